This is an optimization exercise on Yosys and OpenROAD, whose aim is small area, a short achievable clock period and few clock cycles, not a production implementation.
Where RTL was checked, it was by simulation tests only, not by an equivalence proof against the original.
Order is by start time. A run may have started before the one above it ended, and the first run may already hold edits.
Some runs may be left out. An edit can pass the tests and still lose a function that they never use.
For runs 12, 16 and 25, only the layout was checked, not whether the RTL still works.

===== flow/design.v =====
module mml_voice (
    input  wire        clk,
    input  wire        rst,         
    input  wire        in_valid,
    input  wire [7:0]  in_byte,
    input  wire        in_last,     
    output reg         in_ready,
    output reg         out_valid,
    input  wire        out_ready,
    output reg  [1:0]  out_kind,    
    output reg  [18:0] out_freq,    
    output reg  [28:0] out_dur,     
    output reg  [1:0]  out_fill,    
    output reg  [3:0]  out_vol,     
    output reg  [2:0]  out_err,     
    output reg         out_fg       
);
  localparam [1:0] K_TONE = 2'd0, K_END = 2'd1, K_ERR = 2'd2;
  localparam [2:0] E_MISSING_NUM = 3'd1, E_NOTE_RANGE = 3'd2,
                   E_ZERO_LEN    = 3'd3, E_ZERO_TEMPO = 3'd4,
                   E_BAD_ACC     = 3'd5, E_BAD_M      = 3'd6,
                   E_BAD_CMD     = 3'd7;
  localparam [2:0] C_L = 3'd0, C_T = 3'd1, C_O = 3'd2, C_V = 3'd3,
                   C_N = 3'd4, C_NOTE = 3'd5, C_P = 3'd6;
  localparam [3:0] S_CMD  = 4'd0,   
                   S_ACC  = 4'd1,   
                   S_NUM  = 4'd2,   
                   S_DOT  = 4'd3,   
                   S_M    = 4'd4,   
                   S_FIN  = 4'd5,   
                   S_DIV  = 4'd6,   
                   S_TONE = 4'd7,   
                   S_END  = 4'd8,   
                   S_ERR  = 4'd9,   
                   S_SKIP = 4'd10;  
  reg [2:0]  oct;
  reg        eff_valid;
  reg [2:0]  eff;
  reg [15:0] len_n;
  reg [15:0] tempo_n;
  reg [1:0]  speed;
  reg [3:0]  vol;
  reg        fg;
  reg [3:0]  state;
  reg        str_done;    
  reg [2:0]  cmd;
  reg [6:0]  letter;      
  reg [3:0]  semi;        
  reg [15:0] num;         
  reg        have_num;
  reg        dotted;
  reg [6:0]  tone_t;
  reg        tone_rest;
  reg [3:0]  tone_vol;
  reg [31:0] divisor;
  reg [28:0] dividend;
  reg [31:0] rem;
  reg [28:0] quot;
  reg [4:0]  div_cnt;
  wire [7:0] fb = (in_byte >= 8'h61 && in_byte <= 8'h7a) ? in_byte - 8'h20 : in_byte;
  wire       is_digit = (in_byte >= 8'h30 && in_byte <= 8'h39);
  wire [3:0] digit = in_byte[3:0];
  wire [20:0] num_next_w = num * 21'd10 + digit;
  wire [15:0] num_next = (num_next_w > 21'd65535) ? 16'hffff : num_next_w[15:0];
  wire [2:0]  cur_oct = eff_valid ? eff : oct;
  wire [15:0] note_len = have_num ? num : len_n;
  wire [18:0] rom_freq;
  mml_freq_rom u_rom (.t(tone_t), .freq_chz(rom_freq));
  function [3:0] base_semi(input [7:0] l);
    case (l)
      8'h43: base_semi = 4'd0;    
      8'h44: base_semi = 4'd2;    
      8'h45: base_semi = 4'd4;    
      8'h46: base_semi = 4'd5;    
      8'h47: base_semi = 4'd7;    
      8'h41: base_semi = 4'd9;    
      default: base_semi = 4'd11;  
    endcase
  endfunction
  always @(*) begin
    in_ready = 1'b0;
    case (state)
      S_CMD:  in_ready = 1'b1;
      S_SKIP: in_ready = 1'b1;
      S_ACC:  in_ready = !str_done && (in_byte == 8'h23 || in_byte == 8'h2b || in_byte == 8'h2d) &&
                         !((in_byte == 8'h2d) && (letter == 7'h43 || letter == 7'h46)) &&
                         !((in_byte != 8'h2d) && (letter == 7'h45 || letter == 7'h42));
      S_NUM:  in_ready = !str_done && is_digit;
      S_DOT:  in_ready = !str_done && (in_byte == 8'h2e);
      S_M:    in_ready = !str_done && (fb == 8'h4e || fb == 8'h4c || fb == 8'h53 ||
                                       fb == 8'h46 || fb == 8'h42);
      default: in_ready = 1'b0;
    endcase
  end
  wire take = in_valid && in_ready;
  always @(*) begin
    out_valid = (state == S_TONE) || (state == S_END) || (state == S_ERR);
    out_kind  = (state == S_TONE) ? K_TONE : (state == S_END) ? K_END : K_ERR;
    out_freq  = tone_rest ? 19'd0 : rom_freq;
    out_dur   = quot;
    out_fill  = speed;
    out_vol   = tone_vol;
    out_fg    = fg;
  end
  always @(posedge clk) begin
    if (rst) begin
      oct       <= 3'd4;
      eff_valid <= 1'b0;
      eff       <= 3'd0;
      len_n     <= 16'd4;
      tempo_n   <= 16'd120;
      speed     <= 2'd0;
      vol       <= 4'd15;
      fg        <= 1'b1;
      state     <= S_CMD;
      str_done  <= 1'b0;
      cmd       <= C_L;
      letter    <= 7'd0;
      semi      <= 4'd0;
      num       <= 16'd0;
      have_num  <= 1'b0;
      dotted    <= 1'b0;
      tone_t    <= 7'd0;
      tone_rest <= 1'b0;
      tone_vol  <= 4'd0;
      divisor   <= 32'd0;
      dividend  <= 29'd0;
      rem       <= 32'd0;
      quot      <= 29'd0;
      div_cnt   <= 5'd0;
      out_err   <= 3'd0;
    end else begin
      case (state)
        S_CMD: if (in_valid) begin
          str_done <= in_last;
          num      <= 16'd0;
          have_num <= 1'b0;
          dotted   <= 1'b0;
          case (fb)
            8'h3b: state <= in_last ? S_END : S_CMD;              
            8'h3e: begin                                          
              eff_valid <= 1'b1;
              eff       <= (cur_oct == 3'd6) ? 3'd6 : cur_oct + 3'd1;
              state     <= in_last ? S_END : S_CMD;
            end
            8'h3c: begin                                          
              eff_valid <= 1'b1;
              eff       <= (cur_oct == 3'd0) ? 3'd0 : cur_oct - 3'd1;
              state     <= in_last ? S_END : S_CMD;
            end
            8'h4c: begin cmd <= C_L; state <= S_NUM; end
            8'h54: begin cmd <= C_T; state <= S_NUM; end
            8'h4f: begin cmd <= C_O; state <= S_NUM; end
            8'h56: begin cmd <= C_V; state <= S_NUM; end
            8'h4e: begin cmd <= C_N; state <= S_NUM; end
            8'h50: begin cmd <= C_P; state <= S_NUM; end
            8'h41, 8'h42, 8'h43, 8'h44, 8'h45, 8'h46, 8'h47: begin
              cmd    <= C_NOTE;
              letter <= fb[6:0];
              semi   <= base_semi(fb);
              state  <= S_ACC;
            end
            8'h4d: state <= S_M;
            default: begin
              out_err <= E_BAD_CMD;
              state   <= S_ERR;
            end
          endcase
        end
        S_ACC: begin
          if (str_done) state <= S_NUM;
          else if (in_valid) begin
            if (in_ready) begin
              str_done <= in_last;
              semi     <= (in_byte == 8'h2d) ? semi - 4'd1 : semi + 4'd1;
              state    <= S_NUM;
            end else if (in_byte == 8'h23 || in_byte == 8'h2b || in_byte == 8'h2d) begin
              out_err <= E_BAD_ACC;
              state   <= S_ERR;
            end else begin
              state <= S_NUM;
            end
          end
        end
        S_NUM: begin
          if (str_done) state <= (cmd == C_N || cmd == C_NOTE || cmd == C_P) ? S_DOT : S_FIN;
          else if (in_valid) begin
            if (take) begin
              str_done <= in_last;
              num      <= num_next;
              have_num <= 1'b1;
            end else begin
              state <= (cmd == C_N || cmd == C_NOTE || cmd == C_P) ? S_DOT : S_FIN;
            end
          end
        end
        S_DOT: begin
          if (str_done) state <= S_FIN;
          else if (in_valid) begin
            if (take) begin
              str_done <= in_last;
              dotted   <= 1'b1;
            end
            state <= S_FIN;
          end
        end
        S_M: begin
          if (str_done) begin
            out_err <= E_BAD_M;
            state   <= S_ERR;
          end else if (in_valid) begin
            if (take) begin
              str_done <= in_last;
              case (fb)
                8'h4e: speed <= 2'd0;
                8'h4c: speed <= 2'd1;
                8'h53: speed <= 2'd2;
                8'h46: fg    <= 1'b1;
                default: fg  <= 1'b0;
              endcase
              state <= in_last ? S_END : S_CMD;
            end else begin
              out_err <= E_BAD_M;
              state   <= S_ERR;
            end
          end
        end
        S_FIN: begin
          dividend <= dotted ? 29'd360000000 : 29'd240000000;
          case (cmd)
            C_L: begin
              if (!have_num)      begin out_err <= E_MISSING_NUM; state <= S_ERR; end
              else if (num == 0)  begin out_err <= E_ZERO_LEN;    state <= S_ERR; end
              else begin len_n <= num; state <= str_done ? S_END : S_CMD; end
            end
            C_T: begin
              if (!have_num)      begin out_err <= E_MISSING_NUM; state <= S_ERR; end
              else if (num == 0)  begin out_err <= E_ZERO_TEMPO;  state <= S_ERR; end
              else begin tempo_n <= num; state <= str_done ? S_END : S_CMD; end
            end
            C_O: begin
              if (!have_num) begin out_err <= E_MISSING_NUM; state <= S_ERR; end
              else begin
                oct       <= (num > 16'd6) ? 3'd6 : num[2:0];
                eff_valid <= 1'b0;
                state     <= str_done ? S_END : S_CMD;
              end
            end
            C_V: begin
              if (!have_num) begin out_err <= E_MISSING_NUM; state <= S_ERR; end
              else begin
                vol   <= (num > 16'd15) ? 4'd15 : num[3:0];
                state <= str_done ? S_END : S_CMD;
              end
            end
            C_N: begin
              if (!have_num)        begin out_err <= E_MISSING_NUM; state <= S_ERR; end
              else if (num > 16'd84) begin out_err <= E_NOTE_RANGE; state <= S_ERR; end
              else begin
                eff_valid <= 1'b0;
                tone_rest <= (num == 16'd0);
                tone_t    <= num[6:0] - 7'd1;
                tone_vol  <= (num == 16'd0) ? 4'd0 : vol;
                divisor   <= len_n * tempo_n;
                state     <= S_DIV;
              end
            end
            default: begin   
              if (have_num && num == 16'd0) begin out_err <= E_ZERO_LEN; state <= S_ERR; end
              else begin
                eff_valid <= 1'b0;
                tone_rest <= (cmd == C_P);
                tone_t    <= cur_oct * 7'd12 + semi;
                tone_vol  <= vol;
                divisor   <= note_len * tempo_n;
                state     <= S_DIV;
              end
            end
          endcase
          rem     <= 32'd0;
          quot    <= 29'd0;
          div_cnt <= 5'd28;
        end
        S_DIV: begin : div_step
          reg [32:0] trial;
          trial = {rem, dividend[div_cnt]};
          if (trial >= {1'b0, divisor}) begin
            rem           <= trial[31:0] - divisor;
            quot[div_cnt] <= 1'b1;
          end else begin
            rem <= trial[31:0];
          end
          if (div_cnt == 5'd0) state <= S_TONE;
          else div_cnt <= div_cnt - 5'd1;
        end
        S_TONE: if (out_ready) state <= str_done ? S_END : S_CMD;
        S_END: if (out_ready) begin
          str_done <= 1'b0;
          state    <= S_CMD;
        end
        S_ERR: if (out_ready) begin
          state    <= str_done ? S_CMD : S_SKIP;
          str_done <= 1'b0;
        end
        S_SKIP: if (in_valid && in_last) state <= S_CMD;
        default: state <= S_CMD;
      endcase
    end
  end
endmodule
module mml_freq_rom (
    input  wire [6:0]  t,
    output reg  [18:0] freq_chz
);
  always @(*) begin
    case (t)
      7'd0: freq_chz = 19'd1635;
      7'd1: freq_chz = 19'd1732;
      7'd2: freq_chz = 19'd1835;
      7'd3: freq_chz = 19'd1945;
      7'd4: freq_chz = 19'd2060;
      7'd5: freq_chz = 19'd2183;
      7'd6: freq_chz = 19'd2312;
      7'd7: freq_chz = 19'd2450;
      7'd8: freq_chz = 19'd2596;
      7'd9: freq_chz = 19'd2750;
      7'd10: freq_chz = 19'd2914;
      7'd11: freq_chz = 19'd3087;
      7'd12: freq_chz = 19'd3270;
      7'd13: freq_chz = 19'd3465;
      7'd14: freq_chz = 19'd3671;
      7'd15: freq_chz = 19'd3889;
      7'd16: freq_chz = 19'd4120;
      7'd17: freq_chz = 19'd4365;
      7'd18: freq_chz = 19'd4625;
      7'd19: freq_chz = 19'd4900;
      7'd20: freq_chz = 19'd5191;
      7'd21: freq_chz = 19'd5500;
      7'd22: freq_chz = 19'd5827;
      7'd23: freq_chz = 19'd6174;
      7'd24: freq_chz = 19'd6541;
      7'd25: freq_chz = 19'd6930;
      7'd26: freq_chz = 19'd7342;
      7'd27: freq_chz = 19'd7778;
      7'd28: freq_chz = 19'd8241;
      7'd29: freq_chz = 19'd8731;
      7'd30: freq_chz = 19'd9250;
      7'd31: freq_chz = 19'd9800;
      7'd32: freq_chz = 19'd10383;
      7'd33: freq_chz = 19'd11000;
      7'd34: freq_chz = 19'd11654;
      7'd35: freq_chz = 19'd12347;
      7'd36: freq_chz = 19'd13081;
      7'd37: freq_chz = 19'd13859;
      7'd38: freq_chz = 19'd14683;
      7'd39: freq_chz = 19'd15556;
      7'd40: freq_chz = 19'd16481;
      7'd41: freq_chz = 19'd17461;
      7'd42: freq_chz = 19'd18500;
      7'd43: freq_chz = 19'd19600;
      7'd44: freq_chz = 19'd20765;
      7'd45: freq_chz = 19'd22000;
      7'd46: freq_chz = 19'd23308;
      7'd47: freq_chz = 19'd24694;
      7'd48: freq_chz = 19'd26163;
      7'd49: freq_chz = 19'd27718;
      7'd50: freq_chz = 19'd29366;
      7'd51: freq_chz = 19'd31113;
      7'd52: freq_chz = 19'd32963;
      7'd53: freq_chz = 19'd34923;
      7'd54: freq_chz = 19'd36999;
      7'd55: freq_chz = 19'd39200;
      7'd56: freq_chz = 19'd41530;
      7'd57: freq_chz = 19'd44000;
      7'd58: freq_chz = 19'd46616;
      7'd59: freq_chz = 19'd49388;
      7'd60: freq_chz = 19'd52325;
      7'd61: freq_chz = 19'd55437;
      7'd62: freq_chz = 19'd58733;
      7'd63: freq_chz = 19'd62225;
      7'd64: freq_chz = 19'd65926;
      7'd65: freq_chz = 19'd69846;
      7'd66: freq_chz = 19'd73999;
      7'd67: freq_chz = 19'd78399;
      7'd68: freq_chz = 19'd83061;
      7'd69: freq_chz = 19'd88000;
      7'd70: freq_chz = 19'd93233;
      7'd71: freq_chz = 19'd98777;
      7'd72: freq_chz = 19'd104650;
      7'd73: freq_chz = 19'd110873;
      7'd74: freq_chz = 19'd117466;
      7'd75: freq_chz = 19'd124451;
      7'd76: freq_chz = 19'd131851;
      7'd77: freq_chz = 19'd139691;
      7'd78: freq_chz = 19'd147998;
      7'd79: freq_chz = 19'd156798;
      7'd80: freq_chz = 19'd166122;
      7'd81: freq_chz = 19'd176000;
      7'd82: freq_chz = 19'd186466;
      7'd83: freq_chz = 19'd197553;
      default: freq_chz = 19'd0;
    endcase
  end
endmodule

===== flow/run.sh =====
#!/bin/bash
# synth_recipe.tcl (not shown) runs the flow's synth.tcl, then flattens the netlist and writes it again
# the make line also repeats each setting of config.mk as NAME=value (left out here)
make -C /OpenROAD-flow-scripts/flow DESIGN_CONFIG=/design/flow/config.mk WORK_HOME=/design/flow/orfs CLKGATE_MAP_FILE= SYNTH_SCRIPT=/design/flow/synth_recipe.tcl finish

===== flow/config.mk =====
export PLATFORM = sky130hd
export DESIGN_NAME = mml_voice
export DESIGN_NICKNAME = mml_voice
export VERILOG_FILES = /design/flow/design.v
export SDC_FILE = /design/flow/constraint.sdc
export NUM_CORES = 4
export LEC_CHECK = 0
export CAP_MARGIN = 20
export CORE_MARGIN = 2
export CORE_UTILIZATION = 40
export SLEW_MARGIN = 20

===== flow/constraint.sdc =====
create_clock -name core_clock -period 10.0 [get_ports {clk}]
set_input_delay 2.0000 -clock core_clock [delete_from_list [all_inputs] [get_ports {clk}]]
set_output_delay 2.0000 -clock core_clock [all_outputs]
set_load 0.01 [all_outputs]

==> report_table.html, run 1 <==
<table>
<tr><th>Metric</th><th>Value</th></tr>
<tr><th colspan="2">Worst setup path</th></tr>
<tr><td>Crit Reg-Reg Endpoint</td><td>divisor[31]$_SDFFE_PP0P_</td></tr>
<tr><td>Arrival time worst endpoint</td><td>8.15 ns</td></tr>
<tr><td>Startpoint of the most critical register-to-register path</td><td>have_num$_SDFFE_PP0P_</td></tr>
<tr><td>Classification of the worst setup path</td><td>reg -&gt; reg</td></tr>
<tr><td>Worst-path fanout max</td><td>23</td></tr>
<tr><td>WP data required</td><td>10.48 ns</td></tr>
<tr><td>Worst reg2reg path depth</td><td>24</td></tr>
<tr><td>Critical path launch point</td><td>have_num$_SDFFE_PP0P_</td></tr>
<tr><td>Critical path endpoint category</td><td>flip-flop</td></tr>
<tr><td>R2r setup slk</td><td>2.34 ns</td></tr>
<tr><td>Kind of launch point of the worst setup path</td><td>flip-flop</td></tr>
<tr><th colspan="2">Timing</th></tr>
<tr><td>Final hold violation count</td><td>0</td></tr>
<tr><td>Final Setup Violations</td><td>0</td></tr>
<tr><td>Final worst path period need</td><td>7.66 ns</td></tr>
<tr><td>Max Freq</td><td>0.131 GHz</td></tr>
<tr><td>Relative slew margins</td><td>31.6%</td></tr>
<tr><td>Total negative slack for setup checks</td><td>0 ns</td></tr>
<tr><td>Slew at the pin with the worst max-slew slack</td><td>1.02 ns</td></tr>
<tr><td>Setup repair after global routing missed its margin</td><td>false</td></tr>
<tr><td>Max Slew Vio Count</td><td>0</td></tr>
<tr><td>Worst clock skew</td><td>0.0113 ns</td></tr>
<tr><td>Post-route fraction of the period consumed by the critical path</td><td>76.6%</td></tr>
<tr><th colspan="2">Drt</th></tr>
<tr><td>Drt initial violations</td><td>1950</td></tr>
<tr><td>Wirelength per Cell</td><td>18.8 um</td></tr>
<tr><td>Count of vias placed by the detailed router</td><td>27500</td></tr>
<tr><td>Drc violations</td><td>0</td></tr>
<tr><td>Post-detailed-route via-to-cell ratio</td><td>5.50</td></tr>
<tr><td>1st-pass router iterations</td><td>6</td></tr>
<tr><td>Final Routed Wirelength</td><td>94000 um</td></tr>
<tr><td>Routed Antenna Nets</td><td>0</td></tr>
<tr><th colspan="2">Synthesis</th></tr>
<tr><td>Combined area of all synthesized cells</td><td>32400 sq um</td></tr>
<tr><td>Fraction of the yosys area taken by sequential cells</td><td>13.4%</td></tr>
<tr><td>Dominant cells by area after synthesis</td><td>fa_1, dfxtp_1, ha_1, inv_1, nand2_1</td></tr>
<tr><td>Share of the synthesized area in the top cell type</td><td>24.4%</td></tr>
<tr><td>YS warnings</td><td>2</td></tr>
<tr><td>Most used flip-flop cell after synthesis</td><td>dfxtp_1</td></tr>
<tr><td>Top cell type by total area after synthesis</td><td>fa_1</td></tr>
<tr><td>Average cell area after synthesis</td><td>8.13 sq um</td></tr>
<tr><td>Yosys cell types</td><td>105</td></tr>
<tr><td>Total of flip-flops plus latches after synthesis</td><td>217</td></tr>
<tr><td>Number of flops mapped to enable cells by yosys</td><td>0</td></tr>
<tr><td>Synth Instances</td><td>3979</td></tr>
<tr><td>Net count of the mapped netlist</td><td>4691</td></tr>
<tr><td>Async set-reset flop share out of synthesis</td><td>0%</td></tr>
<tr><th colspan="2">Worst hold path</th></tr>
<tr><td>Hold wc startpoint</td><td>tone_vol[0]$_SDFFE_PP0P_</td></tr>
<tr><td>Hold path depth</td><td>2</td></tr>
<tr><td>Worst hold endpoint</td><td>tone_vol[0]$_SDFFE_PP0P_</td></tr>
<tr><td>Class of the most critical hold timing path</td><td>reg -&gt; reg</td></tr>
<tr><th colspan="2">Global route</th></tr>
<tr><td>First-pass GRT wire length</td><td>151000 um</td></tr>
<tr><td>Global-route total usage across every layer</td><td>22.7%</td></tr>
<tr><td>Largest net degree at the start of global routing</td><td>70</td></tr>
<tr><td>GRT Residual Overflow</td><td>0</td></tr>
<tr><td>Vias in the first global route</td><td>27200</td></tr>
<tr><td>Number of antenna violations at the first check in global routing</td><td>0</td></tr>
<tr><th colspan="2">Clocking</th></tr>
<tr><td>Post-CTS Resized</td><td>0</td></tr>
<tr><td>Root Driver</td><td>clkbuf_16</td></tr>
<tr><td>Number of buffers added to fix hold violations after cts</td><td>0</td></tr>
<tr><td>Maximum clock insertion buffer count</td><td>3</td></tr>
<tr><td>Clock sinks</td><td>217</td></tr>
<tr><td>Clock insertion delay at the later pin of the skew report</td><td>0.57 ns</td></tr>
<tr><td>Number of levels in the clock H-tree</td><td>1</td></tr>
<tr><td>Clock Pin Slew Worst Setup and Hold Paths</td><td>0.06 ns</td></tr>
<tr><td>CTS buffer count</td><td>28</td></tr>
<tr><td>Post-CTS repair timing setup buffer count</td><td>0</td></tr>
<tr><td>TritonCTS clock tree</td><td>done</td></tr>
<tr><th colspan="2">Floorplan</th></tr>
<tr><td>Overall die width</td><td>288 um</td></tr>
<tr><td>Die boundary height</td><td>288 um</td></tr>
<tr><td>Starting density of the core</td><td>40.3%</td></tr>
<tr><td>Area of the core region</td><td>80300 sq um</td></tr>
<tr><td>Count of pins on the block boundary</td><td>75</td></tr>
<tr><td>Die footprint</td><td>83200 sq um</td></tr>
<tr><td>Placement Rows</td><td>104</td></tr>
<tr><th colspan="2">Cells and area</th></tr>
<tr><td>Net total in the final layout</td><td>4629</td></tr>
<tr><td>Proportion of layout cells with a drive suffix above 1</td><td>4.75%</td></tr>
<tr><td>Antenna Cells</td><td>0</td></tr>
<tr><td>Post-synthesis to final-layout area growth</td><td>7.71%</td></tr>
<tr><th colspan="2">Placed design</th></tr>
<tr><td>Post-detailed-placement half-perimeter wirelength</td><td>70400 um</td></tr>
<tr><td>Count of buffers inserted at the top-level ports</td><td>73</td></tr>
<tr><td>Global placement routability congestion</td><td>0.915</td></tr>
<tr><th colspan="2">Run status</th></tr>
<tr><td>Status</td><td>complete, no violations</td></tr>
<tr><th colspan="2">Flow run</th></tr>
<tr><td>Number of max-cap violations</td><td>0</td></tr>
</table>
-- state kept, by name, summed over array words and instances (netlist names), 2 cells and up --
name and flops:
eff 3, rem 32, rom_freq 18, state 4
semi 4, tone_vol 4, cmd 3, len_n 16
out_err 3, letter 7, speed 2, tempo_n 16
oct 3, dividend 3, num 16, quot 29
div_cnt 5, divisor 32, vol 4, tone_t 7
-- worst max-delay path: stages, from the launching register on --
cell and delay, ns:
dfxtp_1 0.34, buf_4 0.35, mux2_2 0.60, and2_1 0.27
fa_1 0.53, inv_1 0.05, fa_1 0.56, fa_1 0.43
fa_1 0.49, inv_1 0.06, fa_1 0.55, inv_1 0.06
fa_1 0.54, inv_1 0.05, ha_1 0.35, nand2_1 0.11
nor4_1 0.27, nor2_1 0.10, a21oi_1 0.36, o22ai_1 0.26
o31ai_1 0.51, a311oi_1 0.20, xnor2_1 0.18, a21oi_1 0.08
a211oi_1 0.24
-- metal layers --
layer | vias up | GRT usage, % | share of wire (%)
met5 | - | 0 | 0
met4 | 0 | 6.72 | 3.2
met3 | 187 | 2.73 | 6.3
met2 | 932 | 37.0 | 46
met1 | 13400 | 31.5 | 44
li1 | 13000 | - | -
-- cell families (layout without fill, tap and decap cells) --
| logic type | count (synthesis) | in the layout | synth area share [%] |
|---|---|---|---|
| other | 1 | 1 | 0.0116 |
| xor gates and xnor gates | 122 | 122 | 3.30 |
| adders and majority gates | 699 | 699 | 36.2 |
| DFF | 217 | 217 | 13.4 |
| AOI/OAI and AO/OA | 758 | 758 | 15.6 |
| muxes | 43 | 43 | 1.45 |
| buffers and inverters | 780 | 740 | 9.43 |
| and+or+nand+nor | 1359 | 1359 | 20.6 |
-- synth_stat cells (25+ instances only) --
library cell	number
nor3_1	67
and2_1	246
nand2b_1	28
a21o_1	66
xor2_1	47
buf_2	27
a21oi_1	212
dfxtp_1	217
nand3_1	67
a31oi_1	45
inv_1	554
ha_1	305
o21ai_0	130
nor2_1	196
xnor2_1	75
clkbuf_1	169
nor2b_1	50
a211oi_1	49
fa_1	394
o211ai_1	25
nand2_1	549
-- placed cells by master, fill, tap and decap left out, types with 18 or more instances in the layout --
cell,instances
nand2b_1,28
xor2_1,47
nor2_1,195
nor3_1,65
o211ai_1,25
o21a_1,19
dfxtp_1,217
mux2i_1,21
a31oi_1,45
a21o_1,66
clkbuf_16,29
xnor2_1,75
inv_1,554
and3_1,20
buf_4,57
fa_1,394
o21ai_0,129
and2_1,246
mux2_2,21
clkdlybuf4s50_1,72
nand2_1,549
a211oi_1,49
nor2b_1,50
a21oi_1,212
nand3_1,67
ha_1,305
nor3b_1,19
a211o_1,18
-- how the worst max path moves through the flow --
stage / to / slack [ns] / depth (start not counted)
after floorplan: divisor[31]$_SDFFE_PP0P_ / 2.65 / 25
after global placement: divisor[31]$_SDFFE_PP0P_ / 2.54 / 21
after global routing: divisor[31]$_SDFFE_PP0P_ / 2.00 / 24
after detailed placement: divisor[31]$_SDFFE_PP0P_ / 2.45 / 24
after CTS: divisor[31]$_SDFFE_PP0P_ / 2.42 / 24
final: divisor[31]$_SDFFE_PP0P_ / 2.34 / 24
-- metrics by stage --
stage / cells / worst slack, ns / util, % / area (sq um) / hold slack (ns)
finish: 4999 / 2.34 / 43.4 / 34900 / 0.453
global route: 4999 / 2.00 / 43.4 / 34900 / 0.471
CTS: 4999 / 2.42 / 43.4 / 34900 / 0.454
detailed placement: 4947 / 2.45 / 42.2 / 33900 / 0.445
global placement: 4947 / 2.54 / 42.2 / 33900 / 0.440
floorplan: 3979 / 2.65 / - / 32400 / 0.431
-- final cells by class --
cell class | instances | area, sq um
inverters | 559 | 2110
flip-flops and latches | 217 | 4340
well taps | 1060 | 1330
clock inverters | 15 | 128
repair buffers | 129 | 1150
clock buffers | 37 | 806
multi-input cells | 2982 | 25000
fillers | 8033 | 45400
Testbench counts, summed over its fixed seeds: cycles 192,292.
Power of run 1 is not shown: the default activity estimate is doubtful for this run.
==> run 2, diff against run 1 <==
==> flow/design.v (replaced) <==
module mml_voice (
    input  wire        clk,
    input  wire        rst,         
    input  wire        in_valid,
    input  wire [7:0]  in_byte,
    input  wire        in_last,     
    output reg         in_ready,
    output reg         out_valid,
    input  wire        out_ready,
    output reg  [1:0]  out_kind,    
    output reg  [18:0] out_freq,    
    output reg  [28:0] out_dur,     
    output reg  [1:0]  out_fill,    
    output reg  [3:0]  out_vol,     
    output reg  [2:0]  out_err,     
    output reg         out_fg       
);
  localparam [1:0] K_TONE = 2'd0, K_END = 2'd1, K_ERR = 2'd2;
  localparam [2:0] E_MISSING_NUM = 3'd1, E_NOTE_RANGE = 3'd2,
                   E_ZERO_LEN    = 3'd3, E_ZERO_TEMPO = 3'd4,
                   E_BAD_ACC     = 3'd5, E_BAD_M      = 3'd6,
                   E_BAD_CMD     = 3'd7;
  localparam [3:0] U_NOP  = 4'd0,    
                   U_GT   = 4'd1,    
                   U_LT   = 4'd2,    
                   U_L    = 4'd3,
                   U_T    = 4'd4,
                   U_O    = 4'd5,
                   U_V    = 4'd6,
                   U_N    = 4'd7,
                   U_NOTE = 4'd8,    
                   U_P    = 4'd9,
                   U_M    = 4'd10,   
                   U_ERR  = 4'd11,   
                   U_SKIP = 4'd12,   
                   U_ENDP = 4'd13;   
  localparam [28:0] K240 = 29'd240000000, K360 = 29'd360000000;
  reg [7:0] b_byte;
  reg       b_last;
  reg       b_valid;
  reg [7:0] s_byte;
  reg       s_last;
  reg       s_valid;
  reg [2:0]  oct;
  reg        eff_valid;
  reg [2:0]  eff;
  reg [15:0] len_n;
  reg [1:0]  speed;
  reg [3:0]  vol;
  reg        fg;
  reg [27:0] q240;        
  reg [28:0] q360;        
  reg [3:0]  cmd;
  reg        str_done;    
  reg        fresh;       
  reg [3:0]  semi;
  reg [15:0] num;
  reg        have_num;
  reg        dotted;
  reg        divt;        
  reg        divl;        
  reg [4:0]  dcnt;
  reg [15:0] rem_a;
  reg [15:0] rem_b;
  reg        zvol;        
  wire [7:0] fb       = (b_byte >= 8'h61 && b_byte <= 8'h7a) ? b_byte - 8'h20 : b_byte;
  wire       is_digit = (b_byte >= 8'h30 && b_byte <= 8'h39);
  wire       is_sharp = (b_byte == 8'h23 || b_byte == 8'h2b);
  wire       is_flat  = (b_byte == 8'h2d);
  wire       is_dot   = (b_byte == 8'h2e);
  wire [19:0] num_next_w = {num, 3'b000} + {num, 1'b0} + b_byte[3:0];
  wire [15:0] num_next   = (num_next_w[19:16] != 4'd0) ? 16'hffff : num_next_w[15:0];
  wire [2:0]  cur_oct = eff_valid ? eff : oct;
  reg cont;
  always @(*) begin
    case (cmd)
      U_L, U_T, U_O, U_V: cont = is_digit;
      U_N, U_P:           cont = !dotted && (is_digit || is_dot);
      U_NOTE:             cont = (fresh && (is_sharp || is_flat)) ||
                                 (!dotted && (is_digit || is_dot));
      U_M:                cont = 1'b1;
      default:            cont = 1'b0;
    endcase
  end
  wire        use_num = have_num && (cmd != U_N);
  wire [15:0] len_sel = use_num ? num : len_n;
  reg       len_pow2;
  reg [3:0] len_k;
  reg       seen;
  integer   i;
  always @(*) begin
    len_pow2 = 1'b0;
    seen     = 1'b0;
    len_k    = 4'd0;
    for (i = 0; i < 16; i = i + 1) begin
      if (len_sel[i]) begin
        len_pow2 = !seen;
        seen     = 1'b1;
      end
      if (len_sel[i]) len_k = len_k | i[3:0];
    end
  end
  wire [28:0] q_sel     = dotted ? q360 : {1'b0, q240};
  wire [28:0] dur_shift = q_sel >> len_k;
  wire [6:0]  t_note = cur_oct * 7'd12 + {3'd0, semi};
  wire [6:0]  t_sel  = (cmd == U_N) ? num[6:0] - 7'd1 : t_note;
  wire [18:0] rom_freq;
  mml_freq_rom u_rom (.t(t_sel), .freq_chz(rom_freq));
  wire        is_rest = (cmd == U_P) || (cmd == U_N && num == 16'd0);
  function [3:0] base_semi(input [7:0] l);
    case (l)
      8'h43: base_semi = 4'd0;    
      8'h44: base_semi = 4'd2;    
      8'h45: base_semi = 4'd4;    
      8'h46: base_semi = 4'd5;    
      8'h47: base_semi = 4'd7;    
      8'h41: base_semi = 4'd9;    
      default: base_semi = 4'd11;  
    endcase
  endfunction
  reg [4:0]  t_cnt0;
  reg [15:0] t_rema0, t_remb0;
  always @(*) begin
    if (num[15:12] != 4'd0) begin
      t_cnt0 = 5'd16; t_rema0 = K240 >> 17; t_remb0 = K360 >> 17;
    end else if (num[11:8] != 4'd0) begin
      t_cnt0 = 5'd20; t_rema0 = K240 >> 21; t_remb0 = K360 >> 21;
    end else if (num[7] != 1'b0) begin
      t_cnt0 = 5'd21; t_rema0 = K240 >> 22; t_remb0 = K360 >> 22;
    end else if (num[6] != 1'b0) begin
      t_cnt0 = 5'd22; t_rema0 = K240 >> 23; t_remb0 = K360 >> 23;
    end else if (num[5] != 1'b0) begin
      t_cnt0 = 5'd23; t_rema0 = K240 >> 24; t_remb0 = K360 >> 24;
    end else begin
      t_cnt0 = 5'd28; t_rema0 = 16'd0;      t_remb0 = 16'd0;
    end
  end
  wire        bit_a   = divt ? K240[dcnt] : out_dur[28];
  wire        bit_b   = K360[dcnt];
  wire [16:0] trial_a = {rem_a, bit_a};
  wire [16:0] trial_b = {rem_b, bit_b};
  wire [17:0] diff_a  = {1'b0, trial_a} - {2'b00, len_sel};
  wire [17:0] diff_b  = {1'b0, trial_b} - {2'b00, num};
  wire        qa      = !diff_a[17];
  wire        qb      = !diff_b[17];
  wire out_free = !out_valid || out_ready;
  wire busy     = divl || (divt && dcnt != 5'd0);
  wire adv      = out_free && !busy;
  always @(*) begin
    in_ready = !s_valid;
    out_fill = speed;
    out_fg   = fg;
    out_vol  = zvol ? 4'd0 : vol;
  end
  reg        consume;      
  reg        start;        
  reg        emit_tone;
  reg        emit_end;
  reg        emit_err;
  reg [2:0]  err_code;
  reg        go_skip;      
  reg        fin;          
  reg        fin_ok;
  always @(*) begin
    consume   = 1'b0;
    start     = 1'b0;
    emit_tone = 1'b0;
    emit_end  = 1'b0;
    emit_err  = 1'b0;
    err_code  = E_BAD_CMD;
    go_skip   = 1'b0;
    fin       = 1'b0;
    fin_ok    = 1'b0;
    if (adv) begin
      case (cmd)
        U_SKIP: consume = b_valid;
        U_ENDP: begin
          emit_end = 1'b1;
          start    = b_valid;
        end
        U_ERR: begin
          emit_err = 1'b1;
          err_code = out_err;
          go_skip  = !str_done && b_valid;
        end
        default: begin
          fin = str_done || (b_valid && !cont);
          if (fin) begin
            fin_ok = 1'b1;
            case (cmd)
              U_L: begin
                if (!have_num)     begin fin_ok = 1'b0; err_code = E_MISSING_NUM; end
                else if (num == 0) begin fin_ok = 1'b0; err_code = E_ZERO_LEN; end
              end
              U_T: begin
                if (!have_num)     begin fin_ok = 1'b0; err_code = E_MISSING_NUM; end
                else if (num == 0) begin fin_ok = 1'b0; err_code = E_ZERO_TEMPO; end
              end
              U_O, U_V: begin
                if (!have_num)     begin fin_ok = 1'b0; err_code = E_MISSING_NUM; end
              end
              U_N: begin
                if (!have_num)          begin fin_ok = 1'b0; err_code = E_MISSING_NUM; end
                else if (num > 16'd84)  begin fin_ok = 1'b0; err_code = E_NOTE_RANGE; end
              end
              U_NOTE, U_P: begin
                if (have_num && num == 0) begin fin_ok = 1'b0; err_code = E_ZERO_LEN; end
              end
              U_M: begin fin_ok = 1'b0; err_code = E_BAD_M; end
              default: ;
            endcase
            if (!fin_ok) begin
              emit_err = 1'b1;
              go_skip  = !str_done;
            end else if (cmd == U_T) begin
            end else if (cmd == U_N || cmd == U_NOTE || cmd == U_P) begin
              if (len_pow2) begin
                emit_tone = 1'b1;
                if (!str_done) start = 1'b1;
              end
            end else begin
              if (str_done) begin
                emit_end = 1'b1;
                start    = b_valid;
              end else begin
                start = 1'b1;
              end
            end
          end else begin
            consume = b_valid;
          end
        end
      endcase
    end
    if (start || go_skip) consume = 1'b1;
  end
  wire ldiv = fin && fin_ok && (cmd == U_N || cmd == U_NOTE || cmd == U_P) && !len_pow2;
  wire tdiv = fin && fin_ok && (cmd == U_T);
  always @(posedge clk) begin
    if (rst) begin
      b_valid   <= 1'b0;
      s_valid   <= 1'b0;
      b_byte    <= 8'd0;
      b_last    <= 1'b0;
      s_byte    <= 8'd0;
      s_last    <= 1'b0;
      oct       <= 3'd4;
      eff_valid <= 1'b0;
      eff       <= 3'd0;
      len_n     <= 16'd4;
      speed     <= 2'd0;
      vol       <= 4'd15;
      fg        <= 1'b1;
      q240      <= 28'd2000000;
      q360      <= 29'd3000000;
      cmd       <= U_NOP;
      str_done  <= 1'b0;
      fresh     <= 1'b0;
      semi      <= 4'd0;
      num       <= 16'd0;
      have_num  <= 1'b0;
      dotted    <= 1'b0;
      divt      <= 1'b0;
      divl      <= 1'b0;
      dcnt      <= 5'd0;
      rem_a     <= 16'd0;
      rem_b     <= 16'd0;
      zvol      <= 1'b0;
      out_valid <= 1'b0;
      out_kind  <= K_TONE;
      out_freq  <= 19'd0;
      out_dur   <= 29'd0;
      out_err   <= 3'd0;
    end else begin
      if (consume) begin
        if (s_valid) begin
          b_byte  <= s_byte;
          b_last  <= s_last;
          s_valid <= 1'b0;
        end else begin
          b_valid <= in_valid;
          b_byte  <= in_byte;
          b_last  <= in_last;
        end
      end else if (!b_valid) begin
        b_valid <= in_valid;
        b_byte  <= in_byte;
        b_last  <= in_last;
      end else if (!s_valid) begin
        s_valid <= in_valid;
        s_byte  <= in_byte;
        s_last  <= in_last;
      end
      if (out_free) out_valid <= 1'b0;
      if (emit_tone) begin
        out_valid <= 1'b1;
        out_kind  <= K_TONE;
        out_freq  <= is_rest ? 19'd0 : rom_freq;
        out_dur   <= dur_shift;
        zvol      <= (cmd == U_N) && (num == 16'd0);
      end
      if (emit_end) begin
        out_valid <= 1'b1;
        out_kind  <= K_END;
      end
      if (emit_err) begin
        out_valid <= 1'b1;
        out_kind  <= K_ERR;
        out_err   <= err_code;
      end
      if (fin && fin_ok) begin
        case (cmd)
          U_GT: begin
            eff_valid <= 1'b1;
            eff       <= (cur_oct == 3'd6) ? 3'd6 : cur_oct + 3'd1;
          end
          U_LT: begin
            eff_valid <= 1'b1;
            eff       <= (cur_oct == 3'd0) ? 3'd0 : cur_oct - 3'd1;
          end
          U_L: len_n <= num;
          U_O: begin
            oct       <= (num > 16'd6) ? 3'd6 : num[2:0];
            eff_valid <= 1'b0;
          end
          U_V: vol <= (num > 16'd15) ? 4'd15 : num[3:0];
          U_N, U_NOTE, U_P: eff_valid <= 1'b0;
          default: ;
        endcase
      end
      if (emit_tone && str_done) cmd <= U_ENDP;
      if (emit_err && !str_done && !go_skip) cmd <= U_SKIP;
      if (go_skip) begin
        cmd <= b_last ? U_NOP : U_SKIP;
        str_done <= 1'b0;
      end
      if (cmd == U_SKIP && consume && b_last) cmd <= U_NOP;
      if (start) begin
        str_done <= b_last;
        num      <= 16'd0;
        have_num <= 1'b0;
        dotted   <= 1'b0;
        fresh    <= 1'b0;
        case (fb)
          8'h3b: cmd <= U_NOP;
          8'h3e: cmd <= U_GT;
          8'h3c: cmd <= U_LT;
          8'h4c: cmd <= U_L;
          8'h54: cmd <= U_T;
          8'h4f: cmd <= U_O;
          8'h56: cmd <= U_V;
          8'h4e: cmd <= U_N;
          8'h50: cmd <= U_P;
          8'h4d: cmd <= U_M;
          8'h41, 8'h42, 8'h43, 8'h44, 8'h45, 8'h46, 8'h47: begin
            cmd   <= U_NOTE;
            semi  <= base_semi(fb);
            fresh <= 1'b1;
          end
          default: begin
            cmd     <= U_ERR;
            out_err <= E_BAD_CMD;
          end
        endcase
      end
      if (emit_end && !start) begin
        cmd      <= U_NOP;
        str_done <= 1'b0;
      end
      if (emit_err && str_done) begin
        cmd      <= U_NOP;
        str_done <= 1'b0;
      end
      if (consume && !start && !go_skip && cmd != U_SKIP) begin
        str_done <= b_last;
        fresh    <= 1'b0;
        if (cmd == U_M) begin
          case (fb)
            8'h4e: begin speed <= 2'd0; cmd <= U_NOP; end
            8'h4c: begin speed <= 2'd1; cmd <= U_NOP; end
            8'h53: begin speed <= 2'd2; cmd <= U_NOP; end
            8'h46: begin fg    <= 1'b1; cmd <= U_NOP; end
            8'h42: begin fg    <= 1'b0; cmd <= U_NOP; end
            default: begin cmd <= U_ERR; out_err <= E_BAD_M; end
          endcase
        end else if (is_digit) begin
          num      <= num_next;
          have_num <= 1'b1;
        end else if (is_dot) begin
          dotted <= 1'b1;
        end else begin
          if ((is_flat && (semi == 4'd0 || semi == 4'd5)) ||
              (is_sharp && (semi == 4'd4 || semi == 4'd11))) begin
            cmd     <= U_ERR;
            out_err <= E_BAD_ACC;
          end else begin
            semi <= is_flat ? semi - 4'd1 : semi + 4'd1;
          end
        end
      end
      if (tdiv) begin
        divt  <= 1'b1;
        dcnt  <= t_cnt0;
        rem_a <= t_rema0;
        rem_b <= t_remb0;
        q240  <= 28'd0;
        q360  <= 29'd0;
        cmd   <= U_NOP;
      end
      if (divt) begin
        rem_a <= qa ? diff_a[15:0] : trial_a[15:0];
        rem_b <= qb ? diff_b[15:0] : trial_b[15:0];
        q240  <= {q240[26:0], qa};
        q360  <= {q360[27:0], qb};
        dcnt  <= dcnt - 5'd1;
        if (dcnt == 5'd0) divt <= 1'b0;
      end
      if (ldiv) begin
        divl     <= 1'b1;
        dcnt     <= 5'd28;
        rem_a    <= 16'd0;
        out_dur  <= q_sel;
        out_kind <= K_TONE;
        out_freq <= is_rest ? 19'd0 : rom_freq;
        zvol     <= (cmd == U_N) && (num == 16'd0);
      end
      if (divl) begin
        rem_a   <= qa ? diff_a[15:0] : trial_a[15:0];
        out_dur <= {out_dur[27:0], qa};
        dcnt    <= dcnt - 5'd1;
        if (dcnt == 5'd0) begin
          divl      <= 1'b0;
          out_valid <= 1'b1;
          cmd       <= str_done ? U_ENDP : U_NOP;
        end
      end
    end
  end
endmodule
module mml_freq_rom (
    input  wire [6:0]  t,
    output reg  [18:0] freq_chz
);
  always @(*) begin
    case (t)
      7'd0: freq_chz = 19'd1635;
      7'd1: freq_chz = 19'd1732;
      7'd2: freq_chz = 19'd1835;
      7'd3: freq_chz = 19'd1945;
      7'd4: freq_chz = 19'd2060;
      7'd5: freq_chz = 19'd2183;
      7'd6: freq_chz = 19'd2312;
      7'd7: freq_chz = 19'd2450;
      7'd8: freq_chz = 19'd2596;
      7'd9: freq_chz = 19'd2750;
      7'd10: freq_chz = 19'd2914;
      7'd11: freq_chz = 19'd3087;
      7'd12: freq_chz = 19'd3270;
      7'd13: freq_chz = 19'd3465;
      7'd14: freq_chz = 19'd3671;
      7'd15: freq_chz = 19'd3889;
      7'd16: freq_chz = 19'd4120;
      7'd17: freq_chz = 19'd4365;
      7'd18: freq_chz = 19'd4625;
      7'd19: freq_chz = 19'd4900;
      7'd20: freq_chz = 19'd5191;
      7'd21: freq_chz = 19'd5500;
      7'd22: freq_chz = 19'd5827;
      7'd23: freq_chz = 19'd6174;
      7'd24: freq_chz = 19'd6541;
      7'd25: freq_chz = 19'd6930;
      7'd26: freq_chz = 19'd7342;
      7'd27: freq_chz = 19'd7778;
      7'd28: freq_chz = 19'd8241;
      7'd29: freq_chz = 19'd8731;
      7'd30: freq_chz = 19'd9250;
      7'd31: freq_chz = 19'd9800;
      7'd32: freq_chz = 19'd10383;
      7'd33: freq_chz = 19'd11000;
      7'd34: freq_chz = 19'd11654;
      7'd35: freq_chz = 19'd12347;
      7'd36: freq_chz = 19'd13081;
      7'd37: freq_chz = 19'd13859;
      7'd38: freq_chz = 19'd14683;
      7'd39: freq_chz = 19'd15556;
      7'd40: freq_chz = 19'd16481;
      7'd41: freq_chz = 19'd17461;
      7'd42: freq_chz = 19'd18500;
      7'd43: freq_chz = 19'd19600;
      7'd44: freq_chz = 19'd20765;
      7'd45: freq_chz = 19'd22000;
      7'd46: freq_chz = 19'd23308;
      7'd47: freq_chz = 19'd24694;
      7'd48: freq_chz = 19'd26163;
      7'd49: freq_chz = 19'd27718;
      7'd50: freq_chz = 19'd29366;
      7'd51: freq_chz = 19'd31113;
      7'd52: freq_chz = 19'd32963;
      7'd53: freq_chz = 19'd34923;
      7'd54: freq_chz = 19'd36999;
      7'd55: freq_chz = 19'd39200;
      7'd56: freq_chz = 19'd41530;
      7'd57: freq_chz = 19'd44000;
      7'd58: freq_chz = 19'd46616;
      7'd59: freq_chz = 19'd49388;
      7'd60: freq_chz = 19'd52325;
      7'd61: freq_chz = 19'd55437;
      7'd62: freq_chz = 19'd58733;
      7'd63: freq_chz = 19'd62225;
      7'd64: freq_chz = 19'd65926;
      7'd65: freq_chz = 19'd69846;
      7'd66: freq_chz = 19'd73999;
      7'd67: freq_chz = 19'd78399;
      7'd68: freq_chz = 19'd83061;
      7'd69: freq_chz = 19'd88000;
      7'd70: freq_chz = 19'd93233;
      7'd71: freq_chz = 19'd98777;
      7'd72: freq_chz = 19'd104650;
      7'd73: freq_chz = 19'd110873;
      7'd74: freq_chz = 19'd117466;
      7'd75: freq_chz = 19'd124451;
      7'd76: freq_chz = 19'd131851;
      7'd77: freq_chz = 19'd139691;
      7'd78: freq_chz = 19'd147998;
      7'd79: freq_chz = 19'd156798;
      7'd80: freq_chz = 19'd166122;
      7'd81: freq_chz = 19'd176000;
      7'd82: freq_chz = 19'd186466;
      7'd83: freq_chz = 19'd197553;
      default: freq_chz = 19'd0;
    endcase
  end
endmodule
==> run 2 against run 1 <==
Still clean on timing, DRC and antenna. Clock-buffer cell count rose by 3. Synthesized cell count fell by 41%. Via count fell by 34%. Area after synthesis fell by 44%. Cell area fell by 43%. First-iteration DRC count fell by 9.0%. Critical path depth fell by 9. Clock skew rose by 0.0092 ns. Flip-flop and latch count rose by 11. Register-to-register slack improved by 2.1 ns. Core utilization rose by 1.4 points. Global-route usage rose by 2.9 points. Highest routed layer unchanged.
==> report_table.html, run 2 <==
<table>
<tr><th>Metric</th><th>Value</th></tr>
<tr><th colspan="2">Clocking</th></tr>
<tr><td>TritonCTS clock tree</td><td>done</td></tr>
<tr><td>Post-CTS repair timing setup buffer count</td><td>0 (unchanged)</td></tr>
<tr><td>CTS buffer count</td><td>27 (-3.6%)</td></tr>
<tr><td>Maximum clock insertion buffer count</td><td>3 (unchanged)</td></tr>
<tr><td>Clock Pin Slew Worst Setup and Hold Paths</td><td>0.06 ns (about the same)</td></tr>
<tr><td>Post-CTS Resized</td><td>0 (unchanged)</td></tr>
<tr><td>Number of levels in the clock H-tree</td><td>1 (unchanged)</td></tr>
<tr><td>Number of buffers added to fix hold violations after cts</td><td>0 (unchanged)</td></tr>
<tr><td>Clock insertion delay at the later pin of the skew report</td><td>0.57 ns (about the same)</td></tr>
<tr><td>Root Driver</td><td>clkbuf_16</td></tr>
<tr><td>Clock sinks</td><td>228 (+5.1%)</td></tr>
<tr><th colspan="2">Global route</th></tr>
<tr><td>Global-route total usage across every layer</td><td>25.6% (+2.9 points)</td></tr>
<tr><td>GRT Residual Overflow</td><td>0 (unchanged)</td></tr>
<tr><td>First-pass GRT wire length</td><td>98100 um (-35%)</td></tr>
<tr><td>Largest net degree at the start of global routing</td><td>85 (+21%)</td></tr>
<tr><td>Vias in the first global route</td><td>17300 (-36%)</td></tr>
<tr><td>Number of antenna violations at the first check in global routing</td><td>0 (unchanged)</td></tr>
<tr><th colspan="2">Synthesis</th></tr>
<tr><td>Most used flip-flop cell after synthesis</td><td>dfxtp_1</td></tr>
<tr><td>YS warnings</td><td>2 (unchanged)</td></tr>
<tr><td>Synth Instances</td><td>2352 (-41%)</td></tr>
<tr><td>Fraction of the yosys area taken by sequential cells</td><td>25.3% (+12 points)</td></tr>
<tr><td>Combined area of all synthesized cells</td><td>18000 sq um (-44%)</td></tr>
<tr><td>Cell with the most instances after synthesis</td><td>nand2_1</td></tr>
<tr><td>Dominant cells by area after synthesis</td><td>dfxtp_1, mux2i_1, ha_1, a21oi_1, nand2_1</td></tr>
<tr><td>Async set-reset flop share out of synthesis</td><td>0% (unchanged)</td></tr>
<tr><td>Net count of the mapped netlist</td><td>2463 (-47%)</td></tr>
<tr><td>Yosys cell types</td><td>94 (-10%)</td></tr>
<tr><td>Share of the synthesized area in the top cell type</td><td>25.3% (+0.95 points)</td></tr>
<tr><td>Total of flip-flops plus latches after synthesis</td><td>228 (+5.1%)</td></tr>
<tr><td>Most frequent cells after synthesis</td><td>nand2_1, dfxtp_1, nor2_1, a21oi_1, mux2i_1</td></tr>
<tr><td>Number of flops mapped to enable cells by yosys</td><td>0 (unchanged)</td></tr>
<tr><td>Top cell type by total area after synthesis</td><td>dfxtp_1</td></tr>
<tr><td>Average cell area after synthesis</td><td>7.66 sq um (-5.8%)</td></tr>
<tr><th colspan="2">Floorplan</th></tr>
<tr><td>Die footprint</td><td>46800 sq um (-44%)</td></tr>
<tr><td>Placement Rows</td><td>77 (-26%)</td></tr>
<tr><td>Overall die width</td><td>216 um (-25%)</td></tr>
<tr><td>Die boundary height</td><td>216 um (-25%)</td></tr>
<tr><td>Starting density of the core</td><td>40.7% (+0.36 points)</td></tr>
<tr><td>Area of the core region</td><td>44300 sq um (-45%)</td></tr>
<tr><td>Count of pins on the block boundary</td><td>75 (unchanged)</td></tr>
<tr><th colspan="2">Worst setup path</th></tr>
<tr><td>Arrival time worst endpoint</td><td>5.97 ns (-2.18 ns)</td></tr>
<tr><td>WP data required</td><td>10.40 ns (-0.08 ns)</td></tr>
<tr><td>Crit Reg-Reg Endpoint</td><td>out_dur[5]$_SDFFE_PP0P_</td></tr>
<tr><td>Worst-path fanout max</td><td>23 (unchanged)</td></tr>
<tr><td>Critical path endpoint category</td><td>flip-flop</td></tr>
<tr><td>Worst reg2reg path depth</td><td>15 (-38%)</td></tr>
<tr><td>R2r setup slk</td><td>4.43 ns (+2.09 ns)</td></tr>
<tr><td>Startpoint of the most critical register-to-register path</td><td>have_num$_SDFF_PP0_</td></tr>
<tr><td>Kind of launch point of the worst setup path</td><td>flip-flop</td></tr>
<tr><td>Classification of the worst setup path</td><td>reg -&gt; reg</td></tr>
<tr><th colspan="2">Timing</th></tr>
<tr><td>Final hold violation count</td><td>0 (unchanged)</td></tr>
<tr><td>Final worst path period need</td><td>5.57 ns (-2.09 ns)</td></tr>
<tr><td>Relative slew margins</td><td>26.0% (-5.7 points)</td></tr>
<tr><td>Setup repair after global routing missed its margin</td><td>false</td></tr>
<tr><td>Post-route fraction of the period consumed by the critical path</td><td>55.7% (-21 points)</td></tr>
<tr><td>Final Setup Violations</td><td>0 (unchanged)</td></tr>
<tr><td>Slew at the pin with the worst max-slew slack</td><td>1.10 ns (+0.0720 ns)</td></tr>
<tr><td>Worst clock skew</td><td>0.0205 ns (+0.00921 ns)</td></tr>
<tr><td>Max Slew Vio Count</td><td>0 (unchanged)</td></tr>
<tr><td>Max Freq</td><td>0.180 GHz (+38%)</td></tr>
<tr><td>Total negative slack for setup checks</td><td>0 ns (unchanged)</td></tr>
<tr><th colspan="2">Cells and area</th></tr>
<tr><td>Antenna Cells</td><td>0 (unchanged)</td></tr>
<tr><td>Post-synthesis to final-layout area growth</td><td>10.1%</td></tr>
<tr><td>Net total in the final layout</td><td>2409 (-48%)</td></tr>
<tr><td>Proportion of layout cells with a drive suffix above 1</td><td>6.04% (+1.3 points)</td></tr>
<tr><td>Commonest cells after routing, fill and taps aside</td><td>nand2_1, dfxtp_1, nor2_1, a21oi_1, mux2i_1</td></tr>
<tr><td>Cell Count, Final, Fillers Out</td><td>2910 (-42%)</td></tr>
<tr><td>Fillers</td><td>4528 (-44%)</td></tr>
<tr><td>Commonest non-fill, non-tap cell in the layout</td><td>nand2_1</td></tr>
<tr><td>Largest registers ranked by flip-flop count</td><td>out_dur x29, q360 x29, q240 x28</td></tr>
<tr><th colspan="2">Worst hold path</th></tr>
<tr><td>Hold wc startpoint</td><td>out_freq[5]$_SDFFE_PP0P_</td></tr>
<tr><td>Hold path depth</td><td>2 (unchanged)</td></tr>
<tr><td>Worst hold endpoint</td><td>out_freq[5]$_SDFFE_PP0P_</td></tr>
<tr><td>Class of the most critical hold timing path</td><td>reg -&gt; reg</td></tr>
<tr><th colspan="2">Drt</th></tr>
<tr><td>Wirelength per Cell</td><td>21.2 um (+13%)</td></tr>
<tr><td>Final Routed Wirelength</td><td>61700 um (-34%)</td></tr>
<tr><td>Drc violations</td><td>0 (unchanged)</td></tr>
<tr><td>Drt initial violations</td><td>1775 (-9.0%)</td></tr>
<tr><td>Post-detailed-route via-to-cell ratio</td><td>6.24 (+13%)</td></tr>
<tr><td>Routed Antenna Nets</td><td>0 (unchanged)</td></tr>
<tr><td>1st-pass router iterations</td><td>5 (-1)</td></tr>
<tr><td>Count of vias placed by the detailed router</td><td>18200 (-34%)</td></tr>
<tr><th colspan="2">Run status</th></tr>
<tr><td>Status</td><td>complete, no violations</td></tr>
<tr><th colspan="2">Placed design</th></tr>
<tr><td>Count of buffers inserted at the top-level ports</td><td>73 (unchanged)</td></tr>
<tr><td>Global placement routability congestion</td><td>0.947 (+3.6%)</td></tr>
<tr><td>Post-detailed-placement half-perimeter wirelength</td><td>43800 um (-38%)</td></tr>
<tr><td>Placed cell count</td><td>2861 (-42%)</td></tr>
<tr><th colspan="2">Flow run</th></tr>
<tr><td>Number of max-cap violations</td><td>0 (unchanged)</td></tr>
</table>
[run 2: changes by cell type in the layout (fill, tap and decap cells not counted), moves of 40 or more]
cell	delta
xnor2_1	-40
nand2_1	-316
ha_1	-214
fa_1	-387
inv_1	-492
a21o_1	-48
and2_1	-221
mux2i_1	+151
[run 2: layout make-up]
cell class,instances,area (sq um),share of cell area [%]
flip-flops and latches,228,4570,23.0
well taps,592,741,3.73
clock buffers,40,774,3.90
repair buffers,105,972,4.90
inverters,65,244,1.23
multi-input cells,1871,12500,62.8
clock inverters,9,81.3,0.410
[run 2: worst max-delay path by stage]
stage | startpoint | to | slack, ns | depth (start not counted)
2_1_floorplan | cmd[0]$_SDFF_PP0_ | semi[2]$_SDFF_PP0_ | 5.29 | 18
3_3_place_gp | have_num$_SDFF_PP0_ | out_dur[4]$_SDFFE_PP0P_ | 4.68 | 15
3_5_place_dp | have_num$_SDFF_PP0_ | out_dur[11]$_SDFFE_PP0P_ | 4.54 | 15
4_1_cts | have_num$_SDFF_PP0_ | out_dur[11]$_SDFFE_PP0P_ | 4.53 | 15
5_1_grt | have_num$_SDFF_PP0_ | rem_a[15]$_SDFFE_PP0P_ | 4.12 | 16
6_report | have_num$_SDFF_PP0_ | out_dur[5]$_SDFFE_PP0P_ | 4.43 | 15
[run 2: critical path: stages (launching register included)]
cell and delay, ns:
dfxtp_1 0.30, buf_4 0.26, clkinv_1 0.54, nor2_2 0.24, buf_4 0.32, mux2i_1 0.44, ha_1 0.27, nor3b_1 0.53
o2111ai_1 0.26, a221oi_1 0.33, o2bb2ai_1 0.10, and4_1 0.28, or2_2 0.46, and2_0 0.35, nand2_1 0.49, o221ai_1 0.21
[run 2: layer usage]
layer	global-route usage [%]	vias up	share of wire, %
li1	-	8624	-
met1	34.7	8717	45
met2	41.4	704	45
met3	3.62	119	6.9
met4	8.95	0	3.1
met5	0	-	0
[run 2: kinds of logic (layout without fill, tap and decap cells)]
family                     Yosys count  after routing  share of synthesized area [%]
buffers and inverters              253            219                           5.69
xor gates and xnor gates            50             50                           2.43
DFF                                228            228                           25.3
adders and majority gates           98             98                           7.09
and+or+nand+nor                    774            774                           20.4
AOI/OAI and AO/OA                  751            751                           27.9
other                                1              1                         0.0208
muxes                              197            197                           11.1
[run 2: through the flow]
stage          utilization [%]  hold slack (ns)  area (sq um)  worst slack (ns)
6_report                  44.8            0.461         19900              4.43
2_1_floorplan                -            0.442         18000              5.29
3_5_place_dp              42.8            0.456         19000              4.54
4_1_cts                   44.8            0.469         19800              4.53
3_3_place_gp              42.8            0.447         19000              4.68
5_1_grt                   44.8            0.483         19900              4.12
Testbench counts for the RTL of run 2, summed over its fixed seeds: cycles 19,320.
Power of run 2 is not shown: the default activity estimate is doubtful for this run.
==> run 3, diff against run 2 <==
==> flow/design.v (replaced) <==
module mml_voice (
    input  wire        clk,
    input  wire        rst,         
    input  wire        in_valid,
    input  wire [7:0]  in_byte,
    input  wire        in_last,     
    output reg         in_ready,
    output reg         out_valid,
    input  wire        out_ready,
    output reg  [1:0]  out_kind,    
    output reg  [18:0] out_freq,    
    output reg  [28:0] out_dur,     
    output reg  [1:0]  out_fill,    
    output reg  [3:0]  out_vol,     
    output reg  [2:0]  out_err,     
    output reg         out_fg       
);
  localparam [1:0] K_TONE = 2'd0, K_END = 2'd1, K_ERR = 2'd2;
  localparam [2:0] E_MISSING_NUM = 3'd1, E_NOTE_RANGE = 3'd2,
                   E_ZERO_LEN    = 3'd3, E_ZERO_TEMPO = 3'd4,
                   E_BAD_ACC     = 3'd5, E_BAD_M      = 3'd6,
                   E_BAD_CMD     = 3'd7;
  localparam [3:0] U_NOP  = 4'd0,    
                   U_GT   = 4'd1,    
                   U_LT   = 4'd2,    
                   U_L    = 4'd3,
                   U_T    = 4'd4,
                   U_O    = 4'd5,
                   U_V    = 4'd6,
                   U_N    = 4'd7,
                   U_NOTE = 4'd8,    
                   U_P    = 4'd9,
                   U_M    = 4'd10,   
                   U_ERR  = 4'd11,   
                   U_SKIP = 4'd12;   
  localparam [29:0] K240 = 30'd240000000, K360 = 30'd360000000;
  reg [7:0] b_byte;
  reg       b_last;
  reg       b_valid;
  reg [7:0] s_byte;
  reg       s_last;
  reg       s_valid;
  reg [2:0]  oct;
  reg        eff_valid;
  reg [2:0]  eff;
  reg [15:0] len_n;
  reg [3:0]  len_k_n;     
  reg        len_p2_n;    
  reg [1:0]  speed;
  reg [3:0]  vol;
  reg        fg;
  reg [27:0] q240;        
  reg [28:0] q360;        
  reg [3:0]  cmd;
  reg        str_done;    
  reg        fresh;       
  reg [3:0]  semi;        
  reg [15:0] num;
  reg        have_num;
  reg        dotted;
  reg        divt;        
  reg        divl;        
  reg [3:0]  dcnt;
  reg        zvol;        
  reg        endq;        
  wire       lower    = (b_byte >= 8'h61 && b_byte <= 8'h7a);
  wire [7:0] fb       = {b_byte[7:6], b_byte[5] & !lower, b_byte[4:0]};
  wire       is_digit = (b_byte >= 8'h30 && b_byte <= 8'h39);
  wire       is_sharp = (b_byte == 8'h23 || b_byte == 8'h2b);
  wire       is_flat  = (b_byte == 8'h2d);
  wire       is_dot   = (b_byte == 8'h2e);
  wire [19:0] num_next_w = {num, 3'b000} + {num, 1'b0} + b_byte[3:0];
  wire [15:0] num_next   = (num_next_w[19:16] != 4'd0) ? 16'hffff : num_next_w[15:0];
  wire [2:0]  cur_oct = eff_valid ? eff : oct;
  reg cont;
  always @(*) begin
    case (cmd)
      U_L, U_T, U_O, U_V: cont = is_digit;
      U_N, U_P:           cont = !dotted && (is_digit || is_dot);
      U_NOTE:             cont = (fresh && (is_sharp || is_flat)) ||
                                 (!dotted && (is_digit || is_dot));
      U_M:                cont = 1'b1;
      default:            cont = 1'b0;
    endcase
  end
  function [4:0] pow2_k(input [15:0] x);    
    reg [7:0] any1, two1;
    reg [3:0] any2, two2;
    reg [1:0] any3, two3;
    reg       any4, two4;
    integer   j;
    begin
      for (j = 0; j < 8; j = j + 1) begin
        any1[j] = x[2*j] | x[2*j+1];
        two1[j] = x[2*j] & x[2*j+1];
      end
      for (j = 0; j < 4; j = j + 1) begin
        any2[j] = any1[2*j] | any1[2*j+1];
        two2[j] = two1[2*j] | two1[2*j+1] | (any1[2*j] & any1[2*j+1]);
      end
      for (j = 0; j < 2; j = j + 1) begin
        any3[j] = any2[2*j] | any2[2*j+1];
        two3[j] = two2[2*j] | two2[2*j+1] | (any2[2*j] & any2[2*j+1]);
      end
      any4 = any3[0] | any3[1];
      two4 = two3[0] | two3[1] | (any3[0] & any3[1]);
      pow2_k[4] = any4 & !two4;
      pow2_k[0] = x[1] | x[3] | x[5] | x[7] | x[9] | x[11] | x[13] | x[15];
      pow2_k[1] = x[2] | x[3] | x[6] | x[7] | x[10] | x[11] | x[14] | x[15];
      pow2_k[2] = x[4] | x[5] | x[6] | x[7] | x[12] | x[13] | x[14] | x[15];
      pow2_k[3] = |x[15:8];
    end
  endfunction
  wire [4:0]  num_pk   = pow2_k(num);
  wire        use_num  = have_num && (cmd != U_N);
  wire [15:0] len_sel  = use_num ? num : len_n;
  wire        len_pow2 = use_num ? num_pk[4]   : len_p2_n;
  wire [3:0]  len_k    = use_num ? num_pk[3:0] : len_k_n;
  wire [28:0] q_sel     = dotted ? q360 : {1'b0, q240};
  wire [28:0] dur_shift = q_sel >> len_k;
  wire [6:0]  u_note = cur_oct * 7'd12 + {3'd0, semi};
  wire [6:0]  u_sel  = (cmd == U_N) ? num[6:0] : u_note;
  wire [18:0] rom_freq;
  mml_freq_rom u_rom (.u(u_sel), .freq_chz(rom_freq));
  wire        is_rest = (cmd == U_P) || (cmd == U_N && num == 16'd0);
  function [3:0] base_semi1(input [7:0] l);
    case (l)
      8'h43: base_semi1 = 4'd1;    
      8'h44: base_semi1 = 4'd3;    
      8'h45: base_semi1 = 4'd5;    
      8'h46: base_semi1 = 4'd6;    
      8'h47: base_semi1 = 4'd8;    
      8'h41: base_semi1 = 4'd10;   
      default: base_semi1 = 4'd12;  
    endcase
  endfunction
  reg [3:0]  t_cnt0;
  reg [15:0] t_rema0, t_remb0;
  always @(*) begin
    if (num[15:12] != 4'd0) begin
      t_cnt0 = 4'd8;  t_rema0 = K240 >> 18; t_remb0 = K360 >> 18;
    end else if (num[11:7] != 5'd0) begin
      t_cnt0 = 4'd10; t_rema0 = K240 >> 22; t_remb0 = K360 >> 22;
    end else if (num[6:5] != 2'd0) begin
      t_cnt0 = 4'd11; t_rema0 = K240 >> 24; t_remb0 = K360 >> 24;
    end else begin
      t_cnt0 = 4'd14; t_rema0 = 16'd0;      t_remb0 = 16'd0;
    end
  end
  function [17:0] step2(input [15:0] r, input b1, input b0, input [15:0] d);
    reg [16:0] t1, t2;
    reg [17:0] s1, s2;
    reg [15:0] r1, r2;
    reg        q1, q0;
    begin
      t1 = {r, b1};
      s1 = {1'b0, t1} - {2'b00, d};
      q1 = !s1[17];
      r1 = q1 ? s1[15:0] : t1[15:0];
      t2 = {r1, b0};
      s2 = {1'b0, t2} - {2'b00, d};
      q0 = !s2[17];
      r2 = q0 ? s2[15:0] : t2[15:0];
      step2 = {q1, q0, r2};
    end
  endfunction
  wire [4:0]  dbit  = {dcnt, 1'b0};
  wire        a_b1  = divt ? K240[dbit + 5'd1] : out_dur[28];
  wire        a_b0  = divt ? K240[dbit]        : out_dur[27];
  wire [17:0] st_a  = step2(out_freq[15:0], a_b1, a_b0, len_sel);
  wire [17:0] st_b  = step2(out_dur[15:0], K360[dbit + 5'd1], K360[dbit], num);
  wire out_free = !out_valid || out_ready;
  wire busy     = divl || (divt && dcnt != 4'd0);
  wire adv      = out_free && !busy;
  always @(*) begin
    in_ready = !s_valid;
    out_fill = speed;
    out_vol  = zvol ? 4'd0 : vol;
  end
  reg        consume;      
  reg        start;        
  reg        go_skip;      
  reg        emit_tone;
  reg        emit_end;
  reg        emit_err;
  reg [2:0]  err_code;
  reg        fin;          
  reg        fin_ok;
  reg        tdiv;         
  reg        ldiv;         
  always @(*) begin
    consume   = 1'b0;
    start     = 1'b0;
    go_skip   = 1'b0;
    emit_tone = 1'b0;
    emit_end  = 1'b0;
    emit_err  = 1'b0;
    err_code  = out_err;
    fin       = 1'b0;
    fin_ok    = 1'b0;
    tdiv      = 1'b0;
    ldiv      = 1'b0;
    if (adv) begin
      case (cmd)
        U_SKIP: consume = b_valid;
        U_ERR: begin
          emit_err = 1'b1;
          go_skip  = !str_done && b_valid;
        end
        default: begin
          fin = str_done || (b_valid && !cont);
          if (fin) begin
            fin_ok = 1'b1;
            case (cmd)
              U_L: begin
                if (!have_num)     begin fin_ok = 1'b0; err_code = E_MISSING_NUM; end
                else if (num == 0) begin fin_ok = 1'b0; err_code = E_ZERO_LEN; end
              end
              U_T: begin
                if (!have_num)     begin fin_ok = 1'b0; err_code = E_MISSING_NUM; end
                else if (num == 0) begin fin_ok = 1'b0; err_code = E_ZERO_TEMPO; end
              end
              U_O, U_V: begin
                if (!have_num)     begin fin_ok = 1'b0; err_code = E_MISSING_NUM; end
              end
              U_N: begin
                if (!have_num)          begin fin_ok = 1'b0; err_code = E_MISSING_NUM; end
                else if (num > 16'd84)  begin fin_ok = 1'b0; err_code = E_NOTE_RANGE; end
              end
              U_NOTE, U_P: begin
                if (have_num && num == 0) begin fin_ok = 1'b0; err_code = E_ZERO_LEN; end
              end
              U_M: begin fin_ok = 1'b0; err_code = E_BAD_M; end
              default: ;
            endcase
            if (!fin_ok) begin
              emit_err = 1'b1;
              go_skip  = !str_done;
            end else if (cmd == U_T) begin
              tdiv = 1'b1;                  
            end else if (cmd == U_N || cmd == U_NOTE || cmd == U_P) begin
              if (len_pow2) begin
                emit_tone = 1'b1;
                start     = b_valid;
              end else begin
                ldiv = 1'b1;
              end
            end else begin
              emit_end = str_done;
              start    = b_valid;
            end
          end else begin
            consume = b_valid;
          end
        end
      endcase
      if (endq && (emit_tone || emit_end || emit_err || tdiv || ldiv)) begin
        consume   = 1'b0;
        start     = 1'b0;
        go_skip   = 1'b0;
        emit_tone = 1'b0;
        emit_end  = 1'b0;
        emit_err  = 1'b0;
        fin       = 1'b0;
        tdiv      = 1'b0;
        ldiv      = 1'b0;
      end
    end
    if (start || go_skip) consume = 1'b1;
  end
  always @(posedge clk) begin
    if (consume) begin
      if (s_valid) begin
        b_byte  <= s_byte;
        b_last  <= s_last;
        s_valid <= 1'b0;
      end else begin
        b_valid <= in_valid;
        b_byte  <= in_byte;
        b_last  <= in_last;
      end
    end else if (!b_valid) begin
      b_valid <= in_valid;
      b_byte  <= in_byte;
      b_last  <= in_last;
    end else if (!s_valid) begin
      s_valid <= in_valid;
      s_byte  <= in_byte;
      s_last  <= in_last;
    end
    if (out_valid && out_ready) begin
      if (endq) begin
        out_kind <= K_END;
        out_fg   <= fg;
        endq     <= 1'b0;
      end else begin
        out_valid <= 1'b0;
      end
    end
    if (emit_tone) begin
      out_valid <= 1'b1;
      out_kind  <= K_TONE;
      out_freq  <= is_rest ? 19'd0 : rom_freq;
      out_dur   <= dur_shift;
      zvol      <= (cmd == U_N) && (num == 16'd0);
      endq      <= str_done;
    end
    if (emit_end) begin
      out_valid <= 1'b1;
      out_kind  <= K_END;
      out_fg    <= fg;
    end
    if (emit_err) begin
      out_valid <= 1'b1;
      out_kind  <= K_ERR;
      out_err   <= err_code;
      out_fg    <= fg;
    end
    if (fin && fin_ok) begin
      case (cmd)
        U_GT: begin
          eff_valid <= 1'b1;
          eff       <= (cur_oct == 3'd6) ? 3'd6 : cur_oct + 3'd1;
        end
        U_LT: begin
          eff_valid <= 1'b1;
          eff       <= (cur_oct == 3'd0) ? 3'd0 : cur_oct - 3'd1;
        end
        U_L: begin
          len_n    <= num;
          len_k_n  <= num_pk[3:0];
          len_p2_n <= num_pk[4];
        end
        U_O: begin
          oct       <= (num > 16'd6) ? 3'd6 : num[2:0];
          eff_valid <= 1'b0;
        end
        U_V: vol <= (num > 16'd15) ? 4'd15 : num[3:0];
        U_N, U_NOTE, U_P: if (!ldiv) eff_valid <= 1'b0;
        default: ;
      endcase
    end
    if ((emit_tone || emit_end) && !start) begin
      cmd      <= U_NOP;
      str_done <= 1'b0;
    end
    if (emit_err) begin
      if (str_done) begin
        cmd      <= U_NOP;
        str_done <= 1'b0;
      end else if (!go_skip) begin
        cmd <= U_SKIP;
      end
    end
    if (go_skip) begin
      cmd      <= b_last ? U_NOP : U_SKIP;
      str_done <= 1'b0;
    end
    if (cmd == U_SKIP && consume && b_last) cmd <= U_NOP;
    if (start) begin
      str_done <= b_last;
      num      <= 16'd0;
      have_num <= 1'b0;
      dotted   <= 1'b0;
      fresh    <= 1'b0;
      case (fb)
        8'h3b: cmd <= U_NOP;
        8'h3e: cmd <= U_GT;
        8'h3c: cmd <= U_LT;
        8'h4c: cmd <= U_L;
        8'h54: cmd <= U_T;
        8'h4f: cmd <= U_O;
        8'h56: cmd <= U_V;
        8'h4e: cmd <= U_N;
        8'h50: cmd <= U_P;
        8'h4d: cmd <= U_M;
        8'h41, 8'h42, 8'h43, 8'h44, 8'h45, 8'h46, 8'h47: begin
          cmd   <= U_NOTE;
          semi  <= base_semi1(fb);
          fresh <= 1'b1;
        end
        default: begin
          cmd     <= U_ERR;
          out_err <= E_BAD_CMD;
        end
      endcase
    end
    if (consume && !start && !go_skip && cmd != U_SKIP) begin
      str_done <= b_last;
      fresh    <= 1'b0;
      if (cmd == U_M) begin
        case (fb)
          8'h4e: begin speed <= 2'd0; cmd <= U_NOP; end
          8'h4c: begin speed <= 2'd1; cmd <= U_NOP; end
          8'h53: begin speed <= 2'd2; cmd <= U_NOP; end
          8'h46: begin fg    <= 1'b1; cmd <= U_NOP; end
          8'h42: begin fg    <= 1'b0; cmd <= U_NOP; end
          default: begin cmd <= U_ERR; out_err <= E_BAD_M; end
        endcase
      end else if (is_digit) begin
        num      <= num_next;
        have_num <= 1'b1;
      end else if (is_dot) begin
        dotted <= 1'b1;
      end else begin
        if ((is_flat && (semi == 4'd1 || semi == 4'd6)) ||
            (is_sharp && (semi == 4'd5 || semi == 4'd12))) begin
          cmd     <= U_ERR;
          out_err <= E_BAD_ACC;
        end else begin
          semi <= is_flat ? semi - 4'd1 : semi + 4'd1;
        end
      end
    end
    if (tdiv) begin
      divt           <= 1'b1;
      dcnt           <= t_cnt0;
      out_freq[15:0] <= t_rema0;
      out_dur[15:0]  <= t_remb0;
      q240           <= 28'd0;
      q360           <= 29'd0;
      cmd            <= U_NOP;
    end
    if (divt) begin
      out_freq[15:0] <= st_a[15:0];
      out_dur[15:0]  <= st_b[15:0];
      q240           <= {q240[25:0], st_a[17:16]};
      q360           <= {q360[26:0], st_b[17:16]};
      dcnt           <= dcnt - 4'd1;
      if (dcnt == 4'd0) divt <= 1'b0;
    end
    if (ldiv) begin
      divl           <= 1'b1;
      dcnt           <= 4'd13;
      out_freq[15:0] <= {15'd0, q_sel[28]};
      out_dur        <= {q_sel[27:0], 1'b0};
    end
    if (divl) begin
      out_freq[15:0] <= st_a[15:0];
      out_dur        <= {out_dur[26:0], st_a[17:16]};
      dcnt           <= dcnt - 4'd1;
      if (dcnt == 4'd0) begin
        divl      <= 1'b0;
        out_valid <= 1'b1;
        out_kind  <= K_TONE;
        out_freq  <= is_rest ? 19'd0 : rom_freq;
        zvol      <= (cmd == U_N) && (num == 16'd0);
        endq      <= str_done;
        eff_valid <= 1'b0;
        cmd       <= U_NOP;
        str_done  <= 1'b0;
      end
    end
    if (rst) begin
      b_valid   <= 1'b0;
      s_valid   <= 1'b0;
      oct       <= 3'd4;
      eff_valid <= 1'b0;
      len_n     <= 16'd4;
      len_k_n   <= 4'd2;
      len_p2_n  <= 1'b1;
      speed     <= 2'd0;
      vol       <= 4'd15;
      fg        <= 1'b1;
      q240      <= 28'd2000000;
      q360      <= 29'd3000000;
      cmd       <= U_NOP;
      str_done  <= 1'b0;
      divt      <= 1'b0;
      divl      <= 1'b0;
      out_valid <= 1'b0;
      endq      <= 1'b0;
    end
  end
endmodule
module mml_freq_rom (
    input  wire [6:0]  u,
    output reg  [18:0] freq_chz
);
  always @(*) begin
    case (u)
      7'd1: freq_chz = 19'd1635;
      7'd2: freq_chz = 19'd1732;
      7'd3: freq_chz = 19'd1835;
      7'd4: freq_chz = 19'd1945;
      7'd5: freq_chz = 19'd2060;
      7'd6: freq_chz = 19'd2183;
      7'd7: freq_chz = 19'd2312;
      7'd8: freq_chz = 19'd2450;
      7'd9: freq_chz = 19'd2596;
      7'd10: freq_chz = 19'd2750;
      7'd11: freq_chz = 19'd2914;
      7'd12: freq_chz = 19'd3087;
      7'd13: freq_chz = 19'd3270;
      7'd14: freq_chz = 19'd3465;
      7'd15: freq_chz = 19'd3671;
      7'd16: freq_chz = 19'd3889;
      7'd17: freq_chz = 19'd4120;
      7'd18: freq_chz = 19'd4365;
      7'd19: freq_chz = 19'd4625;
      7'd20: freq_chz = 19'd4900;
      7'd21: freq_chz = 19'd5191;
      7'd22: freq_chz = 19'd5500;
      7'd23: freq_chz = 19'd5827;
      7'd24: freq_chz = 19'd6174;
      7'd25: freq_chz = 19'd6541;
      7'd26: freq_chz = 19'd6930;
      7'd27: freq_chz = 19'd7342;
      7'd28: freq_chz = 19'd7778;
      7'd29: freq_chz = 19'd8241;
      7'd30: freq_chz = 19'd8731;
      7'd31: freq_chz = 19'd9250;
      7'd32: freq_chz = 19'd9800;
      7'd33: freq_chz = 19'd10383;
      7'd34: freq_chz = 19'd11000;
      7'd35: freq_chz = 19'd11654;
      7'd36: freq_chz = 19'd12347;
      7'd37: freq_chz = 19'd13081;
      7'd38: freq_chz = 19'd13859;
      7'd39: freq_chz = 19'd14683;
      7'd40: freq_chz = 19'd15556;
      7'd41: freq_chz = 19'd16481;
      7'd42: freq_chz = 19'd17461;
      7'd43: freq_chz = 19'd18500;
      7'd44: freq_chz = 19'd19600;
      7'd45: freq_chz = 19'd20765;
      7'd46: freq_chz = 19'd22000;
      7'd47: freq_chz = 19'd23308;
      7'd48: freq_chz = 19'd24694;
      7'd49: freq_chz = 19'd26163;
      7'd50: freq_chz = 19'd27718;
      7'd51: freq_chz = 19'd29366;
      7'd52: freq_chz = 19'd31113;
      7'd53: freq_chz = 19'd32963;
      7'd54: freq_chz = 19'd34923;
      7'd55: freq_chz = 19'd36999;
      7'd56: freq_chz = 19'd39200;
      7'd57: freq_chz = 19'd41530;
      7'd58: freq_chz = 19'd44000;
      7'd59: freq_chz = 19'd46616;
      7'd60: freq_chz = 19'd49388;
      7'd61: freq_chz = 19'd52325;
      7'd62: freq_chz = 19'd55437;
      7'd63: freq_chz = 19'd58733;
      7'd64: freq_chz = 19'd62225;
      7'd65: freq_chz = 19'd65926;
      7'd66: freq_chz = 19'd69846;
      7'd67: freq_chz = 19'd73999;
      7'd68: freq_chz = 19'd78399;
      7'd69: freq_chz = 19'd83061;
      7'd70: freq_chz = 19'd88000;
      7'd71: freq_chz = 19'd93233;
      7'd72: freq_chz = 19'd98777;
      7'd73: freq_chz = 19'd104650;
      7'd74: freq_chz = 19'd110873;
      7'd75: freq_chz = 19'd117466;
      7'd76: freq_chz = 19'd124451;
      7'd77: freq_chz = 19'd131851;
      7'd78: freq_chz = 19'd139691;
      7'd79: freq_chz = 19'd147998;
      7'd80: freq_chz = 19'd156798;
      7'd81: freq_chz = 19'd166122;
      7'd82: freq_chz = 19'd176000;
      7'd83: freq_chz = 19'd186466;
      7'd84: freq_chz = 19'd197553;
      default: freq_chz = 19'd0;
    endcase
  end
endmodule
==> run 3 against run 2 <==
Die area increased by 4.0%. Critical endpoint is now out_freq[1]$_DFFE_PP_. Fmax decreased by 35%. Critical path depth is 6 higher. Non-clock buffer count grew 3. Synthesized cell count grew 2.9%. Via count up 4.7%. Highest routed layer unchanged. Area after synthesis rose by 4.1%. Worst setup slack got worse by 3.0 ns. Register-to-register slack lost 3.0 ns. Cell area up 5.5%. Sequential share of layout area down 0.22 points.
==> report_table.html, run 3 <==
<table>
<tr><th>Metric</th><th>Value</th></tr>
<tr><th colspan="2">Timing</th></tr>
<tr><td>Final Setup Violations</td><td>0 (unchanged)</td></tr>
<tr><td>Max Freq</td><td>0.116 GHz (-35%)</td></tr>
<tr><td>Max Slew Vio Count</td><td>0 (unchanged)</td></tr>
<tr><td>Relative slew margins</td><td>26.0% (+0.026 points)</td></tr>
<tr><td>Final worst path period need</td><td>8.61 ns (+3.04 ns)</td></tr>
<tr><td>Final hold violation count</td><td>0 (unchanged)</td></tr>
<tr><td>Total negative slack for setup checks</td><td>0 ns (unchanged)</td></tr>
<tr><td>Post-route fraction of the period consumed by the critical path</td><td>86.1% (+30 points)</td></tr>
<tr><td>Worst clock skew</td><td>0.0151 ns (-0.00536 ns)</td></tr>
<tr><td>Setup repair after global routing missed its margin</td><td>false</td></tr>
<tr><td>Slew at the pin with the worst max-slew slack</td><td>1.11 ns (+0.0139 ns)</td></tr>
<tr><th colspan="2">Clocking</th></tr>
<tr><td>Clock insertion delay at the later pin of the skew report</td><td>0.58 ns (about the same)</td></tr>
<tr><td>CTS buffer count</td><td>27 (unchanged)</td></tr>
<tr><td>Post-CTS Resized</td><td>0 (unchanged)</td></tr>
<tr><td>Root Driver</td><td>clkbuf_16</td></tr>
<tr><td>Clock Pin Slew Worst Setup and Hold Paths</td><td>0.06 ns (about the same)</td></tr>
<tr><td>TritonCTS clock tree</td><td>done</td></tr>
<tr><td>Number of buffers added to fix hold violations after cts</td><td>0 (unchanged)</td></tr>
<tr><td>Number of levels in the clock H-tree</td><td>1 (unchanged)</td></tr>
<tr><td>Post-CTS repair timing setup buffer count</td><td>0 (unchanged)</td></tr>
<tr><td>Maximum clock insertion buffer count</td><td>3 (unchanged)</td></tr>
<tr><td>Clock sinks</td><td>203 (-11%)</td></tr>
<tr><th colspan="2">Cells and area</th></tr>
<tr><td>Commonest non-fill, non-tap cell in the layout</td><td>a21oi_1</td></tr>
<tr><td>Proportion of layout cells with a drive suffix above 1</td><td>8.01% (+2.0 points)</td></tr>
<tr><td>Largest registers ranked by flip-flop count</td><td>out_dur x29, q360 x29, q240 x28</td></tr>
<tr><td>Final design instance area without fill</td><td>21000 sq um (+5.5%)</td></tr>
<tr><td>Final core utilization</td><td>45.1% (+0.31 points)</td></tr>
<tr><td>Fillers</td><td>4714 (+4.1%)</td></tr>
<tr><td>Antenna Cells</td><td>0 (unchanged)</td></tr>
<tr><td>Net total in the final layout</td><td>2534 (+5.2%)</td></tr>
<tr><td>Commonest cells after routing, fill and taps aside</td><td>a21oi_1, nand2_1, nor2_1, o21ai_0, dfxtp_1</td></tr>
<tr><td>Post-synthesis to final-layout area growth</td><td>11.7%</td></tr>
<tr><th colspan="2">Drt</th></tr>
<tr><td>1st-pass router iterations</td><td>6 (+1)</td></tr>
<tr><td>Drt initial violations</td><td>2039 (+15%)</td></tr>
<tr><td>Count of vias placed by the detailed router</td><td>19000 (+4.7%)</td></tr>
<tr><td>Wirelength per Cell</td><td>21.7 um (+2.2%)</td></tr>
<tr><td>Final Routed Wirelength</td><td>65400 um (+6.0%)</td></tr>
<tr><td>Drc violations</td><td>0 (unchanged)</td></tr>
<tr><td>Post-detailed-route via-to-cell ratio</td><td>6.30 (+0.98%)</td></tr>
<tr><td>Routed Antenna Nets</td><td>0 (unchanged)</td></tr>
<tr><th colspan="2">Global route</th></tr>
<tr><td>Largest net degree at the start of global routing</td><td>99 (+16%)</td></tr>
<tr><td>Vias in the first global route</td><td>17500 (+0.67%)</td></tr>
<tr><td>Global-route total usage across every layer</td><td>26.2% (+0.57 points)</td></tr>
<tr><td>First-pass GRT wire length</td><td>101000 um (+2.7%)</td></tr>
<tr><td>GRT Residual Overflow</td><td>0 (unchanged)</td></tr>
<tr><td>Number of antenna violations at the first check in global routing</td><td>0 (unchanged)</td></tr>
<tr><th colspan="2">Flow run</th></tr>
<tr><td>Number of max-cap violations</td><td>0 (unchanged)</td></tr>
<tr><th colspan="2">Worst hold path</th></tr>
<tr><td>Class of the most critical hold timing path</td><td>reg -&gt; reg</td></tr>
<tr><td>Worst hold endpoint</td><td>q360[25]$_SDFFE_PP0P_</td></tr>
<tr><td>Hold path depth</td><td>2 (unchanged)</td></tr>
<tr><td>Hold wc startpoint</td><td>q360[23]$_SDFFE_PP0P_</td></tr>
<tr><th colspan="2">Worst setup path</th></tr>
<tr><td>Classification of the worst setup path</td><td>reg -&gt; reg</td></tr>
<tr><td>Buf+Inv Stages, Crit Path</td><td>0 (-3)</td></tr>
<tr><td>Slowest-stage cell, CP</td><td>dfxtp_1</td></tr>
<tr><td>Critical path endpoint category</td><td>flip-flop</td></tr>
<tr><td>Arrival time worst endpoint</td><td>8.94 ns (+2.97 ns)</td></tr>
<tr><td>Worst-path fanout max</td><td>25 (+8.7%)</td></tr>
<tr><td>Slowest stage delay, CP</td><td>0.81 ns (+0.27 ns)</td></tr>
<tr><td>Startpoint of the most critical register-to-register path</td><td>cmd[2]$_SDFF_PP0_</td></tr>
<tr><td>Family with the most delay on the worst path</td><td>compound AO/OA/AOI/OAI gates</td></tr>
<tr><td>Worst reg2reg path depth</td><td>21 (+6)</td></tr>
<tr><td>Worst path cell trace</td><td>nand4b_1 -&gt; nand2_1 -&gt; mux2i_1 -&gt; ha_1 -&gt; nor2b_1 -&gt; o31a_1 -&gt; o41a_1 -&gt; a41o_1 -&gt; o21a_1 -&gt; a211o_1 -&gt; mux2_1 -&gt; ha_1 -&gt; o21a_1 -&gt; o31a_1 -&gt; o41a_1 -&gt; o41ai_1 -&gt; o311ai_0 -&gt; nand3_1 -&gt; nand2_1 -&gt; mux2_2 -&gt; o311a_1</td></tr>
<tr><td>Kind of launch point of the worst setup path</td><td>flip-flop</td></tr>
<tr><td>R2r setup slk</td><td>1.39 ns (-3.04 ns)</td></tr>
<tr><td>Crit Reg-Reg Endpoint</td><td>out_freq[1]$_DFFE_PP_</td></tr>
<tr><td>WP data required</td><td>10.32 ns (-0.08 ns)</td></tr>
<tr><th colspan="2">Synthesis</th></tr>
<tr><td>Yosys cell types</td><td>96 (+2.1%)</td></tr>
<tr><td>Average cell area after synthesis</td><td>7.75 sq um (+1.2%)</td></tr>
<tr><td>Cell with the most instances after synthesis</td><td>a21oi_1</td></tr>
<tr><td>Total of flip-flops plus latches after synthesis</td><td>203 (-11%)</td></tr>
<tr><td>Number of flops mapped to enable cells by yosys</td><td>71 (+71)</td></tr>
<tr><td>Top cell type by total area after synthesis</td><td>dfxtp_1</td></tr>
<tr><td>Async set-reset flop share out of synthesis</td><td>0% (unchanged)</td></tr>
<tr><td>Dominant cells by area after synthesis</td><td>dfxtp_1, edfxtp_1, ha_1, a21oi_1, mux2i_1</td></tr>
<tr><td>Most used flip-flop cell after synthesis</td><td>dfxtp_1</td></tr>
<tr><td>YS warnings</td><td>2 (unchanged)</td></tr>
<tr><td>Share of the synthesized area in the top cell type</td><td>14.1% (-11 points)</td></tr>
<tr><td>Combined area of all synthesized cells</td><td>18800 sq um (+4.1%)</td></tr>
<tr><td>Most frequent cells after synthesis</td><td>a21oi_1, nand2_1, nor2_1, o21ai_0, dfxtp_1</td></tr>
<tr><td>Net count of the mapped netlist</td><td>2565 (+4.1%)</td></tr>
<tr><td>Synth Instances</td><td>2420 (+2.9%)</td></tr>
<tr><td>Fraction of the yosys area taken by sequential cells</td><td>25.5% (+0.13 points)</td></tr>
<tr><th colspan="2">Run status</th></tr>
<tr><td>Status</td><td>complete, no violations</td></tr>
<tr><th colspan="2">Floorplan</th></tr>
<tr><td>Count of pins on the block boundary</td><td>75 (unchanged)</td></tr>
<tr><td>Placement Rows</td><td>79 (+2.6%)</td></tr>
<tr><td>Area of the core region</td><td>46500 sq um (+4.8%)</td></tr>
<tr><td>Starting density of the core</td><td>40.4% (-0.29 points)</td></tr>
<tr><td>Die footprint</td><td>48600 sq um (+4.0%)</td></tr>
<tr><td>Overall die width</td><td>221 um (+2.0%)</td></tr>
<tr><td>Die boundary height</td><td>221 um (+2.0%)</td></tr>
<tr><th colspan="2">Placed design</th></tr>
<tr><td>Placed cell area</td><td>19900 sq um (+4.8%)</td></tr>
<tr><td>Global placement routability congestion</td><td>0.963 (+1.7%)</td></tr>
<tr><td>Count of buffers inserted at the top-level ports</td><td>74 (+1.4%)</td></tr>
<tr><td>Post-detailed-placement half-perimeter wirelength</td><td>48100 um (+9.7%)</td></tr>
</table>
==> run 3: per-stage QoR <==
step | std cells | setup slack [ns] | hold WS (ns)
5_1_grt | 3017 | 0.897 | 0.484
3_5_place_dp | 2967 | 1.46 | 0.459
4_1_cts | 3017 | 1.44 | 0.465
2_1_floorplan | 2420 | 2.91 | 0.408
6_report | 3017 | 1.39 | 0.463
3_3_place_gp | 2967 | 1.60 | 0.453
==> run 3: area by class of cell <==
cell class                 instances  area (sq um)  area share [%]
clock buffer                      32           768            3.67
clock inverter                    18           284            1.36
inverter                          66           248            1.18
multi-input combinational       1983         13100            62.6
sequential                       203          4780            22.8
tap                              607           759            3.62
timing repair buffer             108           993            4.74
==> run 3: cells by family after synthesis <==
family,synth area share (%)
AO/OA/AOI/OAI,28.2
adder cells (fa/ha/maj),9.12
buffers and inverters,4.80
multiplexers,8.90
flip-flops,25.5
AND/OR/NAND/NOR,20.4
XOR/XNOR,3.08
==> run 3: worst max-delay path by stage <==
stage               slack, ns               from  cells after the start                     to
floorplan                2.91  cmd[1]$_SDFF_PP0_                     23   out_dur[0]$_DFFE_PP_
global placement         1.60  cmd[2]$_SDFF_PP0_                     21  out_freq[2]$_DFFE_PP_
detailed placement       1.46  cmd[2]$_SDFF_PP0_                     21  out_freq[1]$_DFFE_PP_
CTS                      1.44  cmd[2]$_SDFF_PP0_                     21  out_freq[1]$_DFFE_PP_
global route             0.90  cmd[2]$_SDFF_PP0_                     21  out_freq[1]$_DFFE_PP_
finish                   1.39  cmd[2]$_SDFF_PP0_                     21  out_freq[1]$_DFFE_PP_
==> run 3: metal layers <==
metal / share of wire, % / vias to the layer above / track usage, %
li1: - / 8982 / -
met4: 2.9 / 0 / 7.58
met1: 45 / 9010 / 37.9
met2: 43 / 907 / 39.4
met5: 0 / - / 0
met3: 9.0 / 118 / 4.84
==> run 3: worst register-to-register path: stages, from the launching register on <==
cell and delay [ns]:
dfxtp_1 0.81, nand4b_1 0.25, nand2_1 0.18, mux2i_1 0.81
ha_1 0.38, nor2b_1 0.14, o31a_1 0.27, o41a_1 0.37
a41o_1 0.31, o21a_1 0.21, a211o_1 0.58, mux2_1 0.45
ha_1 0.35, o21a_1 0.20, o31a_1 0.13, o41a_1 0.36
o41ai_1 0.62, o311ai_0 0.31, nand3_1 0.24, nand2_1 0.56
mux2_2 0.51, o311a_1 0.31
Testbench counts for the RTL of run 3, summed over its fixed seeds: cycles 16,114.
Power of run 3 is not shown: the default activity estimate is doubtful for this run.
==> run 4, diff against run 3 <==
--- a/flow/config.mk
+++ b/flow/config.mk
@@ -8,4 +8,5 @@
 export CAP_MARGIN = 20
 export CORE_MARGIN = 2
 export CORE_UTILIZATION = 40
+export SETUP_SLACK_MARGIN = 5
 export SLEW_MARGIN = 20
==> run 4 against run 3 <==
Still clean. Cell area is 7.9% higher. Clock skew rose by 0.0095 ns. Global-route usage is 1.5 points higher. Critical path depth stayed put. Clock-buffer cell count grew 7. Area after synthesis did not move. Non-clock buffer count up 106.
==> report_table.html, run 4 <==
<table>
<tr><th>Metric</th><th>Value</th></tr>
<tr><th colspan="2">Global route</th></tr>
<tr><td>Largest net degree at the start of global routing</td><td>97 (-2.0%)</td></tr>
<tr><td>GRT Residual Overflow</td><td>0 (unchanged)</td></tr>
<tr><td>Number of antenna violations at the first check in global routing</td><td>1 (+1)</td></tr>
<tr><td>First-pass GRT wire length</td><td>106000 um (+5.7%)</td></tr>
<tr><td>Global-route total usage across every layer</td><td>27.7% (+1.5 points)</td></tr>
<tr><td>Vias in the first global route</td><td>18300 (+4.8%)</td></tr>
<tr><th colspan="2">Worst setup path</th></tr>
<tr><td>Startpoint of the most critical register-to-register path</td><td>cmd[3]$_SDFF_PP0_</td></tr>
<tr><td>Worst reg2reg path depth</td><td>21 (unchanged)</td></tr>
<tr><td>Kind of launch point of the worst setup path</td><td>flip-flop</td></tr>
<tr><td>Worst-path fanout max</td><td>7 (-72%)</td></tr>
<tr><td>Worst setup path endpoint</td><td>out_freq[1]$_DFFE_PP_</td></tr>
<tr><td>Critical path launch point</td><td>cmd[3]$_SDFF_PP0_</td></tr>
<tr><td>WP data required</td><td>10.31 ns (about the same)</td></tr>
<tr><td>Crit Reg-Reg Endpoint</td><td>out_freq[1]$_DFFE_PP_</td></tr>
<tr><td>R2r setup slk</td><td>4.03 ns (+2.65 ns)</td></tr>
<tr><td>Arrival time worst endpoint</td><td>6.28 ns (-2.66 ns)</td></tr>
<tr><td>Classification of the worst setup path</td><td>reg -&gt; reg</td></tr>
<tr><td>Critical path endpoint category</td><td>flip-flop</td></tr>
<tr><th colspan="2">Timing</th></tr>
<tr><td>Relative slew margins</td><td>25.0% (-0.95 points)</td></tr>
<tr><td>Max Freq</td><td>0.168 GHz (+44%)</td></tr>
<tr><td>Max Slew Vio Count</td><td>0 (unchanged)</td></tr>
<tr><td>Setup repair after global routing missed its margin</td><td>true</td></tr>
<tr><td>Post-route fraction of the period consumed by the critical path</td><td>59.7% (-26 points)</td></tr>
<tr><td>Final Setup Violations</td><td>0 (unchanged)</td></tr>
<tr><td>Slew at the pin with the worst max-slew slack</td><td>1.12 ns (+0.0143 ns)</td></tr>
<tr><td>Total negative slack for setup checks</td><td>0 ns (unchanged)</td></tr>
<tr><td>Final worst slack</td><td>4.03 ns (+2.65 ns)</td></tr>
<tr><td>Final-layout worst hold slack</td><td>0.457 ns (-0.00645 ns)</td></tr>
<tr><td>Final hold violation count</td><td>0 (unchanged)</td></tr>
<tr><td>Worst clock skew</td><td>0.0246 ns (+0.00950 ns)</td></tr>
<tr><td>Final worst path period need</td><td>5.97 ns (-2.65 ns)</td></tr>
<tr><th colspan="2">Cells and area</th></tr>
<tr><td>Proportion of layout cells with a drive suffix above 1</td><td>16.6% (+8.6 points)</td></tr>
<tr><td>Final design instance area without fill</td><td>22600 sq um (+7.9%)</td></tr>
<tr><td>Net total in the final layout</td><td>2641 (+4.2%)</td></tr>
<tr><td>Commonest non-fill, non-tap cell in the layout</td><td>a21oi_1</td></tr>
<tr><td>Largest registers ranked by flip-flop count</td><td>out_dur x29, q360 x29, q240 x28</td></tr>
<tr><td>Post-synthesis to final-layout area growth</td><td>20.5%</td></tr>
<tr><td>Antenna Cells</td><td>0 (unchanged)</td></tr>
<tr><td>Commonest cells after routing, fill and taps aside</td><td>a21oi_1, nand2_1, nor2_1, o21ai_0, buf_4</td></tr>
<tr><th colspan="2">Floorplan</th></tr>
<tr><td>Overall die width</td><td>221 um (unchanged)</td></tr>
<tr><td>Count of pins on the block boundary</td><td>75 (unchanged)</td></tr>
<tr><td>Die footprint</td><td>48600 sq um (unchanged)</td></tr>
<tr><td>Die boundary height</td><td>221 um (unchanged)</td></tr>
<tr><td>Starting density of the core</td><td>40.4% (unchanged)</td></tr>
<tr><td>Placement Rows</td><td>79 (unchanged)</td></tr>
<tr><td>Area of the core region</td><td>46500 sq um (unchanged)</td></tr>
<tr><th colspan="2">Drt</th></tr>
<tr><td>Met2 layer wire length in the routed design</td><td>30500 um (+9.1%)</td></tr>
<tr><td>Routed Antenna Nets</td><td>0 (unchanged)</td></tr>
<tr><td>Wirelength per Cell</td><td>22.5 um (+3.8%)</td></tr>
<tr><td>Top metal layer carrying routed signals</td><td>met5</td></tr>
<tr><td>Met3 WL post-DR</td><td>6140 um (+4.1%)</td></tr>
<tr><td>Count of vias placed by the detailed router</td><td>20100 (+5.5%)</td></tr>
<tr><td>Drt initial violations</td><td>2287 (+12%)</td></tr>
<tr><td>1st-pass router iterations</td><td>6 (unchanged)</td></tr>
<tr><td>Metal-1 WL</td><td>31200 um (+5.6%)</td></tr>
<tr><td>Drc violations</td><td>0 (unchanged)</td></tr>
<tr><td>Final Routed Wirelength</td><td>70200 um (+7.5%)</td></tr>
<tr><td>Post-detailed-route via-to-cell ratio</td><td>6.43 (+2.0%)</td></tr>
<tr><th colspan="2">Placed design</th></tr>
<tr><td>Count of buffers inserted at the top-level ports</td><td>74 (unchanged)</td></tr>
<tr><td>Placed cell area</td><td>20000 sq um (+0.62%)</td></tr>
<tr><td>Post-detailed-placement half-perimeter wirelength</td><td>48300 um (+0.35%)</td></tr>
<tr><td>Global placement routability congestion</td><td>0.979 (+1.7%)</td></tr>
<tr><td>Pre-CTS WS</td><td>2.07 ns (+0.609 ns)</td></tr>
<tr><th colspan="2">Synthesis</th></tr>
<tr><td>Most used flip-flop cell after synthesis</td><td>dfxtp_1</td></tr>
<tr><td>Fraction of the yosys area taken by sequential cells</td><td>25.5% (unchanged)</td></tr>
<tr><td>Combined area of all synthesized cells</td><td>18800 sq um (unchanged)</td></tr>
<tr><td>Dominant cells by area after synthesis</td><td>dfxtp_1, edfxtp_1, ha_1, a21oi_1, mux2i_1</td></tr>
<tr><td>Async set-reset flop share out of synthesis</td><td>0% (unchanged)</td></tr>
<tr><td>Number of flops mapped to enable cells by yosys</td><td>71 (unchanged)</td></tr>
<tr><td>Synth Instances</td><td>2420 (unchanged)</td></tr>
<tr><td>Share of the synthesized area in the top cell type</td><td>14.1% (unchanged)</td></tr>
<tr><td>Yosys cell types</td><td>96 (unchanged)</td></tr>
<tr><td>Net count of the mapped netlist</td><td>2565 (unchanged)</td></tr>
<tr><td>YS warnings</td><td>2 (unchanged)</td></tr>
<tr><td>Average cell area after synthesis</td><td>7.75 sq um (unchanged)</td></tr>
<tr><td>Fraction of the mapped netlist area in simple logic gates</td><td>20.4% (unchanged)</td></tr>
<tr><td>Most frequent cells after synthesis</td><td>a21oi_1, nand2_1, nor2_1, o21ai_0, dfxtp_1</td></tr>
<tr><td>Total of flip-flops plus latches after synthesis</td><td>203 (unchanged)</td></tr>
<tr><td>Cell with the most instances after synthesis</td><td>a21oi_1</td></tr>
<tr><td>Adder and majority gate portion of the synthesized area</td><td>9.12% (unchanged)</td></tr>
<tr><td>Post-synthesis xor/xnor area fraction</td><td>3.08% (unchanged)</td></tr>
<tr><td>Synthesized-area fraction occupied by ao, oa, aoi and oai cells</td><td>28.2% (unchanged)</td></tr>
<tr><td>Top cell type by total area after synthesis</td><td>dfxtp_1</td></tr>
<tr><td>Largest family of logic cells by synthesized area</td><td>compound AO/OA/AOI/OAI gates</td></tr>
<tr><td>Mux cell area share after synthesis</td><td>8.90% (unchanged)</td></tr>
<tr><th colspan="2">Clocking</th></tr>
<tr><td>Number of buffers added to fix hold violations after cts</td><td>0 (unchanged)</td></tr>
<tr><td>Clock Pin Slew Worst Setup and Hold Paths</td><td>0.06 ns (about the same)</td></tr>
<tr><td>Maximum clock insertion buffer count</td><td>3 (unchanged)</td></tr>
<tr><td>Root Driver</td><td>clkbuf_16</td></tr>
<tr><td>CTS buffer count</td><td>26 (-3.7%)</td></tr>
<tr><td>Clock sinks</td><td>203 (unchanged)</td></tr>
<tr><td>Clock insertion delay at the later pin of the skew report</td><td>0.56 ns (-0.02 ns)</td></tr>
<tr><td>TritonCTS clock tree</td><td>done</td></tr>
<tr><td>Number of levels in the clock H-tree</td><td>1 (unchanged)</td></tr>
<tr><th colspan="2">Worst hold path</th></tr>
<tr><td>Hold wc startpoint</td><td>fg$_SDFFE_PP1P_</td></tr>
<tr><td>Class of the most critical hold timing path</td><td>reg -&gt; reg</td></tr>
<tr><th colspan="2">Run status</th></tr>
<tr><td>Status</td><td>complete, no violations</td></tr>
<tr><th colspan="2">Flow run</th></tr>
<tr><td>Number of max-cap violations</td><td>0 (unchanged)</td></tr>
</table>
-- run 4: cell types whose count changed in the layout (fill, tap and decap cells not counted), moves of 12 or more --
cell / before / now
a21oi_1: 250 / 238
dfxtp_1: 130 / 118
ha_4: 0 / 13
mux2i_1: 93 / 80
o21ai_0: 181 / 163
buf_4: 35 / 128
ha_1: 124 / 105
-- run 4: cells by family after synthesis --
group                    after synthesis
AO/OA/AOI/OAI                        823
buffers and inverters                234
multiplexers                         157
XOR/XNOR                              66
adder cells (fa/ha/maj)              132
flip-flops                           203
AND/OR/NAND/NOR                      805
-- run 4: worst max-delay path, stage by stage (launching register included) --
cell and delay, ns:
dfxtp_4 0.35, nand4b_1 0.32, nand2_8 0.23, mux2i_4 0.29, ha_1 0.27, nor2b_4 0.13, o31a_1 0.27, o41a_1 0.33
a41o_1 0.22, o21a_1 0.23, a211o_4 0.41, mux2_4 0.34, ha_4 0.24, o21a_1 0.19, o31a_1 0.13, o41a_1 0.38
o41ai_4 0.35, o311ai_2 0.15, nand3_2 0.14, nand2_4 0.11, mux2_4 0.33, o311a_1 0.29
-- run 4: repair_timing --
action                                  in CTS  in global routing
endpoints found under the setup margin      65                 34
setup buffers                               83                 23
gates cloned                                 2                  0
resized for setup                          105                 76
pin swaps                                   44                 48
-- run 4: final cells by class --
type                       instances  area [sq um]
sequential                       203          4810
fill                            4463         23800
clock inverter                     9          80.1
clock buffer                      39           898
inverter                          66           255
timing repair buffer             214          1860
multi-input combinational       1985         13900
tap                              607           759
-- run 4: metal layers --
metal,GRT usage [%],vias to the layer above
met2,42.2,1034
met5,0,-
met3,3.93,168
li1,-,9212
met1,40.2,9655
met4,8.38,2
-- run 4: metrics by stage --
stage	instances	utilization (%)
2_1_floorplan	2420	-
3_3_place_gp	2967	43.1
3_5_place_dp	2967	43.1
4_1_cts	3100	47.6
5_1_grt	3123	48.7
6_report	3123	48.7
-- run 4: worst min-delay path by stage --
stage          cells after the start                    end  slack (ns)
2_1_floorplan                      0       out_fg$_DFFE_PP_        0.41
3_3_place_gp                       2  q240[26]$_SDFFE_PP0P_        0.46
3_5_place_dp                       0       out_fg$_DFFE_PP_        0.46
4_1_cts                            0       out_fg$_DFFE_PP_        0.46
5_1_grt                            0       out_fg$_DFFE_PP_        0.46
6_report                           0       out_fg$_DFFE_PP_        0.46
Power of run 4 is not shown: the default activity estimate is doubtful for this run.
==> run 5, diff against run 4 <==
--- a/flow/design.v
+++ b/flow/design.v
@@ -60,9 +60,9 @@
   reg        dotted;
   reg        divt;        
   reg        divl;        
-  reg [3:0]  dcnt;
-  reg        zvol;        
+  reg [4:0]  dcnt;
   reg        endq;        
+  reg [2:0]  errc;        
   wire       lower    = (b_byte >= 8'h61 && b_byte <= 8'h7a);
   wire [7:0] fb       = {b_byte[7:6], b_byte[5] & !lower, b_byte[4:0]};
   wire       is_digit = (b_byte >= 8'h30 && b_byte <= 8'h39);
@@ -134,49 +134,41 @@
       default: base_semi1 = 4'd12;  
     endcase
   endfunction
-  reg [3:0]  t_cnt0;
+  reg [4:0]  t_cnt0;
   reg [15:0] t_rema0, t_remb0;
   always @(*) begin
     if (num[15:12] != 4'd0) begin
-      t_cnt0 = 4'd8;  t_rema0 = K240 >> 18; t_remb0 = K360 >> 18;
-    end else if (num[11:7] != 5'd0) begin
-      t_cnt0 = 4'd10; t_rema0 = K240 >> 22; t_remb0 = K360 >> 22;
-    end else if (num[6:5] != 2'd0) begin
-      t_cnt0 = 4'd11; t_rema0 = K240 >> 24; t_remb0 = K360 >> 24;
+      t_cnt0 = 5'd16; t_rema0 = K240 >> 17; t_remb0 = K360 >> 17;
+    end else if (num[11:8] != 4'd0) begin
+      t_cnt0 = 5'd20; t_rema0 = K240 >> 21; t_remb0 = K360 >> 21;
+    end else if (num[7] != 1'b0) begin
+      t_cnt0 = 5'd21; t_rema0 = K240 >> 22; t_remb0 = K360 >> 22;
+    end else if (num[6] != 1'b0) begin
+      t_cnt0 = 5'd22; t_rema0 = K240 >> 23; t_remb0 = K360 >> 23;
+    end else if (num[5] != 1'b0) begin
+      t_cnt0 = 5'd23; t_rema0 = K240 >> 24; t_remb0 = K360 >> 24;
     end else begin
-      t_cnt0 = 4'd14; t_rema0 = 16'd0;      t_remb0 = 16'd0;
+      t_cnt0 = 5'd28; t_rema0 = 16'd0;      t_remb0 = 16'd0;
     end
   end
-  function [17:0] step2(input [15:0] r, input b1, input b0, input [15:0] d);
-    reg [16:0] t1, t2;
-    reg [17:0] s1, s2;
-    reg [15:0] r1, r2;
-    reg        q1, q0;
+  function [16:0] step1(input [15:0] r, input b, input [15:0] d);
+    reg [16:0] t;
+    reg [17:0] sd;
+    reg        q;
     begin
-      t1 = {r, b1};
-      s1 = {1'b0, t1} - {2'b00, d};
-      q1 = !s1[17];
-      r1 = q1 ? s1[15:0] : t1[15:0];
-      t2 = {r1, b0};
-      s2 = {1'b0, t2} - {2'b00, d};
-      q0 = !s2[17];
-      r2 = q0 ? s2[15:0] : t2[15:0];
-      step2 = {q1, q0, r2};
+      t  = {r, b};
+      sd = {1'b0, t} - {2'b00, d};
+      q  = !sd[17];
+      step1 = {q, q ? sd[15:0] : t[15:0]};
     end
   endfunction
-  wire [4:0]  dbit  = {dcnt, 1'b0};
-  wire        a_b1  = divt ? K240[dbit + 5'd1] : out_dur[28];
-  wire        a_b0  = divt ? K240[dbit]        : out_dur[27];
-  wire [17:0] st_a  = step2(out_freq[15:0], a_b1, a_b0, len_sel);
-  wire [17:0] st_b  = step2(out_dur[15:0], K360[dbit + 5'd1], K360[dbit], num);
+  wire        a_b   = divt ? K240[dcnt] : out_dur[28];
+  wire [16:0] st_a  = step1(out_freq[15:0], a_b, len_sel);
+  wire [16:0] st_b  = step1(out_dur[15:0], K360[dcnt], num);
   wire out_free = !out_valid || out_ready;
-  wire busy     = divl || (divt && dcnt != 4'd0);
-  wire adv      = out_free && !busy;
-  always @(*) begin
-    in_ready = !s_valid;
-    out_fill = speed;
-    out_vol  = zvol ? 4'd0 : vol;
-  end
+  wire busy     = divl || (divt && dcnt != 5'd0);
+  wire adv      = !busy;
+  always @(*) in_ready = !s_valid;
   reg        consume;      
   reg        start;        
   reg        go_skip;      
@@ -195,7 +187,7 @@
     emit_tone = 1'b0;
     emit_end  = 1'b0;
     emit_err  = 1'b0;
-    err_code  = out_err;
+    err_code  = errc;
     fin       = 1'b0;
     fin_ok    = 1'b0;
     tdiv      = 1'b0;
@@ -254,7 +246,7 @@
           end
         end
       endcase
-      if (endq && (emit_tone || emit_end || emit_err || tdiv || ldiv)) begin
+      if ((endq || !out_free) && (emit_tone || emit_end || emit_err || tdiv || ldiv)) begin
         consume   = 1'b0;
         start     = 1'b0;
         go_skip   = 1'b0;
@@ -291,7 +283,6 @@
     if (out_valid && out_ready) begin
       if (endq) begin
         out_kind <= K_END;
-        out_fg   <= fg;
         endq     <= 1'b0;
       end else begin
         out_valid <= 1'b0;
@@ -302,7 +293,9 @@
       out_kind  <= K_TONE;
       out_freq  <= is_rest ? 19'd0 : rom_freq;
       out_dur   <= dur_shift;
-      zvol      <= (cmd == U_N) && (num == 16'd0);
+      out_fill  <= speed;
+      out_vol   <= ((cmd == U_N) && (num == 16'd0)) ? 4'd0 : vol;
+      out_fg    <= fg;          
       endq      <= str_done;
     end
     if (emit_end) begin
@@ -380,8 +373,8 @@
           fresh <= 1'b1;
         end
         default: begin
-          cmd     <= U_ERR;
-          out_err <= E_BAD_CMD;
+          cmd  <= U_ERR;
+          errc <= E_BAD_CMD;
         end
       endcase
     end
@@ -395,7 +388,7 @@
           8'h53: begin speed <= 2'd2; cmd <= U_NOP; end
           8'h46: begin fg    <= 1'b1; cmd <= U_NOP; end
           8'h42: begin fg    <= 1'b0; cmd <= U_NOP; end
-          default: begin cmd <= U_ERR; out_err <= E_BAD_M; end
+          default: begin cmd <= U_ERR; errc <= E_BAD_M; end
         endcase
       end else if (is_digit) begin
         num      <= num_next;
@@ -405,8 +398,8 @@
       end else begin
         if ((is_flat && (semi == 4'd1 || semi == 4'd6)) ||
             (is_sharp && (semi == 4'd5 || semi == 4'd12))) begin
-          cmd     <= U_ERR;
-          out_err <= E_BAD_ACC;
+          cmd  <= U_ERR;
+          errc <= E_BAD_ACC;
         end else begin
           semi <= is_flat ? semi - 4'd1 : semi + 4'd1;
         end
@@ -424,27 +417,29 @@
     if (divt) begin
       out_freq[15:0] <= st_a[15:0];
       out_dur[15:0]  <= st_b[15:0];
-      q240           <= {q240[25:0], st_a[17:16]};
-      q360           <= {q360[26:0], st_b[17:16]};
-      dcnt           <= dcnt - 4'd1;
-      if (dcnt == 4'd0) divt <= 1'b0;
+      q240           <= {q240[26:0], st_a[16]};
+      q360           <= {q360[27:0], st_b[16]};
+      dcnt           <= dcnt - 5'd1;
+      if (dcnt == 5'd0) divt <= 1'b0;
     end
     if (ldiv) begin
       divl           <= 1'b1;
-      dcnt           <= 4'd13;
-      out_freq[15:0] <= {15'd0, q_sel[28]};
-      out_dur        <= {q_sel[27:0], 1'b0};
+      dcnt           <= 5'd28;
+      out_freq[15:0] <= 16'd0;
+      out_dur        <= q_sel;
     end
     if (divl) begin
       out_freq[15:0] <= st_a[15:0];
-      out_dur        <= {out_dur[26:0], st_a[17:16]};
-      dcnt           <= dcnt - 4'd1;
-      if (dcnt == 4'd0) begin
+      out_dur        <= {out_dur[27:0], st_a[16]};
+      dcnt           <= dcnt - 5'd1;
+      if (dcnt == 5'd0) begin
         divl      <= 1'b0;
         out_valid <= 1'b1;
         out_kind  <= K_TONE;
         out_freq  <= is_rest ? 19'd0 : rom_freq;
-        zvol      <= (cmd == U_N) && (num == 16'd0);
+        out_fill  <= speed;
+        out_vol   <= ((cmd == U_N) && (num == 16'd0)) ? 4'd0 : vol;
+        out_fg    <= fg;
         endq      <= str_done;
         eff_valid <= 1'b0;
         cmd       <= U_NOP;
--- a/flow/config.mk
+++ b/flow/config.mk
@@ -8,5 +8,4 @@
 export CAP_MARGIN = 20
 export CORE_MARGIN = 2
 export CORE_UTILIZATION = 40
-export SETUP_SLACK_MARGIN = 5
 export SLEW_MARGIN = 20
==> run 5 against run 4 <==
Still clean. Core utilization shrank 3.7 points. Via count shrank 18%. Non-clock buffer count shrank 113. First-iteration DRC count shrank 12%.
==> report_table.html, run 5 <==
<table>
<tr><th>Metric</th><th>Value</th></tr>
<tr><th colspan="2">Worst setup path</th></tr>
<tr><td>Worst reg2reg path depth</td><td>14 (-33%)</td></tr>
<tr><td>Classification of the worst setup path</td><td>in -&gt; reg</td></tr>
<tr><td>WP data required</td><td>10.26 ns (-0.05 ns)</td></tr>
<tr><td>Critical path endpoint category</td><td>flip-flop</td></tr>
<tr><td>Crit Reg-Reg Endpoint</td><td>out_freq[0]$_DFFE_PP_</td></tr>
<tr><td>Arrival time worst endpoint</td><td>5.31 ns (-0.97 ns)</td></tr>
<tr><td>Kind of launch point of the worst setup path</td><td>input port</td></tr>
<tr><td>R2r setup slk</td><td>5.06 ns (+1.03 ns)</td></tr>
<tr><td>Slowest stage delay, CP</td><td>0.67 ns (+0.26 ns)</td></tr>
<tr><td>Slowest-stage cell, CP</td><td>a21boi_2</td></tr>
<tr><td>Worst path cell trace</td><td>clkdlybuf4s50_1 -&gt; nor2b_1 -&gt; o32ai_1 -&gt; and2_1 -&gt; nand3_1 -&gt; nor3_4 -&gt; buf_4 -&gt; nor2_1 -&gt; a21boi_2 -&gt; o221ai_1</td></tr>
<tr><td>Worst-path fanout max</td><td>31 (+24)</td></tr>
<tr><td>Startpoint of the most critical register-to-register path</td><td>cmd[2]$_SDFF_PP0_</td></tr>
<tr><th colspan="2">Synthesis</th></tr>
<tr><td>Dominant cells by area after synthesis</td><td>dfxtp_1, edfxtp_1, ha_1, mux2i_1, a21oi_1</td></tr>
<tr><td>Fraction of the yosys area taken by sequential cells</td><td>29.4% (+3.9 points)</td></tr>
<tr><td>Total of flip-flops plus latches after synthesis</td><td>212 (+4.4%)</td></tr>
<tr><td>Share of the synthesized area in the top cell type</td><td>16.3% (+2.2 points)</td></tr>
<tr><td>Top cell type by total area after synthesis</td><td>dfxtp_1</td></tr>
<tr><td>Average cell area after synthesis</td><td>8.20 sq um (+5.8%)</td></tr>
<tr><td>Most used flip-flop cell after synthesis</td><td>dfxtp_1</td></tr>
<tr><td>Async set-reset flop share out of synthesis</td><td>0% (unchanged)</td></tr>
<tr><td>Number of flops mapped to enable cells by yosys</td><td>74 (+4.2%)</td></tr>
<tr><td>Cell with the most instances after synthesis</td><td>nor2_1</td></tr>
<tr><td>Yosys cell types</td><td>102 (+6.3%)</td></tr>
<tr><td>Synth Instances</td><td>2069 (-15%)</td></tr>
<tr><td>Net count of the mapped netlist</td><td>2181 (-15%)</td></tr>
<tr><td>Combined area of all synthesized cells</td><td>17000 sq um (-9.5%)</td></tr>
<tr><td>Most frequent cells after synthesis</td><td>nor2_1, nand2_1, a21oi_1, dfxtp_1, o21ai_0</td></tr>
<tr><td>YS warnings</td><td>2 (unchanged)</td></tr>
<tr><th colspan="2">Floorplan</th></tr>
<tr><td>Die footprint</td><td>44100 sq um (-9.4%)</td></tr>
<tr><td>Starting density of the core</td><td>40.5% (+0.077 points)</td></tr>
<tr><td>Area of the core region</td><td>41900 sq um (-9.7%)</td></tr>
<tr><td>Die boundary height</td><td>210 um (-4.8%)</td></tr>
<tr><td>Count of pins on the block boundary</td><td>75 (unchanged)</td></tr>
<tr><td>Placement Rows</td><td>75 (-5.1%)</td></tr>
<tr><td>Overall die width</td><td>210 um (-4.8%)</td></tr>
<tr><th colspan="2">Cells and area</th></tr>
<tr><td>Commonest non-fill, non-tap cell in the layout</td><td>nor2_1</td></tr>
<tr><td>Net total in the final layout</td><td>2156 (-18%)</td></tr>
<tr><td>Commonest cells after routing, fill and taps aside</td><td>nor2_1, nand2_1, a21oi_1, dfxtp_1, o21ai_0</td></tr>
<tr><td>Proportion of layout cells with a drive suffix above 1</td><td>8.05% (-8.6 points)</td></tr>
<tr><td>Largest registers ranked by flip-flop count</td><td>out_dur x29, q360 x29, q240 x28</td></tr>
<tr><td>Post-synthesis to final-layout area growth</td><td>11.0%</td></tr>
<tr><td>Antenna Cells</td><td>0 (unchanged)</td></tr>
<tr><td>Cell Count, Final, Fillers Out</td><td>2602 (-17%)</td></tr>
<tr><th colspan="2">Drt</th></tr>
<tr><td>Drc violations</td><td>0 (unchanged)</td></tr>
<tr><td>Wirelength per Cell</td><td>21.2 um (-5.9%)</td></tr>
<tr><td>Routed Antenna Nets</td><td>0 (unchanged)</td></tr>
<tr><td>1st-pass router iterations</td><td>6 (unchanged)</td></tr>
<tr><td>Drt initial violations</td><td>2022 (-12%)</td></tr>
<tr><td>Final Routed Wirelength</td><td>55100 um (-22%)</td></tr>
<tr><td>Post-detailed-route via-to-cell ratio</td><td>6.30 (-2.0%)</td></tr>
<tr><td>Count of vias placed by the detailed router</td><td>16400 (-18%)</td></tr>
<tr><th colspan="2">Worst hold path</th></tr>
<tr><td>Worst hold endpoint</td><td>out_freq[17]$_DFF_P_</td></tr>
<tr><td>Hold wc startpoint</td><td>out_freq[17]$_DFF_P_</td></tr>
<tr><td>Hold path depth</td><td>2 (+2)</td></tr>
<tr><td>Class of the most critical hold timing path</td><td>reg -&gt; reg</td></tr>
<tr><th colspan="2">Flow run</th></tr>
<tr><td>Number of max-cap violations</td><td>0 (unchanged)</td></tr>
<tr><th colspan="2">Timing</th></tr>
<tr><td>Max Slew Vio Count</td><td>0 (unchanged)</td></tr>
<tr><td>Final worst path period need</td><td>5.04 ns (-0.925 ns)</td></tr>
<tr><td>Post-route fraction of the period consumed by the critical path</td><td>50.4% (-9.3 points)</td></tr>
<tr><td>Final hold violation count</td><td>0 (unchanged)</td></tr>
<tr><td>Final Setup Violations</td><td>0 (unchanged)</td></tr>
<tr><td>Setup repair after global routing missed its margin</td><td>false</td></tr>
<tr><td>Slew at the pin with the worst max-slew slack</td><td>1.04 ns (-0.0879 ns)</td></tr>
<tr><td>Final worst slack</td><td>4.96 ns (+0.925 ns)</td></tr>
<tr><td>Max Freq</td><td>0.198 GHz (+18%)</td></tr>
<tr><td>Worst clock skew</td><td>0.0315 ns (+0.00691 ns)</td></tr>
<tr><td>Total negative slack for setup checks</td><td>0 ns (unchanged)</td></tr>
<tr><td>Relative slew margins</td><td>30.9% (+5.9 points)</td></tr>
<tr><th colspan="2">Placed design</th></tr>
<tr><td>Global placement routability congestion</td><td>0.955 (-2.5%)</td></tr>
<tr><td>Count of buffers inserted at the top-level ports</td><td>74 (unchanged)</td></tr>
<tr><td>Pre-CTS WS</td><td>4.45 ns (+2.38 ns)</td></tr>
<tr><td>Post-detailed-placement half-perimeter wirelength</td><td>39400 um (-18%)</td></tr>
<tr><td>Placed cell count</td><td>2555 (-14%)</td></tr>
<tr><th colspan="2">Global route</th></tr>
<tr><td>Number of antenna violations at the first check in global routing</td><td>0 (-1)</td></tr>
<tr><td>GRT Residual Overflow</td><td>0 (unchanged)</td></tr>
<tr><td>Largest net degree at the start of global routing</td><td>98 (+1.0%)</td></tr>
<tr><td>First-pass GRT wire length</td><td>86600 um (-19%)</td></tr>
<tr><td>Vias in the first global route</td><td>15200 (-17%)</td></tr>
<tr><td>Global-route total usage across every layer</td><td>24.2% (-3.4 points)</td></tr>
<tr><th colspan="2">Clocking</th></tr>
<tr><td>TritonCTS clock tree</td><td>done</td></tr>
<tr><td>Post-CTS Resized</td><td>0 (-100%)</td></tr>
<tr><td>Number of buffers added to fix hold violations after cts</td><td>0 (unchanged)</td></tr>
<tr><td>Clock sinks</td><td>212 (+4.4%)</td></tr>
<tr><td>CTS buffer count</td><td>25 (-3.8%)</td></tr>
<tr><td>Root Driver</td><td>clkbuf_16</td></tr>
<tr><td>Clock Pin Slew Worst Setup and Hold Paths</td><td>0.06 ns (about the same)</td></tr>
<tr><td>Post-CTS repair timing setup buffer count</td><td>0 (-100%)</td></tr>
<tr><td>Clock insertion delay at the later pin of the skew report</td><td>0.57 ns (about the same)</td></tr>
<tr><td>Maximum clock insertion buffer count</td><td>3 (unchanged)</td></tr>
<tr><td>Number of levels in the clock H-tree</td><td>1 (unchanged)</td></tr>
<tr><th colspan="2">Run status</th></tr>
<tr><td>Status</td><td>complete, no violations</td></tr>
</table>
-- run 5: changes by cell type in the layout (fill, tap and decap cells not counted), sizes merged, moves of 17 or more --
cell	before	now
nor2b	35	13
nand3	116	59
o21ai	183	132
buf	141	28
ha	124	93
a21o	36	18
a22oi	17	51
a21oi	250	178
mux2	58	41
nand2	238	177
mux2i	97	114
xnor2	43	26
-- run 5: kinds of logic (layout without fill, tap and decap cells) --
| kind of cell | count (synthesis) | count (layout) | synth area share (%) |
|---|---|---|---|
| AO/OA/AOI/OAI | 675 | 675 | 26.8 |
| AND/OR/NAND/NOR | 658 | 658 | 18.7 |
| buffers and inverters | 227 | 221 | 5.54 |
| flip-flops | 212 | 212 | 29.4 |
| multiplexers | 159 | 159 | 10.1 |
| adder cells (fa/ha/maj) | 99 | 99 | 7.56 |
| XOR/XNOR | 39 | 39 | 2.01 |
-- run 5: worst max-delay path, delay by kind of cell --
family	cells	cell delay, ns
simple gates	5	1.37
compound gates	3	1.02
buf+inv	2	0.90
-- run 5: cell type report --
cell class | instances | area [sq um]
fillers | 4100 | 23100
multi-input cells | 1630 | 11100
inverters | 74 | 278
well taps | 539 | 674
clock inverters | 14 | 194
repair buffers | 101 | 958
flip-flops and latches | 212 | 4990
clock buffers | 32 | 652
-- run 5: layer usage --
metal | global-route usage [%] | wire [um]
met1 | 33.1 | 24100
met2 | 39.7 | 25300
met3 | 3.28 | 4020
met4 | 7.61 | 1600
met5 | 0 | 0
-- run 5: per-stage QoR --
step | hold WS [ns] | util, % | area, sq um
after floorplan | 0.427 | - | 17000
after global placement | 0.437 | 42.8 | 18000
after detailed placement | 0.443 | 42.8 | 18000
after CTS | 0.455 | 44.9 | 18800
after global routing | 0.492 | 44.9 | 18800
final | 0.449 | 44.9 | 18800
-- run 5: worst max path at each step --
stage                                  from                endpoint  cells past startpoint
after floorplan           cmd[2]$_SDFF_PP0_  out_freq[13]$_DFFE_PP_                     16
after CTS                         out_ready   out_freq[1]$_DFFE_PP_                     10
after detailed placement          out_ready   out_freq[0]$_DFFE_PP_                     10
after global routing              out_ready   out_freq[1]$_DFFE_PP_                     10
final                             out_ready   out_freq[1]$_DFFE_PP_                     10
after global placement            out_ready   out_freq[8]$_DFFE_PP_                     10
Testbench counts for the RTL of run 5, summed over its fixed seeds: cycles 18,967.
Power of run 5 is not shown: the default activity estimate is doubtful for this run.
==> run 6, diff against run 5 <==
--- a/flow/config.mk
+++ b/flow/config.mk
@@ -8,4 +8,5 @@
 export CAP_MARGIN = 20
 export CORE_MARGIN = 2
 export CORE_UTILIZATION = 40
+export SETUP_SLACK_MARGIN = 5
 export SLEW_MARGIN = 20
==> run 6 against run 5 <==
Register-to-register slack improved by 0.20 ns. Worst setup slack improved by 0.30 ns. Core utilization up 0.060 points. Sequential share of layout area hardly changed. Fmax grew 6.3%. Clock-buffer cell count is the same. Flip-flop and latch count did not move. Synthesized cell count is the same. Cell count unchanged. Worst hold slack is essentially flat. Highest routed layer unchanged.
==> report_table.html, run 6 <==
<table>
<tr><th>Metric</th><th>Value</th></tr>
<tr><th colspan="2">Synthesis</th></tr>
<tr><td>Yosys cell types</td><td>102 (unchanged)</td></tr>
<tr><td>Synthesized-area fraction occupied by ao, oa, aoi and oai cells</td><td>26.8% (unchanged)</td></tr>
<tr><td>Adder and majority gate portion of the synthesized area</td><td>7.56% (unchanged)</td></tr>
<tr><td>Largest family of logic cells by synthesized area</td><td>compound AO/OA/AOI/OAI gates</td></tr>
<tr><td>Post-synthesis xor/xnor area fraction</td><td>2.01% (unchanged)</td></tr>
<tr><td>Average cell area after synthesis</td><td>8.20 sq um (unchanged)</td></tr>
<tr><td>Net count of the mapped netlist</td><td>2181 (unchanged)</td></tr>
<tr><td>Cell with the most instances after synthesis</td><td>nor2_1</td></tr>
<tr><td>Top cell type by total area after synthesis</td><td>dfxtp_1</td></tr>
<tr><td>Fraction of the yosys area taken by sequential cells</td><td>29.4% (unchanged)</td></tr>
<tr><td>Total of flip-flops plus latches after synthesis</td><td>212 (unchanged)</td></tr>
<tr><td>Most used flip-flop cell after synthesis</td><td>dfxtp_1</td></tr>
<tr><td>Fraction of the mapped netlist area in simple logic gates</td><td>18.7% (unchanged)</td></tr>
<tr><td>Most frequent cells after synthesis</td><td>nor2_1, nand2_1, a21oi_1, dfxtp_1, o21ai_0</td></tr>
<tr><td>Combined area of all synthesized cells</td><td>17000 sq um (unchanged)</td></tr>
<tr><td>Share of the synthesized area in the top cell type</td><td>16.3% (unchanged)</td></tr>
<tr><td>Dominant cells by area after synthesis</td><td>dfxtp_1, edfxtp_1, ha_1, mux2i_1, a21oi_1</td></tr>
<tr><td>YS warnings</td><td>2 (unchanged)</td></tr>
<tr><td>Number of flops mapped to enable cells by yosys</td><td>74 (unchanged)</td></tr>
<tr><td>Synth Instances</td><td>2069 (unchanged)</td></tr>
<tr><td>Mux cell area share after synthesis</td><td>10.1% (unchanged)</td></tr>
<tr><td>Async set-reset flop share out of synthesis</td><td>0% (unchanged)</td></tr>
<tr><th colspan="2">Cells and area</th></tr>
<tr><td>Commonest cells after routing, fill and taps aside</td><td>nor2_1, nand2_1, a21oi_1, dfxtp_1, o21ai_0</td></tr>
<tr><td>Net total in the final layout</td><td>2156 (unchanged)</td></tr>
<tr><td>Antenna Cells</td><td>0 (unchanged)</td></tr>
<tr><td>Proportion of layout cells with a drive suffix above 1</td><td>8.34% (+0.29 points)</td></tr>
<tr><td>Commonest non-fill, non-tap cell in the layout</td><td>nor2_1</td></tr>
<tr><td>Largest registers ranked by flip-flop count</td><td>out_dur x29, q360 x29, q240 x28</td></tr>
<tr><td>Post-synthesis to final-layout area growth</td><td>11.2%</td></tr>
<tr><th colspan="2">Flow run</th></tr>
<tr><td>Number of max-cap violations</td><td>0 (unchanged)</td></tr>
<tr><th colspan="2">Drt</th></tr>
<tr><td>Routed Antenna Nets</td><td>0 (unchanged)</td></tr>
<tr><td>1st-pass router iterations</td><td>9 (+3)</td></tr>
<tr><td>Wirelength per Cell</td><td>21.2 um (+0.22%)</td></tr>
<tr><td>Drc violations</td><td>0 (unchanged)</td></tr>
<tr><td>Drt initial violations</td><td>1910 (-5.5%)</td></tr>
<tr><td>Count of vias placed by the detailed router</td><td>16400 (+0.085%)</td></tr>
<tr><td>Post-detailed-route via-to-cell ratio</td><td>6.31 (about the same)</td></tr>
<tr><td>Final Routed Wirelength</td><td>55200 um (+0.22%)</td></tr>
<tr><th colspan="2">Worst setup path</th></tr>
<tr><td>Classification of the worst setup path</td><td>reg -&gt; reg</td></tr>
<tr><td>Worst setup path endpoint</td><td>out_freq[0]$_DFFE_PP_</td></tr>
<tr><td>Slowest stage delay, CP</td><td>0.82 ns (+0.15 ns)</td></tr>
<tr><td>R2r setup slk</td><td>5.26 ns (+0.20 ns)</td></tr>
<tr><td>Most prevalent standard cell on the critical path</td><td>buf_4</td></tr>
<tr><td>Buf+Inv Stages, Crit Path</td><td>2 (unchanged)</td></tr>
<tr><td>Worst path cell trace</td><td>nand4b_1 -&gt; nand2_1 -&gt; buf_4 -&gt; mux2i_1 -&gt; ha_1 -&gt; nor2b_1 -&gt; o31a_1 -&gt; o211a_1 -&gt; nor3_1 -&gt; nor2_1 -&gt; a21oi_2 -&gt; buf_4 -&gt; mux2_2 -&gt; o221ai_1</td></tr>
<tr><td>Critical path endpoint category</td><td>flip-flop</td></tr>
<tr><td>Family with the most delay on the worst path</td><td>simple AND/OR/NAND/NOR gates</td></tr>
<tr><td>Logic depth of the worst path, buffers included</td><td>14 (+4)</td></tr>
<tr><td>WP data required</td><td>10.38 ns (+0.12 ns)</td></tr>
<tr><td>Crit Reg-Reg Endpoint</td><td>out_freq[0]$_DFFE_PP_</td></tr>
<tr><td>Kind of launch point of the worst setup path</td><td>flip-flop</td></tr>
<tr><td>Slowest-stage cell, CP</td><td>dfxtp_1</td></tr>
<tr><td>Critical path launch point</td><td>cmd[1]$_SDFF_PP0_</td></tr>
<tr><td>Arrival time worst endpoint</td><td>5.12 ns (-0.19 ns)</td></tr>
<tr><td>Startpoint of the most critical register-to-register path</td><td>cmd[1]$_SDFF_PP0_</td></tr>
<tr><td>Worst reg2reg path depth</td><td>14 (unchanged)</td></tr>
<tr><td>Worst-path fanout max</td><td>28 (-9.7%)</td></tr>
<tr><th colspan="2">Clocking</th></tr>
<tr><td>Clock sinks</td><td>212 (unchanged)</td></tr>
<tr><td>TritonCTS clock tree</td><td>done</td></tr>
<tr><td>Clock insertion delay at the later pin of the skew report</td><td>0.57 ns (about the same)</td></tr>
<tr><td>Number of levels in the clock H-tree</td><td>1 (unchanged)</td></tr>
<tr><td>Root Driver</td><td>clkbuf_16</td></tr>
<tr><td>CTS buffer count</td><td>25 (unchanged)</td></tr>
<tr><td>Maximum clock insertion buffer count</td><td>3 (unchanged)</td></tr>
<tr><td>Number of buffers added to fix hold violations after cts</td><td>0 (unchanged)</td></tr>
<tr><td>Clock Pin Slew Worst Setup and Hold Paths</td><td>0.07 ns (about the same)</td></tr>
<tr><th colspan="2">Timing</th></tr>
<tr><td>Final worst path period need</td><td>4.74 ns (-0.298 ns)</td></tr>
<tr><td>Final-layout worst hold slack</td><td>0.449 ns (-0.0000520 ns)</td></tr>
<tr><td>Max Freq</td><td>0.211 GHz (+6.3%)</td></tr>
<tr><td>Setup repair after global routing missed its margin</td><td>false</td></tr>
<tr><td>Final Setup Violations</td><td>0 (unchanged)</td></tr>
<tr><td>Max Slew Vio Count</td><td>0 (unchanged)</td></tr>
<tr><td>Total negative slack for setup checks</td><td>0 ns (unchanged)</td></tr>
<tr><td>Worst clock skew</td><td>0.0298 ns (-0.00171 ns)</td></tr>
<tr><td>Slew at the pin with the worst max-slew slack</td><td>1.04 ns (+0.00156 ns)</td></tr>
<tr><td>Final hold violation count</td><td>0 (unchanged)</td></tr>
<tr><td>Relative slew margins</td><td>30.8% (-0.10 points)</td></tr>
<tr><td>Post-route fraction of the period consumed by the critical path</td><td>47.4% (-3.0 points)</td></tr>
<tr><th colspan="2">Floorplan</th></tr>
<tr><td>Die footprint</td><td>44100 sq um (unchanged)</td></tr>
<tr><td>Area of the core region</td><td>41900 sq um (unchanged)</td></tr>
<tr><td>Starting density of the core</td><td>40.5% (unchanged)</td></tr>
<tr><td>Overall die width</td><td>210 um (unchanged)</td></tr>
<tr><td>Die boundary height</td><td>210 um (unchanged)</td></tr>
<tr><td>Placement Rows</td><td>75 (unchanged)</td></tr>
<tr><td>Count of pins on the block boundary</td><td>75 (unchanged)</td></tr>
<tr><th colspan="2">Placed design</th></tr>
<tr><td>Post-detailed-placement half-perimeter wirelength</td><td>39400 um (unchanged)</td></tr>
<tr><td>Global placement routability congestion</td><td>0.955 (unchanged)</td></tr>
<tr><td>Count of buffers inserted at the top-level ports</td><td>74 (unchanged)</td></tr>
<tr><th colspan="2">Global route</th></tr>
<tr><td>Number of antenna violations at the first check in global routing</td><td>0 (unchanged)</td></tr>
<tr><td>First-pass GRT wire length</td><td>86600 um (unchanged)</td></tr>
<tr><td>Largest net degree at the start of global routing</td><td>98 (unchanged)</td></tr>
<tr><td>Vias in the first global route</td><td>15200 (unchanged)</td></tr>
<tr><td>Global-route total usage across every layer</td><td>24.2% (unchanged)</td></tr>
<tr><td>GRT Residual Overflow</td><td>0 (unchanged)</td></tr>
<tr><th colspan="2">Worst hold path</th></tr>
<tr><td>Class of the most critical hold timing path</td><td>reg -&gt; reg</td></tr>
<tr><th colspan="2">Run status</th></tr>
<tr><td>Status</td><td>complete, no violations</td></tr>
</table>
run 6: cell counts after synthesis:
Identical to the previous run, type by type.
run 6: metal layers:
layer | vias up | track usage [%] | share of wire (%)
li1 | 7754 | - | -
met1 | 7847 | 33.1 | 44
met2 | 695 | 39.7 | 46
met3 | 110 | 3.28 | 7.6
met4 | 0 | 7.61 | 2.9
met5 | - | 0 | 0
run 6: how the worst min path moves through the flow:
stage / end / cells after the start / start / slack (ns)
global placement: out_freq[17]$_DFF_P_ / 2 / out_freq[17]$_DFF_P_ / 0.44
CTS: out_freq[17]$_DFF_P_ / 2 / out_freq[17]$_DFF_P_ / 0.46
global route: out_freq[17]$_DFF_P_ / 2 / out_freq[17]$_DFF_P_ / 0.49
floorplan: errc[2]$_DFF_P_ / 1 / errc[2]$_DFF_P_ / 0.43
detailed placement: out_freq[17]$_DFF_P_ / 2 / out_freq[17]$_DFF_P_ / 0.44
finish: out_freq[17]$_DFF_P_ / 2 / out_freq[17]$_DFF_P_ / 0.45
run 6: stage by stage:
stage,utilization [%],std cells,setup slack [ns],area [sq um]
finish,45.0,2602,5.26,18900
detailed placement,42.8,2555,4.45,18000
floorplan,-,2069,5.47,17000
global route,45.0,2602,5.01,18900
global placement,42.8,2555,4.49,18000
CTS,44.9,2601,5.01,18800
run 6: area by class of cell:
cell class	instances	area, sq um
clock buffer	32	652
inverter	74	278
multi-input combinational	1630	11100
sequential	212	4990
timing repair buffer	101	958
clock inverter	14	194
tap	539	674
fill	4097	23100
run 6: cells by family after synthesis:
kind of cell / Yosys count
AND/OR/NAND/NOR: 658
multiplexers: 159
buffers and inverters: 227
flip-flops: 212
AO/OA/AOI/OAI: 675
adder cells (fa/ha/maj): 99
XOR/XNOR: 39
run 6: what timing repair did:
item | in CTS | in global routing
resized for setup | 0 | 7
setup buffers | 0 | 0
setup endpoints to repair | 0 | 19
run 6: worst reg2reg max path, cell delays in order (launching register included):
cell	delay [ns]
dfxtp_1	0.82
nand4b_1	0.20
nand2_1	0.44
buf_4	0.38
mux2i_1	0.34
ha_1	0.29
nor2b_1	0.14
o31a_1	0.29
o211a_1	0.26
nor3_1	0.25
nor2_1	0.15
a21oi_2	0.13
buf_4	0.30
mux2_2	0.39
o221ai_1	0.18
Power of run 6 is not shown: the default activity estimate is doubtful for this run.
==> run 7, diff against run 6 <==
--- a/flow/design.v
+++ b/flow/design.v
@@ -57,6 +57,7 @@
   reg [3:0]  semi;        
   reg [15:0] num;
   reg        have_num;
+  reg        have_len;    
   reg        dotted;
   reg        divt;        
   reg        divl;        
@@ -69,8 +70,9 @@
   wire       is_sharp = (b_byte == 8'h23 || b_byte == 8'h2b);
   wire       is_flat  = (b_byte == 8'h2d);
   wire       is_dot   = (b_byte == 8'h2e);
-  wire [19:0] num_next_w = {num, 3'b000} + {num, 1'b0} + b_byte[3:0];
-  wire [15:0] num_next   = (num_next_w[19:16] != 4'd0) ? 16'hffff : num_next_w[15:0];
+  wire [15:0] num_x10d = {num[12:0], 3'b000} + {num[14:0], 1'b0} + {12'd0, b_byte[3:0]};
+  wire        num_sat  = (num > 16'd6553) || (num == 16'd6553 && b_byte[3:0] > 4'd5);
+  wire [15:0] num_next = num_sat ? 16'hffff : num_x10d;
   wire [2:0]  cur_oct = eff_valid ? eff : oct;
   reg cont;
   always @(*) begin
@@ -112,10 +114,9 @@
     end
   endfunction
   wire [4:0]  num_pk   = pow2_k(num);
-  wire        use_num  = have_num && (cmd != U_N);
-  wire [15:0] len_sel  = use_num ? num : len_n;
-  wire        len_pow2 = use_num ? num_pk[4]   : len_p2_n;
-  wire [3:0]  len_k    = use_num ? num_pk[3:0] : len_k_n;
+  wire [15:0] len_sel  = have_len ? num : len_n;
+  wire        len_pow2 = have_len ? num_pk[4]   : len_p2_n;
+  wire [3:0]  len_k    = have_len ? num_pk[3:0] : len_k_n;
   wire [28:0] q_sel     = dotted ? q360 : {1'b0, q240};
   wire [28:0] dur_shift = q_sel >> len_k;
   wire [6:0]  u_note = cur_oct * 7'd12 + {3'd0, semi};
@@ -354,6 +355,7 @@
       str_done <= b_last;
       num      <= 16'd0;
       have_num <= 1'b0;
+      have_len <= 1'b0;
       dotted   <= 1'b0;
       fresh    <= 1'b0;
       case (fb)
@@ -393,6 +395,7 @@
       end else if (is_digit) begin
         num      <= num_next;
         have_num <= 1'b1;
+        have_len <= (cmd != U_N);
       end else if (is_dot) begin
         dotted <= 1'b1;
       end else begin
==> run 7 against run 6 <==
Critical endpoint is now out_freq[13]$_DFFE_PP_. Via count down 2.7%. Highest routed layer unchanged. Wire length down 3.4%. Still clean. Cell count down 1.2%. Flip-flop and latch count up 1. Synthesized cell count down 1.6%. First-iteration DRC count down 0.42%. Register-to-register slack about the same. Clock-buffer cell count up 1. Largest cell class unchanged. Area after synthesis down 1.1%. Die area down 1.1%.
==> report_table.html, run 7 <==
<table>
<tr><th>Metric</th><th>Value</th></tr>
<tr><th colspan="2">Drt</th></tr>
<tr><td>Metal-1 WL</td><td>24200 um (+0.51%)</td></tr>
<tr><td>Count of vias placed by the detailed router</td><td>16000 (-2.7%)</td></tr>
<tr><td>Top metal layer carrying routed signals</td><td>met4</td></tr>
<tr><td>Routed Antenna Nets</td><td>0 (unchanged)</td></tr>
<tr><td>Met2 layer wire length in the routed design</td><td>23600 um (-7.2%)</td></tr>
<tr><td>Post-detailed-route via-to-cell ratio</td><td>6.21 (-1.5%)</td></tr>
<tr><td>Met3 WL post-DR</td><td>3910 um (-6.4%)</td></tr>
<tr><td>Final Routed Wirelength</td><td>53300 um (-3.4%)</td></tr>
<tr><td>Wirelength per Cell</td><td>20.7 um (-2.2%)</td></tr>
<tr><td>Drc violations</td><td>0 (unchanged)</td></tr>
<tr><td>1st-pass router iterations</td><td>6 (-3)</td></tr>
<tr><td>Drt initial violations</td><td>1902 (-0.42%)</td></tr>
<tr><th colspan="2">Global route</th></tr>
<tr><td>Largest net degree at the start of global routing</td><td>89 (-9.2%)</td></tr>
<tr><td>First-pass GRT wire length</td><td>83900 um (-3.1%)</td></tr>
<tr><td>GRT Residual Overflow</td><td>0 (unchanged)</td></tr>
<tr><td>Vias in the first global route</td><td>14900 (-2.2%)</td></tr>
<tr><td>Global-route total usage across every layer</td><td>23.7% (-0.56 points)</td></tr>
<tr><td>Number of antenna violations at the first check in global routing</td><td>0 (unchanged)</td></tr>
<tr><th colspan="2">Placed design</th></tr>
<tr><td>Count of buffers inserted at the top-level ports</td><td>74 (unchanged)</td></tr>
<tr><td>Pre-CTS WS</td><td>4.50 ns (+0.0526 ns)</td></tr>
<tr><td>Global placement routability congestion</td><td>0.948 (-0.71%)</td></tr>
<tr><td>Post-detailed-placement half-perimeter wirelength</td><td>38300 um (-2.8%)</td></tr>
<tr><th colspan="2">Clocking</th></tr>
<tr><td>TritonCTS clock tree</td><td>done</td></tr>
<tr><td>Root Driver</td><td>clkbuf_16</td></tr>
<tr><td>Maximum clock insertion buffer count</td><td>3 (unchanged)</td></tr>
<tr><td>Post-CTS repair timing setup buffer count</td><td>0 (unchanged)</td></tr>
<tr><td>CTS buffer count</td><td>28 (+12%)</td></tr>
<tr><td>Clock sinks</td><td>213 (+0.47%)</td></tr>
<tr><td>Clock Pin Slew Worst Setup and Hold Paths</td><td>0.07 ns (about the same)</td></tr>
<tr><td>Number of levels in the clock H-tree</td><td>1 (unchanged)</td></tr>
<tr><td>Clock insertion delay at the later pin of the skew report</td><td>0.58 ns (about the same)</td></tr>
<tr><td>Post-CTS Resized</td><td>0 (unchanged)</td></tr>
<tr><td>Number of buffers added to fix hold violations after cts</td><td>0 (unchanged)</td></tr>
<tr><th colspan="2">Worst setup path</th></tr>
<tr><td>Classification of the worst setup path</td><td>reg -&gt; reg</td></tr>
<tr><td>Arrival time worst endpoint</td><td>5.05 ns (-0.07 ns)</td></tr>
<tr><td>WP data required</td><td>10.31 ns (-0.07 ns)</td></tr>
<tr><td>Worst-path fanout max</td><td>17 (-39%)</td></tr>
<tr><td>Critical path endpoint category</td><td>flip-flop</td></tr>
<tr><td>Kind of launch point of the worst setup path</td><td>flip-flop</td></tr>
<tr><th colspan="2">Synthesis</th></tr>
<tr><td>Fraction of the yosys area taken by sequential cells</td><td>29.8% (+0.45 points)</td></tr>
<tr><td>Synth Instances</td><td>2035 (-1.6%)</td></tr>
<tr><td>Net count of the mapped netlist</td><td>2142 (-1.8%)</td></tr>
<tr><td>Average cell area after synthesis</td><td>8.25 sq um (+0.55%)</td></tr>
<tr><td>Cell with the most instances after synthesis</td><td>nand2_1</td></tr>
<tr><td>Total of flip-flops plus latches after synthesis</td><td>213 (+0.47%)</td></tr>
<tr><td>Yosys cell types</td><td>109 (+6.9%)</td></tr>
<tr><td>Number of flops mapped to enable cells by yosys</td><td>74 (unchanged)</td></tr>
<tr><td>Share of the synthesized area in the top cell type</td><td>16.6% (+0.30 points)</td></tr>
<tr><td>Combined area of all synthesized cells</td><td>16800 sq um (-1.1%)</td></tr>
<tr><td>Top cell type by total area after synthesis</td><td>dfxtp_1</td></tr>
<tr><td>Most used flip-flop cell after synthesis</td><td>dfxtp_1</td></tr>
<tr><td>YS warnings</td><td>2 (unchanged)</td></tr>
<tr><td>Async set-reset flop share out of synthesis</td><td>0% (unchanged)</td></tr>
<tr><td>Most frequent cells after synthesis</td><td>nand2_1, nor2_1, a21oi_1, dfxtp_1, mux2i_1</td></tr>
<tr><td>Dominant cells by area after synthesis</td><td>dfxtp_1, edfxtp_1, mux2i_1, ha_1, nand2_1</td></tr>
<tr><th colspan="2">Timing</th></tr>
<tr><td>Worst clock skew</td><td>0.0413 ns (+0.0115 ns)</td></tr>
<tr><td>Final Setup Violations</td><td>0 (unchanged)</td></tr>
<tr><td>Slew at the pin with the worst max-slew slack</td><td>1.10 ns (+0.0645 ns)</td></tr>
<tr><td>Final worst slack</td><td>5.26 ns (+0.00170 ns)</td></tr>
<tr><td>Post-route fraction of the period consumed by the critical path</td><td>47.4% (about the same)</td></tr>
<tr><td>Final hold violation count</td><td>0 (unchanged)</td></tr>
<tr><td>Relative slew margins</td><td>25.9% (-4.9 points)</td></tr>
<tr><td>Total negative slack for setup checks</td><td>0 ns (unchanged)</td></tr>
<tr><td>Max Freq</td><td>0.211 GHz (about the same)</td></tr>
<tr><td>Final worst path period need</td><td>4.74 ns (-0.00170 ns)</td></tr>
<tr><td>Setup repair after global routing missed its margin</td><td>true</td></tr>
<tr><td>Max Slew Vio Count</td><td>0 (unchanged)</td></tr>
<tr><th colspan="2">Cells and area</th></tr>
<tr><td>Net total in the final layout</td><td>2117 (-1.8%)</td></tr>
<tr><td>Proportion of layout cells with a drive suffix above 1</td><td>8.51% (+0.18 points)</td></tr>
<tr><td>Post-synthesis to final-layout area growth</td><td>11.9%</td></tr>
<tr><td>Largest registers ranked by flip-flop count</td><td>out_dur x29, q360 x29, q240 x28</td></tr>
<tr><td>Final core utilization</td><td>45.1% (+0.085 points)</td></tr>
<tr><td>Antenna Cells</td><td>0 (unchanged)</td></tr>
<tr><td>Commonest non-fill, non-tap cell in the layout</td><td>nand2_1</td></tr>
<tr><td>Commonest cells after routing, fill and taps aside</td><td>nand2_1, nor2_1, a21oi_1, dfxtp_1, o21ai_0</td></tr>
<tr><th colspan="2">Worst hold path</th></tr>
<tr><td>Class of the most critical hold timing path</td><td>reg -&gt; reg</td></tr>
<tr><th colspan="2">Floorplan</th></tr>
<tr><td>Die boundary height</td><td>209 um (-0.54%)</td></tr>
<tr><td>Starting density of the core</td><td>40.3% (-0.17 points)</td></tr>
<tr><td>Die footprint</td><td>43600 sq um (-1.1%)</td></tr>
<tr><td>Count of pins on the block boundary</td><td>75 (unchanged)</td></tr>
<tr><td>Overall die width</td><td>209 um (-0.54%)</td></tr>
<tr><td>Placement Rows</td><td>75 (unchanged)</td></tr>
<tr><td>Area of the core region</td><td>41700 sq um (-0.67%)</td></tr>
<tr><th colspan="2">Flow run</th></tr>
<tr><td>Number of max-cap violations</td><td>0 (unchanged)</td></tr>
<tr><th colspan="2">Run status</th></tr>
<tr><td>Status</td><td>complete, no violations</td></tr>
</table>
[run 7: cells by family after synthesis]
| group | count (synthesis) | synth area share, % |
|---|---|---|
| buffers and inverters | 213 | 5.39 |
| XOR/XNOR | 45 | 2.35 |
| multiplexers | 159 | 10.2 |
| AND/OR/NAND/NOR | 653 | 18.3 |
| adder cells (fa/ha/maj) | 94 | 7.28 |
| AO/OA/AOI/OAI | 658 | 26.6 |
| flip-flops | 213 | 29.8 |
[run 7: final cells by class]
type / count / area (sq um)
Inverter: 60 / 225
Fill cell: 4111 / 22900
Clock buffer: 33 / 772
Multi-Input combinational cell: 1609 / 10900
Timing Repair Buffer: 98 / 916
Tap cell: 539 / 674
Sequential cell: 213 / 5010
Clock inverter: 19 / 238
[run 7: stage by stage]
step / hold WS, ns / cell area (sq um) / cells
after floorplan: 0.427 / 16800 / 2035
after global placement: 0.438 / 17800 / 2519
after detailed placement: 0.441 / 17800 / 2519
after CTS: 0.454 / 18800 / 2571
after global routing: 0.474 / 18800 / 2571
final: 0.451 / 18800 / 2571
[run 7: worst paths after layout]
kind | from | cells after the start | slack, ns | end
setup / recovery | cmd[2]$_SDFF_PP0_ | 13 | 5.26 | out_freq[13]$_DFFE_PP_
hold / removal | out_vol[1]$_DFF_P_ | 2 | 0.45 | out_vol[1]$_DFF_P_
setup reg to reg | cmd[2]$_SDFF_PP0_ | 13 | 5.26 | out_freq[13]$_DFFE_PP_
hold reg to reg | out_vol[1]$_DFF_P_ | 2 | 0.45 | out_vol[1]$_DFF_P_
[run 7: routing by layer]
| layer | GRT usage, % | up-vias |
|---|---|---|
| met2 | 36.8 | 639 |
| met5 | 0 | - |
| li1 | - | 7564 |
| met4 | 8.28 | 0 |
| met3 | 3.71 | 112 |
| met1 | 33.3 | 7649 |
[run 7: worst max-delay path: stages, from the launching register on]
cell	delay, ns
dfxtp_1	0.73
nand4b_4	0.45
mux2_2	0.60
clkinv_1	0.45
ha_1	0.51
nor2b_1	0.21
mux2i_1	0.26
a32oi_1	0.17
nand2_1	0.11
a2111oi_0	0.08
a211oi_1	0.51
nor2_1	0.10
a31oi_1	0.15
o221ai_1	0.14
Testbench counts for the RTL of run 7, summed over its fixed seeds: cycles 18,967.
Power of run 7 is not shown: the default activity estimate is doubtful for this run.
==> run 8, diff against run 7 <==
--- a/flow/design.v
+++ b/flow/design.v
@@ -20,6 +20,12 @@
                    E_ZERO_LEN    = 3'd3, E_ZERO_TEMPO = 3'd4,
                    E_BAD_ACC     = 3'd5, E_BAD_M      = 3'd6,
                    E_BAD_CMD     = 3'd7;
+  localparam [4:0] C_SHARP = 5'd10, C_FLAT = 5'd11, C_DOT = 5'd12,
+                   C_SEMI  = 5'd13, C_GT   = 5'd14, C_LT  = 5'd15,
+                   C_B     = 5'd17, C_F    = 5'd21,
+                   C_L     = 5'd23, C_T    = 5'd24, C_O   = 5'd25,
+                   C_V     = 5'd26, C_N    = 5'd27, C_P   = 5'd28,
+                   C_M     = 5'd29, C_S    = 5'd30, C_X   = 5'd31;
   localparam [3:0] U_NOP  = 4'd0,    
                    U_GT   = 4'd1,    
                    U_LT   = 4'd2,    
@@ -34,17 +40,43 @@
                    U_ERR  = 4'd11,   
                    U_SKIP = 4'd12;   
   localparam [29:0] K240 = 30'd240000000, K360 = 30'd360000000;
-  reg [7:0] b_byte;
+  function [4:0] classify(input [7:0] b);
+    reg [7:0] f;
+    begin
+      f = (b >= 8'h61 && b <= 8'h7a) ? {b[7:6], 1'b0, b[4:0]} : b;
+      if (f >= 8'h30 && f <= 8'h39) classify = {1'b0, f[3:0]};
+      else case (f)
+        8'h23, 8'h2b: classify = C_SHARP;
+        8'h2d: classify = C_FLAT;
+        8'h2e: classify = C_DOT;
+        8'h3b: classify = C_SEMI;
+        8'h3e: classify = C_GT;
+        8'h3c: classify = C_LT;
+        8'h41, 8'h42, 8'h43, 8'h44, 8'h45, 8'h46, 8'h47:
+               classify = {2'b10, f[2:0] - 3'd1};
+        8'h4c: classify = C_L;
+        8'h54: classify = C_T;
+        8'h4f: classify = C_O;
+        8'h56: classify = C_V;
+        8'h4e: classify = C_N;
+        8'h50: classify = C_P;
+        8'h4d: classify = C_M;
+        8'h53: classify = C_S;
+        default: classify = C_X;
+      endcase
+    end
+  endfunction
+  reg [4:0] b_cls;
   reg       b_last;
   reg       b_valid;
-  reg [7:0] s_byte;
+  reg [4:0] s_cls;
   reg       s_last;
   reg       s_valid;
+  wire [4:0] in_cls = classify(in_byte);
   reg [2:0]  oct;
-  reg        eff_valid;
-  reg [2:0]  eff;
+  reg [2:0]  coct;        
   reg [15:0] len_n;
-  reg [3:0]  len_k_n;     
+  reg [2:0]  len_k_n;     
   reg        len_p2_n;    
   reg [1:0]  speed;
   reg [3:0]  vol;
@@ -64,16 +96,13 @@
   reg [4:0]  dcnt;
   reg        endq;        
   reg [2:0]  errc;        
-  wire       lower    = (b_byte >= 8'h61 && b_byte <= 8'h7a);
-  wire [7:0] fb       = {b_byte[7:6], b_byte[5] & !lower, b_byte[4:0]};
-  wire       is_digit = (b_byte >= 8'h30 && b_byte <= 8'h39);
-  wire       is_sharp = (b_byte == 8'h23 || b_byte == 8'h2b);
-  wire       is_flat  = (b_byte == 8'h2d);
-  wire       is_dot   = (b_byte == 8'h2e);
-  wire [15:0] num_x10d = {num[12:0], 3'b000} + {num[14:0], 1'b0} + {12'd0, b_byte[3:0]};
-  wire        num_sat  = (num > 16'd6553) || (num == 16'd6553 && b_byte[3:0] > 4'd5);
+  wire       is_digit = !b_cls[4] && (b_cls[3:0] <= 4'd9);
+  wire       is_sharp = (b_cls == C_SHARP);
+  wire       is_flat  = (b_cls == C_FLAT);
+  wire       is_dot   = (b_cls == C_DOT);
+  wire [15:0] num_x10d = {num[12:0], 3'b000} + {num[14:0], 1'b0} + {12'd0, b_cls[3:0]};
+  wire        num_sat  = (num > 16'd6553) || (num == 16'd6553 && b_cls[3:0] > 4'd5);
   wire [15:0] num_next = num_sat ? 16'hffff : num_x10d;
-  wire [2:0]  cur_oct = eff_valid ? eff : oct;
   reg cont;
   always @(*) begin
     case (cmd)
@@ -85,54 +114,48 @@
       default:            cont = 1'b0;
     endcase
   end
-  function [4:0] pow2_k(input [15:0] x);    
-    reg [7:0] any1, two1;
-    reg [3:0] any2, two2;
-    reg [1:0] any3, two3;
-    reg       any4, two4;
+  function [3:0] pow2_k(input [15:0] x);    
+    reg [3:0] any1, two1;
+    reg [1:0] any2, two2;
+    reg       any3, two3;
     integer   j;
     begin
-      for (j = 0; j < 8; j = j + 1) begin
+      for (j = 0; j < 4; j = j + 1) begin
         any1[j] = x[2*j] | x[2*j+1];
         two1[j] = x[2*j] & x[2*j+1];
       end
-      for (j = 0; j < 4; j = j + 1) begin
+      for (j = 0; j < 2; j = j + 1) begin
         any2[j] = any1[2*j] | any1[2*j+1];
         two2[j] = two1[2*j] | two1[2*j+1] | (any1[2*j] & any1[2*j+1]);
       end
-      for (j = 0; j < 2; j = j + 1) begin
-        any3[j] = any2[2*j] | any2[2*j+1];
-        two3[j] = two2[2*j] | two2[2*j+1] | (any2[2*j] & any2[2*j+1]);
-      end
-      any4 = any3[0] | any3[1];
-      two4 = two3[0] | two3[1] | (any3[0] & any3[1]);
-      pow2_k[4] = any4 & !two4;
-      pow2_k[0] = x[1] | x[3] | x[5] | x[7] | x[9] | x[11] | x[13] | x[15];
-      pow2_k[1] = x[2] | x[3] | x[6] | x[7] | x[10] | x[11] | x[14] | x[15];
-      pow2_k[2] = x[4] | x[5] | x[6] | x[7] | x[12] | x[13] | x[14] | x[15];
-      pow2_k[3] = |x[15:8];
+      any3 = any2[0] | any2[1];
+      two3 = two2[0] | two2[1] | (any2[0] & any2[1]);
+      pow2_k[3] = any3 & !two3 & (x[15:8] == 8'd0);
+      pow2_k[0] = x[1] | x[3] | x[5] | x[7];
+      pow2_k[1] = x[2] | x[3] | x[6] | x[7];
+      pow2_k[2] = x[4] | x[5] | x[6] | x[7];
     end
   endfunction
-  wire [4:0]  num_pk   = pow2_k(num);
+  wire [3:0]  num_pk   = pow2_k(num);
   wire [15:0] len_sel  = have_len ? num : len_n;
-  wire        len_pow2 = have_len ? num_pk[4]   : len_p2_n;
-  wire [3:0]  len_k    = have_len ? num_pk[3:0] : len_k_n;
+  wire        len_pow2 = have_len ? num_pk[3]   : len_p2_n;
+  wire [2:0]  len_k    = have_len ? num_pk[2:0] : len_k_n;
   wire [28:0] q_sel     = dotted ? q360 : {1'b0, q240};
   wire [28:0] dur_shift = q_sel >> len_k;
-  wire [6:0]  u_note = cur_oct * 7'd12 + {3'd0, semi};
-  wire [6:0]  u_sel  = (cmd == U_N) ? num[6:0] : u_note;
+  wire [6:0]  u_note   = coct * 7'd12 + {3'd0, semi};
+  wire [6:0]  u_sel    = (cmd == U_N) ? num[6:0] : (cmd == U_P) ? 7'd0 : u_note;
   wire [18:0] rom_freq;
   mml_freq_rom u_rom (.u(u_sel), .freq_chz(rom_freq));
-  wire        is_rest = (cmd == U_P) || (cmd == U_N && num == 16'd0);
-  function [3:0] base_semi1(input [7:0] l);
+  wire [3:0]  tone_vol = ((cmd == U_N) && (num[6:0] == 7'd0)) ? 4'd0 : vol;
+  function [3:0] base_semi1(input [2:0] l);
     case (l)
-      8'h43: base_semi1 = 4'd1;    
-      8'h44: base_semi1 = 4'd3;    
-      8'h45: base_semi1 = 4'd5;    
-      8'h46: base_semi1 = 4'd6;    
-      8'h47: base_semi1 = 4'd8;    
-      8'h41: base_semi1 = 4'd10;   
-      default: base_semi1 = 4'd12;  
+      3'd0: base_semi1 = 4'd10;   
+      3'd1: base_semi1 = 4'd12;   
+      3'd2: base_semi1 = 4'd1;    
+      3'd3: base_semi1 = 4'd3;    
+      3'd4: base_semi1 = 4'd5;    
+      3'd5: base_semi1 = 4'd6;    
+      default: base_semi1 = 4'd8;  
     endcase
   endfunction
   reg [4:0]  t_cnt0;
@@ -166,119 +189,116 @@
   wire        a_b   = divt ? K240[dcnt] : out_dur[28];
   wire [16:0] st_a  = step1(out_freq[15:0], a_b, len_sel);
   wire [16:0] st_b  = step1(out_dur[15:0], K360[dcnt], num);
-  wire out_free = !out_valid || out_ready;
-  wire busy     = divl || (divt && dcnt != 5'd0);
-  wire adv      = !busy;
-  always @(*) in_ready = !s_valid;
-  reg        consume;      
-  reg        start;        
-  reg        go_skip;      
-  reg        emit_tone;
-  reg        emit_end;
-  reg        emit_err;
+  wire busy = divl || (divt && dcnt != 5'd0);
+  always @(*) begin
+    in_ready = !s_valid;
+    out_err  = out_vol[2:0];    
+  end
+  reg        w_consume;    
+  reg        w_start;      
+  reg        w_skip;       
+  reg        w_tone;
+  reg        w_end;
+  reg        w_err;
+  reg        w_fin;        
+  reg        w_tdiv;       
+  reg        w_ldiv;       
   reg [2:0]  err_code;
-  reg        fin;          
-  reg        fin_ok;
-  reg        tdiv;         
-  reg        ldiv;         
   always @(*) begin
-    consume   = 1'b0;
-    start     = 1'b0;
-    go_skip   = 1'b0;
-    emit_tone = 1'b0;
-    emit_end  = 1'b0;
-    emit_err  = 1'b0;
+    w_consume = 1'b0;
+    w_start   = 1'b0;
+    w_skip    = 1'b0;
+    w_tone    = 1'b0;
+    w_end     = 1'b0;
+    w_err     = 1'b0;
+    w_fin     = 1'b0;
+    w_tdiv    = 1'b0;
+    w_ldiv    = 1'b0;
     err_code  = errc;
-    fin       = 1'b0;
-    fin_ok    = 1'b0;
-    tdiv      = 1'b0;
-    ldiv      = 1'b0;
-    if (adv) begin
+    if (!busy) begin
       case (cmd)
-        U_SKIP: consume = b_valid;
+        U_SKIP: w_consume = b_valid;
         U_ERR: begin
-          emit_err = 1'b1;
-          go_skip  = !str_done && b_valid;
+          w_err  = 1'b1;
+          w_skip = !str_done && b_valid;
         end
         default: begin
-          fin = str_done || (b_valid && !cont);
-          if (fin) begin
-            fin_ok = 1'b1;
+          if (str_done || (b_valid && !cont)) begin
+            w_fin = 1'b1;
             case (cmd)
               U_L: begin
-                if (!have_num)     begin fin_ok = 1'b0; err_code = E_MISSING_NUM; end
-                else if (num == 0) begin fin_ok = 1'b0; err_code = E_ZERO_LEN; end
+                if (!have_num)     begin w_fin = 1'b0; err_code = E_MISSING_NUM; end
+                else if (num == 0) begin w_fin = 1'b0; err_code = E_ZERO_LEN; end
               end
               U_T: begin
-                if (!have_num)     begin fin_ok = 1'b0; err_code = E_MISSING_NUM; end
-                else if (num == 0) begin fin_ok = 1'b0; err_code = E_ZERO_TEMPO; end
+                if (!have_num)     begin w_fin = 1'b0; err_code = E_MISSING_NUM; end
+                else if (num == 0) begin w_fin = 1'b0; err_code = E_ZERO_TEMPO; end
               end
               U_O, U_V: begin
-                if (!have_num)     begin fin_ok = 1'b0; err_code = E_MISSING_NUM; end
+                if (!have_num)     begin w_fin = 1'b0; err_code = E_MISSING_NUM; end
               end
               U_N: begin
-                if (!have_num)          begin fin_ok = 1'b0; err_code = E_MISSING_NUM; end
-                else if (num > 16'd84)  begin fin_ok = 1'b0; err_code = E_NOTE_RANGE; end
+                if (!have_num)          begin w_fin = 1'b0; err_code = E_MISSING_NUM; end
+                else if (num > 16'd84)  begin w_fin = 1'b0; err_code = E_NOTE_RANGE; end
               end
               U_NOTE, U_P: begin
-                if (have_num && num == 0) begin fin_ok = 1'b0; err_code = E_ZERO_LEN; end
+                if (have_num && num == 0) begin w_fin = 1'b0; err_code = E_ZERO_LEN; end
               end
-              U_M: begin fin_ok = 1'b0; err_code = E_BAD_M; end
+              U_M: begin w_fin = 1'b0; err_code = E_BAD_M; end
               default: ;
             endcase
-            if (!fin_ok) begin
-              emit_err = 1'b1;
-              go_skip  = !str_done;
+            if (!w_fin) begin
+              w_err  = 1'b1;
+              w_skip = !str_done;
             end else if (cmd == U_T) begin
-              tdiv = 1'b1;                  
+              w_tdiv = 1'b1;                  
             end else if (cmd == U_N || cmd == U_NOTE || cmd == U_P) begin
               if (len_pow2) begin
-                emit_tone = 1'b1;
-                start     = b_valid;
+                w_tone  = 1'b1;
+                w_start = b_valid;
               end else begin
-                ldiv = 1'b1;
+                w_ldiv = 1'b1;
               end
             end else begin
-              emit_end = str_done;
-              start    = b_valid;
+              w_end   = str_done;
+              w_start = b_valid;
             end
           end else begin
-            consume = b_valid;
+            w_consume = b_valid;
           end
         end
       endcase
-      if ((endq || !out_free) && (emit_tone || emit_end || emit_err || tdiv || ldiv)) begin
-        consume   = 1'b0;
-        start     = 1'b0;
-        go_skip   = 1'b0;
-        emit_tone = 1'b0;
-        emit_end  = 1'b0;
-        emit_err  = 1'b0;
-        fin       = 1'b0;
-        tdiv      = 1'b0;
-        ldiv      = 1'b0;
-      end
     end
-    if (start || go_skip) consume = 1'b1;
   end
+  wire needs_out = w_tone || w_end || w_err || w_tdiv || w_ldiv;
+  wire go        = !(needs_out && (endq || (out_valid && !out_ready)));
+  wire start     = w_start && go;
+  wire go_skip   = w_skip && go;
+  wire consume   = (w_consume || w_start || w_skip) && go;
+  wire emit_tone = w_tone && go;
+  wire emit_end  = w_end && go;
+  wire emit_err  = w_err && go;
+  wire fin       = w_fin && go;
+  wire tdiv      = w_tdiv && go;
+  wire ldiv      = w_ldiv && go;
   always @(posedge clk) begin
     if (consume) begin
       if (s_valid) begin
-        b_byte  <= s_byte;
+        b_cls   <= s_cls;
         b_last  <= s_last;
         s_valid <= 1'b0;
       end else begin
         b_valid <= in_valid;
-        b_byte  <= in_byte;
+        b_cls   <= in_cls;
         b_last  <= in_last;
       end
     end else if (!b_valid) begin
       b_valid <= in_valid;
-      b_byte  <= in_byte;
+      b_cls   <= in_cls;
       b_last  <= in_last;
     end else if (!s_valid) begin
       s_valid <= in_valid;
-      s_byte  <= in_byte;
+      s_cls   <= in_cls;
       s_last  <= in_last;
     end
     if (out_valid && out_ready) begin
@@ -292,10 +312,10 @@
     if (emit_tone) begin
       out_valid <= 1'b1;
       out_kind  <= K_TONE;
-      out_freq  <= is_rest ? 19'd0 : rom_freq;
+      out_freq  <= rom_freq;
       out_dur   <= dur_shift;
       out_fill  <= speed;
-      out_vol   <= ((cmd == U_N) && (num == 16'd0)) ? 4'd0 : vol;
+      out_vol   <= tone_vol;
       out_fg    <= fg;          
       endq      <= str_done;
     end
@@ -305,32 +325,26 @@
       out_fg    <= fg;
     end
     if (emit_err) begin
-      out_valid <= 1'b1;
-      out_kind  <= K_ERR;
-      out_err   <= err_code;
-      out_fg    <= fg;
+      out_valid      <= 1'b1;
+      out_kind       <= K_ERR;
+      out_vol[2:0]   <= err_code;
+      out_fg         <= fg;
     end
-    if (fin && fin_ok) begin
+    if (fin) begin
       case (cmd)
-        U_GT: begin
-          eff_valid <= 1'b1;
-          eff       <= (cur_oct == 3'd6) ? 3'd6 : cur_oct + 3'd1;
-        end
-        U_LT: begin
-          eff_valid <= 1'b1;
-          eff       <= (cur_oct == 3'd0) ? 3'd0 : cur_oct - 3'd1;
-        end
+        U_GT: coct <= (coct == 3'd6) ? 3'd6 : coct + 3'd1;
+        U_LT: coct <= (coct == 3'd0) ? 3'd0 : coct - 3'd1;
         U_L: begin
           len_n    <= num;
-          len_k_n  <= num_pk[3:0];
-          len_p2_n <= num_pk[4];
+          len_k_n  <= num_pk[2:0];
+          len_p2_n <= num_pk[3];
         end
         U_O: begin
-          oct       <= (num > 16'd6) ? 3'd6 : num[2:0];
-          eff_valid <= 1'b0;
+          oct  <= (num > 16'd6) ? 3'd6 : num[2:0];
+          coct <= (num > 16'd6) ? 3'd6 : num[2:0];
         end
         U_V: vol <= (num > 16'd15) ? 4'd15 : num[3:0];
-        U_N, U_NOTE, U_P: if (!ldiv) eff_valid <= 1'b0;
+        U_N, U_NOTE, U_P: if (!ldiv) coct <= oct;
         default: ;
       endcase
     end
@@ -358,20 +372,20 @@
       have_len <= 1'b0;
       dotted   <= 1'b0;
       fresh    <= 1'b0;
-      case (fb)
-        8'h3b: cmd <= U_NOP;
-        8'h3e: cmd <= U_GT;
-        8'h3c: cmd <= U_LT;
-        8'h4c: cmd <= U_L;
-        8'h54: cmd <= U_T;
-        8'h4f: cmd <= U_O;
-        8'h56: cmd <= U_V;
-        8'h4e: cmd <= U_N;
-        8'h50: cmd <= U_P;
-        8'h4d: cmd <= U_M;
-        8'h41, 8'h42, 8'h43, 8'h44, 8'h45, 8'h46, 8'h47: begin
+      casez (b_cls)
+        C_SEMI: cmd <= U_NOP;
+        C_GT:   cmd <= U_GT;
+        C_LT:   cmd <= U_LT;
+        C_L:    cmd <= U_L;
+        C_T:    cmd <= U_T;
+        C_O:    cmd <= U_O;
+        C_V:    cmd <= U_V;
+        C_N:    cmd <= U_N;
+        C_P:    cmd <= U_P;
+        C_M:    cmd <= U_M;
+        5'b10000, 5'b10001, 5'b10010, 5'b10011, 5'b10100, 5'b10101, 5'b10110: begin
           cmd   <= U_NOTE;
-          semi  <= base_semi1(fb);
+          semi  <= base_semi1(b_cls[2:0]);
           fresh <= 1'b1;
         end
         default: begin
@@ -384,12 +398,12 @@
       str_done <= b_last;
       fresh    <= 1'b0;
       if (cmd == U_M) begin
-        case (fb)
-          8'h4e: begin speed <= 2'd0; cmd <= U_NOP; end
-          8'h4c: begin speed <= 2'd1; cmd <= U_NOP; end
-          8'h53: begin speed <= 2'd2; cmd <= U_NOP; end
-          8'h46: begin fg    <= 1'b1; cmd <= U_NOP; end
-          8'h42: begin fg    <= 1'b0; cmd <= U_NOP; end
+        case (b_cls)
+          C_N: begin speed <= 2'd0; cmd <= U_NOP; end
+          C_L: begin speed <= 2'd1; cmd <= U_NOP; end
+          C_S: begin speed <= 2'd2; cmd <= U_NOP; end
+          C_F: begin fg    <= 1'b1; cmd <= U_NOP; end
+          C_B: begin fg    <= 1'b0; cmd <= U_NOP; end
           default: begin cmd <= U_ERR; errc <= E_BAD_M; end
         endcase
       end else if (is_digit) begin
@@ -439,12 +453,12 @@
         divl      <= 1'b0;
         out_valid <= 1'b1;
         out_kind  <= K_TONE;
-        out_freq  <= is_rest ? 19'd0 : rom_freq;
+        out_freq  <= rom_freq;
         out_fill  <= speed;
-        out_vol   <= ((cmd == U_N) && (num == 16'd0)) ? 4'd0 : vol;
+        out_vol   <= tone_vol;
         out_fg    <= fg;
         endq      <= str_done;
-        eff_valid <= 1'b0;
+        coct      <= oct;
         cmd       <= U_NOP;
         str_done  <= 1'b0;
       end
@@ -453,9 +467,9 @@
       b_valid   <= 1'b0;
       s_valid   <= 1'b0;
       oct       <= 3'd4;
-      eff_valid <= 1'b0;
+      coct      <= 3'd4;
       len_n     <= 16'd4;
-      len_k_n   <= 4'd2;
+      len_k_n   <= 3'd2;
       len_p2_n  <= 1'b1;
       speed     <= 2'd0;
       vol       <= 4'd15;
--- a/flow/config.mk
+++ b/flow/config.mk
@@ -5,6 +5,7 @@
 export SDC_FILE = /design/flow/constraint.sdc
 export NUM_CORES = 4
 export LEC_CHECK = 0
+export ABC_AREA = 1
 export CAP_MARGIN = 20
 export CORE_MARGIN = 2
 export CORE_UTILIZATION = 40
==> run 8 against run 7 <==
Still clean on timing, DRC and antenna. Worst hold slack worse by 0.019 ns. Via count is 10% higher. Critical path depth is 3 lower. Area after synthesis is 1.3% lower. Synthesized cell count is 27% higher. Clock skew is 0.015 ns lower. Worst setup slack better by 0.37 ns. Core utilization is 0.51 points higher. Die area is 1.2% lower. Fmax is 8.4% higher. Flip-flop and latch count is 11 lower. Largest cell class unchanged.
==> report_table.html, run 8 <==
<table>
<tr><th>Metric</th><th>Value</th></tr>
<tr><th colspan="2">Synthesis</th></tr>
<tr><td>Total of flip-flops plus latches after synthesis</td><td>202 (-5.2%)</td></tr>
<tr><td>Cell with the most instances after synthesis</td><td>nand2_1</td></tr>
<tr><td>Synth Instances</td><td>2578 (+27%)</td></tr>
<tr><td>Fraction of the yosys area taken by sequential cells</td><td>28.1% (-1.7 points)</td></tr>
<tr><td>YS warnings</td><td>2 (unchanged)</td></tr>
<tr><td>Share of the synthesized area in the top cell type</td><td>17.0% (+0.39 points)</td></tr>
<tr><td>Number of flops mapped to enable cells by yosys</td><td>62 (-16%)</td></tr>
<tr><td>Average cell area after synthesis</td><td>6.43 sq um (-22%)</td></tr>
<tr><td>Most used flip-flop cell after synthesis</td><td>dfxtp_1</td></tr>
<tr><td>Async set-reset flop share out of synthesis</td><td>0% (unchanged)</td></tr>
<tr><td>Top cell type by total area after synthesis</td><td>nand2_1</td></tr>
<tr><td>Net count of the mapped netlist</td><td>2691 (+26%)</td></tr>
<tr><td>Dominant cells by area after synthesis</td><td>nand2_1, dfxtp_1, edfxtp_1, o21ai_0, ha_1</td></tr>
<tr><td>Yosys cell types</td><td>63 (-42%)</td></tr>
<tr><td>Combined area of all synthesized cells</td><td>16600 sq um (-1.3%)</td></tr>
<tr><td>Most frequent cells after synthesis</td><td>nand2_1, inv_1, o21ai_0, a21oi_1, nor2_1</td></tr>
<tr><th colspan="2">Global route</th></tr>
<tr><td>Number of antenna violations at the first check in global routing</td><td>0 (unchanged)</td></tr>
<tr><td>GRT Residual Overflow</td><td>0 (unchanged)</td></tr>
<tr><td>First-pass GRT wire length</td><td>88400 um (+5.3%)</td></tr>
<tr><td>Global-route met3 utilization</td><td>3.60% (-0.11 points)</td></tr>
<tr><td>Global-route total usage across every layer</td><td>25.0% (+1.4 points)</td></tr>
<tr><td>Met1 track demand over resource</td><td>35.6% (+2.3 points)</td></tr>
<tr><td>Global routing's busiest layer</td><td>met2</td></tr>
<tr><td>Largest net degree at the start of global routing</td><td>64 (-28%)</td></tr>
<tr><td>Vias in the first global route</td><td>16200 (+8.9%)</td></tr>
<tr><td>Met2 Use GR</td><td>38.4% (+1.6 points)</td></tr>
<tr><th colspan="2">Placed design</th></tr>
<tr><td>Post-detailed-placement half-perimeter wirelength</td><td>41900 um (+9.2%)</td></tr>
<tr><td>Global placement routability congestion</td><td>0.934 (-1.5%)</td></tr>
<tr><td>Count of buffers inserted at the top-level ports</td><td>74 (unchanged)</td></tr>
<tr><th colspan="2">Flow run</th></tr>
<tr><td>Number of max-cap violations</td><td>0 (unchanged)</td></tr>
<tr><th colspan="2">Drt</th></tr>
<tr><td>Wirelength per Cell</td><td>17.8 um (-14%)</td></tr>
<tr><td>Count of vias placed by the detailed router</td><td>17600 (+10%)</td></tr>
<tr><td>Post-detailed-route via-to-cell ratio</td><td>5.59 (-10%)</td></tr>
<tr><td>Routed Antenna Nets</td><td>0 (unchanged)</td></tr>
<tr><td>Final Routed Wirelength</td><td>55900 um (+4.8%)</td></tr>
<tr><td>Drt initial violations</td><td>1613 (-15%)</td></tr>
<tr><td>Drc violations</td><td>0 (unchanged)</td></tr>
<tr><td>1st-pass router iterations</td><td>6 (unchanged)</td></tr>
<tr><th colspan="2">Floorplan</th></tr>
<tr><td>Starting density of the core</td><td>40.6% (+0.30 points)</td></tr>
<tr><td>Placement Rows</td><td>74 (-1.3%)</td></tr>
<tr><td>Die footprint</td><td>43100 sq um (-1.2%)</td></tr>
<tr><td>Area of the core region</td><td>40800 sq um (-2.0%)</td></tr>
<tr><td>Die boundary height</td><td>208 um (-0.62%)</td></tr>
<tr><td>Count of pins on the block boundary</td><td>75 (unchanged)</td></tr>
<tr><td>Overall die width</td><td>208 um (-0.62%)</td></tr>
<tr><th colspan="2">Clocking</th></tr>
<tr><td>Clock sinks</td><td>202 (-5.2%)</td></tr>
<tr><td>Post-CTS Resized</td><td>0 (unchanged)</td></tr>
<tr><td>TritonCTS clock tree</td><td>done</td></tr>
<tr><td>Number of buffers added to fix hold violations after cts</td><td>0 (unchanged)</td></tr>
<tr><td>Post-CTS repair timing setup buffer count</td><td>0 (unchanged)</td></tr>
<tr><td>Clock Pin Slew Worst Setup and Hold Paths</td><td>0.06 ns (about the same)</td></tr>
<tr><td>Clock insertion delay at the later pin of the skew report</td><td>0.57 ns (about the same)</td></tr>
<tr><td>Maximum clock insertion buffer count</td><td>3 (unchanged)</td></tr>
<tr><td>Number of levels in the clock H-tree</td><td>1 (unchanged)</td></tr>
<tr><td>CTS buffer count</td><td>26 (-7.1%)</td></tr>
<tr><td>Root Driver</td><td>clkbuf_16</td></tr>
<tr><th colspan="2">Timing</th></tr>
<tr><td>Relative slew margins</td><td>36.2% (+10 points)</td></tr>
<tr><td>Final-layout worst hold slack</td><td>0.432 ns (-0.0188 ns)</td></tr>
<tr><td>Max Slew Vio Count</td><td>0 (unchanged)</td></tr>
<tr><td>Post-route fraction of the period consumed by the critical path</td><td>43.7% (-3.7 points)</td></tr>
<tr><td>Final worst path period need</td><td>4.37 ns (-0.367 ns)</td></tr>
<tr><td>Final hold violation count</td><td>0 (unchanged)</td></tr>
<tr><td>Final Setup Violations</td><td>0 (unchanged)</td></tr>
<tr><td>Worst clock skew</td><td>0.0262 ns (-0.0151 ns)</td></tr>
<tr><td>Setup repair after global routing missed its margin</td><td>false</td></tr>
<tr><td>Max Freq</td><td>0.229 GHz (+8.4%)</td></tr>
<tr><td>Slew at the pin with the worst max-slew slack</td><td>0.957 ns (-0.146 ns)</td></tr>
<tr><td>Total negative slack for setup checks</td><td>0 ns (unchanged)</td></tr>
<tr><th colspan="2">Worst setup path</th></tr>
<tr><td>Arrival time worst endpoint</td><td>4.62 ns (-0.43 ns)</td></tr>
<tr><td>Critical path endpoint category</td><td>flip-flop</td></tr>
<tr><td>Classification of the worst setup path</td><td>in -&gt; reg</td></tr>
<tr><td>WP data required</td><td>10.24 ns (-0.07 ns)</td></tr>
<tr><td>Worst-path fanout max</td><td>18 (+1)</td></tr>
<tr><td>Kind of launch point of the worst setup path</td><td>input port</td></tr>
<tr><th colspan="2">Cells and area</th></tr>
<tr><td>Post-synthesis to final-layout area growth</td><td>12.3%</td></tr>
<tr><td>Commonest non-fill, non-tap cell in the layout</td><td>nand2_1</td></tr>
<tr><td>Proportion of layout cells with a drive suffix above 1</td><td>5.40% (-3.1 points)</td></tr>
<tr><td>Net total in the final layout</td><td>2705 (+28%)</td></tr>
<tr><td>Antenna Cells</td><td>0 (unchanged)</td></tr>
<tr><td>Fillers</td><td>4292 (+4.4%)</td></tr>
<tr><td>Largest registers ranked by flip-flop count</td><td>out_dur x29, q360 x29, q240 x28</td></tr>
<tr><td>Commonest cells after routing, fill and taps aside</td><td>nand2_1, inv_1, o21ai_0, a21oi_1, nor2_1</td></tr>
<tr><th colspan="2">Worst hold path</th></tr>
<tr><td>Class of the most critical hold timing path</td><td>reg -&gt; reg</td></tr>
<tr><th colspan="2">Run status</th></tr>
<tr><td>Status</td><td>complete, no violations</td></tr>
</table>
==> run 8: metal layers <==
| layer | wire [um] | vias up |
|---|---|---|
| li1 | - | 8665 |
| met1 | 26000 | 8152 |
| met2 | 23800 | 644 |
| met3 | 3840 | 105 |
| met4 | 2160 | 0 |
| met5 | 0 | - |
==> run 8: final cells by class <==
class / count / area, sq um / area share (%)
Clock buffer: 39 / 791 / 4.25
Clock inverter: 9 / 155 / 0.834
Inverter: 291 / 1100 / 5.90
Multi-Input combinational cell: 1976 / 10300 / 55.5
Sequential cell: 202 / 4670 / 25.1
Tap cell: 532 / 666 / 3.58
Timing Repair Buffer: 95 / 901 / 4.84
==> run 8: path summary, 6_finish.rpt <==
path                        start                    end  slack (ns)  cells past startpoint
max                     out_ready  out_freq[7]$_DFFE_PP_        5.63                     10
min reg2reg  out_freq[18]$_DFF_P_   out_freq[18]$_DFF_P_        0.43                      2
max reg2reg     dcnt[0]$_DFFE_PP_  out_freq[7]$_DFFE_PP_        5.65                     18
min          out_freq[18]$_DFF_P_   out_freq[18]$_DFF_P_        0.43                      2
==> run 8: logic make-up after synthesis <==
| group | Yosys count | synth area share, % |
|---|---|---|
| xor gates and xnor gates | 35 | 1.85 |
| DFF | 202 | 28.1 |
| AOI/OAI and AO/OA | 655 | 22.2 |
| and+or+nand+nor | 1174 | 29.7 |
| buffers and inverters | 400 | 9.59 |
| adders and majority gates | 100 | 7.82 |
| muxes | 12 | 0.747 |
==> run 8: through the flow <==
stage | std cells | instance area [sq um] | util (%) | setup WS [ns]
after global routing | 3144 | 18600 | 45.6 | 5.29
after floorplan | 2578 | 16600 | - | 6.15
after CTS | 3143 | 18600 | 45.5 | 5.68
after detailed placement | 3095 | 17600 | 43.2 | 5.09
final | 3144 | 18600 | 45.6 | 5.63
after global placement | 3095 | 17600 | 43.2 | 5.17
==> run 8: critical path, stage by stage <==
cell and delay [ns]:
clkdlybuf4s50_1 0.48, nand2_1 0.09, a21oi_1 0.26, inv_1 0.12, nand2_4 0.24, nand2_4 0.20, nand2_4 0.17, nor2_2 0.09
nand2_1 0.57, buf_4 0.38
Testbench counts for the RTL of run 8, summed over its fixed seeds: cycles 18,967.
Power of run 8 is not shown: the default activity estimate is doubtful for this run.
==> run 9, diff against run 8 <==
--- a/flow/design.v
+++ b/flow/design.v
@@ -90,11 +90,14 @@
   reg [15:0] num;
   reg        have_num;
   reg        have_len;    
+  reg        is_n;        
   reg        dotted;
   reg        divt;        
   reg        divl;        
+  reg        stall;       
   reg [4:0]  dcnt;
   reg        endq;        
+  reg [17:0] freq_r;      
   reg [2:0]  errc;        
   wire       is_digit = !b_cls[4] && (b_cls[3:0] <= 4'd9);
   wire       is_sharp = (b_cls == C_SHARP);
@@ -143,10 +146,10 @@
   wire [28:0] q_sel     = dotted ? q360 : {1'b0, q240};
   wire [28:0] dur_shift = q_sel >> len_k;
   wire [6:0]  u_note   = coct * 7'd12 + {3'd0, semi};
-  wire [6:0]  u_sel    = (cmd == U_N) ? num[6:0] : (cmd == U_P) ? 7'd0 : u_note;
+  wire [6:0]  u_sel    = is_n ? num[6:0] : (cmd == U_P) ? 7'd0 : u_note;
   wire [18:0] rom_freq;
   mml_freq_rom u_rom (.u(u_sel), .freq_chz(rom_freq));
-  wire [3:0]  tone_vol = ((cmd == U_N) && (num[6:0] == 7'd0)) ? 4'd0 : vol;
+  wire [3:0]  tone_vol = (is_n && (num[6:0] == 7'd0)) ? 4'd0 : vol;
   function [3:0] base_semi1(input [2:0] l);
     case (l)
       3'd0: base_semi1 = 4'd10;   
@@ -187,11 +190,12 @@
     end
   endfunction
   wire        a_b   = divt ? K240[dcnt] : out_dur[28];
-  wire [16:0] st_a  = step1(out_freq[15:0], a_b, len_sel);
+  wire [16:0] st_a  = step1(freq_r[15:0], a_b, len_sel);
   wire [16:0] st_b  = step1(out_dur[15:0], K360[dcnt], num);
-  wire busy = divl || (divt && dcnt != 5'd0);
+  wire busy = stall;
   always @(*) begin
     in_ready = !s_valid;
+    out_freq = {1'b0, freq_r};
     out_err  = out_vol[2:0];    
   end
   reg        w_consume;    
@@ -312,7 +316,7 @@
     if (emit_tone) begin
       out_valid <= 1'b1;
       out_kind  <= K_TONE;
-      out_freq  <= rom_freq;
+      freq_r    <= rom_freq[17:0];
       out_dur   <= dur_shift;
       out_fill  <= speed;
       out_vol   <= tone_vol;
@@ -372,6 +376,7 @@
       have_len <= 1'b0;
       dotted   <= 1'b0;
       fresh    <= 1'b0;
+      is_n     <= (b_cls == C_N);
       casez (b_cls)
         C_SEMI: cmd <= U_NOP;
         C_GT:   cmd <= U_GT;
@@ -424,36 +429,40 @@
     end
     if (tdiv) begin
       divt           <= 1'b1;
+      stall          <= 1'b1;
       dcnt           <= t_cnt0;
-      out_freq[15:0] <= t_rema0;
+      freq_r[15:0] <= t_rema0;
       out_dur[15:0]  <= t_remb0;
       q240           <= 28'd0;
       q360           <= 29'd0;
       cmd            <= U_NOP;
     end
     if (divt) begin
-      out_freq[15:0] <= st_a[15:0];
+      freq_r[15:0] <= st_a[15:0];
       out_dur[15:0]  <= st_b[15:0];
       q240           <= {q240[26:0], st_a[16]};
       q360           <= {q360[27:0], st_b[16]};
       dcnt           <= dcnt - 5'd1;
+      if (dcnt == 5'd1) stall <= 1'b0;    
       if (dcnt == 5'd0) divt <= 1'b0;
     end
     if (ldiv) begin
       divl           <= 1'b1;
+      stall          <= 1'b1;
       dcnt           <= 5'd28;
-      out_freq[15:0] <= 16'd0;
+      freq_r[15:0] <= 16'd0;
       out_dur        <= q_sel;
     end
     if (divl) begin
-      out_freq[15:0] <= st_a[15:0];
+      freq_r[15:0] <= st_a[15:0];
       out_dur        <= {out_dur[27:0], st_a[16]};
       dcnt           <= dcnt - 5'd1;
       if (dcnt == 5'd0) begin
         divl      <= 1'b0;
+        stall     <= 1'b0;
         out_valid <= 1'b1;
         out_kind  <= K_TONE;
-        out_freq  <= rom_freq;
+        freq_r    <= rom_freq[17:0];
         out_fill  <= speed;
         out_vol   <= tone_vol;
         out_fg    <= fg;
@@ -480,6 +489,7 @@
       str_done  <= 1'b0;
       divt      <= 1'b0;
       divl      <= 1'b0;
+      stall     <= 1'b0;
       out_valid <= 1'b0;
       endq      <= 1'b0;
     end
==> run 9 against run 8 <==
Largest cell class unchanged. Still clean on timing, DRC and antenna. Highest routed layer unchanged. Flip-flop and latch count increased by 1. Register-to-register slack got worse by 0.09 ns. Wire length increased by 1.0%.
==> report_table.html, run 9 <==
<table>
<tr><th>Metric</th><th>Value</th></tr>
<tr><th colspan="2">Floorplan</th></tr>
<tr><td>Placement Rows</td><td>74 (unchanged)</td></tr>
<tr><td>Area of the core region</td><td>40600 sq um (-0.45%)</td></tr>
<tr><td>Overall die width</td><td>207 um (-0.45%)</td></tr>
<tr><td>Die boundary height</td><td>207 um (-0.45%)</td></tr>
<tr><td>Die footprint</td><td>42700 sq um (-0.90%)</td></tr>
<tr><td>Count of pins on the block boundary</td><td>75 (unchanged)</td></tr>
<tr><td>Starting density of the core</td><td>40.4% (-0.19 points)</td></tr>
<tr><th colspan="2">Synthesis</th></tr>
<tr><td>Combined area of all synthesized cells</td><td>16400 sq um (-0.92%)</td></tr>
<tr><td>Synthesized-area fraction occupied by ao, oa, aoi and oai cells</td><td>22.4% (+0.21 points)</td></tr>
<tr><td>Largest family of logic cells by synthesized area</td><td>simple AND/OR/NAND/NOR gates</td></tr>
<tr><td>Fraction of the mapped netlist area in simple logic gates</td><td>29.7% (about the same)</td></tr>
<tr><td>Number of flops mapped to enable cells by yosys</td><td>63 (+1.6%)</td></tr>
<tr><td>Top cell type by total area after synthesis</td><td>nand2_1</td></tr>
<tr><td>Dominant cells by area after synthesis</td><td>nand2_1, dfxtp_1, edfxtp_1, o21ai_0, ha_1</td></tr>
<tr><td>Most frequent cells after synthesis</td><td>nand2_1, o21ai_0, inv_1, a21oi_1, nor2_1</td></tr>
<tr><td>Cell with the most instances after synthesis</td><td>nand2_1</td></tr>
<tr><td>Net count of the mapped netlist</td><td>2669 (-0.82%)</td></tr>
<tr><td>Adder and majority gate portion of the synthesized area</td><td>7.89% (+0.073 points)</td></tr>
<tr><td>Average cell area after synthesis</td><td>6.42 sq um (about the same)</td></tr>
<tr><td>Fraction of the yosys area taken by sequential cells</td><td>28.6% (+0.44 points)</td></tr>
<tr><td>Post-synthesis xor/xnor area fraction</td><td>1.97% (+0.12 points)</td></tr>
<tr><td>Most used flip-flop cell after synthesis</td><td>dfxtp_1</td></tr>
<tr><td>Total of flip-flops plus latches after synthesis</td><td>203 (+0.50%)</td></tr>
<tr><td>Yosys cell types</td><td>60 (-4.8%)</td></tr>
<tr><td>Share of the synthesized area in the top cell type</td><td>17.3% (+0.34 points)</td></tr>
<tr><td>Mux cell area share after synthesis</td><td>0.556% (-0.19 points)</td></tr>
<tr><td>Async set-reset flop share out of synthesis</td><td>0% (unchanged)</td></tr>
<tr><td>YS warnings</td><td>2 (unchanged)</td></tr>
<tr><td>Synth Instances</td><td>2556 (-0.85%)</td></tr>
<tr><th colspan="2">Drt</th></tr>
<tr><td>1st-pass router iterations</td><td>5 (-1)</td></tr>
<tr><td>Wirelength per Cell</td><td>18.1 um (+1.9%)</td></tr>
<tr><td>Routed Antenna Nets</td><td>0 (unchanged)</td></tr>
<tr><td>Count of vias placed by the detailed router</td><td>17600 (-0.063%)</td></tr>
<tr><td>Drc violations</td><td>0 (unchanged)</td></tr>
<tr><td>Final Routed Wirelength</td><td>56400 um (+1.0%)</td></tr>
<tr><td>Drt initial violations</td><td>2069 (+28%)</td></tr>
<tr><td>Post-detailed-route via-to-cell ratio</td><td>5.63 (+0.84%)</td></tr>
<tr><th colspan="2">Cells and area</th></tr>
<tr><td>Post-synthesis to final-layout area growth</td><td>12.1%</td></tr>
<tr><td>Fillers</td><td>4237 (-1.3%)</td></tr>
<tr><td>Antenna Cells</td><td>0 (unchanged)</td></tr>
<tr><td>Commonest non-fill, non-tap cell in the layout</td><td>nand2_1</td></tr>
<tr><td>Area of combinational cells with multiple inputs</td><td>10300 sq um (-0.48%)</td></tr>
<tr><td>Final core utilization</td><td>45.3% (-0.30 points)</td></tr>
<tr><td>Net total in the final layout</td><td>2679 (-0.96%)</td></tr>
<tr><td>Largest registers ranked by flip-flop count</td><td>out_dur x29, q360 x29, q240 x28</td></tr>
<tr><td>Register Area</td><td>4700 sq um (+0.62%)</td></tr>
<tr><td>Commonest cells after routing, fill and taps aside</td><td>nand2_1, o21ai_0, inv_1, a21oi_1, nor2_1</td></tr>
<tr><td>Proportion of layout cells with a drive suffix above 1</td><td>4.33% (-1.1 points)</td></tr>
<tr><th colspan="2">Clocking</th></tr>
<tr><td>Clock Pin Slew Worst Setup and Hold Paths</td><td>0.06 ns (about the same)</td></tr>
<tr><td>Number of buffers added to fix hold violations after cts</td><td>0 (unchanged)</td></tr>
<tr><td>Number of levels in the clock H-tree</td><td>1 (unchanged)</td></tr>
<tr><td>Root Driver</td><td>clkbuf_16</td></tr>
<tr><td>Maximum clock insertion buffer count</td><td>3 (unchanged)</td></tr>
<tr><td>Clock insertion delay at the later pin of the skew report</td><td>0.57 ns (about the same)</td></tr>
<tr><td>Post-CTS repair timing setup buffer count</td><td>0 (unchanged)</td></tr>
<tr><td>Clock sinks</td><td>203 (+0.50%)</td></tr>
<tr><td>CTS buffer count</td><td>25 (-3.8%)</td></tr>
<tr><td>TritonCTS clock tree</td><td>done</td></tr>
<tr><td>Post-CTS Resized</td><td>0 (unchanged)</td></tr>
<tr><th colspan="2">Timing</th></tr>
<tr><td>Setup repair after global routing missed its margin</td><td>false</td></tr>
<tr><td>Max Freq</td><td>0.215 GHz (-6.0%)</td></tr>
<tr><td>Final hold violation count</td><td>0 (unchanged)</td></tr>
<tr><td>Final Setup Violations</td><td>0 (unchanged)</td></tr>
<tr><td>Total negative slack for setup checks</td><td>0 ns (unchanged)</td></tr>
<tr><td>Post-route fraction of the period consumed by the critical path</td><td>46.6% (+2.8 points)</td></tr>
<tr><td>Relative slew margins</td><td>33.0% (-3.2 points)</td></tr>
<tr><td>Final worst path period need</td><td>4.66 ns (+0.281 ns)</td></tr>
<tr><td>Max Slew Vio Count</td><td>0 (unchanged)</td></tr>
<tr><td>Final worst slack</td><td>5.34 ns (-0.281 ns)</td></tr>
<tr><td>Slew at the pin with the worst max-slew slack</td><td>1.00 ns (+0.0448 ns)</td></tr>
<tr><td>Worst clock skew</td><td>0.0198 ns (-0.00647 ns)</td></tr>
<tr><th colspan="2">Worst setup path</th></tr>
<tr><td>Worst-path fanout max</td><td>23 (+5)</td></tr>
<tr><td>Slowest-stage cell, CP</td><td>nand2_1</td></tr>
<tr><td>Arrival time worst endpoint</td><td>4.85 ns (+0.23 ns)</td></tr>
<tr><td>Kind of launch point of the worst setup path</td><td>input port</td></tr>
<tr><td>WP data required</td><td>10.19 ns (-0.05 ns)</td></tr>
<tr><td>Buf+Inv Stages, Crit Path</td><td>3 (unchanged)</td></tr>
<tr><td>Worst path cell trace</td><td>clkdlybuf4s50_1 -&gt; nand2_1 -&gt; a21oi_1 -&gt; nand2_1 -&gt; buf_4 -&gt; nand2_1 -&gt; inv_1 -&gt; nand2_1</td></tr>
<tr><td>Family with the most delay on the worst path</td><td>buffers and inverters</td></tr>
<tr><td>Critical path endpoint category</td><td>flip-flop</td></tr>
<tr><td>Classification of the worst setup path</td><td>in -&gt; reg</td></tr>
<tr><td>Logic depth of the worst path, buffers included</td><td>8 (-2)</td></tr>
<tr><td>Slowest stage delay, CP</td><td>0.63 ns (+0.06 ns)</td></tr>
<tr><td>R2r setup slk</td><td>5.56 ns (-0.09 ns)</td></tr>
<tr><td>Most prevalent standard cell on the critical path</td><td>nand2_1</td></tr>
<tr><td>Worst reg2reg path depth</td><td>15 (-3)</td></tr>
<tr><th colspan="2">Global route</th></tr>
<tr><td>Global-route total usage across every layer</td><td>26.3% (+1.2 points)</td></tr>
<tr><td>GRT Residual Overflow</td><td>0 (unchanged)</td></tr>
<tr><td>Met1 track demand over resource</td><td>39.7% (+4.2 points)</td></tr>
<tr><td>Global-route met3 utilization</td><td>3.14% (-0.46 points)</td></tr>
<tr><td>Number of antenna violations at the first check in global routing</td><td>0 (unchanged)</td></tr>
<tr><td>Vias in the first global route</td><td>16000 (-1.1%)</td></tr>
<tr><td>Global routing's busiest layer</td><td>met1</td></tr>
<tr><td>First-pass GRT wire length</td><td>89400 um (+1.1%)</td></tr>
<tr><td>Met2 Use GR</td><td>39.6% (+1.2 points)</td></tr>
<tr><td>Largest net degree at the start of global routing</td><td>82 (+28%)</td></tr>
<tr><th colspan="2">Placed design</th></tr>
<tr><td>Global placement routability congestion</td><td>0.935 (about the same)</td></tr>
<tr><td>Post-detailed-placement half-perimeter wirelength</td><td>42400 um (+1.2%)</td></tr>
<tr><td>Pre-CTS WS</td><td>4.83 ns (-0.267 ns)</td></tr>
<tr><td>Count of buffers inserted at the top-level ports</td><td>73 (-1.4%)</td></tr>
<tr><th colspan="2">Flow run</th></tr>
<tr><td>Number of max-cap violations</td><td>0 (unchanged)</td></tr>
<tr><th colspan="2">Run status</th></tr>
<tr><td>Status</td><td>complete, no violations</td></tr>
<tr><th colspan="2">Worst hold path</th></tr>
<tr><td>Hold path depth</td><td>2 (unchanged)</td></tr>
<tr><td>Class of the most critical hold timing path</td><td>reg -&gt; reg</td></tr>
</table>
[run 9: cell type report]
| class | count | share of cell area, % |
|---|---|---|
| clock buffer | 28 | 3.57 |
| inverter | 257 | 5.24 |
| sequential | 203 | 25.5 |
| tap | 532 | 3.62 |
| clock inverter | 17 | 1.32 |
| timing repair buffer | 93 | 4.87 |
| multi-input combinational | 1986 | 55.9 |
[run 9: kinds of logic (layout without fill, tap and decap cells)]
logic type	Yosys count	after routing
AO/OA/AOI/OAI	660	660
buffers and inverters	367	395
XOR/XNOR	37	37
AND/OR/NAND/NOR	1179	1179
flip-flops	203	203
adder cells (fa/ha/maj)	100	100
other	1	1
multiplexers	9	9
[run 9: tightest hold or removal path, stage by stage, from the launching register on]
cell and delay [ns]:
dfxtp_1 0.31, nand2_1 0.06, nand2_1 0.04
[run 9: layer usage]
layer	part of all wire [%]	vias up	wire length [um]
li1	-	8594	-
met1	47	8143	26800
met3	7.6	87	4320
met4	2.2	0	1260
met2	43	731	24100
met5	0	-	0
[run 9: path summary, 6_finish.rpt]
check	start	endpoint
setup / recovery	out_ready	out_dur[28]$_DFFE_PP_
hold / removal	out_fill[1]$_DFF_P_	out_fill[1]$_DFF_P_
setup reg to reg	num[0]$_DFF_P_	out_dur[28]$_DFFE_PP_
hold reg to reg	out_fill[1]$_DFF_P_	out_fill[1]$_DFF_P_
[run 9: per-stage QoR]
step / hold slack (ns) / instance area, sq um / cells
after detailed placement: 0.453 / 17500 / 3070
after global routing: 0.478 / 18400 / 3116
after floorplan: 0.419 / 16400 / 2556
after global placement: 0.432 / 17500 / 3070
after CTS: 0.447 / 18400 / 3115
final: 0.459 / 18400 / 3116
Testbench counts for the RTL of run 9, summed over its fixed seeds: cycles 18,967.
Power of run 9 is not shown: the default activity estimate is doubtful for this run.
==> run 10, diff against run 9 <==
==> flow/flow/run.sh (new file) <==
#!/bin/bash
set -euo pipefail
bash standard.sh synth > synth.log 2>&1
bash standard.sh SETUP_SLACK_MARGIN=6.5 "BUFFER_PORTS_ARGS=-buffer_cell sky130_fd_sc_hd__buf_2" finish > layout.log 2>&1
==> flow/standard.sh (new file) <==
#!/bin/bash
# synth_recipe.tcl (not shown) runs the flow's synth.tcl, then flattens the netlist and writes it again
# the make line also repeats each setting of config.mk as NAME=value (left out here)
make -C /OpenROAD-flow-scripts/flow DESIGN_CONFIG=/design/flow/config.mk WORK_HOME=/design/flow/orfs CLKGATE_MAP_FILE= SYNTH_SCRIPT=/design/flow/synth_recipe.tcl "${@:-finish}"
--- a/flow/config.mk
+++ b/flow/config.mk
@@ -9,5 +9,4 @@
 export CAP_MARGIN = 20
 export CORE_MARGIN = 2
 export CORE_UTILIZATION = 40
-export SETUP_SLACK_MARGIN = 5
 export SLEW_MARGIN = 20
removed: flow/run.sh
==> run 10 against run 9 <==
Still clean on timing, DRC and antenna. Non-clock buffer count rose by 52. Cell count rose by 1.8%. Worst hold slack got worse by 0.0094 ns. Worst setup slack improved by 1.2 ns. Fmax rose by 36%.
==> report_table.html, run 10 <==
<table>
<tr><th>Metric</th><th>Value</th></tr>
<tr><th colspan="2">Run status</th></tr>
<tr><td>Status</td><td>complete, no violations</td></tr>
<tr><th colspan="2">Synthesis</th></tr>
<tr><td>Yosys cell types</td><td>60 (unchanged)</td></tr>
<tr><td>Average cell area after synthesis</td><td>6.42 sq um (unchanged)</td></tr>
<tr><td>Cell with the most instances after synthesis</td><td>nand2_1</td></tr>
<tr><td>Dominant cells by area after synthesis</td><td>nand2_1, dfxtp_1, edfxtp_1, o21ai_0, ha_1</td></tr>
<tr><td>Most frequent cells after synthesis</td><td>nand2_1, o21ai_0, inv_1, a21oi_1, nor2_1</td></tr>
<tr><td>Net count of the mapped netlist</td><td>2669 (unchanged)</td></tr>
<tr><td>Combined area of all synthesized cells</td><td>16400 sq um (unchanged)</td></tr>
<tr><td>Number of flops mapped to enable cells by yosys</td><td>63 (unchanged)</td></tr>
<tr><td>Synth Instances</td><td>2556 (unchanged)</td></tr>
<tr><td>Async set-reset flop share out of synthesis</td><td>0% (unchanged)</td></tr>
<tr><td>Share of the synthesized area in the top cell type</td><td>17.3% (unchanged)</td></tr>
<tr><td>Fraction of the yosys area taken by sequential cells</td><td>28.6% (unchanged)</td></tr>
<tr><td>Top cell type by total area after synthesis</td><td>nand2_1</td></tr>
<tr><td>Most used flip-flop cell after synthesis</td><td>dfxtp_1</td></tr>
<tr><td>Total of flip-flops plus latches after synthesis</td><td>203 (unchanged)</td></tr>
<tr><td>YS warnings</td><td>2 (unchanged)</td></tr>
<tr><th colspan="2">Drt</th></tr>
<tr><td>1st-pass router iterations</td><td>6 (+1)</td></tr>
<tr><td>Final Routed Wirelength</td><td>58300 um (+3.3%)</td></tr>
<tr><td>Routed Antenna Nets</td><td>0 (unchanged)</td></tr>
<tr><td>Drc violations</td><td>0 (unchanged)</td></tr>
<tr><td>Wirelength per Cell</td><td>18.4 um (+1.5%)</td></tr>
<tr><td>Drt initial violations</td><td>1938 (-6.3%)</td></tr>
<tr><td>Count of vias placed by the detailed router</td><td>18000 (+2.4%)</td></tr>
<tr><td>Post-detailed-route via-to-cell ratio</td><td>5.67 (+0.60%)</td></tr>
<tr><th colspan="2">Worst setup path</th></tr>
<tr><td>Worst-path fanout max</td><td>4 (-83%)</td></tr>
<tr><td>Arrival time worst endpoint</td><td>3.72 ns (-1.13 ns)</td></tr>
<tr><td>Classification of the worst setup path</td><td>reg -&gt; reg</td></tr>
<tr><td>WP data required</td><td>10.29 ns (+0.10 ns)</td></tr>
<tr><td>Crit Reg-Reg Endpoint</td><td>freq_r[10]$_DFFE_PP_</td></tr>
<tr><td>Slowest stage delay, CP</td><td>0.43 ns (-0.20 ns)</td></tr>
<tr><td>Critical path launch point</td><td>dcnt[0]$_DFFE_PP_</td></tr>
<tr><td>R2r setup slk</td><td>6.57 ns (+1.01 ns)</td></tr>
<tr><td>Startpoint of the most critical register-to-register path</td><td>dcnt[0]$_DFFE_PP_</td></tr>
<tr><td>Worst reg2reg path depth</td><td>23 (+8)</td></tr>
<tr><td>Critical path endpoint category</td><td>flip-flop</td></tr>
<tr><td>Most prevalent standard cell on the critical path</td><td>nand2_1</td></tr>
<tr><td>Worst path cell trace</td><td>inv_2 -&gt; ha_4 -&gt; inv_4 -&gt; ha_4 -&gt; a21oi_2 -&gt; o211ai_1 -&gt; o211a_1 -&gt; inv_1 -&gt; ha_2 -&gt; inv_2 -&gt; fa_2 -&gt; nand3_2 -&gt; nand2_2 -&gt; nand2_1 -&gt; o211ai_1 -&gt; a21o_1 -&gt; a21oi_2 -&gt; xor2_1 -&gt; nand2_1 -&gt; o21ai_2 -&gt; nor2_1 -&gt; a21oi_1 -&gt; nand2_1</td></tr>
<tr><td>Slowest-stage cell, CP</td><td>edfxtp_1</td></tr>
<tr><td>Kind of launch point of the worst setup path</td><td>flip-flop</td></tr>
<tr><th colspan="2">Worst hold path</th></tr>
<tr><td>Hold path depth</td><td>2 (unchanged)</td></tr>
<tr><td>Worst hold endpoint</td><td>len_n[0]$_SDFFE_PP0P_</td></tr>
<tr><td>Class of the most critical hold timing path</td><td>reg -&gt; reg</td></tr>
<tr><td>Hold wc startpoint</td><td>len_n[0]$_SDFFE_PP0P_</td></tr>
<tr><th colspan="2">Timing</th></tr>
<tr><td>Final hold violation count</td><td>0 (unchanged)</td></tr>
<tr><td>Final worst path period need</td><td>3.43 ns (-1.23 ns)</td></tr>
<tr><td>Final-layout worst hold slack</td><td>0.450 ns (-0.00940 ns)</td></tr>
<tr><td>Post-route fraction of the period consumed by the critical path</td><td>34.3% (-12 points)</td></tr>
<tr><td>Relative slew margins</td><td>34.6% (+1.5 points)</td></tr>
<tr><td>Max Slew Vio Count</td><td>0 (unchanged)</td></tr>
<tr><td>Setup repair after global routing missed its margin</td><td>true</td></tr>
<tr><td>Final Setup Violations</td><td>0 (unchanged)</td></tr>
<tr><td>Worst clock skew</td><td>0.0154 ns (-0.00437 ns)</td></tr>
<tr><td>Final worst slack</td><td>6.57 ns (+1.23 ns)</td></tr>
<tr><td>Max Freq</td><td>0.291 GHz (+36%)</td></tr>
<tr><td>Slew at the pin with the worst max-slew slack</td><td>0.977 ns (-0.0244 ns)</td></tr>
<tr><td>Total negative slack for setup checks</td><td>0 ns (unchanged)</td></tr>
<tr><th colspan="2">Clocking</th></tr>
<tr><td>TritonCTS clock tree</td><td>done</td></tr>
<tr><td>Clock insertion delay at the later pin of the skew report</td><td>0.54 ns (-0.03 ns)</td></tr>
<tr><td>Clock Pin Slew Worst Setup and Hold Paths</td><td>0.07 ns (about the same)</td></tr>
<tr><td>Clock sinks</td><td>203 (unchanged)</td></tr>
<tr><td>Number of levels in the clock H-tree</td><td>1 (unchanged)</td></tr>
<tr><td>Number of buffers added to fix hold violations after cts</td><td>0 (unchanged)</td></tr>
<tr><td>CTS buffer count</td><td>24 (-4.0%)</td></tr>
<tr><td>Root Driver</td><td>clkbuf_16</td></tr>
<tr><td>Maximum clock insertion buffer count</td><td>3 (unchanged)</td></tr>
<tr><th colspan="2">Global route</th></tr>
<tr><td>Largest net degree at the start of global routing</td><td>82 (unchanged)</td></tr>
<tr><td>Number of antenna violations at the first check in global routing</td><td>0 (unchanged)</td></tr>
<tr><td>GRT Residual Overflow</td><td>0 (unchanged)</td></tr>
<tr><td>First-pass GRT wire length</td><td>89500 um (about the same)</td></tr>
<tr><td>Global-route total usage across every layer</td><td>26.4% (+0.12 points)</td></tr>
<tr><td>Vias in the first global route</td><td>16200 (+1.3%)</td></tr>
<tr><th colspan="2">Cells and area</th></tr>
<tr><td>Net total in the final layout</td><td>2736 (+2.1%)</td></tr>
<tr><td>Antenna Cells</td><td>0 (unchanged)</td></tr>
<tr><td>Final design instance area without fill</td><td>19200 sq um (+4.3%)</td></tr>
<tr><td>Post-synthesis to final-layout area growth</td><td>16.9%</td></tr>
<tr><td>Commonest cells after routing, fill and taps aside</td><td>nand2_1, o21ai_0, inv_1, a21oi_1, nor2_1</td></tr>
<tr><td>Commonest non-fill, non-tap cell in the layout</td><td>nand2_1</td></tr>
<tr><td>Largest registers ranked by flip-flop count</td><td>out_dur x29, q360 x29, q240 x28</td></tr>
<tr><td>Proportion of layout cells with a drive suffix above 1</td><td>13.9% (+9.6 points)</td></tr>
<tr><th colspan="2">Placed design</th></tr>
<tr><td>Pre-CTS WS</td><td>5.17 ns (+0.341 ns)</td></tr>
<tr><td>Placed cell area</td><td>17200 sq um (-1.4%)</td></tr>
<tr><td>Count of buffers inserted at the top-level ports</td><td>73 (unchanged)</td></tr>
<tr><td>Global placement routability congestion</td><td>0.945 (+1.1%)</td></tr>
<tr><td>Post-detailed-placement half-perimeter wirelength</td><td>42500 um (+0.26%)</td></tr>
<tr><th colspan="2">Floorplan</th></tr>
<tr><td>Die footprint</td><td>42700 sq um (unchanged)</td></tr>
<tr><td>Starting density of the core</td><td>40.4% (unchanged)</td></tr>
<tr><td>Overall die width</td><td>207 um (unchanged)</td></tr>
<tr><td>Die boundary height</td><td>207 um (unchanged)</td></tr>
<tr><td>Placement Rows</td><td>74 (unchanged)</td></tr>
<tr><td>Area of the core region</td><td>40600 sq um (unchanged)</td></tr>
<tr><td>Count of pins on the block boundary</td><td>75 (unchanged)</td></tr>
<tr><th colspan="2">Flow run</th></tr>
<tr><td>Number of max-cap violations</td><td>0 (unchanged)</td></tr>
</table>
==> run 10: cell types whose count changed in the layout (fill, tap and decap cells not counted), sizes merged <==
cell,previous run,this run
buf,21,142
clkdlybuf4s50,72,0
clkinvlp,3,13
inv,255,248
clkinv,11,8
nand2,766,769
clkbuf,28,35
bufinv,5,2
==> run 10: critical path, delay by kind of cell, from the launching register on <==
kind                       cells  cell delay, ns
AOI/OAI and AO/OA              8            1.03
adders and majority gates      4            0.82
and+or+nand+nor                6            0.43
DFF                            1            0.43
buffers and inverters          4            0.27
xor gates and xnor gates       1            0.17
==> run 10: worst max-delay path by stage <==
stage / to / slack, ns
final: freq_r[10]$_DFFE_PP_ / 6.57
after global routing: freq_r[10]$_DFFE_PP_ / 6.38
after CTS: out_dur[3]$_DFFE_PP_ / 6.47
after detailed placement: out_dur[24]$_DFFE_PP_ / 5.17
after global placement: out_dur[23]$_DFFE_PP_ / 5.25
after floorplan: b_cls[2]$_DFFE_PN_ / 6.46
==> run 10: layout make-up <==
| type | instances | area [sq um] |
|---|---|---|
| multi-input cells | 1989 | 10900 |
| repair inverters | 3 | 20.0 |
| repair buffers | 145 | 1040 |
| clock inverters | 11 | 124 |
| well taps | 532 | 666 |
| inverters | 257 | 1040 |
| flip-flops and latches | 203 | 4710 |
| clock buffers | 32 | 694 |
| fillers | 4176 | 21500 |
==> run 10: cell families (layout without fill, tap and decap cells) <==
group,after synthesis,after routing,share of synthesized area (%)
AO/OA/AOI/OAI,660,660,22.4
XOR/XNOR,37,37,1.97
other,1,1,0.0228
multiplexers,9,9,0.556
flip-flops,203,203,28.6
adder cells (fa/ha/maj),100,100,7.89
buffers and inverters,367,448,8.89
AND/OR/NAND/NOR,1179,1182,29.7
==> run 10: per-layer routing <==
| layer | track usage [%] | share of wire, % | vias up |
|---|---|---|---|
| met2 | 40.5 | 43 | 798 |
| met5 | 0 | 0 | - |
| met3 | 3.01 | 8.3 | 120 |
| met1 | 38.5 | 46 | 8319 |
| met4 | 8.09 | 3.3 | 0 |
| li1 | - | - | 8741 |
==> run 10: repair_timing <==
item	CTS	global route
setup buffers	11	40
cloned	2	6
gates resized for setup	77	116
pin swaps	12	37
endpoints found under the setup margin	177	153
==> run 10: through the flow <==
stage          instances  utilization [%]
5_1_grt             3172             47.2
3_3_place_gp        3070             42.4
3_5_place_dp        3070             42.4
2_1_floorplan       2556                -
6_report            3172             47.2
4_1_cts             3126             45.2
Power of run 10 is not shown: the default activity estimate is doubtful for this run.
==> run 11, diff against run 10 <==
==> flow/flow/run.sh (replaced) <==
#!/bin/bash
set -euo pipefail
bash standard.sh synth > synth.log 2>&1
bash standard.sh SETUP_SLACK_MARGIN=7.5 "BUFFER_PORTS_ARGS=-buffer_cell sky130_fd_sc_hd__buf_1" finish > layout.log 2>&1
==> run 11 against run 10 <==
Still clean. Synthesized cell count is the same. Clock-buffer cell count increased by 1. Worst setup slack got worse by 0.069 ns. Die area did not move. Fmax shrank 2.0%. Via count increased by 13%. Critical path depth unchanged. Cell count grew 9.4%. Clock skew increased by 0.0046 ns.
==> report_table.html, run 11 <==
<table>
<tr><th>Metric</th><th>Value</th></tr>
<tr><th colspan="2">Floorplan</th></tr>
<tr><td>Area of the core region</td><td>40600 sq um (unchanged)</td></tr>
<tr><td>Count of pins on the block boundary</td><td>75 (unchanged)</td></tr>
<tr><td>Placement Rows</td><td>74 (unchanged)</td></tr>
<tr><td>Die boundary height</td><td>207 um (unchanged)</td></tr>
<tr><td>Overall die width</td><td>207 um (unchanged)</td></tr>
<tr><td>Die footprint</td><td>42700 sq um (unchanged)</td></tr>
<tr><td>Starting density of the core</td><td>40.4% (unchanged)</td></tr>
<tr><th colspan="2">Drt</th></tr>
<tr><td>Count of vias placed by the detailed router</td><td>20300 (+13%)</td></tr>
<tr><td>Routed Antenna Nets</td><td>0 (unchanged)</td></tr>
<tr><td>Drt initial violations</td><td>2326 (+20%)</td></tr>
<tr><td>Post-detailed-route via-to-cell ratio</td><td>5.84 (+3.1%)</td></tr>
<tr><td>Drc violations</td><td>0 (unchanged)</td></tr>
<tr><td>Final Routed Wirelength</td><td>72100 um (+24%)</td></tr>
<tr><td>1st-pass router iterations</td><td>8 (+2)</td></tr>
<tr><td>Wirelength per Cell</td><td>20.8 um (+13%)</td></tr>
<tr><th colspan="2">Placed design</th></tr>
<tr><td>Post-detailed-placement half-perimeter wirelength</td><td>43100 um (+1.4%)</td></tr>
<tr><td>Count of buffers inserted at the top-level ports</td><td>73 (unchanged)</td></tr>
<tr><td>Global placement routability congestion</td><td>0.968 (+2.4%)</td></tr>
<tr><th colspan="2">Worst setup path</th></tr>
<tr><td>Critical path launch point</td><td>dcnt[0]$_DFFE_PP_</td></tr>
<tr><td>Kind of launch point of the worst setup path</td><td>flip-flop</td></tr>
<tr><td>WP data required</td><td>10.30 ns (about the same)</td></tr>
<tr><td>Critical path endpoint category</td><td>flip-flop</td></tr>
<tr><td>Worst setup path endpoint</td><td>out_dur[10]$_DFFE_PP_</td></tr>
<tr><td>Arrival time worst endpoint</td><td>3.80 ns (+0.08 ns)</td></tr>
<tr><td>Startpoint of the most critical register-to-register path</td><td>dcnt[0]$_DFFE_PP_</td></tr>
<tr><td>Crit Reg-Reg Endpoint</td><td>out_dur[10]$_DFFE_PP_</td></tr>
<tr><td>R2r setup slk</td><td>6.50 ns (-0.07 ns)</td></tr>
<tr><td>Worst-path fanout max</td><td>6 (+2)</td></tr>
<tr><td>Classification of the worst setup path</td><td>reg -&gt; reg</td></tr>
<tr><td>Worst reg2reg path depth</td><td>23 (unchanged)</td></tr>
<tr><th colspan="2">Timing</th></tr>
<tr><td>Final Setup Violations</td><td>0 (unchanged)</td></tr>
<tr><td>Setup repair after global routing missed its margin</td><td>true</td></tr>
<tr><td>Slew at the pin with the worst max-slew slack</td><td>1.34 ns (+0.361 ns)</td></tr>
<tr><td>Max Freq</td><td>0.286 GHz (-2.0%)</td></tr>
<tr><td>Post-route fraction of the period consumed by the critical path</td><td>35.0% (+0.69 points)</td></tr>
<tr><td>Final-layout worst hold slack</td><td>0.457 ns (+0.00779 ns)</td></tr>
<tr><td>Final worst path period need</td><td>3.50 ns (+0.0694 ns)</td></tr>
<tr><td>Worst clock skew</td><td>0.0200 ns (+0.00457 ns)</td></tr>
<tr><td>Relative slew margins</td><td>10.4% (-24 points)</td></tr>
<tr><td>Total negative slack for setup checks</td><td>0 ns (unchanged)</td></tr>
<tr><td>Max Slew Vio Count</td><td>0 (unchanged)</td></tr>
<tr><td>Final hold violation count</td><td>0 (unchanged)</td></tr>
<tr><th colspan="2">Flow run</th></tr>
<tr><td>Number of max-cap violations</td><td>0 (unchanged)</td></tr>
<tr><th colspan="2">Clocking</th></tr>
<tr><td>Clock insertion delay at the later pin of the skew report</td><td>0.56 ns (+0.02 ns)</td></tr>
<tr><td>Clock Pin Slew Worst Setup and Hold Paths</td><td>0.06 ns (about the same)</td></tr>
<tr><td>CTS buffer count</td><td>25 (+4.2%)</td></tr>
<tr><td>Number of levels in the clock H-tree</td><td>1 (unchanged)</td></tr>
<tr><td>Root Driver</td><td>clkbuf_16</td></tr>
<tr><td>TritonCTS clock tree</td><td>done</td></tr>
<tr><td>Clock sinks</td><td>203 (unchanged)</td></tr>
<tr><td>Maximum clock insertion buffer count</td><td>3 (unchanged)</td></tr>
<tr><th colspan="2">Synthesis</th></tr>
<tr><td>Fraction of the yosys area taken by sequential cells</td><td>28.6% (unchanged)</td></tr>
<tr><td>Dominant cells by area after synthesis</td><td>nand2_1, dfxtp_1, edfxtp_1, o21ai_0, ha_1</td></tr>
<tr><td>Synthesized-area fraction occupied by ao, oa, aoi and oai cells</td><td>22.4% (unchanged)</td></tr>
<tr><td>Number of flops mapped to enable cells by yosys</td><td>63 (unchanged)</td></tr>
<tr><td>Average cell area after synthesis</td><td>6.42 sq um (unchanged)</td></tr>
<tr><td>Top cell type by total area after synthesis</td><td>nand2_1</td></tr>
<tr><td>Largest family of logic cells by synthesized area</td><td>simple AND/OR/NAND/NOR gates</td></tr>
<tr><td>Most used flip-flop cell after synthesis</td><td>dfxtp_1</td></tr>
<tr><td>Cell with the most instances after synthesis</td><td>nand2_1</td></tr>
<tr><td>Post-synthesis xor/xnor area fraction</td><td>1.97% (unchanged)</td></tr>
<tr><td>Async set-reset flop share out of synthesis</td><td>0% (unchanged)</td></tr>
<tr><td>Synth Instances</td><td>2556 (unchanged)</td></tr>
<tr><td>Combined area of all synthesized cells</td><td>16400 sq um (unchanged)</td></tr>
<tr><td>Fraction of the mapped netlist area in simple logic gates</td><td>29.7% (unchanged)</td></tr>
<tr><td>Adder and majority gate portion of the synthesized area</td><td>7.89% (unchanged)</td></tr>
<tr><td>Net count of the mapped netlist</td><td>2669 (unchanged)</td></tr>
<tr><td>YS warnings</td><td>2 (unchanged)</td></tr>
<tr><td>Most frequent cells after synthesis</td><td>nand2_1, o21ai_0, inv_1, a21oi_1, nor2_1</td></tr>
<tr><td>Mux cell area share after synthesis</td><td>0.556% (unchanged)</td></tr>
<tr><td>Total of flip-flops plus latches after synthesis</td><td>203 (unchanged)</td></tr>
<tr><td>Yosys cell types</td><td>60 (unchanged)</td></tr>
<tr><td>Share of the synthesized area in the top cell type</td><td>17.3% (unchanged)</td></tr>
<tr><th colspan="2">Worst hold path</th></tr>
<tr><td>Class of the most critical hold timing path</td><td>reg -&gt; reg</td></tr>
<tr><td>Hold wc startpoint</td><td>speed[0]$_SDFFE_PP0P_</td></tr>
<tr><th colspan="2">Cells and area</th></tr>
<tr><td>Antenna Cells</td><td>0 (unchanged)</td></tr>
<tr><td>Commonest cells after routing, fill and taps aside</td><td>nand2_1, buf_4, inv_1, o21ai_0, a21oi_1</td></tr>
<tr><td>Post-synthesis to final-layout area growth</td><td>52.1%</td></tr>
<tr><td>Fillers</td><td>3477 (-17%)</td></tr>
<tr><td>Net total in the final layout</td><td>3032 (+11%)</td></tr>
<tr><td>Commonest non-fill, non-tap cell in the layout</td><td>nand2_1</td></tr>
<tr><td>Largest registers ranked by flip-flop count</td><td>out_dur x29, q360 x29, q240 x28</td></tr>
<tr><td>Proportion of layout cells with a drive suffix above 1</td><td>36.4% (+22 points)</td></tr>
<tr><th colspan="2">Global route</th></tr>
<tr><td>GRT Residual Overflow</td><td>0 (unchanged)</td></tr>
<tr><td>Vias in the first global route</td><td>18400 (+13%)</td></tr>
<tr><td>Global-route total usage across every layer</td><td>31.0% (+4.6 points)</td></tr>
<tr><td>Largest net degree at the start of global routing</td><td>77 (-6.1%)</td></tr>
<tr><td>Number of antenna violations at the first check in global routing</td><td>0 (unchanged)</td></tr>
<tr><td>First-pass GRT wire length</td><td>104000 um (+16%)</td></tr>
<tr><th colspan="2">Run status</th></tr>
<tr><td>Status</td><td>complete, no violations</td></tr>
</table>
## run 11: cell counts after synthesis
Identical to the previous run, type by type.
## run 11: worst min-delay path by stage
| stage | slack (ns) | to | cells after the start |
|---|---|---|---|
| 2_1_floorplan | 0.43 | len_n[0]$_SDFFE_PP0P_ | 2 |
| 3_3_place_gp | 0.43 | freq_r[16]$_DFF_P_ | 2 |
| 3_5_place_dp | 0.43 | out_fill[1]$_DFF_P_ | 2 |
| 4_1_cts | 0.45 | out_fill[1]$_DFF_P_ | 2 |
| 5_1_grt | 0.48 | fresh$_SDFFE_PP0P_ | 2 |
| 6_report | 0.46 | out_fill[0]$_DFF_P_ | 2 |
## run 11: kinds of logic (layout without fill, tap and decap cells)
family,Yosys count,after routing
multiplexers,9,9
flip-flops,203,203
adder cells (fa/ha/maj),100,100
other,1,1
AO/OA/AOI/OAI,660,661
buffers and inverters,367,733
AND/OR/NAND/NOR,1179,1194
XOR/XNOR,37,37
## run 11: timing repair
| action | 4_1_cts | 5_1_grt |
|---|---|---|
| setup buffers | 204 | 106 |
| setup endpoints to repair | 323 | 324 |
| pin swaps | 116 | 175 |
| resized for setup | 541 | 448 |
| hold buffers | 0 | 0 |
| cloned | 33 | 15 |
## run 11: per-layer routing
metal  GRT usage, %  part of all wire (%)  up-vias
met5              0                     0        -
met4           12.9                   4.9        0
met3           6.20                   9.8      231
met2           47.4                    44     1076
met1           42.4                    41     9583
li1               -                     -     9378
## run 11: final cells by class
cell class                      count  area [sq um]  share of cell area [%]
Multi-Input combinational cell   2002         13300                    53.2
Sequential cell                   203          4760                    19.1
Timing Repair Buffer              410          3980                    15.9
Inverter                          257          1230                    4.94
Clock buffer                       33           707                    2.83
Tap cell                          532           666                    2.67
Timing Repair inverter             20           277                    1.11
Clock inverter                     13          82.6                   0.331
## run 11: metrics by stage
step	util [%]	instances	setup WS [ns]	instance area (sq um)
CTS	54.9	3349	6.57	22300
finish	61.4	3470	6.50	25000
floorplan	-	2556	6.47	17200
detailed placement	43.3	3066	5.74	17600
global placement	43.3	3066	5.80	17600
global route	61.4	3470	6.32	25000
## run 11: worst max-delay path: stages, from the launching register on
cell and delay, ns:
edfxtp_1 0.42, buf_6 0.14, buf_6 0.12, ha_1 0.18, nand2_1 0.06, inv_1 0.05
o21ai_2 0.14, a32oi_2 0.10, ha_2 0.24, fa_2 0.38, nor2_2 0.11, o21ai_2 0.10
nand2_2 0.10, nand2_1 0.07, nand2_1 0.08, a21oi_2 0.07, o21ai_2 0.19, nand2_1 0.10
nand3_1 0.08, nand3_1 0.10, o211ai_1 0.16, nand3_1 0.12, nand2_1 0.08, nand2_1 0.05
Power of run 11 is not shown: the default activity estimate is doubtful for this run.
==> run 12, diff against run 11 <==
--- a/flow/design.v
+++ b/flow/design.v
@@ -189,9 +189,10 @@
       step1 = {q, q ? sd[15:0] : t[15:0]};
     end
   endfunction
+  wire [15:0] t_st  = {out_fg, freq_r[17:16], out_dur[28:16]};
   wire        a_b   = divt ? K240[dcnt] : out_dur[28];
-  wire [16:0] st_a  = step1(freq_r[15:0], a_b, len_sel);
-  wire [16:0] st_b  = step1(out_dur[15:0], K360[dcnt], num);
+  wire [16:0] st_a  = step1(freq_r[15:0], a_b, divt ? t_st : len_sel);
+  wire [16:0] st_b  = step1(out_dur[15:0], K360[dcnt], t_st);
   wire busy = stall;
   always @(*) begin
     in_ready = !s_valid;
@@ -255,7 +256,8 @@
               w_err  = 1'b1;
               w_skip = !str_done;
             end else if (cmd == U_T) begin
-              w_tdiv = 1'b1;                  
+              w_tdiv  = 1'b1;
+              w_start = b_valid && !str_done;   
             end else if (cmd == U_N || cmd == U_NOTE || cmd == U_P) begin
               if (len_pow2) begin
                 w_tone  = 1'b1;
@@ -275,7 +277,7 @@
     end
   end
   wire needs_out = w_tone || w_end || w_err || w_tdiv || w_ldiv;
-  wire go        = !(needs_out && (endq || (out_valid && !out_ready)));
+  wire go        = !(needs_out && (endq || divt || (out_valid && !out_ready)));
   wire start     = w_start && go;
   wire go_skip   = w_skip && go;
   wire consume   = (w_consume || w_start || w_skip) && go;
@@ -429,13 +431,13 @@
     end
     if (tdiv) begin
       divt           <= 1'b1;
-      stall          <= 1'b1;
       dcnt           <= t_cnt0;
-      freq_r[15:0] <= t_rema0;
-      out_dur[15:0]  <= t_remb0;
+      freq_r         <= {num[14:13], t_rema0};
+      out_dur        <= {num[12:0], t_remb0};
+      out_fg         <= num[15];
       q240           <= 28'd0;
       q360           <= 29'd0;
-      cmd            <= U_NOP;
+      if (!start) cmd <= U_NOP;
     end
     if (divt) begin
       freq_r[15:0] <= st_a[15:0];
@@ -443,7 +445,6 @@
       q240           <= {q240[26:0], st_a[16]};
       q360           <= {q360[27:0], st_b[16]};
       dcnt           <= dcnt - 5'd1;
-      if (dcnt == 5'd1) stall <= 1'b0;    
       if (dcnt == 5'd0) divt <= 1'b0;
     end
     if (ldiv) begin
==> flow/flow/run.sh (replaced) <==
#!/bin/bash
set -euo pipefail
bash standard.sh synth > synth.log 2>&1
bash standard.sh SETUP_SLACK_MARGIN=6.5 "BUFFER_PORTS_ARGS=-buffer_cell sky130_fd_sc_hd__buf_2" finish > layout.log 2>&1
==> run 12 against run 11 <==
Still clean on timing, DRC and antenna. Clock-buffer cell count is 3 higher. Core utilization is 15 points lower. Synthesized cell count is 3.6% higher. Via count is 7.7% lower. Flip-flop and latch count stayed put. Cell count is 6.3% lower. Critical path type unchanged.
==> report_table.html, run 12 <==
<table>
<tr><th>Metric</th><th>Value</th></tr>
<tr><th colspan="2">Worst setup path</th></tr>
<tr><td>Buf+Inv Stages, Crit Path</td><td>4 (+1)</td></tr>
<tr><td>Startpoint of the most critical register-to-register path</td><td>dcnt[1]$_DFFE_PP_</td></tr>
<tr><td>Slowest stage delay, CP</td><td>0.40 ns (-0.02 ns)</td></tr>
<tr><td>Kind of launch point of the worst setup path</td><td>flip-flop</td></tr>
<tr><td>Crit Reg-Reg Endpoint</td><td>freq_r[10]$_DFFE_PP_</td></tr>
<tr><td>Critical path endpoint category</td><td>flip-flop</td></tr>
<tr><td>R2r setup slk</td><td>6.48 ns (-0.02 ns)</td></tr>
<tr><td>WP data required</td><td>10.30 ns (about the same)</td></tr>
<tr><td>Worst-path fanout max</td><td>4 (-2)</td></tr>
<tr><td>Family with the most delay on the worst path</td><td>compound AO/OA/AOI/OAI gates</td></tr>
<tr><td>Most prevalent standard cell on the critical path</td><td>nand2_1</td></tr>
<tr><td>Arrival time worst endpoint</td><td>3.82 ns (+0.02 ns)</td></tr>
<tr><td>Classification of the worst setup path</td><td>reg -&gt; reg</td></tr>
<tr><td>Worst reg2reg path depth</td><td>25 (+8.7%)</td></tr>
<tr><td>Slowest-stage cell, CP</td><td>edfxtp_1</td></tr>
<tr><th colspan="2">Synthesis</th></tr>
<tr><td>Async set-reset flop share out of synthesis</td><td>0% (unchanged)</td></tr>
<tr><td>Most used flip-flop cell after synthesis</td><td>dfxtp_1</td></tr>
<tr><td>Synth Instances</td><td>2648 (+3.6%)</td></tr>
<tr><td>YS warnings</td><td>2 (unchanged)</td></tr>
<tr><td>Yosys cell types</td><td>68 (+13%)</td></tr>
<tr><td>Combined area of all synthesized cells</td><td>17100 sq um (+4.0%)</td></tr>
<tr><td>Share of the synthesized area in the top cell type</td><td>16.4% (-0.89 points)</td></tr>
<tr><td>Top cell type by total area after synthesis</td><td>dfxtp_1</td></tr>
<tr><td>Average cell area after synthesis</td><td>6.45 sq um (+0.39%)</td></tr>
<tr><td>Number of flops mapped to enable cells by yosys</td><td>63 (unchanged)</td></tr>
<tr><td>Total of flip-flops plus latches after synthesis</td><td>203 (unchanged)</td></tr>
<tr><td>Dominant cells by area after synthesis</td><td>dfxtp_1, nand2_1, edfxtp_1, o21ai_0, ha_1</td></tr>
<tr><td>Cell with the most instances after synthesis</td><td>nand2_1</td></tr>
<tr><td>Fraction of the yosys area taken by sequential cells</td><td>27.5% (-1.1 points)</td></tr>
<tr><td>Most frequent cells after synthesis</td><td>nand2_1, o21ai_0, inv_1, a21oi_1, nor2_1</td></tr>
<tr><td>Net count of the mapped netlist</td><td>2761 (+3.4%)</td></tr>
<tr><th colspan="2">Drt</th></tr>
<tr><td>Drt initial violations</td><td>1917 (-18%)</td></tr>
<tr><td>Count of vias placed by the detailed router</td><td>18700 (-7.7%)</td></tr>
<tr><td>Drc violations</td><td>0 (unchanged)</td></tr>
<tr><td>Final Routed Wirelength</td><td>62600 um (-13%)</td></tr>
<tr><td>1st-pass router iterations</td><td>6 (-2)</td></tr>
<tr><td>Wirelength per Cell</td><td>19.2 um (-7.4%)</td></tr>
<tr><td>Routed Antenna Nets</td><td>0 (unchanged)</td></tr>
<tr><td>Post-detailed-route via-to-cell ratio</td><td>5.75 (-1.5%)</td></tr>
<tr><th colspan="2">Floorplan</th></tr>
<tr><td>Die footprint</td><td>44400 sq um (+3.9%)</td></tr>
<tr><td>Die boundary height</td><td>211 um (+1.9%)</td></tr>
<tr><td>Placement Rows</td><td>75 (+1.4%)</td></tr>
<tr><td>Starting density of the core</td><td>40.6% (+0.22 points)</td></tr>
<tr><td>Count of pins on the block boundary</td><td>75 (unchanged)</td></tr>
<tr><td>Overall die width</td><td>211 um (+1.9%)</td></tr>
<tr><td>Area of the core region</td><td>42000 sq um (+3.4%)</td></tr>
<tr><th colspan="2">Global route</th></tr>
<tr><td>Global-route total usage across every layer</td><td>27.4% (-3.5 points)</td></tr>
<tr><td>Largest net degree at the start of global routing</td><td>65 (-16%)</td></tr>
<tr><td>First-pass GRT wire length</td><td>97300 um (-6.1%)</td></tr>
<tr><td>GRT Residual Overflow</td><td>0 (unchanged)</td></tr>
<tr><td>Number of antenna violations at the first check in global routing</td><td>1 (+1)</td></tr>
<tr><td>Vias in the first global route</td><td>17300 (-5.8%)</td></tr>
<tr><th colspan="2">Cells and area</th></tr>
<tr><td>Proportion of layout cells with a drive suffix above 1</td><td>14.0% (-22 points)</td></tr>
<tr><td>Cell Count, Final, Fillers Out</td><td>3252 (-6.3%)</td></tr>
<tr><td>Commonest non-fill, non-tap cell in the layout</td><td>nand2_1</td></tr>
<tr><td>Fillers</td><td>4310 (+24%)</td></tr>
<tr><td>Post-synthesis to final-layout area growth</td><td>15.3%</td></tr>
<tr><td>Net total in the final layout</td><td>2806 (-7.5%)</td></tr>
<tr><td>Antenna Cells</td><td>0 (unchanged)</td></tr>
<tr><td>Largest registers ranked by flip-flop count</td><td>out_dur x29, q360 x29, q240 x28</td></tr>
<tr><td>Commonest cells after routing, fill and taps aside</td><td>nand2_1, o21ai_0, inv_1, a21oi_1, nor2_1</td></tr>
<tr><th colspan="2">Timing</th></tr>
<tr><td>Max Slew Vio Count</td><td>0 (unchanged)</td></tr>
<tr><td>Final worst path period need</td><td>3.52 ns (+0.0163 ns)</td></tr>
<tr><td>Final hold violation count</td><td>0 (unchanged)</td></tr>
<tr><td>Setup repair after global routing missed its margin</td><td>true</td></tr>
<tr><td>Max Freq</td><td>0.284 GHz (-0.46%)</td></tr>
<tr><td>Relative slew margins</td><td>49.4% (+39 points)</td></tr>
<tr><td>Post-route fraction of the period consumed by the critical path</td><td>35.2% (+0.16 points)</td></tr>
<tr><td>Worst clock skew</td><td>0.0182 ns (-0.00178 ns)</td></tr>
<tr><td>Slew at the pin with the worst max-slew slack</td><td>0.752 ns (-0.587 ns)</td></tr>
<tr><td>Final Setup Violations</td><td>0 (unchanged)</td></tr>
<tr><td>Total negative slack for setup checks</td><td>0 ns (unchanged)</td></tr>
<tr><th colspan="2">Clocking</th></tr>
<tr><td>Clock insertion delay at the later pin of the skew report</td><td>0.56 ns (about the same)</td></tr>
<tr><td>Root Driver</td><td>clkbuf_16</td></tr>
<tr><td>CTS buffer count</td><td>26 (+4.0%)</td></tr>
<tr><td>Clock Pin Slew Worst Setup and Hold Paths</td><td>0.07 ns (about the same)</td></tr>
<tr><td>Number of levels in the clock H-tree</td><td>1 (unchanged)</td></tr>
<tr><td>TritonCTS clock tree</td><td>done</td></tr>
<tr><td>Number of buffers added to fix hold violations after cts</td><td>0 (unchanged)</td></tr>
<tr><td>Maximum clock insertion buffer count</td><td>3 (unchanged)</td></tr>
<tr><td>Clock sinks</td><td>203 (unchanged)</td></tr>
<tr><th colspan="2">Placed design</th></tr>
<tr><td>Global placement routability congestion</td><td>0.958 (-1.0%)</td></tr>
<tr><td>Placed cell count</td><td>3157 (+3.0%)</td></tr>
<tr><td>Post-detailed-placement half-perimeter wirelength</td><td>45500 um (+5.7%)</td></tr>
<tr><td>Count of buffers inserted at the top-level ports</td><td>73 (unchanged)</td></tr>
<tr><th colspan="2">Worst hold path</th></tr>
<tr><td>Hold wc startpoint</td><td>q360[19]$_SDFFE_PP1P_</td></tr>
<tr><td>Class of the most critical hold timing path</td><td>reg -&gt; reg</td></tr>
<tr><td>Hold path depth</td><td>2 (unchanged)</td></tr>
<tr><td>Worst hold endpoint</td><td>q360[20]$_SDFFE_PP0P_</td></tr>
<tr><th colspan="2">Flow run</th></tr>
<tr><td>Number of max-cap violations</td><td>0 (unchanged)</td></tr>
<tr><th colspan="2">Run status</th></tr>
<tr><td>Status</td><td>complete, no violations</td></tr>
</table>
run 12: cell count changes in the layout (fill, tap and decap cells not counted), sizes merged, moves of 15 or more:
cell / change
buf: -231
clkbuf: -42
inv: +35
nand2: -66
nor2: +15
o21ai: +19
run 12: worst register-to-register path: stages (launching register included):
cell and delay, ns:
edfxtp_1 0.40, inv_2 0.12, ha_4 0.16, inv_4 0.04, ha_4 0.15, a21oi_2 0.14, nand2_2 0.08, o31ai_4 0.08
o21ai_2 0.08, inv_1 0.07, ha_2 0.18, inv_2 0.05, fa_2 0.36, a21oi_4 0.17, o21bai_4 0.08, nand2_1 0.07
o211ai_1 0.12, nand2_1 0.09, nand2_1 0.06, a21oi_2 0.16, xor2_1 0.19, nand2_1 0.08, o21ai_2 0.07, nor2_1 0.06
a21oi_1 0.13, nand2_1 0.06
run 12: layout make-up:
cell class                 instances  area (sq um)  share of cell area, %
multi-input combinational       2036         11400                   57.7
sequential                       203          4710                   23.9
inverter                         295          1200                   6.10
timing repair buffer             131           870                   4.41
tap                              539           674                   3.42
clock buffer                      36           739                   3.75
clock inverter                    12           135                  0.686
run 12: how the worst max path moves through the flow:
stage | from | endpoint | slack [ns] | cells past startpoint
finish | dcnt[1]$_DFFE_PP_ | freq_r[10]$_DFFE_PP_ | 6.48 | 25
global route | dcnt[0]$_DFFE_PP_ | freq_r[10]$_DFFE_PP_ | 6.31 | 25
CTS | dcnt[1]$_DFFE_PP_ | freq_r[10]$_DFFE_PP_ | 6.39 | 25
detailed placement | out_ready | q360[5]$_SDFFE_PP0P_ | 5.07 | 11
global placement | out_ready | q240[3]$_SDFFE_PP0P_ | 5.18 | 11
floorplan | in_byte[1] | b_cls[1]$_DFFE_PN_ | 6.32 | 16
run 12: per-layer routing:
layer	part of all wire [%]	global-route usage, %	wire (um)
met3	8.0	4.33	4980
met1	45	38.5	28200
met4	3.2	8.45	2020
met2	44	43.3	27400
met5	0.014	0	9
run 12: through the flow:
stage | hold WS [ns] | utilization (%) | cell area (sq um) | setup WS (ns)
after floorplan | 0.423 | - | 17200 | 6.32
final | 0.456 | 46.9 | 19700 | 6.48
after detailed placement | 0.436 | 42.4 | 17800 | 5.07
after global placement | 0.436 | 42.4 | 17800 | 5.18
after global routing | 0.468 | 46.9 | 19700 | 6.31
after CTS | 0.454 | 45.7 | 19200 | 6.39
run 12: cell families (layout without fill, tap and decap cells):
family / count (synthesis) / in the layout / share of synthesized area, %
buffers and inverters: 413 / 474 / 9.61
AO/OA/AOI/OAI: 718 / 718 / 23.8
AND/OR/NAND/NOR: 1164 / 1168 / 28.9
multiplexers: 12 / 12 / 0.711
adder cells (fa/ha/maj): 100 / 100 / 7.59
other: 1 / 1 / 0.0220
XOR/XNOR: 37 / 37 / 1.90
flip-flops: 203 / 203 / 27.5
run 12: what timing repair did:
| item | in CTS | in global routing |
|---|---|---|
| setup buffers | 21 | 22 |
| gates cloned | 2 | 2 |
| resized for setup | 93 | 99 |
| endpoints found under the setup margin | 171 | 84 |
| pin swaps | 20 | 42 |
Power of run 12 is not shown: the default activity estimate is doubtful for this run.
==> run 13, diff against run 12 <==
--- a/flow/design.v
+++ b/flow/design.v
@@ -189,10 +189,9 @@
       step1 = {q, q ? sd[15:0] : t[15:0]};
     end
   endfunction
-  wire [15:0] t_st  = {out_fg, freq_r[17:16], out_dur[28:16]};
   wire        a_b   = divt ? K240[dcnt] : out_dur[28];
-  wire [16:0] st_a  = step1(freq_r[15:0], a_b, divt ? t_st : len_sel);
-  wire [16:0] st_b  = step1(out_dur[15:0], K360[dcnt], t_st);
+  wire [16:0] st_a  = step1(freq_r[15:0], a_b, len_sel);
+  wire [16:0] st_b  = step1(out_dur[15:0], K360[dcnt], num);
   wire busy = stall;
   always @(*) begin
     in_ready = !s_valid;
@@ -256,8 +255,7 @@
               w_err  = 1'b1;
               w_skip = !str_done;
             end else if (cmd == U_T) begin
-              w_tdiv  = 1'b1;
-              w_start = b_valid && !str_done;   
+              w_tdiv = 1'b1;                  
             end else if (cmd == U_N || cmd == U_NOTE || cmd == U_P) begin
               if (len_pow2) begin
                 w_tone  = 1'b1;
@@ -277,7 +275,7 @@
     end
   end
   wire needs_out = w_tone || w_end || w_err || w_tdiv || w_ldiv;
-  wire go        = !(needs_out && (endq || divt || (out_valid && !out_ready)));
+  wire go        = !(needs_out && (endq || (out_valid && !out_ready)));
   wire start     = w_start && go;
   wire go_skip   = w_skip && go;
   wire consume   = (w_consume || w_start || w_skip) && go;
@@ -431,13 +429,13 @@
     end
     if (tdiv) begin
       divt           <= 1'b1;
+      stall          <= 1'b1;
       dcnt           <= t_cnt0;
-      freq_r         <= {num[14:13], t_rema0};
-      out_dur        <= {num[12:0], t_remb0};
-      out_fg         <= num[15];
+      freq_r[15:0] <= t_rema0;
+      out_dur[15:0]  <= t_remb0;
       q240           <= 28'd0;
       q360           <= 29'd0;
-      if (!start) cmd <= U_NOP;
+      cmd            <= U_NOP;
     end
     if (divt) begin
       freq_r[15:0] <= st_a[15:0];
@@ -445,6 +443,7 @@
       q240           <= {q240[26:0], st_a[16]};
       q360           <= {q360[27:0], st_b[16]};
       dcnt           <= dcnt - 5'd1;
+      if (dcnt == 5'd1) stall <= 1'b0;    
       if (dcnt == 5'd0) divt <= 1'b0;
     end
     if (ldiv) begin
==> flow/flow/run.sh (replaced) <==
#!/bin/bash
set -euo pipefail
bash standard.sh synth > synth.log 2>&1
bash standard.sh SETUP_SLACK_MARGIN=6.8 "BUFFER_PORTS_ARGS=-buffer_cell sky130_fd_sc_hd__buf_2" finish > layout.log 2>&1
==> run 13 against run 12 <==
Non-clock buffer count rose by 84. Clock skew barely moved. Synthesized cell count fell by 3.5%.
==> report_table.html, run 13 <==
<table>
<tr><th>Metric</th><th>Value</th></tr>
<tr><th colspan="2">Worst setup path</th></tr>
<tr><td>Worst reg2reg path depth</td><td>21 (-16%)</td></tr>
<tr><td>WP data required</td><td>10.31 ns (about the same)</td></tr>
<tr><td>Slowest stage delay, CP</td><td>0.49 ns (+0.09 ns)</td></tr>
<tr><td>Most prevalent standard cell on the critical path</td><td>nand2_1</td></tr>
<tr><td>Worst path cell trace</td><td>inv_1 -&gt; ha_4 -&gt; a21oi_2 -&gt; o211ai_1 -&gt; o211a_1 -&gt; inv_2 -&gt; ha_4 -&gt; inv_2 -&gt; fa_2 -&gt; nand3_2 -&gt; nand2_2 -&gt; nand2_1 -&gt; o211ai_1 -&gt; a21o_1 -&gt; a21oi_2 -&gt; xor2_1 -&gt; nand2_1 -&gt; o21ai_2 -&gt; nor2_1 -&gt; a21oi_1 -&gt; nand2_1</td></tr>
<tr><td>Critical path endpoint category</td><td>flip-flop</td></tr>
<tr><td>Classification of the worst setup path</td><td>reg -&gt; reg</td></tr>
<tr><td>Arrival time worst endpoint</td><td>3.68 ns (-0.14 ns)</td></tr>
<tr><td>Kind of launch point of the worst setup path</td><td>flip-flop</td></tr>
<tr><td>Slowest-stage cell, CP</td><td>edfxtp_1</td></tr>
<tr><td>Worst-path fanout max</td><td>7 (+3)</td></tr>
<tr><th colspan="2">Clocking</th></tr>
<tr><td>Maximum clock insertion buffer count</td><td>3 (unchanged)</td></tr>
<tr><td>Clock insertion delay at the later pin of the skew report</td><td>0.55 ns (about the same)</td></tr>
<tr><td>Clock sinks</td><td>203 (unchanged)</td></tr>
<tr><td>TritonCTS clock tree</td><td>done</td></tr>
<tr><td>Number of levels in the clock H-tree</td><td>1 (unchanged)</td></tr>
<tr><td>Clock Pin Slew Worst Setup and Hold Paths</td><td>0.07 ns (about the same)</td></tr>
<tr><td>CTS buffer count</td><td>25 (-3.8%)</td></tr>
<tr><td>Root Driver</td><td>clkbuf_16</td></tr>
<tr><th colspan="2">Placed design</th></tr>
<tr><td>Global placement routability congestion</td><td>0.947 (-1.2%)</td></tr>
<tr><td>Pre-CTS WS</td><td>5.58 ns (+0.514 ns)</td></tr>
<tr><td>Placed cell area</td><td>17300 sq um (-2.6%)</td></tr>
<tr><td>Post-detailed-placement half-perimeter wirelength</td><td>42800 um (-5.9%)</td></tr>
<tr><td>Count of buffers inserted at the top-level ports</td><td>73 (unchanged)</td></tr>
<tr><th colspan="2">Timing</th></tr>
<tr><td>Post-route fraction of the period consumed by the critical path</td><td>33.7% (-1.4 points)</td></tr>
<tr><td>Worst clock skew</td><td>0.0182 ns (+0.0000691 ns)</td></tr>
<tr><td>Final hold violation count</td><td>0 (unchanged)</td></tr>
<tr><td>Setup repair after global routing missed its margin</td><td>true</td></tr>
<tr><td>Total negative slack for setup checks</td><td>0 ns (unchanged)</td></tr>
<tr><td>Slew at the pin with the worst max-slew slack</td><td>0.927 ns (+0.175 ns)</td></tr>
<tr><td>Final-layout worst hold slack</td><td>0.450 ns (-0.00549 ns)</td></tr>
<tr><td>Final Setup Violations</td><td>0 (unchanged)</td></tr>
<tr><td>Relative slew margins</td><td>38.0% (-11 points)</td></tr>
<tr><td>Final worst slack</td><td>6.63 ns (+0.144 ns)</td></tr>
<tr><td>Max Slew Vio Count</td><td>0 (unchanged)</td></tr>
<tr><td>Final worst path period need</td><td>3.37 ns (-0.144 ns)</td></tr>
<tr><td>Max Freq</td><td>0.296 GHz (+4.3%)</td></tr>
<tr><th colspan="2">Synthesis</th></tr>
<tr><td>Yosys cell types</td><td>60 (-12%)</td></tr>
<tr><td>Cell with the most instances after synthesis</td><td>nand2_1</td></tr>
<tr><td>Number of flops mapped to enable cells by yosys</td><td>63 (unchanged)</td></tr>
<tr><td>Async set-reset flop share out of synthesis</td><td>0% (unchanged)</td></tr>
<tr><td>Fraction of the yosys area taken by sequential cells</td><td>28.6% (+1.1 points)</td></tr>
<tr><td>Net count of the mapped netlist</td><td>2669 (-3.3%)</td></tr>
<tr><td>Share of the synthesized area in the top cell type</td><td>17.3% (+0.89 points)</td></tr>
<tr><td>Combined area of all synthesized cells</td><td>16400 sq um (-3.8%)</td></tr>
<tr><td>Top cell type by total area after synthesis</td><td>nand2_1</td></tr>
<tr><td>Average cell area after synthesis</td><td>6.42 sq um (-0.39%)</td></tr>
<tr><td>Total of flip-flops plus latches after synthesis</td><td>203 (unchanged)</td></tr>
<tr><td>Most frequent cells after synthesis</td><td>nand2_1, o21ai_0, inv_1, a21oi_1, nor2_1</td></tr>
<tr><td>YS warnings</td><td>2 (unchanged)</td></tr>
<tr><td>Synth Instances</td><td>2556 (-3.5%)</td></tr>
<tr><td>Most used flip-flop cell after synthesis</td><td>dfxtp_1</td></tr>
<tr><td>Dominant cells by area after synthesis</td><td>nand2_1, dfxtp_1, edfxtp_1, o21ai_0, ha_1</td></tr>
<tr><th colspan="2">Worst hold path</th></tr>
<tr><td>Class of the most critical hold timing path</td><td>reg -&gt; reg</td></tr>
<tr><td>Hold path depth</td><td>2 (unchanged)</td></tr>
<tr><th colspan="2">Drt</th></tr>
<tr><td>Routed Antenna Nets</td><td>0 (unchanged)</td></tr>
<tr><td>Final Routed Wirelength</td><td>62400 um (-0.26%)</td></tr>
<tr><td>Post-detailed-route via-to-cell ratio</td><td>5.72 (-0.53%)</td></tr>
<tr><td>Count of vias placed by the detailed router</td><td>18600 (-0.56%)</td></tr>
<tr><td>Drc violations</td><td>0 (unchanged)</td></tr>
<tr><td>Drt initial violations</td><td>2202 (+15%)</td></tr>
<tr><td>1st-pass router iterations</td><td>8 (+2)</td></tr>
<tr><td>Wirelength per Cell</td><td>19.2 um (-0.22%)</td></tr>
<tr><th colspan="2">Floorplan</th></tr>
<tr><td>Starting density of the core</td><td>40.4% (-0.22 points)</td></tr>
<tr><td>Count of pins on the block boundary</td><td>75 (unchanged)</td></tr>
<tr><td>Area of the core region</td><td>40600 sq um (-3.3%)</td></tr>
<tr><td>Die boundary height</td><td>207 um (-1.9%)</td></tr>
<tr><td>Overall die width</td><td>207 um (-1.9%)</td></tr>
<tr><td>Die footprint</td><td>42700 sq um (-3.8%)</td></tr>
<tr><td>Placement Rows</td><td>74 (-1.3%)</td></tr>
<tr><th colspan="2">Flow run</th></tr>
<tr><td>Number of max-cap violations</td><td>0 (unchanged)</td></tr>
<tr><th colspan="2">Global route</th></tr>
<tr><td>Vias in the first global route</td><td>16800 (-2.6%)</td></tr>
<tr><td>Global-route total usage across every layer</td><td>28.0% (+0.59 points)</td></tr>
<tr><td>First-pass GRT wire length</td><td>94400 um (-3.0%)</td></tr>
<tr><td>Largest net degree at the start of global routing</td><td>82 (+26%)</td></tr>
<tr><td>GRT Residual Overflow</td><td>0 (unchanged)</td></tr>
<tr><td>Number of antenna violations at the first check in global routing</td><td>0 (-1)</td></tr>
<tr><th colspan="2">Cells and area</th></tr>
<tr><td>Proportion of layout cells with a drive suffix above 1</td><td>19.6% (+5.7 points)</td></tr>
<tr><td>Largest registers ranked by flip-flop count</td><td>out_dur x29, q360 x29, q240 x28</td></tr>
<tr><td>Commonest cells after routing, fill and taps aside</td><td>nand2_1, o21ai_0, inv_1, a21oi_1, nor2_1</td></tr>
<tr><td>Final design instance area without fill</td><td>20500 sq um (+3.9%)</td></tr>
<tr><td>Fillers</td><td>4021 (-6.7%)</td></tr>
<tr><td>Post-synthesis to final-layout area growth</td><td>24.6%</td></tr>
<tr><td>Commonest non-fill, non-tap cell in the layout</td><td>nand2_1</td></tr>
<tr><td>Net total in the final layout</td><td>2813 (+0.25%)</td></tr>
<tr><td>Antenna Cells</td><td>0 (unchanged)</td></tr>
<tr><th colspan="2">Run status</th></tr>
<tr><td>Status</td><td>complete, no violations</td></tr>
</table>
[run 13: worst paths after layout]
path,startpoint,endpoint,slack [ns]
max reg2reg,dcnt[2]$_DFFE_PP_,freq_r[10]$_DFFE_PP_,6.63
max,dcnt[2]$_DFFE_PP_,freq_r[10]$_DFFE_PP_,6.63
min,out_fill[1]$_DFF_P_,out_fill[1]$_DFF_P_,0.45
min reg2reg,out_fill[1]$_DFF_P_,out_fill[1]$_DFF_P_,0.45
[run 13: area by class of cell]
cell class	count	area, sq um	share of cell area, %
multi-input cells	1991	11300	55.4
flip-flops and latches	203	4730	23.1
repair buffers	215	1730	8.45
inverters	257	1070	5.25
clock buffers	38	797	3.90
well taps	532	666	3.25
clock inverters	8	95.1	0.465
repair inverters	7	46.3	0.226
[run 13: what timing repair did]
| item | CTS | global route |
|---|---|---|
| cloned | 11 | 5 |
| resized for setup | 195 | 134 |
| hold buffers | 0 | 0 |
| setup buffers | 74 | 46 |
| setup endpoints to repair | 230 | 170 |
| pin swaps | 52 | 50 |
[run 13: metrics by stage]
| step | std cells | utilization [%] |
|---|---|---|
| after CTS | 3200 | 48.3 |
| after global placement | 3069 | 42.7 |
| final | 3251 | 50.3 |
| after global routing | 3251 | 50.3 |
| after detailed placement | 3069 | 42.7 |
| after floorplan | 2556 | - |
[run 13: kinds of logic after synthesis]
family / share of synthesized area (%)
fa+ha+maj: 7.89
buf+inv: 8.89
other cells: 0.0228
compound gates: 22.4
flops: 28.6
simple gates: 29.7
mux: 0.556
xor+xnor: 1.97
[run 13: metal layers]
layer | global-route usage, % | part of all wire [%]
met1 | 39.8 | 45
met2 | 43.0 | 43
met5 | 0 | 0
met4 | 9.36 | 3.8
met3 | 4.63 | 8.5
[run 13: critical path: cells and delay by family, from the launching register on]
kind                       cells  cell delay, ns
DFF                            1            0.49
AOI/OAI and AO/OA              8            1.06
buffers and inverters          3            0.31
adders and majority gates      3            0.68
and+or+nand+nor                6            0.41
xor gates and xnor gates       1            0.18
Testbench counts for the RTL of run 13, summed over its fixed seeds: cycles 18,967.
Power of run 13 is not shown: the default activity estimate is doubtful for this run.
==> run 14, diff against run 13 <==
==> flow/flow/run.sh (replaced) <==
#!/bin/bash
set -euo pipefail
bash standard.sh synth > synth.log 2>&1
bash standard.sh SETUP_SLACK_MARGIN=6.5 "BUFFER_PORTS_ARGS=-buffer_cell sky130_fd_sc_hd__buf_2" finish > layout.log 2>&1
--- a/flow/config.mk
+++ b/flow/config.mk
@@ -9,4 +9,5 @@
 export CAP_MARGIN = 20
 export CORE_MARGIN = 2
 export CORE_UTILIZATION = 40
+export CTS_BUF_LIST = sky130_fd_sc_hd__clkbuf_4 sky130_fd_sc_hd__clkbuf_8
 export SLEW_MARGIN = 20
==> run 14 against run 13 <==
Register-to-register slack worse by 0.08 ns. Cell count is 1.8% lower. Worst hold slack worse by 0.0013 ns. Die area stayed put. Cell area is 6.6% lower. Area after synthesis stayed put. Synthesized cell count stayed put. Flip-flop and latch count stayed put. Fmax is 2.3% lower. Clock-buffer cell count is 19 higher. Via count is 3.1% lower. Critical path type unchanged. Largest cell class unchanged.
==> report_table.html, run 14 <==
<table>
<tr><th>Metric</th><th>Value</th></tr>
<tr><th colspan="2">Drt</th></tr>
<tr><td>Drt initial violations</td><td>2091 (-5.0%)</td></tr>
<tr><td>Wirelength per Cell</td><td>18.4 um (-4.2%)</td></tr>
<tr><td>Drc violations</td><td>0 (unchanged)</td></tr>
<tr><td>Count of vias placed by the detailed router</td><td>18000 (-3.1%)</td></tr>
<tr><td>1st-pass router iterations</td><td>6 (-2)</td></tr>
<tr><td>Post-detailed-route via-to-cell ratio</td><td>5.64 (-1.3%)</td></tr>
<tr><td>Routed Antenna Nets</td><td>0 (unchanged)</td></tr>
<tr><td>Final Routed Wirelength</td><td>58700 um (-6.0%)</td></tr>
<tr><th colspan="2">Timing</th></tr>
<tr><td>Final Setup Violations</td><td>0 (unchanged)</td></tr>
<tr><td>Setup repair after global routing missed its margin</td><td>true</td></tr>
<tr><td>Final worst path period need</td><td>3.45 ns (+0.0791 ns)</td></tr>
<tr><td>Worst clock skew</td><td>0.0336 ns (+0.0153 ns)</td></tr>
<tr><td>Total negative slack for setup checks</td><td>0 ns (unchanged)</td></tr>
<tr><td>Slew at the pin with the worst max-slew slack</td><td>0.811 ns (-0.116 ns)</td></tr>
<tr><td>Relative slew margins</td><td>45.4% (+7.4 points)</td></tr>
<tr><td>Max Freq</td><td>0.290 GHz (-2.3%)</td></tr>
<tr><td>Post-route fraction of the period consumed by the critical path</td><td>34.5% (+0.79 points)</td></tr>
<tr><td>Max Slew Vio Count</td><td>0 (unchanged)</td></tr>
<tr><td>Final hold violation count</td><td>0 (unchanged)</td></tr>
<tr><td>Final worst slack</td><td>6.55 ns (-0.0791 ns)</td></tr>
<tr><th colspan="2">Worst setup path</th></tr>
<tr><td>Critical path endpoint category</td><td>flip-flop</td></tr>
<tr><td>Arrival time worst endpoint</td><td>3.80 ns (+0.12 ns)</td></tr>
<tr><td>Slowest-stage cell, CP</td><td>dfxtp_2</td></tr>
<tr><td>Worst-path fanout max</td><td>37 (+30)</td></tr>
<tr><td>Startpoint of the most critical register-to-register path</td><td>num[1]$_DFF_P_</td></tr>
<tr><td>R2r setup slk</td><td>6.55 ns (-0.08 ns)</td></tr>
<tr><td>Most prevalent standard cell on the critical path</td><td>nand2_1</td></tr>
<tr><td>Worst reg2reg path depth</td><td>17 (-19%)</td></tr>
<tr><td>Classification of the worst setup path</td><td>reg -&gt; reg</td></tr>
<tr><td>Kind of launch point of the worst setup path</td><td>flip-flop</td></tr>
<tr><td>Slowest stage delay, CP</td><td>0.40 ns (-0.09 ns)</td></tr>
<tr><td>Worst path cell trace</td><td>inv_1 -&gt; ha_1 -&gt; nand2_1 -&gt; nor2_1 -&gt; nand2_1 -&gt; nand2_4 -&gt; clkinvlp_4 -&gt; nand2_1 -&gt; o21ai_0 -&gt; o21ai_0 -&gt; nor2_1 -&gt; o21ai_0 -&gt; o21ai_0 -&gt; o21ai_0 -&gt; nand2_1 -&gt; nand2_1 -&gt; nand2_1</td></tr>
<tr><td>Crit Reg-Reg Endpoint</td><td>out_dur[4]$_DFFE_PP_</td></tr>
<tr><td>WP data required</td><td>10.35 ns (+0.04 ns)</td></tr>
<tr><th colspan="2">Synthesis</th></tr>
<tr><td>Most frequent cells after synthesis</td><td>nand2_1, o21ai_0, inv_1, a21oi_1, nor2_1</td></tr>
<tr><td>Fraction of the yosys area taken by sequential cells</td><td>28.6% (unchanged)</td></tr>
<tr><td>Dominant cells by area after synthesis</td><td>nand2_1, dfxtp_1, edfxtp_1, o21ai_0, ha_1</td></tr>
<tr><td>Combined area of all synthesized cells</td><td>16400 sq um (unchanged)</td></tr>
<tr><td>Yosys cell types</td><td>60 (unchanged)</td></tr>
<tr><td>Total of flip-flops plus latches after synthesis</td><td>203 (unchanged)</td></tr>
<tr><td>Share of the synthesized area in the top cell type</td><td>17.3% (unchanged)</td></tr>
<tr><td>Synth Instances</td><td>2556 (unchanged)</td></tr>
<tr><td>Top cell type by total area after synthesis</td><td>nand2_1</td></tr>
<tr><td>Number of flops mapped to enable cells by yosys</td><td>63 (unchanged)</td></tr>
<tr><td>Cell with the most instances after synthesis</td><td>nand2_1</td></tr>
<tr><td>Async set-reset flop share out of synthesis</td><td>0% (unchanged)</td></tr>
<tr><td>Average cell area after synthesis</td><td>6.42 sq um (unchanged)</td></tr>
<tr><td>Net count of the mapped netlist</td><td>2669 (unchanged)</td></tr>
<tr><td>YS warnings</td><td>2 (unchanged)</td></tr>
<tr><td>Most used flip-flop cell after synthesis</td><td>dfxtp_1</td></tr>
<tr><th colspan="2">Global route</th></tr>
<tr><td>GRT Residual Overflow</td><td>0 (unchanged)</td></tr>
<tr><td>Global-route total usage across every layer</td><td>26.8% (-1.2 points)</td></tr>
<tr><td>Largest net degree at the start of global routing</td><td>82 (unchanged)</td></tr>
<tr><td>Number of antenna violations at the first check in global routing</td><td>0 (unchanged)</td></tr>
<tr><td>First-pass GRT wire length</td><td>90200 um (-4.4%)</td></tr>
<tr><td>Vias in the first global route</td><td>16400 (-2.3%)</td></tr>
<tr><th colspan="2">Clocking</th></tr>
<tr><td>Clock insertion delay at the later pin of the skew report</td><td>0.61 ns (+0.06 ns)</td></tr>
<tr><td>Root Driver</td><td>clkbuf_8</td></tr>
<tr><td>Maximum clock insertion buffer count</td><td>3 (unchanged)</td></tr>
<tr><td>Number of levels in the clock H-tree</td><td>2 (+1)</td></tr>
<tr><td>Clock sinks</td><td>203 (unchanged)</td></tr>
<tr><td>CTS buffer count</td><td>39 (+56%)</td></tr>
<tr><td>TritonCTS clock tree</td><td>done</td></tr>
<tr><td>Clock Pin Slew Worst Setup and Hold Paths</td><td>0.06 ns (about the same)</td></tr>
<tr><td>Number of buffers added to fix hold violations after cts</td><td>0 (unchanged)</td></tr>
<tr><th colspan="2">Worst hold path</th></tr>
<tr><td>Class of the most critical hold timing path</td><td>reg -&gt; reg</td></tr>
<tr><td>Worst hold endpoint</td><td>out_fill[1]$_DFF_P_</td></tr>
<tr><td>Hold path depth</td><td>2 (unchanged)</td></tr>
<tr><td>Hold wc startpoint</td><td>out_fill[1]$_DFF_P_</td></tr>
<tr><th colspan="2">Floorplan</th></tr>
<tr><td>Area of the core region</td><td>40600 sq um (unchanged)</td></tr>
<tr><td>Starting density of the core</td><td>40.4% (unchanged)</td></tr>
<tr><td>Placement Rows</td><td>74 (unchanged)</td></tr>
<tr><td>Die boundary height</td><td>207 um (unchanged)</td></tr>
<tr><td>Die footprint</td><td>42700 sq um (unchanged)</td></tr>
<tr><td>Count of pins on the block boundary</td><td>75 (unchanged)</td></tr>
<tr><td>Overall die width</td><td>207 um (unchanged)</td></tr>
<tr><th colspan="2">Placed design</th></tr>
<tr><td>Placed cell count</td><td>3070 (+0.033%)</td></tr>
<tr><td>Global placement routability congestion</td><td>0.945 (-0.15%)</td></tr>
<tr><td>Count of buffers inserted at the top-level ports</td><td>73 (unchanged)</td></tr>
<tr><td>Pre-CTS WS</td><td>5.17 ns (-0.412 ns)</td></tr>
<tr><td>Placed cell area</td><td>17200 sq um (-0.62%)</td></tr>
<tr><td>Post-detailed-placement half-perimeter wirelength</td><td>42500 um (-0.78%)</td></tr>
<tr><th colspan="2">Cells and area</th></tr>
<tr><td>Proportion of layout cells with a drive suffix above 1</td><td>14.2% (-5.4 points)</td></tr>
<tr><td>Largest registers ranked by flip-flop count</td><td>out_dur x29, q360 x29, q240 x28</td></tr>
<tr><td>Commonest cells after routing, fill and taps aside</td><td>nand2_1, o21ai_0, inv_1, a21oi_1, nor2_1</td></tr>
<tr><td>Commonest non-fill, non-tap cell in the layout</td><td>nand2_1</td></tr>
<tr><td>Fillers</td><td>4220 (+4.9%)</td></tr>
<tr><td>Register Area</td><td>4710 sq um (-0.34%)</td></tr>
<tr><td>Cell Count, Final, Fillers Out</td><td>3193 (-1.8%)</td></tr>
<tr><td>Net total in the final layout</td><td>2743 (-2.5%)</td></tr>
<tr><td>Area of combinational cells with multiple inputs</td><td>10900 sq um (-4.2%)</td></tr>
<tr><td>Final design instance area without fill</td><td>19100 sq um (-6.6%)</td></tr>
<tr><td>Post-synthesis to final-layout area growth</td><td>16.4%</td></tr>
<tr><th colspan="2">Flow run</th></tr>
<tr><td>Number of max-cap violations</td><td>0 (unchanged)</td></tr>
<tr><th colspan="2">Run status</th></tr>
<tr><td>Status</td><td>complete, no violations</td></tr>
</table>
run 14: cell counts after synthesis:
Identical to the previous run, type by type.
run 14: how the worst max path moves through the flow:
stage	start	endpoint	cells past startpoint
after global placement	out_ready	out_dur[23]$_DFFE_PP_	8
after detailed placement	out_ready	out_dur[24]$_DFFE_PP_	8
after CTS	dcnt[0]$_DFFE_PP_	out_dur[3]$_DFFE_PP_	19
after floorplan	in_byte[0]	b_cls[2]$_DFFE_PN_	14
final	num[1]$_DFF_P_	out_dur[4]$_DFFE_PP_	17
after global routing	num[1]$_DFF_P_	out_dur[5]$_DFFE_PP_	15
run 14: stage by stage:
stage	hold WS [ns]	util, %
finish	0.449	47.0
global route	0.470	47.0
CTS	0.452	45.4
detailed placement	0.437	42.4
global placement	0.432	42.4
floorplan	0.419	-
run 14: timing repair:
item / CTS / global route
setup endpoints to repair: 177 / 135
cloned: 2 / 4
pin swaps: 13 / 31
gates resized for setup: 83 / 96
setup buffers: 15 / 30
run 14: layout make-up:
cell class              count  area share [%]
clock buffers              57            3.78
flip-flops and latches    203            24.6
multi-input cells        1988            56.8
repair inverters            2          0.0786
well taps                 532            3.48
clock inverters            14           0.674
repair buffers            139            5.15
inverters                 257            5.38
diodes                      1          0.0131
run 14: routing by layer:
metal / vias to the layer above / track usage, % / share of wire, %
li1: 8762 / - / -
met1: 8353 / 38.5 / 46
met2: 791 / 40.7 / 43
met3: 115 / 4.16 / 8.3
met4: 0 / 9.13 / 3.3
met5: - / 0 / 0
run 14: worst max-delay path: cells and delay by family, from the launching register on:
| family | cells | cell delay, ns |
|---|---|---|
| AOI/OAI and AO/OA | 5 | 0.82 |
| and+or+nand+nor | 9 | 1.08 |
| buffers and inverters | 2 | 0.63 |
| adders and majority gates | 1 | 0.23 |
| DFF | 1 | 0.40 |
run 14: cells by family (layout without fill, tap and decap cells):
logic type      count (synthesis)  after routing  share of synthesized area (%)
other cells                     1              2                         0.0228
flops                         203            203                           28.6
compound gates                660            660                           22.4
fa+ha+maj                     100            100                           7.89
xor+xnor                       37             37                           1.97
buf+inv                       367            469                           8.89
simple gates                 1179           1181                           29.7
mux                             9              9                          0.556
Power of run 14 is not shown: the default activity estimate is doubtful for this run.
==> run 15, diff against run 14 <==
--- a/flow/config.mk
+++ b/flow/config.mk
@@ -8,6 +8,5 @@
 export ABC_AREA = 1
 export CAP_MARGIN = 20
 export CORE_MARGIN = 2
-export CORE_UTILIZATION = 40
-export CTS_BUF_LIST = sky130_fd_sc_hd__clkbuf_4 sky130_fd_sc_hd__clkbuf_8
+export CORE_UTILIZATION = 55
 export SLEW_MARGIN = 20
==> run 15 against run 14 <==
Area after synthesis did not move. Flip-flop and latch count did not move. Clock skew fell by 0.0014 ns. Critical path depth rose by 4. Via count rose by 1.6%. Fmax fell by 0.89%. Still clean. Highest routed layer unchanged. Synthesized cell count did not move. Wire length fell by 3.0%. Register-to-register slack got worse by 0.03 ns. Largest cell class unchanged. Critical endpoint is now out_dur[10]$_DFFE_PP_. Die area fell by 27%. Worst hold slack got worse by 0.0061 ns.
==> report_table.html, run 15 <==
<table>
<tr><th>Metric</th><th>Value</th></tr>
<tr><th colspan="2">Placed design</th></tr>
<tr><td>Placed cell count</td><td>2925 (-4.7%)</td></tr>
<tr><td>Count of buffers inserted at the top-level ports</td><td>73 (unchanged)</td></tr>
<tr><td>Global placement routability congestion</td><td>0.981 (+3.8%)</td></tr>
<tr><td>Post-detailed-placement half-perimeter wirelength</td><td>40900 um (-3.8%)</td></tr>
<tr><td>Pre-CTS WS</td><td>5.25 ns (+0.0814 ns)</td></tr>
<tr><th colspan="2">Floorplan</th></tr>
<tr><td>Die footprint</td><td>31300 sq um (-27%)</td></tr>
<tr><td>Area of the core region</td><td>29500 sq um (-27%)</td></tr>
<tr><td>Die boundary height</td><td>177 um (-14%)</td></tr>
<tr><td>Placement Rows</td><td>63 (-15%)</td></tr>
<tr><td>Count of pins on the block boundary</td><td>75 (unchanged)</td></tr>
<tr><td>Starting density of the core</td><td>55.7% (+15 points)</td></tr>
<tr><td>Overall die width</td><td>177 um (-14%)</td></tr>
<tr><th colspan="2">Cells and area</th></tr>
<tr><td>Antenna Cells</td><td>0 (-1)</td></tr>
<tr><td>Commonest non-fill, non-tap cell in the layout</td><td>nand2_1</td></tr>
<tr><td>Cell Count, Final, Fillers Out</td><td>3037 (-4.9%)</td></tr>
<tr><td>Post-synthesis to final-layout area growth</td><td>15.5%</td></tr>
<tr><td>Commonest cells after routing, fill and taps aside</td><td>nand2_1, o21ai_0, inv_1, a21oi_1, nor2_1</td></tr>
<tr><td>Net total in the final layout</td><td>2741 (-0.073%)</td></tr>
<tr><td>Final core utilization</td><td>64.3% (+17 points)</td></tr>
<tr><td>Largest registers ranked by flip-flop count</td><td>out_dur x29, q360 x29, q240 x28</td></tr>
<tr><td>Proportion of layout cells with a drive suffix above 1</td><td>13.2% (-1.0 points)</td></tr>
<tr><th colspan="2">Worst setup path</th></tr>
<tr><td>Kind of launch point of the worst setup path</td><td>flip-flop</td></tr>
<tr><td>Worst-path fanout max</td><td>5 (-86%)</td></tr>
<tr><td>Worst path cell trace</td><td>inv_2 -&gt; buf_4 -&gt; ha_1 -&gt; nor2_1 -&gt; a21oi_2 -&gt; a32oi_2 -&gt; ha_2 -&gt; nand3b_1 -&gt; nand2_2 -&gt; nand4_1 -&gt; nand3_2 -&gt; nand3_1 -&gt; o211ai_1 -&gt; nand2_2 -&gt; buf_12 -&gt; nand2_4 -&gt; buf_4 -&gt; o211ai_1 -&gt; nand3_1 -&gt; nand2_1 -&gt; nand2_1</td></tr>
<tr><td>Classification of the worst setup path</td><td>reg -&gt; reg</td></tr>
<tr><td>Arrival time worst endpoint</td><td>3.80 ns (about the same)</td></tr>
<tr><td>Family with the most delay on the worst path</td><td>simple AND/OR/NAND/NOR gates</td></tr>
<tr><td>Slowest-stage cell, CP</td><td>edfxtp_1</td></tr>
<tr><td>Slowest stage delay, CP</td><td>0.40 ns (about the same)</td></tr>
<tr><td>Critical path endpoint category</td><td>flip-flop</td></tr>
<tr><td>WP data required</td><td>10.32 ns (-0.03 ns)</td></tr>
<tr><td>Buf+Inv Stages, Crit Path</td><td>4 (+2)</td></tr>
<tr><th colspan="2">Drt</th></tr>
<tr><td>Routed Antenna Nets</td><td>0 (unchanged)</td></tr>
<tr><td>Drc violations</td><td>0 (unchanged)</td></tr>
<tr><td>Final Routed Wirelength</td><td>56900 um (-3.0%)</td></tr>
<tr><td>1st-pass router iterations</td><td>7 (+1)</td></tr>
<tr><td>Wirelength per Cell</td><td>18.8 um (+2.0%)</td></tr>
<tr><td>Post-detailed-route via-to-cell ratio</td><td>6.03 (+6.8%)</td></tr>
<tr><td>Drt initial violations</td><td>2089 (-0.096%)</td></tr>
<tr><td>Count of vias placed by the detailed router</td><td>18300 (+1.6%)</td></tr>
<tr><th colspan="2">Timing</th></tr>
<tr><td>Final hold violation count</td><td>0 (unchanged)</td></tr>
<tr><td>Setup repair after global routing missed its margin</td><td>true</td></tr>
<tr><td>Final Setup Violations</td><td>0 (unchanged)</td></tr>
<tr><td>Worst clock skew</td><td>0.0322 ns (-0.00141 ns)</td></tr>
<tr><td>Final worst path period need</td><td>3.48 ns (+0.0311 ns)</td></tr>
<tr><td>Post-route fraction of the period consumed by the critical path</td><td>34.8% (+0.31 points)</td></tr>
<tr><td>Max Slew Vio Count</td><td>0 (unchanged)</td></tr>
<tr><td>Relative slew margins</td><td>40.1% (-5.3 points)</td></tr>
<tr><td>Final worst slack</td><td>6.52 ns (-0.0311 ns)</td></tr>
<tr><td>Max Freq</td><td>0.287 GHz (-0.89%)</td></tr>
<tr><td>Total negative slack for setup checks</td><td>0 ns (unchanged)</td></tr>
<tr><td>Slew at the pin with the worst max-slew slack</td><td>0.896 ns (+0.0853 ns)</td></tr>
<tr><th colspan="2">Flow run</th></tr>
<tr><td>Number of max-cap violations</td><td>0 (unchanged)</td></tr>
<tr><th colspan="2">Clocking</th></tr>
<tr><td>TritonCTS clock tree</td><td>done</td></tr>
<tr><td>Clock Pin Slew Worst Setup and Hold Paths</td><td>0.06 ns (about the same)</td></tr>
<tr><td>CTS buffer count</td><td>25 (-36%)</td></tr>
<tr><td>Number of levels in the clock H-tree</td><td>1 (-1)</td></tr>
<tr><td>Clock sinks</td><td>203 (unchanged)</td></tr>
<tr><td>Clock insertion delay at the later pin of the skew report</td><td>0.56 ns (-0.05 ns)</td></tr>
<tr><td>Number of buffers added to fix hold violations after cts</td><td>0 (unchanged)</td></tr>
<tr><td>Maximum clock insertion buffer count</td><td>3 (unchanged)</td></tr>
<tr><td>Root Driver</td><td>clkbuf_16</td></tr>
<tr><th colspan="2">Synthesis</th></tr>
<tr><td>Cell with the most instances after synthesis</td><td>nand2_1</td></tr>
<tr><td>Fraction of the yosys area taken by sequential cells</td><td>28.6% (unchanged)</td></tr>
<tr><td>Net count of the mapped netlist</td><td>2669 (unchanged)</td></tr>
<tr><td>Dominant cells by area after synthesis</td><td>nand2_1, dfxtp_1, edfxtp_1, o21ai_0, ha_1</td></tr>
<tr><td>Synthesized-area fraction occupied by ao, oa, aoi and oai cells</td><td>22.4% (unchanged)</td></tr>
<tr><td>Average cell area after synthesis</td><td>6.42 sq um (unchanged)</td></tr>
<tr><td>Top cell type by total area after synthesis</td><td>nand2_1</td></tr>
<tr><td>Fraction of the mapped netlist area in simple logic gates</td><td>29.7% (unchanged)</td></tr>
<tr><td>YS warnings</td><td>2 (unchanged)</td></tr>
<tr><td>Most used flip-flop cell after synthesis</td><td>dfxtp_1</td></tr>
<tr><td>Async set-reset flop share out of synthesis</td><td>0% (unchanged)</td></tr>
<tr><td>Largest family of logic cells by synthesized area</td><td>simple AND/OR/NAND/NOR gates</td></tr>
<tr><td>Mux cell area share after synthesis</td><td>0.556% (unchanged)</td></tr>
<tr><td>Combined area of all synthesized cells</td><td>16400 sq um (unchanged)</td></tr>
<tr><td>Synth Instances</td><td>2556 (unchanged)</td></tr>
<tr><td>Total of flip-flops plus latches after synthesis</td><td>203 (unchanged)</td></tr>
<tr><td>Share of the synthesized area in the top cell type</td><td>17.3% (unchanged)</td></tr>
<tr><td>Adder and majority gate portion of the synthesized area</td><td>7.89% (unchanged)</td></tr>
<tr><td>Post-synthesis xor/xnor area fraction</td><td>1.97% (unchanged)</td></tr>
<tr><td>Yosys cell types</td><td>60 (unchanged)</td></tr>
<tr><td>Number of flops mapped to enable cells by yosys</td><td>63 (unchanged)</td></tr>
<tr><td>Most frequent cells after synthesis</td><td>nand2_1, o21ai_0, inv_1, a21oi_1, nor2_1</td></tr>
<tr><th colspan="2">Global route</th></tr>
<tr><td>Number of antenna violations at the first check in global routing</td><td>0 (unchanged)</td></tr>
<tr><td>GRT Residual Overflow</td><td>0 (unchanged)</td></tr>
<tr><td>First-pass GRT wire length</td><td>87200 um (-3.4%)</td></tr>
<tr><td>Largest net degree at the start of global routing</td><td>82 (unchanged)</td></tr>
<tr><td>Vias in the first global route</td><td>16400 (-0.15%)</td></tr>
<tr><td>Global-route total usage across every layer</td><td>34.9% (+8.1 points)</td></tr>
<tr><th colspan="2">Run status</th></tr>
<tr><td>Status</td><td>complete, no violations</td></tr>
<tr><th colspan="2">Worst hold path</th></tr>
<tr><td>Class of the most critical hold timing path</td><td>reg -&gt; reg</td></tr>
</table>
## run 15: worst paths after layout
check / from / end / slack (ns) / cells after the start
worst max register to register: dcnt[0]$_DFFE_PP_ / out_dur[10]$_DFFE_PP_ / 6.52 / 21
worst min-delay path: out_fill[0]$_DFF_P_ / out_fill[0]$_DFF_P_ / 0.44 / 2
worst max-delay path: dcnt[0]$_DFFE_PP_ / out_dur[10]$_DFFE_PP_ / 6.52 / 21
worst min register to register: out_fill[0]$_DFF_P_ / out_fill[0]$_DFF_P_ / 0.44 / 2
## run 15: logic make-up (layout without fill, tap and decap cells)
| group | after synthesis | in the layout |
|---|---|---|
| compound gates | 660 | 661 |
| xor+xnor | 37 | 37 |
| fa+ha+maj | 100 | 100 |
| buf+inv | 367 | 454 |
| flops | 203 | 203 |
| mux | 9 | 9 |
| other cells | 1 | 1 |
| simple gates | 1179 | 1182 |
## run 15: metal layers
metal / track usage [%] / up-vias / wire length [um]
li1: - / 8760 / -
met1: 46.8 / 8414 / 23500
met2: 55.2 / 954 / 25300
met3: 6.57 / 176 / 5500
met4: 14.3 / 0 / 2580
met5: 0 / - / 0
## run 15: per-stage QoR
stage / hold WS [ns] / cell area, sq um
after floorplan: 0.419 / 16600
after global placement: 0.424 / 17000
after detailed placement: 0.431 / 17000
after CTS: 0.445 / 18200
after global routing: 0.477 / 19000
final: 0.443 / 19000
## run 15: repair_timing
action / 4_1_cts / 5_1_grt
pin swaps: 5 / 37
endpoints found under the setup margin: 167 / 169
hold endpoints to repair: 0 / 0
cloned: 5 / 8
setup buffers: 14 / 39
gates resized for setup: 67 / 98
## run 15: worst min-delay path: stages, from the launching register on
cell     delay [ns]
dfxtp_1        0.32
nand2_1        0.05
nand2_1        0.04
## run 15: layout make-up
cell class | instances | area [sq um]
fill | 2762 | 10500
clock buffer | 35 | 769
clock inverter | 11 | 101
multi-input combinational | 1990 | 10800
timing repair inverter | 6 | 42.5
timing repair buffer | 145 | 1050
inverter | 257 | 1030
sequential | 203 | 4710
tap | 390 | 488
Power of run 15 is not shown: the default activity estimate is doubtful for this run.
==> run 16, diff against run 15 <==
--- a/flow/design.v
+++ b/flow/design.v
@@ -145,10 +145,100 @@
   wire [2:0]  len_k    = have_len ? num_pk[2:0] : len_k_n;
   wire [28:0] q_sel     = dotted ? q360 : {1'b0, q240};
   wire [28:0] dur_shift = q_sel >> len_k;
-  wire [6:0]  u_note   = coct * 7'd12 + {3'd0, semi};
-  wire [6:0]  u_sel    = is_n ? num[6:0] : (cmd == U_P) ? 7'd0 : u_note;
+  function [6:0] n_os(input [6:0] n);    
+    case (n)
+      7'd1: n_os = {3'd0, 4'd1};
+      7'd2: n_os = {3'd0, 4'd2};
+      7'd3: n_os = {3'd0, 4'd3};
+      7'd4: n_os = {3'd0, 4'd4};
+      7'd5: n_os = {3'd0, 4'd5};
+      7'd6: n_os = {3'd0, 4'd6};
+      7'd7: n_os = {3'd0, 4'd7};
+      7'd8: n_os = {3'd0, 4'd8};
+      7'd9: n_os = {3'd0, 4'd9};
+      7'd10: n_os = {3'd0, 4'd10};
+      7'd11: n_os = {3'd0, 4'd11};
+      7'd12: n_os = {3'd0, 4'd12};
+      7'd13: n_os = {3'd1, 4'd1};
+      7'd14: n_os = {3'd1, 4'd2};
+      7'd15: n_os = {3'd1, 4'd3};
+      7'd16: n_os = {3'd1, 4'd4};
+      7'd17: n_os = {3'd1, 4'd5};
+      7'd18: n_os = {3'd1, 4'd6};
+      7'd19: n_os = {3'd1, 4'd7};
+      7'd20: n_os = {3'd1, 4'd8};
+      7'd21: n_os = {3'd1, 4'd9};
+      7'd22: n_os = {3'd1, 4'd10};
+      7'd23: n_os = {3'd1, 4'd11};
+      7'd24: n_os = {3'd1, 4'd12};
+      7'd25: n_os = {3'd2, 4'd1};
+      7'd26: n_os = {3'd2, 4'd2};
+      7'd27: n_os = {3'd2, 4'd3};
+      7'd28: n_os = {3'd2, 4'd4};
+      7'd29: n_os = {3'd2, 4'd5};
+      7'd30: n_os = {3'd2, 4'd6};
+      7'd31: n_os = {3'd2, 4'd7};
+      7'd32: n_os = {3'd2, 4'd8};
+      7'd33: n_os = {3'd2, 4'd9};
+      7'd34: n_os = {3'd2, 4'd10};
+      7'd35: n_os = {3'd2, 4'd11};
+      7'd36: n_os = {3'd2, 4'd12};
+      7'd37: n_os = {3'd3, 4'd1};
+      7'd38: n_os = {3'd3, 4'd2};
+      7'd39: n_os = {3'd3, 4'd3};
+      7'd40: n_os = {3'd3, 4'd4};
+      7'd41: n_os = {3'd3, 4'd5};
+      7'd42: n_os = {3'd3, 4'd6};
+      7'd43: n_os = {3'd3, 4'd7};
+      7'd44: n_os = {3'd3, 4'd8};
+      7'd45: n_os = {3'd3, 4'd9};
+      7'd46: n_os = {3'd3, 4'd10};
+      7'd47: n_os = {3'd3, 4'd11};
+      7'd48: n_os = {3'd3, 4'd12};
+      7'd49: n_os = {3'd4, 4'd1};
+      7'd50: n_os = {3'd4, 4'd2};
+      7'd51: n_os = {3'd4, 4'd3};
+      7'd52: n_os = {3'd4, 4'd4};
+      7'd53: n_os = {3'd4, 4'd5};
+      7'd54: n_os = {3'd4, 4'd6};
+      7'd55: n_os = {3'd4, 4'd7};
+      7'd56: n_os = {3'd4, 4'd8};
+      7'd57: n_os = {3'd4, 4'd9};
+      7'd58: n_os = {3'd4, 4'd10};
+      7'd59: n_os = {3'd4, 4'd11};
+      7'd60: n_os = {3'd4, 4'd12};
+      7'd61: n_os = {3'd5, 4'd1};
+      7'd62: n_os = {3'd5, 4'd2};
+      7'd63: n_os = {3'd5, 4'd3};
+      7'd64: n_os = {3'd5, 4'd4};
+      7'd65: n_os = {3'd5, 4'd5};
+      7'd66: n_os = {3'd5, 4'd6};
+      7'd67: n_os = {3'd5, 4'd7};
+      7'd68: n_os = {3'd5, 4'd8};
+      7'd69: n_os = {3'd5, 4'd9};
+      7'd70: n_os = {3'd5, 4'd10};
+      7'd71: n_os = {3'd5, 4'd11};
+      7'd72: n_os = {3'd5, 4'd12};
+      7'd73: n_os = {3'd6, 4'd1};
+      7'd74: n_os = {3'd6, 4'd2};
+      7'd75: n_os = {3'd6, 4'd3};
+      7'd76: n_os = {3'd6, 4'd4};
+      7'd77: n_os = {3'd6, 4'd5};
+      7'd78: n_os = {3'd6, 4'd6};
+      7'd79: n_os = {3'd6, 4'd7};
+      7'd80: n_os = {3'd6, 4'd8};
+      7'd81: n_os = {3'd6, 4'd9};
+      7'd82: n_os = {3'd6, 4'd10};
+      7'd83: n_os = {3'd6, 4'd11};
+      7'd84: n_os = {3'd6, 4'd12};
+      default: n_os = 7'd0;
+    endcase
+  endfunction
+  wire [6:0]  n_os_v   = n_os(num[6:0]);
+  wire [2:0]  o_sel    = is_n ? n_os_v[6:4] : coct;
+  wire [3:0]  s_sel    = is_n ? n_os_v[3:0] : (cmd == U_P) ? 4'd0 : semi;
   wire [18:0] rom_freq;
-  mml_freq_rom u_rom (.u(u_sel), .freq_chz(rom_freq));
+  mml_freq_rom u_rom (.oct(o_sel), .semi1(s_sel), .freq_chz(rom_freq));
   wire [3:0]  tone_vol = (is_n && (num[6:0] == 7'd0)) ? 4'd0 : vol;
   function [3:0] base_semi1(input [2:0] l);
     case (l)
@@ -496,96 +586,28 @@
   end
 endmodule
 module mml_freq_rom (
-    input  wire [6:0]  u,
-    output reg  [18:0] freq_chz
+    input  wire [2:0]  oct,
+    input  wire [3:0]  semi1,
+    output wire [18:0] freq_chz
 );
+  reg [18:0] b;
   always @(*) begin
-    case (u)
-      7'd1: freq_chz = 19'd1635;
-      7'd2: freq_chz = 19'd1732;
-      7'd3: freq_chz = 19'd1835;
-      7'd4: freq_chz = 19'd1945;
-      7'd5: freq_chz = 19'd2060;
-      7'd6: freq_chz = 19'd2183;
-      7'd7: freq_chz = 19'd2312;
-      7'd8: freq_chz = 19'd2450;
-      7'd9: freq_chz = 19'd2596;
-      7'd10: freq_chz = 19'd2750;
-      7'd11: freq_chz = 19'd2914;
-      7'd12: freq_chz = 19'd3087;
-      7'd13: freq_chz = 19'd3270;
-      7'd14: freq_chz = 19'd3465;
-      7'd15: freq_chz = 19'd3671;
-      7'd16: freq_chz = 19'd3889;
-      7'd17: freq_chz = 19'd4120;
-      7'd18: freq_chz = 19'd4365;
-      7'd19: freq_chz = 19'd4625;
-      7'd20: freq_chz = 19'd4900;
-      7'd21: freq_chz = 19'd5191;
-      7'd22: freq_chz = 19'd5500;
-      7'd23: freq_chz = 19'd5827;
-      7'd24: freq_chz = 19'd6174;
-      7'd25: freq_chz = 19'd6541;
-      7'd26: freq_chz = 19'd6930;
-      7'd27: freq_chz = 19'd7342;
-      7'd28: freq_chz = 19'd7778;
-      7'd29: freq_chz = 19'd8241;
-      7'd30: freq_chz = 19'd8731;
-      7'd31: freq_chz = 19'd9250;
-      7'd32: freq_chz = 19'd9800;
-      7'd33: freq_chz = 19'd10383;
-      7'd34: freq_chz = 19'd11000;
-      7'd35: freq_chz = 19'd11654;
-      7'd36: freq_chz = 19'd12347;
-      7'd37: freq_chz = 19'd13081;
-      7'd38: freq_chz = 19'd13859;
-      7'd39: freq_chz = 19'd14683;
-      7'd40: freq_chz = 19'd15556;
-      7'd41: freq_chz = 19'd16481;
-      7'd42: freq_chz = 19'd17461;
-      7'd43: freq_chz = 19'd18500;
-      7'd44: freq_chz = 19'd19600;
-      7'd45: freq_chz = 19'd20765;
-      7'd46: freq_chz = 19'd22000;
-      7'd47: freq_chz = 19'd23308;
-      7'd48: freq_chz = 19'd24694;
-      7'd49: freq_chz = 19'd26163;
-      7'd50: freq_chz = 19'd27718;
-      7'd51: freq_chz = 19'd29366;
-      7'd52: freq_chz = 19'd31113;
-      7'd53: freq_chz = 19'd32963;
-      7'd54: freq_chz = 19'd34923;
-      7'd55: freq_chz = 19'd36999;
-      7'd56: freq_chz = 19'd39200;
-      7'd57: freq_chz = 19'd41530;
-      7'd58: freq_chz = 19'd44000;
-      7'd59: freq_chz = 19'd46616;
-      7'd60: freq_chz = 19'd49388;
-      7'd61: freq_chz = 19'd52325;
-      7'd62: freq_chz = 19'd55437;
-      7'd63: freq_chz = 19'd58733;
-      7'd64: freq_chz = 19'd62225;
-      7'd65: freq_chz = 19'd65926;
-      7'd66: freq_chz = 19'd69846;
-      7'd67: freq_chz = 19'd73999;
-      7'd68: freq_chz = 19'd78399;
-      7'd69: freq_chz = 19'd83061;
-      7'd70: freq_chz = 19'd88000;
-      7'd71: freq_chz = 19'd93233;
-      7'd72: freq_chz = 19'd98777;
-      7'd73: freq_chz = 19'd104650;
-      7'd74: freq_chz = 19'd110873;
-      7'd75: freq_chz = 19'd117466;
-      7'd76: freq_chz = 19'd124451;
-      7'd77: freq_chz = 19'd131851;
-      7'd78: freq_chz = 19'd139691;
-      7'd79: freq_chz = 19'd147998;
-      7'd80: freq_chz = 19'd156798;
-      7'd81: freq_chz = 19'd166122;
-      7'd82: freq_chz = 19'd176000;
-      7'd83: freq_chz = 19'd186466;
-      7'd84: freq_chz = 19'd197553;
-      default: freq_chz = 19'd0;
+    case (semi1)
+      4'd1:  b = 19'd209300;    
+      4'd2:  b = 19'd221746;
+      4'd3:  b = 19'd234931;    
+      4'd4:  b = 19'd248901;
+      4'd5:  b = 19'd263702;    
+      4'd6:  b = 19'd279382;    
+      4'd7:  b = 19'd295995;
+      4'd8:  b = 19'd313596;    
+      4'd9:  b = 19'd332243;
+      4'd10: b = 19'd352000;    
+      4'd11: b = 19'd372931;
+      4'd12: b = 19'd395106;    
+      default: b = 19'd0;
     endcase
   end
+  wire [18:0] w = b >> (3'd6 - oct);
+  assign freq_chz = {1'b0, w[18:1]} + {18'd0, w[0]};
 endmodule
--- a/flow/config.mk
+++ b/flow/config.mk
@@ -8,5 +8,5 @@
 export ABC_AREA = 1
 export CAP_MARGIN = 20
 export CORE_MARGIN = 2
-export CORE_UTILIZATION = 55
+export CORE_UTILIZATION = 40
 export SLEW_MARGIN = 20
==> run 16 against run 15 <==
Critical path depth fell by 2. Cell area up 4.8%. Worst setup slack got worse by 0.17 ns. Via count decreased by 5.1%. Critical path type unchanged. Wire length shrank 4.6%. Die area is 36% higher.
==> report_table.html, run 16 <==
<table>
<tr><th>Metric</th><th>Value</th></tr>
<tr><th colspan="2">Global route</th></tr>
<tr><td>Largest net degree at the start of global routing</td><td>67 (-18%)</td></tr>
<tr><td>Number of antenna violations at the first check in global routing</td><td>0 (unchanged)</td></tr>
<tr><td>GRT Residual Overflow</td><td>0 (unchanged)</td></tr>
<tr><td>Vias in the first global route</td><td>15600 (-4.9%)</td></tr>
<tr><td>First-pass GRT wire length</td><td>83800 um (-3.8%)</td></tr>
<tr><td>Global-route total usage across every layer</td><td>24.5% (-10 points)</td></tr>
<tr><th colspan="2">Placed design</th></tr>
<tr><td>Global placement routability congestion</td><td>0.932 (-5.0%)</td></tr>
<tr><td>Count of buffers inserted at the top-level ports</td><td>73 (unchanged)</td></tr>
<tr><td>Post-detailed-placement half-perimeter wirelength</td><td>38800 um (-5.2%)</td></tr>
<tr><td>Placed cell area</td><td>17100 sq um (+0.51%)</td></tr>
<tr><th colspan="2">Timing</th></tr>
<tr><td>Slew at the pin with the worst max-slew slack</td><td>1.37 ns (+0.474 ns)</td></tr>
<tr><td>Post-route fraction of the period consumed by the critical path</td><td>36.5% (+1.7 points)</td></tr>
<tr><td>Total negative slack for setup checks</td><td>0 ns (unchanged)</td></tr>
<tr><td>Worst clock skew</td><td>0.0197 ns (-0.0125 ns)</td></tr>
<tr><td>Max Freq</td><td>0.274 GHz (-4.7%)</td></tr>
<tr><td>Final worst path period need</td><td>3.65 ns (+0.170 ns)</td></tr>
<tr><td>Final hold violation count</td><td>0 (unchanged)</td></tr>
<tr><td>Relative slew margins</td><td>8.31% (-32 points)</td></tr>
<tr><td>Max Slew Vio Count</td><td>0 (unchanged)</td></tr>
<tr><td>Final-layout worst hold slack</td><td>0.445 ns (+0.00193 ns)</td></tr>
<tr><td>Final Setup Violations</td><td>0 (unchanged)</td></tr>
<tr><td>Setup repair after global routing missed its margin</td><td>true</td></tr>
<tr><th colspan="2">Cells and area</th></tr>
<tr><td>Net total in the final layout</td><td>2682 (-2.2%)</td></tr>
<tr><td>Proportion of layout cells with a drive suffix above 1</td><td>20.4% (+7.2 points)</td></tr>
<tr><td>Post-synthesis to final-layout area growth</td><td>21.6%</td></tr>
<tr><td>Register Area</td><td>4860 sq um (+3.3%)</td></tr>
<tr><td>Antenna Cells</td><td>0 (unchanged)</td></tr>
<tr><td>Area of combinational cells with multiple inputs</td><td>11000 sq um (+1.8%)</td></tr>
<tr><td>Largest registers ranked by flip-flop count</td><td>out_dur x29, q360 x29, q240 x28</td></tr>
<tr><td>Fillers</td><td>4077 (+48%)</td></tr>
<tr><td>Commonest cells after routing, fill and taps aside</td><td>nand2_1, o21ai_0, inv_1, a21oi_1, nand3_1</td></tr>
<tr><td>Commonest non-fill, non-tap cell in the layout</td><td>nand2_1</td></tr>
<tr><td>Final design instance area without fill</td><td>19900 sq um (+4.8%)</td></tr>
<tr><td>Final core utilization</td><td>49.0% (-15 points)</td></tr>
<tr><th colspan="2">Worst setup path</th></tr>
<tr><td>Classification of the worst setup path</td><td>reg -&gt; reg</td></tr>
<tr><td>Worst-path fanout max</td><td>8 (+3)</td></tr>
<tr><td>Critical path endpoint category</td><td>flip-flop</td></tr>
<tr><td>WP data required</td><td>10.31 ns (about the same)</td></tr>
<tr><td>Most prevalent standard cell on the critical path</td><td>buf_4</td></tr>
<tr><td>Arrival time worst endpoint</td><td>3.96 ns (+0.16 ns)</td></tr>
<tr><td>Slowest stage delay, CP</td><td>0.41 ns (about the same)</td></tr>
<tr><td>Kind of launch point of the worst setup path</td><td>flip-flop</td></tr>
<tr><td>Slowest-stage cell, CP</td><td>edfxtp_1</td></tr>
<tr><td>Worst path cell trace</td><td>buf_4 -&gt; buf_4 -&gt; ha_1 -&gt; nor2_1 -&gt; a21oi_1 -&gt; a32oi_2 -&gt; ha_2 -&gt; buf_4 -&gt; inv_2 -&gt; a31oi_4 -&gt; o21ai_4 -&gt; and3_1 -&gt; a211o_1 -&gt; nand2_4 -&gt; nand2_8 -&gt; o21ai_0 -&gt; nand3_1 -&gt; o211ai_1 -&gt; nand2_1</td></tr>
<tr><th colspan="2">Floorplan</th></tr>
<tr><td>Die boundary height</td><td>206 um (+17%)</td></tr>
<tr><td>Overall die width</td><td>206 um (+17%)</td></tr>
<tr><td>Starting density of the core</td><td>40.3% (-15 points)</td></tr>
<tr><td>Area of the core region</td><td>40600 sq um (+38%)</td></tr>
<tr><td>Count of pins on the block boundary</td><td>75 (unchanged)</td></tr>
<tr><td>Die footprint</td><td>42500 sq um (+36%)</td></tr>
<tr><td>Placement Rows</td><td>74 (+17%)</td></tr>
<tr><th colspan="2">Worst hold path</th></tr>
<tr><td>Class of the most critical hold timing path</td><td>reg -&gt; reg</td></tr>
<tr><th colspan="2">Clocking</th></tr>
<tr><td>Clock Pin Slew Worst Setup and Hold Paths</td><td>0.07 ns (about the same)</td></tr>
<tr><td>Root Driver</td><td>clkbuf_16</td></tr>
<tr><td>Number of levels in the clock H-tree</td><td>1 (unchanged)</td></tr>
<tr><td>Clock sinks</td><td>210 (+3.4%)</td></tr>
<tr><td>TritonCTS clock tree</td><td>done</td></tr>
<tr><td>Maximum clock insertion buffer count</td><td>3 (unchanged)</td></tr>
<tr><td>Clock insertion delay at the later pin of the skew report</td><td>0.58 ns (+0.02 ns)</td></tr>
<tr><td>CTS buffer count</td><td>27 (+8.0%)</td></tr>
<tr><th colspan="2">Synthesis</th></tr>
<tr><td>Dominant cells by area after synthesis</td><td>dfxtp_1, nand2_1, edfxtp_1, o21ai_0, ha_1</td></tr>
<tr><td>Synth Instances</td><td>2462 (-3.7%)</td></tr>
<tr><td>Top cell type by total area after synthesis</td><td>dfxtp_1</td></tr>
<tr><td>Most used flip-flop cell after synthesis</td><td>dfxtp_1</td></tr>
<tr><td>Average cell area after synthesis</td><td>6.64 sq um (+3.4%)</td></tr>
<tr><td>Cell with the most instances after synthesis</td><td>nand2_1</td></tr>
<tr><td>Most frequent cells after synthesis</td><td>nand2_1, o21ai_0, inv_1, a21oi_1, nand3_1</td></tr>
<tr><td>Fraction of the yosys area taken by sequential cells</td><td>29.6% (+0.98 points)</td></tr>
<tr><td>Net count of the mapped netlist</td><td>2568 (-3.8%)</td></tr>
<tr><td>Yosys cell types</td><td>68 (+13%)</td></tr>
<tr><td>Combined area of all synthesized cells</td><td>16400 sq um (-0.43%)</td></tr>
<tr><td>Share of the synthesized area in the top cell type</td><td>18.0% (+0.69 points)</td></tr>
<tr><td>Async set-reset flop share out of synthesis</td><td>0% (unchanged)</td></tr>
<tr><td>YS warnings</td><td>2 (unchanged)</td></tr>
<tr><td>Number of flops mapped to enable cells by yosys</td><td>63 (unchanged)</td></tr>
<tr><td>Total of flip-flops plus latches after synthesis</td><td>210 (+3.4%)</td></tr>
<tr><th colspan="2">Drt</th></tr>
<tr><td>Drt initial violations</td><td>1613 (-23%)</td></tr>
<tr><td>Wirelength per Cell</td><td>17.4 um (-7.4%)</td></tr>
<tr><td>Drc violations</td><td>0 (unchanged)</td></tr>
<tr><td>Routed Antenna Nets</td><td>0 (unchanged)</td></tr>
<tr><td>Count of vias placed by the detailed router</td><td>17400 (-5.1%)</td></tr>
<tr><td>Final Routed Wirelength</td><td>54300 um (-4.6%)</td></tr>
<tr><td>1st-pass router iterations</td><td>6 (-1)</td></tr>
<tr><td>Post-detailed-route via-to-cell ratio</td><td>5.55 (-7.9%)</td></tr>
<tr><th colspan="2">Run status</th></tr>
<tr><td>Status</td><td>complete, no violations</td></tr>
<tr><th colspan="2">Flow run</th></tr>
<tr><td>Number of max-cap violations</td><td>0 (unchanged)</td></tr>
</table>
[run 16: cell count changes after synthesis, sizes merged, moves of 7 or more]
cell / before / now
inv: 253 / 286
nor2: 187 / 172
a21oi: 206 / 184
a221o: 0 / 10
dfxtp: 140 / 147
nand3: 149 / 157
o2111ai: 2 / 11
nand2: 766 / 643
nor3: 20 / 35
a21boi: 8 / 1
nand3b: 10 / 2
o21ai: 314 / 321
[run 16: cells by family (layout without fill, tap and decap cells)]
family | after synthesis | after routing | share of synthesized area (%)
flops | 210 | 210 | 29.6
xor+xnor | 41 | 41 | 2.20
other cells | 1 | 1 | 0.0229
buf+inv | 396 | 524 | 9.54
compound gates | 653 | 655 | 22.7
fa+ha+maj | 93 | 93 | 7.30
simple gates | 1061 | 1066 | 28.2
mux | 7 | 7 | 0.451
[run 16: metrics by stage]
step	instances	worst slack, ns
6_report	3129	6.35
5_1_grt	3129	6.13
4_1_cts	3056	6.31
3_5_place_dp	2974	5.15
3_3_place_gp	2973	4.69
2_1_floorplan	2462	6.26
[run 16: per-layer routing]
layer	routed length [um]	vias to the layer above	global-route usage, %
met1	24400	8064	34.1
li1	-	8586	-
met2	24100	592	38.7
met5	0	-	0
met3	3740	123	3.74
met4	1990	0	8.19
[run 16: worst max-delay path: cells and delay by family (launching register included)]
| kind | cells | cell delay [ns] |
|---|---|---|
| AO/OA/AOI/OAI | 7 | 1.35 |
| adder cells (fa/ha/maj) | 2 | 0.43 |
| buffers and inverters | 4 | 0.44 |
| flip-flops | 1 | 0.41 |
| AND/OR/NAND/NOR | 6 | 0.75 |
[run 16: cell type report]
| type | instances | area share, % |
|---|---|---|
| inverter | 289 | 5.89 |
| timing repair inverter | 1 | 0.0378 |
| timing repair buffer | 184 | 6.53 |
| clock buffer | 43 | 4.12 |
| clock inverter | 7 | 0.403 |
| tap | 532 | 3.35 |
| sequential | 210 | 24.5 |
| multi-input combinational | 1863 | 55.2 |
[run 16: path summary, 6_finish.rpt]
| path | startpoint | to | slack (ns) | cells after the start |
|---|---|---|---|---|
| worst max-delay path | dcnt[1]$_DFFE_PP_ | out_dur[11]$_DFFE_PP_ | 6.35 | 19 |
| worst max register to register | dcnt[1]$_DFFE_PP_ | out_dur[11]$_DFFE_PP_ | 6.35 | 19 |
| worst min-delay path | out_fill[1]$_DFF_P_ | out_fill[1]$_DFF_P_ | 0.44 | 2 |
| worst min register to register | out_fill[1]$_DFF_P_ | out_fill[1]$_DFF_P_ | 0.44 | 2 |
[run 16: what timing repair did]
| action | 4_1_cts | 5_1_grt |
|---|---|---|
| gates resized for setup | 92 | 219 |
| pin swaps | 28 | 74 |
| hold buffers | 0 | 0 |
| gates cloned | 4 | 4 |
| endpoints found under the setup margin | 91 | 119 |
| setup buffers | 28 | 69 |
Power of run 16 is not shown: the default activity estimate is doubtful for this run.
==> run 17, diff against run 16 <==
==> flow/design.v: back to that of run 9 <==
--- a/flow/config.mk
+++ b/flow/config.mk
@@ -9,4 +9,6 @@
 export CAP_MARGIN = 20
 export CORE_MARGIN = 2
 export CORE_UTILIZATION = 40
+export CTS_CLUSTER_DIAMETER = 60
+export CTS_CLUSTER_SIZE = 22
 export SLEW_MARGIN = 20
==> run 17 against run 16 <==
Synthesized cell count increased by 3.8%. Clock skew rose by 0.0083 ns. Via count rose by 3.3%. Cell area is 4.1% lower. Die area increased by 0.42%. Non-clock buffer count decreased by 48. Critical path depth fell by 8. Sequential share of layout area grew 0.26 points. Worst hold slack better by 0.0054 ns. Fmax is 6.2% higher. Critical path type is now in -> reg. Worst setup slack improved by 0.21 ns. Still clean.
==> report_table.html, run 17 <==
<table>
<tr><th>Metric</th><th>Value</th></tr>
<tr><th colspan="2">Cells and area</th></tr>
<tr><td>Largest registers ranked by flip-flop count</td><td>out_dur x29, q360 x29, q240 x28</td></tr>
<tr><td>Fillers</td><td>4201 (+3.0%)</td></tr>
<tr><td>Final core utilization</td><td>46.9% (-2.1 points)</td></tr>
<tr><td>Antenna Cells</td><td>0 (unchanged)</td></tr>
<tr><td>Commonest cells after routing, fill and taps aside</td><td>nand2_1, o21ai_0, inv_1, a21oi_1, nor2_1</td></tr>
<tr><td>Post-synthesis to final-layout area growth</td><td>16.1%</td></tr>
<tr><td>Net total in the final layout</td><td>2725 (+1.6%)</td></tr>
<tr><td>Proportion of layout cells with a drive suffix above 1</td><td>13.7% (-6.6 points)</td></tr>
<tr><td>Commonest non-fill, non-tap cell in the layout</td><td>nand2_1</td></tr>
<tr><th colspan="2">Timing</th></tr>
<tr><td>Final hold violation count</td><td>0 (unchanged)</td></tr>
<tr><td>Worst clock skew</td><td>0.0280 ns (+0.00828 ns)</td></tr>
<tr><td>Final Setup Violations</td><td>0 (unchanged)</td></tr>
<tr><td>Post-route fraction of the period consumed by the critical path</td><td>34.4% (-2.1 points)</td></tr>
<tr><td>Final worst path period need</td><td>3.44 ns (-0.212 ns)</td></tr>
<tr><td>Total negative slack for setup checks</td><td>0 ns (unchanged)</td></tr>
<tr><td>Max Freq</td><td>0.291 GHz (+6.2%)</td></tr>
<tr><td>Max Slew Vio Count</td><td>0 (unchanged)</td></tr>
<tr><td>Setup repair after global routing missed its margin</td><td>true</td></tr>
<tr><td>Slew at the pin with the worst max-slew slack</td><td>0.762 ns (-0.608 ns)</td></tr>
<tr><td>Relative slew margins</td><td>48.7% (+40 points)</td></tr>
<tr><th colspan="2">Worst setup path</th></tr>
<tr><td>Worst reg2reg path depth</td><td>23 (+4)</td></tr>
<tr><td>Worst-path fanout max</td><td>18 (+10)</td></tr>
<tr><td>Classification of the worst setup path</td><td>in -&gt; reg</td></tr>
<tr><td>Startpoint of the most critical register-to-register path</td><td>dcnt[0]$_DFFE_PP_</td></tr>
<tr><td>Crit Reg-Reg Endpoint</td><td>freq_r[10]$_DFFE_PP_</td></tr>
<tr><td>Critical path endpoint category</td><td>flip-flop</td></tr>
<tr><td>Kind of launch point of the worst setup path</td><td>input port</td></tr>
<tr><td>WP data required</td><td>10.26 ns (-0.05 ns)</td></tr>
<tr><td>R2r setup slk</td><td>6.59 ns (+0.24 ns)</td></tr>
<tr><td>Arrival time worst endpoint</td><td>3.70 ns (-0.26 ns)</td></tr>
<tr><th colspan="2">Clocking</th></tr>
<tr><td>Clock sinks</td><td>203 (-3.3%)</td></tr>
<tr><td>CTS buffer count</td><td>23 (-15%)</td></tr>
<tr><td>Clock insertion delay at the later pin of the skew report</td><td>0.55 ns (-0.03 ns)</td></tr>
<tr><td>TritonCTS clock tree</td><td>done</td></tr>
<tr><td>Number of levels in the clock H-tree</td><td>1 (unchanged)</td></tr>
<tr><td>Clock Pin Slew Worst Setup and Hold Paths</td><td>0.06 ns (about the same)</td></tr>
<tr><td>Root Driver</td><td>clkbuf_16</td></tr>
<tr><td>Maximum clock insertion buffer count</td><td>3 (unchanged)</td></tr>
<tr><th colspan="2">Synthesis</th></tr>
<tr><td>Number of flops mapped to enable cells by yosys</td><td>63 (unchanged)</td></tr>
<tr><td>Fraction of the yosys area taken by sequential cells</td><td>28.6% (-0.98 points)</td></tr>
<tr><td>Cell with the most instances after synthesis</td><td>nand2_1</td></tr>
<tr><td>Synth Instances</td><td>2556 (+3.8%)</td></tr>
<tr><td>YS warnings</td><td>2 (unchanged)</td></tr>
<tr><td>Combined area of all synthesized cells</td><td>16400 sq um (+0.43%)</td></tr>
<tr><td>Top cell type by total area after synthesis</td><td>nand2_1</td></tr>
<tr><td>Dominant cells by area after synthesis</td><td>nand2_1, dfxtp_1, edfxtp_1, o21ai_0, ha_1</td></tr>
<tr><td>Share of the synthesized area in the top cell type</td><td>17.3% (-0.69 points)</td></tr>
<tr><td>Most used flip-flop cell after synthesis</td><td>dfxtp_1</td></tr>
<tr><td>Async set-reset flop share out of synthesis</td><td>0% (unchanged)</td></tr>
<tr><td>Total of flip-flops plus latches after synthesis</td><td>203 (-3.3%)</td></tr>
<tr><td>Net count of the mapped netlist</td><td>2669 (+3.9%)</td></tr>
<tr><td>Average cell area after synthesis</td><td>6.42 sq um (-3.3%)</td></tr>
<tr><td>Most frequent cells after synthesis</td><td>nand2_1, o21ai_0, inv_1, a21oi_1, nor2_1</td></tr>
<tr><td>Yosys cell types</td><td>60 (-12%)</td></tr>
<tr><th colspan="2">Worst hold path</th></tr>
<tr><td>Worst hold endpoint</td><td>len_n[0]$_SDFFE_PP0P_</td></tr>
<tr><td>Hold path depth</td><td>2 (unchanged)</td></tr>
<tr><td>Hold wc startpoint</td><td>len_n[0]$_SDFFE_PP0P_</td></tr>
<tr><td>Class of the most critical hold timing path</td><td>reg -&gt; reg</td></tr>
<tr><th colspan="2">Placed design</th></tr>
<tr><td>Count of buffers inserted at the top-level ports</td><td>73 (unchanged)</td></tr>
<tr><td>Global placement routability congestion</td><td>0.945 (+1.4%)</td></tr>
<tr><td>Post-detailed-placement half-perimeter wirelength</td><td>42500 um (+9.6%)</td></tr>
<tr><th colspan="2">Floorplan</th></tr>
<tr><td>Count of pins on the block boundary</td><td>75 (unchanged)</td></tr>
<tr><td>Die footprint</td><td>42700 sq um (+0.42%)</td></tr>
<tr><td>Die boundary height</td><td>207 um (+0.21%)</td></tr>
<tr><td>Starting density of the core</td><td>40.4% (+0.081 points)</td></tr>
<tr><td>Overall die width</td><td>207 um (+0.21%)</td></tr>
<tr><td>Area of the core region</td><td>40600 sq um (+0.23%)</td></tr>
<tr><td>Placement Rows</td><td>74 (unchanged)</td></tr>
<tr><th colspan="2">Flow run</th></tr>
<tr><td>Number of max-cap violations</td><td>0 (unchanged)</td></tr>
<tr><th colspan="2">Drt</th></tr>
<tr><td>Routed Antenna Nets</td><td>0 (unchanged)</td></tr>
<tr><td>Drt initial violations</td><td>2062 (+28%)</td></tr>
<tr><td>Post-detailed-route via-to-cell ratio</td><td>5.68 (+2.3%)</td></tr>
<tr><td>Drc violations</td><td>0 (unchanged)</td></tr>
<tr><td>Wirelength per Cell</td><td>18.3 um (+5.6%)</td></tr>
<tr><td>Count of vias placed by the detailed router</td><td>17900 (+3.3%)</td></tr>
<tr><td>1st-pass router iterations</td><td>6 (unchanged)</td></tr>
<tr><td>Final Routed Wirelength</td><td>58000 um (+6.7%)</td></tr>
<tr><th colspan="2">Global route</th></tr>
<tr><td>GRT Residual Overflow</td><td>0 (unchanged)</td></tr>
<tr><td>Vias in the first global route</td><td>16200 (+3.8%)</td></tr>
<tr><td>Largest net degree at the start of global routing</td><td>82 (+22%)</td></tr>
<tr><td>First-pass GRT wire length</td><td>89300 um (+6.6%)</td></tr>
<tr><td>Global-route total usage across every layer</td><td>26.4% (+1.8 points)</td></tr>
<tr><td>Number of antenna violations at the first check in global routing</td><td>1 (+1)</td></tr>
<tr><th colspan="2">Run status</th></tr>
<tr><td>Status</td><td>complete, no violations</td></tr>
</table>
run 17: cell count changes in the layout (fill, tap and decap cells not counted), sizes merged, moves of 7 or more:
cell | before | now
o2111ai | 11 | 2
buf | 184 | 133
inv | 283 | 253
nand3b | 2 | 10
a21oi | 184 | 206
o21ai | 323 | 314
nor3 | 35 | 20
nor2 | 173 | 187
nand3 | 157 | 149
clkbuf | 43 | 30
nand2 | 647 | 769
a21boi | 1 | 8
a221o | 10 | 0
dfxtp | 147 | 140
run 17: how the worst max path moves through the flow:
| stage | startpoint | to | slack (ns) | cells past startpoint |
|---|---|---|---|---|
| floorplan | in_byte[0] | b_cls[2]$_DFFE_PN_ | 6.46 | 14 |
| global placement | out_ready | out_dur[23]$_DFFE_PP_ | 5.25 | 8 |
| detailed placement | out_ready | out_dur[24]$_DFFE_PP_ | 5.17 | 8 |
| CTS | dcnt[0]$_DFFE_PP_ | out_dur[6]$_DFFE_PP_ | 6.48 | 20 |
| global route | dcnt[0]$_DFFE_PP_ | freq_r[10]$_DFFE_PP_ | 6.42 | 23 |
| finish | out_ready | freq_r[13]$_DFFE_PP_ | 6.56 | 11 |
run 17: final cells by class:
class,instances,area [sq um],share of cell area [%]
sequential,203,4710,24.7
timing repair buffer,136,986,5.17
clock inverter,15,144,0.755
tap,532,666,3.49
multi-input combinational,1989,10900,57.2
clock buffer,27,612,3.21
inverter,257,1030,5.40
timing repair inverter,2,15.0,0.0788
run 17: critical path, cell delays in order:
cell     delay (ns)
buf_2          0.09
nand2_1        0.09
a21oi_4        0.21
inv_1          0.11
nand2_4        0.18
nand2_8        0.16
nand2_8        0.16
nor2_4         0.06
buf_12         0.14
nor2_1         0.33
o21ai_1        0.13
run 17: cell families (layout without fill, tap and decap cells):
family / count (synthesis) / after routing / share of synthesized area, %
buf+inv: 367 / 437 / 8.89
compound gates: 660 / 660 / 22.4
mux: 9 / 9 / 0.556
simple gates: 1179 / 1182 / 29.7
xor+xnor: 37 / 37 / 1.97
flops: 203 / 203 / 28.6
fa+ha+maj: 100 / 100 / 7.89
other cells: 1 / 1 / 0.0228
run 17: metal layers:
metal / track usage, % / up-vias / routed length [um]
met5: 0 / - / 0
li1: - / 8710 / -
met3: 3.11 / 104 / 4700
met2: 41.2 / 755 / 25100
met4: 6.68 / 0 / 1710
met1: 38.5 / 8374 / 26500
run 17: timing repair:
action,CTS,global route
setup endpoints to repair,171,148
setup buffers,14,28
pin swaps,13,42
cloned,3,4
gates resized for setup,80,114
hold buffers,0,0
run 17: through the flow:
step,area (sq um),hold slack [ns],std cells,setup WS (ns)
5_1_grt,19100,0.472,3161,6.42
6_report,19100,0.450,3161,6.56
4_1_cts,18400,0.451,3129,6.48
3_3_place_gp,17200,0.432,3070,5.25
3_5_place_dp,17200,0.437,3070,5.17
2_1_floorplan,16600,0.419,2556,6.46
Testbench counts for the RTL of run 17, summed over its fixed seeds: cycles 18,967.
Power of run 17 is not shown: the default activity estimate is doubtful for this run.
==> run 18, diff against run 17 <==
--- a/flow/config.mk
+++ b/flow/config.mk
@@ -9,6 +9,5 @@
 export CAP_MARGIN = 20
 export CORE_MARGIN = 2
 export CORE_UTILIZATION = 40
-export CTS_CLUSTER_DIAMETER = 60
-export CTS_CLUSTER_SIZE = 22
 export SLEW_MARGIN = 20
+export TNS_END_PERCENT = 10
==> run 18 against run 17 <==
Still clean on timing, DRC and antenna. Cell area shrank 0.45%. Via count decreased by 1.8%. Area after synthesis stayed put. First-iteration DRC count decreased by 1.5%. Wire length barely moved. Flip-flop and latch count unchanged. Clock skew shrank 0.018 ns. Critical path depth is 8 higher. Largest cell class unchanged.
==> report_table.html, run 18 <==
<table>
<tr><th>Metric</th><th>Value</th></tr>
<tr><th colspan="2">Timing</th></tr>
<tr><td>Max Freq</td><td>0.284 GHz (-2.2%)</td></tr>
<tr><td>Final-layout worst hold slack</td><td>0.446 ns (-0.00460 ns)</td></tr>
<tr><td>Final Setup Violations</td><td>0 (unchanged)</td></tr>
<tr><td>Max Slew Vio Count</td><td>0 (unchanged)</td></tr>
<tr><td>Final hold violation count</td><td>0 (unchanged)</td></tr>
<tr><td>Post-route fraction of the period consumed by the critical path</td><td>35.2% (+0.77 points)</td></tr>
<tr><td>Worst clock skew</td><td>0.00980 ns (-0.0182 ns)</td></tr>
<tr><td>Slew at the pin with the worst max-slew slack</td><td>0.809 ns (+0.0468 ns)</td></tr>
<tr><td>Relative slew margins</td><td>46.1% (-2.6 points)</td></tr>
<tr><td>Setup repair after global routing missed its margin</td><td>true</td></tr>
<tr><td>Final worst path period need</td><td>3.52 ns (+0.0765 ns)</td></tr>
<tr><td>Total negative slack for setup checks</td><td>0 ns (unchanged)</td></tr>
<tr><th colspan="2">Clocking</th></tr>
<tr><td>Clock sinks</td><td>203 (unchanged)</td></tr>
<tr><td>Maximum clock insertion buffer count</td><td>3 (unchanged)</td></tr>
<tr><td>Number of buffers added to fix hold violations after cts</td><td>0 (unchanged)</td></tr>
<tr><td>Number of levels in the clock H-tree</td><td>1 (unchanged)</td></tr>
<tr><td>Clock insertion delay at the later pin of the skew report</td><td>0.56 ns (about the same)</td></tr>
<tr><td>TritonCTS clock tree</td><td>done</td></tr>
<tr><td>Root Driver</td><td>clkbuf_16</td></tr>
<tr><td>Clock Pin Slew Worst Setup and Hold Paths</td><td>0.06 ns (about the same)</td></tr>
<tr><td>CTS buffer count</td><td>25 (+8.7%)</td></tr>
<tr><th colspan="2">Worst setup path</th></tr>
<tr><td>Worst reg2reg path depth</td><td>19 (-17%)</td></tr>
<tr><td>Worst-path fanout max</td><td>5 (-13)</td></tr>
<tr><td>Startpoint of the most critical register-to-register path</td><td>dcnt[0]$_DFFE_PP_</td></tr>
<tr><td>Crit Reg-Reg Endpoint</td><td>out_dur[3]$_DFFE_PP_</td></tr>
<tr><td>Critical path endpoint category</td><td>flip-flop</td></tr>
<tr><td>Kind of launch point of the worst setup path</td><td>flip-flop</td></tr>
<tr><td>Worst path cell trace</td><td>buf_6 -&gt; buf_4 -&gt; nor2_1 -&gt; nor2_1 -&gt; a32oi_2 -&gt; ha_2 -&gt; nand3b_1 -&gt; nand2_4 -&gt; nand4_1 -&gt; nand3_2 -&gt; nand3_1 -&gt; o211ai_1 -&gt; nand2_2 -&gt; nand2_4 -&gt; or2_2 -&gt; o211ai_1 -&gt; nand4_1 -&gt; nand2_2 -&gt; nand2_1</td></tr>
<tr><td>Family with the most delay on the worst path</td><td>simple AND/OR/NAND/NOR gates</td></tr>
<tr><td>R2r setup slk</td><td>6.48 ns (-0.11 ns)</td></tr>
<tr><td>Slowest stage delay, CP</td><td>0.43 ns (+0.10 ns)</td></tr>
<tr><td>WP data required</td><td>10.31 ns (+0.05 ns)</td></tr>
<tr><td>Classification of the worst setup path</td><td>reg -&gt; reg</td></tr>
<tr><td>Buf+Inv Stages, Crit Path</td><td>2 (-1)</td></tr>
<tr><td>Slowest-stage cell, CP</td><td>edfxtp_1</td></tr>
<tr><td>Arrival time worst endpoint</td><td>3.83 ns (+0.13 ns)</td></tr>
<tr><th colspan="2">Floorplan</th></tr>
<tr><td>Starting density of the core</td><td>40.4% (unchanged)</td></tr>
<tr><td>Overall die width</td><td>207 um (unchanged)</td></tr>
<tr><td>Die boundary height</td><td>207 um (unchanged)</td></tr>
<tr><td>Count of pins on the block boundary</td><td>75 (unchanged)</td></tr>
<tr><td>Area of the core region</td><td>40600 sq um (unchanged)</td></tr>
<tr><td>Placement Rows</td><td>74 (unchanged)</td></tr>
<tr><td>Die footprint</td><td>42700 sq um (unchanged)</td></tr>
<tr><th colspan="2">Synthesis</th></tr>
<tr><td>Synth Instances</td><td>2556 (unchanged)</td></tr>
<tr><td>Most used flip-flop cell after synthesis</td><td>dfxtp_1</td></tr>
<tr><td>YS warnings</td><td>2 (unchanged)</td></tr>
<tr><td>Number of flops mapped to enable cells by yosys</td><td>63 (unchanged)</td></tr>
<tr><td>Share of the synthesized area in the top cell type</td><td>17.3% (unchanged)</td></tr>
<tr><td>Combined area of all synthesized cells</td><td>16400 sq um (unchanged)</td></tr>
<tr><td>Average cell area after synthesis</td><td>6.42 sq um (unchanged)</td></tr>
<tr><td>Cell with the most instances after synthesis</td><td>nand2_1</td></tr>
<tr><td>Most frequent cells after synthesis</td><td>nand2_1, o21ai_0, inv_1, a21oi_1, nor2_1</td></tr>
<tr><td>Total of flip-flops plus latches after synthesis</td><td>203 (unchanged)</td></tr>
<tr><td>Fraction of the yosys area taken by sequential cells</td><td>28.6% (unchanged)</td></tr>
<tr><td>Async set-reset flop share out of synthesis</td><td>0% (unchanged)</td></tr>
<tr><td>Top cell type by total area after synthesis</td><td>nand2_1</td></tr>
<tr><td>Dominant cells by area after synthesis</td><td>nand2_1, dfxtp_1, edfxtp_1, o21ai_0, ha_1</td></tr>
<tr><td>Net count of the mapped netlist</td><td>2669 (unchanged)</td></tr>
<tr><td>Yosys cell types</td><td>60 (unchanged)</td></tr>
<tr><th colspan="2">Global route</th></tr>
<tr><td>Number of antenna violations at the first check in global routing</td><td>0 (-1)</td></tr>
<tr><td>Global-route total usage across every layer</td><td>26.5% (+0.078 points)</td></tr>
<tr><td>Vias in the first global route</td><td>16300 (+0.75%)</td></tr>
<tr><td>First-pass GRT wire length</td><td>89300 um (about the same)</td></tr>
<tr><td>Largest net degree at the start of global routing</td><td>82 (unchanged)</td></tr>
<tr><td>GRT Residual Overflow</td><td>0 (unchanged)</td></tr>
<tr><th colspan="2">Placed design</th></tr>
<tr><td>Post-detailed-placement half-perimeter wirelength</td><td>42900 um (+0.86%)</td></tr>
<tr><td>Count of buffers inserted at the top-level ports</td><td>73 (unchanged)</td></tr>
<tr><td>Global placement routability congestion</td><td>0.957 (+1.3%)</td></tr>
<tr><th colspan="2">Drt</th></tr>
<tr><td>Wirelength per Cell</td><td>18.3 um (about the same)</td></tr>
<tr><td>Final Routed Wirelength</td><td>57900 um (about the same)</td></tr>
<tr><td>Metal-1 WL</td><td>26800 um (+1.1%)</td></tr>
<tr><td>Count of vias placed by the detailed router</td><td>17600 (-1.8%)</td></tr>
<tr><td>Met2 layer wire length in the routed design</td><td>24900 um (-0.58%)</td></tr>
<tr><td>1st-pass router iterations</td><td>6 (unchanged)</td></tr>
<tr><td>Drt initial violations</td><td>2031 (-1.5%)</td></tr>
<tr><td>Met3 WL post-DR</td><td>4520 um (-3.8%)</td></tr>
<tr><td>Drc violations</td><td>0 (unchanged)</td></tr>
<tr><td>Routed Antenna Nets</td><td>0 (unchanged)</td></tr>
<tr><td>Top metal layer carrying routed signals</td><td>met4</td></tr>
<tr><td>Post-detailed-route via-to-cell ratio</td><td>5.57 (-1.8%)</td></tr>
<tr><th colspan="2">Worst hold path</th></tr>
<tr><td>Worst hold endpoint</td><td>out_fill[1]$_DFF_P_</td></tr>
<tr><td>Class of the most critical hold timing path</td><td>reg -&gt; reg</td></tr>
<tr><td>Hold path depth</td><td>2 (unchanged)</td></tr>
<tr><td>Hold wc startpoint</td><td>out_fill[1]$_DFF_P_</td></tr>
<tr><th colspan="2">Cells and area</th></tr>
<tr><td>Commonest cells after routing, fill and taps aside</td><td>nand2_1, o21ai_0, inv_1, a21oi_1, nor2_1</td></tr>
<tr><td>Post-synthesis to final-layout area growth</td><td>15.6%</td></tr>
<tr><td>Net total in the final layout</td><td>2724 (-0.037%)</td></tr>
<tr><td>Proportion of layout cells with a drive suffix above 1</td><td>12.6% (-1.1 points)</td></tr>
<tr><td>Antenna Cells</td><td>0 (unchanged)</td></tr>
<tr><td>Largest registers ranked by flip-flop count</td><td>out_dur x29, q360 x29, q240 x28</td></tr>
<tr><td>Commonest non-fill, non-tap cell in the layout</td><td>nand2_1</td></tr>
<tr><th colspan="2">Flow run</th></tr>
<tr><td>Number of max-cap violations</td><td>0 (unchanged)</td></tr>
<tr><th colspan="2">Run status</th></tr>
<tr><td>Status</td><td>complete, no violations</td></tr>
</table>
-- run 18: cell types whose count changed in the layout (fill, tap and decap cells not counted), moves of 4 or more --
| cell | delta |
|---|---|
| inv_1 | +8 |
| o21ai_1 | +8 |
| nand2_1 | +7 |
| nand2_2 | -7 |
| bufinv_16 | +5 |
| o21ai_0 | -5 |
| dfxtp_1 | +4 |
| inv_8 | -4 |
-- run 18: logic make-up (layout without fill, tap and decap cells) --
kind of cell / after synthesis / in the layout / share of synthesized area, %
muxes: 9 / 9 / 0.556
other: 1 / 1 / 0.0228
xor gates and xnor gates: 37 / 37 / 1.97
buffers and inverters: 367 / 440 / 8.89
DFF: 203 / 203 / 28.6
AOI/OAI and AO/OA: 660 / 660 / 22.4
adders and majority gates: 100 / 100 / 7.89
and+or+nand+nor: 1179 / 1180 / 29.7
-- run 18: worst max path at each step --
| stage | from | end | slack, ns | cells after the start |
|---|---|---|---|---|
| 3_3_place_gp | out_ready | out_dur[27]$_DFFE_PP_ | 5.23 | 8 |
| 3_5_place_dp | out_ready | out_dur[27]$_DFFE_PP_ | 5.21 | 8 |
| 2_1_floorplan | in_byte[2] | b_cls[4]$_DFFE_PN_ | 6.43 | 13 |
| 5_1_grt | dcnt[0]$_DFFE_PP_ | out_dur[3]$_DFFE_PP_ | 6.30 | 19 |
| 6_report | dcnt[0]$_DFFE_PP_ | out_dur[3]$_DFFE_PP_ | 6.48 | 19 |
| 4_1_cts | dcnt[0]$_DFFE_PP_ | out_dur[10]$_DFFE_PP_ | 6.38 | 22 |
-- run 18: timing repair --
item | CTS | global route
cloned | 2 | 3
gates resized for setup | 59 | 94
setup buffers | 13 | 29
endpoints found under the setup margin | 164 | 161
pin swaps | 7 | 22
-- run 18: routing by layer --
layer  vias up  track usage, %
met3        91            4.73
li1       8709               -
met4         0            8.85
met1      8119            38.0
met2       699            39.8
met5         -               0
-- run 18: worst min-delay path: cells and delay by family, from the launching register on --
kind / cells / cell delay (ns)
AND/OR/NAND/NOR: 2 / 0.09
flip-flops: 1 / 0.32
-- run 18: final cells by class --
class | instances | area, sq um
sequential | 203 | 4700
timing repair inverter | 2 | 12.5
tap | 532 | 666
fill | 4262 | 21700
clock buffer | 29 | 651
multi-input combinational | 1987 | 10700
inverter | 257 | 1010
clock inverter | 17 | 243
timing repair buffer | 135 | 965
-- run 18: per-stage QoR --
step           setup WS, ns  area (sq um)  cells  util, %
2_1_floorplan          6.43         16500   2556        -
3_3_place_gp           5.23         17200   3069     42.3
3_5_place_dp           5.21         17200   3069     42.3
4_1_cts                6.38         18400   3130     45.2
5_1_grt                6.30         19000   3162     46.7
6_report               6.48         19000   3162     46.7
Power of run 18 is not shown: the default activity estimate is doubtful for this run.
==> run 19, diff against run 18 <==
--- a/flow/config.mk
+++ b/flow/config.mk
@@ -5,9 +5,9 @@
 export SDC_FILE = /design/flow/constraint.sdc
 export NUM_CORES = 4
 export LEC_CHECK = 0
-export ABC_AREA = 1
 export CAP_MARGIN = 20
 export CORE_MARGIN = 2
 export CORE_UTILIZATION = 40
+export CTS_CLUSTER_DIAMETER = 60
+export CTS_CLUSTER_SIZE = 22
 export SLEW_MARGIN = 20
-export TNS_END_PERCENT = 10
==> run 19 against run 18 <==
Still clean on timing, DRC and antenna. Fmax decreased by 12%. Global-route usage rose by 1.1 points. Non-clock buffer count increased by 164. Sequential share of layout area decreased by 4.5 points. Worst hold slack worse by 0.0081 ns. First-iteration DRC count is 19% higher. Cell area increased by 23%. Area after synthesis increased by 7.5%. Cell count decreased by 4.6%. Core utilization is 7.0 points higher. Die area is 7.3% higher. Critical path type unchanged. Largest cell class unchanged. Highest routed layer unchanged.
==> report_table.html, run 19 <==
<table>
<tr><th>Metric</th><th>Value</th></tr>
<tr><th colspan="2">Run status</th></tr>
<tr><td>Status</td><td>complete, no violations</td></tr>
<tr><th colspan="2">Worst hold path</th></tr>
<tr><td>Class of the most critical hold timing path</td><td>reg -&gt; reg</td></tr>
<tr><th colspan="2">Global route</th></tr>
<tr><td>GRT Residual Overflow</td><td>0 (unchanged)</td></tr>
<tr><td>Largest net degree at the start of global routing</td><td>126 (+54%)</td></tr>
<tr><td>Global-route total usage across every layer</td><td>27.5% (+1.1 points)</td></tr>
<tr><td>Number of antenna violations at the first check in global routing</td><td>1 (+1)</td></tr>
<tr><td>First-pass GRT wire length</td><td>102000 um (+14%)</td></tr>
<tr><td>Vias in the first global route</td><td>17500 (+7.1%)</td></tr>
<tr><th colspan="2">Clocking</th></tr>
<tr><td>Clock insertion delay at the later pin of the skew report</td><td>0.57 ns (about the same)</td></tr>
<tr><td>Clock sinks</td><td>203 (unchanged)</td></tr>
<tr><td>Clock Pin Slew Worst Setup and Hold Paths</td><td>0.08 ns (+0.02 ns)</td></tr>
<tr><td>Number of buffers added to fix hold violations after cts</td><td>0 (unchanged)</td></tr>
<tr><td>Root Driver</td><td>clkbuf_16</td></tr>
<tr><td>CTS buffer count</td><td>26 (+4.0%)</td></tr>
<tr><td>TritonCTS clock tree</td><td>done</td></tr>
<tr><td>Number of levels in the clock H-tree</td><td>1 (unchanged)</td></tr>
<tr><td>Maximum clock insertion buffer count</td><td>3 (unchanged)</td></tr>
<tr><th colspan="2">Synthesis</th></tr>
<tr><td>Fraction of the yosys area taken by sequential cells</td><td>26.6% (-2.0 points)</td></tr>
<tr><td>Total of flip-flops plus latches after synthesis</td><td>203 (unchanged)</td></tr>
<tr><td>Cell with the most instances after synthesis</td><td>nand2_1</td></tr>
<tr><td>Combined area of all synthesized cells</td><td>17700 sq um (+7.5%)</td></tr>
<tr><td>Most used flip-flop cell after synthesis</td><td>dfxtp_1</td></tr>
<tr><td>Average cell area after synthesis</td><td>7.85 sq um (+22%)</td></tr>
<tr><td>Yosys cell types</td><td>96 (+60%)</td></tr>
<tr><td>YS warnings</td><td>2 (unchanged)</td></tr>
<tr><td>Synth Instances</td><td>2248 (-12%)</td></tr>
<tr><td>Net count of the mapped netlist</td><td>2361 (-12%)</td></tr>
<tr><td>Async set-reset flop share out of synthesis</td><td>0% (unchanged)</td></tr>
<tr><td>Number of flops mapped to enable cells by yosys</td><td>63 (unchanged)</td></tr>
<tr><td>Share of the synthesized area in the top cell type</td><td>15.9% (-1.4 points)</td></tr>
<tr><td>Most frequent cells after synthesis</td><td>nand2_1, a21oi_1, nor2_1, dfxtp_1, clkbuf_1</td></tr>
<tr><td>Dominant cells by area after synthesis</td><td>dfxtp_1, edfxtp_1, mux2i_1, ha_1, nand2_1</td></tr>
<tr><td>Top cell type by total area after synthesis</td><td>dfxtp_1</td></tr>
<tr><th colspan="2">Timing</th></tr>
<tr><td>Max Slew Vio Count</td><td>0 (unchanged)</td></tr>
<tr><td>Final hold violation count</td><td>0 (unchanged)</td></tr>
<tr><td>Total negative slack for setup checks</td><td>0 ns (unchanged)</td></tr>
<tr><td>Relative slew margins</td><td>30.0% (-16 points)</td></tr>
<tr><td>Setup repair after global routing missed its margin</td><td>true</td></tr>
<tr><td>Max Freq</td><td>0.250 GHz (-12%)</td></tr>
<tr><td>Final Setup Violations</td><td>0 (unchanged)</td></tr>
<tr><td>Final worst slack</td><td>6.00 ns (-0.481 ns)</td></tr>
<tr><td>Post-route fraction of the period consumed by the critical path</td><td>40.0% (+4.8 points)</td></tr>
<tr><td>Final worst path period need</td><td>4.00 ns (+0.481 ns)</td></tr>
<tr><td>Worst clock skew</td><td>0.0244 ns (+0.0146 ns)</td></tr>
<tr><td>Slew at the pin with the worst max-slew slack</td><td>1.05 ns (+0.241 ns)</td></tr>
<tr><th colspan="2">Placed design</th></tr>
<tr><td>Global placement routability congestion</td><td>0.981 (+2.5%)</td></tr>
<tr><td>Pre-CTS WS</td><td>4.92 ns (-0.292 ns)</td></tr>
<tr><td>Post-detailed-placement half-perimeter wirelength</td><td>43400 um (+1.3%)</td></tr>
<tr><td>Count of buffers inserted at the top-level ports</td><td>73 (unchanged)</td></tr>
<tr><th colspan="2">Worst setup path</th></tr>
<tr><td>Buf+Inv Stages, Crit Path</td><td>20 (+18)</td></tr>
<tr><td>Arrival time worst endpoint</td><td>4.41 ns (+0.58 ns)</td></tr>
<tr><td>Classification of the worst setup path</td><td>reg -&gt; reg</td></tr>
<tr><td>Most prevalent standard cell on the critical path</td><td>buf_6</td></tr>
<tr><td>Family with the most delay on the worst path</td><td>buffers and inverters</td></tr>
<tr><td>WP data required</td><td>10.41 ns (+0.10 ns)</td></tr>
<tr><td>Critical path endpoint category</td><td>flip-flop</td></tr>
<tr><td>Worst-path fanout max</td><td>2 (-3)</td></tr>
<tr><td>Slowest stage delay, CP</td><td>0.43 ns (about the same)</td></tr>
<tr><td>Slowest-stage cell, CP</td><td>edfxtp_1</td></tr>
<tr><td>Kind of launch point of the worst setup path</td><td>flip-flop</td></tr>
<tr><th colspan="2">Flow run</th></tr>
<tr><td>Number of max-cap violations</td><td>0 (unchanged)</td></tr>
<tr><th colspan="2">Drt</th></tr>
<tr><td>Drt initial violations</td><td>2414 (+19%)</td></tr>
<tr><td>Routed Antenna Nets</td><td>0 (unchanged)</td></tr>
<tr><td>Final Routed Wirelength</td><td>68900 um (+19%)</td></tr>
<tr><td>1st-pass router iterations</td><td>5 (-1)</td></tr>
<tr><td>Count of vias placed by the detailed router</td><td>19200 (+9.3%)</td></tr>
<tr><td>Post-detailed-route via-to-cell ratio</td><td>6.38 (+15%)</td></tr>
<tr><td>Wirelength per Cell</td><td>22.8 um (+25%)</td></tr>
<tr><td>Drc violations</td><td>0 (unchanged)</td></tr>
<tr><th colspan="2">Floorplan</th></tr>
<tr><td>Die footprint</td><td>45800 sq um (+7.3%)</td></tr>
<tr><td>Placement Rows</td><td>76 (+2.7%)</td></tr>
<tr><td>Die boundary height</td><td>214 um (+3.6%)</td></tr>
<tr><td>Starting density of the core</td><td>40.7% (+0.31 points)</td></tr>
<tr><td>Count of pins on the block boundary</td><td>75 (unchanged)</td></tr>
<tr><td>Overall die width</td><td>214 um (+3.6%)</td></tr>
<tr><td>Area of the core region</td><td>43400 sq um (+6.7%)</td></tr>
<tr><th colspan="2">Cells and area</th></tr>
<tr><td>Final core utilization</td><td>53.7% (+7.0 points)</td></tr>
<tr><td>Net total in the final layout</td><td>2524 (-7.3%)</td></tr>
<tr><td>Commonest non-fill, non-tap cell in the layout</td><td>nand2_1</td></tr>
<tr><td>Proportion of layout cells with a drive suffix above 1</td><td>27.7% (+15 points)</td></tr>
<tr><td>Commonest cells after routing, fill and taps aside</td><td>nand2_1, nor2_1, a21oi_1, buf_4, dfxtp_1</td></tr>
<tr><td>Antenna Cells</td><td>0 (unchanged)</td></tr>
<tr><td>Largest registers ranked by flip-flop count</td><td>out_dur x29, q360 x29, q240 x28</td></tr>
<tr><td>Post-synthesis to final-layout area growth</td><td>32.0%</td></tr>
</table>
## run 19: what timing repair did
action                     CTS  global route
resized for setup          226           203
cloned                      12             6
pin swaps                   61            85
setup buffers               94            81
setup endpoints to repair  234           192
## run 19: metrics by stage
step,instances,hold WS [ns],cell area [sq um]
after global placement,2775,0.426,18800
after global routing,3016,0.462,23300
after floorplan,2248,0.423,18100
final,3016,0.437,23300
after CTS,2929,0.440,21600
after detailed placement,2775,0.428,18800
## run 19: cell type report
type                            instances  area [sq um]
Clock buffer                           27           676
Clock inverter                         21           273
Fill cell                            3950         20100
Inverter                               78           338
Multi-Input combinational cell       1803         13800
Sequential cell                       203          4730
Tap cell                              585           732
Timing Repair Buffer                  299          2780
## run 19: cell families after synthesis
| family | after synthesis | synth area share, % |
|---|---|---|
| other cells | 1 | 0.0212 |
| compound gates | 733 | 28.2 |
| xor+xnor | 40 | 1.98 |
| mux | 156 | 9.53 |
| flops | 203 | 26.6 |
| simple gates | 764 | 20.7 |
| buf+inv | 251 | 5.57 |
| fa+ha+maj | 100 | 7.34 |
## run 19: per-layer routing
metal	global-route usage, %	vias to the layer above	wire length, um
met1	38.5	9103	28700
li1	-	8788	-
met3	4.38	241	6510
met4	11.3	0	3370
met2	42.2	1116	30300
met5	0	-	0
## run 19: final timing paths
kind	start	end	slack, ns	cells past startpoint
worst max-delay path	dcnt[0]$_DFFE_PP_	freq_r[0]$_DFFE_PP_	6.00	29
worst min-delay path	out_fill[0]$_DFF_P_	out_fill[0]$_DFF_P_	0.44	2
worst max register to register	dcnt[0]$_DFFE_PP_	freq_r[0]$_DFFE_PP_	6.00	29
worst min register to register	out_fill[0]$_DFF_P_	out_fill[0]$_DFF_P_	0.44	2
## run 19: tightest hold or removal path, cell delays in order, from the launching register on
cell	delay (ns)
dfxtp_1	0.31
nand2_1	0.05
nand2_1	0.04
Power of run 19 is not shown: the default activity estimate is doubtful for this run.
==> run 20, diff against run 19 <==
--- a/flow/config.mk
+++ b/flow/config.mk
@@ -5,9 +5,10 @@
 export SDC_FILE = /design/flow/constraint.sdc
 export NUM_CORES = 4
 export LEC_CHECK = 0
+export ABC_AREA = 1
 export CAP_MARGIN = 20
 export CORE_MARGIN = 2
 export CORE_UTILIZATION = 40
-export CTS_CLUSTER_DIAMETER = 60
-export CTS_CLUSTER_SIZE = 22
+export CTS_CLUSTER_DIAMETER = 100
+export CTS_CLUSTER_SIZE = 24
 export SLEW_MARGIN = 20
==> run 20 against run 19 <==
Core utilization shrank 7.6 points. Wire length shrank 16%. Cell count grew 4.4%. Synthesized cell count grew 14%. Critical path type unchanged.
==> report_table.html, run 20 <==
<table>
<tr><th>Metric</th><th>Value</th></tr>
<tr><th colspan="2">Synthesis</th></tr>
<tr><td>Synth Instances</td><td>2556 (+14%)</td></tr>
<tr><td>Number of flops mapped to enable cells by yosys</td><td>63 (unchanged)</td></tr>
<tr><td>Dominant cells by area after synthesis</td><td>nand2_1, dfxtp_1, edfxtp_1, o21ai_0, ha_1</td></tr>
<tr><td>Most frequent cells after synthesis</td><td>nand2_1, o21ai_0, inv_1, a21oi_1, nor2_1</td></tr>
<tr><td>Top cell type by total area after synthesis</td><td>nand2_1</td></tr>
<tr><td>Most used flip-flop cell after synthesis</td><td>dfxtp_1</td></tr>
<tr><td>Total of flip-flops plus latches after synthesis</td><td>203 (unchanged)</td></tr>
<tr><td>Combined area of all synthesized cells</td><td>16400 sq um (-7.0%)</td></tr>
<tr><td>Async set-reset flop share out of synthesis</td><td>0% (unchanged)</td></tr>
<tr><td>Fraction of the yosys area taken by sequential cells</td><td>28.6% (+2.0 points)</td></tr>
<tr><td>YS warnings</td><td>2 (unchanged)</td></tr>
<tr><td>Average cell area after synthesis</td><td>6.42 sq um (-18%)</td></tr>
<tr><td>Net count of the mapped netlist</td><td>2669 (+13%)</td></tr>
<tr><td>Cell with the most instances after synthesis</td><td>nand2_1</td></tr>
<tr><td>Share of the synthesized area in the top cell type</td><td>17.3% (+1.4 points)</td></tr>
<tr><td>Yosys cell types</td><td>60 (-38%)</td></tr>
<tr><th colspan="2">Flow run</th></tr>
<tr><td>Number of max-cap violations</td><td>0 (unchanged)</td></tr>
<tr><th colspan="2">Worst setup path</th></tr>
<tr><td>R2r setup slk</td><td>6.59 ns (+0.59 ns)</td></tr>
<tr><td>Classification of the worst setup path</td><td>reg -&gt; reg</td></tr>
<tr><td>Kind of launch point of the worst setup path</td><td>flip-flop</td></tr>
<tr><td>Critical path endpoint category</td><td>flip-flop</td></tr>
<tr><td>Slowest stage delay, CP</td><td>0.41 ns (-0.02 ns)</td></tr>
<tr><td>Most prevalent standard cell on the critical path</td><td>nand2_1</td></tr>
<tr><td>Slowest-stage cell, CP</td><td>edfxtp_1</td></tr>
<tr><td>Worst path cell trace</td><td>inv_2 -&gt; buf_4 -&gt; ha_4 -&gt; nor2_4 -&gt; a21oi_2 -&gt; a32oi_2 -&gt; ha_2 -&gt; fa_2 -&gt; nor2_2 -&gt; o21ai_2 -&gt; nand2_1 -&gt; nand2_1 -&gt; nand2_1 -&gt; a21oi_2 -&gt; o21ai_2 -&gt; nand2_1 -&gt; nand2_1 -&gt; nand2_1 -&gt; nand3_2 -&gt; o211ai_1 -&gt; nand3_1 -&gt; nand2_1 -&gt; nand2_1</td></tr>
<tr><td>Startpoint of the most critical register-to-register path</td><td>dcnt[0]$_DFFE_PP_</td></tr>
<tr><td>Worst reg2reg path depth</td><td>23 (-21%)</td></tr>
<tr><td>Arrival time worst endpoint</td><td>3.67 ns (-0.74 ns)</td></tr>
<tr><td>Worst-path fanout max</td><td>2 (unchanged)</td></tr>
<tr><td>WP data required</td><td>10.26 ns (-0.15 ns)</td></tr>
<tr><td>Crit Reg-Reg Endpoint</td><td>out_dur[10]$_DFFE_PP_</td></tr>
<tr><th colspan="2">Timing</th></tr>
<tr><td>Worst clock skew</td><td>0.0284 ns (+0.00397 ns)</td></tr>
<tr><td>Relative slew margins</td><td>47.9% (+18 points)</td></tr>
<tr><td>Max Freq</td><td>0.293 GHz (+17%)</td></tr>
<tr><td>Setup repair after global routing missed its margin</td><td>true</td></tr>
<tr><td>Final hold violation count</td><td>0 (unchanged)</td></tr>
<tr><td>Slew at the pin with the worst max-slew slack</td><td>0.774 ns (-0.276 ns)</td></tr>
<tr><td>Total negative slack for setup checks</td><td>0 ns (unchanged)</td></tr>
<tr><td>Post-route fraction of the period consumed by the critical path</td><td>34.1% (-5.9 points)</td></tr>
<tr><td>Final worst path period need</td><td>3.41 ns (-0.589 ns)</td></tr>
<tr><td>Max Slew Vio Count</td><td>0 (unchanged)</td></tr>
<tr><td>Final-layout worst hold slack</td><td>0.450 ns (+0.0123 ns)</td></tr>
<tr><td>Final Setup Violations</td><td>0 (unchanged)</td></tr>
<tr><th colspan="2">Clocking</th></tr>
<tr><td>Number of levels in the clock H-tree</td><td>1 (unchanged)</td></tr>
<tr><td>CTS buffer count</td><td>13 (-50%)</td></tr>
<tr><td>Number of buffers added to fix hold violations after cts</td><td>0 (unchanged)</td></tr>
<tr><td>Maximum clock insertion buffer count</td><td>3 (unchanged)</td></tr>
<tr><td>Clock Pin Slew Worst Setup and Hold Paths</td><td>0.11 ns (+0.03 ns)</td></tr>
<tr><td>Clock sinks</td><td>203 (unchanged)</td></tr>
<tr><td>Clock insertion delay at the later pin of the skew report</td><td>0.50 ns (-0.07 ns)</td></tr>
<tr><td>Root Driver</td><td>clkbuf_16</td></tr>
<tr><td>TritonCTS clock tree</td><td>done</td></tr>
<tr><th colspan="2">Worst hold path</th></tr>
<tr><td>Hold path depth</td><td>2 (unchanged)</td></tr>
<tr><td>Worst hold endpoint</td><td>out_fill[0]$_DFF_P_</td></tr>
<tr><td>Hold wc startpoint</td><td>speed[0]$_SDFFE_PP0P_</td></tr>
<tr><td>Class of the most critical hold timing path</td><td>reg -&gt; reg</td></tr>
<tr><th colspan="2">Global route</th></tr>
<tr><td>GRT Residual Overflow</td><td>0 (unchanged)</td></tr>
<tr><td>Vias in the first global route</td><td>16000 (-8.4%)</td></tr>
<tr><td>Number of antenna violations at the first check in global routing</td><td>0 (-1)</td></tr>
<tr><td>Largest net degree at the start of global routing</td><td>82 (-35%)</td></tr>
<tr><td>Global-route total usage across every layer</td><td>26.2% (-1.3 points)</td></tr>
<tr><td>First-pass GRT wire length</td><td>88800 um (-13%)</td></tr>
<tr><th colspan="2">Floorplan</th></tr>
<tr><td>Die boundary height</td><td>207 um (-3.5%)</td></tr>
<tr><td>Starting density of the core</td><td>40.4% (-0.31 points)</td></tr>
<tr><td>Count of pins on the block boundary</td><td>75 (unchanged)</td></tr>
<tr><td>Area of the core region</td><td>40600 sq um (-6.3%)</td></tr>
<tr><td>Overall die width</td><td>207 um (-3.5%)</td></tr>
<tr><td>Die footprint</td><td>42700 sq um (-6.8%)</td></tr>
<tr><td>Placement Rows</td><td>74 (-2.6%)</td></tr>
<tr><th colspan="2">Drt</th></tr>
<tr><td>Wirelength per Cell</td><td>18.3 um (-20%)</td></tr>
<tr><td>Met3 WL post-DR</td><td>4650 um (-29%)</td></tr>
<tr><td>Top metal layer carrying routed signals</td><td>met4</td></tr>
<tr><td>Count of vias placed by the detailed router</td><td>17800 (-7.7%)</td></tr>
<tr><td>Routed Antenna Nets</td><td>0 (unchanged)</td></tr>
<tr><td>1st-pass router iterations</td><td>7 (+2)</td></tr>
<tr><td>Metal-1 WL</td><td>26400 um (-7.9%)</td></tr>
<tr><td>Met2 layer wire length in the routed design</td><td>25100 um (-17%)</td></tr>
<tr><td>Drc violations</td><td>0 (unchanged)</td></tr>
<tr><td>Drt initial violations</td><td>1967 (-19%)</td></tr>
<tr><td>Final Routed Wirelength</td><td>57600 um (-16%)</td></tr>
<tr><td>Post-detailed-route via-to-cell ratio</td><td>5.64 (-12%)</td></tr>
<tr><th colspan="2">Cells and area</th></tr>
<tr><td>Commonest non-fill, non-tap cell in the layout</td><td>nand2_1</td></tr>
<tr><td>Net total in the final layout</td><td>2725 (+8.0%)</td></tr>
<tr><td>Cell Count, Final, Fillers Out</td><td>3148 (+4.4%)</td></tr>
<tr><td>Final core utilization</td><td>46.1% (-7.6 points)</td></tr>
<tr><td>Post-synthesis to final-layout area growth</td><td>14.1%</td></tr>
<tr><td>Antenna Cells</td><td>0 (unchanged)</td></tr>
<tr><td>Fillers</td><td>4229 (+7.1%)</td></tr>
<tr><td>Commonest cells after routing, fill and taps aside</td><td>nand2_1, o21ai_0, inv_1, a21oi_1, nor2_1</td></tr>
<tr><td>Largest registers ranked by flip-flop count</td><td>out_dur x29, q360 x29, q240 x28</td></tr>
<tr><td>Proportion of layout cells with a drive suffix above 1</td><td>13.3% (-14 points)</td></tr>
<tr><th colspan="2">Run status</th></tr>
<tr><td>Status</td><td>complete, no violations</td></tr>
<tr><th colspan="2">Placed design</th></tr>
<tr><td>Global placement routability congestion</td><td>0.945 (-3.6%)</td></tr>
<tr><td>Count of buffers inserted at the top-level ports</td><td>73 (unchanged)</td></tr>
<tr><td>Placed cell count</td><td>3070 (+11%)</td></tr>
<tr><td>Post-detailed-placement half-perimeter wirelength</td><td>42500 um (-2.2%)</td></tr>
</table>
## run 20: metal layers
metal | track usage [%] | up-vias
met1 | 38.6 | 8265
li1 | - | 8698
met3 | 2.90 | 80
met4 | 6.43 | 0
met2 | 40.8 | 724
met5 | 0 | -
## run 20: cell type report
class,count,area [sq um],share of cell area [%]
Timing Repair Buffer,145,1030,5.49
Clock buffer,14,329,1.76
Sequential cell,203,4710,25.2
Clock inverter,5,47.5,0.254
Inverter,257,1030,5.48
Timing Repair inverter,3,20.0,0.107
Multi-Input combinational cell,1989,10900,58.2
Tap cell,532,666,3.55
## run 20: repair_timing
item | 4_1_cts | 5_1_grt
gates resized for setup | 78 | 117
cloned | 2 | 5
pin swaps | 14 | 44
endpoints found under the setup margin | 196 | 154
setup buffers | 13 | 39
## run 20: critical path, delay by kind of cell, from the launching register on
kind | cells | cell delay [ns]
compound gates | 6 | 0.95
simple gates | 12 | 0.93
fa+ha+maj | 3 | 0.65
flops | 1 | 0.41
buf+inv | 2 | 0.21
## run 20: worst max path at each step
stage                                 end               from  slack (ns)  cells after the start
floorplan              b_cls[2]$_DFFE_PN_         in_byte[0]        6.46                     14
global placement    out_dur[23]$_DFFE_PP_          out_ready        5.25                      8
detailed placement  out_dur[24]$_DFFE_PP_          out_ready        5.17                      8
CTS                  freq_r[10]$_DFFE_PP_  dcnt[0]$_DFFE_PP_        6.50                     23
global route         freq_r[10]$_DFFE_PP_  dcnt[1]$_DFFE_PP_        6.41                     23
finish              out_dur[10]$_DFFE_PP_  dcnt[0]$_DFFE_PP_        6.59                     23
## run 20: cell families (layout without fill, tap and decap cells)
family,Yosys count,in the layout,share of synthesized area (%)
AOI/OAI and AO/OA,660,660,22.4
xor gates and xnor gates,37,37,1.97
adders and majority gates,100,100,7.89
buffers and inverters,367,424,8.89
DFF,203,203,28.6
muxes,9,9,0.556
other,1,1,0.0228
and+or+nand+nor,1179,1182,29.7
## run 20: metrics by stage
step           setup slack [ns]  area [sq um]
2_1_floorplan              6.46         16600
3_3_place_gp               5.25         17200
3_5_place_dp               5.17         17200
4_1_cts                    6.50         18000
5_1_grt                    6.41         18700
6_report                   6.59         18700
Power of run 20 is not shown: the default activity estimate is doubtful for this run.
==> run 21, diff against run 20 <==
==> flow/flow/run.sh (replaced) <==
#!/bin/bash
set -euo pipefail
bash standard.sh synth > synth.log 2>&1
bash standard.sh SETUP_SLACK_MARGIN=6.3 "BUFFER_PORTS_ARGS=-buffer_cell sky130_fd_sc_hd__buf_2" finish > layout.log 2>&1
==> run 21 against run 20 <==
Cell count decreased by 1.1%. Synthesized cell count stayed put. Critical path depth decreased by 12. First-iteration DRC count is 1.2% lower. Highest routed layer unchanged.
==> report_table.html, run 21 <==
<table>
<tr><th>Metric</th><th>Value</th></tr>
<tr><th colspan="2">Timing</th></tr>
<tr><td>Max Slew Vio Count</td><td>0 (unchanged)</td></tr>
<tr><td>Post-route fraction of the period consumed by the critical path</td><td>35.8% (+1.7 points)</td></tr>
<tr><td>Final worst path period need</td><td>3.58 ns (+0.171 ns)</td></tr>
<tr><td>Slew at the pin with the worst max-slew slack</td><td>0.844 ns (+0.0699 ns)</td></tr>
<tr><td>Final hold violation count</td><td>0 (unchanged)</td></tr>
<tr><td>Setup repair after global routing missed its margin</td><td>true</td></tr>
<tr><td>Worst clock skew</td><td>0.0219 ns (-0.00647 ns)</td></tr>
<tr><td>Total negative slack for setup checks</td><td>0 ns (unchanged)</td></tr>
<tr><td>Final Setup Violations</td><td>0 (unchanged)</td></tr>
<tr><td>Max Freq</td><td>0.279 GHz (-4.8%)</td></tr>
<tr><td>Relative slew margins</td><td>43.3% (-4.5 points)</td></tr>
<tr><th colspan="2">Drt</th></tr>
<tr><td>Post-detailed-route via-to-cell ratio</td><td>5.60 (-0.78%)</td></tr>
<tr><td>Final Routed Wirelength</td><td>56600 um (-1.8%)</td></tr>
<tr><td>Routed Antenna Nets</td><td>0 (unchanged)</td></tr>
<tr><td>Count of vias placed by the detailed router</td><td>17400 (-1.9%)</td></tr>
<tr><td>Drc violations</td><td>0 (unchanged)</td></tr>
<tr><td>Drt initial violations</td><td>1944 (-1.2%)</td></tr>
<tr><td>1st-pass router iterations</td><td>6 (-1)</td></tr>
<tr><td>Wirelength per Cell</td><td>18.2 um (-0.70%)</td></tr>
<tr><th colspan="2">Worst setup path</th></tr>
<tr><td>Worst reg2reg path depth</td><td>11 (-52%)</td></tr>
<tr><td>Startpoint of the most critical register-to-register path</td><td>dcnt[3]$_DFFE_PP_</td></tr>
<tr><td>Critical path launch point</td><td>dcnt[3]$_DFFE_PP_</td></tr>
<tr><td>Critical path endpoint category</td><td>flip-flop</td></tr>
<tr><td>WP data required</td><td>10.36 ns (+0.10 ns)</td></tr>
<tr><td>Worst path cell trace</td><td>nor2_1 -&gt; inv_1 -&gt; nor3_1 -&gt; inv_1 -&gt; nor2_1 -&gt; buf_4 -&gt; clkinv_1 -&gt; nand2_1 -&gt; nor2_1 -&gt; nand2_1 -&gt; a31oi_1</td></tr>
<tr><td>Kind of launch point of the worst setup path</td><td>flip-flop</td></tr>
<tr><td>Slowest-stage cell, CP</td><td>nor3_1</td></tr>
<tr><td>R2r setup slk</td><td>6.42 ns (-0.17 ns)</td></tr>
<tr><td>Crit Reg-Reg Endpoint</td><td>cmd[0]$_SDFF_PP0_</td></tr>
<tr><td>Most prevalent standard cell on the critical path</td><td>nor2_1</td></tr>
<tr><td>Classification of the worst setup path</td><td>reg -&gt; reg</td></tr>
<tr><td>Family with the most delay on the worst path</td><td>simple AND/OR/NAND/NOR gates</td></tr>
<tr><td>Logic depth of the worst path, buffers included</td><td>11 (-52%)</td></tr>
<tr><td>Buf+Inv Stages, Crit Path</td><td>4 (+2)</td></tr>
<tr><td>Slowest stage delay, CP</td><td>0.65 ns (+0.24 ns)</td></tr>
<tr><td>Worst-path fanout max</td><td>20 (+18)</td></tr>
<tr><td>Arrival time worst endpoint</td><td>3.95 ns (+0.28 ns)</td></tr>
<tr><th colspan="2">Flow run</th></tr>
<tr><td>Number of max-cap violations</td><td>0 (unchanged)</td></tr>
<tr><th colspan="2">Cells and area</th></tr>
<tr><td>Final core utilization</td><td>44.8% (-1.2 points)</td></tr>
<tr><td>Proportion of layout cells with a drive suffix above 1</td><td>10.4% (-2.9 points)</td></tr>
<tr><td>Net total in the final layout</td><td>2689 (-1.3%)</td></tr>
<tr><td>Area of combinational cells with multiple inputs</td><td>10700 sq um (-2.3%)</td></tr>
<tr><td>Register Area</td><td>4710 sq um (-0.13%)</td></tr>
<tr><td>Post-synthesis to final-layout area growth</td><td>11.0%</td></tr>
<tr><td>Fillers</td><td>4283 (+1.3%)</td></tr>
<tr><td>Antenna Cells</td><td>0 (unchanged)</td></tr>
<tr><td>Commonest cells after routing, fill and taps aside</td><td>nand2_1, o21ai_0, inv_1, a21oi_1, nor2_1</td></tr>
<tr><td>Final design instance area without fill</td><td>18200 sq um (-2.7%)</td></tr>
<tr><td>Largest registers ranked by flip-flop count</td><td>out_dur x29, q360 x29, q240 x28</td></tr>
<tr><td>Commonest non-fill, non-tap cell in the layout</td><td>nand2_1</td></tr>
<tr><td>Cell Count, Final, Fillers Out</td><td>3114 (-1.1%)</td></tr>
<tr><th colspan="2">Worst hold path</th></tr>
<tr><td>Worst hold endpoint</td><td>out_fill[1]$_DFF_P_</td></tr>
<tr><td>Class of the most critical hold timing path</td><td>reg -&gt; reg</td></tr>
<tr><td>Hold path depth</td><td>2 (unchanged)</td></tr>
<tr><td>Hold wc startpoint</td><td>out_fill[1]$_DFF_P_</td></tr>
<tr><th colspan="2">Placed design</th></tr>
<tr><td>Placed cell count</td><td>3069 (-0.033%)</td></tr>
<tr><td>Placed cell area</td><td>17100 sq um (-0.62%)</td></tr>
<tr><td>Post-detailed-placement half-perimeter wirelength</td><td>42300 um (-0.34%)</td></tr>
<tr><td>Count of buffers inserted at the top-level ports</td><td>73 (unchanged)</td></tr>
<tr><td>Global placement routability congestion</td><td>0.950 (+0.52%)</td></tr>
<tr><th colspan="2">Clocking</th></tr>
<tr><td>Clock sinks</td><td>203 (unchanged)</td></tr>
<tr><td>Root Driver</td><td>clkbuf_16</td></tr>
<tr><td>Number of levels in the clock H-tree</td><td>1 (unchanged)</td></tr>
<tr><td>TritonCTS clock tree</td><td>done</td></tr>
<tr><td>CTS buffer count</td><td>14 (+1)</td></tr>
<tr><td>Clock Pin Slew Worst Setup and Hold Paths</td><td>0.09 ns (-0.02 ns)</td></tr>
<tr><td>Maximum clock insertion buffer count</td><td>3 (unchanged)</td></tr>
<tr><td>Clock insertion delay at the later pin of the skew report</td><td>0.50 ns (about the same)</td></tr>
<tr><th colspan="2">Global route</th></tr>
<tr><td>Number of antenna violations at the first check in global routing</td><td>0 (unchanged)</td></tr>
<tr><td>First-pass GRT wire length</td><td>87600 um (-1.3%)</td></tr>
<tr><td>Global-route total usage across every layer</td><td>25.8% (-0.42 points)</td></tr>
<tr><td>Largest net degree at the start of global routing</td><td>82 (unchanged)</td></tr>
<tr><td>GRT Residual Overflow</td><td>0 (unchanged)</td></tr>
<tr><td>Vias in the first global route</td><td>15800 (-1.4%)</td></tr>
<tr><th colspan="2">Synthesis</th></tr>
<tr><td>Top cell type by total area after synthesis</td><td>nand2_1</td></tr>
<tr><td>YS warnings</td><td>2 (unchanged)</td></tr>
<tr><td>Fraction of the yosys area taken by sequential cells</td><td>28.6% (unchanged)</td></tr>
<tr><td>Synth Instances</td><td>2556 (unchanged)</td></tr>
<tr><td>Async set-reset flop share out of synthesis</td><td>0% (unchanged)</td></tr>
<tr><td>Share of the synthesized area in the top cell type</td><td>17.3% (unchanged)</td></tr>
<tr><td>Cell with the most instances after synthesis</td><td>nand2_1</td></tr>
<tr><td>Number of flops mapped to enable cells by yosys</td><td>63 (unchanged)</td></tr>
<tr><td>Average cell area after synthesis</td><td>6.42 sq um (unchanged)</td></tr>
<tr><td>Most used flip-flop cell after synthesis</td><td>dfxtp_1</td></tr>
<tr><td>Yosys cell types</td><td>60 (unchanged)</td></tr>
<tr><td>Total of flip-flops plus latches after synthesis</td><td>203 (unchanged)</td></tr>
<tr><td>Net count of the mapped netlist</td><td>2669 (unchanged)</td></tr>
<tr><td>Combined area of all synthesized cells</td><td>16400 sq um (unchanged)</td></tr>
<tr><td>Most frequent cells after synthesis</td><td>nand2_1, o21ai_0, inv_1, a21oi_1, nor2_1</td></tr>
<tr><td>Dominant cells by area after synthesis</td><td>nand2_1, dfxtp_1, edfxtp_1, o21ai_0, ha_1</td></tr>
<tr><th colspan="2">Run status</th></tr>
<tr><td>Status</td><td>complete, no violations</td></tr>
<tr><th colspan="2">Floorplan</th></tr>
<tr><td>Starting density of the core</td><td>40.4% (unchanged)</td></tr>
<tr><td>Overall die width</td><td>207 um (unchanged)</td></tr>
<tr><td>Die boundary height</td><td>207 um (unchanged)</td></tr>
<tr><td>Area of the core region</td><td>40600 sq um (unchanged)</td></tr>
<tr><td>Placement Rows</td><td>74 (unchanged)</td></tr>
<tr><td>Die footprint</td><td>42700 sq um (unchanged)</td></tr>
<tr><td>Count of pins on the block boundary</td><td>75 (unchanged)</td></tr>
</table>
-- run 21: cell counts after synthesis --
No cell type changed its count.
-- run 21: worst max-delay path by stage --
stage | to | slack [ns]
after detailed placement | out_dur[23]$_DFFE_PP_ | 5.21
final | cmd[0]$_SDFF_PP0_ | 6.42
after global routing | b_cls[2]$_DFFE_PN_ | 6.24
after floorplan | s_cls[1]$_DFFE_PP_ | 6.31
after global placement | out_dur[23]$_DFFE_PP_ | 5.27
after CTS | freq_r[10]$_DFFE_PP_ | 6.30
-- run 21: worst reg2reg max path: cells and delay by family, from the launching register on --
family	cells	cell delay, ns
AND/OR/NAND/NOR	6	1.79
buffers and inverters	4	1.07
flip-flops	1	0.54
AO/OA/AOI/OAI	1	0.05
-- run 21: repair_timing --
action                                  in CTS  in global routing
endpoints found under the setup margin     134                142
setup buffers                                2                 18
resized for setup                           37                110
endpoints found under the hold margin        0                  0
pin swaps                                    0                 25
cloned                                       1                  2
hold buffers                                 0                  0
-- run 21: cell families after synthesis --
kind of cell	synth area share, %
compound gates	22.4
xor+xnor	1.97
fa+ha+maj	7.89
buf+inv	8.89
flops	28.6
mux	0.556
other cells	0.0228
simple gates	29.7
-- run 21: layout make-up --
type | count | area share [%]
Clock buffer | 19 | 2.25
Clock inverter | 3 | 0.343
Inverter | 257 | 5.48
Multi-Input combinational cell | 1987 | 58.5
Sequential cell | 203 | 25.8
Tap cell | 532 | 3.65
Timing Repair Buffer | 111 | 3.93
Timing Repair inverter | 2 | 0.0686
-- run 21: per-layer routing --
metal	wire (um)	global-route usage, %	share of wire, %	up-vias
met5	0	0	0	-
met4	1850	7.47	3.3	0
met3	4250	3.33	7.5	88
met2	23900	38.8	42	623
met1	26600	38.3	47	8098
li1	-	-	-	8629
-- run 21: per-stage QoR --
stage	setup slack, ns	hold slack [ns]
after floorplan	6.31	0.419
after global placement	5.27	0.427
after detailed placement	5.21	0.437
after CTS	6.30	0.456
after global routing	6.24	0.481
final	6.42	0.452
Power of run 21 is not shown: the default activity estimate is doubtful for this run.
==> run 22, diff against run 21 <==
==> flow/flow/run.sh (replaced) <==
#!/bin/bash
set -euo pipefail
bash standard.sh synth > synth.log 2>&1
bash standard.sh SETUP_SLACK_MARGIN=6.5 "BUFFER_PORTS_ARGS=-buffer_cell sky130_fd_sc_hd__buf_2" finish > layout.log 2>&1
--- a/flow/config.mk
+++ b/flow/config.mk
@@ -11,4 +11,5 @@
 export CORE_UTILIZATION = 40
 export CTS_CLUSTER_DIAMETER = 100
 export CTS_CLUSTER_SIZE = 24
+export PLACE_DENSITY = 0.75
 export SLEW_MARGIN = 20
==> run 22 against run 21 <==
Sequential share of layout area shrank 1.0 points. Worst hold slack gained 0.0071 ns. Critical path depth grew 1. Critical endpoint is now out_dur[4]$_DFFE_PP_.
==> report_table.html, run 22 <==
<table>
<tr><th>Metric</th><th>Value</th></tr>
<tr><th colspan="2">Run status</th></tr>
<tr><td>Status</td><td>complete, no violations</td></tr>
<tr><th colspan="2">Cells and area</th></tr>
<tr><td>Commonest cells after routing, fill and taps aside</td><td>nand2_1, o21ai_0, inv_1, a21oi_1, nor2_1</td></tr>
<tr><td>Commonest non-fill, non-tap cell in the layout</td><td>nand2_1</td></tr>
<tr><td>Net total in the final layout</td><td>2731 (+1.6%)</td></tr>
<tr><td>Final design instance area without fill</td><td>19000 sq um (+4.2%)</td></tr>
<tr><td>Register Area</td><td>4710 sq um (+0.11%)</td></tr>
<tr><td>Antenna Cells</td><td>0 (unchanged)</td></tr>
<tr><td>Largest registers ranked by flip-flop count</td><td>out_dur x29, q360 x29, q240 x28</td></tr>
<tr><td>Fillers</td><td>4055 (-5.3%)</td></tr>
<tr><td>Area of combinational cells with multiple inputs</td><td>11000 sq um (+3.1%)</td></tr>
<tr><td>Proportion of layout cells with a drive suffix above 1</td><td>13.8% (+3.4 points)</td></tr>
<tr><td>Post-synthesis to final-layout area growth</td><td>15.6%</td></tr>
<tr><th colspan="2">Global route</th></tr>
<tr><td>First-pass GRT wire length</td><td>86800 um (-0.96%)</td></tr>
<tr><td>Number of antenna violations at the first check in global routing</td><td>1 (+1)</td></tr>
<tr><td>Global-route total usage across every layer</td><td>25.2% (-0.64 points)</td></tr>
<tr><td>Vias in the first global route</td><td>16200 (+2.4%)</td></tr>
<tr><td>GRT Residual Overflow</td><td>0 (unchanged)</td></tr>
<tr><td>Largest net degree at the start of global routing</td><td>82 (unchanged)</td></tr>
<tr><th colspan="2">Timing</th></tr>
<tr><td>Relative slew margins</td><td>37.0% (-6.3 points)</td></tr>
<tr><td>Slew at the pin with the worst max-slew slack</td><td>0.941 ns (+0.0970 ns)</td></tr>
<tr><td>Setup repair after global routing missed its margin</td><td>true</td></tr>
<tr><td>Final hold violation count</td><td>0 (unchanged)</td></tr>
<tr><td>Max Freq</td><td>0.289 GHz (+3.4%)</td></tr>
<tr><td>Total negative slack for setup checks</td><td>0 ns (unchanged)</td></tr>
<tr><td>Final-layout worst hold slack</td><td>0.459 ns (+0.00713 ns)</td></tr>
<tr><td>Worst clock skew</td><td>0.0341 ns (+0.0122 ns)</td></tr>
<tr><td>Final Setup Violations</td><td>0 (unchanged)</td></tr>
<tr><td>Max Slew Vio Count</td><td>0 (unchanged)</td></tr>
<tr><td>Final worst path period need</td><td>3.46 ns (-0.119 ns)</td></tr>
<tr><td>Post-route fraction of the period consumed by the critical path</td><td>34.6% (-1.2 points)</td></tr>
<tr><th colspan="2">Drt</th></tr>
<tr><td>Final Routed Wirelength</td><td>57300 um (+1.3%)</td></tr>
<tr><td>Wirelength per Cell</td><td>18.2 um (about the same)</td></tr>
<tr><td>Post-detailed-route via-to-cell ratio</td><td>5.76 (+2.9%)</td></tr>
<tr><td>Drc violations</td><td>0 (unchanged)</td></tr>
<tr><td>Count of vias placed by the detailed router</td><td>18200 (+4.3%)</td></tr>
<tr><td>1st-pass router iterations</td><td>6 (unchanged)</td></tr>
<tr><td>Drt initial violations</td><td>2267 (+17%)</td></tr>
<tr><td>Routed Antenna Nets</td><td>0 (unchanged)</td></tr>
<tr><th colspan="2">Synthesis</th></tr>
<tr><td>Average cell area after synthesis</td><td>6.42 sq um (unchanged)</td></tr>
<tr><td>Most frequent cells after synthesis</td><td>nand2_1, o21ai_0, inv_1, a21oi_1, nor2_1</td></tr>
<tr><td>Synth Instances</td><td>2556 (unchanged)</td></tr>
<tr><td>Dominant cells by area after synthesis</td><td>nand2_1, dfxtp_1, edfxtp_1, o21ai_0, ha_1</td></tr>
<tr><td>Top cell type by total area after synthesis</td><td>nand2_1</td></tr>
<tr><td>Share of the synthesized area in the top cell type</td><td>17.3% (unchanged)</td></tr>
<tr><td>Yosys cell types</td><td>60 (unchanged)</td></tr>
<tr><td>Async set-reset flop share out of synthesis</td><td>0% (unchanged)</td></tr>
<tr><td>Combined area of all synthesized cells</td><td>16400 sq um (unchanged)</td></tr>
<tr><td>Net count of the mapped netlist</td><td>2669 (unchanged)</td></tr>
<tr><td>YS warnings</td><td>2 (unchanged)</td></tr>
<tr><td>Total of flip-flops plus latches after synthesis</td><td>203 (unchanged)</td></tr>
<tr><td>Number of flops mapped to enable cells by yosys</td><td>63 (unchanged)</td></tr>
<tr><td>Fraction of the yosys area taken by sequential cells</td><td>28.6% (unchanged)</td></tr>
<tr><td>Most used flip-flop cell after synthesis</td><td>dfxtp_1</td></tr>
<tr><td>Cell with the most instances after synthesis</td><td>nand2_1</td></tr>
<tr><th colspan="2">Clocking</th></tr>
<tr><td>CTS buffer count</td><td>13 (-1)</td></tr>
<tr><td>Clock sinks</td><td>203 (unchanged)</td></tr>
<tr><td>Root Driver</td><td>clkbuf_16</td></tr>
<tr><td>TritonCTS clock tree</td><td>done</td></tr>
<tr><td>Number of levels in the clock H-tree</td><td>1 (unchanged)</td></tr>
<tr><td>Clock insertion delay at the later pin of the skew report</td><td>0.50 ns (about the same)</td></tr>
<tr><td>Clock Pin Slew Worst Setup and Hold Paths</td><td>0.10 ns (about the same)</td></tr>
<tr><td>Maximum clock insertion buffer count</td><td>3 (unchanged)</td></tr>
<tr><th colspan="2">Worst setup path</th></tr>
<tr><td>Most prevalent standard cell on the critical path</td><td>nand2_1</td></tr>
<tr><td>Slowest stage delay, CP</td><td>0.24 ns (-0.41 ns)</td></tr>
<tr><td>WP data required</td><td>10.25 ns (-0.11 ns)</td></tr>
<tr><td>Slowest-stage cell, CP</td><td>a21oi_2</td></tr>
<tr><td>Kind of launch point of the worst setup path</td><td>input port</td></tr>
<tr><td>Worst path cell trace</td><td>buf_2 -&gt; nand2_1 -&gt; a21oi_2 -&gt; inv_1 -&gt; nand2_4 -&gt; nand2_8 -&gt; inv_1 -&gt; nand2_1 -&gt; o21ai_0 -&gt; nand2_1 -&gt; nand2_1 -&gt; nand2_1</td></tr>
<tr><td>Classification of the worst setup path</td><td>in -&gt; reg</td></tr>
<tr><td>Arrival time worst endpoint</td><td>3.72 ns (-0.23 ns)</td></tr>
<tr><td>Worst-path fanout max</td><td>18 (-10%)</td></tr>
<tr><td>Critical path endpoint category</td><td>flip-flop</td></tr>
<tr><th colspan="2">Floorplan</th></tr>
<tr><td>Area of the core region</td><td>40600 sq um (unchanged)</td></tr>
<tr><td>Placement Rows</td><td>74 (unchanged)</td></tr>
<tr><td>Starting density of the core</td><td>40.4% (unchanged)</td></tr>
<tr><td>Die boundary height</td><td>207 um (unchanged)</td></tr>
<tr><td>Die footprint</td><td>42700 sq um (unchanged)</td></tr>
<tr><td>Count of pins on the block boundary</td><td>75 (unchanged)</td></tr>
<tr><td>Overall die width</td><td>207 um (unchanged)</td></tr>
<tr><th colspan="2">Flow run</th></tr>
<tr><td>Number of max-cap violations</td><td>0 (unchanged)</td></tr>
<tr><th colspan="2">Worst hold path</th></tr>
<tr><td>Class of the most critical hold timing path</td><td>reg -&gt; reg</td></tr>
<tr><th colspan="2">Placed design</th></tr>
<tr><td>Count of buffers inserted at the top-level ports</td><td>73 (unchanged)</td></tr>
<tr><td>Post-detailed-placement half-perimeter wirelength</td><td>40900 um (-3.4%)</td></tr>
<tr><td>Placed cell area</td><td>17200 sq um (+0.58%)</td></tr>
<tr><td>Global placement routability congestion</td><td>0.997 (+4.9%)</td></tr>
</table>
[run 22: cell counts after synthesis]
No cell type changed its count.
[run 22: routing by layer]
metal  track usage (%)  up-vias  routed length, um
li1                  -     8707                  -
met1              35.8     8382              24700
met2              39.3      946              25300
met3              3.25      150               5160
met4              8.27        2               2180
met5                 0        -                 10
[run 22: per-stage QoR]
step | util [%] | setup slack [ns] | cells
floorplan | - | 6.46 | 2556
global placement | 42.4 | 5.38 | 3069
CTS | 44.3 | 6.48 | 3108
global route | 46.7 | 6.41 | 3156
detailed placement | 42.4 | 5.27 | 3069
finish | 46.7 | 6.54 | 3156
[run 22: cells by family after synthesis]
group / count (synthesis) / synth area share [%]
AO/OA/AOI/OAI: 660 / 22.4
XOR/XNOR: 37 / 1.97
adder cells (fa/ha/maj): 100 / 7.89
buffers and inverters: 367 / 8.89
flip-flops: 203 / 28.6
multiplexers: 9 / 0.556
other: 1 / 0.0228
AND/OR/NAND/NOR: 1179 / 29.7
[run 22: area by class of cell]
cell class              instances  share of cell area (%)
well taps                     532                    3.51
flip-flops and latches        203                    24.8
repair buffers                150                    6.23
multi-input cells            1990                    57.8
clock inverters                 4                   0.257
clock buffers                  17                    1.79
repair inverters                3                  0.0923
inverters                     257                    5.46
[run 22: path summary, 6_finish.rpt]
| path | from | endpoint | slack [ns] | cells past startpoint |
|---|---|---|---|---|
| hold reg to reg | fresh$_SDFFE_PP0P_ | fresh$_SDFFE_PP0P_ | 0.46 | 2 |
| setup / recovery | out_ready | out_dur[4]$_DFFE_PP_ | 6.54 | 12 |
| hold / removal | fresh$_SDFFE_PP0P_ | fresh$_SDFFE_PP0P_ | 0.46 | 2 |
| setup reg to reg | dcnt[0]$_DFFE_PP_ | freq_r[10]$_DFFE_PP_ | 6.56 | 23 |
[run 22: critical path, delay by kind of cell]
| family | cells | cell delay [ns] |
|---|---|---|
| buffers and inverters | 3 | 0.45 |
| AND/OR/NAND/NOR | 7 | 0.80 |
| AO/OA/AOI/OAI | 2 | 0.44 |
[run 22: timing repair]
item	4_1_cts	5_1_grt
gates cloned	3	8
hold buffers	0	0
resized for setup	77	143
setup buffers	15	40
endpoints found under the setup margin	188	155
pin swaps	11	59
Power of run 22 is not shown: the default activity estimate is doubtful for this run.
==> run 23, diff against run 22 <==
==> flow/flow/run.sh (replaced) <==
#!/bin/bash
set -euo pipefail
bash standard.sh synth > synth.log 2>&1
bash standard.sh SETUP_SLACK_MARGIN=6.6 "BUFFER_PORTS_ARGS=-buffer_cell sky130_fd_sc_hd__buf_2" finish > layout.log 2>&1
--- a/flow/config.mk
+++ b/flow/config.mk
@@ -11,5 +11,4 @@
 export CORE_UTILIZATION = 40
 export CTS_CLUSTER_DIAMETER = 100
 export CTS_CLUSTER_SIZE = 24
-export PLACE_DENSITY = 0.75
 export SLEW_MARGIN = 20
==> run 23 against run 22 <==
Still clean. Fmax decreased by 2.1%. Non-clock buffer count is 22 higher. Flip-flop and latch count is the same. Worst setup slack worse by 0.075 ns. Global-route usage up 1.5 points. Cell area increased by 1.9%. Cell count up 0.70%. Synthesized cell count unchanged. Area after synthesis unchanged. Critical path type is now reg -> reg. Highest routed layer is now met4.
==> report_table.html, run 23 <==
<table>
<tr><th>Metric</th><th>Value</th></tr>
<tr><th colspan="2">Synthesis</th></tr>
<tr><td>Largest family of logic cells by synthesized area</td><td>simple AND/OR/NAND/NOR gates</td></tr>
<tr><td>Fraction of the yosys area taken by sequential cells</td><td>28.6% (unchanged)</td></tr>
<tr><td>Most frequent cells after synthesis</td><td>nand2_1, o21ai_0, inv_1, a21oi_1, nor2_1</td></tr>
<tr><td>Synthesized-area fraction occupied by ao, oa, aoi and oai cells</td><td>22.4% (unchanged)</td></tr>
<tr><td>Net count of the mapped netlist</td><td>2669 (unchanged)</td></tr>
<tr><td>Average cell area after synthesis</td><td>6.42 sq um (unchanged)</td></tr>
<tr><td>Combined area of all synthesized cells</td><td>16400 sq um (unchanged)</td></tr>
<tr><td>Cell with the most instances after synthesis</td><td>nand2_1</td></tr>
<tr><td>Total of flip-flops plus latches after synthesis</td><td>203 (unchanged)</td></tr>
<tr><td>Most used flip-flop cell after synthesis</td><td>dfxtp_1</td></tr>
<tr><td>Share of the synthesized area in the top cell type</td><td>17.3% (unchanged)</td></tr>
<tr><td>YS warnings</td><td>2 (unchanged)</td></tr>
<tr><td>Number of flops mapped to enable cells by yosys</td><td>63 (unchanged)</td></tr>
<tr><td>Synth Instances</td><td>2556 (unchanged)</td></tr>
<tr><td>Post-synthesis xor/xnor area fraction</td><td>1.97% (unchanged)</td></tr>
<tr><td>Fraction of the mapped netlist area in simple logic gates</td><td>29.7% (unchanged)</td></tr>
<tr><td>Adder and majority gate portion of the synthesized area</td><td>7.89% (unchanged)</td></tr>
<tr><td>Top cell type by total area after synthesis</td><td>nand2_1</td></tr>
<tr><td>Yosys cell types</td><td>60 (unchanged)</td></tr>
<tr><td>Mux cell area share after synthesis</td><td>0.556% (unchanged)</td></tr>
<tr><td>Async set-reset flop share out of synthesis</td><td>0% (unchanged)</td></tr>
<tr><td>Dominant cells by area after synthesis</td><td>nand2_1, dfxtp_1, edfxtp_1, o21ai_0, ha_1</td></tr>
<tr><th colspan="2">Worst setup path</th></tr>
<tr><td>Worst path cell trace</td><td>inv_2 -&gt; ha_4 -&gt; buf_4 -&gt; nor2_4 -&gt; a21oi_2 -&gt; a32oi_2 -&gt; ha_2 -&gt; buf_6 -&gt; nand3b_1 -&gt; nand2_2 -&gt; nand4_1 -&gt; nand3_2 -&gt; nand3_2 -&gt; o211ai_1 -&gt; nand2_4 -&gt; nand2_8 -&gt; or2_4 -&gt; o211ai_1 -&gt; nand4_1 -&gt; nand2_1 -&gt; nand2_1</td></tr>
<tr><td>Worst reg2reg path depth</td><td>21 (-8.7%)</td></tr>
<tr><td>Slowest stage delay, CP</td><td>0.43 ns (+0.19 ns)</td></tr>
<tr><td>Classification of the worst setup path</td><td>reg -&gt; reg</td></tr>
<tr><td>Slowest-stage cell, CP</td><td>edfxtp_1</td></tr>
<tr><td>Crit Reg-Reg Endpoint</td><td>out_dur[3]$_DFFE_PP_</td></tr>
<tr><td>Kind of launch point of the worst setup path</td><td>flip-flop</td></tr>
<tr><td>WP data required</td><td>10.25 ns (about the same)</td></tr>
<tr><td>Worst-path fanout max</td><td>7 (-11)</td></tr>
<tr><td>R2r setup slk</td><td>6.46 ns (-0.10 ns)</td></tr>
<tr><td>Critical path endpoint category</td><td>flip-flop</td></tr>
<tr><td>Startpoint of the most critical register-to-register path</td><td>dcnt[0]$_DFFE_PP_</td></tr>
<tr><td>Arrival time worst endpoint</td><td>3.78 ns (+0.06 ns)</td></tr>
<tr><th colspan="2">Cells and area</th></tr>
<tr><td>Proportion of layout cells with a drive suffix above 1</td><td>16.1% (+2.4 points)</td></tr>
<tr><td>Commonest cells after routing, fill and taps aside</td><td>nand2_1, o21ai_0, inv_1, a21oi_1, nor2_1</td></tr>
<tr><td>Net total in the final layout</td><td>2755 (+0.88%)</td></tr>
<tr><td>Post-synthesis to final-layout area growth</td><td>17.8%</td></tr>
<tr><td>Largest registers ranked by flip-flop count</td><td>out_dur x29, q360 x29, q240 x28</td></tr>
<tr><td>Commonest non-fill, non-tap cell in the layout</td><td>nand2_1</td></tr>
<tr><td>Antenna Cells</td><td>0 (unchanged)</td></tr>
<tr><th colspan="2">Drt</th></tr>
<tr><td>Drc violations</td><td>0 (unchanged)</td></tr>
<tr><td>Wirelength per Cell</td><td>18.7 um (+3.1%)</td></tr>
<tr><td>Met3 WL post-DR</td><td>4520 um (-12%)</td></tr>
<tr><td>Met2 layer wire length in the routed design</td><td>26200 um (+3.4%)</td></tr>
<tr><td>Top metal layer carrying routed signals</td><td>met4</td></tr>
<tr><td>Count of vias placed by the detailed router</td><td>18000 (-1.0%)</td></tr>
<tr><td>Metal-1 WL</td><td>27600 um (+12%)</td></tr>
<tr><td>Final Routed Wirelength</td><td>59500 um (+3.8%)</td></tr>
<tr><td>Post-detailed-route via-to-cell ratio</td><td>5.66 (-1.7%)</td></tr>
<tr><td>Drt initial violations</td><td>2127 (-6.2%)</td></tr>
<tr><td>Routed Antenna Nets</td><td>0 (unchanged)</td></tr>
<tr><td>1st-pass router iterations</td><td>6 (unchanged)</td></tr>
<tr><th colspan="2">Clocking</th></tr>
<tr><td>Clock sinks</td><td>203 (unchanged)</td></tr>
<tr><td>Number of levels in the clock H-tree</td><td>1 (unchanged)</td></tr>
<tr><td>Maximum clock insertion buffer count</td><td>3 (unchanged)</td></tr>
<tr><td>CTS buffer count</td><td>13 (unchanged)</td></tr>
<tr><td>Root Driver</td><td>clkbuf_16</td></tr>
<tr><td>TritonCTS clock tree</td><td>done</td></tr>
<tr><td>Clock Pin Slew Worst Setup and Hold Paths</td><td>0.09 ns (about the same)</td></tr>
<tr><td>Clock insertion delay at the later pin of the skew report</td><td>0.48 ns (-0.02 ns)</td></tr>
<tr><th colspan="2">Floorplan</th></tr>
<tr><td>Placement Rows</td><td>74 (unchanged)</td></tr>
<tr><td>Area of the core region</td><td>40600 sq um (unchanged)</td></tr>
<tr><td>Starting density of the core</td><td>40.4% (unchanged)</td></tr>
<tr><td>Count of pins on the block boundary</td><td>75 (unchanged)</td></tr>
<tr><td>Overall die width</td><td>207 um (unchanged)</td></tr>
<tr><td>Die footprint</td><td>42700 sq um (unchanged)</td></tr>
<tr><td>Die boundary height</td><td>207 um (unchanged)</td></tr>
<tr><th colspan="2">Timing</th></tr>
<tr><td>Final worst path period need</td><td>3.54 ns (+0.0755 ns)</td></tr>
<tr><td>Total negative slack for setup checks</td><td>0 ns (unchanged)</td></tr>
<tr><td>Final hold violation count</td><td>0 (unchanged)</td></tr>
<tr><td>Post-route fraction of the period consumed by the critical path</td><td>35.4% (+0.75 points)</td></tr>
<tr><td>Relative slew margins</td><td>23.0% (-14 points)</td></tr>
<tr><td>Final Setup Violations</td><td>0 (unchanged)</td></tr>
<tr><td>Worst clock skew</td><td>0.0205 ns (-0.0135 ns)</td></tr>
<tr><td>Final worst slack</td><td>6.46 ns (-0.0755 ns)</td></tr>
<tr><td>Max Slew Vio Count</td><td>0 (unchanged)</td></tr>
<tr><td>Max Freq</td><td>0.283 GHz (-2.1%)</td></tr>
<tr><td>Setup repair after global routing missed its margin</td><td>true</td></tr>
<tr><td>Slew at the pin with the worst max-slew slack</td><td>1.15 ns (+0.209 ns)</td></tr>
<tr><th colspan="2">Worst hold path</th></tr>
<tr><td>Class of the most critical hold timing path</td><td>reg -&gt; reg</td></tr>
<tr><td>Worst hold endpoint</td><td>out_fill[0]$_DFF_P_</td></tr>
<tr><td>Hold path depth</td><td>2 (unchanged)</td></tr>
<tr><td>Hold wc startpoint</td><td>out_fill[0]$_DFF_P_</td></tr>
<tr><th colspan="2">Placed design</th></tr>
<tr><td>Count of buffers inserted at the top-level ports</td><td>73 (unchanged)</td></tr>
<tr><td>Global placement routability congestion</td><td>0.952 (-4.5%)</td></tr>
<tr><td>Pre-CTS WS</td><td>5.53 ns (+0.261 ns)</td></tr>
<tr><td>Post-detailed-placement half-perimeter wirelength</td><td>43000 um (+5.1%)</td></tr>
<tr><th colspan="2">Global route</th></tr>
<tr><td>First-pass GRT wire length</td><td>90000 um (+3.7%)</td></tr>
<tr><td>Global-route total usage across every layer</td><td>26.6% (+1.5 points)</td></tr>
<tr><td>GRT Residual Overflow</td><td>0 (unchanged)</td></tr>
<tr><td>Largest net degree at the start of global routing</td><td>82 (unchanged)</td></tr>
<tr><td>Vias in the first global route</td><td>16000 (-0.77%)</td></tr>
<tr><td>Number of antenna violations at the first check in global routing</td><td>0 (-1)</td></tr>
<tr><th colspan="2">Flow run</th></tr>
<tr><td>Number of max-cap violations</td><td>0 (unchanged)</td></tr>
<tr><th colspan="2">Run status</th></tr>
<tr><td>Status</td><td>complete, no violations</td></tr>
</table>
==> run 23: cell types whose count changed in the layout (fill, tap and decap cells not counted), sizes merged <==
cell,previous run,this run
nor2,187,188
clkinv,2,4
o21ai,315,314
clkbuf,22,18
buf,145,168
inv,250,246
bufbuf,0,1
nand2,769,772
clkinvlp,12,13
==> run 23: per-stage QoR <==
stage | std cells | hold slack [ns] | utilization, % | instance area, sq um
after floorplan | 2556 | 0.419 | - | 16600
after global placement | 3070 | 0.433 | 42.4 | 17200
after detailed placement | 3070 | 0.437 | 42.4 | 17200
after CTS | 3123 | 0.454 | 45.1 | 18300
after global routing | 3178 | 0.467 | 47.6 | 19300
final | 3178 | 0.447 | 47.6 | 19300
==> run 23: worst max-delay path by stage <==
| stage | startpoint | end | slack, ns | cells after the start |
|---|---|---|---|---|
| global placement | out_ready | out_dur[26]$_DFFE_PP_ | 5.55 | 8 |
| global route | dcnt[0]$_DFFE_PP_ | freq_r[10]$_DFFE_PP_ | 6.38 | 23 |
| detailed placement | out_ready | out_dur[23]$_DFFE_PP_ | 5.53 | 8 |
| finish | dcnt[0]$_DFFE_PP_ | out_dur[3]$_DFFE_PP_ | 6.46 | 21 |
| CTS | dcnt[1]$_DFFE_PP_ | freq_r[10]$_DFFE_PP_ | 6.55 | 23 |
| floorplan | in_byte[0] | b_cls[2]$_DFFE_PN_ | 6.46 | 14 |
==> run 23: final cells by class <==
type | count | area, sq um
multi-input cells | 1993 | 11200
repair buffers | 172 | 1340
inverters | 257 | 1040
repair inverters | 2 | 12.5
clock inverters | 4 | 37.5
clock buffers | 15 | 343
flip-flops and latches | 203 | 4710
fillers | 4207 | 21300
well taps | 532 | 666
==> run 23: worst max-delay path, delay by kind of cell (launching register included) <==
kind	cells	cell delay, ns
AOI/OAI and AO/OA	4	0.60
adders and majority gates	2	0.44
buffers and inverters	3	0.32
DFF	1	0.43
and+or+nand+nor	12	1.52
==> run 23: cells by family after synthesis <==
family / Yosys count
and+or+nand+nor: 1179
AOI/OAI and AO/OA: 660
buffers and inverters: 367
DFF: 203
adders and majority gates: 100
xor gates and xnor gates: 37
muxes: 9
other: 1
==> run 23: timing repair <==
item	CTS	global route
gates cloned	5	8
hold buffers	0	0
pin swaps	39	57
endpoints found under the setup margin	202	217
resized for setup	126	147
setup buffers	29	47
==> run 23: metal layers <==
metal  vias to the layer above  GRT usage, %
met1                      8461          39.8
met3                        65          2.45
met5                         -             0
li1                       8761             -
met2                       715          41.3
met4                         0          5.94
Power of run 23 is not shown: the default activity estimate is doubtful for this run.
==> run 24, diff against run 23 <==
==> flow/flow/run.sh (replaced) <==
#!/bin/bash
set -euo pipefail
bash standard.sh synth > synth.log 2>&1
bash standard.sh SETUP_SLACK_MARGIN=6.5 "BUFFER_PORTS_ARGS=-buffer_cell sky130_fd_sc_hd__buf_2" finish > layout.log 2>&1
--- a/flow/config.mk
+++ b/flow/config.mk
@@ -6,9 +6,9 @@
 export NUM_CORES = 4
 export LEC_CHECK = 0
 export ABC_AREA = 1
-export CAP_MARGIN = 20
+export CAP_MARGIN = 5
 export CORE_MARGIN = 2
 export CORE_UTILIZATION = 40
 export CTS_CLUSTER_DIAMETER = 100
 export CTS_CLUSTER_SIZE = 24
-export SLEW_MARGIN = 20
+export SLEW_MARGIN = 5
==> run 24 against run 23 <==
Still clean on timing, DRC and antenna. Worst hold slack better by 0.0030 ns. First-iteration DRC count is 4.5% lower. Cell count is 1.0% lower. Clock-buffer cell count is 1 lower. Critical path type unchanged. Critical endpoint is now out_dur[10]$_DFFE_PP_. Highest routed layer unchanged.
==> report_table.html, run 24 <==
<table>
<tr><th>Metric</th><th>Value</th></tr>
<tr><th colspan="2">Run status</th></tr>
<tr><td>Status</td><td>complete, no violations</td></tr>
<tr><th colspan="2">Cells and area</th></tr>
<tr><td>Commonest cells after routing, fill and taps aside</td><td>nand2_1, o21ai_0, inv_1, a21oi_1, nor2_1</td></tr>
<tr><td>Post-synthesis to final-layout area growth</td><td>13.9%</td></tr>
<tr><td>Fillers</td><td>4230 (+0.55%)</td></tr>
<tr><td>Commonest non-fill, non-tap cell in the layout</td><td>nand2_1</td></tr>
<tr><td>Largest registers ranked by flip-flop count</td><td>out_dur x29, q360 x29, q240 x28</td></tr>
<tr><td>Proportion of layout cells with a drive suffix above 1</td><td>13.2% (-2.9 points)</td></tr>
<tr><td>Antenna Cells</td><td>0 (unchanged)</td></tr>
<tr><td>Net total in the final layout</td><td>2723 (-1.2%)</td></tr>
<tr><td>Final design instance area without fill</td><td>18700 sq um (-3.3%)</td></tr>
<tr><th colspan="2">Worst setup path</th></tr>
<tr><td>Classification of the worst setup path</td><td>reg -&gt; reg</td></tr>
<tr><td>Kind of launch point of the worst setup path</td><td>flip-flop</td></tr>
<tr><td>Worst path cell trace</td><td>inv_2 -&gt; buf_4 -&gt; ha_4 -&gt; nor2_4 -&gt; a21oi_2 -&gt; a32oi_2 -&gt; ha_2 -&gt; fa_2 -&gt; nor2_2 -&gt; o21ai_2 -&gt; nand2_1 -&gt; nand2_1 -&gt; nand2_1 -&gt; a21oi_2 -&gt; o21ai_2 -&gt; nand2_1 -&gt; nand2_1 -&gt; nand2_1 -&gt; nand3_2 -&gt; o211ai_1 -&gt; nand3_1 -&gt; nand2_1 -&gt; nand2_1</td></tr>
<tr><td>WP data required</td><td>10.26 ns (about the same)</td></tr>
<tr><td>Worst-path fanout max</td><td>2 (-5)</td></tr>
<tr><td>Critical path endpoint category</td><td>flip-flop</td></tr>
<tr><td>Arrival time worst endpoint</td><td>3.67 ns (-0.11 ns)</td></tr>
<tr><td>Family with the most delay on the worst path</td><td>compound AO/OA/AOI/OAI gates</td></tr>
<tr><td>Slowest stage delay, CP</td><td>0.41 ns (-0.02 ns)</td></tr>
<tr><td>Buf+Inv Stages, Crit Path</td><td>2 (-1)</td></tr>
<tr><td>Slowest-stage cell, CP</td><td>edfxtp_1</td></tr>
<tr><td>Most prevalent standard cell on the critical path</td><td>nand2_1</td></tr>
<tr><th colspan="2">Clocking</th></tr>
<tr><td>Number of levels in the clock H-tree</td><td>1 (unchanged)</td></tr>
<tr><td>Clock insertion delay at the later pin of the skew report</td><td>0.50 ns (+0.02 ns)</td></tr>
<tr><td>CTS buffer count</td><td>13 (unchanged)</td></tr>
<tr><td>Clock sinks</td><td>203 (unchanged)</td></tr>
<tr><td>Root Driver</td><td>clkbuf_16</td></tr>
<tr><td>TritonCTS clock tree</td><td>done</td></tr>
<tr><td>Maximum clock insertion buffer count</td><td>3 (unchanged)</td></tr>
<tr><td>Clock Pin Slew Worst Setup and Hold Paths</td><td>0.10 ns (about the same)</td></tr>
<tr><th colspan="2">Synthesis</th></tr>
<tr><td>Most frequent cells after synthesis</td><td>nand2_1, o21ai_0, inv_1, a21oi_1, nor2_1</td></tr>
<tr><td>Fraction of the yosys area taken by sequential cells</td><td>28.6% (unchanged)</td></tr>
<tr><td>Top cell type by total area after synthesis</td><td>nand2_1</td></tr>
<tr><td>Async set-reset flop share out of synthesis</td><td>0% (unchanged)</td></tr>
<tr><td>Synth Instances</td><td>2556 (unchanged)</td></tr>
<tr><td>Net count of the mapped netlist</td><td>2669 (unchanged)</td></tr>
<tr><td>Combined area of all synthesized cells</td><td>16400 sq um (unchanged)</td></tr>
<tr><td>Average cell area after synthesis</td><td>6.42 sq um (unchanged)</td></tr>
<tr><td>Cell with the most instances after synthesis</td><td>nand2_1</td></tr>
<tr><td>Total of flip-flops plus latches after synthesis</td><td>203 (unchanged)</td></tr>
<tr><td>Share of the synthesized area in the top cell type</td><td>17.3% (unchanged)</td></tr>
<tr><td>Most used flip-flop cell after synthesis</td><td>dfxtp_1</td></tr>
<tr><td>Yosys cell types</td><td>60 (unchanged)</td></tr>
<tr><td>YS warnings</td><td>2 (unchanged)</td></tr>
<tr><td>Dominant cells by area after synthesis</td><td>nand2_1, dfxtp_1, edfxtp_1, o21ai_0, ha_1</td></tr>
<tr><td>Number of flops mapped to enable cells by yosys</td><td>63 (unchanged)</td></tr>
<tr><th colspan="2">Placed design</th></tr>
<tr><td>Count of buffers inserted at the top-level ports</td><td>73 (unchanged)</td></tr>
<tr><td>Placed cell area</td><td>17200 sq um (about the same)</td></tr>
<tr><td>Global placement routability congestion</td><td>0.945 (-0.69%)</td></tr>
<tr><td>Post-detailed-placement half-perimeter wirelength</td><td>42500 um (-1.2%)</td></tr>
<tr><td>Pre-CTS WS</td><td>5.17 ns (-0.362 ns)</td></tr>
<tr><th colspan="2">Floorplan</th></tr>
<tr><td>Count of pins on the block boundary</td><td>75 (unchanged)</td></tr>
<tr><td>Overall die width</td><td>207 um (unchanged)</td></tr>
<tr><td>Placement Rows</td><td>74 (unchanged)</td></tr>
<tr><td>Starting density of the core</td><td>40.4% (unchanged)</td></tr>
<tr><td>Die footprint</td><td>42700 sq um (unchanged)</td></tr>
<tr><td>Area of the core region</td><td>40600 sq um (unchanged)</td></tr>
<tr><td>Die boundary height</td><td>207 um (unchanged)</td></tr>
<tr><th colspan="2">Timing</th></tr>
<tr><td>Final Setup Violations</td><td>0 (unchanged)</td></tr>
<tr><td>Setup repair after global routing missed its margin</td><td>true</td></tr>
<tr><td>Post-route fraction of the period consumed by the critical path</td><td>34.2% (-1.2 points)</td></tr>
<tr><td>Final worst path period need</td><td>3.42 ns (-0.122 ns)</td></tr>
<tr><td>Final hold violation count</td><td>0 (unchanged)</td></tr>
<tr><td>Worst clock skew</td><td>0.0278 ns (+0.00730 ns)</td></tr>
<tr><td>Final worst slack</td><td>6.58 ns (+0.122 ns)</td></tr>
<tr><td>Relative slew margins</td><td>46.9% (+24 points)</td></tr>
<tr><td>Total negative slack for setup checks</td><td>0 ns (unchanged)</td></tr>
<tr><td>Max Slew Vio Count</td><td>0 (unchanged)</td></tr>
<tr><td>Max Freq</td><td>0.293 GHz (+3.6%)</td></tr>
<tr><td>Slew at the pin with the worst max-slew slack</td><td>0.788 ns (-0.362 ns)</td></tr>
<tr><th colspan="2">Global route</th></tr>
<tr><td>Vias in the first global route</td><td>16000 (-0.18%)</td></tr>
<tr><td>Global-route total usage across every layer</td><td>26.2% (-0.40 points)</td></tr>
<tr><td>Number of antenna violations at the first check in global routing</td><td>0 (unchanged)</td></tr>
<tr><td>Largest net degree at the start of global routing</td><td>82 (unchanged)</td></tr>
<tr><td>GRT Residual Overflow</td><td>0 (unchanged)</td></tr>
<tr><td>First-pass GRT wire length</td><td>88800 um (-1.3%)</td></tr>
<tr><th colspan="2">Drt</th></tr>
<tr><td>Post-detailed-route via-to-cell ratio</td><td>5.64 (-0.45%)</td></tr>
<tr><td>Drc violations</td><td>0 (unchanged)</td></tr>
<tr><td>Wirelength per Cell</td><td>18.3 um (-2.3%)</td></tr>
<tr><td>Drt initial violations</td><td>2031 (-4.5%)</td></tr>
<tr><td>Count of vias placed by the detailed router</td><td>17700 (-1.5%)</td></tr>
<tr><td>1st-pass router iterations</td><td>5 (-1)</td></tr>
<tr><td>Final Routed Wirelength</td><td>57600 um (-3.3%)</td></tr>
<tr><td>Routed Antenna Nets</td><td>0 (unchanged)</td></tr>
<tr><th colspan="2">Worst hold path</th></tr>
<tr><td>Class of the most critical hold timing path</td><td>reg -&gt; reg</td></tr>
<tr><th colspan="2">Flow run</th></tr>
<tr><td>Number of max-cap violations</td><td>0 (unchanged)</td></tr>
</table>
-- run 24: cell counts after synthesis --
Identical to the previous run, type by type.
-- run 24: stage by stage --
step | cells | util [%] | hold WS [ns]
3_3_place_gp | 3070 | 42.4 | 0.432
6_report | 3146 | 46.0 | 0.450
2_1_floorplan | 2556 | - | 0.419
5_1_grt | 3146 | 46.0 | 0.474
3_5_place_dp | 3070 | 42.4 | 0.437
4_1_cts | 3104 | 44.2 | 0.451
-- run 24: area by class of cell --
class,instances,area (sq um),share of cell area [%]
repair buffers,143,1010,5.42
well taps,532,666,3.56
repair inverters,3,20.0,0.107
multi-input cells,1989,10900,58.2
clock inverters,5,47.5,0.254
inverters,257,1030,5.48
flip-flops and latches,203,4710,25.2
clock buffers,14,329,1.76
-- run 24: path summary, 6_finish.rpt --
| kind | startpoint | slack (ns) | depth (start not counted) | endpoint |
|---|---|---|---|---|
| worst max-delay path | dcnt[0]$_DFFE_PP_ | 6.58 | 23 | out_dur[10]$_DFFE_PP_ |
| worst min-delay path | speed[0]$_SDFFE_PP0P_ | 0.45 | 2 | out_fill[0]$_DFF_P_ |
| worst max register to register | dcnt[0]$_DFFE_PP_ | 6.58 | 23 | out_dur[10]$_DFFE_PP_ |
| worst min register to register | speed[0]$_SDFFE_PP0P_ | 0.45 | 2 | out_fill[0]$_DFF_P_ |
-- run 24: worst min-delay path, cell delays in order (launching register included) --
cell and delay (ns):
dfxtp_1 0.33, nand2_1 0.06, nand2_1 0.04
-- run 24: what timing repair did --
| item | in CTS | in global routing |
|---|---|---|
| setup buffers | 13 | 37 |
| hold endpoints to repair | 0 | 0 |
| gates resized for setup | 78 | 119 |
| endpoints found under the setup margin | 196 | 156 |
| hold buffers | 0 | 0 |
| cloned | 2 | 5 |
| pin swaps | 14 | 43 |
-- run 24: per-layer routing --
metal | part of all wire, % | GRT usage, %
met5 | 0 | 0
met4 | 2.5 | 6.43
met3 | 8.0 | 2.90
met2 | 43 | 40.8
met1 | 46 | 38.6
-- run 24: kinds of logic after synthesis --
group | Yosys count | synth area share [%]
multiplexers | 9 | 0.556
buffers and inverters | 367 | 8.89
adder cells (fa/ha/maj) | 100 | 7.89
flip-flops | 203 | 28.6
AND/OR/NAND/NOR | 1179 | 29.7
AO/OA/AOI/OAI | 660 | 22.4
XOR/XNOR | 37 | 1.97
other | 1 | 0.0228
Power of run 24 is not shown: the default activity estimate is doubtful for this run.
==> run 25, diff against run 24 <==
--- a/flow/design.v
+++ b/flow/design.v
@@ -166,13 +166,13 @@
   always @(*) begin
     if (num[15:12] != 4'd0) begin
       t_cnt0 = 5'd16; t_rema0 = K240 >> 17; t_remb0 = K360 >> 17;
-    end else if (num[11:8] != 4'd0) begin
+    end else if (num[11:0] >= 12'd172) begin
       t_cnt0 = 5'd20; t_rema0 = K240 >> 21; t_remb0 = K360 >> 21;
-    end else if (num[7] != 1'b0) begin
+    end else if (num[7:0] >= 8'd86) begin
       t_cnt0 = 5'd21; t_rema0 = K240 >> 22; t_remb0 = K360 >> 22;
-    end else if (num[6] != 1'b0) begin
+    end else if (num[6:0] >= 7'd43) begin
       t_cnt0 = 5'd22; t_rema0 = K240 >> 23; t_remb0 = K360 >> 23;
-    end else if (num[5] != 1'b0) begin
+    end else if (num[5:0] >= 6'd22) begin
       t_cnt0 = 5'd23; t_rema0 = K240 >> 24; t_remb0 = K360 >> 24;
     end else begin
       t_cnt0 = 5'd28; t_rema0 = 16'd0;      t_remb0 = 16'd0;
--- a/flow/config.mk
+++ b/flow/config.mk
@@ -6,9 +6,9 @@
 export NUM_CORES = 4
 export LEC_CHECK = 0
 export ABC_AREA = 1
-export CAP_MARGIN = 5
+export CAP_MARGIN = 20
 export CORE_MARGIN = 2
 export CORE_UTILIZATION = 40
 export CTS_CLUSTER_DIAMETER = 100
 export CTS_CLUSTER_SIZE = 24
-export SLEW_MARGIN = 5
+export SLEW_MARGIN = 20
==> run 25 against run 24 <==
Sequential share of layout area fell by 0.52 points. Critical path depth fell by 8. Via count rose by 1.4%. Wire length fell by 1.3%. First-iteration DRC count fell by 7.5%. Non-clock buffer count fell by 2. Worst setup slack got worse by 0.064 ns. Worst hold slack improved by 0.0032 ns. Fmax fell by 1.8%. Flip-flop and latch count did not move. Core utilization fell by 0.34 points. Largest cell class unchanged.
==> report_table.html, run 25 <==
<table>
<tr><th>Metric</th><th>Value</th></tr>
<tr><th colspan="2">Worst setup path</th></tr>
<tr><td>Kind of launch point of the worst setup path</td><td>input port</td></tr>
<tr><td>Most prevalent standard cell on the critical path</td><td>nand2_2</td></tr>
<tr><td>R2r setup slk</td><td>6.60 ns (+0.02 ns)</td></tr>
<tr><td>Worst path cell trace</td><td>buf_12 -&gt; inv_16 -&gt; ha_4 -&gt; o21ai_2 -&gt; a31oi_1 -&gt; o21ai_1 -&gt; nand2_2 -&gt; nor3_4 -&gt; nand2_2 -&gt; nand2_2 -&gt; nor3_4 -&gt; nand4_1 -&gt; nand2_1 -&gt; nand3_1 -&gt; o21ai_1</td></tr>
<tr><td>Classification of the worst setup path</td><td>in -&gt; reg</td></tr>
<tr><td>Slowest stage delay, CP</td><td>0.30 ns (-0.11 ns)</td></tr>
<tr><td>Worst reg2reg path depth</td><td>16 (-30%)</td></tr>
<tr><td>Crit Reg-Reg Endpoint</td><td>freq_r[3]$_DFFE_PP_</td></tr>
<tr><td>Arrival time worst endpoint</td><td>3.71 ns (+0.04 ns)</td></tr>
<tr><td>Slowest-stage cell, CP</td><td>nor3_4</td></tr>
<tr><td>Worst-path fanout max</td><td>5 (+3)</td></tr>
<tr><td>WP data required</td><td>10.23 ns (-0.03 ns)</td></tr>
<tr><td>Critical path endpoint category</td><td>flip-flop</td></tr>
<tr><td>Startpoint of the most critical register-to-register path</td><td>coct[1]$_SDFF_PP0_</td></tr>
<tr><th colspan="2">Synthesis</th></tr>
<tr><td>YS warnings</td><td>2 (unchanged)</td></tr>
<tr><td>Dominant cells by area after synthesis</td><td>dfxtp_1, nand2_1, edfxtp_1, o21ai_0, ha_1</td></tr>
<tr><td>Most frequent cells after synthesis</td><td>nand2_1, inv_1, o21ai_0, a21oi_1, nor2_1</td></tr>
<tr><td>Fraction of the yosys area taken by sequential cells</td><td>27.8% (-0.83 points)</td></tr>
<tr><td>Share of the synthesized area in the top cell type</td><td>16.6% (-0.73 points)</td></tr>
<tr><td>Combined area of all synthesized cells</td><td>16900 sq um (+3.0%)</td></tr>
<tr><td>Synth Instances</td><td>2610 (+2.1%)</td></tr>
<tr><td>Top cell type by total area after synthesis</td><td>dfxtp_1</td></tr>
<tr><td>Most used flip-flop cell after synthesis</td><td>dfxtp_1</td></tr>
<tr><td>Yosys cell types</td><td>59 (-1.7%)</td></tr>
<tr><td>Number of flops mapped to enable cells by yosys</td><td>63 (unchanged)</td></tr>
<tr><td>Average cell area after synthesis</td><td>6.48 sq um (+0.87%)</td></tr>
<tr><td>Total of flip-flops plus latches after synthesis</td><td>203 (unchanged)</td></tr>
<tr><td>Cell with the most instances after synthesis</td><td>nand2_1</td></tr>
<tr><td>Async set-reset flop share out of synthesis</td><td>0% (unchanged)</td></tr>
<tr><td>Net count of the mapped netlist</td><td>2724 (+2.1%)</td></tr>
<tr><th colspan="2">Timing</th></tr>
<tr><td>Final-layout worst hold slack</td><td>0.453 ns (+0.00319 ns)</td></tr>
<tr><td>Final worst path period need</td><td>3.48 ns (+0.0636 ns)</td></tr>
<tr><td>Setup repair after global routing missed its margin</td><td>true</td></tr>
<tr><td>Worst clock skew</td><td>0.0233 ns (-0.00456 ns)</td></tr>
<tr><td>Relative slew margins</td><td>33.7% (-13 points)</td></tr>
<tr><td>Total negative slack for setup checks</td><td>0 ns (unchanged)</td></tr>
<tr><td>Max Freq</td><td>0.287 GHz (-1.8%)</td></tr>
<tr><td>Post-route fraction of the period consumed by the critical path</td><td>34.8% (+0.64 points)</td></tr>
<tr><td>Final Setup Violations</td><td>0 (unchanged)</td></tr>
<tr><td>Final hold violation count</td><td>0 (unchanged)</td></tr>
<tr><td>Max Slew Vio Count</td><td>0 (unchanged)</td></tr>
<tr><td>Slew at the pin with the worst max-slew slack</td><td>0.983 ns (+0.195 ns)</td></tr>
<tr><th colspan="2">Floorplan</th></tr>
<tr><td>Overall die width</td><td>210 um (+1.5%)</td></tr>
<tr><td>Starting density of the core</td><td>40.4% (about the same)</td></tr>
<tr><td>Die boundary height</td><td>210 um (+1.5%)</td></tr>
<tr><td>Area of the core region</td><td>41900 sq um (+3.0%)</td></tr>
<tr><td>Placement Rows</td><td>75 (+1.4%)</td></tr>
<tr><td>Die footprint</td><td>43900 sq um (+2.9%)</td></tr>
<tr><td>Count of pins on the block boundary</td><td>75 (unchanged)</td></tr>
<tr><th colspan="2">Drt</th></tr>
<tr><td>Wirelength per Cell</td><td>17.8 um (-2.8%)</td></tr>
<tr><td>Final Routed Wirelength</td><td>56800 um (-1.3%)</td></tr>
<tr><td>Post-detailed-route via-to-cell ratio</td><td>5.63 (-0.11%)</td></tr>
<tr><td>Drc violations</td><td>0 (unchanged)</td></tr>
<tr><td>Drt initial violations</td><td>1878 (-7.5%)</td></tr>
<tr><td>Routed Antenna Nets</td><td>0 (unchanged)</td></tr>
<tr><td>Count of vias placed by the detailed router</td><td>18000 (+1.4%)</td></tr>
<tr><td>1st-pass router iterations</td><td>6 (+1)</td></tr>
<tr><th colspan="2">Worst hold path</th></tr>
<tr><td>Hold path depth</td><td>2 (unchanged)</td></tr>
<tr><td>Class of the most critical hold timing path</td><td>reg -&gt; reg</td></tr>
<tr><td>Worst hold endpoint</td><td>out_fill[0]$_DFF_P_</td></tr>
<tr><td>Hold wc startpoint</td><td>out_fill[0]$_DFF_P_</td></tr>
<tr><th colspan="2">Global route</th></tr>
<tr><td>Global-route total usage across every layer</td><td>24.9% (-1.3 points)</td></tr>
<tr><td>Largest net degree at the start of global routing</td><td>62 (-24%)</td></tr>
<tr><td>GRT Residual Overflow</td><td>0 (unchanged)</td></tr>
<tr><td>Number of antenna violations at the first check in global routing</td><td>0 (unchanged)</td></tr>
<tr><td>First-pass GRT wire length</td><td>89300 um (+0.51%)</td></tr>
<tr><td>Vias in the first global route</td><td>16400 (+2.3%)</td></tr>
<tr><th colspan="2">Placed design</th></tr>
<tr><td>Global placement routability congestion</td><td>0.914 (-3.3%)</td></tr>
<tr><td>Count of buffers inserted at the top-level ports</td><td>73 (unchanged)</td></tr>
<tr><td>Post-detailed-placement half-perimeter wirelength</td><td>41900 um (-1.4%)</td></tr>
<tr><th colspan="2">Cells and area</th></tr>
<tr><td>Post-synthesis to final-layout area growth</td><td>13.0%</td></tr>
<tr><td>Net total in the final layout</td><td>2764 (+1.5%)</td></tr>
<tr><td>Commonest non-fill, non-tap cell in the layout</td><td>nand2_1</td></tr>
<tr><td>Fillers</td><td>4390 (+3.8%)</td></tr>
<tr><td>Antenna Cells</td><td>0 (unchanged)</td></tr>
<tr><td>Proportion of layout cells with a drive suffix above 1</td><td>14.4% (+1.2 points)</td></tr>
<tr><td>Largest registers ranked by flip-flop count</td><td>out_dur x29, q360 x29, q240 x28</td></tr>
<tr><td>Commonest cells after routing, fill and taps aside</td><td>nand2_1, inv_1, o21ai_0, a21oi_1, nor2_1</td></tr>
<tr><th colspan="2">Clocking</th></tr>
<tr><td>Maximum clock insertion buffer count</td><td>3 (unchanged)</td></tr>
<tr><td>Number of levels in the clock H-tree</td><td>1 (unchanged)</td></tr>
<tr><td>CTS buffer count</td><td>13 (unchanged)</td></tr>
<tr><td>Root Driver</td><td>clkbuf_16</td></tr>
<tr><td>Clock Pin Slew Worst Setup and Hold Paths</td><td>0.09 ns (about the same)</td></tr>
<tr><td>TritonCTS clock tree</td><td>done</td></tr>
<tr><td>Clock sinks</td><td>203 (unchanged)</td></tr>
<tr><td>Number of buffers added to fix hold violations after cts</td><td>0 (unchanged)</td></tr>
<tr><td>Clock insertion delay at the later pin of the skew report</td><td>0.50 ns (about the same)</td></tr>
<tr><th colspan="2">Run status</th></tr>
<tr><td>Status</td><td>complete, no violations</td></tr>
<tr><th colspan="2">Flow run</th></tr>
<tr><td>Number of max-cap violations</td><td>0 (unchanged)</td></tr>
</table>
==> run 25: cell types whose count changed in the layout (fill, tap and decap cells not counted), moves of 10 or more <==
cell	before	now
a21oi_2	9	26
inv_1	225	245
nand2_2	26	48
nand2_1	730	719
nor2_1	163	153
a31oi_1	10	20
o22ai_1	12	26
o21ai_1	33	44
a21oi_1	195	183
o21ai_0	266	229
==> run 25: critical path: cells and delay by family <==
kind | cells | cell delay [ns]
buf+inv | 2 | 0.15
fa+ha+maj | 1 | 0.16
compound gates | 4 | 0.37
simple gates | 8 | 1.04
==> run 25: what timing repair did <==
action / in CTS / in global routing
gates resized for setup: 70 / 103
setup buffers: 10 / 38
cloned: 2 / 3
endpoints found under the setup margin: 174 / 181
pin swaps: 11 / 38
==> run 25: metal layers <==
metal | wire length [um] | global-route usage [%]
met4 | 1650 | 7.24
met3 | 3760 | 2.96
met1 | 27000 | 36.4
met5 | 0 | 0
met2 | 24400 | 38.4
==> run 25: how the worst max path moves through the flow <==
| stage | cells past startpoint | slack [ns] | endpoint | from |
|---|---|---|---|---|
| finish | 15 | 6.52 | b_cls[2]$_DFFE_PN_ | in_byte[0] |
| global route | 15 | 6.37 | b_cls[2]$_DFFE_PN_ | in_byte[0] |
| CTS | 20 | 6.49 | freq_r[4]$_DFFE_PP_ | coct[1]$_SDFF_PP0_ |
| detailed placement | 7 | 5.46 | out_dur[20]$_DFFE_PP_ | out_ready |
| global placement | 7 | 5.48 | out_dur[20]$_DFFE_PP_ | out_ready |
| floorplan | 15 | 6.41 | b_cls[2]$_DFFE_PN_ | in_byte[0] |
==> run 25: stage by stage <==
step                      util, %  std cells  setup slack (ns)  cell area (sq um)
after floorplan                 -       2610              6.41              17000
after global placement       42.2       3121              5.48              17700
final                        45.7       3194              6.52              19100
after CTS                    43.9       3153              6.49              18400
after global routing         45.7       3194              6.37              19100
after detailed placement     42.2       3121              5.46              17700
==> run 25: final cells by class <==
cell class                      instances  area, sq um  area share [%]
Multi-Input combinational cell       2009        11100            58.2
Sequential cell                       203         4720            24.7
Inverter                              282         1130            5.92
Timing Repair Buffer                  141         1080            5.65
Tap cell                              539          674            3.53
Clock buffer                           16          337            1.76
Clock inverter                          4         42.5           0.223
==> run 25: logic make-up after synthesis <==
logic type | Yosys count | synth area share (%)
mux | 9 | 0.540
xor+xnor | 36 | 1.86
simple gates | 1195 | 30.0
buf+inv | 400 | 9.56
compound gates | 665 | 22.5
other cells | 1 | 0.0222
fa+ha+maj | 101 | 7.74
flops | 203 | 27.8
Power of run 25 is not shown: the default activity estimate is doubtful for this run.

-- re-timing with driven ports --
In the flow no input, the clock included, has a driving cell. The finished layouts below were timed again as built, in two steps. Step 1, drivers: a clkbuf_16 drives clk and a buf_2 each remaining input, both assumed. Step 2 times the ports against the registers' clock, not the clock port: input delays grow and output delays shrink by t, the midpoint of the rising clock arrivals with the driver on. a / b / c = ideal / step 1 / step 2; a / b = the first two.
run | t, ns | setup slack, ns | worst data-port slew with drivers (ns) | cell pins on the clock port's net
run 1 | 0.622 | 2.338 / 2.338 / 2.338 | 0.03 | 1
run 2 | 0.601 | 4.431 / 4.431 / 4.431 | 0.04 | 1
run 3 | 0.625 | 1.387 / 1.387 / 1.387 | 0.04 | 1
run 4 | 0.607 | 4.034 / 4.034 / 3.971 | 0.04 | 1
run 5 | 0.611 | 4.959 / 4.982 / 4.371 | 0.04 | 1
run 6 | 0.611 | 5.257 / 5.257 / 4.809 | 0.04 | 1
run 7 | 0.620 | 5.259 / 5.259 / 4.688 | 0.03 | 1
run 8 | 0.613 | 5.625 / 5.646 / 5.042 | 0.03 | 1
run 9 | 0.608 | 5.344 / 5.375 / 4.767 | 0.03 | 1
run 10 | 0.589 | 6.569 / 6.560 / 6.034 | 0.05 | 1
run 11 | 0.602 | 6.500 / 6.500 / 6.111 | 0.06 | 1
run 12 | 0.610 | 6.484 / 6.484 / 5.927 | 0.06 | 1
run 13 | 0.597 | 6.627 / 6.627 / 6.116 | 0.06 | 1
run 14 | 0.648 | 6.548 / 6.548 / 5.979 | 0.04 | 1
run 15 | 0.597 | 6.517 / 6.517 / 5.993 | 0.04 | 1
run 16 | 0.621 | 6.347 / 6.347 / 5.890 | 0.06 | 1
run 17 | 0.585 | 6.559 / 6.589 / 6.005 | 0.05 | 1
run 18 | 0.613 | 6.482 / 6.482 / 5.937 | 0.03 | 1
run 19 | 0.617 | 6.001 / 6.001 / 5.556 | 0.06 | 1
run 20 | 0.544 | 6.590 / 6.590 / 6.101 | 0.05 | 1
run 21 | 0.555 | 6.418 / 6.418 / 5.907 | 0.03 | 1
run 22 | 0.537 | 6.537 / 6.557 / 6.029 | 0.06 | 1
run 23 | 0.538 | 6.461 / 6.461 / 6.081 | 0.06 | 1
run 24 | 0.544 | 6.584 / 6.584 / 6.113 | 0.05 | 1
run 25 | 0.540 | 6.520 / 6.514 / 5.974 | 0.06 | 1
After both steps every run listed still meets setup and hold. The setup slack of run 5, which loses most, moves by +0.023 ns with the drivers and by -0.588 ns with both steps.
